What follows belongs to an exercise in optimizing a design on an open flow for small area, a short achievable clock period and few clock cycles; a production flow would make more cautious choices.
Where RTL was checked, it was by simulation tests only, not by an equivalence proof against the original.
The runs stand in the order in which they began. Some may have run side by side, so a run need not build on the results above it, and the first need not be the original design.
The series may have gaps, and a smaller design here may also do less where the tests do not look.
For runs 1 to 6, 13 and 16 to 18, only the layout was checked, not whether the RTL still works.
No activity file was given, so power comes from the tool's default toggle rates.

==> design/flow/design.v <==
module crc16_step (
    input  wire [15:0] crc_in,
    input  wire [7:0]  data,
    output wire [15:0] crc_out
);
    wire [7:0] idx = crc_in[15:8] ^ data;
    reg  [15:0] crc_table;
    always @(*) begin
        case (idx)
        8'h00: crc_table = 16'h0000;
        8'h01: crc_table = 16'h8005;
        8'h02: crc_table = 16'h800F;
        8'h03: crc_table = 16'h000A;
        8'h04: crc_table = 16'h801B;
        8'h05: crc_table = 16'h001E;
        8'h06: crc_table = 16'h0014;
        8'h07: crc_table = 16'h8011;
        8'h08: crc_table = 16'h8033;
        8'h09: crc_table = 16'h0036;
        8'h0A: crc_table = 16'h003C;
        8'h0B: crc_table = 16'h8039;
        8'h0C: crc_table = 16'h0028;
        8'h0D: crc_table = 16'h802D;
        8'h0E: crc_table = 16'h8027;
        8'h0F: crc_table = 16'h0022;
        8'h10: crc_table = 16'h8063;
        8'h11: crc_table = 16'h0066;
        8'h12: crc_table = 16'h006C;
        8'h13: crc_table = 16'h8069;
        8'h14: crc_table = 16'h0078;
        8'h15: crc_table = 16'h807D;
        8'h16: crc_table = 16'h8077;
        8'h17: crc_table = 16'h0072;
        8'h18: crc_table = 16'h0050;
        8'h19: crc_table = 16'h8055;
        8'h1A: crc_table = 16'h805F;
        8'h1B: crc_table = 16'h005A;
        8'h1C: crc_table = 16'h804B;
        8'h1D: crc_table = 16'h004E;
        8'h1E: crc_table = 16'h0044;
        8'h1F: crc_table = 16'h8041;
        8'h20: crc_table = 16'h80C3;
        8'h21: crc_table = 16'h00C6;
        8'h22: crc_table = 16'h00CC;
        8'h23: crc_table = 16'h80C9;
        8'h24: crc_table = 16'h00D8;
        8'h25: crc_table = 16'h80DD;
        8'h26: crc_table = 16'h80D7;
        8'h27: crc_table = 16'h00D2;
        8'h28: crc_table = 16'h00F0;
        8'h29: crc_table = 16'h80F5;
        8'h2A: crc_table = 16'h80FF;
        8'h2B: crc_table = 16'h00FA;
        8'h2C: crc_table = 16'h80EB;
        8'h2D: crc_table = 16'h00EE;
        8'h2E: crc_table = 16'h00E4;
        8'h2F: crc_table = 16'h80E1;
        8'h30: crc_table = 16'h00A0;
        8'h31: crc_table = 16'h80A5;
        8'h32: crc_table = 16'h80AF;
        8'h33: crc_table = 16'h00AA;
        8'h34: crc_table = 16'h80BB;
        8'h35: crc_table = 16'h00BE;
        8'h36: crc_table = 16'h00B4;
        8'h37: crc_table = 16'h80B1;
        8'h38: crc_table = 16'h8093;
        8'h39: crc_table = 16'h0096;
        8'h3A: crc_table = 16'h009C;
        8'h3B: crc_table = 16'h8099;
        8'h3C: crc_table = 16'h0088;
        8'h3D: crc_table = 16'h808D;
        8'h3E: crc_table = 16'h8087;
        8'h3F: crc_table = 16'h0082;
        8'h40: crc_table = 16'h8183;
        8'h41: crc_table = 16'h0186;
        8'h42: crc_table = 16'h018C;
        8'h43: crc_table = 16'h8189;
        8'h44: crc_table = 16'h0198;
        8'h45: crc_table = 16'h819D;
        8'h46: crc_table = 16'h8197;
        8'h47: crc_table = 16'h0192;
        8'h48: crc_table = 16'h01B0;
        8'h49: crc_table = 16'h81B5;
        8'h4A: crc_table = 16'h81BF;
        8'h4B: crc_table = 16'h01BA;
        8'h4C: crc_table = 16'h81AB;
        8'h4D: crc_table = 16'h01AE;
        8'h4E: crc_table = 16'h01A4;
        8'h4F: crc_table = 16'h81A1;
        8'h50: crc_table = 16'h01E0;
        8'h51: crc_table = 16'h81E5;
        8'h52: crc_table = 16'h81EF;
        8'h53: crc_table = 16'h01EA;
        8'h54: crc_table = 16'h81FB;
        8'h55: crc_table = 16'h01FE;
        8'h56: crc_table = 16'h01F4;
        8'h57: crc_table = 16'h81F1;
        8'h58: crc_table = 16'h81D3;
        8'h59: crc_table = 16'h01D6;
        8'h5A: crc_table = 16'h01DC;
        8'h5B: crc_table = 16'h81D9;
        8'h5C: crc_table = 16'h01C8;
        8'h5D: crc_table = 16'h81CD;
        8'h5E: crc_table = 16'h81C7;
        8'h5F: crc_table = 16'h01C2;
        8'h60: crc_table = 16'h0140;
        8'h61: crc_table = 16'h8145;
        8'h62: crc_table = 16'h814F;
        8'h63: crc_table = 16'h014A;
        8'h64: crc_table = 16'h815B;
        8'h65: crc_table = 16'h015E;
        8'h66: crc_table = 16'h0154;
        8'h67: crc_table = 16'h8151;
        8'h68: crc_table = 16'h8173;
        8'h69: crc_table = 16'h0176;
        8'h6A: crc_table = 16'h017C;
        8'h6B: crc_table = 16'h8179;
        8'h6C: crc_table = 16'h0168;
        8'h6D: crc_table = 16'h816D;
        8'h6E: crc_table = 16'h8167;
        8'h6F: crc_table = 16'h0162;
        8'h70: crc_table = 16'h8123;
        8'h71: crc_table = 16'h0126;
        8'h72: crc_table = 16'h012C;
        8'h73: crc_table = 16'h8129;
        8'h74: crc_table = 16'h0138;
        8'h75: crc_table = 16'h813D;
        8'h76: crc_table = 16'h8137;
        8'h77: crc_table = 16'h0132;
        8'h78: crc_table = 16'h0110;
        8'h79: crc_table = 16'h8115;
        8'h7A: crc_table = 16'h811F;
        8'h7B: crc_table = 16'h011A;
        8'h7C: crc_table = 16'h810B;
        8'h7D: crc_table = 16'h010E;
        8'h7E: crc_table = 16'h0104;
        8'h7F: crc_table = 16'h8101;
        8'h80: crc_table = 16'h8303;
        8'h81: crc_table = 16'h0306;
        8'h82: crc_table = 16'h030C;
        8'h83: crc_table = 16'h8309;
        8'h84: crc_table = 16'h0318;
        8'h85: crc_table = 16'h831D;
        8'h86: crc_table = 16'h8317;
        8'h87: crc_table = 16'h0312;
        8'h88: crc_table = 16'h0330;
        8'h89: crc_table = 16'h8335;
        8'h8A: crc_table = 16'h833F;
        8'h8B: crc_table = 16'h033A;
        8'h8C: crc_table = 16'h832B;
        8'h8D: crc_table = 16'h032E;
        8'h8E: crc_table = 16'h0324;
        8'h8F: crc_table = 16'h8321;
        8'h90: crc_table = 16'h0360;
        8'h91: crc_table = 16'h8365;
        8'h92: crc_table = 16'h836F;
        8'h93: crc_table = 16'h036A;
        8'h94: crc_table = 16'h837B;
        8'h95: crc_table = 16'h037E;
        8'h96: crc_table = 16'h0374;
        8'h97: crc_table = 16'h8371;
        8'h98: crc_table = 16'h8353;
        8'h99: crc_table = 16'h0356;
        8'h9A: crc_table = 16'h035C;
        8'h9B: crc_table = 16'h8359;
        8'h9C: crc_table = 16'h0348;
        8'h9D: crc_table = 16'h834D;
        8'h9E: crc_table = 16'h8347;
        8'h9F: crc_table = 16'h0342;
        8'hA0: crc_table = 16'h03C0;
        8'hA1: crc_table = 16'h83C5;
        8'hA2: crc_table = 16'h83CF;
        8'hA3: crc_table = 16'h03CA;
        8'hA4: crc_table = 16'h83DB;
        8'hA5: crc_table = 16'h03DE;
        8'hA6: crc_table = 16'h03D4;
        8'hA7: crc_table = 16'h83D1;
        8'hA8: crc_table = 16'h83F3;
        8'hA9: crc_table = 16'h03F6;
        8'hAA: crc_table = 16'h03FC;
        8'hAB: crc_table = 16'h83F9;
        8'hAC: crc_table = 16'h03E8;
        8'hAD: crc_table = 16'h83ED;
        8'hAE: crc_table = 16'h83E7;
        8'hAF: crc_table = 16'h03E2;
        8'hB0: crc_table = 16'h83A3;
        8'hB1: crc_table = 16'h03A6;
        8'hB2: crc_table = 16'h03AC;
        8'hB3: crc_table = 16'h83A9;
        8'hB4: crc_table = 16'h03B8;
        8'hB5: crc_table = 16'h83BD;
        8'hB6: crc_table = 16'h83B7;
        8'hB7: crc_table = 16'h03B2;
        8'hB8: crc_table = 16'h0390;
        8'hB9: crc_table = 16'h8395;
        8'hBA: crc_table = 16'h839F;
        8'hBB: crc_table = 16'h039A;
        8'hBC: crc_table = 16'h838B;
        8'hBD: crc_table = 16'h038E;
        8'hBE: crc_table = 16'h0384;
        8'hBF: crc_table = 16'h8381;
        8'hC0: crc_table = 16'h0280;
        8'hC1: crc_table = 16'h8285;
        8'hC2: crc_table = 16'h828F;
        8'hC3: crc_table = 16'h028A;
        8'hC4: crc_table = 16'h829B;
        8'hC5: crc_table = 16'h029E;
        8'hC6: crc_table = 16'h0294;
        8'hC7: crc_table = 16'h8291;
        8'hC8: crc_table = 16'h82B3;
        8'hC9: crc_table = 16'h02B6;
        8'hCA: crc_table = 16'h02BC;
        8'hCB: crc_table = 16'h82B9;
        8'hCC: crc_table = 16'h02A8;
        8'hCD: crc_table = 16'h82AD;
        8'hCE: crc_table = 16'h82A7;
        8'hCF: crc_table = 16'h02A2;
        8'hD0: crc_table = 16'h82E3;
        8'hD1: crc_table = 16'h02E6;
        8'hD2: crc_table = 16'h02EC;
        8'hD3: crc_table = 16'h82E9;
        8'hD4: crc_table = 16'h02F8;
        8'hD5: crc_table = 16'h82FD;
        8'hD6: crc_table = 16'h82F7;
        8'hD7: crc_table = 16'h02F2;
        8'hD8: crc_table = 16'h02D0;
        8'hD9: crc_table = 16'h82D5;
        8'hDA: crc_table = 16'h82DF;
        8'hDB: crc_table = 16'h02DA;
        8'hDC: crc_table = 16'h82CB;
        8'hDD: crc_table = 16'h02CE;
        8'hDE: crc_table = 16'h02C4;
        8'hDF: crc_table = 16'h82C1;
        8'hE0: crc_table = 16'h8243;
        8'hE1: crc_table = 16'h0246;
        8'hE2: crc_table = 16'h024C;
        8'hE3: crc_table = 16'h8249;
        8'hE4: crc_table = 16'h0258;
        8'hE5: crc_table = 16'h825D;
        8'hE6: crc_table = 16'h8257;
        8'hE7: crc_table = 16'h0252;
        8'hE8: crc_table = 16'h0270;
        8'hE9: crc_table = 16'h8275;
        8'hEA: crc_table = 16'h827F;
        8'hEB: crc_table = 16'h027A;
        8'hEC: crc_table = 16'h826B;
        8'hED: crc_table = 16'h026E;
        8'hEE: crc_table = 16'h0264;
        8'hEF: crc_table = 16'h8261;
        8'hF0: crc_table = 16'h0220;
        8'hF1: crc_table = 16'h8225;
        8'hF2: crc_table = 16'h822F;
        8'hF3: crc_table = 16'h022A;
        8'hF4: crc_table = 16'h823B;
        8'hF5: crc_table = 16'h023E;
        8'hF6: crc_table = 16'h0234;
        8'hF7: crc_table = 16'h8231;
        8'hF8: crc_table = 16'h8213;
        8'hF9: crc_table = 16'h0216;
        8'hFA: crc_table = 16'h021C;
        8'hFB: crc_table = 16'h8219;
        8'hFC: crc_table = 16'h0208;
        8'hFD: crc_table = 16'h820D;
        8'hFE: crc_table = 16'h8207;
        8'hFF: crc_table = 16'h0202;
        default: crc_table = 16'h0000;
        endcase
    end
    assign crc_out = {crc_in[7:0], 8'h00} ^ crc_table;
endmodule
module frm_pack (
    input  wire        clk,
    input  wire        rst,
    input  wire        start,
    input  wire [7:0]  ft,
    input  wire [7:0]  sub,
    input  wire [15:0] cmd,          
    input  wire [7:0]  dlen,
    input  wire [11:0] plen,         
    output wire        idle,
    input  wire        pi_valid,
    output wire        pi_ready,
    input  wire [3:0]  pi_count,
    input  wire [63:0] pi_data,      
    output wire        fo_valid,
    input  wire        fo_ready,
    output wire [28:0] fo_id,
    output wire [3:0]  fo_len,
    output wire [63:0] fo_data,      
    output reg         done,
    output reg  [7:0]  status,
    output reg  [7:0]  subcode
);
    localparam [7:0]  HOST_ID  = 8'h08;
    localparam [31:0] PREAMBLE = 32'hA55AA55A;
    localparam [11:0] MAX_PLEN = 12'd2034;    
    localparam [7:0] ST_OK      = 8'h00;
    localparam [7:0] ST_REFUSED = 8'hFF;
    localparam [7:0] RF_TOO_MANY_FRAGMENTS = 8'h03;
    localparam [1:0] S_IDLE = 2'd0;
    localparam [1:0] S_RUN  = 2'd1;
    localparam [1:0] S_LAST = 2'd2;
    localparam [12:0] P_FT   = 13'd4;
    localparam [12:0] P_SUB  = 13'd5;
    localparam [12:0] P_DLEN = 13'd8;
    reg [1:0]  state;
    reg [7:0]  op_ft;
    reg [7:0]  op_sub;
    reg [15:0] op_cmd;
    reg [7:0]  op_dlen;
    reg [11:0] op_plen;
    reg        op_multi;
    reg [12:0] pos;
    reg [15:0] crc;
    reg [7:0]  fcnt;         
    reg [63:0] fbuf;         
    reg [3:0]  fill;         
    reg [63:0] pshr;         
    reg [3:0]  pcnt;
    wire [12:0] p_end   = 13'd9 + {1'b0, op_plen};    
    wire        in_par  = (pos >= 13'd9) && (pos < p_end);
    wire        full    = (fill == 4'd8);
    assign idle     = (state == S_IDLE);
    assign pi_ready = (state == S_RUN) && !full && in_par && (pcnt == 4'd0);
    assign fo_valid = ((state == S_RUN) && full) || (state == S_LAST);
    assign fo_id    = {HOST_ID, op_sub, op_multi, fcnt, 4'hF};
    assign fo_len   = fill;
    assign fo_data  = fbuf;
    reg  [7:0] cur_byte;
    reg        cur_avail;
    reg        cur_crc;
    reg        cur_wire;
    always @(*) begin
        cur_avail = 1'b1;
        cur_crc   = 1'b1;
        cur_wire  = 1'b1;
        if (pos < P_FT) begin
            cur_byte = PREAMBLE[31 - 8 * pos[1:0] -: 8];
            cur_wire = 1'b0;
        end else if (pos == P_FT) begin
            cur_byte = op_ft;
        end else if (pos == P_SUB) begin
            cur_byte = op_sub;
            cur_wire = 1'b0;
        end else if (pos == 13'd6) begin
            cur_byte = op_cmd[15:8];
        end else if (pos == 13'd7) begin
            cur_byte = op_cmd[7:0];
        end else if (pos == P_DLEN) begin
            cur_byte = op_dlen;
        end else if (in_par) begin
            cur_byte  = pshr[63:56];
            cur_avail = (pcnt != 4'd0);
        end else if (pos == p_end) begin
            cur_byte = crc[15:8];
            cur_crc  = 1'b0;
        end else begin
            cur_byte = crc[7:0];
            cur_crc  = 1'b0;
        end
    end
    wire [15:0] crc_next;
    crc16_step u_crc (
        .crc_in  (crc),
        .data    (cur_byte),
        .crc_out (crc_next)
    );
    wire [12:0] wire_len = {1'b0, plen} + 13'd6;
    wire [9:0]  nfrag    = wire_len[12:3] + {9'd0, wire_len[2:0] != 3'd0};
    always @(posedge clk) begin
        if (rst) begin
            state <= S_IDLE;
            done  <= 1'b0;
        end else begin
            done <= 1'b0;
            case (state)
            S_IDLE: begin
                if (start) begin
                    if (plen > MAX_PLEN) begin
                        done    <= 1'b1;
                        status  <= ST_REFUSED;
                        subcode <= RF_TOO_MANY_FRAGMENTS;
                    end else begin
                        op_ft    <= ft;
                        op_sub   <= sub;
                        op_cmd   <= cmd;
                        op_dlen  <= dlen;
                        op_plen  <= plen;
                        op_multi <= (nfrag > 10'd1);
                        fcnt     <= nfrag[7:0] - 8'd1;
                        pos      <= 13'd0;
                        crc      <= 16'h0000;
                        fill     <= 4'd0;
                        pcnt     <= 4'd0;
                        state    <= S_RUN;
                    end
                end
            end
            S_RUN: begin
                if (full) begin
                    if (fo_ready) begin
                        fill <= 4'd0;
                        fcnt <= fcnt - 8'd1;
                    end
                end else begin
                    if (pi_valid && pi_ready) begin
                        pshr <= pi_data;
                        pcnt <= pi_count;
                    end
                    if (cur_avail) begin
                        if (cur_crc)
                            crc <= crc_next;
                        if (cur_wire) begin
                            fbuf[63 - 8 * fill[2:0] -: 8] <= cur_byte;
                            fill <= fill + 4'd1;
                        end
                        if (in_par) begin
                            pshr <= {pshr[55:0], 8'h00};
                            pcnt <= pcnt - 4'd1;
                        end
                        pos <= pos + 13'd1;
                        if (pos == p_end + 13'd1)
                            state <= S_LAST;
                    end
                end
            end
            S_LAST: begin
                if (fo_ready) begin
                    done    <= 1'b1;
                    status  <= ST_OK;
                    subcode <= 8'h00;
                    state   <= S_IDLE;
                end
            end
            default: state <= S_IDLE;
            endcase
        end
    end
endmodule
==> design/flow/run.sh <==
#!/bin/bash
# synth_recipe.tcl (not shown) runs the flow's synth.tcl, then flattens the netlist and writes it again
# the make line also repeats each setting of config.mk as NAME=value (left out here)
make -C /OpenROAD-flow-scripts/flow DESIGN_CONFIG=/design/flow/config.mk WORK_HOME=/design/flow/orfs CLKGATE_MAP_FILE= SYNTH_SCRIPT=/design/flow/synth_recipe.tcl finish
==> design/flow/config.mk <==
export PLATFORM = sky130hd
export DESIGN_NAME = frm_pack
export DESIGN_NICKNAME = frm_pack
export VERILOG_FILES = /design/flow/design.v
export SDC_FILE = /design/flow/constraint.sdc
export NUM_CORES = 4
export LEC_CHECK = 0
export CAP_MARGIN = 20
export CORE_MARGIN = 2
export CORE_UTILIZATION = 40
export PLACE_DENSITY = 0.6
export SLEW_MARGIN = 20
==> design/flow/constraint.sdc <==
create_clock -name core_clock -period 10.0 [get_ports {clk}]
set_input_delay 2.0000 -clock core_clock [delete_from_list [all_inputs] [get_ports {clk}]]
set_output_delay 2.0000 -clock core_clock [all_outputs]
set_load 0.01 [all_outputs]
==> results of run 1 <==
## flip-flops by register name, indices dropped and copies added, names as in the netlist, 2 cells and up
name     cells
fbuf        64
pshr        64
crc         16
op_cmd      16
pos         13
op_plen     12
fcnt         8
op_dlen      8
op_ft        8
op_sub       8
fill         4
pcnt         4
state        2
## worst paths after layout
check / start / endpoint / slack (ns) / cells past startpoint
hold / removal: crc[3]$_SDFFCE_PN0P_ / crc[11]$_SDFFCE_PN0P_ / 0.55 / 1
hold reg to reg: crc[3]$_SDFFCE_PN0P_ / crc[11]$_SDFFCE_PN0P_ / 0.55 / 1
setup / recovery: op_plen[0]$_DFFE_PP_ / pi_ready / 3.19 / 10
setup reg to reg: op_plen[0]$_DFFE_PP_ / crc[15]$_SDFFCE_PN0P_ / 4.19 / 16
## cell usage in the layout (no fill, tap or decap), types with 10 or more instances in the layout
cell,instances
sky130_fd_sc_hd__a21oi_1,44
sky130_fd_sc_hd__and2_1,10
sky130_fd_sc_hd__and3_1,11
sky130_fd_sc_hd__buf_4,10
sky130_fd_sc_hd__clkbuf_16,27
sky130_fd_sc_hd__clkdlybuf4s50_1,223
sky130_fd_sc_hd__conb_1,18
sky130_fd_sc_hd__edfxtp_1,227
sky130_fd_sc_hd__ha_1,32
sky130_fd_sc_hd__inv_1,26
sky130_fd_sc_hd__mux2i_1,70
sky130_fd_sc_hd__nand2_1,193
sky130_fd_sc_hd__nand3_1,24
sky130_fd_sc_hd__nor2_1,62
sky130_fd_sc_hd__nor3_1,19
sky130_fd_sc_hd__o21ai_0,142
sky130_fd_sc_hd__or3_1,10
sky130_fd_sc_hd__xnor2_1,43
sky130_fd_sc_hd__xor2_1,29
## layer usage
layer,vias to the layer above,routed length (um),GRT usage (%)
met5,-,12,0
met4,2,572,4.548
met3,41,2412,4.450
met2,290,14500,30.50
met1,4557,15680,28.12
li1,4661,-,-
## power by group through the flow
| stage | Sequential [mW] | Combinational [mW] | Clock [mW] |
|---|---|---|---|
| floorplan | 1.15 | 0.196 | 0 |
| global placement | 1.15 | 0.320 | 0 |
| detailed placement | 1.15 | 0.324 | 0 |
| CTS | 1.13 | 0.325 | 0.986 |
| global route | 1.14 | 0.358 | 1.02 |
| finish | 1.13 | 0.323 | 0.965 |
## kinds of logic after synthesis
family | Yosys count | synth area share [%]
AOI/OAI and AO/OA | 262 | 12.45
buffers and inverters | 108 | 4.381
xor gates and xnor gates | 76 | 5.592
and+or+nand+nor | 392 | 14.47
other | 2 | 0.05909
muxes | 73 | 5.779
DFF | 230 | 54.11
adders and majority gates | 32 | 3.151
## worst max-delay path: cells and delay by family (launching register included)
kind,cells,cell delay (ns)
and+or+nand+nor,3,1.37
AOI/OAI and AO/OA,3,0.68
buffers and inverters,1,0.65
adders and majority gates,2,0.63
DFF,1,0.51
xor gates and xnor gates,1,0.40
## stage by stage
| step | instances | cell area, sq um |
|---|---|---|
| floorplan | 1191 | 12770 |
| global placement | 1745 | 15160 |
| detailed placement | 1745 | 15160 |
| CTS | 1795 | 16020 |
| global route | 1795 | 16020 |
| finish | 1795 | 16020 |
## layout make-up
cell class | instances | share of cell area, %
clock buffers | 36 | 4.553
inverters | 26 | 0.6091
well taps | 402 | 3.139
flip-flops and latches | 230 | 42.92
clock inverters | 14 | 0.8199
repair buffers | 234 | 14.47
multi-input cells | 853 | 33.49
==> Implementation_results.wiki, run 1 <==
{| class="wikitable"
! Metric !! Value
|-
| Startpoint-to-endpoint class of the critical path || reg -> out
|-
| Run status || complete, no violations
|-
| Die width || 182.2 um
|-
| Clock insertion delay at the later pin of the skew report || 0.54 ns
|-
| Sequential fraction of the synthesis area || 54.11%
|-
| Routed wire length per instance || 18.48 um
|-
| Weighted congestion reported at the end of routability-driven placement || 0.8362
|-
| VDD IR max || 0.0001274 V
|-
| Global-route wire length before repair || 51,940 um
|-
| Setup repair after global routing missed its margin || false
|-
| Detail Route Antenna Nets || 0
|-
| Core region area || 0.03139 sq mm
|-
| Max-slew violation count || 0
|-
| Final wirelength || 33,170 um
|-
| Ratio of cells with drive above 1 in the final layout || 5.815%
|-
| Post-synth EDFFs || 227
|-
| Number of buffers inserted by post-CTS setup repair || 0
|-
| Clock period minus worst slack || 6.811 ns
|-
| Pre-antenna DRT Iters || 5
|-
| Maximum clock frequency || 0.1468 GHz
|-
| Detailed-route via count || 9,551
|-
| Clock Tree Root || sky130_fd_sc_hd__clkbuf_16
|-
| Net load switching power || 0.5989 mW
|-
| Combinational Power Share || 13.3%
|-
| Vias in the first global route || 9,266
|-
| H-tree depth reported by CTS || 1
|-
| Number of port buffers || 223
|-
| Switching Share || 24.73%
|-
| Die footprint || 0.03321 sq mm
|-
| Cell type with the highest aggregate area in the netlist || sky130_fd_sc_hd__edfxtp_1
|-
| Static Leak || 5.559 nW
|-
| Number of hold violations in the final report || 0
|-
| Flip-flop cell with the highest count after synthesis || sky130_fd_sc_hd__edfxtp_1
|-
| Total number of yosys warnings || 2
|-
| Internal power contribution || 1.823 mW
|-
| Area added between synthesis and finish || 26.08%
|-
| Pin count of the biggest net entering global routing || 125
|-
| Register bit total from synthesis || 230
|-
| Effective utilization at floorplan || 40.48%
|-
| Cell variety after synth || 80
|-
| Clock-pin slew on the worst setup and hold paths || 0.06 ns
|-
| Worst slack after detailed placement || 3.787 ns
|-
| Gates resized, CTS repair || 0
|-
| Post-synth top area share || 53.64%
|-
| CTS tree || built
|-
| Half-perimeter wire length of the detailed placement result || 23,690 um
|-
| Floorplan die height || 182.2 um
|-
| Period utilization || 68.11%
|-
| Critical path, cell by cell || ha_1, a21oi_1, xor2_1, ha_1, nand3_1, o21bai_1, a311oi_2, or3_1, nor3_1, clkdlybuf4s50_1
|-
| Worst Clk Skew || 0.009950 ns
|-
| Total congestion overflow || 0
|-
| Final core utilization || 51.04%
|-
| Number of antenna violations at the first check in global routing || 1
|-
| Dominant cell type by count on the critical path || sky130_fd_sc_hd__ha_1
|-
| GRT Total Usage || 19.67%
|-
| Final #Nets || 1,529
|-
| Critical path's slowest cell || sky130_fd_sc_hd__clkdlybuf4s50_1
|-
| Clock sink count || 230
|-
| Worst setup SP type || flip-flop
|-
| Clock group share of total power || 39.9%
|-
| DR iter-0 viols || 718
|-
| Slew at the pin closest to its max-slew limit || 1.096 ns
|-
| Total setup violations reported at the end of the flow || 0
|-
| IO Count || 242
|-
| Post-synthesis instance area || 0.01271 sq mm
|-
| Required time of the critical path || 8.00 ns
|-
| Worst path setup slack after routing || 3.189 ns
|-
| Via/cell ratio || 5.321
|-
| Filler Cell Count || 2,881
|-
| Max incr delay on CP || 0.65 ns
|-
| Part of the total power dissipated in sequential elements || 46.8%
|-
| Relative slew margins || 26.93%
|-
| Post-detailed-route DRC marker count || 0
|-
| Number of CTS-inserted buffers || 27
|-
| Average size of a mapped cell || 10.82 sq um
|-
| Number of buffers on the longest clock path || 3
|-
| WHS || 0.5536 ns
|-
| Share of synthesized registers carrying an async set or reset || 0%
|-
| Number of buffers inserted for hold repair after clock tree synthesis || 0
|-
| Largest fanout on the critical path || 10
|-
| Total inserted antenna cells || 0
|-
| Total design power || 2.422 mW
|-
| Path type of the worst min-delay path || reg -> reg
|-
| Area occupied by multi-input gates || 0.005366 sq mm
|-
| CP Capture Type || output port
|-
| Instance count of the mapped netlist || 1,175
|-
| Largest cells by area after synthesis || sky130_fd_sc_hd__edfxtp_1, sky130_fd_sc_hd__nand2_1, sky130_fd_sc_hd__o21ai_0, sky130_fd_sc_hd__mux2i_1, sky130_fd_sc_hd__ha_1
|-
| Count of max-cap constraint violations || 0
|-
| Library cell with the highest instance count after synthesis || sky130_fd_sc_hd__edfxtp_1
|-
| Accumulated negative setup slack || 0 ns
|-
| Arrival time at the worst endpoint || 4.81 ns
|-
| Core Rows || 65
|-
| Area taken by flip-flops and latches || 0.006877 sq mm
|-
| Leading post-synthesis cells by instance count || sky130_fd_sc_hd__edfxtp_1, sky130_fd_sc_hd__nand2_1, sky130_fd_sc_hd__o21ai_0, sky130_fd_sc_hd__mux2i_1, sky130_fd_sc_hd__nor2_1
|-
| Power Density || 151.1 mW/mm^2
|}
==> run 2: changes to the inputs <==
==> design/flow/design.v (replaced) <==
module crc16_f8 (input wire [15:0] c, input wire [63:0] d, output wire [15:0] o);
    assign o[0] = c[0] ^ c[1] ^ c[2] ^ c[3] ^ c[4] ^ c[5] ^ c[6] ^ c[7] ^ c[12] ^ c[13] ^ c[14] ^ c[15] ^ d[0] ^ d[1] ^ d[2] ^ d[3] ^ d[4] ^ d[5] ^ d[6] ^ d[7] ^ d[8] ^ d[9] ^ d[10] ^ d[11] ^ d[12] ^ d[13] ^ d[15] ^ d[16] ^ d[17] ^ d[18] ^ d[19] ^ d[20] ^ d[21] ^ d[22] ^ d[23] ^ d[24] ^ d[25] ^ d[26] ^ d[27] ^ d[30] ^ d[31] ^ d[32] ^ d[33] ^ d[34] ^ d[35] ^ d[36] ^ d[37] ^ d[38] ^ d[39] ^ d[40] ^ d[41] ^ d[43] ^ d[45] ^ d[46] ^ d[47] ^ d[48] ^ d[49] ^ d[50] ^ d[51] ^ d[52] ^ d[53] ^ d[54] ^ d[55] ^ d[60] ^ d[61] ^ d[62] ^ d[63];
    assign o[1] = c[0] ^ c[1] ^ c[2] ^ c[3] ^ c[4] ^ c[5] ^ c[6] ^ c[7] ^ c[8] ^ c[13] ^ c[14] ^ c[15] ^ d[1] ^ d[2] ^ d[3] ^ d[4] ^ d[5] ^ d[6] ^ d[7] ^ d[8] ^ d[9] ^ d[10] ^ d[11] ^ d[12] ^ d[13] ^ d[14] ^ d[16] ^ d[17] ^ d[18] ^ d[19] ^ d[20] ^ d[21] ^ d[22] ^ d[23] ^ d[24] ^ d[25] ^ d[26] ^ d[27] ^ d[28] ^ d[31] ^ d[32] ^ d[33] ^ d[34] ^ d[35] ^ d[36] ^ d[37] ^ d[38] ^ d[39] ^ d[40] ^ d[41] ^ d[42] ^ d[44] ^ d[46] ^ d[47] ^ d[48] ^ d[49] ^ d[50] ^ d[51] ^ d[52] ^ d[53] ^ d[54] ^ d[55] ^ d[56] ^ d[61] ^ d[62] ^ d[63];
    assign o[2] = c[8] ^ c[9] ^ c[12] ^ c[13] ^ d[0] ^ d[1] ^ d[14] ^ d[16] ^ d[28] ^ d[29] ^ d[30] ^ d[31] ^ d[42] ^ d[46] ^ d[56] ^ d[57] ^ d[60] ^ d[61];
    assign o[3] = c[9] ^ c[10] ^ c[13] ^ c[14] ^ d[1] ^ d[2] ^ d[15] ^ d[17] ^ d[29] ^ d[30] ^ d[31] ^ d[32] ^ d[43] ^ d[47] ^ d[57] ^ d[58] ^ d[61] ^ d[62];
    assign o[4] = c[0] ^ c[10] ^ c[11] ^ c[14] ^ c[15] ^ d[2] ^ d[3] ^ d[16] ^ d[18] ^ d[30] ^ d[31] ^ d[32] ^ d[33] ^ d[44] ^ d[48] ^ d[58] ^ d[59] ^ d[62] ^ d[63];
    assign o[5] = c[1] ^ c[11] ^ c[12] ^ c[15] ^ d[3] ^ d[4] ^ d[17] ^ d[19] ^ d[31] ^ d[32] ^ d[33] ^ d[34] ^ d[45] ^ d[49] ^ d[59] ^ d[60] ^ d[63];
    assign o[6] = c[2] ^ c[12] ^ c[13] ^ d[4] ^ d[5] ^ d[18] ^ d[20] ^ d[32] ^ d[33] ^ d[34] ^ d[35] ^ d[46] ^ d[50] ^ d[60] ^ d[61];
    assign o[7] = c[3] ^ c[13] ^ c[14] ^ d[5] ^ d[6] ^ d[19] ^ d[21] ^ d[33] ^ d[34] ^ d[35] ^ d[36] ^ d[47] ^ d[51] ^ d[61] ^ d[62];
    assign o[8] = c[0] ^ c[4] ^ c[14] ^ c[15] ^ d[6] ^ d[7] ^ d[20] ^ d[22] ^ d[34] ^ d[35] ^ d[36] ^ d[37] ^ d[48] ^ d[52] ^ d[62] ^ d[63];
    assign o[9] = c[1] ^ c[5] ^ c[15] ^ d[7] ^ d[8] ^ d[21] ^ d[23] ^ d[35] ^ d[36] ^ d[37] ^ d[38] ^ d[49] ^ d[53] ^ d[63];
    assign o[10] = c[2] ^ c[6] ^ d[8] ^ d[9] ^ d[22] ^ d[24] ^ d[36] ^ d[37] ^ d[38] ^ d[39] ^ d[50] ^ d[54];
    assign o[11] = c[3] ^ c[7] ^ d[9] ^ d[10] ^ d[23] ^ d[25] ^ d[37] ^ d[38] ^ d[39] ^ d[40] ^ d[51] ^ d[55];
    assign o[12] = c[4] ^ c[8] ^ d[10] ^ d[11] ^ d[24] ^ d[26] ^ d[38] ^ d[39] ^ d[40] ^ d[41] ^ d[52] ^ d[56];
    assign o[13] = c[5] ^ c[9] ^ d[11] ^ d[12] ^ d[25] ^ d[27] ^ d[39] ^ d[40] ^ d[41] ^ d[42] ^ d[53] ^ d[57];
    assign o[14] = c[6] ^ c[10] ^ d[12] ^ d[13] ^ d[26] ^ d[28] ^ d[40] ^ d[41] ^ d[42] ^ d[43] ^ d[54] ^ d[58];
    assign o[15] = c[0] ^ c[1] ^ c[2] ^ c[3] ^ c[4] ^ c[5] ^ c[6] ^ c[11] ^ c[12] ^ c[13] ^ c[14] ^ c[15] ^ d[0] ^ d[1] ^ d[2] ^ d[3] ^ d[4] ^ d[5] ^ d[6] ^ d[7] ^ d[8] ^ d[9] ^ d[10] ^ d[11] ^ d[12] ^ d[14] ^ d[15] ^ d[16] ^ d[17] ^ d[18] ^ d[19] ^ d[20] ^ d[21] ^ d[22] ^ d[23] ^ d[24] ^ d[25] ^ d[26] ^ d[29] ^ d[30] ^ d[31] ^ d[32] ^ d[33] ^ d[34] ^ d[35] ^ d[36] ^ d[37] ^ d[38] ^ d[39] ^ d[40] ^ d[42] ^ d[44] ^ d[45] ^ d[46] ^ d[47] ^ d[48] ^ d[49] ^ d[50] ^ d[51] ^ d[52] ^ d[53] ^ d[54] ^ d[59] ^ d[60] ^ d[61] ^ d[62] ^ d[63];
endmodule
module crc16_corr (input wire [15:0] c, input wire [2:0] m, output wire [15:0] o);
    wire [15:0] a, b, z, x, y;
    assign a[0] = c[0] ^ c[2] ^ c[4] ^ c[6] ^ c[8];
    assign a[1] = c[1] ^ c[3] ^ c[5] ^ c[7] ^ c[9];
    assign a[2] = c[10];
    assign a[3] = c[11];
    assign a[4] = c[12];
    assign a[5] = c[13];
    assign a[6] = c[14];
    assign a[7] = c[0] ^ c[15];
    assign a[8] = c[0] ^ c[1];
    assign a[9] = c[0] ^ c[1] ^ c[2];
    assign a[10] = c[0] ^ c[1] ^ c[2] ^ c[3];
    assign a[11] = c[0] ^ c[1] ^ c[2] ^ c[3] ^ c[4];
    assign a[12] = c[0] ^ c[1] ^ c[2] ^ c[3] ^ c[4] ^ c[5];
    assign a[13] = c[0] ^ c[1] ^ c[2] ^ c[3] ^ c[4] ^ c[5] ^ c[6];
    assign a[14] = c[0] ^ c[1] ^ c[2] ^ c[3] ^ c[4] ^ c[5] ^ c[6] ^ c[7];
    assign a[15] = c[1] ^ c[3] ^ c[5] ^ c[7];
    assign b[0] = x[1] ^ x[2] ^ x[4] ^ x[6] ^ x[8] ^ x[10] ^ x[12] ^ x[14];
    assign b[1] = x[2] ^ x[3] ^ x[5] ^ x[7] ^ x[9] ^ x[11] ^ x[13] ^ x[15];
    assign b[2] = x[0] ^ x[1] ^ x[2] ^ x[3];
    assign b[3] = x[0] ^ x[1] ^ x[2] ^ x[3] ^ x[4];
    assign b[4] = x[0] ^ x[1] ^ x[2] ^ x[3] ^ x[4] ^ x[5];
    assign b[5] = x[0] ^ x[1] ^ x[2] ^ x[3] ^ x[4] ^ x[5] ^ x[6];
    assign b[6] = x[0] ^ x[1] ^ x[2] ^ x[3] ^ x[4] ^ x[5] ^ x[6] ^ x[7];
    assign b[7] = x[0] ^ x[1] ^ x[2] ^ x[3] ^ x[4] ^ x[5] ^ x[6] ^ x[7] ^ x[8];
    assign b[8] = x[0] ^ x[1] ^ x[2] ^ x[3] ^ x[4] ^ x[5] ^ x[6] ^ x[7] ^ x[8] ^ x[9];
    assign b[9] = x[0] ^ x[1] ^ x[2] ^ x[3] ^ x[4] ^ x[5] ^ x[6] ^ x[7] ^ x[8] ^ x[9] ^ x[10];
    assign b[10] = x[0] ^ x[1] ^ x[2] ^ x[3] ^ x[4] ^ x[5] ^ x[6] ^ x[7] ^ x[8] ^ x[9] ^ x[10] ^ x[11];
    assign b[11] = x[0] ^ x[1] ^ x[2] ^ x[3] ^ x[4] ^ x[5] ^ x[6] ^ x[7] ^ x[8] ^ x[9] ^ x[10] ^ x[11] ^ x[12];
    assign b[12] = x[0] ^ x[1] ^ x[2] ^ x[3] ^ x[4] ^ x[5] ^ x[6] ^ x[7] ^ x[8] ^ x[9] ^ x[10] ^ x[11] ^ x[12] ^ x[13];
    assign b[13] = x[0] ^ x[1] ^ x[2] ^ x[3] ^ x[4] ^ x[5] ^ x[6] ^ x[7] ^ x[8] ^ x[9] ^ x[10] ^ x[11] ^ x[12] ^ x[13] ^ x[14];
    assign b[14] = x[1] ^ x[2] ^ x[3] ^ x[4] ^ x[5] ^ x[6] ^ x[7] ^ x[8] ^ x[9] ^ x[10] ^ x[11] ^ x[12] ^ x[13] ^ x[14] ^ x[15];
    assign b[15] = x[0] ^ x[1] ^ x[3] ^ x[5] ^ x[7] ^ x[9] ^ x[11] ^ x[13] ^ x[15];
    assign z[0] = y[1] ^ y[5] ^ y[6] ^ y[9] ^ y[10] ^ y[13] ^ y[14];
    assign z[1] = y[2] ^ y[6] ^ y[7] ^ y[10] ^ y[11] ^ y[14] ^ y[15];
    assign z[2] = y[1] ^ y[3] ^ y[5] ^ y[6] ^ y[7] ^ y[8] ^ y[9] ^ y[10] ^ y[11] ^ y[12] ^ y[13] ^ y[14] ^ y[15];
    assign z[3] = y[0] ^ y[2] ^ y[4] ^ y[6] ^ y[7] ^ y[8] ^ y[9] ^ y[10] ^ y[11] ^ y[12] ^ y[13] ^ y[14] ^ y[15];
    assign z[4] = y[1] ^ y[3] ^ y[5] ^ y[7] ^ y[8] ^ y[9] ^ y[10] ^ y[11] ^ y[12] ^ y[13] ^ y[14] ^ y[15];
    assign z[5] = y[0] ^ y[2] ^ y[4] ^ y[6] ^ y[8] ^ y[9] ^ y[10] ^ y[11] ^ y[12] ^ y[13] ^ y[14] ^ y[15];
    assign z[6] = y[1] ^ y[3] ^ y[5] ^ y[7] ^ y[9] ^ y[10] ^ y[11] ^ y[12] ^ y[13] ^ y[14] ^ y[15];
    assign z[7] = y[0] ^ y[2] ^ y[4] ^ y[6] ^ y[8] ^ y[10] ^ y[11] ^ y[12] ^ y[13] ^ y[14] ^ y[15];
    assign z[8] = y[1] ^ y[3] ^ y[5] ^ y[7] ^ y[9] ^ y[11] ^ y[12] ^ y[13] ^ y[14] ^ y[15];
    assign z[9] = y[0] ^ y[2] ^ y[4] ^ y[6] ^ y[8] ^ y[10] ^ y[12] ^ y[13] ^ y[14] ^ y[15];
    assign z[10] = y[1] ^ y[3] ^ y[5] ^ y[7] ^ y[9] ^ y[11] ^ y[13] ^ y[14] ^ y[15];
    assign z[11] = y[0] ^ y[2] ^ y[4] ^ y[6] ^ y[8] ^ y[10] ^ y[12] ^ y[14] ^ y[15];
    assign z[12] = y[1] ^ y[3] ^ y[5] ^ y[7] ^ y[9] ^ y[11] ^ y[13] ^ y[15];
    assign z[13] = y[2] ^ y[4] ^ y[6] ^ y[8] ^ y[10] ^ y[12] ^ y[14];
    assign z[14] = y[0] ^ y[3] ^ y[5] ^ y[7] ^ y[9] ^ y[11] ^ y[13] ^ y[15];
    assign z[15] = y[0] ^ y[4] ^ y[5] ^ y[8] ^ y[9] ^ y[12] ^ y[13];
    assign x = m[0] ? a : c;
    assign y = m[1] ? b : x;
    assign o = m[2] ? z : y;
endmodule
module frm_pack (
    input  wire        clk,
    input  wire        rst,
    input  wire        start,
    input  wire [7:0]  ft,
    input  wire [7:0]  sub,
    input  wire [15:0] cmd,          
    input  wire [7:0]  dlen,
    input  wire [11:0] plen,         
    output wire        idle,
    input  wire        pi_valid,
    output wire        pi_ready,
    input  wire [3:0]  pi_count,
    input  wire [63:0] pi_data,      
    output wire        fo_valid,
    input  wire        fo_ready,
    output wire [28:0] fo_id,
    output wire [3:0]  fo_len,
    output wire [63:0] fo_data,      
    output reg         done,
    output wire [7:0]  status,
    output wire [7:0]  subcode
);
    localparam [7:0]  HOST_ID  = 8'h08;
    localparam [11:0] MAX_PLEN = 12'd2034;    
    localparam [15:0] HDR_INIT = 16'h427B;
    reg         act;         
    reg         idle_r;
    reg         refused;
    reg         pir;         
    reg         fv;          
    reg  [7:0]  op_sub;
    reg         op_multi;
    reg  [7:0]  fcnt;        
    reg  [63:0] F;
    reg  [3:0]  f;
    reg  [31:0] Q;
    reg  [2:0]  q;
    reg  [63:0] R;
    reg  [3:0]  r;
    reg  [2:0]  rp;
    reg  [11:0] rem;         
    reg  [1:0]  tc;          
    reg  [15:0] crc;
    reg  [2:0]  cm;          
    assign idle     = idle_r;
    assign pi_ready = pir;
    assign fo_valid = fv;
    assign fo_id    = {HOST_ID, op_sub, op_multi, fcnt, 4'hF};
    assign fo_len   = f;
    assign fo_data  = F;
    assign status   = {8{refused}};
    assign subcode  = {6'd0, refused, refused};
    wire        take    = pi_valid & pir;
    wire        begin_op = start & idle_r;
    wire [15:0] crc_fix;
    crc16_corr u_corr (.c(crc), .m(cm), .o(crc_fix));
    reg  [63:0] mask;
    integer j;
    always @(*) begin
        for (j = 0; j < 8; j = j + 1)
            mask[63 - 8 * j -: 8] = {8{pi_count > j}};
    end
    wire [15:0] f8_c = begin_op ? HDR_INIT : crc;
    wire [63:0] f8_d = begin_op ? {24'd0, ft, sub, cmd, dlen} : (pi_data & mask);
    wire [15:0] f8_o;
    crc16_f8 u_f8 (.c(f8_c), .d(f8_d), .o(f8_o));
    wire        send    = fv & fo_ready;
    wire        last    = send & (fcnt == 8'd0);
    wire        free    = send | (f == 4'd0);
    wire [3:0]  f_base  = free ? {1'b0, q} : f;
    wire [2:0]  q_base  = free ? 3'd0 : q;
    wire        fast    = take & (r == 4'd0) & (f_base == 4'd4);
    wire        rload   = take & ~fast;
    wire        ins_r   = (r != 4'd0) & ~f_base[3];
    wire        tail    = act & (rem == 12'd0) & (r == 4'd0) & (q_base == 3'd0)
                          & (tc != 2'd0) & ~f_base[3];
    wire        ins0    = ins_r | tail;
    wire        ins1    = tail & tc[1] & (f_base != 4'd7);
    wire [7:0]  r_byte  = R[63 - 8 * rp -: 8];
    wire [7:0]  h0      = tail ? (tc[1] ? crc_fix[15:8] : crc_fix[7:0]) : r_byte;
    wire [7:0]  h1      = crc_fix[7:0];
    wire [3:0]  cin4    = (pi_count > 4'd4) ? 4'd4 : pi_count;
    reg  [63:0] F_n;
    always @(*) begin
        for (j = 0; j < 8; j = j + 1) begin
            if (ins0 && f_base == j)
                F_n[63 - 8 * j -: 8] = h0;
            else if (ins1 && f_base == j - 1)
                F_n[63 - 8 * j -: 8] = h1;
            else if (fast && j >= 4)
                F_n[63 - 8 * j -: 8] = pi_data[63 - 8 * (j - 4) -: 8];
            else if (free && j < 4)
                F_n[63 - 8 * j -: 8] = Q[31 - 8 * j -: 8];
            else
                F_n[63 - 8 * j -: 8] = F[63 - 8 * j -: 8];
        end
    end
    wire [3:0]  f_n   = f_base + (fast ? cin4 : 4'd0) + {3'd0, ins0} + {3'd0, ins1};
    wire [1:0]  tc_n  = tail ? (tc - {1'b0, ins0} - {1'b0, ins1}) : tc;
    wire [11:0] rem_n = take ? (rem - {8'd0, pi_count}) : rem;
    wire        rem_last = (rem[11:4] == 8'd0) & (rem[3:0] == pi_count);
    wire [12:0] nm1   = {1'b0, plen} + 13'd5;       
    always @(posedge clk) begin
        F <= F_n;
        if (rst) begin
            act     <= 1'b0;
            idle_r  <= 1'b1;
            done    <= 1'b0;
            pir     <= 1'b0;
            fv      <= 1'b0;
        end else begin
            done <= 1'b0;
            if (begin_op) begin
                refused <= (plen > MAX_PLEN);
                if (plen > MAX_PLEN) begin
                    done <= 1'b1;
                end else begin
                    act    <= 1'b1;
                    idle_r <= 1'b0;
                    pir    <= (plen != 12'd0);
                end
                op_sub   <= sub;
                op_multi <= (plen >= 12'd3);
                fcnt     <= nm1[10:3];
                Q        <= {ft, cmd, dlen};
                q        <= 3'd4;
                f        <= 4'd0;
                r        <= 4'd0;
                rem      <= plen;
                tc       <= 2'd2;
                crc      <= f8_o;
                cm       <= 3'd0;
                fv       <= 1'b0;
            end else begin
                if (last) begin
                    act    <= 1'b0;
                    idle_r <= 1'b1;
                    done   <= 1'b1;
                end
                if (send)
                    fcnt <= fcnt - 8'd1;
                f   <= f_n;
                tc  <= tc_n;
                rem <= rem_n;
                fv  <= act & ~last & (f_n[3] | ((tc_n == 2'd0) & (f_n != 4'd0)));
                if (fast) begin
                    Q <= pi_data[31:0];
                    q <= (pi_count > 4'd4) ? pi_count[2:0] - 3'd4 : 3'd0;
                end else begin
                    q <= q_base;
                end
                if (rload) begin
                    R  <= pi_data;
                    r  <= pi_count;
                    rp <= 3'd0;
                end else if (ins_r) begin
                    r  <= r - 4'd1;
                    rp <= rp + 3'd1;
                end
                if (take) begin
                    crc <= f8_o;
                    cm  <= 3'd0 - pi_count[2:0];
                end else begin
                    crc <= crc_fix;
                    cm  <= 3'd0;
                end
                pir <= act & ~last & (take ? (~rem_last & ~rload & pi_count[3])
                                           : ((rem != 12'd0) & (ins_r ? (r == 4'd1) : (r == 4'd0))));
            end
        end
    end
endmodule
==> Implementation_results.wiki, run 2 <==
{| class="wikitable"
! Metric !! Value
|-
| Period utilization || 58.66% (-9.5 points)
|-
| Worst path depth || 13 (+3)
|-
| Most common library cell in the layout ignoring fill and taps || sky130_fd_sc_hd__nand2_1
|-
| GRT Total Usage || 28.02% (+8.4 points)
|-
| Worst Clk Skew || 0.01757 ns (+0.007623 ns)
|-
| Largest cells by area after synthesis || sky130_fd_sc_hd__edfxtp_1, sky130_fd_sc_hd__xnor2_1, sky130_fd_sc_hd__nand2_1, sky130_fd_sc_hd__xor2_1, sky130_fd_sc_hd__mux2i_1
|-
| Number of port buffers || 223 (unchanged)
|-
| Final core utilization || 48.77% (-2.3 points)
|-
| CP Capture Type || flip-flop
|-
| Dominant cell type by count on the critical path || sky130_fd_sc_hd__nor3_1
|-
| Routed wire length per instance || 25.63 um (+39%)
|-
| CTS tree || built
|-
| Die footprint || 0.04421 sq mm (+33%)
|-
| Via/cell ratio || 5.549 (+4.3%)
|-
| Relative slew margins || 24.09% (-2.8 points)
|-
| Die width || 210.3 um (+15%)
|-
| Cell variety after synth || 74 (-7.5%)
|-
| Number of antenna violations at the first check in global routing || 5 (+4)
|-
| Maximum clock frequency || 0.1705 GHz (+16%)
|-
| Post-synth top area share || 39.70% (-14 points)
|-
| Post-synthesis instance area || 0.01702 sq mm (+34%)
|-
| H-tree depth reported by CTS || 1 (unchanged)
|-
| Number of hold violations in the final report || 0 (unchanged)
|-
| Library cell with the highest instance count after synthesis || sky130_fd_sc_hd__nand2_1
|-
| Average size of a mapped cell || 9.924 sq um (-8.2%)
|-
| Gates resized, CTS repair || 0 (unchanged)
|-
| Clock insertion delay at the later pin of the skew report || 0.56 ns (+0.02 ns)
|-
| Post-synth EDFFs || 225 (-0.88%)
|-
| Arrival time at the worst endpoint || 6.30 ns (+1.49 ns)
|-
| Global-route wire length before repair || 89,840 um (+73%)
|-
| Instance count of the mapped netlist || 1,715 (+46%)
|-
| Count of max-cap constraint violations || 0 (unchanged)
|-
| Half-perimeter wire length of the detailed placement result || 49,830 um (+110%)
|-
| DR iter-0 viols || 1,335 (+86%)
|-
| Clock period minus worst slack || 5.866 ns (-0.9454 ns)
|-
| Path type of the worst min-delay path || reg -> reg
|-
| Combined buffer and inverter count along the critical path || 2 (+1)
|-
| Hold Path Stages || 2 (+1)
|-
| Total setup violations reported at the end of the flow || 0 (unchanged)
|-
| Pin count of the biggest net entering global routing || 77 (-38%)
|-
| Filler Cell Count || 3,914 (+36%)
|-
| IO Count || 242 (unchanged)
|-
| Critical path's slowest cell || sky130_fd_sc_hd__nand3_1
|-
| Register bit total from synthesis || 230 (unchanged)
|-
| Number of buffers on the longest clock path || 3 (unchanged)
|-
| Post-detailed-route DRC marker count || 0 (unchanged)
|-
| Most frequent cells in the layout || sky130_fd_sc_hd__nand2_1, sky130_fd_sc_hd__xnor2_1, sky130_fd_sc_hd__edfxtp_1
|-
| Required time of the critical path || 10.43 ns (+2.43 ns)
|-
| Pre-antenna DRT Iters || 5 (unchanged)
|-
| Vias in the first global route || 13,119 (+42%)
|-
| Worst setup slack for register-to-register paths || 4.39 ns (+0.20 ns)
|-
| Critical path, cell by cell || clkdlybuf4s50_1, nand2_1, a21boi_1, buf_4, mux2i_1, nor3_1, nand3_1, nor3_1, ha_1, fa_1, xor2_1, o31ai_1, a2111oi_0
|-
| Cell type group with the largest total delay on the critical path || simple AND/OR/NAND/NOR gates
|-
| Total inserted antenna cells || 0 (unchanged)
|-
| Cell area reported after detailed placement || 0.01964 sq mm (+30%)
|-
| Core region area || 0.04195 sq mm (+34%)
|-
| Cell type with the highest aggregate area in the netlist || sky130_fd_sc_hd__edfxtp_1
|-
| Cell depth of the worst flop-to-flop path || 14 (-2)
|-
| Leading post-synthesis cells by instance count || sky130_fd_sc_hd__nand2_1, sky130_fd_sc_hd__xnor2_1, sky130_fd_sc_hd__edfxtp_1, sky130_fd_sc_hd__xor2_1, sky130_fd_sc_hd__nor2_1
|-
| Max-slew violation count || 0 (unchanged)
|-
| Clock Tree Root || sky130_fd_sc_hd__clkbuf_16
|-
| Total number of yosys warnings || 9 (+7)
|-
| Setup repair after global routing missed its margin || false
|-
| Ratio of cells with drive above 1 in the final layout || 6.502% (+0.69 points)
|-
| Area added between synthesis and finish || 20.20%
|-
| Largest fanout on the critical path || 12 (+2)
|-
| Clock-pin slew on the worst setup and hold paths || 0.06 ns (about the same)
|-
| Final wirelength || 62,690 um (+89%)
|-
| Sequential fraction of the synthesis area || 40.29% (-14 points)
|-
| Number of CTS-inserted buffers || 26 (-3.7%)
|-
| Startpoint-to-endpoint class of the critical path || in -> reg
|-
| Final standard cell area without fillers || 0.02046 sq mm (+28%)
|-
| Share of synthesized registers carrying an async set or reset || 0% (unchanged)
|-
| Effective utilization at floorplan || 40.57% (+0.090 points)
|-
| Number of buffers inserted by post-CTS setup repair || 0 (unchanged)
|-
| Floorplan die height || 210.3 um (+15%)
|-
| Flip-flop cell with the highest count after synthesis || sky130_fd_sc_hd__edfxtp_1
|-
| Detailed-route via count || 13,573 (+42%)
|-
| Detail Route Antenna Nets || 0 (unchanged)
|-
| Weighted congestion reported at the end of routability-driven placement || 1.008 (+20%)
|-
| Core Rows || 75 (+15%)
|-
| Total congestion overflow || 0 (unchanged)
|-
| Run status || complete, no violations
|-
| Worst setup SP type || input port
|-
| Accumulated negative setup slack || 0 ns (unchanged)
|-
| Final #Nets || 2,040 (+33%)
|-
| Slew at the pin closest to its max-slew limit || 1.139 ns (+0.04266 ns)
|-
| Clock sink count || 230 (unchanged)
|-
| Number of buffers inserted for hold repair after clock tree synthesis || 0 (unchanged)
|-
| Max incr delay on CP || 0.69 ns (+0.04 ns)
|}
-- run 2: changes by cell type after synthesis, moves of 10 or more --
cell | previous run | this run
sky130_fd_sc_hd__clkbuf_1 | 36 | 64
sky130_fd_sc_hd__o21ai_1 | 1 | 11
sky130_fd_sc_hd__xor2_1 | 29 | 120
sky130_fd_sc_hd__nand2_1 | 193 | 282
sky130_fd_sc_hd__xnor2_1 | 43 | 257
sky130_fd_sc_hd__ha_1 | 32 | 20
sky130_fd_sc_hd__nand2b_1 | 7 | 17
sky130_fd_sc_hd__nor2_1 | 64 | 108
sky130_fd_sc_hd__a211oi_1 | 6 | 25
sky130_fd_sc_hd__a21oi_1 | 45 | 91
sky130_fd_sc_hd__mux2_2 | 3 | 18
sky130_fd_sc_hd__xnor3_1 | 1 | 12
sky130_fd_sc_hd__o21ai_0 | 142 | 93
-- run 2: area by class of cell --
cell class | count | area (sq um) | share of cell area (%)
clock inverters | 7 | 98.84 | 0.4832
clock buffers | 37 | 721.9 | 3.529
multi-input cells | 1358 | 9573 | 46.80
flip-flops and latches | 230 | 6857 | 33.52
repair buffers | 247 | 2427 | 11.87
well taps | 539 | 674.4 | 3.297
inverters | 28 | 105.1 | 0.5138
-- run 2: cell families (layout without fill, tap and decap cells) --
group                    after synthesis  after routing  share of synthesized area (%)
AO/OA/AOI/OAI                        288            288                          10.19
flip-flops                           230            230                          40.29
adder cells (fa/ha/maj)               24             24                          1.941
multiplexers                          96             96                          6.727
AND/OR/NAND/NOR                      522            522                          13.24
buffers and inverters                143            319                          3.999
other                                  2             18                        0.04413
XOR/XNOR                             410            410                          23.57
-- run 2: tightest hold or removal path, cell delays in order (launching register included) --
cell and delay [ns]:
sky130_fd_sc_hd__edfxtp_1 0.32, sky130_fd_sc_hd__nand2_1 0.05, sky130_fd_sc_hd__o21ai_1 0.06
-- run 2: per-layer routing --
layer / global-route usage (%) / routed length (um) / vias up
met4: 7.973 / 1901 / 6
met5: 0 / 46 / -
met2: 43.59 / 27770 / 648
met3: 4.499 / 5251 / 107
met1: 40.36 / 27720 / 6573
li1: - / - / 6239
-- run 2: metrics by stage --
stage | worst slack [ns] | hold WS (ns) | instances
final | 4.134 | 0.5403 | 2446
after global routing | 3.924 | 0.6042 | 2446
after CTS | 4.231 | 0.5453 | 2446
after detailed placement | 3.661 | 0.5223 | 2402
after global placement | 3.693 | 0.5307 | 2400
after floorplan | 1.486 | 0.4590 | 1731
-- run 2: worst paths after layout --
| check | startpoint | endpoint |
|---|---|---|
| worst max-delay path | fo_ready | fv$_SDFF_PP0_ |
| worst min-delay path | Q[31]$_DFFE_PP_ | F[63]$_DFFE_PP_ |
| worst max register to register | crc[3]$_DFFE_PN_ | crc[3]$_DFFE_PN_ |
| worst min register to register | Q[31]$_DFFE_PP_ | F[63]$_DFFE_PP_ |
Power of run 2 is not shown: default switching activity piles up to over one toggle a cycle in this logic, so the estimate is an artifact.
==> run 3: changes to the inputs <==
--- a/design/flow/config.mk
+++ b/design/flow/config.mk
@@ -6,7 +6,9 @@
 export NUM_CORES = 4
 export LEC_CHECK = 0
+export ABC_CLOCK_PERIOD_IN_PS = 3000
 export CAP_MARGIN = 20
 export CORE_MARGIN = 2
 export CORE_UTILIZATION = 40
 export PLACE_DENSITY = 0.6
+export SETUP_SLACK_MARGIN = 5
 export SLEW_MARGIN = 20
==> Implementation_results.wiki, run 3 <==
{| class="wikitable"
! Metric !! Value
|-
| Run status || complete, no violations
|-
| Critical path, cell by cell || clkdlybuf4s50_1, nand2_2, a21boi_4, buf_6, buf_4, nor3_2, a21oi_2, nor3_2, and3_4, nand3_2, fa_1, inv_1, ha_1, fa_2, xor2_2, o31ai_1, a2111oi_0
|-
| Ratio of cells with drive above 1 in the final layout || 13.45% (+7.0 points)
|-
| Number of antenna violations at the first check in global routing || 2 (-3)
|-
| Core region area || 0.04195 sq mm (unchanged)
|-
| CTS tree || built
|-
| Worst setup slack for register-to-register paths || 5.06 ns (+0.67 ns)
|-
| Effective utilization at floorplan || 40.57% (unchanged)
|-
| Average size of a mapped cell || 9.924 sq um (unchanged)
|-
| CP Capture Type || flip-flop
|-
| Accumulated negative setup slack || 0 ns (unchanged)
|-
| Clock insertion delay at the later pin of the skew report || 0.58 ns (+0.02 ns)
|-
| Post-synth top area share || 39.70% (unchanged)
|-
| Area occupied by multi-input gates || 0.01009 sq mm (+5.4%)
|-
| Cell depth of the worst flop-to-flop path || 14 (unchanged)
|-
| Most common library cell in the layout ignoring fill and taps || sky130_fd_sc_hd__nand2_1
|-
| Half-perimeter wire length of the detailed placement result || 49,730 um (-0.19%)
|-
| Pre-antenna DRT Iters || 5 (unchanged)
|-
| Largest fanout on the critical path || 6 (-6)
|-
| Max-slew violation count || 0 (unchanged)
|-
| Die footprint || 0.04421 sq mm (unchanged)
|-
| Detail Route Antenna Nets || 0 (unchanged)
|-
| Pin count of the biggest net entering global routing || 70 (-9.1%)
|-
| Core Rows || 75 (unchanged)
|-
| Largest cells by area after synthesis || sky130_fd_sc_hd__edfxtp_1, sky130_fd_sc_hd__xnor2_1, sky130_fd_sc_hd__nand2_1, sky130_fd_sc_hd__xor2_1, sky130_fd_sc_hd__mux2i_1
|-
| Critical path's slowest cell || sky130_fd_sc_hd__fa_1
|-
| Total number of yosys warnings || 9 (unchanged)
|-
| Maximum clock frequency || 0.1967 GHz (+15%)
|-
| Cell variety after synth || 74 (unchanged)
|-
| Global-route wire length before repair || 92,540 um (+3.0%)
|-
| Slew at the pin closest to its max-slew limit || 1.088 ns (-0.05104 ns)
|-
| Total setup violations reported at the end of the flow || 0 (unchanged)
|-
| Total congestion overflow || 0 (unchanged)
|-
| Area added between synthesis and finish || 27.53%
|-
| Floorplan die height || 210.3 um (unchanged)
|-
| Die width || 210.3 um (unchanged)
|-
| Library cell with the highest instance count after synthesis || sky130_fd_sc_hd__nand2_1
|-
| Cell type with the highest aggregate area in the netlist || sky130_fd_sc_hd__edfxtp_1
|-
| Flip-flop cell with the highest count after synthesis || sky130_fd_sc_hd__edfxtp_1
|-
| Post-synthesis instance area || 0.01702 sq mm (unchanged)
|-
| Filler Cell Count || 3,823 (-2.3%)
|-
| IO Count || 242 (unchanged)
|-
| Detailed-route via count || 14,100 (+3.9%)
|-
| Clock period minus worst slack || 5.085 ns (-0.7813 ns)
|-
| Total inserted antenna cells || 0 (unchanged)
|-
| Worst slack after detailed placement || 3.750 ns (+0.08845 ns)
|-
| Count of max-cap constraint violations || 0 (unchanged)
|-
| Routed wire length per instance || 25.72 um (+0.34%)
|-
| Number of hold violations in the final report || 0 (unchanged)
|-
| DR iter-0 viols || 1,580 (+18%)
|-
| Worst Clk Skew || 0.01754 ns (-0.00003530 ns)
|-
| Min-Delay Startpoint || Q[28]$_DFFE_PP_
|-
| Number of buffers on the longest clock path || 3 (unchanged)
|-
| Post-synth EDFFs || 225 (unchanged)
|-
| Most frequent cells in the layout || sky130_fd_sc_hd__nand2_1, sky130_fd_sc_hd__xnor2_1, sky130_fd_sc_hd__edfxtp_1
|-
| Setup repair after global routing missed its margin || true
|-
| Share of synthesized registers carrying an async set or reset || 0% (unchanged)
|-
| GRT Total Usage || 28.79% (+0.77 points)
|-
| Reg2reg start || crc[0]$_DFFE_PN_
|-
| Final wirelength || 65,090 um (+3.8%)
|-
| End of the worst register-to-register path || F[56]$_DFFE_PP_
|-
| Hold worst-path end || F[60]$_DFFE_PP_
|-
| Required time of the critical path || 10.45 ns (+0.02 ns)
|-
| Vias in the first global route || 13,225 (+0.81%)
|-
| H-tree depth reported by CTS || 1 (unchanged)
|-
| Dominant cell type by count on the critical path || sky130_fd_sc_hd__nor3_2
|-
| Arrival time at the worst endpoint || 5.53 ns (-0.77 ns)
|-
| Instance count of the mapped netlist || 1,715 (unchanged)
|-
| Relative slew margins || 26.73% (+2.6 points)
|-
| Post-detailed-route DRC marker count || 0 (unchanged)
|-
| Sequential fraction of the synthesis area || 40.29% (unchanged)
|-
| Register bit total from synthesis || 230 (unchanged)
|-
| Max incr delay on CP || 0.52 ns (-0.17 ns)
|-
| Final #Nets || 2,120 (+3.9%)
|-
| Via/cell ratio || 5.571 (+0.39%)
|-
| Clock Tree Root || sky130_fd_sc_hd__clkbuf_16
|-
| Startpoint-to-endpoint class of the critical path || in -> reg
|-
| Worst path setup slack after routing || 4.915 ns (+0.7813 ns)
|-
| Area taken by flip-flops and latches || 0.006857 sq mm (unchanged)
|-
| Number of CTS-inserted buffers || 27 (+3.8%)
|-
| Clock-pin slew on the worst setup and hold paths || 0.06 ns (about the same)
|-
| Weighted congestion reported at the end of routability-driven placement || 0.9630 (-4.4%)
|-
| Leading post-synthesis cells by instance count || sky130_fd_sc_hd__nand2_1, sky130_fd_sc_hd__xnor2_1, sky130_fd_sc_hd__edfxtp_1, sky130_fd_sc_hd__xor2_1, sky130_fd_sc_hd__nor2_1
|-
| Path type of the worst min-delay path || reg -> reg
|-
| Hold Path Stages || 2 (unchanged)
|-
| Number of port buffers || 223 (unchanged)
|-
| Worst setup SP type || input port
|-
| Period utilization || 50.85% (-7.8 points)
|-
| Final core utilization || 51.74% (+3.0 points)
|-
| Clock sink count || 230 (unchanged)
|}
==> run 3: critical path: cells and delay by family <==
kind | cells | cell delay, ns
adders and majority gates | 3 | 1.10
buffers and inverters | 4 | 0.81
AOI/OAI and AO/OA | 4 | 0.72
and+or+nand+nor | 5 | 0.70
xor gates and xnor gates | 1 | 0.18
==> run 3: per-stage QoR <==
stage                     cell area, sq um  hold WS (ns)  cells
after floorplan                      17200        0.4590   1731
after global placement               19610        0.5377   2397
after detailed placement             19620        0.5315   2397
after CTS                            21100        0.5491   2488
after global routing                 21700        0.5656   2531
final                                21700        0.5517   2531
==> run 3: metal layers <==
| layer | GRT usage [%] | up-vias | routed length (um) |
|---|---|---|---|
| met5 | 0 | - | 13 |
| met4 | 6.407 | 2 | 1501 |
| met3 | 5.304 | 84 | 6038 |
| met2 | 43.89 | 720 | 28820 |
| met1 | 42.50 | 6891 | 28720 |
| li1 | - | 6403 | - |
==> run 3: how the worst max path moves through the flow <==
stage	from	to	slack, ns
floorplan	start	R[0]$_DFFE_PP_	4.82
global placement	fo_ready	fv$_SDFF_PP0_	3.77
detailed placement	fo_ready	fv$_SDFF_PP0_	3.75
CTS	fo_ready	fv$_SDFF_PP0_	4.89
global route	fo_ready	fv$_SDFF_PP0_	4.79
finish	fo_ready	fv$_SDFF_PP0_	4.92
==> run 3: area by class of cell <==
cell class                      count  share of cell area [%]
Inverter                           28                  0.5016
Clock buffer                       33                   3.263
Sequential cell                   230                   31.59
Timing Repair Buffer              324                   14.23
Multi-Input combinational cell   1360                   46.47
Tap cell                          539                   3.107
Clock inverter                     17                  0.8302
==> run 3: cell families after synthesis <==
group / share of synthesized area [%]
AND/OR/NAND/NOR: 13.24
XOR/XNOR: 23.57
multiplexers: 6.727
other: 0.04413
buffers and inverters: 3.999
AO/OA/AOI/OAI: 10.19
flip-flops: 40.29
adder cells (fa/ha/maj): 1.941
==> run 3: repair_timing <==
item | 4_1_cts | 5_1_grt
setup buffers | 39 | 42
hold buffers | 0 | 0
pin swaps | 12 | 23
gates resized for setup | 51 | 44
hold endpoints to repair | 0 | 0
endpoints found under the setup margin | 168 | 149
gates cloned | 2 | 1
Power of run 3 is left out for the same reason.
==> run 4: changes to the inputs <==
--- a/design/flow/config.mk
+++ b/design/flow/config.mk
@@ -6,5 +6,4 @@
 export NUM_CORES = 4
 export LEC_CHECK = 0
-export ABC_CLOCK_PERIOD_IN_PS = 3000
 export CAP_MARGIN = 20
 export CORE_MARGIN = 2
==> Implementation_results.wiki, run 4 <==
{| class="wikitable"
! Metric !! Value
|-
| Run status || complete, no violations
|-
| Total congestion overflow || 0 (unchanged)
|-
| Register bit total from synthesis || 230 (unchanged)
|-
| Routed wire length per instance || 25.72 um (unchanged)
|-
| Post-synth EDFFs || 225 (unchanged)
|-
| CTS tree || built
|-
| Weighted congestion reported at the end of routability-driven placement || 0.9630 (unchanged)
|-
| Core region area || 0.04195 sq mm (unchanged)
|-
| Library cell with the highest instance count after synthesis || sky130_fd_sc_hd__nand2_1
|-
| Number of port buffers || 223 (unchanged)
|-
| Arrival time at the worst endpoint || 5.53 ns (about the same)
|-
| Cell variety after synth || 74 (unchanged)
|-
| Met2 layer usage reported by global route || 43.89% (unchanged)
|-
| Number of hold violations in the final report || 0 (unchanged)
|-
| Cell type group with the largest total delay on the critical path || adder cells
|-
| Via/cell ratio || 5.571 (unchanged)
|-
| CP Launch Point || fo_ready
|-
| H-tree depth reported by CTS || 1 (unchanged)
|-
| CP endpoint || fv$_SDFF_PP0_
|-
| Number of CTS-inserted buffers || 27 (unchanged)
|-
| CP Capture Type || flip-flop
|-
| Average size of a mapped cell || 9.924 sq um (unchanged)
|-
| Max incr delay on CP || 0.52 ns (about the same)
|-
| Clock sink count || 230 (unchanged)
|-
| Sequential fraction of the synthesis area || 40.29% (unchanged)
|-
| Worst path depth || 17 (unchanged)
|-
| Leading post-synthesis cells by instance count || sky130_fd_sc_hd__nand2_1, sky130_fd_sc_hd__xnor2_1, sky130_fd_sc_hd__edfxtp_1, sky130_fd_sc_hd__xor2_1, sky130_fd_sc_hd__nor2_1
|-
| Vias in the first global route || 13,225 (unchanged)
|-
| Largest cells by area after synthesis || sky130_fd_sc_hd__edfxtp_1, sky130_fd_sc_hd__xnor2_1, sky130_fd_sc_hd__nand2_1, sky130_fd_sc_hd__xor2_1, sky130_fd_sc_hd__mux2i_1
|-
| Clock Tree Root || sky130_fd_sc_hd__clkbuf_16
|-
| Die width || 210.3 um (unchanged)
|-
| Area share of fa/ha/maj cells after synthesis || 1.941% (unchanged)
|-
| Relative slew margins || 26.73% (unchanged)
|-
| Cell type with the highest aggregate area in the netlist || sky130_fd_sc_hd__edfxtp_1
|-
| Number of buffers on the longest clock path || 3 (unchanged)
|-
| Global-route wire length before repair || 92,540 um (unchanged)
|-
| Final #Nets || 2,120 (unchanged)
|-
| Largest fanout on the critical path || 6 (unchanged)
|-
| Cell depth of the worst flop-to-flop path || 14 (unchanged)
|-
| Worst setup slack for register-to-register paths || 5.06 ns (about the same)
|-
| Complex-gate fraction of the synthesized area || 10.19% (unchanged)
|-
| Final wirelength || 65,090 um (unchanged)
|-
| Count of max-cap constraint violations || 0 (unchanged)
|-
| Worst setup SP type || input port
|-
| Pin count of the biggest net entering global routing || 70 (unchanged)
|-
| Max-slew violation count || 0 (unchanged)
|-
| Path type of the worst min-delay path || reg -> reg
|-
| Flip-flop cell with the highest count after synthesis || sky130_fd_sc_hd__edfxtp_1
|-
| Total setup violations reported at the end of the flow || 0 (unchanged)
|-
| Share of synthesized registers carrying an async set or reset || 0% (unchanged)
|-
| Startpoint-to-endpoint class of the critical path || in -> reg
|-
| Detailed-route via count || 14,100 (unchanged)
|-
| Clock insertion delay at the later pin of the skew report || 0.58 ns (about the same)
|-
| Clock period minus worst slack || 5.085 ns (unchanged)
|-
| Period utilization || 50.85% (unchanged)
|-
| DR iter-0 viols || 1,580 (unchanged)
|-
| Critical path, cell by cell || clkdlybuf4s50_1, nand2_2, a21boi_4, buf_6, buf_4, nor3_2, a21oi_2, nor3_2, and3_4, nand3_2, fa_1, inv_1, ha_1, fa_2, xor2_2, o31ai_1, a2111oi_0
|-
| Core Rows || 75 (unchanged)
|-
| Met3 usage || 5.304% (unchanged)
|-
| Total number of yosys warnings || 9 (unchanged)
|-
| Slew at the pin closest to its max-slew limit || 1.088 ns (unchanged)
|-
| Post-detailed-route DRC marker count || 0 (unchanged)
|-
| Worst Clk Skew || 0.01754 ns (unchanged)
|-
| Die footprint || 0.04421 sq mm (unchanged)
|-
| Required time of the critical path || 10.45 ns (about the same)
|-
| Critical path's slowest cell || sky130_fd_sc_hd__fa_1
|-
| Post-synthesis instance area || 0.01702 sq mm (unchanged)
|-
| Largest family of logic cells by synthesized area || XOR/XNOR gates
|-
| Area taken by flip-flops and latches || 0.006857 sq mm (unchanged)
|-
| Detail Route Antenna Nets || 0 (unchanged)
|-
| Synthesized-area fraction occupied by xor and xnor cells || 23.57% (unchanged)
|-
| End of the worst register-to-register path || F[56]$_DFFE_PP_
|-
| Area added between synthesis and finish || 27.53% (unchanged)
|-
| Floorplan die height || 210.3 um (unchanged)
|-
| Combined buffer and inverter count along the critical path || 4 (unchanged)
|-
| IO Count || 242 (unchanged)
|-
| Accumulated negative setup slack || 0 ns (unchanged)
|-
| Maximum clock frequency || 0.1967 GHz (unchanged)
|-
| Post-synth top area share || 39.70% (unchanged)
|-
| Most frequent cells in the layout || sky130_fd_sc_hd__nand2_1, sky130_fd_sc_hd__xnor2_1, sky130_fd_sc_hd__edfxtp_1
|-
| Area occupied by multi-input gates || 0.01009 sq mm (unchanged)
|-
| Number of buffers inserted for hold repair after clock tree synthesis || 0 (unchanged)
|-
| Number of antenna violations at the first check in global routing || 2 (unchanged)
|-
| Layer with the highest usage || met2
|-
| Total inserted antenna cells || 0 (unchanged)
|-
| Clock-pin slew on the worst setup and hold paths || 0.06 ns (about the same)
|-
| Effective utilization at floorplan || 40.57% (unchanged)
|-
| Filler Cell Count || 3,823 (unchanged)
|-
| Instance count of the mapped netlist || 1,715 (unchanged)
|-
| Setup repair after global routing missed its margin || true
|-
| Ratio of cells with drive above 1 in the final layout || 13.45% (unchanged)
|-
| Met1 usage || 42.50% (unchanged)
|-
| Reg2reg start || crc[0]$_DFFE_PN_
|-
| Fraction of the mapped netlist area in simple logic gates || 13.24% (unchanged)
|-
| Most common library cell in the layout ignoring fill and taps || sky130_fd_sc_hd__nand2_1
|-
| Half-perimeter wire length of the detailed placement result || 49,730 um (unchanged)
|-
| Pre-antenna DRT Iters || 5 (unchanged)
|-
| Multiplexer share of the synthesized area || 6.727% (unchanged)
|-
| GRT Total Usage || 28.79% (unchanged)
|-
| Dominant cell type by count on the critical path || sky130_fd_sc_hd__nor3_2
|}
run 4: worst min-delay path by stage:
stage                     startpoint  cells after the start  slack, ns         endpoint
CTS                  Q[28]$_DFFE_PP_                      2       0.55  F[60]$_DFFE_PP_
global route         Q[28]$_DFFE_PP_                      2       0.57  F[60]$_DFFE_PP_
detailed placement   Q[28]$_DFFE_PP_                      2       0.53  F[60]$_DFFE_PP_
global placement     Q[28]$_DFFE_PP_                      2       0.54  F[60]$_DFFE_PP_
floorplan           act$_SDFFE_PP0P_                      2       0.46    fv$_SDFF_PP0_
finish               Q[28]$_DFFE_PP_                      2       0.55  F[60]$_DFFE_PP_
run 4: through the flow:
stage / std cells / hold slack [ns] / setup WS, ns / area [sq um] / util, %
6_report: 2531 / 0.5517 / 4.915 / 21700 / 51.74
5_1_grt: 2531 / 0.5656 / 4.788 / 21700 / 51.74
4_1_cts: 2488 / 0.5491 / 4.888 / 21100 / 50.30
3_5_place_dp: 2397 / 0.5315 / 3.750 / 19620 / 46.77
3_3_place_gp: 2397 / 0.5377 / 3.770 / 19610 / 46.76
2_1_floorplan: 1731 / 0.4590 / 4.823 / 17200 / -
run 4: area by class of cell:
cell class / count / share of cell area (%)
inverters: 28 / 0.5016
flip-flops and latches: 230 / 31.59
multi-input cells: 1360 / 46.47
clock inverters: 17 / 0.8302
well taps: 539 / 3.107
repair buffers: 324 / 14.23
clock buffers: 33 / 3.263
run 4: logic make-up (layout without fill, tap and decap cells):
group / count (synthesis) / in the layout
xor gates and xnor gates: 410 / 410
other: 2 / 18
buffers and inverters: 143 / 402
adders and majority gates: 24 / 24
and+or+nand+nor: 522 / 524
AOI/OAI and AO/OA: 288 / 288
muxes: 96 / 96
DFF: 230 / 230
run 4: what timing repair did:
action,in CTS,in global routing
pin swaps,12,23
gates resized for setup,51,44
cloned,2,1
endpoints found under the hold margin,0,0
setup buffers,39,42
setup endpoints to repair,168,149
run 4: worst min-delay path: stages, from the launching register on:
cell                       delay [ns]
sky130_fd_sc_hd__edfxtp_1        0.33
sky130_fd_sc_hd__nand2_1         0.05
sky130_fd_sc_hd__o21ai_1         0.06
run 4: routing by layer:
metal	share of wire [%]	up-vias	wire (um)
li1	-	6403	-
met1	44	6891	28720
met2	44	720	28820
met3	9.3	84	6038
met4	2.3	2	1501
met5	0.020	-	13
Power of run 4 is left out for the same reason.
==> run 5: changes to the inputs <==
==> design/flow/flow/run.sh (new file) <==
#!/bin/bash
set -euo pipefail
sed 's|"\${@:-finish}"|SETUP_SLACK_MARGIN=6.5 "BUFFER_PORTS_ARGS=-buffer_cell sky130_fd_sc_hd__buf_4" "${@:-finish}"|' standard.sh > standard_own.sh
grep -q 'SETUP_SLACK_MARGIN=6.5' standard_own.sh
bash standard_own.sh > flow.log 2>&1
==> design/flow/standard.sh (new file) <==
#!/bin/bash
# synth_recipe.tcl (not shown) runs the flow's synth.tcl, then flattens the netlist and writes it again
# the make line also repeats each setting of config.mk as NAME=value (left out here)
make -C /OpenROAD-flow-scripts/flow DESIGN_CONFIG=/design/flow/config.mk WORK_HOME=/design/flow/orfs CLKGATE_MAP_FILE= SYNTH_SCRIPT=/design/flow/synth_recipe.tcl "${@:-finish}"
--- a/design/flow/config.mk
+++ b/design/flow/config.mk
@@ -10,4 +10,3 @@
 export CORE_UTILIZATION = 40
 export PLACE_DENSITY = 0.6
-export SETUP_SLACK_MARGIN = 5
 export SLEW_MARGIN = 20
removed: design/flow/run.sh
==> Implementation_results.wiki, run 5 <==
{| class="wikitable"
! Metric !! Value
|-
| Flip-flop cell with the highest count after synthesis || sky130_fd_sc_hd__edfxtp_1
|-
| Final core utilization || 59.92% (+8.2 points)
|-
| Worst slack after detailed placement || 3.864 ns (+0.1147 ns)
|-
| Pre-antenna DRT Iters || 6 (+1)
|-
| Clock-pin slew on the worst setup and hold paths || 0.07 ns (about the same)
|-
| Leading post-synthesis cells by instance count || sky130_fd_sc_hd__nand2_1, sky130_fd_sc_hd__xnor2_1, sky130_fd_sc_hd__edfxtp_1, sky130_fd_sc_hd__xor2_1, sky130_fd_sc_hd__nor2_1
|-
| Path type of the worst min-delay path || reg -> reg
|-
| Clock sink count || 230 (unchanged)
|-
| Detail Route Antenna Nets || 0 (unchanged)
|-
| Ratio of cells with drive above 1 in the final layout || 41.79% (+28 points)
|-
| Accumulated negative setup slack || 0 ns (unchanged)
|-
| DR iter-0 viols || 1,740 (+10%)
|-
| Die width || 210.3 um (unchanged)
|-
| Via/cell ratio || 5.654 (+1.5%)
|-
| Post-synthesis instance area || 0.01702 sq mm (unchanged)
|-
| Share of synthesized registers carrying an async set or reset || 0% (unchanged)
|-
| Most frequent cells in the layout || sky130_fd_sc_hd__buf_4, sky130_fd_sc_hd__nand2_1, sky130_fd_sc_hd__edfxtp_1
|-
| Core Rows || 75 (unchanged)
|-
| Number of port buffers || 223 (unchanged)
|-
| Instance count of the mapped netlist || 1,715 (unchanged)
|-
| Post-synth EDFFs || 225 (unchanged)
|-
| Maximum clock frequency || 0.2087 GHz (+6.1%)
|-
| Setup repair after global routing missed its margin || true
|-
| GRT Total Usage || 30.22% (+1.4 points)
|-
| Largest fanout on the critical path || 8 (+2)
|-
| Count of max-cap constraint violations || 0 (unchanged)
|-
| Global-route wire length before repair || 97,610 um (+5.5%)
|-
| Library cell with the highest instance count after synthesis || sky130_fd_sc_hd__nand2_1
|-
| Average size of a mapped cell || 9.924 sq um (unchanged)
|-
| Startpoint-to-endpoint class of the critical path || reg -> reg
|-
| Relative slew margins || 23.79% (-2.9 points)
|-
| Number of hold violations in the final report || 0 (unchanged)
|-
| Floorplan die height || 210.3 um (unchanged)
|-
| Clock Tree Root || sky130_fd_sc_hd__clkbuf_16
|-
| Effective utilization at floorplan || 40.57% (unchanged)
|-
| Worst path setup slack after routing || 5.209 ns (+0.2932 ns)
|-
| Period utilization || 47.91% (-2.9 points)
|-
| H-tree depth reported by CTS || 1 (unchanged)
|-
| Worst setup SP type || flip-flop
|-
| Post-detailed-route DRC marker count || 0 (unchanged)
|-
| Detailed-route via count || 15,351 (+8.9%)
|-
| Half-perimeter wire length of the detailed placement result || 48,010 um (-3.5%)
|-
| Number of CTS-inserted buffers || 27 (unchanged)
|-
| IO Count || 242 (unchanged)
|-
| Post-synth top area share || 39.70% (unchanged)
|-
| Pin count of the biggest net entering global routing || 67 (-4.3%)
|-
| Routed wire length per instance || 25.54 um (-0.69%)
|-
| Cell variety after synth || 74 (unchanged)
|-
| Run status || complete, no violations
|-
| Sequential fraction of the synthesis area || 40.29% (unchanged)
|-
| Number of buffers on the longest clock path || 3 (unchanged)
|-
| Total number of yosys warnings || 9 (unchanged)
|-
| Worst Clk Skew || 0.01709 ns (-0.0004456 ns)
|-
| CP Capture Type || flip-flop
|-
| Most common library cell in the layout ignoring fill and taps || sky130_fd_sc_hd__buf_4
|-
| Slew at the pin closest to its max-slew limit || 1.143 ns (+0.05547 ns)
|-
| Number of antenna violations at the first check in global routing || 1 (-1)
|-
| Final standard cell area without fillers || 0.02514 sq mm (+16%)
|-
| Final #Nets || 2,304 (+8.7%)
|-
| Weighted congestion reported at the end of routability-driven placement || 0.9477 (-1.6%)
|-
| Register bit total from synthesis || 230 (unchanged)
|-
| Final wirelength || 69,340 um (+6.5%)
|-
| Required time of the critical path || 10.40 ns (-0.05 ns)
|-
| CTS tree || built
|-
| Clock insertion delay at the later pin of the skew report || 0.57 ns (about the same)
|-
| Max-slew violation count || 0 (unchanged)
|-
| Largest cells by area after synthesis || sky130_fd_sc_hd__edfxtp_1, sky130_fd_sc_hd__xnor2_1, sky130_fd_sc_hd__nand2_1, sky130_fd_sc_hd__xor2_1, sky130_fd_sc_hd__mux2i_1
|-
| Die footprint || 0.04421 sq mm (unchanged)
|-
| Cell area reported after detailed placement || 0.01981 sq mm (+0.98%)
|-
| Arrival time at the worst endpoint || 5.19 ns (-0.34 ns)
|-
| Core region area || 0.04195 sq mm (unchanged)
|-
| Area added between synthesis and finish || 47.69%
|-
| Total setup violations reported at the end of the flow || 0 (unchanged)
|-
| Vias in the first global route || 14,542 (+10%)
|-
| Cell type with the highest aggregate area in the netlist || sky130_fd_sc_hd__edfxtp_1
|-
| Total congestion overflow || 0 (unchanged)
|-
| Clock period minus worst slack || 4.791 ns (-0.2932 ns)
|-
| Number of buffers inserted for hold repair after clock tree synthesis || 0 (unchanged)
|}
[run 5: cell counts after synthesis]
Identical to the previous run, type by type.
[run 5: layer usage]
layer	GRT usage (%)	vias to the layer above	share of wire, %
met5	0	-	0.017
li1	-	6795	-
met4	11.01	2	4.8
met2	47.81	921	45
met3	5.557	202	10
met1	41.52	7431	40
[run 5: final cells by class]
cell class,count,area (sq um)
Clock inverter,13,155.1
Sequential cell,230,6858
Tap cell,539,674.4
Clock buffer,36,709.4
Multi-Input combinational cell,1364,11910
Inverter,28,128.9
Antenna cell,1,2.502
Fill cell,3361,16810
Timing Repair Buffer,504,4696
[run 5: worst paths after layout]
path              cells after the start               to              from  slack (ns)
setup / recovery                     18  F[52]$_DFFE_PP_  crc[4]$_DFFE_PN_        5.21
hold / removal                        2  F[61]$_DFFE_PP_   Q[29]$_DFFE_PP_        0.53
setup reg to reg                     18  F[52]$_DFFE_PP_  crc[4]$_DFFE_PN_        5.21
hold reg to reg                       2  F[61]$_DFFE_PP_   Q[29]$_DFFE_PP_        0.53
[run 5: critical path, stage by stage, from the launching register on]
cell,delay [ns]
sky130_fd_sc_hd__edfxtp_1,0.49
sky130_fd_sc_hd__buf_6,0.19
sky130_fd_sc_hd__xor2_2,0.15
sky130_fd_sc_hd__mux2i_4,0.18
sky130_fd_sc_hd__xnor2_2,0.14
sky130_fd_sc_hd__xnor3_2,0.39
sky130_fd_sc_hd__buf_6,0.15
sky130_fd_sc_hd__xnor2_4,0.18
sky130_fd_sc_hd__mux2i_2,0.31
sky130_fd_sc_hd__xnor2_2,0.20
sky130_fd_sc_hd__xnor3_2,0.57
sky130_fd_sc_hd__xnor2_4,0.29
sky130_fd_sc_hd__buf_6,0.15
sky130_fd_sc_hd__xnor2_4,0.07
sky130_fd_sc_hd__a211oi_1,0.32
sky130_fd_sc_hd__o32a_1,0.31
sky130_fd_sc_hd__a21oi_4,0.09
sky130_fd_sc_hd__buf_12,0.15
sky130_fd_sc_hd__a221oi_2,0.24
[run 5: logic make-up after synthesis]
logic type | share of synthesized area, %
adders and majority gates | 1.941
and+or+nand+nor | 13.24
AOI/OAI and AO/OA | 10.19
other | 0.04413
buffers and inverters | 3.999
DFF | 40.29
xor gates and xnor gates | 23.57
muxes | 6.727
[run 5: metrics by stage]
step,hold slack [ns],instances
after floorplan,0.4590,1731
after global placement,0.5316,2388
after detailed placement,0.5247,2388
after CTS,0.5263,2662
after global routing,0.5694,2714
final,0.5336,2715
[run 5: what timing repair did]
item | in CTS | in global routing
setup buffers | 211 | 50
setup endpoints to repair | 259 | 258
gates resized for setup | 302 | 125
gates cloned | 14 | 2
pin swaps | 112 | 94
Power of run 5 is left out for the same reason.
==> run 6: changes to the inputs <==
--- a/design/flow/design.v
+++ b/design/flow/design.v
@@ -71,4 +71,22 @@
     assign o = m[2] ? z : y;
 endmodule
+module crc16_b1 (input wire [15:0] c, input wire [7:0] d, output wire [15:0] o);
+    assign o[0] = c[8] ^ c[9] ^ c[10] ^ c[11] ^ c[12] ^ c[13] ^ c[14] ^ c[15] ^ d[0] ^ d[1] ^ d[2] ^ d[3] ^ d[4] ^ d[5] ^ d[6] ^ d[7];
+    assign o[1] = c[9] ^ c[10] ^ c[11] ^ c[12] ^ c[13] ^ c[14] ^ c[15] ^ d[1] ^ d[2] ^ d[3] ^ d[4] ^ d[5] ^ d[6] ^ d[7];
+    assign o[2] = c[8] ^ c[9] ^ d[0] ^ d[1];
+    assign o[3] = c[9] ^ c[10] ^ d[1] ^ d[2];
+    assign o[4] = c[10] ^ c[11] ^ d[2] ^ d[3];
+    assign o[5] = c[11] ^ c[12] ^ d[3] ^ d[4];
+    assign o[6] = c[12] ^ c[13] ^ d[4] ^ d[5];
+    assign o[7] = c[13] ^ c[14] ^ d[5] ^ d[6];
+    assign o[8] = c[0] ^ c[14] ^ c[15] ^ d[6] ^ d[7];
+    assign o[9] = c[1] ^ c[15] ^ d[7];
+    assign o[10] = c[2] ^ 1'b0;
+    assign o[11] = c[3] ^ 1'b0;
+    assign o[12] = c[4] ^ 1'b0;
+    assign o[13] = c[5] ^ 1'b0;
+    assign o[14] = c[6] ^ 1'b0;
+    assign o[15] = c[7] ^ c[8] ^ c[9] ^ c[10] ^ c[11] ^ c[12] ^ c[13] ^ c[14] ^ c[15] ^ d[0] ^ d[1] ^ d[2] ^ d[3] ^ d[4] ^ d[5] ^ d[6] ^ d[7];
+endmodule
 module frm_pack (
     input  wire        clk,
@@ -106,5 +124,7 @@
     reg  [7:0]  fcnt;        
     reg  [63:0] F;
-    reg  [3:0]  f;
+    reg  [3:0]  f;           
+    reg  [7:0]  ovh;         
+    reg  [7:0]  ovl;         
     reg  [31:0] Q;
     reg  [2:0]  q;
@@ -112,8 +132,10 @@
     reg  [3:0]  r;
     reg  [2:0]  rp;
+    reg         rb;          
     reg  [11:0] rem;         
     reg  [1:0]  tc;          
     reg  [15:0] crc;
     reg  [2:0]  cm;          
+    integer j;
     assign idle     = idle_r;
     assign pi_ready = pir;
@@ -121,44 +143,46 @@
     assign fo_id    = {HOST_ID, op_sub, op_multi, fcnt, 4'hF};
     assign fo_len   = f;
-    assign fo_data  = F;
     assign status   = {8{refused}};
     assign subcode  = {6'd0, refused, refused};
-    wire        take    = pi_valid & pir;
-    wire        begin_op = start & idle_r;
-    wire [15:0] crc_fix;
-    crc16_corr u_corr (.c(crc), .m(cm), .o(crc_fix));
-    reg  [63:0] mask;
-    integer j;
+    reg  [63:0] fo_d;
     always @(*) begin
         for (j = 0; j < 8; j = j + 1)
-            mask[63 - 8 * j -: 8] = {8{pi_count > j}};
+            fo_d[63 - 8 * j -: 8] = ovh[j] ? crc[15:8] : ovl[j] ? crc[7:0] : F[63 - 8 * j -: 8];
+    end
+    assign fo_data = fo_d;
+    wire        take     = pi_valid & pir;
+    wire        begin_op = start & idle_r;
+    wire        send     = fv & fo_ready;
+    wire        last     = send & (fcnt == 8'd0);
+    wire        free     = send | (f == 4'd0);
+    wire [3:0]  f_base   = free ? {1'b0, q} : f;
+    wire [2:0]  q_base   = free ? 3'd0 : q;
+    wire        exp8     = (rem[11:3] != 9'd0);              
+    wire        rem_last = (rem[11:4] == 8'd0) & (rem[3:0] == pi_count);
+    wire        fcount   = exp8 ? pi_count[3] : rem_last;    
+    wire        fast     = take & fcount & (r == 4'd0) & (f_base == 4'd4);
+    wire        rload    = take & ~fast;
+    wire        ins_r    = (r != 4'd0) & ~f_base[3];
+    wire        tail     = act & (rem == 12'd0) & (r == 4'd0) & (q_base == 3'd0)
+                           & (tc != 2'd0) & ~f_base[3];
+    wire        tail2    = tail & tc[1] & (f_base != 4'd7);   
+    wire [7:0]  r_byte   = R[63 - 8 * rp -: 8];
+    wire [3:0]  cin4     = (pi_count > 4'd4) ? 4'd4 : pi_count;
+    reg  [63:0] mask;
+    always @(*) begin
+        for (j = 0; j < 8; j = j + 1)
+            mask[63 - 8 * j -: 8] = {8{exp8 | (rem[2:0] > j)}};
     end
     wire [15:0] f8_c = begin_op ? HDR_INIT : crc;
     wire [63:0] f8_d = begin_op ? {24'd0, ft, sub, cmd, dlen} : (pi_data & mask);
-    wire [15:0] f8_o;
-    crc16_f8 u_f8 (.c(f8_c), .d(f8_d), .o(f8_o));
-    wire        send    = fv & fo_ready;
-    wire        last    = send & (fcnt == 8'd0);
-    wire        free    = send | (f == 4'd0);
-    wire [3:0]  f_base  = free ? {1'b0, q} : f;
-    wire [2:0]  q_base  = free ? 3'd0 : q;
-    wire        fast    = take & (r == 4'd0) & (f_base == 4'd4);
-    wire        rload   = take & ~fast;
-    wire        ins_r   = (r != 4'd0) & ~f_base[3];
-    wire        tail    = act & (rem == 12'd0) & (r == 4'd0) & (q_base == 3'd0)
-                          & (tc != 2'd0) & ~f_base[3];
-    wire        ins0    = ins_r | tail;
-    wire        ins1    = tail & tc[1] & (f_base != 4'd7);
-    wire [7:0]  r_byte  = R[63 - 8 * rp -: 8];
-    wire [7:0]  h0      = tail ? (tc[1] ? crc_fix[15:8] : crc_fix[7:0]) : r_byte;
-    wire [7:0]  h1      = crc_fix[7:0];
-    wire [3:0]  cin4    = (pi_count > 4'd4) ? 4'd4 : pi_count;
+    wire [15:0] f8_o, b1_o, fix_o;
+    crc16_f8   u_f8   (.c(f8_c), .d(f8_d), .o(f8_o));
+    crc16_b1   u_b1   (.c(crc), .d(r_byte), .o(b1_o));
+    crc16_corr u_corr (.c(crc), .m(cm), .o(fix_o));
     reg  [63:0] F_n;
     always @(*) begin
         for (j = 0; j < 8; j = j + 1) begin
-            if (ins0 && f_base == j)
-                F_n[63 - 8 * j -: 8] = h0;
-            else if (ins1 && f_base == j - 1)
-                F_n[63 - 8 * j -: 8] = h1;
+            if (ins_r && f_base == j)
+                F_n[63 - 8 * j -: 8] = r_byte;
             else if (fast && j >= 4)
                 F_n[63 - 8 * j -: 8] = pi_data[63 - 8 * (j - 4) -: 8];
@@ -169,8 +193,6 @@
         end
     end
-    wire [3:0]  f_n   = f_base + (fast ? cin4 : 4'd0) + {3'd0, ins0} + {3'd0, ins1};
-    wire [1:0]  tc_n  = tail ? (tc - {1'b0, ins0} - {1'b0, ins1}) : tc;
-    wire [11:0] rem_n = take ? (rem - {8'd0, pi_count}) : rem;
-    wire        rem_last = (rem[11:4] == 8'd0) & (rem[3:0] == pi_count);
+    wire [3:0]  f_n   = f_base + (fast ? cin4 : 4'd0) + {3'd0, ins_r | tail} + {3'd0, tail2};
+    wire [1:0]  tc_n  = tail ? (tc - 2'd1 - {1'b0, tail2}) : tc;
     wire [12:0] nm1   = {1'b0, plen} + 13'd5;       
     always @(posedge clk) begin
@@ -205,4 +227,6 @@
                 cm       <= 3'd0;
                 fv       <= 1'b0;
+                ovh      <= 8'd0;
+                ovl      <= 8'd0;
             end else begin
                 if (last) begin
@@ -215,6 +239,14 @@
                 f   <= f_n;
                 tc  <= tc_n;
-                rem <= rem_n;
                 fv  <= act & ~last & (f_n[3] | ((tc_n == 2'd0) & (f_n != 4'd0)));
+                if (tail) begin
+                    for (j = 0; j < 8; j = j + 1) begin
+                        ovh[j] <= tc[1] & (f_base == j);
+                        ovl[j] <= tc[1] ? (tail2 & (f_base == j - 1)) : (f_base == j);
+                    end
+                end else if (send) begin
+                    ovh <= 8'd0;
+                    ovl <= 8'd0;
+                end
                 if (fast) begin
                     Q <= pi_data[31:0];
@@ -223,20 +255,24 @@
                     q <= q_base;
                 end
+                if (take) begin
+                    R   <= pi_data;
+                    rem <= rem - {8'd0, pi_count};
+                end
                 if (rload) begin
-                    R  <= pi_data;
                     r  <= pi_count;
                     rp <= 3'd0;
+                    rb <= ~fcount;
                 end else if (ins_r) begin
                     r  <= r - 4'd1;
                     rp <= rp + 3'd1;
                 end
-                if (take) begin
+                if (take & fcount) begin
                     crc <= f8_o;
-                    cm  <= 3'd0 - pi_count[2:0];
+                    cm  <= exp8 ? 3'd0 : 3'd0 - rem[2:0];
                 end else begin
-                    crc <= crc_fix;
+                    crc <= (ins_r & rb) ? b1_o : fix_o;
                     cm  <= 3'd0;
                 end
-                pir <= act & ~last & (take ? (~rem_last & ~rload & pi_count[3])
+                pir <= act & ~last & (take ? (~rem_last & ~rload)
                                            : ((rem != 12'd0) & (ins_r ? (r == 4'd1) : (r == 4'd0))));
             end
==> design/flow/run.sh (new file) <==
#!/bin/bash
# synth_recipe.tcl (not shown) runs the flow's synth.tcl, then flattens the netlist and writes it again
# the make line also repeats each setting of config.mk as NAME=value (left out here)
make -C /OpenROAD-flow-scripts/flow DESIGN_CONFIG=/design/flow/config.mk WORK_HOME=/design/flow/orfs CLKGATE_MAP_FILE= SYNTH_SCRIPT=/design/flow/synth_recipe.tcl finish
--- a/design/flow/config.mk
+++ b/design/flow/config.mk
@@ -10,3 +10,4 @@
 export CORE_UTILIZATION = 40
 export PLACE_DENSITY = 0.6
+export SETUP_SLACK_MARGIN = 5
 export SLEW_MARGIN = 20
removed: design/flow/flow/run.sh
removed: design/flow/standard.sh
==> Implementation_results.wiki, run 6 <==
{| class="wikitable"
! Metric !! Value
|-
| Run status || complete, no violations
|-
| Count of max-cap constraint violations || 0 (unchanged)
|-
| Number of hold violations in the final report || 0 (unchanged)
|-
| Period utilization || 49.53% (+1.6 points)
|-
| Critical path, cell by cell || inv_2, ha_1, buf_4, nor2b_2, a21oi_1, a211oi_1, a31oi_2, xor2_1, xnor2_1, xnor2_1, xnor2_1, a211oi_1, a211oi_1
|-
| Clock insertion delay at the later pin of the skew report || 0.60 ns (+0.03 ns)
|-
| Final instance count without filler cells || 2,774 (+2.2%)
|-
| Total inserted antenna cells || 0 (-1)
|-
| Core region area || 0.04548 sq mm (+8.4%)
|-
| Setup repair after global routing missed its margin || true
|-
| Required time of the critical path || 10.34 ns (-0.06 ns)
|-
| Register bit total from synthesis || 247 (+7.4%)
|-
| H-tree depth reported by CTS || 1 (unchanged)
|-
| Dpl cells || 2,705 (+13%)
|-
| DR iter-0 viols || 1,754 (+0.80%)
|-
| Cell variety after synth || 77 (+4.1%)
|-
| Final #Nets || 2,300 (-0.17%)
|-
| Via/cell ratio || 5.712 (+1.0%)
|-
| Detailed-route via count || 15,846 (+3.2%)
|-
| Slew at the pin closest to its max-slew limit || 1.127 ns (-0.01620 ns)
|-
| Number of antenna violations at the first check in global routing || 5 (+4)
|-
| Worst path setup slack after routing || 5.047 ns (-0.1620 ns)
|-
| Instance count of the mapped netlist || 1,959 (+14%)
|-
| Number of buffers on the longest clock path || 3 (unchanged)
|-
| Maximum clock frequency || 0.2019 GHz (-3.3%)
|-
| Flip-flop cell with the highest count after synthesis || sky130_fd_sc_hd__edfxtp_1
|-
| Vias in the first global route || 14,889 (+2.4%)
|-
| GRT Total Usage || 30.28% (+0.060 points)
|-
| Weighted congestion reported at the end of routability-driven placement || 1.028 (+8.5%)
|-
| Number of CTS-inserted buffers || 29 (+7.4%)
|-
| Half-perimeter wire length of the detailed placement result || 56,120 um (+17%)
|-
| Effective utilization at floorplan || 40.69% (+0.12 points)
|-
| Post-detailed-route DRC marker count || 0 (unchanged)
|-
| WHS || 0.5386 ns (+0.004916 ns)
|-
| Worst slack after detailed placement || 4.016 ns (+0.1512 ns)
|-
| Average size of a mapped cell || 9.447 sq um (-4.8%)
|-
| Worst Clk Skew || 0.03861 ns (+0.02151 ns)
|-
| Total setup violations reported at the end of the flow || 0 (unchanged)
|-
| Number of port buffers || 223 (unchanged)
|-
| Library cell with the highest instance count after synthesis || sky130_fd_sc_hd__nand2_1
|-
| Largest cells by area after synthesis || sky130_fd_sc_hd__edfxtp_1, sky130_fd_sc_hd__xnor2_1, sky130_fd_sc_hd__nand2_1, sky130_fd_sc_hd__xor2_1, sky130_fd_sc_hd__mux2i_1
|-
| Area added between synthesis and finish || 22.89%
|-
| Relative slew margins || 24.60% (+0.80 points)
|-
| Die footprint || 0.04800 sq mm (+8.6%)
|-
| Most frequent cells in the layout || sky130_fd_sc_hd__nand2_1, sky130_fd_sc_hd__xnor2_1, sky130_fd_sc_hd__edfxtp_1
|-
| Leading post-synthesis cells by instance count || sky130_fd_sc_hd__nand2_1, sky130_fd_sc_hd__xnor2_1, sky130_fd_sc_hd__edfxtp_1, sky130_fd_sc_hd__nor2_1, sky130_fd_sc_hd__o21ai_0
|-
| Startpoint-to-endpoint class of the critical path || reg -> reg
|-
| Post-synthesis instance area || 0.01851 sq mm (+8.7%)
|-
| Cell type group with the largest total delay on the critical path || compound AO/OA/AOI/OAI gates
|-
| Max-slew violation count || 0 (unchanged)
|-
| Most common library cell in the layout ignoring fill and taps || sky130_fd_sc_hd__nand2_1
|-
| Max incr delay on CP || 0.61 ns (+0.04 ns)
|-
| Clock period minus worst slack || 4.953 ns (+0.1620 ns)
|-
| Final wirelength || 74,130 um (+6.9%)
|-
| Hold Path Stages || 2 (unchanged)
|-
| Post-synth top area share || 39.27% (-0.43 points)
|-
| IO Count || 242 (unchanged)
|-
| Core Rows || 78 (+4.0%)
|-
| Combined buffer and inverter count along the critical path || 2 (-2)
|-
| Ratio of cells with drive above 1 in the final layout || 8.326% (-33 points)
|-
| Path type of the worst min-delay path || reg -> reg
|-
| CP Capture Type || flip-flop
|-
| Clock Tree Root || sky130_fd_sc_hd__clkbuf_16
|-
| Detail Route Antenna Nets || 0 (unchanged)
|-
| Post-synth EDFFs || 242 (+7.6%)
|-
| Total congestion overflow || 0 (unchanged)
|-
| Share of synthesized registers carrying an async set or reset || 0% (unchanged)
|-
| Filler Cell Count || 4,290 (+28%)
|-
| Accumulated negative setup slack || 0 ns (unchanged)
|-
| Cell type with the highest aggregate area in the netlist || sky130_fd_sc_hd__edfxtp_1
|-
| Floorplan die height || 219.1 um (+4.2%)
|-
| Pin count of the biggest net entering global routing || 73 (+9.0%)
|-
| Cell depth of the worst flop-to-flop path || 13 (-5)
|-
| Pre-antenna DRT Iters || 6 (unchanged)
|-
| CTS tree || built
|-
| Total number of yosys warnings || 9 (unchanged)
|-
| Critical path's slowest cell || sky130_fd_sc_hd__a211oi_1
|-
| Largest fanout on the critical path || 16 (+8)
|-
| Arrival time at the worst endpoint || 5.29 ns (+0.10 ns)
|-
| Clock sink count || 247 (+7.4%)
|-
| Clock-pin slew on the worst setup and hold paths || 0.06 ns (about the same)
|-
| Worst path depth || 13 (-5)
|-
| Die width || 219.1 um (+4.2%)
|-
| Global-route wire length before repair || 104,200 um (+6.7%)
|-
| Sequential fraction of the synthesis area || 39.81% (-0.48 points)
|-
| Routed wire length per instance || 26.72 um (+4.6%)
|-
| Worst setup SP type || flip-flop
|}
## run 6: cell types whose count changed after synthesis, moves of 17 or more
cell                       change
sky130_fd_sc_hd__a21oi_1      +26
sky130_fd_sc_hd__edfxtp_1     +17
sky130_fd_sc_hd__mux2i_1      +28
sky130_fd_sc_hd__clkbuf_1     +22
sky130_fd_sc_hd__a31oi_1      +18
sky130_fd_sc_hd__nand2_1      +47
sky130_fd_sc_hd__o21ai_0      +55
sky130_fd_sc_hd__nor2_1       +47
## run 6: path summary, 6_finish.rpt
check                       from                 to  slack [ns]
max          rp[0]$_SDFFCE_PP0P_  crc[15]$_DFFE_PN_        5.05
max reg2reg  rp[0]$_SDFFCE_PP0P_  crc[15]$_DFFE_PN_        5.05
min              Q[12]$_DFFE_PP_    F[44]$_DFFE_PP_        0.54
min reg2reg      Q[12]$_DFFE_PP_    F[44]$_DFFE_PP_        0.54
## run 6: layout make-up
type	count	area, sq um	area share, %
Multi-Input combinational cell	1567	10790	47.42
Sequential cell	247	7367	32.39
Timing Repair Buffer	281	2740	12.05
Tap cell	600	750.7	3.301
Clock buffer	32	737.0	3.240
Clock inverter	21	257.7	1.133
Inverter	26	105.1	0.4621
## run 6: what timing repair did
action / in CTS / in global routing
setup buffers: 2 / 10
cloned: 0 / 3
pin swaps: 2 / 6
resized for setup: 13 / 31
endpoints found under the setup margin: 49 / 23
endpoints found under the hold margin: 0 / 0
hold buffers: 0 / 0
## run 6: layer usage
| layer | vias up | GRT usage, % | share of wire, % |
|---|---|---|---|
| li1 | 7167 | - | - |
| met1 | 7593 | 41.14 | 41 |
| met2 | 918 | 47.63 | 45 |
| met3 | 166 | 6.126 | 10 |
| met4 | 2 | 11.40 | 4.3 |
| met5 | - | 0 | 0.018 |
## run 6: stage by stage
step           area [sq um]  util, %
2_1_floorplan         18670        -
3_3_place_gp          21350    46.94
3_5_place_dp          21350    46.95
4_1_cts               22440    49.33
5_1_grt               22740    50.01
6_report              22740    50.01
## run 6: logic make-up (layout without fill, tap and decap cells)
logic type      Yosys count  after routing  synth area share [%]
compound gates          377            377                 11.67
xor+xnor                422            422                 22.15
fa+ha+maj                23             23                 1.677
buf+inv                 164            360                 4.023
flops                   247            247                 39.81
mux                     106            107                 6.416
other cells               2             18               0.04058
simple gates            618            620                 14.22
## run 6: worst reg2reg max path, cell delays in order, from the launching register on
cell and delay, ns:
sky130_fd_sc_hd__edfxtp_1 0.40, sky130_fd_sc_hd__inv_2 0.25, sky130_fd_sc_hd__ha_1 0.42, sky130_fd_sc_hd__buf_4 0.39, sky130_fd_sc_hd__nor2b_2 0.52, sky130_fd_sc_hd__a21oi_1 0.27
sky130_fd_sc_hd__a211oi_1 0.61, sky130_fd_sc_hd__a31oi_2 0.34, sky130_fd_sc_hd__xor2_1 0.51, sky130_fd_sc_hd__xnor2_1 0.14, sky130_fd_sc_hd__xnor2_1 0.31, sky130_fd_sc_hd__xnor2_1 0.13
sky130_fd_sc_hd__a211oi_1 0.34, sky130_fd_sc_hd__a211oi_1 0.07
Power of run 6 is not shown: the default activity estimate is doubtful for this run.
==> run 7: changes to the inputs <==
--- a/design/flow/design.v
+++ b/design/flow/design.v
@@ -71,22 +71,4 @@
     assign o = m[2] ? z : y;
 endmodule
-module crc16_b1 (input wire [15:0] c, input wire [7:0] d, output wire [15:0] o);
-    assign o[0] = c[8] ^ c[9] ^ c[10] ^ c[11] ^ c[12] ^ c[13] ^ c[14] ^ c[15] ^ d[0] ^ d[1] ^ d[2] ^ d[3] ^ d[4] ^ d[5] ^ d[6] ^ d[7];
-    assign o[1] = c[9] ^ c[10] ^ c[11] ^ c[12] ^ c[13] ^ c[14] ^ c[15] ^ d[1] ^ d[2] ^ d[3] ^ d[4] ^ d[5] ^ d[6] ^ d[7];
-    assign o[2] = c[8] ^ c[9] ^ d[0] ^ d[1];
-    assign o[3] = c[9] ^ c[10] ^ d[1] ^ d[2];
-    assign o[4] = c[10] ^ c[11] ^ d[2] ^ d[3];
-    assign o[5] = c[11] ^ c[12] ^ d[3] ^ d[4];
-    assign o[6] = c[12] ^ c[13] ^ d[4] ^ d[5];
-    assign o[7] = c[13] ^ c[14] ^ d[5] ^ d[6];
-    assign o[8] = c[0] ^ c[14] ^ c[15] ^ d[6] ^ d[7];
-    assign o[9] = c[1] ^ c[15] ^ d[7];
-    assign o[10] = c[2] ^ 1'b0;
-    assign o[11] = c[3] ^ 1'b0;
-    assign o[12] = c[4] ^ 1'b0;
-    assign o[13] = c[5] ^ 1'b0;
-    assign o[14] = c[6] ^ 1'b0;
-    assign o[15] = c[7] ^ c[8] ^ c[9] ^ c[10] ^ c[11] ^ c[12] ^ c[13] ^ c[14] ^ c[15] ^ d[0] ^ d[1] ^ d[2] ^ d[3] ^ d[4] ^ d[5] ^ d[6] ^ d[7];
-endmodule
 module frm_pack (
     input  wire        clk,
@@ -108,5 +90,5 @@
     output wire [3:0]  fo_len,
     output wire [63:0] fo_data,      
-    output reg         done,
+    output wire        done,
     output wire [7:0]  status,
     output wire [7:0]  subcode
@@ -117,4 +99,6 @@
     reg         act;         
     reg         idle_r;
+    reg         done_r;      
+    reg         lastf;       
     reg         refused;
     reg         pir;         
@@ -124,7 +108,5 @@
     reg  [7:0]  fcnt;        
     reg  [63:0] F;
-    reg  [3:0]  f;           
-    reg  [7:0]  ovh;         
-    reg  [7:0]  ovl;         
+    reg  [3:0]  f;
     reg  [31:0] Q;
     reg  [2:0]  q;
@@ -132,57 +114,54 @@
     reg  [3:0]  r;
     reg  [2:0]  rp;
-    reg         rb;          
     reg  [11:0] rem;         
     reg  [1:0]  tc;          
     reg  [15:0] crc;
     reg  [2:0]  cm;          
-    integer j;
-    assign idle     = idle_r;
+    assign done     = done_r | (lastf & fo_ready);
+    assign idle     = idle_r | (lastf & fo_ready);
     assign pi_ready = pir;
     assign fo_valid = fv;
     assign fo_id    = {HOST_ID, op_sub, op_multi, fcnt, 4'hF};
     assign fo_len   = f;
+    assign fo_data  = F;
     assign status   = {8{refused}};
     assign subcode  = {6'd0, refused, refused};
-    reg  [63:0] fo_d;
+    wire        take    = pi_valid & pir;
+    wire        begin_op = start & idle;
+    wire [15:0] crc_fix;
+    crc16_corr u_corr (.c(crc), .m(cm), .o(crc_fix));
+    reg  [63:0] mask;
+    integer j;
     always @(*) begin
         for (j = 0; j < 8; j = j + 1)
-            fo_d[63 - 8 * j -: 8] = ovh[j] ? crc[15:8] : ovl[j] ? crc[7:0] : F[63 - 8 * j -: 8];
+            mask[63 - 8 * j -: 8] = {8{pi_count > j}};
     end
-    assign fo_data = fo_d;
-    wire        take     = pi_valid & pir;
-    wire        begin_op = start & idle_r;
-    wire        send     = fv & fo_ready;
-    wire        last     = send & (fcnt == 8'd0);
-    wire        free     = send | (f == 4'd0);
-    wire [3:0]  f_base   = free ? {1'b0, q} : f;
-    wire [2:0]  q_base   = free ? 3'd0 : q;
-    wire        exp8     = (rem[11:3] != 9'd0);              
-    wire        rem_last = (rem[11:4] == 8'd0) & (rem[3:0] == pi_count);
-    wire        fcount   = exp8 ? pi_count[3] : rem_last;    
-    wire        fast     = take & fcount & (r == 4'd0) & (f_base == 4'd4);
-    wire        rload    = take & ~fast;
-    wire        ins_r    = (r != 4'd0) & ~f_base[3];
-    wire        tail     = act & (rem == 12'd0) & (r == 4'd0) & (q_base == 3'd0)
-                           & (tc != 2'd0) & ~f_base[3];
-    wire        tail2    = tail & tc[1] & (f_base != 4'd7);   
-    wire [7:0]  r_byte   = R[63 - 8 * rp -: 8];
-    wire [3:0]  cin4     = (pi_count > 4'd4) ? 4'd4 : pi_count;
-    reg  [63:0] mask;
-    always @(*) begin
-        for (j = 0; j < 8; j = j + 1)
-            mask[63 - 8 * j -: 8] = {8{exp8 | (rem[2:0] > j)}};
-    end
-    wire [15:0] f8_c = begin_op ? HDR_INIT : crc;
-    wire [63:0] f8_d = begin_op ? {24'd0, ft, sub, cmd, dlen} : (pi_data & mask);
-    wire [15:0] f8_o, b1_o, fix_o;
-    crc16_f8   u_f8   (.c(f8_c), .d(f8_d), .o(f8_o));
-    crc16_b1   u_b1   (.c(crc), .d(r_byte), .o(b1_o));
-    crc16_corr u_corr (.c(crc), .m(cm), .o(fix_o));
+    wire [15:0] f8_c = pir ? crc : HDR_INIT;
+    wire [63:0] f8_d = pir ? (pi_data & mask) : {24'd0, ft, sub, cmd, dlen};
+    wire [15:0] f8_o;
+    crc16_f8 u_f8 (.c(f8_c), .d(f8_d), .o(f8_o));
+    wire        send    = fv & fo_ready;
+    wire        last    = lastf & fo_ready;
+    wire        free    = send | (f == 4'd0);
+    wire [3:0]  f_base  = free ? {1'b0, q} : f;
+    wire [2:0]  q_base  = free ? 3'd0 : q;
+    wire        fast    = take & (r == 4'd0) & (f_base == 4'd4);
+    wire        rload   = take & ~fast;
+    wire        ins_r   = (r != 4'd0) & ~f_base[3];
+    wire        tail    = act & (rem == 12'd0) & (r == 4'd0) & (q_base == 3'd0)
+                          & (tc != 2'd0) & ~f_base[3];
+    wire        ins0    = ins_r | tail;
+    wire        ins1    = tail & tc[1] & (f_base != 4'd7);
+    wire [7:0]  r_byte  = R[63 - 8 * rp -: 8];
+    wire [7:0]  h0      = tail ? (tc[1] ? crc_fix[15:8] : crc_fix[7:0]) : r_byte;
+    wire [7:0]  h1      = crc_fix[7:0];
+    wire [3:0]  cin4    = (pi_count > 4'd4) ? 4'd4 : pi_count;
     reg  [63:0] F_n;
     always @(*) begin
         for (j = 0; j < 8; j = j + 1) begin
-            if (ins_r && f_base == j)
-                F_n[63 - 8 * j -: 8] = r_byte;
+            if (ins0 && f_base == j)
+                F_n[63 - 8 * j -: 8] = h0;
+            else if (ins1 && f_base == j - 1)
+                F_n[63 - 8 * j -: 8] = h1;
             else if (fast && j >= 4)
                 F_n[63 - 8 * j -: 8] = pi_data[63 - 8 * (j - 4) -: 8];
@@ -193,6 +172,9 @@
         end
     end
-    wire [3:0]  f_n   = f_base + (fast ? cin4 : 4'd0) + {3'd0, ins_r | tail} + {3'd0, tail2};
-    wire [1:0]  tc_n  = tail ? (tc - 2'd1 - {1'b0, tail2}) : tc;
+    wire [3:0]  f_n   = f_base + (fast ? cin4 : 4'd0) + {3'd0, ins0} + {3'd0, ins1};
+    wire [1:0]  tc_n  = tail ? (tc - {1'b0, ins0} - {1'b0, ins1}) : tc;
+    wire [11:0] rem_n = take ? (rem - {8'd0, pi_count}) : rem;
+    wire        fv_n  = act & ~last & (f_n[3] | ((tc_n == 2'd0) & (f_n != 4'd0)));
+    wire        rem_last = (rem[11:4] == 8'd0) & (rem[3:0] == pi_count);
     wire [12:0] nm1   = {1'b0, plen} + 13'd5;       
     always @(posedge clk) begin
@@ -201,18 +183,17 @@
             act     <= 1'b0;
             idle_r  <= 1'b1;
-            done    <= 1'b0;
+            done_r  <= 1'b0;
+            lastf   <= 1'b0;
             pir     <= 1'b0;
             fv      <= 1'b0;
         end else begin
-            done <= 1'b0;
+            done_r <= 1'b0;
             if (begin_op) begin
                 refused <= (plen > MAX_PLEN);
-                if (plen > MAX_PLEN) begin
-                    done <= 1'b1;
-                end else begin
-                    act    <= 1'b1;
-                    idle_r <= 1'b0;
-                    pir    <= (plen != 12'd0);
-                end
+                done_r  <= (plen > MAX_PLEN);
+                act     <= (plen <= MAX_PLEN);
+                idle_r  <= (plen > MAX_PLEN);
+                pir     <= (plen != 12'd0) & (plen <= MAX_PLEN);
+                lastf   <= 1'b0;
                 op_sub   <= sub;
                 op_multi <= (plen >= 12'd3);
@@ -227,26 +208,16 @@
                 cm       <= 3'd0;
                 fv       <= 1'b0;
-                ovh      <= 8'd0;
-                ovl      <= 8'd0;
             end else begin
                 if (last) begin
                     act    <= 1'b0;
                     idle_r <= 1'b1;
-                    done   <= 1'b1;
                 end
                 if (send)
                     fcnt <= fcnt - 8'd1;
+                lastf <= fv_n & (send ? (fcnt == 8'd1) : (fcnt == 8'd0));
                 f   <= f_n;
                 tc  <= tc_n;
-                fv  <= act & ~last & (f_n[3] | ((tc_n == 2'd0) & (f_n != 4'd0)));
-                if (tail) begin
-                    for (j = 0; j < 8; j = j + 1) begin
-                        ovh[j] <= tc[1] & (f_base == j);
-                        ovl[j] <= tc[1] ? (tail2 & (f_base == j - 1)) : (f_base == j);
-                    end
-                end else if (send) begin
-                    ovh <= 8'd0;
-                    ovl <= 8'd0;
-                end
+                rem <= rem_n;
+                fv  <= fv_n;
                 if (fast) begin
                     Q <= pi_data[31:0];
@@ -255,24 +226,20 @@
                     q <= q_base;
                 end
-                if (take) begin
-                    R   <= pi_data;
-                    rem <= rem - {8'd0, pi_count};
-                end
                 if (rload) begin
+                    R  <= pi_data;
                     r  <= pi_count;
                     rp <= 3'd0;
-                    rb <= ~fcount;
                 end else if (ins_r) begin
                     r  <= r - 4'd1;
                     rp <= rp + 3'd1;
                 end
-                if (take & fcount) begin
+                if (take) begin
                     crc <= f8_o;
-                    cm  <= exp8 ? 3'd0 : 3'd0 - rem[2:0];
+                    cm  <= 3'd0 - pi_count[2:0];
                 end else begin
-                    crc <= (ins_r & rb) ? b1_o : fix_o;
+                    crc <= crc_fix;
                     cm  <= 3'd0;
                 end
-                pir <= act & ~last & (take ? (~rem_last & ~rload)
+                pir <= act & ~last & (take ? (~rem_last & ~rload & pi_count[3])
                                            : ((rem != 12'd0) & (ins_r ? (r == 4'd1) : (r == 4'd0))));
             end
==> Implementation_results.wiki, run 7 <==
{| class="wikitable"
! Metric !! Value
|-
| Number of antenna violations at the first check in global routing || 3 (-2)
|-
| Relative slew margins || 27.02% (+2.4 points)
|-
| H-tree depth reported by CTS || 1 (unchanged)
|-
| CP Capture Type || flip-flop
|-
| Clock Tree Root || sky130_fd_sc_hd__clkbuf_16
|-
| Period utilization || 48.96% (-0.57 points)
|-
| Largest fanout on the critical path || 8 (-8)
|-
| Multiplexer share of the synthesized area || 4.217% (-2.2 points)
|-
| M1 wire length || 26,640 um (-12%)
|-
| Post-detailed-route DRC marker count || 0 (unchanged)
|-
| GRT Total Usage || 28.38% (-1.9 points)
|-
| Accumulated negative setup slack || 0 ns (unchanged)
|-
| Share of synthesized registers carrying an async set or reset || 0% (unchanged)
|-
| Pre-antenna DRT Iters || 6 (unchanged)
|-
| Clock insertion delay at the later pin of the skew report || 0.57 ns (-0.03 ns)
|-
| Final #Nets || 2,100 (-8.7%)
|-
| Number of CTS-inserted buffers || 26 (-10%)
|-
| Routed wire length per instance || 25.52 um (-4.5%)
|-
| Leading post-synthesis cells by instance count || sky130_fd_sc_hd__nand2_1, sky130_fd_sc_hd__edfxtp_1, sky130_fd_sc_hd__xnor2_1, sky130_fd_sc_hd__nor2_1, sky130_fd_sc_hd__xor2_1
|-
| Most common library cell in the layout ignoring fill and taps || sky130_fd_sc_hd__nand2_1
|-
| Flip-flop cell with the highest count after synthesis || sky130_fd_sc_hd__edfxtp_1
|-
| Via/cell ratio || 5.724 (+0.20%)
|-
| Final wirelength || 64,030 um (-14%)
|-
| Total number of yosys warnings || 9 (unchanged)
|-
| Max-slew violation count || 0 (unchanged)
|-
| Worst setup SP type || flip-flop
|-
| Effective utilization at floorplan || 40.48% (-0.21 points)
|-
| Most frequent cells in the layout || sky130_fd_sc_hd__nand2_1, sky130_fd_sc_hd__edfxtp_1, sky130_fd_sc_hd__xnor2_1
|-
| Number of buffers on the longest clock path || 3 (unchanged)
|-
| Path type of the worst min-delay path || reg -> reg
|-
| Ratio of cells with drive above 1 in the final layout || 10.91% (+2.6 points)
|-
| Area added between synthesis and finish || 24.92%
|-
| Startpoint-to-endpoint class of the critical path || reg -> reg
|-
| Core Rows || 75 (-3.8%)
|-
| Die footprint || 0.04402 sq mm (-8.3%)
|-
| Half-perimeter wire length of the detailed placement result || 49,990 um (-11%)
|-
| Clock period minus worst slack || 4.896 ns (-0.05696 ns)
|-
| Library cell with the highest instance count after synthesis || sky130_fd_sc_hd__nand2_1
|-
| Number of hold violations in the final report || 0 (unchanged)
|-
| Die width || 209.8 um (-4.2%)
|-
| Instance count of the mapped netlist || 1,731 (-12%)
|-
| Worst setup slack for register-to-register paths || 5.10 ns (+0.06 ns)
|-
| Detailed-route via count || 14,361 (-9.4%)
|-
| Fraction of the mapped netlist area in simple logic gates || 14.01% (-0.21 points)
|-
| Met3 routed WL || 6293 um (-17%)
|-
| Clock sink count || 231 (-6.5%)
|-
| Count of max-cap constraint violations || 0 (unchanged)
|-
| Total congestion overflow || 0 (unchanged)
|-
| Number of buffers inserted for hold repair after clock tree synthesis || 0 (unchanged)
|-
| Run status || complete, no violations
|-
| Register bit total from synthesis || 231 (-6.5%)
|-
| Area share of fa/ha/maj cells after synthesis || 2.023% (+0.35 points)
|-
| Sequential fraction of the synthesis area || 40.58% (+0.78 points)
|-
| Vias in the first global route || 13,602 (-8.6%)
|-
| Core region area || 0.04185 sq mm (-8.0%)
|-
| Pin count of the biggest net entering global routing || 68 (-6.8%)
|-
| Met2 Routed Length || 28,830 um (-13%)
|-
| Largest family of logic cells by synthesized area || XOR/XNOR gates
|-
| Worst Clk Skew || 0.03813 ns (-0.0004754 ns)
|-
| Post-synth EDFFs || 225 (-7.0%)
|-
| Weighted congestion reported at the end of routability-driven placement || 1.044 (+1.6%)
|-
| Post-synth top area share || 39.88% (+0.61 points)
|-
| Cell type with the highest aggregate area in the netlist || sky130_fd_sc_hd__edfxtp_1
|-
| Global-route wire length before repair || 91,390 um (-12%)
|-
| Setup repair after global routing missed its margin || true
|-
| Number of port buffers || 223 (unchanged)
|-
| Total setup violations reported at the end of the flow || 0 (unchanged)
|-
| Average size of a mapped cell || 9.788 sq um (+3.6%)
|-
| IO Count || 242 (unchanged)
|-
| Arrival time at the worst endpoint || 5.16 ns (-0.13 ns)
|-
| Floorplan die height || 209.8 um (-4.2%)
|-
| CTS tree || built
|-
| Slew at the pin closest to its max-slew limit || 1.091 ns (-0.03615 ns)
|-
| Max Used Layer || met5
|-
| Complex-gate fraction of the synthesized area || 12.77% (+1.1 points)
|-
| Post-synthesis instance area || 0.01694 sq mm (-8.4%)
|-
| Synthesized-area fraction occupied by xor and xnor cells || 21.87% (-0.28 points)
|-
| Largest cells by area after synthesis || sky130_fd_sc_hd__edfxtp_1, sky130_fd_sc_hd__xnor2_1, sky130_fd_sc_hd__nand2_1, sky130_fd_sc_hd__xor2_1, sky130_fd_sc_hd__o21ai_0
|-
| Maximum clock frequency || 0.2042 GHz (+1.2%)
|-
| DR iter-0 viols || 1,652 (-5.8%)
|-
| Total inserted antenna cells || 0 (unchanged)
|-
| Required time of the critical path || 10.26 ns (-0.08 ns)
|-
| Detail Route Antenna Nets || 0 (unchanged)
|-
| Cell variety after synth || 83 (+7.8%)
|-
| Clock-pin slew on the worst setup and hold paths || 0.07 ns (about the same)
|}
-- run 7: worst max-delay path, cell delays in order, from the launching register on --
cell,delay (ns)
sky130_fd_sc_hd__edfxtp_1,0.55
sky130_fd_sc_hd__xnor3_2,0.48
sky130_fd_sc_hd__xor2_2,0.30
sky130_fd_sc_hd__xor3_4,0.44
sky130_fd_sc_hd__a21o_1,0.33
sky130_fd_sc_hd__or3_1,0.39
sky130_fd_sc_hd__a21boi_0,0.18
sky130_fd_sc_hd__nor2_1,0.11
sky130_fd_sc_hd__xnor3_1,0.56
sky130_fd_sc_hd__xnor3_1,0.40
sky130_fd_sc_hd__and2_1,0.34
sky130_fd_sc_hd__nor3_1,0.42
sky130_fd_sc_hd__a21oi_1,0.10
-- run 7: path summary, 6_finish.rpt --
| check | cells past startpoint | end | from |
|---|---|---|---|
| max | 12 | crc[4]$_DFFE_PN_ | crc[2]$_DFFE_PN_ |
| min | 2 | F[57]$_DFFE_PP_ | Q[25]$_DFFE_PP_ |
| max reg2reg | 12 | crc[4]$_DFFE_PN_ | crc[2]$_DFFE_PN_ |
| min reg2reg | 2 | F[57]$_DFFE_PP_ | Q[25]$_DFFE_PP_ |
-- run 7: area by class of cell --
| type | count | area (sq um) |
|---|---|---|
| inverters | 36 | 152.6 |
| multi-input cells | 1361 | 9739 |
| clock buffers | 29 | 661.9 |
| flip-flops and latches | 231 | 6878 |
| fillers | 3878 | 20690 |
| repair inverters | 1 | 5.005 |
| well taps | 539 | 674.4 |
| clock inverters | 19 | 193.9 |
| repair buffers | 293 | 2860 |
-- run 7: cell families after synthesis --
family,count (synthesis)
other,2
buffers and inverters,155
muxes,58
and+or+nand+nor,552
DFF,231
AOI/OAI and AO/OA,344
adders and majority gates,25
xor gates and xnor gates,364
-- run 7: repair_timing --
item	4_1_cts	5_1_grt
pin swaps	6	8
cloned	1	1
endpoints found under the hold margin	0	0
resized for setup	42	35
setup endpoints to repair	244	75
setup buffers	19	30
-- run 7: routing by layer --
layer	up-vias	global-route usage [%]
li1	6489	-
met2	817	44.83
met1	6922	39.57
met4	2	8.829
met5	-	0
met3	131	5.297
-- run 7: per-stage QoR --
step	cells	util (%)	instance area (sq um)	hold WS (ns)	setup WS, ns
after floorplan	1747	-	17100	0.4833	4.985
after global placement	2410	46.69	19540	0.5197	2.899
after detailed placement	2410	46.69	19540	0.5158	2.710
after CTS	2478	49.62	20770	0.5307	4.927
after global routing	2509	50.57	21170	0.5758	4.942
final	2509	50.57	21170	0.5301	5.104
Testbench counts for the RTL of run 7, summed over its fixed seeds: cycles 13,075.
Power of run 7 is not shown: default switching activity piles up to over one toggle a cycle in this logic, so the estimate is an artifact.
==> run 8: changes to the inputs <==
--- a/design/flow/design.v
+++ b/design/flow/design.v
@@ -102,5 +102,6 @@
     reg         lastf;       
     reg         refused;
-    reg         pir;         
+    reg         pa;          
+    reg         pb;          
     reg         fv;          
     reg  [7:0]  op_sub;
@@ -109,6 +110,4 @@
     reg  [63:0] F;
     reg  [3:0]  f;
-    reg  [31:0] Q;
-    reg  [2:0]  q;
     reg  [63:0] R;
     reg  [3:0]  r;
@@ -120,5 +119,5 @@
     assign done     = done_r | (lastf & fo_ready);
     assign idle     = idle_r | (lastf & fo_ready);
-    assign pi_ready = pir;
+    assign pi_ready = pa | (pb & fo_ready);
     assign fo_valid = fv;
     assign fo_id    = {HOST_ID, op_sub, op_multi, fcnt, 4'hF};
@@ -127,5 +126,5 @@
     assign status   = {8{refused}};
     assign subcode  = {6'd0, refused, refused};
-    wire        take    = pi_valid & pir;
+    wire        take    = pi_valid & pi_ready;
     wire        begin_op = start & idle;
     wire [15:0] crc_fix;
@@ -137,17 +136,21 @@
             mask[63 - 8 * j -: 8] = {8{pi_count > j}};
     end
-    wire [15:0] f8_c = pir ? crc : HDR_INIT;
-    wire [63:0] f8_d = pir ? (pi_data & mask) : {24'd0, ft, sub, cmd, dlen};
+    wire        hsel = ~(pa | pb);
+    wire [15:0] f8_c = hsel ? HDR_INIT : crc;
+    wire [63:0] f8_d = hsel ? {24'd0, ft, sub, cmd, dlen} : (pi_data & mask);
     wire [15:0] f8_o;
     crc16_f8 u_f8 (.c(f8_c), .d(f8_d), .o(f8_o));
     wire        send    = fv & fo_ready;
+    wire        rem_last = (rem[11:4] == 8'd0) & (rem[3:0] == pi_count);
     wire        last    = lastf & fo_ready;
     wire        free    = send | (f == 4'd0);
-    wire [3:0]  f_base  = free ? {1'b0, q} : f;
-    wire [2:0]  q_base  = free ? 3'd0 : q;
-    wire        fast    = take & (r == 4'd0) & (f_base == 4'd4);
+    wire        mv      = free & (rp == 3'd4) & (r != 4'd0);    
+    wire [3:0]  f_base  = free ? (mv ? r : 4'd0) : f;
+    wire [3:0]  r_base  = mv ? 4'd0 : r;
+    wire        fcount  = pi_count[3] | rem_last;                
+    wire        fast    = take & fcount & (r_base == 4'd0) & (f_base == 4'd4);
     wire        rload   = take & ~fast;
-    wire        ins_r   = (r != 4'd0) & ~f_base[3];
-    wire        tail    = act & (rem == 12'd0) & (r == 4'd0) & (q_base == 3'd0)
+    wire        ins_r   = (r_base != 4'd0) & ~f_base[3];
+    wire        tail    = act & (rem == 12'd0) & (r_base == 4'd0)
                           & (tc != 2'd0) & ~f_base[3];
     wire        ins0    = ins_r | tail;
@@ -166,6 +169,6 @@
             else if (fast && j >= 4)
                 F_n[63 - 8 * j -: 8] = pi_data[63 - 8 * (j - 4) -: 8];
-            else if (free && j < 4)
-                F_n[63 - 8 * j -: 8] = Q[31 - 8 * j -: 8];
+            else if (mv && j < 4)
+                F_n[63 - 8 * j -: 8] = R[31 - 8 * j -: 8];
             else
                 F_n[63 - 8 * j -: 8] = F[63 - 8 * j -: 8];
@@ -176,5 +179,8 @@
     wire [11:0] rem_n = take ? (rem - {8'd0, pi_count}) : rem;
     wire        fv_n  = act & ~last & (f_n[3] | ((tc_n == 2'd0) & (f_n != 4'd0)));
-    wire        rem_last = (rem[11:4] == 8'd0) & (rem[3:0] == pi_count);
+    wire [3:0]  r_n   = fast ? ((pi_count > 4'd4) ? pi_count - 4'd4 : 4'd0)
+                      : rload ? pi_count : ins_r ? r_base - 4'd1 : r_base;
+    wire [2:0]  rp_n  = take ? (fast ? 3'd4 : 3'd0) : ins_r ? rp + 3'd1 : rp;
+    wire        base_n = act & ~last & (take ? (~rem_last & pi_count[3]) : (rem != 12'd0));
     wire [12:0] nm1   = {1'b0, plen} + 13'd5;       
     always @(posedge clk) begin
@@ -185,5 +191,6 @@
             done_r  <= 1'b0;
             lastf   <= 1'b0;
-            pir     <= 1'b0;
+            pa      <= 1'b0;
+            pb      <= 1'b0;
             fv      <= 1'b0;
         end else begin
@@ -194,13 +201,14 @@
                 act     <= (plen <= MAX_PLEN);
                 idle_r  <= (plen > MAX_PLEN);
-                pir     <= (plen != 12'd0) & (plen <= MAX_PLEN);
+                pa      <= (plen != 12'd0) & (plen <= MAX_PLEN);
+                pb      <= 1'b0;
                 lastf   <= 1'b0;
                 op_sub   <= sub;
                 op_multi <= (plen >= 12'd3);
                 fcnt     <= nm1[10:3];
-                Q        <= {ft, cmd, dlen};
-                q        <= 3'd4;
+                R[31:0]  <= {ft, cmd, dlen};
+                rp       <= 3'd4;
+                r        <= 4'd4;
                 f        <= 4'd0;
-                r        <= 4'd0;
                 rem      <= plen;
                 tc       <= 2'd2;
@@ -220,17 +228,17 @@
                 rem <= rem_n;
                 fv  <= fv_n;
+                if (take)
+                    R <= pi_data;
                 if (fast) begin
-                    Q <= pi_data[31:0];
-                    q <= (pi_count > 4'd4) ? pi_count[2:0] - 3'd4 : 3'd0;
-                end else begin
-                    q <= q_base;
-                end
-                if (rload) begin
-                    R  <= pi_data;
+                    r  <= (pi_count > 4'd4) ? pi_count - 4'd4 : 4'd0;
+                    rp <= 3'd4;
+                end else if (rload) begin
                     r  <= pi_count;
                     rp <= 3'd0;
                 end else if (ins_r) begin
-                    r  <= r - 4'd1;
+                    r  <= r_base - 4'd1;
                     rp <= rp + 3'd1;
+                end else begin
+                    r  <= r_base;
                 end
                 if (take) begin
@@ -241,6 +249,6 @@
                     cm  <= 3'd0;
                 end
-                pir <= act & ~last & (take ? (~rem_last & ~rload & pi_count[3])
-                                           : ((rem != 12'd0) & (ins_r ? (r == 4'd1) : (r == 4'd0))));
+                pa <= base_n & ((r_n == 4'd0) | ((f_n == 4'd0) & (rp_n == 3'd4)));
+                pb <= base_n & fv_n & (rp_n == 3'd4);
             end
         end
==> Implementation_results.wiki, run 8 <==
{| class="wikitable"
! Metric !! Value
|-
| Run status || complete, no violations
|-
| Arrival time at the worst endpoint || 5.50 ns (+0.34 ns)
|-
| Share of synthesized registers carrying an async set or reset || 0% (unchanged)
|-
| GRT Total Usage || 28.86% (+0.48 points)
|-
| Area added between synthesis and finish || 28.00%
|-
| Maximum clock frequency || 0.1957 GHz (-4.2%)
|-
| Cell variety after synth || 80 (-3.6%)
|-
| Die footprint || 0.04283 sq mm (-2.7%)
|-
| Effective utilization at floorplan || 40.44% (-0.042 points)
|-
| Cell area reported after detailed placement || 0.01910 sq mm (-2.3%)
|-
| Dpl cells || 2,456 (+1.9%)
|-
| Flip-flop cell with the highest count after synthesis || sky130_fd_sc_hd__edfxtp_1
|-
| Half-perimeter wire length of the detailed placement result || 47,790 um (-4.4%)
|-
| Cell type with the highest aggregate area in the netlist || sky130_fd_sc_hd__edfxtp_1
|-
| Number of buffers on the longest clock path || 2 (-1)
|-
| Most frequent cells in the layout || sky130_fd_sc_hd__nand2_1, sky130_fd_sc_hd__clkdlybuf4s50_1, sky130_fd_sc_hd__xnor2_1
|-
| Hold Path Stages || 2 (unchanged)
|-
| Setup repair after global routing missed its margin || true
|-
| Clock insertion delay at the later pin of the skew report || 0.47 ns (-0.10 ns)
|-
| Slew at the pin closest to its max-slew limit || 0.9564 ns (-0.1343 ns)
|-
| Layer with the highest usage || met2
|-
| Largest fanout on the critical path || 5 (-3)
|-
| Cell depth of the worst flop-to-flop path || 14 (+2)
|-
| Via/cell ratio || 5.788 (+1.1%)
|-
| Die width || 207.0 um (-1.4%)
|-
| Core Rows || 74 (-1.3%)
|-
| Register bit total from synthesis || 197 (-15%)
|-
| Total congestion overflow || 0 (unchanged)
|-
| Period utilization || 51.09% (+2.1 points)
|-
| Largest cells by area after synthesis || sky130_fd_sc_hd__edfxtp_1, sky130_fd_sc_hd__xnor2_1, sky130_fd_sc_hd__nand2_1, sky130_fd_sc_hd__xor2_1, sky130_fd_sc_hd__xnor3_1
|-
| Relative slew margins || 36.24% (+9.2 points)
|-
| Clock Tree Root || sky130_fd_sc_hd__clkbuf_16
|-
| Pin count of the biggest net entering global routing || 69 (+1.5%)
|-
| Met2 layer usage reported by global route || 43.95% (-0.88 points)
|-
| Path type of the worst min-delay path || reg -> reg
|-
| Routed wire length per instance || 24.33 um (-4.6%)
|-
| Detail Route Antenna Nets || 0 (unchanged)
|-
| Post-synthesis instance area || 0.01648 sq mm (-2.8%)
|-
| IO Count || 242 (unchanged)
|-
| Met3 usage || 4.505% (-0.79 points)
|-
| Instance count of the mapped netlist || 1,782 (+2.9%)
|-
| Weighted congestion reported at the end of routability-driven placement || 0.9928 (-4.9%)
|-
| Max incr delay on CP || 0.56 ns (about the same)
|-
| Number of hold violations in the final report || 0 (unchanged)
|-
| Number of CTS-inserted buffers || 17 (-35%)
|-
| Final standard cell area without fillers || 0.02109 sq mm (-0.36%)
|-
| Accumulated negative setup slack || 0 ns (unchanged)
|-
| DR iter-0 viols || 1,561 (-5.5%)
|-
| Clock sink count || 197 (-15%)
|-
| Global-route wire length before repair || 89,650 um (-1.9%)
|-
| Most common library cell in the layout ignoring fill and taps || sky130_fd_sc_hd__nand2_1
|-
| Max-slew violation count || 0 (unchanged)
|-
| Leading post-synthesis cells by instance count || sky130_fd_sc_hd__nand2_1, sky130_fd_sc_hd__xnor2_1, sky130_fd_sc_hd__edfxtp_1, sky130_fd_sc_hd__nor2_1, sky130_fd_sc_hd__a21oi_1
|-
| Worst Clk Skew || 0.01820 ns (-0.01993 ns)
|-
| Final wirelength || 62,630 um (-2.2%)
|-
| Filler Cell Count || 3,720 (-4.1%)
|-
| Total number of yosys warnings || 9 (unchanged)
|-
| Final instance count without filler cells || 2,574 (+2.6%)
|-
| CTS tree || built
|-
| Dominant cell type by count on the critical path || sky130_fd_sc_hd__xnor2_1
|-
| Ratio of cells with drive above 1 in the final layout || 14.55% (+3.6 points)
|-
| Average size of a mapped cell || 9.246 sq um (-5.5%)
|-
| Post-synth EDFFs || 190 (-16%)
|-
| Number of port buffers || 223 (unchanged)
|-
| Library cell with the highest instance count after synthesis || sky130_fd_sc_hd__nand2_1
|-
| Detailed-route via count || 14,899 (+3.7%)
|-
| Startpoint-to-endpoint class of the critical path || in -> reg
|-
| Core region area || 0.04074 sq mm (-2.7%)
|-
| Count of max-cap constraint violations || 0 (unchanged)
|-
| Number of antenna violations at the first check in global routing || 2 (-1)
|-
| Met1 usage || 42.37% (+2.8 points)
|-
| H-tree depth reported by CTS || 4 (+3)
|-
| Sequential fraction of the synthesis area || 35.48% (-5.1 points)
|-
| CP Capture Type || flip-flop
|-
| Clock-pin slew on the worst setup and hold paths || 0.07 ns (about the same)
|-
| Critical path, cell by cell || buf_12, inv_8, ha_4, nand4_1, nor2_2, o21ai_2, nor3_4, and2_4, nand3_2, fa_2, inv_2, ha_4, a21o_1, a21oi_2, xnor2_1, xnor2_1, xnor2_1, or3_1, a211o_1, a21oi_1
|-
| Pre-antenna DRT Iters || 6 (unchanged)
|-
| Floorplan die height || 207.0 um (-1.4%)
|-
| Critical path's slowest cell || sky130_fd_sc_hd__fa_2
|-
| Vias in the first global route || 13,777 (+1.3%)
|-
| Total setup violations reported at the end of the flow || 0 (unchanged)
|-
| Clock period minus worst slack || 5.109 ns (+0.2126 ns)
|-
| Post-synth top area share || 34.63% (-5.2 points)
|-
| Final #Nets || 2,183 (+4.0%)
|-
| Worst setup SP type || input port
|-
| Post-detailed-route DRC marker count || 0 (unchanged)
|-
| Required time of the critical path || 10.39 ns (+0.13 ns)
|}
[run 8: what timing repair did]
action / in CTS / in global routing
gates cloned: 1 / 0
hold buffers: 0 / 0
resized for setup: 106 / 81
pin swaps: 32 / 37
endpoints found under the setup margin: 147 / 67
setup buffers: 43 / 43
[run 8: critical path: cells and delay by family]
kind                     cells  cell delay (ns)
adder cells (fa/ha/maj)      3             0.98
AND/OR/NAND/NOR              6             1.16
AO/OA/AOI/OAI                5             0.76
XOR/XNOR                     3             0.43
buffers and inverters        3             0.17
[run 8: final cells by class]
type | count | area [sq um] | area share [%]
tap | 532 | 665.6 | 3.156
sequential | 197 | 5846 | 27.72
antenna | 1 | 2.502 | 0.01187
inverter | 31 | 138.9 | 0.6586
multi-input combinational | 1454 | 10710 | 50.77
clock inverter | 12 | 153.9 | 0.7298
timing repair buffer | 329 | 3146 | 14.92
clock buffer | 18 | 429.2 | 2.035
[run 8: layer usage]
| metal | vias to the layer above | part of all wire (%) |
|---|---|---|
| li1 | 6720 | - |
| met1 | 7202 | 44 |
| met2 | 889 | 44 |
| met3 | 88 | 9.8 |
| met4 | 0 | 2.2 |
| met5 | - | 0 |
[run 8: worst paths after layout]
kind / to / slack (ns) / start
worst min-delay path: pb$_SDFF_PP0_ / 0.58 / act$_SDFFE_PP0P_
worst max-delay path: pa$_SDFF_PP0_ / 4.89 / pi_count[2]
worst min register to register: pb$_SDFF_PP0_ / 0.58 / act$_SDFFE_PP0P_
worst max register to register: F[55]$_DFFE_PP_ / 5.07 / crc[2]$_DFFE_PN_
[run 8: logic make-up (layout without fill, tap and decap cells)]
family                     count (synthesis)  count (layout)  share of synthesized area, %
DFF                                      197             197                         35.48
buffers and inverters                    147             390                         4.139
other                                      2              19                       0.04558
muxes                                     75              75                         5.718
and+or+nand+nor                          638             638                         17.35
AOI/OAI and AO/OA                        342             342                         12.62
adders and majority gates                 28              28                         2.309
xor gates and xnor gates                 353             353                         22.33
[run 8: through the flow]
| step | hold slack (ns) | setup slack [ns] | util, % |
|---|---|---|---|
| final | 0.5849 | 4.891 | 51.77 |
| after detailed placement | 0.5560 | 3.335 | 46.88 |
| after global placement | 0.5534 | 3.436 | 46.79 |
| after global routing | 0.6019 | 4.714 | 51.76 |
| after CTS | 0.5700 | 4.868 | 50.15 |
| after floorplan | 0.4835 | 4.658 | - |
Testbench counts for the RTL of run 8, summed over its fixed seeds: cycles 13,075.
Power of run 8 is left out for the same reason.
==> run 9: changes to the inputs <==
--- a/design/flow/config.mk
+++ b/design/flow/config.mk
@@ -6,4 +6,5 @@
 export NUM_CORES = 4
 export LEC_CHECK = 0
+export ABC_AREA = 1
 export CAP_MARGIN = 20
 export CORE_MARGIN = 2
==> Implementation_results.wiki, run 9 <==
{| class="wikitable"
! Metric !! Value
|-
| Post-detailed-route DRC marker count || 0 (unchanged)
|-
| Instance count of the mapped netlist || 2,303 (+29%)
|-
| Clock insertion delay at the later pin of the skew report || 0.47 ns (about the same)
|-
| Clock period minus worst slack || 5.132 ns (+0.02261 ns)
|-
| Via/cell ratio || 5.362 (-7.4%)
|-
| Die footprint || 0.04496 sq mm (+5.0%)
|-
| Worst setup SP type || input port
|-
| IO Count || 242 (unchanged)
|-
| Clock sink count || 197 (unchanged)
|-
| Worst slack after detailed placement || 3.196 ns (-0.1388 ns)
|-
| Period utilization || 51.32% (+0.23 points)
|-
| Min-Delay Startpoint || idle_r$_SDFFE_PP1P_
|-
| Average size of a mapped cell || 7.516 sq um (-19%)
|-
| Accumulated negative setup slack || 0 ns (unchanged)
|-
| Register bit total from synthesis || 197 (unchanged)
|-
| Post-synthesis instance area || 0.01731 sq mm (+5.1%)
|-
| Count of max-cap constraint violations || 0 (unchanged)
|-
| Cell type with the highest aggregate area in the netlist || sky130_fd_sc_hd__edfxtp_1
|-
| H-tree depth reported by CTS || 4 (unchanged)
|-
| Library cell with the highest instance count after synthesis || sky130_fd_sc_hd__nand2_1
|-
| Filler Cell Count || 4,163 (+12%)
|-
| Clock-pin slew on the worst setup and hold paths || 0.08 ns (about the same)
|-
| Cell variety after synth || 57 (-29%)
|-
| Largest cells by area after synthesis || sky130_fd_sc_hd__edfxtp_1, sky130_fd_sc_hd__nand2_1, sky130_fd_sc_hd__xor2_1, sky130_fd_sc_hd__xnor2_1, sky130_fd_sc_hd__nand3_1
|-
| Worst Clk Skew || 0.01937 ns (+0.001168 ns)
|-
| Detail Route Antenna Nets || 0 (unchanged)
|-
| Core region area || 0.04289 sq mm (+5.3%)
|-
| Slew at the pin closest to its max-slew limit || 1.096 ns (+0.1394 ns)
|-
| Post-synth top area share || 32.96% (-1.7 points)
|-
| Area taken by flip-flops and latches || 0.005846 sq mm (unchanged)
|-
| Routed wire length per instance || 21.02 um (-14%)
|-
| Clock Tree Root || sky130_fd_sc_hd__clkbuf_16
|-
| Reg2reg start || rp[0]$_SDFFCE_PP0N_
|-
| Number of hold violations in the final report || 0 (unchanged)
|-
| Final standard cell area without fillers || 0.02174 sq mm (+3.1%)
|-
| Global-route wire length before repair || 96,270 um (+7.4%)
|-
| Final #Nets || 2,705 (+24%)
|-
| Required time of the critical path || 10.36 ns (-0.03 ns)
|-
| Cell area reported after detailed placement || 0.02016 sq mm (+5.6%)
|-
| Most common library cell in the layout ignoring fill and taps || sky130_fd_sc_hd__nand2_1
|-
| Total congestion overflow || 0 (unchanged)
|-
| Floorplan die height || 212.0 um (+2.5%)
|-
| Number of CTS-inserted buffers || 17 (unchanged)
|-
| Half-perimeter wire length of the detailed placement result || 52,680 um (+10%)
|-
| Number of buffers inserted for hold repair after clock tree synthesis || 0 (unchanged)
|-
| Relative slew margins || 26.68% (-9.6 points)
|-
| Largest fanout on the critical path || 9 (+4)
|-
| Core Rows || 76 (+2.7%)
|-
| Leading post-synthesis cells by instance count || sky130_fd_sc_hd__nand2_1, sky130_fd_sc_hd__inv_1, sky130_fd_sc_hd__xor2_1, sky130_fd_sc_hd__edfxtp_1, sky130_fd_sc_hd__nor2_1
|-
| Total setup violations reported at the end of the flow || 0 (unchanged)
|-
| Sequential fraction of the synthesis area || 33.77% (-1.7 points)
|-
| Most frequent cells in the layout || sky130_fd_sc_hd__nand2_1, sky130_fd_sc_hd__clkdlybuf4s50_1, sky130_fd_sc_hd__xor2_1
|-
| Final wirelength || 66,240 um (+5.8%)
|-
| CP Capture Type || flip-flop
|-
| Worst path setup slack after routing || 4.868 ns (-0.02261 ns)
|-
| DR iter-0 viols || 1,851 (+19%)
|-
| Weighted congestion reported at the end of routability-driven placement || 0.9917 (-0.11%)
|-
| Arrival time at the worst endpoint || 5.50 ns (about the same)
|-
| Area occupied by multi-input gates || 0.01079 sq mm (+0.74%)
|-
| Post-synth EDFFs || 190 (unchanged)
|-
| Area added between synthesis and finish || 25.59%
|-
| Pre-antenna DRT Iters || 6 (unchanged)
|-
| Path type of the worst min-delay path || reg -> reg
|-
| Maximum clock frequency || 0.1949 GHz (-0.44%)
|-
| GRT Total Usage || 29.11% (+0.25 points)
|-
| CTS tree || built
|-
| Setup repair after global routing missed its margin || true
|-
| Flip-flop cell with the highest count after synthesis || sky130_fd_sc_hd__edfxtp_1
|-
| Run status || complete, no violations
|-
| Number of buffers on the longest clock path || 2 (unchanged)
|-
| Effective utilization at floorplan || 40.36% (-0.079 points)
|-
| Max-slew violation count || 0 (unchanged)
|-
| Startpoint-to-endpoint class of the critical path || in -> reg
|-
| Vias in the first global route || 15,344 (+11%)
|-
| Number of antenna violations at the first check in global routing || 3 (+1)
|-
| Die width || 212.0 um (+2.5%)
|-
| Share of synthesized registers carrying an async set or reset || 0% (unchanged)
|-
| Ratio of cells with drive above 1 in the final layout || 13.84% (-0.71 points)
|-
| CP Launch Point || fo_ready
|-
| Total number of yosys warnings || 9 (unchanged)
|-
| Number of port buffers || 223 (unchanged)
|-
| Pin count of the biggest net entering global routing || 95 (+38%)
|-
| Detailed-route via count || 16,895 (+13%)
|}
## run 9: changes by cell type after synthesis, moves of 23 or more
cell	before	now
sky130_fd_sc_hd__mux2i_1	51	1
sky130_fd_sc_hd__a21oi_1	106	83
sky130_fd_sc_hd__inv_1	30	212
sky130_fd_sc_hd__xnor2_1	219	129
sky130_fd_sc_hd__inv_2	0	24
sky130_fd_sc_hd__o21ai_1	4	54
sky130_fd_sc_hd__clkbuf_1	63	35
sky130_fd_sc_hd__o21ai_0	98	161
sky130_fd_sc_hd__nand3_1	30	179
sky130_fd_sc_hd__xnor3_1	24	0
sky130_fd_sc_hd__nand2_2	0	43
sky130_fd_sc_hd__xor2_1	91	204
sky130_fd_sc_hd__nor2_1	142	190
sky130_fd_sc_hd__nand2_1	308	546
## run 9: through the flow
step                      utilization [%]  hold slack, ns  cells
after floorplan                         -          0.5201   2319
after global placement              47.01          0.5331   3054
after detailed placement            47.01          0.5445   3054
after CTS                           49.56          0.5601   3120
after global routing                50.69          0.5686   3151
final                               50.69          0.5586   3151
## run 9: metal layers
| metal | GRT usage (%) | part of all wire (%) |
|---|---|---|
| met1 | 41.42 | 44 |
| met3 | 5.421 | 8.9 |
| met5 | 0 | 0 |
| met4 | 8.499 | 3.0 |
| met2 | 44.95 | 44 |
## run 9: path summary, 6_finish.rpt
check             slack (ns)  depth (start not counted)             endpoint
setup / recovery        4.87                         22     lastf$_SDFF_PP0_
hold / removal          0.56                          3  idle_r$_SDFFE_PP1P_
setup reg to reg        5.15                         22     lastf$_SDFF_PP0_
hold reg to reg         0.56                          3  idle_r$_SDFFE_PP1P_
## run 9: critical path, stage by stage
cell and delay [ns]:
sky130_fd_sc_hd__buf_8 0.10, sky130_fd_sc_hd__nand2_4 0.06, sky130_fd_sc_hd__inv_4 0.04, sky130_fd_sc_hd__a41oi_2 0.15, sky130_fd_sc_hd__inv_2 0.11, sky130_fd_sc_hd__buf_6 0.14
sky130_fd_sc_hd__o22ai_4 0.17, sky130_fd_sc_hd__inv_1 0.06, sky130_fd_sc_hd__nor2_1 0.13, sky130_fd_sc_hd__inv_2 0.06, sky130_fd_sc_hd__nor2_4 0.15, sky130_fd_sc_hd__nand2_4 0.09
sky130_fd_sc_hd__buf_4 0.20, sky130_fd_sc_hd__nor3_1 0.31, sky130_fd_sc_hd__ha_1 0.32, sky130_fd_sc_hd__inv_1 0.09, sky130_fd_sc_hd__fa_2 0.44, sky130_fd_sc_hd__nand2_2 0.09
sky130_fd_sc_hd__nor2_2 0.04, sky130_fd_sc_hd__o31ai_2 0.25, sky130_fd_sc_hd__nand4_1 0.22, sky130_fd_sc_hd__a2111oi_2 0.27
## run 9: layout make-up
type                            instances  area share [%]
Sequential cell                       197           26.89
Clock inverter                         14          0.7884
Antenna cell                            1         0.01151
Timing Repair inverter                  1         0.02302
Tap cell                              585           3.367
Clock buffer                           18           1.974
Timing Repair Buffer                  300           13.04
Inverter                              241           4.299
Multi-Input combinational cell       1794           49.61
## run 9: what timing repair did
item,in CTS,in global routing
endpoints found under the setup margin,177,80
cloned,1,0
setup buffers,33,28
pin swaps,25,16
resized for setup,92,55
## run 9: cells by family after synthesis
family | synth area share, %
AND/OR/NAND/NOR | 26.40
AO/OA/AOI/OAI | 11.83
XOR/XNOR | 17.69
buffers and inverters | 8.009
flip-flops | 33.77
adder cells (fa/ha/maj) | 2.197
other | 0.04338
multiplexers | 0.05783
Power of run 9 is not shown: the default activity estimate is doubtful for this run.
==> run 10: changes to the inputs <==
--- a/design/flow/design.v
+++ b/design/flow/design.v
@@ -102,6 +102,5 @@
     reg         lastf;       
     reg         refused;
-    reg         pa;          
-    reg         pb;          
+    reg         pok;         
     reg         fv;          
     reg  [7:0]  op_sub;
@@ -119,5 +118,5 @@
     assign done     = done_r | (lastf & fo_ready);
     assign idle     = idle_r | (lastf & fo_ready);
-    assign pi_ready = pa | (pb & fo_ready);
+    assign pi_ready = pok & ((r == 4'd0) | ((rp == 3'd4) & ((f == 4'd0) | (fv & fo_ready))));
     assign fo_valid = fv;
     assign fo_id    = {HOST_ID, op_sub, op_multi, fcnt, 4'hF};
@@ -136,5 +135,5 @@
             mask[63 - 8 * j -: 8] = {8{pi_count > j}};
     end
-    wire        hsel = ~(pa | pb);
+    wire        hsel = ~pok;
     wire [15:0] f8_c = hsel ? HDR_INIT : crc;
     wire [63:0] f8_d = hsel ? {24'd0, ft, sub, cmd, dlen} : (pi_data & mask);
@@ -179,8 +178,4 @@
     wire [11:0] rem_n = take ? (rem - {8'd0, pi_count}) : rem;
     wire        fv_n  = act & ~last & (f_n[3] | ((tc_n == 2'd0) & (f_n != 4'd0)));
-    wire [3:0]  r_n   = fast ? ((pi_count > 4'd4) ? pi_count - 4'd4 : 4'd0)
-                      : rload ? pi_count : ins_r ? r_base - 4'd1 : r_base;
-    wire [2:0]  rp_n  = take ? (fast ? 3'd4 : 3'd0) : ins_r ? rp + 3'd1 : rp;
-    wire        base_n = act & ~last & (take ? (~rem_last & pi_count[3]) : (rem != 12'd0));
     wire [12:0] nm1   = {1'b0, plen} + 13'd5;       
     always @(posedge clk) begin
@@ -191,6 +186,5 @@
             done_r  <= 1'b0;
             lastf   <= 1'b0;
-            pa      <= 1'b0;
-            pb      <= 1'b0;
+            pok     <= 1'b0;
             fv      <= 1'b0;
         end else begin
@@ -201,6 +195,5 @@
                 act     <= (plen <= MAX_PLEN);
                 idle_r  <= (plen > MAX_PLEN);
-                pa      <= (plen != 12'd0) & (plen <= MAX_PLEN);
-                pb      <= 1'b0;
+                pok     <= (plen != 12'd0) & (plen <= MAX_PLEN);
                 lastf   <= 1'b0;
                 op_sub   <= sub;
@@ -249,6 +242,5 @@
                     cm  <= 3'd0;
                 end
-                pa <= base_n & ((r_n == 4'd0) | ((f_n == 4'd0) & (rp_n == 3'd4)));
-                pb <= base_n & fv_n & (rp_n == 3'd4);
+                pok <= act & ~last & (take ? (~rem_last & pi_count[3]) : (rem != 12'd0));
             end
         end
--- a/design/flow/config.mk
+++ b/design/flow/config.mk
@@ -6,5 +6,4 @@
 export NUM_CORES = 4
 export LEC_CHECK = 0
-export ABC_AREA = 1
 export CAP_MARGIN = 20
 export CORE_MARGIN = 2
==> Implementation_results.wiki, run 10 <==
{| class="wikitable"
! Metric !! Value
|-
| Final #Nets || 2,069 (-24%)
|-
| Startpoint-to-endpoint class of the critical path || in -> reg
|-
| Slew at the pin closest to its max-slew limit || 1.142 ns (+0.04620 ns)
|-
| Area added between synthesis and finish || 26.35%
|-
| CP Launch Point || pi_count[0]
|-
| Filler Cell Count || 3,600 (-14%)
|-
| CP Capture Type || flip-flop
|-
| Half-perimeter wire length of the detailed placement result || 46,980 um (-11%)
|-
| Number of buffers inserted for hold repair after clock tree synthesis || 0 (unchanged)
|-
| Count of max-cap constraint violations || 0 (unchanged)
|-
| Register bit total from synthesis || 196 (-0.51%)
|-
| Floorplan die height || 202.5 um (-4.5%)
|-
| Number of port buffers || 223 (unchanged)
|-
| Number of CTS-inserted buffers || 17 (unchanged)
|-
| Total congestion overflow || 0 (unchanged)
|-
| Accumulated negative setup slack || 0 ns (unchanged)
|-
| Worst setup SP type || input port
|-
| Period utilization || 50.65% (-0.66 points)
|-
| Worst setup slack for register-to-register paths || 5.15 ns (about the same)
|-
| H-tree depth reported by CTS || 4 (unchanged)
|-
| Cell variety after synth || 84 (+47%)
|-
| Clock Tree Root || sky130_fd_sc_hd__clkbuf_16
|-
| Final wirelength || 60,150 um (-9.2%)
|-
| CTS tree || built
|-
| GRT Total Usage || 28.79% (-0.32 points)
|-
| Pin count of the biggest net entering global routing || 93 (-2.1%)
|-
| IO Count || 242 (unchanged)
|-
| Number of antenna violations at the first check in global routing || 0 (-3)
|-
| Clock sink count || 196 (-0.51%)
|-
| Routed wire length per instance || 24.55 um (+17%)
|-
| CP endpoint || crc[15]$_DFFE_PN_
|-
| Number of buffers on the longest clock path || 2 (unchanged)
|-
| Leading post-synthesis cells by instance count || sky130_fd_sc_hd__nand2_1, sky130_fd_sc_hd__xnor2_1, sky130_fd_sc_hd__edfxtp_1, sky130_fd_sc_hd__nor2_1, sky130_fd_sc_hd__a21oi_1
|-
| Vias in the first global route || 13,042 (-15%)
|-
| Pre-antenna DRT Iters || 6 (unchanged)
|-
| Required time of the critical path || 10.21 ns (-0.15 ns)
|-
| Max-slew violation count || 0 (unchanged)
|-
| Detailed-route via count || 13,790 (-18%)
|-
| Clock period minus worst slack || 5.065 ns (-0.06645 ns)
|-
| Average size of a mapped cell || 9.275 sq um (+23%)
|-
| Library cell with the highest instance count after synthesis || sky130_fd_sc_hd__nand2_1
|-
| Most frequent cells in the layout || sky130_fd_sc_hd__nand2_1, sky130_fd_sc_hd__clkdlybuf4s50_1, sky130_fd_sc_hd__xnor2_1
|-
| Effective utilization at floorplan || 40.70% (+0.34 points)
|-
| Via/cell ratio || 5.629 (+5.0%)
|-
| Die footprint || 0.04102 sq mm (-8.8%)
|-
| Total number of yosys warnings || 9 (unchanged)
|-
| Post-synthesis instance area || 0.01577 sq mm (-8.9%)
|-
| Run status || complete, no violations
|-
| Post-synth top area share || 36.18% (+3.2 points)
|-
| Post-detailed-route DRC marker count || 0 (unchanged)
|-
| Die width || 202.5 um (-4.5%)
|-
| Weighted congestion reported at the end of routability-driven placement || 0.9426 (-5.0%)
|-
| Core region area || 0.03874 sq mm (-9.7%)
|-
| Flip-flop cell with the highest count after synthesis || sky130_fd_sc_hd__edfxtp_1
|-
| Setup repair after global routing missed its margin || true
|-
| Total inserted antenna cells || 0 (-1)
|-
| Detail Route Antenna Nets || 0 (unchanged)
|-
| Clock-pin slew on the worst setup and hold paths || 0.08 ns (about the same)
|-
| Clock insertion delay at the later pin of the skew report || 0.47 ns (about the same)
|-
| Global-route wire length before repair || 86,390 um (-10%)
|-
| End of the worst register-to-register path || F[25]$_DFFE_PP_
|-
| Number of hold violations in the final report || 0 (unchanged)
|-
| Critical path, cell by cell || dlygate4sd2_1, inv_1, ha_1, nor3b_1, o21a_2, buf_4, nand2_1, xor2_1, a21oi_1, xnor2_1, xnor2_2, xnor2_1, xnor2_2, buf_4, xnor2_2, xnor2_1, nor2_1, a21oi_1
|-
| Maximum clock frequency || 0.1974 GHz (+1.3%)
|-
| Arrival time at the worst endpoint || 5.28 ns (-0.22 ns)
|-
| Total setup violations reported at the end of the flow || 0 (unchanged)
|-
| Share of synthesized registers carrying an async set or reset || 0% (unchanged)
|-
| Cell depth of the worst flop-to-flop path || 13 (-41%)
|-
| Relative slew margins || 23.73% (-2.9 points)
|-
| Most common library cell in the layout ignoring fill and taps || sky130_fd_sc_hd__nand2_1
|-
| Largest fanout on the critical path || 7 (-2)
|-
| DR iter-0 viols || 1,601 (-14%)
|-
| Largest cells by area after synthesis || sky130_fd_sc_hd__edfxtp_1, sky130_fd_sc_hd__xnor2_1, sky130_fd_sc_hd__nand2_1, sky130_fd_sc_hd__xor2_1, sky130_fd_sc_hd__nor2_1
|-
| Cell type with the highest aggregate area in the netlist || sky130_fd_sc_hd__edfxtp_1
|-
| Instance count of the mapped netlist || 1,700 (-26%)
|-
| Max incr delay on CP || 0.37 ns (-0.07 ns)
|-
| Worst Clk Skew || 0.01210 ns (-0.007271 ns)
|-
| Core Rows || 72 (-5.3%)
|-
| Ratio of cells with drive above 1 in the final layout || 12.06% (-1.8 points)
|-
| Reg2reg start || crc[6]$_DFFE_PN_
|-
| Post-synth EDFFs || 190 (unchanged)
|-
| Path type of the worst min-delay path || reg -> reg
|-
| Sequential fraction of the synthesis area || 36.95% (+3.2 points)
|-
| Critical path's slowest cell || sky130_fd_sc_hd__dlygate4sd2_1
|}
==> run 10: cell types whose count changed in the layout (fill, tap and decap cells not counted), sizes merged, moves of 25 or more <==
cell and delta:
nand2 -312, inv -201, nand3 -178, o21ai -139, xor2 -111, xnor2 +95
mux2i +48, nor2 -25, nor2b +25
==> run 10: logic make-up after synthesis <==
family          after synthesis  synth area share [%]
fa+ha+maj                    25                 2.174
flops                       196                 36.95
compound gates              329                 13.09
buf+inv                     144                 4.364
simple gates                594                 16.31
other cells                   2               0.04763
mux                          62                 4.840
xor+xnor                    348                 22.23
==> run 10: worst max-delay path, delay by kind of cell <==
family                   cells  cell delay, ns
XOR/XNOR                     7            1.15
AO/OA/AOI/OAI                3            0.55
adder cells (fa/ha/maj)      1            0.27
buffers and inverters        4            0.83
AND/OR/NAND/NOR              3            0.47
==> run 10: layout make-up <==
class / instances / area [sq um] / share of cell area [%]
sequential: 196 / 5827 / 29.25
tap: 518 / 648.1 / 3.253
clock inverter: 15 / 185.2 / 0.9295
inverter: 35 / 143.9 / 0.7222
multi-input combinational: 1377 / 9882 / 49.60
clock buffer: 17 / 425.4 / 2.135
timing repair buffer: 292 / 2811 / 14.11
==> run 10: layer usage <==
| layer | GRT usage [%] | vias up | share of wire (%) |
|---|---|---|---|
| met5 | 0 | - | 0 |
| met4 | 8.472 | 0 | 2.6 |
| met3 | 4.077 | 81 | 8.2 |
| met2 | 47.05 | 698 | 47 |
| met1 | 39.76 | 6671 | 43 |
| li1 | - | 6340 | - |
==> run 10: timing repair <==
| item | CTS | global route |
|---|---|---|
| endpoints found under the setup margin | 140 | 99 |
| setup buffers | 33 | 16 |
| gates cloned | 0 | 1 |
| pin swaps | 21 | 13 |
| resized for setup | 65 | 37 |
==> run 10: worst min-delay path by stage <==
stage | slack (ns) | end | start | depth (start not counted)
after CTS | 0.57 | fv$_SDFF_PP0_ | act$_SDFFE_PP0P_ | 2
after floorplan | 0.49 | fv$_SDFF_PP0_ | act$_SDFFE_PP0P_ | 2
after global placement | 0.55 | act$_SDFFE_PP0P_ | act$_SDFFE_PP0P_ | 2
final | 0.57 | fv$_SDFF_PP0_ | act$_SDFFE_PP0P_ | 2
after global routing | 0.60 | fv$_SDFF_PP0_ | act$_SDFFE_PP0P_ | 2
after detailed placement | 0.54 | act$_SDFFE_PP0P_ | act$_SDFFE_PP0P_ | 2
==> run 10: stage by stage <==
stage               instances  util [%]  cell area, sq um  hold WS [ns]  worst slack [ns]
floorplan                1716         -             15960        0.4889             5.010
global placement         2368     47.62             18450        0.5466             3.492
detailed placement       2368     47.62             18450        0.5408             3.437
CTS                      2433     50.58             19590        0.5711             4.902
global route             2450     51.43             19920        0.6047             4.780
finish                   2450     51.43             19920        0.5677             4.935
Testbench counts for the RTL of run 10, summed over its fixed seeds: cycles 13,075.
Power of run 10 is not shown: default switching activity piles up to over one toggle a cycle in this logic, so the estimate is an artifact.
==> run 11: changes to the inputs <==
==> design/flow/flow/run.sh (new file) <==
#!/bin/bash
# The standard layout (standard.sh) with buf_1 cells as the port buffers and a setup repair margin of 5.6 ns.
# ORFS writes each step's log under orfs/logs; the make output goes to flow.log.
set -euo pipefail
sed 's|"\${@:-finish}"|SETUP_SLACK_MARGIN=5.6 "BUFFER_PORTS_ARGS=-buffer_cell sky130_fd_sc_hd__buf_1" "${@:-finish}"|' standard.sh > standard_own.sh
grep -q 'BUFFER_PORTS_ARGS=' standard_own.sh
bash standard_own.sh > flow.log 2>&1
==> design/flow/standard.sh (new file) <==
#!/bin/bash
# synth_recipe.tcl (not shown) runs the flow's synth.tcl, then flattens the netlist and writes it again
# the make line also repeats each setting of config.mk as NAME=value (left out here)
make -C /OpenROAD-flow-scripts/flow DESIGN_CONFIG=/design/flow/config.mk WORK_HOME=/design/flow/orfs CLKGATE_MAP_FILE= SYNTH_SCRIPT=/design/flow/synth_recipe.tcl "${@:-finish}"
removed: design/flow/run.sh
==> Implementation_results.wiki, run 11 <==
{| class="wikitable"
! Metric !! Value
|-
| Clock period minus worst slack || 4.864 ns (-0.2016 ns)
|-
| Post-detailed-route DRC marker count || 0 (unchanged)
|-
| Worst path setup slack after routing || 5.136 ns (+0.2016 ns)
|-
| IO Count || 242 (unchanged)
|-
| Count of max-cap constraint violations || 0 (unchanged)
|-
| Global-route wire length before repair || 86,870 um (+0.56%)
|-
| Number of buffers inserted for hold repair after clock tree synthesis || 0 (unchanged)
|-
| Most common library cell in the layout ignoring fill and taps || sky130_fd_sc_hd__nand2_1
|-
| Cell variety after synth || 84 (unchanged)
|-
| Core region area || 0.03874 sq mm (unchanged)
|-
| Filler Cell Count || 3,559 (-1.1%)
|-
| Die width || 202.5 um (unchanged)
|-
| Area taken by flip-flops and latches || 0.005827 sq mm (unchanged)
|-
| Via/cell ratio || 5.753 (+2.2%)
|-
| Clock insertion delay at the later pin of the skew report || 0.46 ns (about the same)
|-
| CP Capture Type || flip-flop
|-
| Vias in the first global route || 13,350 (+2.4%)
|-
| Worst Clk Skew || 0.01332 ns (+0.001223 ns)
|-
| Die footprint || 0.04102 sq mm (unchanged)
|-
| Detailed-route via count || 14,682 (+6.5%)
|-
| Maximum clock frequency || 0.2056 GHz (+4.1%)
|-
| Setup repair after global routing missed its margin || true
|-
| Max incr delay on CP || 0.56 ns (+0.19 ns)
|-
| Core Rows || 72 (unchanged)
|-
| Pre-antenna DRT Iters || 6 (unchanged)
|-
| Area occupied by multi-input gates || 0.01068 sq mm (+8.1%)
|-
| Area added between synthesis and finish || 28.75%
|-
| Worst slack after detailed placement || 3.776 ns (+0.3390 ns)
|-
| Most frequent cells in the layout || sky130_fd_sc_hd__nand2_1, sky130_fd_sc_hd__buf_1, sky130_fd_sc_hd__edfxtp_1
|-
| Largest cells by area after synthesis || sky130_fd_sc_hd__edfxtp_1, sky130_fd_sc_hd__xnor2_1, sky130_fd_sc_hd__nand2_1, sky130_fd_sc_hd__xor2_1, sky130_fd_sc_hd__nor2_1
|-
| Ratio of cells with drive above 1 in the final layout || 21.35% (+9.3 points)
|-
| Final core utilization || 52.41% (+0.98 points)
|-
| Required time of the critical path || 10.40 ns (+0.19 ns)
|-
| Library cell with the highest instance count after synthesis || sky130_fd_sc_hd__nand2_1
|-
| Clock sink count || 196 (unchanged)
|-
| Accumulated negative setup slack || 0 ns (unchanged)
|-
| Relative slew margins || 23.58% (-0.14 points)
|-
| WHS || 0.5847 ns (+0.01702 ns)
|-
| Arrival time at the worst endpoint || 5.27 ns (about the same)
|-
| Leading post-synthesis cells by instance count || sky130_fd_sc_hd__nand2_1, sky130_fd_sc_hd__xnor2_1, sky130_fd_sc_hd__edfxtp_1, sky130_fd_sc_hd__nor2_1, sky130_fd_sc_hd__a21oi_1
|-
| Post-synth EDFFs || 190 (unchanged)
|-
| Slew at the pin closest to its max-slew limit || 1.134 ns (-0.007759 ns)
|-
| Effective utilization at floorplan || 40.70% (unchanged)
|-
| Period utilization || 48.64% (-2.0 points)
|-
| Floorplan die height || 202.5 um (unchanged)
|-
| Largest fanout on the critical path || 4 (-3)
|-
| H-tree depth reported by CTS || 4 (unchanged)
|-
| Max-slew violation count || 0 (unchanged)
|-
| Number of antenna violations at the first check in global routing || 0 (unchanged)
|-
| Sequential fraction of the synthesis area || 36.95% (unchanged)
|-
| Share of synthesized registers carrying an async set or reset || 0% (unchanged)
|-
| Routed wire length per instance || 24.23 um (-1.3%)
|-
| Number of buffers on the longest clock path || 2 (unchanged)
|-
| Run status || complete, no violations
|-
| Number of hold violations in the final report || 0 (unchanged)
|-
| Critical path's slowest cell || sky130_fd_sc_hd__fa_1
|-
| Weighted congestion reported at the end of routability-driven placement || 0.9518 (+0.98%)
|-
| Half-perimeter wire length of the detailed placement result || 45,220 um (-3.8%)
|-
| Critical path, cell by cell || buf_8, nand2_8, o41ai_4, and2_4, a22o_4, nor3_4, nand2_4, nor2_4, nand4_1, fa_1, inv_2, ha_4, inv_2, fa_2, nand3b_1, o311ai_4, a211oi_2, and4_1
|-
| Total setup violations reported at the end of the flow || 0 (unchanged)
|-
| Pin count of the biggest net entering global routing || 82 (-12%)
|-
| Dominant cell type by count on the critical path || sky130_fd_sc_hd__inv_2
|-
| Average size of a mapped cell || 9.275 sq um (unchanged)
|-
| Total number of yosys warnings || 9 (unchanged)
|-
| Worst setup SP type || input port
|-
| Total congestion overflow || 0 (unchanged)
|-
| DR iter-0 viols || 1,646 (+2.8%)
|-
| Detail Route Antenna Nets || 0 (unchanged)
|-
| Clock Tree Root || sky130_fd_sc_hd__clkbuf_16
|-
| Final wirelength || 61,820 um (+2.8%)
|-
| Post-synth top area share || 36.18% (unchanged)
|-
| Cell type with the highest aggregate area in the netlist || sky130_fd_sc_hd__edfxtp_1
|-
| Instance count of the mapped netlist || 1,700 (unchanged)
|-
| Startpoint-to-endpoint class of the critical path || in -> reg
|-
| CTS tree || built
|-
| Register bit total from synthesis || 196 (unchanged)
|-
| Clock-pin slew on the worst setup and hold paths || 0.08 ns (about the same)
|-
| Flip-flop cell with the highest count after synthesis || sky130_fd_sc_hd__edfxtp_1
|-
| Path type of the worst min-delay path || reg -> reg
|-
| Post-synthesis instance area || 0.01577 sq mm (unchanged)
|-
| GRT Total Usage || 28.58% (-0.21 points)
|-
| Number of CTS-inserted buffers || 17 (unchanged)
|-
| Final #Nets || 2,170 (+4.9%)
|-
| Number of port buffers || 223 (unchanged)
|}
-- run 11: path summary, 6_finish.rpt --
path | startpoint | end | slack (ns) | cells after the start
worst max-delay path | fo_ready | lastf$_SDFF_PP0_ | 5.14 | 18
worst min-delay path | act$_SDFFE_PP0P_ | fv$_SDFF_PP0_ | 0.58 | 2
worst max register to register | crc[2]$_DFFE_PN_ | F[27]$_DFFE_PP_ | 5.15 | 14
worst min register to register | act$_SDFFE_PP0P_ | fv$_SDFF_PP0_ | 0.58 | 2
-- run 11: cell families (layout without fill, tap and decap cells) --
kind of cell             after synthesis  after routing  synth area share, %
AO/OA/AOI/OAI                        329            329                13.09
XOR/XNOR                             348            348                22.23
adder cells (fa/ha/maj)               25             25                2.174
buffers and inverters                144            461                4.364
flip-flops                           196            196                36.95
multiplexers                          62             62                4.840
other                                  2             19              0.04763
AND/OR/NAND/NOR                      594            594                16.31
-- run 11: layer usage --
| metal | vias to the layer above | GRT usage (%) | wire length [um] |
|---|---|---|---|
| met5 | - | 0 | 0 |
| met4 | 0 | 10.14 | 2522 |
| met3 | 163 | 6.340 | 6452 |
| met2 | 890 | 44.59 | 27740 |
| met1 | 7085 | 39.11 | 25100 |
| li1 | 6544 | - | - |
-- run 11: through the flow --
stage	cells	cell area [sq um]
after floorplan	1716	15990
after global placement	2369	17080
after detailed placement	2369	17080
after CTS	2504	19380
after global routing	2551	20300
final	2552	20300
-- run 11: area by class of cell --
cell class / count / area share [%]
clock inverter: 15 / 0.7951
inverter: 35 / 0.7766
tap: 518 / 3.193
clock buffer: 17 / 2.096
timing repair buffer: 394 / 11.80
antenna: 1 / 0.01233
multi-input combinational: 1376 / 52.62
sequential: 196 / 28.70
-- run 11: worst max-delay path, delay by kind of cell --
kind	cells	cell delay (ns)
AND/OR/NAND/NOR	8	1.21
AO/OA/AOI/OAI	4	0.70
buffers and inverters	3	0.21
adder cells (fa/ha/maj)	3	1.14
-- run 11: what timing repair did --
action,in CTS,in global routing
setup buffers,102,47
pin swaps,58,50
cloned,1,0
resized for setup,151,113
endpoints found under the setup margin,147,136
hold endpoints to repair,0,0
Power of run 11 is left out for the same reason.
==> run 12: changes to the inputs <==
==> design/flow/flow/run.sh (replaced) <==
#!/bin/bash
# The standard layout (standard.sh) with buf_1 cells as the port buffers.
# ORFS writes each step's log under orfs/logs; the make output goes to flow.log.
set -euo pipefail
sed 's|"\${@:-finish}"|"BUFFER_PORTS_ARGS=-buffer_cell sky130_fd_sc_hd__buf_1" "${@:-finish}"|' standard.sh > standard_own.sh
grep -q 'BUFFER_PORTS_ARGS=' standard_own.sh
bash standard_own.sh > flow.log 2>&1
==> Implementation_results.wiki, run 12 <==
{| class="wikitable"
! Metric !! Value
|-
| Multiplexer share of the synthesized area || 4.841% (unchanged)
|-
| Leading post-synthesis cells by instance count || sky130_fd_sc_hd__nand2_1, sky130_fd_sc_hd__xnor2_1, sky130_fd_sc_hd__edfxtp_1, sky130_fd_sc_hd__nor2_1, sky130_fd_sc_hd__a21oi_1
|-
| CTS tree || built
|-
| Hold Path Stages || 2 (unchanged)
|-
| Largest family of logic cells by synthesized area || XOR/XNOR gates
|-
| CP Capture Type || flip-flop
|-
| Pin count of the biggest net entering global routing || 81 (-1.2%)
|-
| Most frequent cells in the layout || sky130_fd_sc_hd__nand2_1, sky130_fd_sc_hd__buf_1, sky130_fd_sc_hd__xnor2_1
|-
| Largest cells by area after synthesis || sky130_fd_sc_hd__edfxtp_1, sky130_fd_sc_hd__xnor2_1, sky130_fd_sc_hd__nand2_1, sky130_fd_sc_hd__xor2_1, sky130_fd_sc_hd__nor2_1
|-
| Worst setup slack for register-to-register paths || 5.08 ns (-0.07 ns)
|-
| Register bit total from synthesis || 196 (unchanged)
|-
| Total inserted antenna cells || 0 (-1)
|-
| Ratio of cells with drive above 1 in the final layout || 11.88% (-9.5 points)
|-
| Die width || 202.5 um (unchanged)
|-
| Clock-pin slew on the worst setup and hold paths || 0.08 ns (about the same)
|-
| Cell type with the highest aggregate area in the netlist || sky130_fd_sc_hd__edfxtp_1
|-
| Period utilization || 49.51% (+0.88 points)
|-
| Accumulated negative setup slack || 0 ns (unchanged)
|-
| Cell depth of the worst flop-to-flop path || 16 (+2)
|-
| Max incr delay on CP || 0.54 ns (-0.02 ns)
|-
| Library cell with the highest instance count after synthesis || sky130_fd_sc_hd__nand2_1
|-
| Largest fanout on the critical path || 7 (+3)
|-
| Clock sink count || 196 (unchanged)
|-
| Core region area || 0.03874 sq mm (unchanged)
|-
| Worst setup SP type || input port
|-
| Detail Route Antenna Nets || 0 (unchanged)
|-
| Final #Nets || 2,066 (-4.8%)
|-
| Max-slew violation count || 0 (unchanged)
|-
| Setup repair after global routing missed its margin || true
|-
| Total number of yosys warnings || 9 (unchanged)
|-
| Filler Cell Count || 3,750 (+5.4%)
|-
| Instance count of the mapped netlist || 1,700 (unchanged)
|-
| Number of buffers inserted for hold repair after clock tree synthesis || 0 (unchanged)
|-
| Number of hold violations in the final report || 0 (unchanged)
|-
| Number of buffers on the longest clock path || 2 (unchanged)
|-
| Share of synthesized registers carrying an async set or reset || 0% (unchanged)
|-
| Post-detailed-route DRC marker count || 0 (unchanged)
|-
| Post-synth EDFFs || 190 (unchanged)
|-
| Core Rows || 72 (unchanged)
|-
| Detailed-route via count || 13,934 (-5.1%)
|-
| Path type of the worst min-delay path || reg -> reg
|-
| Floorplan die height || 202.5 um (unchanged)
|-
| Effective utilization at floorplan || 40.70% (unchanged)
|-
| Sequential fraction of the synthesis area || 36.95% (unchanged)
|-
| Synthesized-area fraction occupied by xor and xnor cells || 22.23% (unchanged)
|-
| Via/cell ratio || 5.697 (-0.98%)
|-
| Critical path's slowest cell || sky130_fd_sc_hd__fa_1
|-
| Final instance count without filler cells || 2,446 (-4.2%)
|-
| Hold worst-path end || fv$_SDFF_PP0_
|-
| Die footprint || 0.04102 sq mm (unchanged)
|-
| Clock insertion delay at the later pin of the skew report || 0.46 ns (about the same)
|-
| Routed wire length per instance || 23.73 um (-2.0%)
|-
| Final wirelength || 58,050 um (-6.1%)
|-
| Number of CTS-inserted buffers || 17 (unchanged)
|-
| Fraction of the mapped netlist area in simple logic gates || 16.31% (unchanged)
|-
| Critical path, cell by cell || buf_8, nand2_8, buf_4, nand2_1, nand2_4, nor3_4, nand2_4, nor2_4, nand4_1, fa_1, inv_2, ha_4, inv_2, fa_2, xor2_2, nand3b_1, o311ai_4, a211oi_2, and4_1
|-
| Clock Tree Root || sky130_fd_sc_hd__clkbuf_16
|-
| Total congestion overflow || 0 (unchanged)
|-
| DR iter-0 viols || 1,694 (+2.9%)
|-
| Required time of the critical path || 10.41 ns (about the same)
|-
| Count of max-cap constraint violations || 0 (unchanged)
|-
| Post-synth top area share || 36.18% (unchanged)
|-
| Weighted congestion reported at the end of routability-driven placement || 0.9401 (-1.2%)
|-
| Number of antenna violations at the first check in global routing || 0 (unchanged)
|-
| Maximum clock frequency || 0.2020 GHz (-1.8%)
|-
| IO Count || 242 (unchanged)
|-
| Post-synthesis instance area || 0.01577 sq mm (unchanged)
|-
| Global-route wire length before repair || 84,250 um (-3.0%)
|-
| Flip-flop cell with the highest count after synthesis || sky130_fd_sc_hd__edfxtp_1
|-
| Slew at the pin closest to its max-slew limit || 1.050 ns (-0.08475 ns)
|-
| Run status || complete, no violations
|-
| End of the worst register-to-register path || F[59]$_DFFE_PP_
|-
| Min-Delay Startpoint || act$_SDFFE_PP0P_
|-
| Most common library cell in the layout ignoring fill and taps || sky130_fd_sc_hd__nand2_1
|-
| Clock period minus worst slack || 4.951 ns (+0.08772 ns)
|-
| Half-perimeter wire length of the detailed placement result || 45,190 um (about the same)
|-
| Total setup violations reported at the end of the flow || 0 (unchanged)
|-
| Area share of fa/ha/maj cells after synthesis || 2.174% (unchanged)
|-
| Pre-antenna DRT Iters || 7 (+1)
|-
| GRT Total Usage || 27.78% (-0.81 points)
|-
| Vias in the first global route || 12,999 (-2.6%)
|-
| Final standard cell area without fillers || 0.01848 sq mm (-9.0%)
|-
| Relative slew margins || 29.77% (+6.2 points)
|-
| Average size of a mapped cell || 9.275 sq um (unchanged)
|-
| Worst Clk Skew || 0.01261 ns (-0.0007170 ns)
|-
| Cell variety after synth || 84 (unchanged)
|-
| Area added between synthesis and finish || 17.20%
|-
| Complex-gate fraction of the synthesized area || 13.09% (unchanged)
|-
| Dpl cells || 2,368 (-0.042%)
|-
| H-tree depth reported by CTS || 4 (unchanged)
|-
| Number of port buffers || 223 (unchanged)
|-
| Reg2reg start || cm[0]$_SDFFCE_PP0N_
|-
| Cell area reported after detailed placement || 0.01705 sq mm (-0.18%)
|-
| Startpoint-to-endpoint class of the critical path || in -> reg
|-
| Arrival time at the worst endpoint || 5.36 ns (+0.09 ns)
|}
[run 12: cell counts after synthesis]
Identical to the previous run, type by type.
[run 12: cells by family after synthesis]
family / Yosys count
flip-flops: 196
AND/OR/NAND/NOR: 594
AO/OA/AOI/OAI: 329
other: 2
buffers and inverters: 144
XOR/XNOR: 348
multiplexers: 62
adder cells (fa/ha/maj): 25
[run 12: critical path: cells and delay by family]
family,cells,cell delay [ns]
fa+ha+maj,3,1.01
buf+inv,4,0.35
xor+xnor,1,0.16
compound gates,2,0.36
simple gates,9,1.45
[run 12: through the flow]
stage          worst slack (ns)  utilization (%)  hold WS (ns)
6_report                  5.049            47.70        0.6122
5_1_grt                   4.895            47.70        0.6369
3_3_place_gp              3.847            44.01        0.5942
3_5_place_dp              3.756            44.01        0.5970
2_1_floorplan             5.010                -        0.4889
4_1_cts                   4.984            46.82        0.6246
[run 12: repair_timing]
item,in CTS,in global routing
pin swaps,13,23
setup buffers,28,19
endpoints found under the setup margin,80,82
gates resized for setup,58,36
[run 12: routing by layer]
| layer | GRT usage (%) | part of all wire [%] | vias to the layer above |
|---|---|---|---|
| li1 | - | - | 6320 |
| met1 | 39.02 | 43 | 6713 |
| met2 | 43.95 | 45 | 789 |
| met3 | 5.201 | 9.4 | 112 |
| met4 | 7.482 | 2.7 | 0 |
| met5 | 0 | 0 | - |
[run 12: worst max path at each step]
stage | startpoint | slack (ns) | cells after the start | to
final | fo_ready | 5.05 | 19 | lastf$_SDFF_PP0_
after CTS | crc[2]$_DFFE_PN_ | 4.98 | 14 | F[55]$_DFFE_PP_
after global routing | fo_ready | 4.89 | 19 | lastf$_SDFF_PP0_
after detailed placement | fo_ready | 3.76 | 16 | lastf$_SDFF_PP0_
after global placement | fo_ready | 3.85 | 16 | lastf$_SDFF_PP0_
after floorplan | fo_ready | 5.01 | 18 | lastf$_SDFF_PP0_
[run 12: final cells by class]
cell class	instances	area, sq um	area share (%)
Clock buffer	17	425.4	2.302
Clock inverter	14	142.6	0.7719
Inverter	35	151.4	0.8193
Multi-Input combinational cell	1376	9856	53.33
Sequential cell	196	5827	31.53
Tap cell	518	648.1	3.507
Timing Repair Buffer	290	1429	7.732
Power of run 12 is left out for the same reason.
==> run 13: changes to the inputs <==
--- a/design/flow/design.v
+++ b/design/flow/design.v
@@ -1,54 +1,229 @@
 module crc16_f8 (input wire [15:0] c, input wire [63:0] d, output wire [15:0] o);
-    assign o[0] = c[0] ^ c[1] ^ c[2] ^ c[3] ^ c[4] ^ c[5] ^ c[6] ^ c[7] ^ c[12] ^ c[13] ^ c[14] ^ c[15] ^ d[0] ^ d[1] ^ d[2] ^ d[3] ^ d[4] ^ d[5] ^ d[6] ^ d[7] ^ d[8] ^ d[9] ^ d[10] ^ d[11] ^ d[12] ^ d[13] ^ d[15] ^ d[16] ^ d[17] ^ d[18] ^ d[19] ^ d[20] ^ d[21] ^ d[22] ^ d[23] ^ d[24] ^ d[25] ^ d[26] ^ d[27] ^ d[30] ^ d[31] ^ d[32] ^ d[33] ^ d[34] ^ d[35] ^ d[36] ^ d[37] ^ d[38] ^ d[39] ^ d[40] ^ d[41] ^ d[43] ^ d[45] ^ d[46] ^ d[47] ^ d[48] ^ d[49] ^ d[50] ^ d[51] ^ d[52] ^ d[53] ^ d[54] ^ d[55] ^ d[60] ^ d[61] ^ d[62] ^ d[63];
-    assign o[1] = c[0] ^ c[1] ^ c[2] ^ c[3] ^ c[4] ^ c[5] ^ c[6] ^ c[7] ^ c[8] ^ c[13] ^ c[14] ^ c[15] ^ d[1] ^ d[2] ^ d[3] ^ d[4] ^ d[5] ^ d[6] ^ d[7] ^ d[8] ^ d[9] ^ d[10] ^ d[11] ^ d[12] ^ d[13] ^ d[14] ^ d[16] ^ d[17] ^ d[18] ^ d[19] ^ d[20] ^ d[21] ^ d[22] ^ d[23] ^ d[24] ^ d[25] ^ d[26] ^ d[27] ^ d[28] ^ d[31] ^ d[32] ^ d[33] ^ d[34] ^ d[35] ^ d[36] ^ d[37] ^ d[38] ^ d[39] ^ d[40] ^ d[41] ^ d[42] ^ d[44] ^ d[46] ^ d[47] ^ d[48] ^ d[49] ^ d[50] ^ d[51] ^ d[52] ^ d[53] ^ d[54] ^ d[55] ^ d[56] ^ d[61] ^ d[62] ^ d[63];
-    assign o[2] = c[8] ^ c[9] ^ c[12] ^ c[13] ^ d[0] ^ d[1] ^ d[14] ^ d[16] ^ d[28] ^ d[29] ^ d[30] ^ d[31] ^ d[42] ^ d[46] ^ d[56] ^ d[57] ^ d[60] ^ d[61];
-    assign o[3] = c[9] ^ c[10] ^ c[13] ^ c[14] ^ d[1] ^ d[2] ^ d[15] ^ d[17] ^ d[29] ^ d[30] ^ d[31] ^ d[32] ^ d[43] ^ d[47] ^ d[57] ^ d[58] ^ d[61] ^ d[62];
-    assign o[4] = c[0] ^ c[10] ^ c[11] ^ c[14] ^ c[15] ^ d[2] ^ d[3] ^ d[16] ^ d[18] ^ d[30] ^ d[31] ^ d[32] ^ d[33] ^ d[44] ^ d[48] ^ d[58] ^ d[59] ^ d[62] ^ d[63];
-    assign o[5] = c[1] ^ c[11] ^ c[12] ^ c[15] ^ d[3] ^ d[4] ^ d[17] ^ d[19] ^ d[31] ^ d[32] ^ d[33] ^ d[34] ^ d[45] ^ d[49] ^ d[59] ^ d[60] ^ d[63];
-    assign o[6] = c[2] ^ c[12] ^ c[13] ^ d[4] ^ d[5] ^ d[18] ^ d[20] ^ d[32] ^ d[33] ^ d[34] ^ d[35] ^ d[46] ^ d[50] ^ d[60] ^ d[61];
-    assign o[7] = c[3] ^ c[13] ^ c[14] ^ d[5] ^ d[6] ^ d[19] ^ d[21] ^ d[33] ^ d[34] ^ d[35] ^ d[36] ^ d[47] ^ d[51] ^ d[61] ^ d[62];
-    assign o[8] = c[0] ^ c[4] ^ c[14] ^ c[15] ^ d[6] ^ d[7] ^ d[20] ^ d[22] ^ d[34] ^ d[35] ^ d[36] ^ d[37] ^ d[48] ^ d[52] ^ d[62] ^ d[63];
-    assign o[9] = c[1] ^ c[5] ^ c[15] ^ d[7] ^ d[8] ^ d[21] ^ d[23] ^ d[35] ^ d[36] ^ d[37] ^ d[38] ^ d[49] ^ d[53] ^ d[63];
-    assign o[10] = c[2] ^ c[6] ^ d[8] ^ d[9] ^ d[22] ^ d[24] ^ d[36] ^ d[37] ^ d[38] ^ d[39] ^ d[50] ^ d[54];
-    assign o[11] = c[3] ^ c[7] ^ d[9] ^ d[10] ^ d[23] ^ d[25] ^ d[37] ^ d[38] ^ d[39] ^ d[40] ^ d[51] ^ d[55];
-    assign o[12] = c[4] ^ c[8] ^ d[10] ^ d[11] ^ d[24] ^ d[26] ^ d[38] ^ d[39] ^ d[40] ^ d[41] ^ d[52] ^ d[56];
-    assign o[13] = c[5] ^ c[9] ^ d[11] ^ d[12] ^ d[25] ^ d[27] ^ d[39] ^ d[40] ^ d[41] ^ d[42] ^ d[53] ^ d[57];
-    assign o[14] = c[6] ^ c[10] ^ d[12] ^ d[13] ^ d[26] ^ d[28] ^ d[40] ^ d[41] ^ d[42] ^ d[43] ^ d[54] ^ d[58];
-    assign o[15] = c[0] ^ c[1] ^ c[2] ^ c[3] ^ c[4] ^ c[5] ^ c[6] ^ c[11] ^ c[12] ^ c[13] ^ c[14] ^ c[15] ^ d[0] ^ d[1] ^ d[2] ^ d[3] ^ d[4] ^ d[5] ^ d[6] ^ d[7] ^ d[8] ^ d[9] ^ d[10] ^ d[11] ^ d[12] ^ d[14] ^ d[15] ^ d[16] ^ d[17] ^ d[18] ^ d[19] ^ d[20] ^ d[21] ^ d[22] ^ d[23] ^ d[24] ^ d[25] ^ d[26] ^ d[29] ^ d[30] ^ d[31] ^ d[32] ^ d[33] ^ d[34] ^ d[35] ^ d[36] ^ d[37] ^ d[38] ^ d[39] ^ d[40] ^ d[42] ^ d[44] ^ d[45] ^ d[46] ^ d[47] ^ d[48] ^ d[49] ^ d[50] ^ d[51] ^ d[52] ^ d[53] ^ d[54] ^ d[59] ^ d[60] ^ d[61] ^ d[62] ^ d[63];
+    wire t0 = c[13] ^ d[61];
+    wire t1 = c[14] ^ d[62];
+    wire t2 = c[15] ^ d[63];
+    wire t3 = d[31] ^ d[32];
+    wire t4 = d[33] ^ d[34];
+    wire t5 = d[35] ^ d[36];
+    wire t6 = d[37] ^ d[38];
+    wire t7 = d[39] ^ d[40];
+    wire t8 = c[0] ^ d[48];
+    wire t9 = c[12] ^ d[60];
+    wire t10 = c[1] ^ d[49];
+    wire t11 = c[2] ^ d[50];
+    wire t12 = c[3] ^ d[51];
+    wire t13 = c[4] ^ d[52];
+    wire t14 = c[5] ^ d[53];
+    wire t15 = c[6] ^ d[54];
+    wire t16 = t0 ^ t1;
+    wire t17 = t10 ^ t2;
+    wire t18 = d[10] ^ t7;
+    wire t19 = d[17] ^ t3;
+    wire t20 = d[19] ^ t4;
+    wire t21 = d[21] ^ t5;
+    wire t22 = d[23] ^ t6;
+    wire t23 = d[47] ^ t16;
+    wire t24 = d[11] ^ d[12];
+    wire t25 = d[16] ^ d[18];
+    wire t26 = d[1] ^ d[2];
+    wire t27 = d[20] ^ d[22];
+    wire t28 = d[24] ^ d[26];
+    wire t29 = d[25] ^ d[9];
+    wire t30 = d[3] ^ d[4];
+    wire t31 = d[46] ^ d[5];
+    wire t32 = d[6] ^ d[7];
+    wire t33 = t11 ^ t15;
+    wire t34 = t12 ^ t29;
+    wire t35 = t13 ^ t27;
+    wire t36 = t14 ^ t24;
+    wire t37 = t25 ^ t8;
+    wire t38 = t17 ^ t19;
+    wire t39 = t18 ^ t22;
+    wire t40 = t20 ^ t21;
+    wire t41 = t32 ^ t35;
+    wire t42 = d[8] ^ t33;
+    wire t43 = t23 ^ t40;
+    wire t44 = t34 ^ t39;
+    wire t45 = t30 ^ t38;
+    wire t46 = c[7] ^ d[55];
+    wire t47 = d[0] ^ d[30];
+    wire t48 = d[13] ^ d[41];
+    wire t49 = c[8] ^ d[56];
+    wire t50 = d[14] ^ d[42];
+    wire t51 = c[9] ^ d[57];
+    wire t52 = c[10] ^ d[58];
+    wire t53 = c[11] ^ d[59];
+    wire t54 = t26 ^ t28;
+    wire t55 = t31 ^ t9;
+    wire t56 = t36 ^ t37;
+    wire t57 = t41 ^ t42;
+    wire t58 = t54 ^ t56;
+    wire t59 = t43 ^ t44;
+    wire t60 = t45 ^ t57;
+    wire t61 = t59 ^ t60;
+    wire t62 = t58 ^ t61;
+    wire t63 = d[15] ^ d[43];
+    wire t64 = t46 ^ t48;
+    wire t65 = t49 ^ t50;
+    wire t66 = t1 ^ t2;
+    wire t67 = d[45] ^ t47;
+    wire t68 = d[29] ^ t51;
+    wire t69 = d[30] ^ t52;
+    wire t70 = d[44] ^ t53;
+    wire t71 = t55 ^ t67;
+    wire t72 = d[27] ^ t64;
+    wire t73 = d[28] ^ t65;
+    wire t74 = t63 ^ t71;
+    wire t75 = t72 ^ t74;
+    wire t76 = t75 ^ t62;
+    wire t77 = d[44] ^ t31;
+    wire t78 = t77 ^ t72;
+    wire t79 = t73 ^ t78;
+    wire t80 = t79 ^ t62;
+    wire t81 = d[16] ^ d[1];
+    wire t82 = d[31] ^ d[46];
+    wire t83 = t0 ^ t47;
+    wire t84 = t81 ^ t82;
+    wire t85 = t9 ^ t68;
+    wire t86 = t83 ^ t84;
+    wire t87 = t73 ^ t85;
+    wire t88 = t86 ^ t87;
+    wire t89 = t26 ^ t63;
+    wire t90 = t19 ^ t68;
+    wire t91 = t69 ^ t89;
+    wire t92 = t23 ^ t90;
+    wire t93 = t91 ^ t92;
+    wire t94 = d[2] ^ d[33];
+    wire t95 = d[3] ^ t3;
+    wire t96 = t94 ^ t37;
+    wire t97 = t66 ^ t69;
+    wire t98 = t70 ^ t95;
+    wire t99 = t96 ^ t97;
+    wire t100 = t98 ^ t99;
+    wire t101 = d[45] ^ t53;
+    wire t102 = t9 ^ t101;
+    wire t103 = t20 ^ t102;
+    wire t104 = t103 ^ t45;
+    wire t105 = d[18] ^ d[20];
+    wire t106 = d[32] ^ d[35];
+    wire t107 = d[4] ^ t0;
+    wire t108 = t105 ^ t106;
+    wire t109 = t11 ^ t4;
+    wire t110 = t107 ^ t108;
+    wire t111 = t109 ^ t55;
+    wire t112 = t110 ^ t111;
+    wire t113 = d[5] ^ d[6];
+    wire t114 = t113 ^ t12;
+    wire t115 = t114 ^ t43;
+    wire t116 = d[34] ^ d[37];
+    wire t117 = t116 ^ t5;
+    wire t118 = t8 ^ t117;
+    wire t119 = t66 ^ t118;
+    wire t120 = t41 ^ t119;
+    wire t121 = d[7] ^ d[8];
+    wire t122 = t121 ^ t14;
+    wire t123 = t122 ^ t17;
+    wire t124 = t21 ^ t22;
+    wire t125 = t123 ^ t124;
+    wire t126 = d[22] ^ d[24];
+    wire t127 = d[36] ^ d[39];
+    wire t128 = d[9] ^ t126;
+    wire t129 = t127 ^ t6;
+    wire t130 = t128 ^ t129;
+    wire t131 = t130 ^ t42;
+    wire t132 = t46 ^ t44;
+    wire t133 = d[11] ^ d[38];
+    wire t134 = d[41] ^ t13;
+    wire t135 = t133 ^ t28;
+    wire t136 = t49 ^ t134;
+    wire t137 = t135 ^ t18;
+    wire t138 = t136 ^ t137;
+    wire t139 = d[25] ^ d[27];
+    wire t140 = d[41] ^ d[42];
+    wire t141 = t139 ^ t140;
+    wire t142 = t51 ^ t7;
+    wire t143 = t141 ^ t142;
+    wire t144 = t36 ^ t143;
+    wire t145 = d[12] ^ d[26];
+    wire t146 = d[28] ^ d[40];
+    wire t147 = d[42] ^ d[43];
+    wire t148 = t145 ^ t146;
+    wire t149 = t147 ^ t15;
+    wire t150 = t48 ^ t52;
+    wire t151 = t148 ^ t149;
+    wire t152 = t150 ^ t151;
+    wire t153 = d[15] ^ d[29];
+    wire t154 = t153 ^ t50;
+    wire t155 = t154 ^ t70;
+    wire t156 = t155 ^ t71;
+    wire t157 = t156 ^ t62;
+    assign o[0] = t76;
+    assign o[1] = t80;
+    assign o[2] = t88;
+    assign o[3] = t93;
+    assign o[4] = t100;
+    assign o[5] = t104;
+    assign o[6] = t112;
+    assign o[7] = t115;
+    assign o[8] = t120;
+    assign o[9] = t125;
+    assign o[10] = t131;
+    assign o[11] = t132;
+    assign o[12] = t138;
+    assign o[13] = t144;
+    assign o[14] = t152;
+    assign o[15] = t157;
 endmodule
 module crc16_corr (input wire [15:0] c, input wire [2:0] m, output wire [15:0] o);
-    wire [15:0] a, b, z, x, y;
-    assign a[0] = c[0] ^ c[2] ^ c[4] ^ c[6] ^ c[8];
-    assign a[1] = c[1] ^ c[3] ^ c[5] ^ c[7] ^ c[9];
-    assign a[2] = c[10];
-    assign a[3] = c[11];
-    assign a[4] = c[12];
-    assign a[5] = c[13];
-    assign a[6] = c[14];
-    assign a[7] = c[0] ^ c[15];
-    assign a[8] = c[0] ^ c[1];
-    assign a[9] = c[0] ^ c[1] ^ c[2];
-    assign a[10] = c[0] ^ c[1] ^ c[2] ^ c[3];
-    assign a[11] = c[0] ^ c[1] ^ c[2] ^ c[3] ^ c[4];
-    assign a[12] = c[0] ^ c[1] ^ c[2] ^ c[3] ^ c[4] ^ c[5];
-    assign a[13] = c[0] ^ c[1] ^ c[2] ^ c[3] ^ c[4] ^ c[5] ^ c[6];
-    assign a[14] = c[0] ^ c[1] ^ c[2] ^ c[3] ^ c[4] ^ c[5] ^ c[6] ^ c[7];
-    assign a[15] = c[1] ^ c[3] ^ c[5] ^ c[7];
-    assign b[0] = x[1] ^ x[2] ^ x[4] ^ x[6] ^ x[8] ^ x[10] ^ x[12] ^ x[14];
-    assign b[1] = x[2] ^ x[3] ^ x[5] ^ x[7] ^ x[9] ^ x[11] ^ x[13] ^ x[15];
-    assign b[2] = x[0] ^ x[1] ^ x[2] ^ x[3];
-    assign b[3] = x[0] ^ x[1] ^ x[2] ^ x[3] ^ x[4];
-    assign b[4] = x[0] ^ x[1] ^ x[2] ^ x[3] ^ x[4] ^ x[5];
-    assign b[5] = x[0] ^ x[1] ^ x[2] ^ x[3] ^ x[4] ^ x[5] ^ x[6];
-    assign b[6] = x[0] ^ x[1] ^ x[2] ^ x[3] ^ x[4] ^ x[5] ^ x[6] ^ x[7];
-    assign b[7] = x[0] ^ x[1] ^ x[2] ^ x[3] ^ x[4] ^ x[5] ^ x[6] ^ x[7] ^ x[8];
-    assign b[8] = x[0] ^ x[1] ^ x[2] ^ x[3] ^ x[4] ^ x[5] ^ x[6] ^ x[7] ^ x[8] ^ x[9];
-    assign b[9] = x[0] ^ x[1] ^ x[2] ^ x[3] ^ x[4] ^ x[5] ^ x[6] ^ x[7] ^ x[8] ^ x[9] ^ x[10];
-    assign b[10] = x[0] ^ x[1] ^ x[2] ^ x[3] ^ x[4] ^ x[5] ^ x[6] ^ x[7] ^ x[8] ^ x[9] ^ x[10] ^ x[11];
-    assign b[11] = x[0] ^ x[1] ^ x[2] ^ x[3] ^ x[4] ^ x[5] ^ x[6] ^ x[7] ^ x[8] ^ x[9] ^ x[10] ^ x[11] ^ x[12];
-    assign b[12] = x[0] ^ x[1] ^ x[2] ^ x[3] ^ x[4] ^ x[5] ^ x[6] ^ x[7] ^ x[8] ^ x[9] ^ x[10] ^ x[11] ^ x[12] ^ x[13];
-    assign b[13] = x[0] ^ x[1] ^ x[2] ^ x[3] ^ x[4] ^ x[5] ^ x[6] ^ x[7] ^ x[8] ^ x[9] ^ x[10] ^ x[11] ^ x[12] ^ x[13] ^ x[14];
-    assign b[14] = x[1] ^ x[2] ^ x[3] ^ x[4] ^ x[5] ^ x[6] ^ x[7] ^ x[8] ^ x[9] ^ x[10] ^ x[11] ^ x[12] ^ x[13] ^ x[14] ^ x[15];
-    assign b[15] = x[0] ^ x[1] ^ x[3] ^ x[5] ^ x[7] ^ x[9] ^ x[11] ^ x[13] ^ x[15];
+    wire [15:0] a1, a2, a3, z;
+    reg  [15:0] y;
+    assign a1[0] = c[0] ^ c[2] ^ c[4] ^ c[6] ^ c[8];
+    assign a1[1] = c[1] ^ c[3] ^ c[5] ^ c[7] ^ c[9];
+    assign a1[2] = c[10];
+    assign a1[3] = c[11];
+    assign a1[4] = c[12];
+    assign a1[5] = c[13];
+    assign a1[6] = c[14];
+    assign a1[7] = c[0] ^ c[15];
+    assign a1[8] = c[0] ^ c[1];
+    assign a1[9] = c[0] ^ c[1] ^ c[2];
+    assign a1[10] = c[0] ^ c[1] ^ c[2] ^ c[3];
+    assign a1[11] = c[0] ^ c[1] ^ c[2] ^ c[3] ^ c[4];
+    assign a1[12] = c[0] ^ c[1] ^ c[2] ^ c[3] ^ c[4] ^ c[5];
+    assign a1[13] = c[0] ^ c[1] ^ c[2] ^ c[3] ^ c[4] ^ c[5] ^ c[6];
+    assign a1[14] = c[0] ^ c[1] ^ c[2] ^ c[3] ^ c[4] ^ c[5] ^ c[6] ^ c[7];
+    assign a1[15] = c[1] ^ c[3] ^ c[5] ^ c[7];
+    assign a2[0] = c[1] ^ c[2] ^ c[4] ^ c[6] ^ c[8] ^ c[10] ^ c[12] ^ c[14];
+    assign a2[1] = c[2] ^ c[3] ^ c[5] ^ c[7] ^ c[9] ^ c[11] ^ c[13] ^ c[15];
+    assign a2[2] = c[0] ^ c[1] ^ c[2] ^ c[3];
+    assign a2[3] = c[0] ^ c[1] ^ c[2] ^ c[3] ^ c[4];
+    assign a2[4] = c[0] ^ c[1] ^ c[2] ^ c[3] ^ c[4] ^ c[5];
+    assign a2[5] = c[0] ^ c[1] ^ c[2] ^ c[3] ^ c[4] ^ c[5] ^ c[6];
+    assign a2[6] = c[0] ^ c[1] ^ c[2] ^ c[3] ^ c[4] ^ c[5] ^ c[6] ^ c[7];
+    assign a2[7] = c[0] ^ c[1] ^ c[2] ^ c[3] ^ c[4] ^ c[5] ^ c[6] ^ c[7] ^ c[8];
+    assign a2[8] = c[0] ^ c[1] ^ c[2] ^ c[3] ^ c[4] ^ c[5] ^ c[6] ^ c[7] ^ c[8] ^ c[9];
+    assign a2[9] = c[0] ^ c[1] ^ c[2] ^ c[3] ^ c[4] ^ c[5] ^ c[6] ^ c[7] ^ c[8] ^ c[9] ^ c[10];
+    assign a2[10] = c[0] ^ c[1] ^ c[2] ^ c[3] ^ c[4] ^ c[5] ^ c[6] ^ c[7] ^ c[8] ^ c[9] ^ c[10] ^ c[11];
+    assign a2[11] = c[0] ^ c[1] ^ c[2] ^ c[3] ^ c[4] ^ c[5] ^ c[6] ^ c[7] ^ c[8] ^ c[9] ^ c[10] ^ c[11] ^ c[12];
+    assign a2[12] = c[0] ^ c[1] ^ c[2] ^ c[3] ^ c[4] ^ c[5] ^ c[6] ^ c[7] ^ c[8] ^ c[9] ^ c[10] ^ c[11] ^ c[12] ^ c[13];
+    assign a2[13] = c[0] ^ c[1] ^ c[2] ^ c[3] ^ c[4] ^ c[5] ^ c[6] ^ c[7] ^ c[8] ^ c[9] ^ c[10] ^ c[11] ^ c[12] ^ c[13] ^ c[14];
+    assign a2[14] = c[1] ^ c[2] ^ c[3] ^ c[4] ^ c[5] ^ c[6] ^ c[7] ^ c[8] ^ c[9] ^ c[10] ^ c[11] ^ c[12] ^ c[13] ^ c[14] ^ c[15];
+    assign a2[15] = c[0] ^ c[1] ^ c[3] ^ c[5] ^ c[7] ^ c[9] ^ c[11] ^ c[13] ^ c[15];
+    assign a3[0] = c[1] ^ c[2] ^ c[5] ^ c[6] ^ c[9] ^ c[10] ^ c[12] ^ c[14];
+    assign a3[1] = c[2] ^ c[3] ^ c[6] ^ c[7] ^ c[10] ^ c[11] ^ c[13] ^ c[15];
+    assign a3[2] = c[0] ^ c[1] ^ c[2] ^ c[3] ^ c[4] ^ c[5] ^ c[6] ^ c[7] ^ c[8] ^ c[9] ^ c[10] ^ c[11];
+    assign a3[3] = c[0] ^ c[1] ^ c[2] ^ c[3] ^ c[4] ^ c[5] ^ c[6] ^ c[7] ^ c[8] ^ c[9] ^ c[10] ^ c[11] ^ c[12];
+    assign a3[4] = c[0] ^ c[1] ^ c[2] ^ c[3] ^ c[4] ^ c[5] ^ c[6] ^ c[7] ^ c[8] ^ c[9] ^ c[10] ^ c[11] ^ c[12] ^ c[13];
+    assign a3[5] = c[0] ^ c[1] ^ c[2] ^ c[3] ^ c[4] ^ c[5] ^ c[6] ^ c[7] ^ c[8] ^ c[9] ^ c[10] ^ c[11] ^ c[12] ^ c[13] ^ c[14];
+    assign a3[6] = c[1] ^ c[2] ^ c[3] ^ c[4] ^ c[5] ^ c[6] ^ c[7] ^ c[8] ^ c[9] ^ c[10] ^ c[11] ^ c[12] ^ c[13] ^ c[14] ^ c[15];
+    assign a3[7] = c[0] ^ c[2] ^ c[3] ^ c[4] ^ c[5] ^ c[6] ^ c[7] ^ c[8] ^ c[9] ^ c[10] ^ c[11] ^ c[12] ^ c[13] ^ c[14] ^ c[15];
+    assign a3[8] = c[1] ^ c[3] ^ c[4] ^ c[5] ^ c[6] ^ c[7] ^ c[8] ^ c[9] ^ c[10] ^ c[11] ^ c[12] ^ c[13] ^ c[14] ^ c[15];
+    assign a3[9] = c[0] ^ c[2] ^ c[4] ^ c[5] ^ c[6] ^ c[7] ^ c[8] ^ c[9] ^ c[10] ^ c[11] ^ c[12] ^ c[13] ^ c[14] ^ c[15];
+    assign a3[10] = c[1] ^ c[3] ^ c[5] ^ c[6] ^ c[7] ^ c[8] ^ c[9] ^ c[10] ^ c[11] ^ c[12] ^ c[13] ^ c[14] ^ c[15];
+    assign a3[11] = c[0] ^ c[2] ^ c[4] ^ c[6] ^ c[7] ^ c[8] ^ c[9] ^ c[10] ^ c[11] ^ c[12] ^ c[13] ^ c[14] ^ c[15];
+    assign a3[12] = c[1] ^ c[3] ^ c[5] ^ c[7] ^ c[8] ^ c[9] ^ c[10] ^ c[11] ^ c[12] ^ c[13] ^ c[14] ^ c[15];
+    assign a3[13] = c[0] ^ c[2] ^ c[4] ^ c[6] ^ c[8] ^ c[9] ^ c[10] ^ c[11] ^ c[12] ^ c[13] ^ c[14] ^ c[15];
+    assign a3[14] = c[1] ^ c[3] ^ c[5] ^ c[7] ^ c[9] ^ c[10] ^ c[11] ^ c[12] ^ c[13] ^ c[14] ^ c[15];
+    assign a3[15] = c[0] ^ c[1] ^ c[4] ^ c[5] ^ c[8] ^ c[9] ^ c[11] ^ c[13] ^ c[15];
     assign z[0] = y[1] ^ y[5] ^ y[6] ^ y[9] ^ y[10] ^ y[13] ^ y[14];
     assign z[1] = y[2] ^ y[6] ^ y[7] ^ y[10] ^ y[11] ^ y[14] ^ y[15];
@@ -67,6 +242,12 @@
     assign z[14] = y[0] ^ y[3] ^ y[5] ^ y[7] ^ y[9] ^ y[11] ^ y[13] ^ y[15];
     assign z[15] = y[0] ^ y[4] ^ y[5] ^ y[8] ^ y[9] ^ y[12] ^ y[13];
-    assign x = m[0] ? a : c;
-    assign y = m[1] ? b : x;
+    always @(*) begin
+        case (m[1:0])
+        2'd0: y = c;
+        2'd1: y = a1;
+        2'd2: y = a2;
+        default: y = a3;
+        endcase
+    end
     assign o = m[2] ? z : y;
 endmodule
==> Implementation_results.wiki, run 13 <==
{| class="wikitable"
! Metric !! Value
|-
| Critical path's slowest cell || sky130_fd_sc_hd__fa_2
|-
| Dpl cells || 2,296 (-3.0%)
|-
| Clock Tree Root || sky130_fd_sc_hd__clkbuf_16
|-
| Cell variety after synth || 77 (-8.3%)
|-
| Instance count of the mapped netlist || 1,635 (-3.8%)
|-
| Cell area reported after detailed placement || 0.01711 sq mm (+0.36%)
|-
| Post-synth EDFFs || 190 (unchanged)
|-
| Critical path, cell by cell || buf_8, nand2_8, o41ai_4, and2_4, a22o_4, and2_4, nand2_2, or3_4, nor2_4, nand2_2, fa_2, inv_2, ha_4, a21o_1, a21oi_2, xnor2_1, xnor2_1, xnor2_1, a2111oi_1
|-
| Multiplexer share of the synthesized area || 6.209% (+1.4 points)
|-
| Final standard cell area without fillers || 0.01882 sq mm (+1.8%)
|-
| Total congestion overflow || 0 (unchanged)
|-
| Total inserted antenna cells || 0 (unchanged)
|-
| Clock-pin slew on the worst setup and hold paths || 0.08 ns (about the same)
|-
| Area share of fa/ha/maj cells after synthesis || 2.395% (+0.22 points)
|-
| Routed wire length per instance || 23.60 um (-0.57%)
|-
| Leading post-synthesis cells by instance count || sky130_fd_sc_hd__nand2_1, sky130_fd_sc_hd__xnor2_1, sky130_fd_sc_hd__edfxtp_1, sky130_fd_sc_hd__nor2_1, sky130_fd_sc_hd__a21oi_1
|-
| Sequential fraction of the synthesis area || 36.69% (-0.26 points)
|-
| Number of buffers on the longest clock path || 2 (unchanged)
|-
| Weighted congestion reported at the end of routability-driven placement || 0.9470 (+0.73%)
|-
| M1 wire length || 23,830 um (-3.6%)
|-
| Worst Clk Skew || 0.01536 ns (+0.002755 ns)
|-
| Post-synth top area share || 35.93% (-0.25 points)
|-
| Met2 Routed Length || 25,820 um (-1.9%)
|-
| Total setup violations reported at the end of the flow || 0 (unchanged)
|-
| CP Capture Type || flip-flop
|-
| Number of antenna violations at the first check in global routing || 0 (unchanged)
|-
| Worst setup SP type || input port
|-
| Most common library cell in the layout ignoring fill and taps || sky130_fd_sc_hd__nand2_1
|-
| Run status || complete, no violations
|-
| Vias in the first global route || 12,806 (-1.5%)
|-
| Period utilization || 50.29% (+0.78 points)
|-
| Dominant cell type by count on the critical path || sky130_fd_sc_hd__xnor2_1
|-
| Count of max-cap constraint violations || 0 (unchanged)
|-
| Register bit total from synthesis || 196 (unchanged)
|-
| Die footprint || 0.04131 sq mm (+0.69%)
|-
| Post-synthesis instance area || 0.01588 sq mm (+0.71%)
|-
| Arrival time at the worst endpoint || 5.38 ns (+0.02 ns)
|-
| Max Used Layer || met4
|-
| Clock period minus worst slack || 5.029 ns (+0.07796 ns)
|-
| Cell type with the highest aggregate area in the netlist || sky130_fd_sc_hd__edfxtp_1
|-
| Largest cells by area after synthesis || sky130_fd_sc_hd__edfxtp_1, sky130_fd_sc_hd__xnor2_1, sky130_fd_sc_hd__nand2_1, sky130_fd_sc_hd__xnor3_1, sky130_fd_sc_hd__mux2i_1
|-
| Via/cell ratio || 5.775 (+1.4%)
|-
| Detail Route Antenna Nets || 0 (unchanged)
|-
| H-tree depth reported by CTS || 4 (unchanged)
|-
| Met3 routed WL || 5886 um (+8.4%)
|-
| Max-slew violation count || 0 (unchanged)
|-
| Synthesized-area fraction occupied by xor and xnor cells || 21.68% (-0.54 points)
|-
| Fraction of the mapped netlist area in simple logic gates || 14.33% (-2.0 points)
|-
| Post-detailed-route DRC marker count || 0 (unchanged)
|-
| Core Rows || 72 (unchanged)
|-
| Complex-gate fraction of the synthesized area || 14.04% (+0.95 points)
|-
| IO Count || 242 (unchanged)
|-
| Ratio of cells with drive above 1 in the final layout || 14.07% (+2.2 points)
|-
| Average size of a mapped cell || 9.712 sq um (+4.7%)
|-
| Largest family of logic cells by synthesized area || XOR/XNOR gates
|-
| Most frequent cells in the layout || sky130_fd_sc_hd__nand2_1, sky130_fd_sc_hd__buf_1, sky130_fd_sc_hd__edfxtp_1
|-
| Global-route wire length before repair || 82,010 um (-2.7%)
|-
| CTS tree || built
|-
| Relative slew margins || 30.93% (+1.2 points)
|-
| Pre-antenna DRT Iters || 6 (-1)
|-
| Effective utilization at floorplan || 40.80% (+0.098 points)
|-
| Library cell with the highest instance count after synthesis || sky130_fd_sc_hd__nand2_1
|-
| DR iter-0 viols || 1,561 (-7.9%)
|-
| Pin count of the biggest net entering global routing || 77 (-4.9%)
|-
| Core region area || 0.03892 sq mm (+0.46%)
|-
| Number of hold violations in the final report || 0 (unchanged)
|-
| Total number of yosys warnings || 10 (+1)
|-
| Max incr delay on CP || 0.57 ns (+0.03 ns)
|-
| Clock sink count || 196 (unchanged)
|-
| Die width || 203.2 um (+0.35%)
|-
| Half-perimeter wire length of the detailed placement result || 42,810 um (-5.3%)
|-
| Final wirelength || 57,010 um (-1.8%)
|-
| Maximum clock frequency || 0.1988 GHz (-1.6%)
|-
| Clock insertion delay at the later pin of the skew report || 0.46 ns (about the same)
|-
| Largest fanout on the critical path || 8 (+1)
|-
| Path type of the worst min-delay path || reg -> reg
|-
| Number of port buffers || 223 (unchanged)
|-
| Detailed-route via count || 13,952 (+0.13%)
|-
| Accumulated negative setup slack || 0 ns (unchanged)
|-
| Number of CTS-inserted buffers || 17 (unchanged)
|-
| GRT Total Usage || 26.69% (-1.1 points)
|-
| Area added between synthesis and finish || 18.53%
|-
| Required time of the critical path || 10.35 ns (-0.06 ns)
|-
| Setup repair after global routing missed its margin || true
|-
| Final #Nets || 2,038 (-1.4%)
|-
| Final instance count without filler cells || 2,416 (-1.2%)
|-
| Share of synthesized registers carrying an async set or reset || 0% (unchanged)
|-
| Floorplan die height || 203.2 um (+0.35%)
|-
| Slew at the pin closest to its max-slew limit || 1.032 ns (-0.01726 ns)
|-
| Flip-flop cell with the highest count after synthesis || sky130_fd_sc_hd__edfxtp_1
|-
| Startpoint-to-endpoint class of the critical path || in -> reg
|}
[run 13: changes by cell type after synthesis, moves of 13 or more]
cell / change
sky130_fd_sc_hd__xor2_1: -34
sky130_fd_sc_hd__o22ai_1: -14
sky130_fd_sc_hd__o21ai_0: +23
sky130_fd_sc_hd__nor2_1: -46
sky130_fd_sc_hd__a22oi_1: +30
sky130_fd_sc_hd__mux2i_1: +23
sky130_fd_sc_hd__xnor3_1: +22
sky130_fd_sc_hd__o211ai_1: -13
sky130_fd_sc_hd__xnor2_1: -21
sky130_fd_sc_hd__o21ai_1: -16
sky130_fd_sc_hd__nand2_1: -49
[run 13: metrics by stage]
stage	utilization (%)	hold slack [ns]	setup slack (ns)
detailed placement	43.96	0.6022	3.606
global placement	43.96	0.5790	3.747
finish	48.36	0.6106	4.971
global route	48.36	0.6452	4.836
CTS	47.06	0.6254	4.995
floorplan	-	0.4987	4.722
[run 13: per-layer routing]
| metal | GRT usage [%] | vias to the layer above |
|---|---|---|
| met4 | 7.195 | 0 |
| met3 | 5.593 | 103 |
| met5 | 0 | - |
| li1 | - | 6301 |
| met2 | 41.87 | 837 |
| met1 | 37.43 | 6711 |
[run 13: cells by family (layout without fill, tap and decap cells)]
group / Yosys count / count (layout)
adder cells (fa/ha/maj): 28 / 28
multiplexers: 83 / 83
AO/OA/AOI/OAI: 347 / 347
AND/OR/NAND/NOR: 511 / 511
buffers and inverters: 157 / 404
XOR/XNOR: 311 / 311
flip-flops: 196 / 196
other: 2 / 18
[run 13: final timing paths]
check / start / end / slack, ns / cells after the start
max: fo_ready / lastf$_SDFF_PP0_ / 4.97 / 19
min: act$_SDFFE_PP0P_ / lastf$_SDFF_PP0_ / 0.61 / 2
max reg2reg: crc[5]$_DFFE_PN_ / F[0]$_DFFE_PP_ / 5.15 / 11
min reg2reg: act$_SDFFE_PP0P_ / lastf$_SDFF_PP0_ / 0.61 / 2
[run 13: critical path, delay by kind of cell]
kind	cells	cell delay [ns]
buffers and inverters	2	0.14
xor gates and xnor gates	3	0.42
adders and majority gates	2	0.72
and+or+nand+nor	7	1.17
AOI/OAI and AO/OA	5	0.93
[run 13: layout make-up]
cell class,count,area (sq um)
Clock buffer,18,429.2
Sequential cell,196,5827
Clock inverter,14,167.7
Tap cell,518,648.1
Timing Repair Buffer,329,1694
Inverter,43,163.9
Multi-Input combinational cell,1298,9891
Fill cell,3677,20100
[run 13: what timing repair did]
item                                    4_1_cts  5_1_grt
endpoints found under the setup margin       74       54
setup buffers                                44       43
gates cloned                                  1        0
gates resized for setup                      59       45
pin swaps                                    17       39
hold buffers                                  0        0
Power of run 13 is left out for the same reason.
==> run 14: changes to the inputs <==
==> design/flow/design.v: back to that of run 10 <==
--- a/design/flow/config.mk
+++ b/design/flow/config.mk
@@ -8,6 +8,6 @@
 export CAP_MARGIN = 20
 export CORE_MARGIN = 2
-export CORE_UTILIZATION = 40
-export PLACE_DENSITY = 0.6
+export CORE_UTILIZATION = 60
+export PLACE_DENSITY = 0.75
 export SETUP_SLACK_MARGIN = 5
 export SLEW_MARGIN = 20
==> Implementation_results.wiki, run 14 <==
{| class="wikitable"
! Metric !! Value
|-
| Worst Clk Skew || 0.02666 ns (+0.01130 ns)
|-
| Most common library cell in the layout ignoring fill and taps || sky130_fd_sc_hd__nand2_1
|-
| Largest family of logic cells by synthesized area || XOR/XNOR gates
|-
| Accumulated negative setup slack || 0 ns (unchanged)
|-
| Post-synth EDFFs || 190 (unchanged)
|-
| Clock-pin slew on the worst setup and hold paths || 0.08 ns (about the same)
|-
| Post-synth top area share || 36.18% (+0.25 points)
|-
| Average size of a mapped cell || 9.275 sq um (-4.5%)
|-
| Library cell with the highest instance count after synthesis || sky130_fd_sc_hd__nand2_1
|-
| Floorplan die height || 166.1 um (-18%)
|-
| Reg2reg start || crc[6]$_DFFE_PN_
|-
| Setup repair after global routing missed its margin || true
|-
| Core region area || 0.02591 sq mm (-33%)
|-
| Register bit total from synthesis || 196 (unchanged)
|-
| Post-synthesis instance area || 0.01577 sq mm (-0.70%)
|-
| Vias in the first global route || 13,188 (+3.0%)
|-
| Detailed-route via count || 14,426 (+3.4%)
|-
| Ratio of cells with drive above 1 in the final layout || 12.54% (-1.5 points)
|-
| Number of buffers on the longest clock path || 2 (unchanged)
|-
| Worst path depth || 14 (-5)
|-
| Clock sink count || 196 (unchanged)
|-
| Final wirelength || 55,640 um (-2.4%)
|-
| Max incr delay on CP || 0.71 ns (+0.14 ns)
|-
| Period utilization || 50.34% (about the same)
|-
| Pre-antenna DRT Iters || 6 (unchanged)
|-
| Area share of fa/ha/maj cells after synthesis || 2.174% (-0.22 points)
|-
| Run status || complete, no violations
|-
| Core Rows || 59 (-18%)
|-
| Via/cell ratio || 6.324 (+9.5%)
|-
| Critical path, cell by cell || xor2_4, xor2_1, nor2_1, xnor2_2, xnor3_1, nand2_1, xor2_1, xor3_2, xor2_4, buf_4, xnor2_1, mux2i_1, a211o_2, o21ai_1
|-
| Cell variety after synth || 84 (+9.1%)
|-
| Fraction of the mapped netlist area in simple logic gates || 16.31% (+2.0 points)
|-
| Complex-gate fraction of the synthesized area || 13.09% (-0.95 points)
|-
| Effective utilization at floorplan || 60.85% (+20 points)
|-
| Total inserted antenna cells || 0 (unchanged)
|-
| Critical path's slowest cell || sky130_fd_sc_hd__edfxtp_1
|-
| Instance count of the mapped netlist || 1,700 (+4.0%)
|-
| Cell type with the highest aggregate area in the netlist || sky130_fd_sc_hd__edfxtp_1
|-
| DR iter-0 viols || 2,126 (+36%)
|-
| Die footprint || 0.02759 sq mm (-33%)
|-
| Multiplexer share of the synthesized area || 4.841% (-1.4 points)
|-
| Total setup violations reported at the end of the flow || 0 (unchanged)
|-
| Cell type group with the largest total delay on the critical path || XOR/XNOR gates
|-
| Clock insertion delay at the later pin of the skew report || 0.46 ns (about the same)
|-
| CTS tree || built
|-
| Worst setup SP type || flip-flop
|-
| Largest fanout on the critical path || 8 (unchanged)
|-
| GRT Total Usage || 39.05% (+12 points)
|-
| Most frequent cells in the layout || sky130_fd_sc_hd__nand2_1, sky130_fd_sc_hd__buf_1, sky130_fd_sc_hd__xnor2_1
|-
| Sequential fraction of the synthesis area || 36.95% (+0.26 points)
|-
| Share of synthesized registers carrying an async set or reset || 0% (unchanged)
|-
| Worst setup slack for register-to-register paths || 4.97 ns (-0.18 ns)
|-
| Pin count of the biggest net entering global routing || 92 (+19%)
|-
| Half-perimeter wire length of the detailed placement result || 42,210 um (-1.4%)
|-
| Cell depth of the worst flop-to-flop path || 14 (+3)
|-
| Global-route wire length before repair || 81,450 um (-0.68%)
|-
| Total number of yosys warnings || 9 (-1)
|-
| Maximum clock frequency || 0.1987 GHz (about the same)
|-
| Routed wire length per instance || 24.39 um (+3.4%)
|-
| Post-detailed-route DRC marker count || 0 (unchanged)
|-
| Arrival time at the worst endpoint || 5.22 ns (-0.16 ns)
|-
| Die width || 166.1 um (-18%)
|-
| Number of antenna violations at the first check in global routing || 0 (unchanged)
|-
| Combined buffer and inverter count along the critical path || 1 (-1)
|-
| Leading post-synthesis cells by instance count || sky130_fd_sc_hd__nand2_1, sky130_fd_sc_hd__xnor2_1, sky130_fd_sc_hd__edfxtp_1, sky130_fd_sc_hd__nor2_1, sky130_fd_sc_hd__a21oi_1
|-
| Count of max-cap constraint violations || 0 (unchanged)
|-
| Required time of the critical path || 10.18 ns (-0.17 ns)
|-
| Max-slew violation count || 0 (unchanged)
|-
| Weighted congestion reported at the end of routability-driven placement || 1.037 (+9.5%)
|-
| Number of buffers inserted for hold repair after clock tree synthesis || 0 (unchanged)
|-
| Clock Tree Root || sky130_fd_sc_hd__clkbuf_16
|-
| IO Count || 242 (unchanged)
|-
| H-tree depth reported by CTS || 4 (unchanged)
|-
| Total congestion overflow || 0 (unchanged)
|-
| End of the worst register-to-register path || F[25]$_DFFE_PP_
|-
| Relative slew margins || 27.41% (-3.5 points)
|-
| Startpoint-to-endpoint class of the critical path || reg -> reg
|-
| Largest cells by area after synthesis || sky130_fd_sc_hd__edfxtp_1, sky130_fd_sc_hd__xnor2_1, sky130_fd_sc_hd__nand2_1, sky130_fd_sc_hd__xor2_1, sky130_fd_sc_hd__nor2_1
|-
| Number of hold violations in the final report || 0 (unchanged)
|-
| Final #Nets || 2,083 (+2.2%)
|-
| Detail Route Antenna Nets || 0 (unchanged)
|-
| CP endpoint || F[25]$_DFFE_PP_
|-
| Area added between synthesis and finish || 16.66%
|-
| CP Launch Point || crc[6]$_DFFE_PN_
|-
| CP Capture Type || flip-flop
|-
| Slew at the pin closest to its max-slew limit || 1.077 ns (+0.04521 ns)
|-
| Flip-flop cell with the highest count after synthesis || sky130_fd_sc_hd__edfxtp_1
|-
| Number of CTS-inserted buffers || 17 (unchanged)
|-
| Synthesized-area fraction occupied by xor and xnor cells || 22.23% (+0.54 points)
|-
| Clock period minus worst slack || 5.034 ns (+0.004620 ns)
|-
| Number of port buffers || 223 (unchanged)
|-
| WHS || 0.6102 ns (-0.0003810 ns)
|-
| Path type of the worst min-delay path || reg -> reg
|}
[run 14: cell types whose count changed after synthesis, sizes merged, moves of 13 or more]
cell	previous run	this run
a22oi	33	3
mux2i	68	49
nand2	237	287
nor2	120	166
o211ai	7	20
o22ai	10	24
xnor2	206	225
xnor3	37	15
xor2	61	100
[run 14: per-layer routing]
layer  vias up  part of all wire, %  global-route usage, %
li1       6362                    -                      -
met1      6780                   39                  54.94
met2      1073                   44                  59.08
met3       211                   13                  9.271
met4         0                  4.8                  14.71
met5         -                    0                      0
[run 14: cell families (layout without fill, tap and decap cells)]
kind of cell,count (synthesis),count (layout)
multiplexers,62,62
flip-flops,196,196
XOR/XNOR,348,348
AND/OR/NAND/NOR,594,594
other,2,18
buffers and inverters,144,374
adder cells (fa/ha/maj),25,25
AO/OA/AOI/OAI,329,329
[run 14: final cells by class]
type,instances,area [sq um]
multi-input combinational,1376,9827
fill,1979,7516
sequential,196,5827
timing repair buffer,307,1530
clock buffer,17,425.4
tap,335,419.2
clock inverter,15,219.0
inverter,35,147.6
[run 14: stage by stage]
stage	setup WS [ns]	instances	instance area, sq um	util, %
final	4.966	2281	18400	70.99
after global routing	4.919	2281	18400	70.99
after CTS	4.990	2247	17900	69.09
after detailed placement	3.959	2182	16810	64.88
after global placement	3.960	2181	16790	64.80
after floorplan	5.010	1716	15960	-
[run 14: worst min path at each step]
stage                             endpoint  depth (start not counted)  slack (ns)        startpoint
after detailed placement  act$_SDFFE_PP0P_                          2        0.58  act$_SDFFE_PP0P_
final                     act$_SDFFE_PP0P_                          2        0.61  act$_SDFFE_PP0P_
after global routing      act$_SDFFE_PP0P_                          2        0.63  act$_SDFFE_PP0P_
after floorplan              fv$_SDFF_PP0_                          2        0.49  act$_SDFFE_PP0P_
after global placement    act$_SDFFE_PP0P_                          2        0.58  act$_SDFFE_PP0P_
after CTS                    fv$_SDFF_PP0_                          2        0.61  act$_SDFFE_PP0P_
[run 14: tightest hold or removal path: cells and delay by family (launching register included)]
kind	cells	cell delay, ns
AOI/OAI and AO/OA	1	0.08
DFF	1	0.33
and+or+nand+nor	1	0.15
[run 14: repair_timing]
item,4_1_cts,5_1_grt
endpoints found under the setup margin,85,71
setup buffers,33,34
gates resized for setup,43,37
pin swaps,15,15
Testbench counts for the RTL of run 14, summed over its fixed seeds: cycles 13,075.
Power of run 14 is left out for the same reason.
==> run 15: changes to the inputs <==
--- a/design/flow/config.mk
+++ b/design/flow/config.mk
@@ -8,6 +8,8 @@
 export CAP_MARGIN = 20
 export CORE_MARGIN = 2
-export CORE_UTILIZATION = 60
-export PLACE_DENSITY = 0.75
+export CORE_UTILIZATION = 40
+export CTS_BUF_LIST = sky130_fd_sc_hd__clkbuf_4 sky130_fd_sc_hd__clkbuf_8
+export CTS_CLUSTER_SIZE = 30
+export PLACE_DENSITY = 0.6
 export SETUP_SLACK_MARGIN = 5
 export SLEW_MARGIN = 20
==> Implementation_results.wiki, run 15 <==
{| class="wikitable"
! Metric !! Value
|-
| CTS tree || built
|-
| Filler Cell Count || 3,781 (+91%)
|-
| Number of hold violations in the final report || 0 (unchanged)
|-
| Largest fanout on the critical path || 6 (-2)
|-
| Core Rows || 72 (+22%)
|-
| Clock sink count || 196 (unchanged)
|-
| Arrival time at the worst endpoint || 5.44 ns (+0.22 ns)
|-
| Pre-antenna DRT Iters || 7 (+1)
|-
| Post-synth top area share || 36.18% (unchanged)
|-
| Number of buffers on the longest clock path || 2 (unchanged)
|-
| Min-Delay Startpoint || act$_SDFFE_PP0P_
|-
| Total number of yosys warnings || 9 (unchanged)
|-
| Reg2reg start || cm[0]$_SDFFCE_PP0N_
|-
| Cell depth of the worst flop-to-flop path || 16 (+2)
|-
| Final instance count without filler cells || 2,446 (+7.2%)
|-
| Slew at the pin closest to its max-slew limit || 1.039 ns (-0.03814 ns)
|-
| Floorplan die height || 202.5 um (+22%)
|-
| Instance count of the mapped netlist || 1,700 (unchanged)
|-
| Hold Path Stages || 2 (unchanged)
|-
| Cell type with the highest aggregate area in the netlist || sky130_fd_sc_hd__edfxtp_1
|-
| Accumulated negative setup slack || 0 ns (unchanged)
|-
| Number of antenna violations at the first check in global routing || 1 (+1)
|-
| Final #Nets || 2,066 (-0.82%)
|-
| Die footprint || 0.04102 sq mm (+49%)
|-
| Number of port buffers || 223 (unchanged)
|-
| Effective utilization at floorplan || 40.70% (-20 points)
|-
| IO Count || 242 (unchanged)
|-
| Global-route wire length before repair || 83,900 um (+3.0%)
|-
| Vias in the first global route || 12,987 (-1.5%)
|-
| Core region area || 0.03874 sq mm (+50%)
|-
| Share of synthesized registers carrying an async set or reset || 0% (unchanged)
|-
| Clock insertion delay at the later pin of the skew report || 0.50 ns (+0.04 ns)
|-
| Average size of a mapped cell || 9.275 sq um (unchanged)
|-
| GRT Total Usage || 27.60% (-11 points)
|-
| Post-detailed-route DRC marker count || 0 (unchanged)
|-
| End of the worst register-to-register path || F[47]$_DFFE_PP_
|-
| Final standard cell area without fillers || 0.01826 sq mm (-0.74%)
|-
| Worst Clk Skew || 0.01767 ns (-0.008990 ns)
|-
| Post-synthesis instance area || 0.01577 sq mm (unchanged)
|-
| Via/cell ratio || 5.694 (-10%)
|-
| Most common library cell in the layout ignoring fill and taps || sky130_fd_sc_hd__nand2_1
|-
| WHS || 0.6151 ns (+0.004930 ns)
|-
| Most frequent cells in the layout || sky130_fd_sc_hd__nand2_1, sky130_fd_sc_hd__buf_1, sky130_fd_sc_hd__xnor2_1
|-
| Startpoint-to-endpoint class of the critical path || in -> reg
|-
| Cell area reported after detailed placement || 0.01705 sq mm (+1.4%)
|-
| Path type of the worst min-delay path || reg -> reg
|-
| Routed wire length per instance || 23.72 um (-2.8%)
|-
| Weighted congestion reported at the end of routability-driven placement || 0.9401 (-9.3%)
|-
| Dpl cells || 2,368 (+8.5%)
|-
| Maximum clock frequency || 0.2005 GHz (+0.93%)
|-
| Number of CTS-inserted buffers || 17 (unchanged)
|-
| Pin count of the biggest net entering global routing || 81 (-12%)
|-
| Clock-pin slew on the worst setup and hold paths || 0.12 ns (+0.04 ns)
|-
| Post-synth EDFFs || 190 (unchanged)
|-
| Relative slew margins || 30.46% (+3.0 points)
|-
| Hold worst-path end || act$_SDFFE_PP0P_
|-
| Library cell with the highest instance count after synthesis || sky130_fd_sc_hd__nand2_1
|-
| Max-slew violation count || 0 (unchanged)
|-
| H-tree depth reported by CTS || 4 (unchanged)
|-
| Largest cells by area after synthesis || sky130_fd_sc_hd__edfxtp_1, sky130_fd_sc_hd__xnor2_1, sky130_fd_sc_hd__nand2_1, sky130_fd_sc_hd__xor2_1, sky130_fd_sc_hd__nor2_1
|-
| Cell variety after synth || 84 (unchanged)
|-
| Leading post-synthesis cells by instance count || sky130_fd_sc_hd__nand2_1, sky130_fd_sc_hd__xnor2_1, sky130_fd_sc_hd__edfxtp_1, sky130_fd_sc_hd__nor2_1, sky130_fd_sc_hd__a21oi_1
|-
| Ratio of cells with drive above 1 in the final layout || 11.72% (-0.82 points)
|-
| Period utilization || 49.87% (-0.47 points)
|-
| Flip-flop cell with the highest count after synthesis || sky130_fd_sc_hd__edfxtp_1
|-
| Register bit total from synthesis || 196 (unchanged)
|-
| Area taken by flip-flops and latches || 0.005827 sq mm (unchanged)
|-
| Total setup violations reported at the end of the flow || 0 (unchanged)
|-
| Clock period minus worst slack || 4.987 ns (-0.04657 ns)
|-
| Die width || 202.5 um (+22%)
|-
| Area added between synthesis and finish || 15.80%
|-
| Required time of the critical path || 10.45 ns (+0.27 ns)
|-
| Worst setup slack for register-to-register paths || 5.08 ns (+0.11 ns)
|-
| Count of max-cap constraint violations || 0 (unchanged)
|-
| Area occupied by multi-input gates || 0.009848 sq mm (+0.22%)
|-
| Detailed-route via count || 13,927 (-3.5%)
|-
| Total congestion overflow || 0 (unchanged)
|-
| Sequential fraction of the synthesis area || 36.95% (unchanged)
|-
| Total inserted antenna cells || 0 (unchanged)
|-
| Clock Tree Root || sky130_fd_sc_hd__clkbuf_8
|-
| Half-perimeter wire length of the detailed placement result || 45,190 um (+7.0%)
|-
| CP Capture Type || flip-flop
|-
| Final wirelength || 58,010 um (+4.3%)
|-
| Run status || complete, no violations
|-
| Worst setup SP type || input port
|-
| DR iter-0 viols || 1,520 (-29%)
|-
| Setup repair after global routing missed its margin || true
|-
| Detail Route Antenna Nets || 0 (unchanged)
|}
[run 15: critical path: stages]
cell	delay (ns)
sky130_fd_sc_hd__buf_8	0.11
sky130_fd_sc_hd__nand2_8	0.06
sky130_fd_sc_hd__o41ai_4	0.10
sky130_fd_sc_hd__and2_4	0.20
sky130_fd_sc_hd__a22o_4	0.27
sky130_fd_sc_hd__nor3_4	0.22
sky130_fd_sc_hd__nand2_4	0.10
sky130_fd_sc_hd__nor2_4	0.13
sky130_fd_sc_hd__buf_4	0.12
sky130_fd_sc_hd__nand2_2	0.16
sky130_fd_sc_hd__nor3_2	0.28
sky130_fd_sc_hd__ha_1	0.31
sky130_fd_sc_hd__ha_1	0.29
sky130_fd_sc_hd__a21o_1	0.15
sky130_fd_sc_hd__a21oi_1	0.17
sky130_fd_sc_hd__xnor2_1	0.15
sky130_fd_sc_hd__xnor2_1	0.11
sky130_fd_sc_hd__a211oi_2	0.28
sky130_fd_sc_hd__and4_1	0.21
[run 15: area by class of cell]
type	instances	share of cell area, %
tap	518	3.550
sequential	196	31.91
clock inverter	14	0.7812
inverter	35	0.8018
clock buffer	17	1.281
multi-input combinational	1376	53.94
timing repair buffer	290	7.737
[run 15: worst max path at each step]
stage                             endpoint              from  depth (start not counted)
after floorplan           lastf$_SDFF_PP0_          fo_ready                         18
after global placement    lastf$_SDFF_PP0_          fo_ready                         16
after detailed placement  lastf$_SDFF_PP0_          fo_ready                         16
after CTS                  F[55]$_DFFE_PP_  crc[0]$_DFFE_PN_                         14
after global routing      lastf$_SDFF_PP0_          fo_ready                         18
final                     lastf$_SDFF_PP0_          fo_ready                         19
[run 15: what timing repair did]
item | in CTS | in global routing
setup endpoints to repair | 80 | 92
pin swaps | 12 | 18
hold buffers | 0 | 0
resized for setup | 56 | 32
setup buffers | 20 | 27
[run 15: through the flow]
step	worst slack [ns]	utilization [%]
after floorplan	5.010	-
after global placement	3.847	44.01
after CTS	5.015	46.16
after global routing	4.916	47.14
final	5.013	47.14
after detailed placement	3.756	44.01
[run 15: cells by family after synthesis]
group / Yosys count / share of synthesized area (%)
flip-flops: 196 / 36.95
buffers and inverters: 144 / 4.364
AND/OR/NAND/NOR: 594 / 16.31
other: 2 / 0.04763
adder cells (fa/ha/maj): 25 / 2.174
AO/OA/AOI/OAI: 329 / 13.09
XOR/XNOR: 348 / 22.23
multiplexers: 62 / 4.840
[run 15: layer usage]
| layer | up-vias | wire length [um] | global-route usage, % |
|---|---|---|---|
| met5 | - | 0 | 0 |
| met4 | 0 | 1633 | 7.742 |
| met3 | 116 | 5589 | 5.441 |
| met2 | 801 | 26210 | 43.53 |
| met1 | 6691 | 24580 | 38.59 |
| li1 | 6319 | - | - |
Power of run 15 is left out for the same reason.
==> run 16: changes to the inputs <==
--- a/design/flow/design.v
+++ b/design/flow/design.v
@@ -116,7 +116,11 @@
     reg  [15:0] crc;
     reg  [2:0]  cm;          
-    assign done     = done_r | (lastf & fo_ready);
-    assign idle     = idle_r | (lastf & fo_ready);
-    assign pi_ready = pok & ((r == 4'd0) | ((rp == 3'd4) & ((f == 4'd0) | (fv & fo_ready))));
+    wire        send     = fv & fo_ready;
+    wire        last     = lastf & fo_ready;
+    assign done     = done_r | last;
+    assign idle     = idle_r | last;
+    wire        pr_a     = pok & ((r == 4'd0) | ((rp == 3'd4) & (f == 4'd0)));
+    wire        pr_b     = pok & (rp == 3'd4) & fv;
+    assign pi_ready = pr_a | (pr_b & fo_ready);
     assign fo_valid = fv;
     assign fo_id    = {HOST_ID, op_sub, op_multi, fcnt, 4'hF};
@@ -125,5 +129,5 @@
     assign status   = {8{refused}};
     assign subcode  = {6'd0, refused, refused};
-    wire        take    = pi_valid & pi_ready;
+    wire        take     = pi_valid & pi_ready;
     wire        begin_op = start & idle;
     wire [15:0] crc_fix;
@@ -140,23 +144,46 @@
     wire [15:0] f8_o;
     crc16_f8 u_f8 (.c(f8_c), .d(f8_d), .o(f8_o));
-    wire        send    = fv & fo_ready;
     wire        rem_last = (rem[11:4] == 8'd0) & (rem[3:0] == pi_count);
-    wire        last    = lastf & fo_ready;
-    wire        free    = send | (f == 4'd0);
-    wire        mv      = free & (rp == 3'd4) & (r != 4'd0);    
-    wire [3:0]  f_base  = free ? (mv ? r : 4'd0) : f;
-    wire [3:0]  r_base  = mv ? 4'd0 : r;
-    wire        fcount  = pi_count[3] | rem_last;                
-    wire        fast    = take & fcount & (r_base == 4'd0) & (f_base == 4'd4);
-    wire        rload   = take & ~fast;
-    wire        ins_r   = (r_base != 4'd0) & ~f_base[3];
-    wire        tail    = act & (rem == 12'd0) & (r_base == 4'd0)
-                          & (tc != 2'd0) & ~f_base[3];
-    wire        ins0    = ins_r | tail;
-    wire        ins1    = tail & tc[1] & (f_base != 4'd7);
-    wire [7:0]  r_byte  = R[63 - 8 * rp -: 8];
-    wire [7:0]  h0      = tail ? (tc[1] ? crc_fix[15:8] : crc_fix[7:0]) : r_byte;
-    wire [7:0]  h1      = crc_fix[7:0];
-    wire [3:0]  cin4    = (pi_count > 4'd4) ? 4'd4 : pi_count;
+    wire        rem_z    = (rem == 12'd0);
+    wire        fcount   = pi_count[3] | rem_last;                
+    wire [3:0]  cin4     = (pi_count > 4'd4) ? 4'd4 : pi_count;
+    wire [3:0]  r_fast   = (pi_count > 4'd4) ? pi_count - 4'd4 : 4'd0;
+    wire        fz       = (f == 4'd0);
+    wire        rp4      = (rp == 3'd4);
+    wire        mv_1     = rp4 & (r != 4'd0);
+    wire        mv_0     = fz & mv_1;
+    wire [3:0]  fb_1     = mv_1 ? r : 4'd0;               
+    wire [3:0]  fb_0     = fz ? fb_1 : f;
+    wire [3:0]  rb_1     = mv_1 ? 4'd0 : r;               
+    wire [3:0]  rb_0     = mv_0 ? 4'd0 : r;
+    wire        ins_1    = (rb_1 != 4'd0) & ~fb_1[3];     
+    wire        ins_0    = (rb_0 != 4'd0) & ~fb_0[3];
+    wire        tail_1   = act & rem_z & (rb_1 == 4'd0) & (tc != 2'd0) & ~fb_1[3];
+    wire        tail_0   = act & rem_z & (rb_0 == 4'd0) & (tc != 2'd0) & ~fb_0[3];
+    wire        t2_1     = tail_1 & tc[1] & (fb_1 != 4'd7);   
+    wire        t2_0     = tail_0 & tc[1] & (fb_0 != 4'd7);
+    wire        fok_1    = (rb_1 == 4'd0) & (fb_1 == 4'd4);   
+    wire        fok_0    = (rb_0 == 4'd0) & (fb_0 == 4'd4);
+    wire [3:0]  fn_1     = fb_1 + {3'd0, ins_1 | tail_1} + {3'd0, t2_1};
+    wire [3:0]  fn_0     = fb_0 + {3'd0, ins_0 | tail_0} + {3'd0, t2_0};
+    wire [1:0]  tcn_1    = tc - {1'b0, tail_1} - {1'b0, t2_1};
+    wire [1:0]  tcn_0    = tc - {1'b0, tail_0} - {1'b0, t2_0};
+    wire [3:0]  rn_1     = rb_1 - {3'd0, ins_1};
+    wire [3:0]  rn_0     = rb_0 - {3'd0, ins_0};
+    wire        fvn_1    = fn_1[3] | ((tcn_1 == 2'd0) & (fn_1 != 4'd0));
+    wire        fvn_0    = fn_0[3] | ((tcn_0 == 2'd0) & (fn_0 != 4'd0));
+    wire        lfn_1    = (tcn_1 == 2'd0) & (fn_1 != 4'd0);
+    wire        lfn_0    = (tcn_0 == 2'd0) & (fn_0 != 4'd0);
+    wire        mv       = send ? mv_1   : mv_0;
+    wire [3:0]  f_base   = send ? fb_1   : fb_0;
+    wire        ins_r    = send ? ins_1  : ins_0;
+    wire        tail     = send ? tail_1 : tail_0;
+    wire        tail2    = send ? t2_1   : t2_0;
+    wire        fast     = take & fcount & (send ? fok_1 : fok_0);
+    wire        rload    = take & ~fast;
+    wire        ins0     = ins_r | tail;
+    wire [7:0]  r_byte   = R[63 - 8 * rp -: 8];
+    wire [7:0]  h0       = tail ? (tc[1] ? crc_fix[15:8] : crc_fix[7:0]) : r_byte;
+    wire [7:0]  h1       = crc_fix[7:0];
     reg  [63:0] F_n;
     always @(*) begin
@@ -164,5 +191,5 @@
             if (ins0 && f_base == j)
                 F_n[63 - 8 * j -: 8] = h0;
-            else if (ins1 && f_base == j - 1)
+            else if (tail2 && f_base == j - 1)
                 F_n[63 - 8 * j -: 8] = h1;
             else if (fast && j >= 4)
@@ -174,8 +201,4 @@
         end
     end
-    wire [3:0]  f_n   = f_base + (fast ? cin4 : 4'd0) + {3'd0, ins0} + {3'd0, ins1};
-    wire [1:0]  tc_n  = tail ? (tc - {1'b0, ins0} - {1'b0, ins1}) : tc;
-    wire [11:0] rem_n = take ? (rem - {8'd0, pi_count}) : rem;
-    wire        fv_n  = act & ~last & (f_n[3] | ((tc_n == 2'd0) & (f_n != 4'd0)));
     wire [12:0] nm1   = {1'b0, plen} + 13'd5;       
     always @(posedge clk) begin
@@ -191,10 +214,10 @@
             done_r <= 1'b0;
             if (begin_op) begin
-                refused <= (plen > MAX_PLEN);
-                done_r  <= (plen > MAX_PLEN);
-                act     <= (plen <= MAX_PLEN);
-                idle_r  <= (plen > MAX_PLEN);
-                pok     <= (plen != 12'd0) & (plen <= MAX_PLEN);
-                lastf   <= 1'b0;
+                refused  <= (plen > MAX_PLEN);
+                done_r   <= (plen > MAX_PLEN);
+                act      <= (plen <= MAX_PLEN);
+                idle_r   <= (plen > MAX_PLEN);
+                pok      <= (plen != 12'd0) & (plen <= MAX_PLEN);
+                lastf    <= 1'b0;
                 op_sub   <= sub;
                 op_multi <= (plen >= 12'd3);
@@ -216,31 +239,23 @@
                 if (send)
                     fcnt <= fcnt - 8'd1;
-                lastf <= fv_n & (send ? (fcnt == 8'd1) : (fcnt == 8'd0));
-                f   <= f_n;
-                tc  <= tc_n;
-                rem <= rem_n;
-                fv  <= fv_n;
-                if (take)
-                    R <= pi_data;
-                if (fast) begin
-                    r  <= (pi_count > 4'd4) ? pi_count - 4'd4 : 4'd0;
-                    rp <= 3'd4;
-                end else if (rload) begin
-                    r  <= pi_count;
-                    rp <= 3'd0;
-                end else if (ins_r) begin
-                    r  <= r_base - 4'd1;
-                    rp <= rp + 3'd1;
-                end else begin
-                    r  <= r_base;
-                end
+                lastf <= act & ~last & (send ? lfn_1 : lfn_0);
+                fv    <= act & ~last & (fast ? (pi_count > 4'd3) : (send ? fvn_1 : fvn_0));
+                f     <= fast ? 4'd4 + cin4 : (send ? fn_1 : fn_0);
+                tc    <= send ? tcn_1 : tcn_0;
                 if (take) begin
+                    R   <= pi_data;
+                    rem <= rem - {8'd0, pi_count};
+                    r   <= fast ? r_fast : pi_count;
+                    rp  <= fast ? 3'd4 : 3'd0;
                     crc <= f8_o;
                     cm  <= 3'd0 - pi_count[2:0];
                 end else begin
+                    r   <= send ? rn_1 : rn_0;
+                    if (ins_r)
+                        rp <= rp + 3'd1;
                     crc <= crc_fix;
                     cm  <= 3'd0;
                 end
-                pok <= act & ~last & (take ? (~rem_last & pi_count[3]) : (rem != 12'd0));
+                pok <= act & ~last & (take ? (~rem_last & pi_count[3]) : ~rem_z);
             end
         end
--- a/design/flow/config.mk
+++ b/design/flow/config.mk
@@ -9,6 +9,4 @@
 export CORE_MARGIN = 2
 export CORE_UTILIZATION = 40
-export CTS_BUF_LIST = sky130_fd_sc_hd__clkbuf_4 sky130_fd_sc_hd__clkbuf_8
-export CTS_CLUSTER_SIZE = 30
 export PLACE_DENSITY = 0.6
 export SETUP_SLACK_MARGIN = 5
==> Implementation_results.wiki, run 16 <==
{| class="wikitable"
! Metric !! Value
|-
| Post-synth top area share || 35.01% (-1.2 points)
|-
| GRT Total Usage || 27.83% (+0.23 points)
|-
| Clock sink count || 196 (unchanged)
|-
| Most common library cell in the layout ignoring fill and taps || sky130_fd_sc_hd__nand2_1
|-
| Critical path, cell by cell || buf_4, xor2_2, xnor3_2, xnor2_2, a21o_2, xnor2_1, xnor2_1, a21oi_2, xor2_1, xnor3_2, buf_12, xnor3_1, a21oi_4, mux2i_1, mux2i_1
|-
| Startpoint-to-endpoint class of the critical path || reg -> reg
|-
| Number of buffers inserted for hold repair after clock tree synthesis || 0 (unchanged)
|-
| Max-slew violation count || 0 (unchanged)
|-
| Sequential fraction of the synthesis area || 35.75% (-1.2 points)
|-
| Period utilization || 49.02% (-0.85 points)
|-
| Most frequent cells in the layout || sky130_fd_sc_hd__nand2_1, sky130_fd_sc_hd__xnor2_1, sky130_fd_sc_hd__buf_1
|-
| Run status || complete, no violations
|-
| Fraction of the mapped netlist area in simple logic gates || 15.63% (-0.68 points)
|-
| Number of port buffers || 223 (unchanged)
|-
| Total number of yosys warnings || 9 (unchanged)
|-
| Critical path's slowest cell || sky130_fd_sc_hd__xnor3_2
|-
| Clock-pin slew on the worst setup and hold paths || 0.07 ns (-0.05 ns)
|-
| Accumulated negative setup slack || 0 ns (unchanged)
|-
| Min-Delay Startpoint || act$_SDFFE_PP0P_
|-
| Die width || 205.8 um (+1.6%)
|-
| Arrival time at the worst endpoint || 5.17 ns (-0.27 ns)
|-
| Total congestion overflow || 0 (unchanged)
|-
| Path type of the worst min-delay path || reg -> reg
|-
| Total inserted antenna cells || 0 (unchanged)
|-
| Clock insertion delay at the later pin of the skew report || 0.46 ns (-0.04 ns)
|-
| Share of synthesized registers carrying an async set or reset || 0% (unchanged)
|-
| Clock period minus worst slack || 4.902 ns (-0.08511 ns)
|-
| Multiplexer share of the synthesized area || 5.344% (+0.50 points)
|-
| CP Capture Type || flip-flop
|-
| CP Launch Point || crc[6]$_DFFE_PN_
|-
| Area added between synthesis and finish || 14.60%
|-
| Routed wire length per instance || 23.64 um (-0.34%)
|-
| Pin count of the biggest net entering global routing || 63 (-22%)
|-
| Largest family of logic cells by synthesized area || XOR/XNOR gates
|-
| Post-synthesis instance area || 0.01630 sq mm (+3.3%)
|-
| Weighted congestion reported at the end of routability-driven placement || 0.9438 (+0.39%)
|-
| Post-synth EDFFs || 190 (unchanged)
|-
| Final wirelength || 59,730 um (+3.0%)
|-
| Global-route wire length before repair || 86,260 um (+2.8%)
|-
| Number of antenna violations at the first check in global routing || 0 (-1)
|-
| Cell type with the highest aggregate area in the netlist || sky130_fd_sc_hd__edfxtp_1
|-
| Worst Clk Skew || 0.01286 ns (-0.004810 ns)
|-
| Complex-gate fraction of the synthesized area || 13.67% (+0.58 points)
|-
| Final #Nets || 2,140 (+3.6%)
|-
| IO Count || 242 (unchanged)
|-
| CTS tree || built
|-
| Effective utilization at floorplan || 40.73% (about the same)
|-
| Detailed-route via count || 14,342 (+3.0%)
|-
| Detail Route Antenna Nets || 0 (unchanged)
|-
| Average size of a mapped cell || 9.099 sq um (-1.9%)
|-
| Number of CTS-inserted buffers || 17 (unchanged)
|-
| Register bit total from synthesis || 196 (unchanged)
|-
| Reg2reg start || crc[6]$_DFFE_PN_
|-
| Combined buffer and inverter count along the critical path || 2 (unchanged)
|-
| Pre-antenna DRT Iters || 5 (-2)
|-
| Area share of fa/ha/maj cells after synthesis || 2.227% (+0.052 points)
|-
| Worst setup slack for register-to-register paths || 5.10 ns (+0.02 ns)
|-
| Vias in the first global route || 13,454 (+3.6%)
|-
| DR iter-0 viols || 1,713 (+13%)
|-
| Cell type group with the largest total delay on the critical path || XOR/XNOR gates
|-
| Clock Tree Root || sky130_fd_sc_hd__clkbuf_16
|-
| Max incr delay on CP || 0.56 ns (+0.25 ns)
|-
| H-tree depth reported by CTS || 4 (unchanged)
|-
| Cell depth of the worst flop-to-flop path || 15 (-1)
|-
| Half-perimeter wire length of the detailed placement result || 46,500 um (+2.9%)
|-
| Largest fanout on the critical path || 8 (+2)
|-
| Maximum clock frequency || 0.2040 GHz (+1.7%)
|-
| Number of buffers on the longest clock path || 2 (unchanged)
|-
| Synthesized-area fraction occupied by xor and xnor cells || 22.87% (+0.64 points)
|-
| Leading post-synthesis cells by instance count || sky130_fd_sc_hd__nand2_1, sky130_fd_sc_hd__xnor2_1, sky130_fd_sc_hd__edfxtp_1, sky130_fd_sc_hd__nor2_1, sky130_fd_sc_hd__xor2_1
|-
| Core Rows || 73 (+1.4%)
|-
| Hold Path Stages || 2 (unchanged)
|-
| Via/cell ratio || 5.676 (-0.32%)
|-
| Required time of the critical path || 10.27 ns (-0.18 ns)
|-
| Largest cells by area after synthesis || sky130_fd_sc_hd__edfxtp_1, sky130_fd_sc_hd__xnor2_1, sky130_fd_sc_hd__nand2_1, sky130_fd_sc_hd__xor2_1, sky130_fd_sc_hd__mux2i_1
|-
| Worst setup SP type || flip-flop
|-
| Die footprint || 0.04237 sq mm (+3.3%)
|-
| Slew at the pin closest to its max-slew limit || 1.065 ns (+0.02529 ns)
|-
| Ratio of cells with drive above 1 in the final layout || 9.391% (-2.3 points)
|-
| Relative slew margins || 28.48% (-2.0 points)
|-
| Setup repair after global routing missed its margin || false
|-
| Floorplan die height || 205.8 um (+1.6%)
|-
| Cell variety after synth || 83 (-1.2%)
|-
| Instance count of the mapped netlist || 1,791 (+5.4%)
|-
| Total setup violations reported at the end of the flow || 0 (unchanged)
|-
| Filler Cell Count || 3,890 (+2.9%)
|-
| Worst path depth || 15 (-4)
|-
| Number of hold violations in the final report || 0 (unchanged)
|-
| Library cell with the highest instance count after synthesis || sky130_fd_sc_hd__nand2_1
|-
| Flip-flop cell with the highest count after synthesis || sky130_fd_sc_hd__edfxtp_1
|-
| Count of max-cap constraint violations || 0 (unchanged)
|-
| Post-detailed-route DRC marker count || 0 (unchanged)
|-
| Core region area || 0.04001 sq mm (+3.3%)
|}
## run 16: cell count changes after synthesis, sizes merged, moves of 10 or more
cell / delta
or3: -10
o21ai: +26
nand2: +47
nand3: -12
o221ai: +17
nor2: -32
xnor2: +11
xor2: +21
clkbuf: +19
o22ai: -10
## run 16: worst min-delay path: stages (launching register included)
cell	delay, ns
sky130_fd_sc_hd__dfxtp_1	0.33
sky130_fd_sc_hd__nand4_1	0.17
sky130_fd_sc_hd__a21oi_1	0.06
## run 16: routing by layer
layer	global-route usage, %	wire length (um)	up-vias
met5	0	0	-
met4	7.041	1510	0
met2	45.01	27550	772
met3	5.480	5934	96
met1	38.21	24740	6907
li1	-	-	6567
## run 16: layout make-up
cell class                      instances  area [sq um]  area share [%]
Multi-Input combinational cell       1452         10080           54.00
Sequential cell                       196          5827           31.20
Timing Repair Buffer                  287          1370           7.337
Tap cell                              525         656.9           3.518
Clock buffer                           19         432.9           2.318
Clock inverter                         13         168.9          0.9045
Inverter                               35         135.1          0.7236
## run 16: cell families (layout without fill, tap and decap cells)
| logic type | count (synthesis) | count (layout) |
|---|---|---|
| AOI/OAI and AO/OA | 358 | 358 |
| adders and majority gates | 26 | 26 |
| muxes | 71 | 71 |
| DFF | 196 | 196 |
| and+or+nand+nor | 599 | 600 |
| other | 2 | 18 |
| xor gates and xnor gates | 379 | 379 |
| buffers and inverters | 160 | 354 |
## run 16: final timing paths
check,to
max,F[19]$_DFFE_PP_
min,fv$_SDFF_PP0_
max reg2reg,F[19]$_DFFE_PP_
min reg2reg,fv$_SDFF_PP0_
## run 16: through the flow
step	util, %	cells	hold slack (ns)	instance area (sq um)	setup WS, ns
CTS	45.63	2498	0.6264	18250	4.885
finish	46.68	2527	0.6182	18670	5.098
detailed placement	43.52	2448	0.6059	17410	4.141
floorplan	-	1807	0.4847	16360	5.320
global placement	43.52	2448	0.5834	17410	4.102
global route	46.68	2527	0.6617	18670	4.981
## run 16: timing repair
action	4_1_cts	5_1_grt
gates resized for setup	23	35
gates cloned	0	1
endpoints found under the setup margin	77	131
pin swaps	0	3
setup buffers	18	27
Power of run 16 is left out for the same reason.
==> run 17: changes to the inputs <==
==> design/flow/flow/run.sh (replaced) <==
#!/bin/bash
# The standard layout (standard.sh) with buf_1 cells as the port buffers and a setup repair margin of 5.6 ns.
# ORFS writes each step's log under orfs/logs; the make output goes to flow.log.
set -euo pipefail
sed 's|"\${@:-finish}"|SETUP_SLACK_MARGIN=5.6 "BUFFER_PORTS_ARGS=-buffer_cell sky130_fd_sc_hd__buf_1" "${@:-finish}"|' standard.sh > standard_own.sh
grep -q 'BUFFER_PORTS_ARGS=' standard_own.sh
bash standard_own.sh > flow.log 2>&1
==> Implementation_results.wiki, run 17 <==
{| class="wikitable"
! Metric !! Value
|-
| Run status || complete, no violations
|-
| H-tree depth reported by CTS || 4 (unchanged)
|-
| Effective utilization at floorplan || 40.73% (unchanged)
|-
| Post-synth top area share || 35.01% (unchanged)
|-
| CP Capture Type || output port
|-
| Accumulated negative setup slack || 0 ns (unchanged)
|-
| Floorplan die height || 205.8 um (unchanged)
|-
| Final #Nets || 2,233 (+4.3%)
|-
| Number of port buffers || 223 (unchanged)
|-
| Sequential fraction of the synthesis area || 35.75% (unchanged)
|-
| Post-synthesis instance area || 0.01630 sq mm (unchanged)
|-
| Flip-flop cell with the highest count after synthesis || sky130_fd_sc_hd__edfxtp_1
|-
| Final wirelength || 62,940 um (+5.4%)
|-
| Total number of yosys warnings || 9 (unchanged)
|-
| Cell type with the highest aggregate area in the netlist || sky130_fd_sc_hd__edfxtp_1
|-
| Slew at the pin closest to its max-slew limit || 1.053 ns (-0.01163 ns)
|-
| Core region area || 0.04001 sq mm (unchanged)
|-
| Clock insertion delay at the later pin of the skew report || 0.46 ns (about the same)
|-
| Post-detailed-route DRC marker count || 0 (unchanged)
|-
| Dominant cell type by count on the critical path || sky130_fd_sc_hd__and2_4
|-
| Arrival time at the worst endpoint || 2.78 ns (-2.39 ns)
|-
| Clock-pin slew on the worst setup and hold paths || 0.09 ns (+0.02 ns)
|-
| Relative slew margins || 29.54% (+1.1 points)
|-
| Cell variety after synth || 83 (unchanged)
|-
| Number of buffers on the longest clock path || 2 (unchanged)
|-
| CTS tree || built
|-
| Detailed-route via count || 15,040 (+4.9%)
|-
| Maximum clock frequency || 0.2092 GHz (+2.6%)
|-
| Pin count of the biggest net entering global routing || 88 (+40%)
|-
| Routed wire length per instance || 23.99 um (+1.5%)
|-
| Worst Clk Skew || 0.01758 ns (+0.004720 ns)
|-
| Setup repair after global routing missed its margin || true
|-
| Vias in the first global route || 13,992 (+4.0%)
|-
| Startpoint-to-endpoint class of the critical path || in -> out
|-
| Largest cells by area after synthesis || sky130_fd_sc_hd__edfxtp_1, sky130_fd_sc_hd__xnor2_1, sky130_fd_sc_hd__nand2_1, sky130_fd_sc_hd__xor2_1, sky130_fd_sc_hd__mux2i_1
|-
| Instance count of the mapped netlist || 1,791 (unchanged)
|-
| Average size of a mapped cell || 9.099 sq um (unchanged)
|-
| Number of CTS-inserted buffers || 17 (unchanged)
|-
| Period utilization || 47.80% (-1.2 points)
|-
| Pre-antenna DRT Iters || 6 (+1)
|-
| Most frequent cells in the layout || sky130_fd_sc_hd__nand2_1, sky130_fd_sc_hd__buf_1, sky130_fd_sc_hd__xnor2_1
|-
| Global-route wire length before repair || 89,470 um (+3.7%)
|-
| Count of max-cap constraint violations || 0 (unchanged)
|-
| Worst setup slack for register-to-register paths || 5.33 ns (+0.23 ns)
|-
| Core Rows || 73 (unchanged)
|-
| Filler Cell Count || 3,702 (-4.8%)
|-
| Required time of the critical path || 8.00 ns (-2.27 ns)
|-
| Critical path's slowest cell || sky130_fd_sc_hd__o21ai_4
|-
| Path type of the worst min-delay path || reg -> reg
|-
| Area taken by flip-flops and latches || 0.005827 sq mm (unchanged)
|-
| Critical path, cell by cell || buf_8, and2_4, o21ai_4, nand2_2, and2_4, buf_6
|-
| Most common library cell in the layout ignoring fill and taps || sky130_fd_sc_hd__nand2_1
|-
| Clock period minus worst slack || 4.780 ns (-0.1223 ns)
|-
| DR iter-0 viols || 1,585 (-7.5%)
|-
| Area added between synthesis and finish || 27.20%
|-
| Post-synth EDFFs || 190 (unchanged)
|-
| Number of hold violations in the final report || 0 (unchanged)
|-
| Register bit total from synthesis || 196 (unchanged)
|-
| Die footprint || 0.04237 sq mm (unchanged)
|-
| Total setup violations reported at the end of the flow || 0 (unchanged)
|-
| Largest fanout on the critical path || 3 (-5)
|-
| IO Count || 242 (unchanged)
|-
| Leading post-synthesis cells by instance count || sky130_fd_sc_hd__nand2_1, sky130_fd_sc_hd__xnor2_1, sky130_fd_sc_hd__edfxtp_1, sky130_fd_sc_hd__nor2_1, sky130_fd_sc_hd__xor2_1
|-
| Total congestion overflow || 0 (unchanged)
|-
| Share of synthesized registers carrying an async set or reset || 0% (unchanged)
|-
| Ratio of cells with drive above 1 in the final layout || 20.53% (+11 points)
|-
| Max-slew violation count || 0 (unchanged)
|-
| GRT Total Usage || 28.77% (+0.94 points)
|-
| Max incr delay on CP || 0.17 ns (-0.39 ns)
|-
| Number of antenna violations at the first check in global routing || 2 (+2)
|-
| Die width || 205.8 um (unchanged)
|-
| Library cell with the highest instance count after synthesis || sky130_fd_sc_hd__nand2_1
|-
| Number of buffers inserted for hold repair after clock tree synthesis || 0 (unchanged)
|-
| Clock sink count || 196 (unchanged)
|-
| Via/cell ratio || 5.734 (+1.0%)
|-
| Area occupied by multi-input gates || 0.01120 sq mm (+11%)
|-
| Weighted congestion reported at the end of routability-driven placement || 0.9552 (+1.2%)
|-
| Half-perimeter wire length of the detailed placement result || 46,830 um (+0.73%)
|-
| Detail Route Antenna Nets || 0 (unchanged)
|-
| Worst setup SP type || input port
|-
| Clock Tree Root || sky130_fd_sc_hd__clkbuf_16
|}
==> run 17: cell types whose count changed in the layout (fill, tap and decap cells not counted), sizes merged <==
cell | before | now
clkbuf | 21 | 18
clkinv | 7 | 6
diode | 0 | 3
buf | 285 | 379
inv | 37 | 42
bufinv | 2 | 0
==> run 17: layout make-up <==
type                    instances  share of cell area, %
repair buffers                380                  11.12
well taps                     525                  3.169
multi-input cells            1452                  54.01
diodes                          3                0.03622
clock inverters                15                 0.8451
flip-flops and latches        196                  28.11
clock buffers                  17                  2.052
inverters                      35                 0.6519
==> run 17: timing repair <==
item	CTS	global route
cloned	1	0
endpoints found under the hold margin	0	0
gates resized for setup	151	145
endpoints found under the setup margin	158	148
setup buffers	91	44
pin swaps	53	45
==> run 17: worst paths after layout <==
| kind | to | cells past startpoint | start |
|---|---|---|---|
| worst max-delay path | pi_ready | 6 | fo_ready |
| worst min-delay path | idle_r$_SDFFE_PP1P_ | 3 | idle_r$_SDFFE_PP1P_ |
| worst max register to register | F[19]$_DFFE_PP_ | 17 | crc[3]$_DFFE_PN_ |
| worst min register to register | idle_r$_SDFFE_PP1P_ | 3 | idle_r$_SDFFE_PP1P_ |
==> run 17: kinds of logic (layout without fill, tap and decap cells) <==
kind of cell    Yosys count  count (layout)  share of synthesized area [%]
compound gates          358             358                          13.67
other cells               2              21                        0.04609
flops                   196             196                          35.75
xor+xnor                379             379                          22.87
buf+inv                 160             447                          4.469
fa+ha+maj                26              26                          2.227
simple gates            599             600                          15.63
mux                      71              71                          5.344
==> run 17: stage by stage <==
stage                     cell area (sq um)  hold slack (ns)  util (%)  std cells  setup slack [ns]
after floorplan                       16390           0.4847         -       1807             5.488
after global placement                17460           0.5902     43.64       2452             4.373
after detailed placement              17460           0.5992     43.64       2452             4.210
after CTS                             19650           0.5779     49.11       2576             5.206
after global routing                  20720           0.6283     51.80       2620             5.195
final                                 20730           0.5600     51.81       2623             5.220
==> run 17: critical path: cells and delay by family <==
family | cells | cell delay [ns]
simple gates | 3 | 0.39
buf+inv | 2 | 0.21
compound gates | 1 | 0.17
==> run 17: metal layers <==
layer | global-route usage (%) | up-vias | wire length, um | share of wire, %
met5 | 0 | - | 0 | 0
met4 | 7.653 | 0 | 2088 | 3.3
met3 | 6.367 | 136 | 6521 | 10
met2 | 46.99 | 794 | 29240 | 46
met1 | 38.51 | 7331 | 25090 | 40
li1 | - | 6779 | - | -
Power of run 17 is left out for the same reason.
==> run 18: changes to the inputs <==
--- a/design/flow/design.v
+++ b/design/flow/design.v
@@ -19,20 +19,20 @@
 module crc16_corr (input wire [15:0] c, input wire [2:0] m, output wire [15:0] o);
     wire [15:0] a, b, z, x, y;
-    assign a[0] = c[0] ^ c[2] ^ c[4] ^ c[6] ^ c[8];
-    assign a[1] = c[1] ^ c[3] ^ c[5] ^ c[7] ^ c[9];
-    assign a[2] = c[10];
-    assign a[3] = c[11];
-    assign a[4] = c[12];
-    assign a[5] = c[13];
-    assign a[6] = c[14];
-    assign a[7] = c[0] ^ c[15];
-    assign a[8] = c[0] ^ c[1];
-    assign a[9] = c[0] ^ c[1] ^ c[2];
-    assign a[10] = c[0] ^ c[1] ^ c[2] ^ c[3];
-    assign a[11] = c[0] ^ c[1] ^ c[2] ^ c[3] ^ c[4];
-    assign a[12] = c[0] ^ c[1] ^ c[2] ^ c[3] ^ c[4] ^ c[5];
-    assign a[13] = c[0] ^ c[1] ^ c[2] ^ c[3] ^ c[4] ^ c[5] ^ c[6];
-    assign a[14] = c[0] ^ c[1] ^ c[2] ^ c[3] ^ c[4] ^ c[5] ^ c[6] ^ c[7];
-    assign a[15] = c[1] ^ c[3] ^ c[5] ^ c[7];
+    assign z[0] = c[1] ^ c[5] ^ c[6] ^ c[9] ^ c[10] ^ c[13] ^ c[14];
+    assign z[1] = c[2] ^ c[6] ^ c[7] ^ c[10] ^ c[11] ^ c[14] ^ c[15];
+    assign z[2] = c[1] ^ c[3] ^ c[5] ^ c[6] ^ c[7] ^ c[8] ^ c[9] ^ c[10] ^ c[11] ^ c[12] ^ c[13] ^ c[14] ^ c[15];
+    assign z[3] = c[0] ^ c[2] ^ c[4] ^ c[6] ^ c[7] ^ c[8] ^ c[9] ^ c[10] ^ c[11] ^ c[12] ^ c[13] ^ c[14] ^ c[15];
+    assign z[4] = c[1] ^ c[3] ^ c[5] ^ c[7] ^ c[8] ^ c[9] ^ c[10] ^ c[11] ^ c[12] ^ c[13] ^ c[14] ^ c[15];
+    assign z[5] = c[0] ^ c[2] ^ c[4] ^ c[6] ^ c[8] ^ c[9] ^ c[10] ^ c[11] ^ c[12] ^ c[13] ^ c[14] ^ c[15];
+    assign z[6] = c[1] ^ c[3] ^ c[5] ^ c[7] ^ c[9] ^ c[10] ^ c[11] ^ c[12] ^ c[13] ^ c[14] ^ c[15];
+    assign z[7] = c[0] ^ c[2] ^ c[4] ^ c[6] ^ c[8] ^ c[10] ^ c[11] ^ c[12] ^ c[13] ^ c[14] ^ c[15];
+    assign z[8] = c[1] ^ c[3] ^ c[5] ^ c[7] ^ c[9] ^ c[11] ^ c[12] ^ c[13] ^ c[14] ^ c[15];
+    assign z[9] = c[0] ^ c[2] ^ c[4] ^ c[6] ^ c[8] ^ c[10] ^ c[12] ^ c[13] ^ c[14] ^ c[15];
+    assign z[10] = c[1] ^ c[3] ^ c[5] ^ c[7] ^ c[9] ^ c[11] ^ c[13] ^ c[14] ^ c[15];
+    assign z[11] = c[0] ^ c[2] ^ c[4] ^ c[6] ^ c[8] ^ c[10] ^ c[12] ^ c[14] ^ c[15];
+    assign z[12] = c[1] ^ c[3] ^ c[5] ^ c[7] ^ c[9] ^ c[11] ^ c[13] ^ c[15];
+    assign z[13] = c[2] ^ c[4] ^ c[6] ^ c[8] ^ c[10] ^ c[12] ^ c[14];
+    assign z[14] = c[0] ^ c[3] ^ c[5] ^ c[7] ^ c[9] ^ c[11] ^ c[13] ^ c[15];
+    assign z[15] = c[0] ^ c[4] ^ c[5] ^ c[8] ^ c[9] ^ c[12] ^ c[13];
     assign b[0] = x[1] ^ x[2] ^ x[4] ^ x[6] ^ x[8] ^ x[10] ^ x[12] ^ x[14];
     assign b[1] = x[2] ^ x[3] ^ x[5] ^ x[7] ^ x[9] ^ x[11] ^ x[13] ^ x[15];
@@ -51,23 +51,23 @@
     assign b[14] = x[1] ^ x[2] ^ x[3] ^ x[4] ^ x[5] ^ x[6] ^ x[7] ^ x[8] ^ x[9] ^ x[10] ^ x[11] ^ x[12] ^ x[13] ^ x[14] ^ x[15];
     assign b[15] = x[0] ^ x[1] ^ x[3] ^ x[5] ^ x[7] ^ x[9] ^ x[11] ^ x[13] ^ x[15];
-    assign z[0] = y[1] ^ y[5] ^ y[6] ^ y[9] ^ y[10] ^ y[13] ^ y[14];
-    assign z[1] = y[2] ^ y[6] ^ y[7] ^ y[10] ^ y[11] ^ y[14] ^ y[15];
-    assign z[2] = y[1] ^ y[3] ^ y[5] ^ y[6] ^ y[7] ^ y[8] ^ y[9] ^ y[10] ^ y[11] ^ y[12] ^ y[13] ^ y[14] ^ y[15];
-    assign z[3] = y[0] ^ y[2] ^ y[4] ^ y[6] ^ y[7] ^ y[8] ^ y[9] ^ y[10] ^ y[11] ^ y[12] ^ y[13] ^ y[14] ^ y[15];
-    assign z[4] = y[1] ^ y[3] ^ y[5] ^ y[7] ^ y[8] ^ y[9] ^ y[10] ^ y[11] ^ y[12] ^ y[13] ^ y[14] ^ y[15];
-    assign z[5] = y[0] ^ y[2] ^ y[4] ^ y[6] ^ y[8] ^ y[9] ^ y[10] ^ y[11] ^ y[12] ^ y[13] ^ y[14] ^ y[15];
-    assign z[6] = y[1] ^ y[3] ^ y[5] ^ y[7] ^ y[9] ^ y[10] ^ y[11] ^ y[12] ^ y[13] ^ y[14] ^ y[15];
-    assign z[7] = y[0] ^ y[2] ^ y[4] ^ y[6] ^ y[8] ^ y[10] ^ y[11] ^ y[12] ^ y[13] ^ y[14] ^ y[15];
-    assign z[8] = y[1] ^ y[3] ^ y[5] ^ y[7] ^ y[9] ^ y[11] ^ y[12] ^ y[13] ^ y[14] ^ y[15];
-    assign z[9] = y[0] ^ y[2] ^ y[4] ^ y[6] ^ y[8] ^ y[10] ^ y[12] ^ y[13] ^ y[14] ^ y[15];
-    assign z[10] = y[1] ^ y[3] ^ y[5] ^ y[7] ^ y[9] ^ y[11] ^ y[13] ^ y[14] ^ y[15];
-    assign z[11] = y[0] ^ y[2] ^ y[4] ^ y[6] ^ y[8] ^ y[10] ^ y[12] ^ y[14] ^ y[15];
-    assign z[12] = y[1] ^ y[3] ^ y[5] ^ y[7] ^ y[9] ^ y[11] ^ y[13] ^ y[15];
-    assign z[13] = y[2] ^ y[4] ^ y[6] ^ y[8] ^ y[10] ^ y[12] ^ y[14];
-    assign z[14] = y[0] ^ y[3] ^ y[5] ^ y[7] ^ y[9] ^ y[11] ^ y[13] ^ y[15];
-    assign z[15] = y[0] ^ y[4] ^ y[5] ^ y[8] ^ y[9] ^ y[12] ^ y[13];
-    assign x = m[0] ? a : c;
+    assign a[0] = y[0] ^ y[2] ^ y[4] ^ y[6] ^ y[8];
+    assign a[1] = y[1] ^ y[3] ^ y[5] ^ y[7] ^ y[9];
+    assign a[2] = y[10];
+    assign a[3] = y[11];
+    assign a[4] = y[12];
+    assign a[5] = y[13];
+    assign a[6] = y[14];
+    assign a[7] = y[0] ^ y[15];
+    assign a[8] = y[0] ^ y[1];
+    assign a[9] = y[0] ^ y[1] ^ y[2];
+    assign a[10] = y[0] ^ y[1] ^ y[2] ^ y[3];
+    assign a[11] = y[0] ^ y[1] ^ y[2] ^ y[3] ^ y[4];
+    assign a[12] = y[0] ^ y[1] ^ y[2] ^ y[3] ^ y[4] ^ y[5];
+    assign a[13] = y[0] ^ y[1] ^ y[2] ^ y[3] ^ y[4] ^ y[5] ^ y[6];
+    assign a[14] = y[0] ^ y[1] ^ y[2] ^ y[3] ^ y[4] ^ y[5] ^ y[6] ^ y[7];
+    assign a[15] = y[1] ^ y[3] ^ y[5] ^ y[7];
+    assign x = m[2] ? z : c;
     assign y = m[1] ? b : x;
-    assign o = m[2] ? z : y;
+    assign o = m[0] ? a : y;
 endmodule
 module frm_pack (
@@ -116,11 +116,7 @@
     reg  [15:0] crc;
     reg  [2:0]  cm;          
-    wire        send     = fv & fo_ready;
-    wire        last     = lastf & fo_ready;
-    assign done     = done_r | last;
-    assign idle     = idle_r | last;
-    wire        pr_a     = pok & ((r == 4'd0) | ((rp == 3'd4) & (f == 4'd0)));
-    wire        pr_b     = pok & (rp == 3'd4) & fv;
-    assign pi_ready = pr_a | (pr_b & fo_ready);
+    assign done     = done_r | (lastf & fo_ready);
+    assign idle     = idle_r | (lastf & fo_ready);
+    assign pi_ready = pok & ((r == 4'd0) | ((rp == 3'd4) & ((f == 4'd0) | (fv & fo_ready))));
     assign fo_valid = fv;
     assign fo_id    = {HOST_ID, op_sub, op_multi, fcnt, 4'hF};
@@ -129,5 +125,5 @@
     assign status   = {8{refused}};
     assign subcode  = {6'd0, refused, refused};
-    wire        take     = pi_valid & pi_ready;
+    wire        take    = pi_valid & pi_ready;
     wire        begin_op = start & idle;
     wire [15:0] crc_fix;
@@ -144,46 +140,23 @@
     wire [15:0] f8_o;
     crc16_f8 u_f8 (.c(f8_c), .d(f8_d), .o(f8_o));
+    wire        send    = fv & fo_ready;
     wire        rem_last = (rem[11:4] == 8'd0) & (rem[3:0] == pi_count);
-    wire        rem_z    = (rem == 12'd0);
-    wire        fcount   = pi_count[3] | rem_last;                
-    wire [3:0]  cin4     = (pi_count > 4'd4) ? 4'd4 : pi_count;
-    wire [3:0]  r_fast   = (pi_count > 4'd4) ? pi_count - 4'd4 : 4'd0;
-    wire        fz       = (f == 4'd0);
-    wire        rp4      = (rp == 3'd4);
-    wire        mv_1     = rp4 & (r != 4'd0);
-    wire        mv_0     = fz & mv_1;
-    wire [3:0]  fb_1     = mv_1 ? r : 4'd0;               
-    wire [3:0]  fb_0     = fz ? fb_1 : f;
-    wire [3:0]  rb_1     = mv_1 ? 4'd0 : r;               
-    wire [3:0]  rb_0     = mv_0 ? 4'd0 : r;
-    wire        ins_1    = (rb_1 != 4'd0) & ~fb_1[3];     
-    wire        ins_0    = (rb_0 != 4'd0) & ~fb_0[3];
-    wire        tail_1   = act & rem_z & (rb_1 == 4'd0) & (tc != 2'd0) & ~fb_1[3];
-    wire        tail_0   = act & rem_z & (rb_0 == 4'd0) & (tc != 2'd0) & ~fb_0[3];
-    wire        t2_1     = tail_1 & tc[1] & (fb_1 != 4'd7);   
-    wire        t2_0     = tail_0 & tc[1] & (fb_0 != 4'd7);
-    wire        fok_1    = (rb_1 == 4'd0) & (fb_1 == 4'd4);   
-    wire        fok_0    = (rb_0 == 4'd0) & (fb_0 == 4'd4);
-    wire [3:0]  fn_1     = fb_1 + {3'd0, ins_1 | tail_1} + {3'd0, t2_1};
-    wire [3:0]  fn_0     = fb_0 + {3'd0, ins_0 | tail_0} + {3'd0, t2_0};
-    wire [1:0]  tcn_1    = tc - {1'b0, tail_1} - {1'b0, t2_1};
-    wire [1:0]  tcn_0    = tc - {1'b0, tail_0} - {1'b0, t2_0};
-    wire [3:0]  rn_1     = rb_1 - {3'd0, ins_1};
-    wire [3:0]  rn_0     = rb_0 - {3'd0, ins_0};
-    wire        fvn_1    = fn_1[3] | ((tcn_1 == 2'd0) & (fn_1 != 4'd0));
-    wire        fvn_0    = fn_0[3] | ((tcn_0 == 2'd0) & (fn_0 != 4'd0));
-    wire        lfn_1    = (tcn_1 == 2'd0) & (fn_1 != 4'd0);
-    wire        lfn_0    = (tcn_0 == 2'd0) & (fn_0 != 4'd0);
-    wire        mv       = send ? mv_1   : mv_0;
-    wire [3:0]  f_base   = send ? fb_1   : fb_0;
-    wire        ins_r    = send ? ins_1  : ins_0;
-    wire        tail     = send ? tail_1 : tail_0;
-    wire        tail2    = send ? t2_1   : t2_0;
-    wire        fast     = take & fcount & (send ? fok_1 : fok_0);
-    wire        rload    = take & ~fast;
-    wire        ins0     = ins_r | tail;
-    wire [7:0]  r_byte   = R[63 - 8 * rp -: 8];
-    wire [7:0]  h0       = tail ? (tc[1] ? crc_fix[15:8] : crc_fix[7:0]) : r_byte;
-    wire [7:0]  h1       = crc_fix[7:0];
+    wire        last    = lastf & fo_ready;
+    wire        free    = send | (f == 4'd0);
+    wire        mv      = free & (rp == 3'd4) & (r != 4'd0);    
+    wire [3:0]  f_base  = free ? (mv ? r : 4'd0) : f;
+    wire [3:0]  r_base  = mv ? 4'd0 : r;
+    wire        fcount  = pi_count[3] | rem_last;                
+    wire        fast    = take & fcount & (r_base == 4'd0) & (f_base == 4'd4);
+    wire        rload   = take & ~fast;
+    wire        ins_r   = (r_base != 4'd0) & ~f_base[3];
+    wire        tail    = act & (rem == 12'd0) & (r_base == 4'd0)
+                          & (tc != 2'd0) & ~f_base[3];
+    wire        ins0    = ins_r | tail;
+    wire        ins1    = tail & tc[1] & (f_base != 4'd7);
+    wire [7:0]  r_byte  = R[63 - 8 * rp -: 8];
+    wire [7:0]  h0      = tail ? (tc[1] ? crc_fix[15:8] : crc_fix[7:0]) : r_byte;
+    wire [7:0]  h1      = crc_fix[7:0];
+    wire [3:0]  cin4    = (pi_count > 4'd4) ? 4'd4 : pi_count;
     reg  [63:0] F_n;
     always @(*) begin
@@ -191,5 +164,5 @@
             if (ins0 && f_base == j)
                 F_n[63 - 8 * j -: 8] = h0;
-            else if (tail2 && f_base == j - 1)
+            else if (ins1 && f_base == j - 1)
                 F_n[63 - 8 * j -: 8] = h1;
             else if (fast && j >= 4)
@@ -201,4 +174,8 @@
         end
     end
+    wire [3:0]  f_n   = f_base + (fast ? cin4 : 4'd0) + {3'd0, ins0} + {3'd0, ins1};
+    wire [1:0]  tc_n  = tail ? (tc - {1'b0, ins0} - {1'b0, ins1}) : tc;
+    wire [11:0] rem_n = take ? (rem - {8'd0, pi_count}) : rem;
+    wire        fv_n  = act & ~last & (f_n[3] | ((tc_n == 2'd0) & (f_n != 4'd0)));
     wire [12:0] nm1   = {1'b0, plen} + 13'd5;       
     always @(posedge clk) begin
@@ -214,10 +191,10 @@
             done_r <= 1'b0;
             if (begin_op) begin
-                refused  <= (plen > MAX_PLEN);
-                done_r   <= (plen > MAX_PLEN);
-                act      <= (plen <= MAX_PLEN);
-                idle_r   <= (plen > MAX_PLEN);
-                pok      <= (plen != 12'd0) & (plen <= MAX_PLEN);
-                lastf    <= 1'b0;
+                refused <= (plen > MAX_PLEN);
+                done_r  <= (plen > MAX_PLEN);
+                act     <= (plen <= MAX_PLEN);
+                idle_r  <= (plen > MAX_PLEN);
+                pok     <= (plen != 12'd0) & (plen <= MAX_PLEN);
+                lastf   <= 1'b0;
                 op_sub   <= sub;
                 op_multi <= (plen >= 12'd3);
@@ -239,23 +216,31 @@
                 if (send)
                     fcnt <= fcnt - 8'd1;
-                lastf <= act & ~last & (send ? lfn_1 : lfn_0);
-                fv    <= act & ~last & (fast ? (pi_count > 4'd3) : (send ? fvn_1 : fvn_0));
-                f     <= fast ? 4'd4 + cin4 : (send ? fn_1 : fn_0);
-                tc    <= send ? tcn_1 : tcn_0;
+                lastf <= fv_n & (send ? (fcnt == 8'd1) : (fcnt == 8'd0));
+                f   <= f_n;
+                tc  <= tc_n;
+                rem <= rem_n;
+                fv  <= fv_n;
+                if (take)
+                    R <= pi_data;
+                if (fast) begin
+                    r  <= (pi_count > 4'd4) ? pi_count - 4'd4 : 4'd0;
+                    rp <= 3'd4;
+                end else if (rload) begin
+                    r  <= pi_count;
+                    rp <= 3'd0;
+                end else if (ins_r) begin
+                    r  <= r_base - 4'd1;
+                    rp <= rp + 3'd1;
+                end else begin
+                    r  <= r_base;
+                end
                 if (take) begin
-                    R   <= pi_data;
-                    rem <= rem - {8'd0, pi_count};
-                    r   <= fast ? r_fast : pi_count;
-                    rp  <= fast ? 3'd4 : 3'd0;
                     crc <= f8_o;
                     cm  <= 3'd0 - pi_count[2:0];
                 end else begin
-                    r   <= send ? rn_1 : rn_0;
-                    if (ins_r)
-                        rp <= rp + 3'd1;
                     crc <= crc_fix;
                     cm  <= 3'd0;
                 end
-                pok <= act & ~last & (take ? (~rem_last & pi_count[3]) : ~rem_z);
+                pok <= act & ~last & (take ? (~rem_last & pi_count[3]) : (rem != 12'd0));
             end
         end
==> design/flow/flow/run.sh (replaced) <==
#!/bin/bash
# The standard layout (standard.sh) with buf_1 cells as the port buffers.
# ORFS writes each step's log under orfs/logs; the make output goes to flow.log.
set -euo pipefail
sed 's|"\${@:-finish}"|"BUFFER_PORTS_ARGS=-buffer_cell sky130_fd_sc_hd__buf_1" "${@:-finish}"|' standard.sh > standard_own.sh
grep -q 'BUFFER_PORTS_ARGS=' standard_own.sh
bash standard_own.sh > flow.log 2>&1
==> Implementation_results.wiki, run 18 <==
{| class="wikitable"
! Metric !! Value
|-
| Run status || complete, no violations
|-
| Critical path, cell by cell || clkbuf_2, and2_4, o21a_4, a22o_4, nor2_4, nand2_2, nor3_4, nand4_1, fa_2, inv_2, ha_4, inv_2, fa_2, nand3b_1, o211ai_1, a211oi_2, and4_1
|-
| Critical path's slowest cell || sky130_fd_sc_hd__fa_2
|-
| Post-synth top area share || 35.81% (+0.80 points)
|-
| Slew at the pin closest to its max-slew limit || 1.011 ns (-0.04191 ns)
|-
| Number of buffers inserted for hold repair after clock tree synthesis || 0 (unchanged)
|-
| Most common library cell in the layout ignoring fill and taps || sky130_fd_sc_hd__nand2_1
|-
| Instance count of the mapped netlist || 1,724 (-3.7%)
|-
| GRT Total Usage || 29.23% (+0.46 points)
|-
| Path type of the worst min-delay path || reg -> reg
|-
| Register bit total from synthesis || 196 (unchanged)
|-
| Core Rows || 73 (unchanged)
|-
| Core region area || 0.03955 sq mm (-1.1%)
|-
| Effective utilization at floorplan || 40.28% (-0.45 points)
|-
| Startpoint-to-endpoint class of the critical path || in -> reg
|-
| Global-route wire length before repair || 88,530 um (-1.1%)
|-
| CP Capture Type || flip-flop
|-
| Number of hold violations in the final report || 0 (unchanged)
|-
| Number of buffers on the longest clock path || 2 (unchanged)
|-
| Post-detailed-route DRC marker count || 0 (unchanged)
|-
| Filler Cell Count || 3,786 (+2.3%)
|-
| Share of synthesized registers carrying an async set or reset || 0% (unchanged)
|-
| Cell type group with the largest total delay on the critical path || adder cells
|-
| Dpl cells || 2,402 (-2.0%)
|-
| Floorplan die height || 203.6 um (-1.1%)
|-
| Final #Nets || 2,101 (-5.9%)
|-
| Largest cells by area after synthesis || sky130_fd_sc_hd__edfxtp_1, sky130_fd_sc_hd__xnor2_1, sky130_fd_sc_hd__nand2_1, sky130_fd_sc_hd__xor2_1, sky130_fd_sc_hd__a21oi_1
|-
| IO Count || 242 (unchanged)
|-
| Cell type with the highest aggregate area in the netlist || sky130_fd_sc_hd__edfxtp_1
|-
| Cell variety after synth || 80 (-3.6%)
|-
| Post-synthesis instance area || 0.01593 sq mm (-2.2%)
|-
| DR iter-0 viols || 1,544 (-2.6%)
|-
| Worst slack after detailed placement || 3.873 ns (-0.3372 ns)
|-
| Routed wire length per instance || 24.79 um (+3.3%)
|-
| Library cell with the highest instance count after synthesis || sky130_fd_sc_hd__nand2_1
|-
| Count of max-cap constraint violations || 0 (unchanged)
|-
| Final instance count without filler cells || 2,489 (-5.1%)
|-
| Number of CTS-inserted buffers || 17 (unchanged)
|-
| CTS tree || built
|-
| Die footprint || 0.04144 sq mm (-2.2%)
|-
| Final core utilization || 47.36% (-4.5 points)
|-
| Die width || 203.6 um (-1.1%)
|-
| Required time of the critical path || 10.41 ns (+2.41 ns)
|-
| Total inserted antenna cells || 0 (-3)
|-
| Combined buffer and inverter count along the critical path || 3 (+1)
|-
| Total congestion overflow || 0 (unchanged)
|-
| Area added between synthesis and finish || 17.58%
|-
| Total number of yosys warnings || 9 (unchanged)
|-
| Ratio of cells with drive above 1 in the final layout || 12.37% (-8.2 points)
|-
| Total setup violations reported at the end of the flow || 0 (unchanged)
|-
| H-tree depth reported by CTS || 4 (unchanged)
|-
| Final wirelength || 61,710 um (-2.0%)
|-
| Clock period minus worst slack || 4.908 ns (+0.1284 ns)
|-
| Half-perimeter wire length of the detailed placement result || 48,310 um (+3.1%)
|-
| Clock-pin slew on the worst setup and hold paths || 0.09 ns (about the same)
|-
| Clock sink count || 196 (unchanged)
|-
| Sequential fraction of the synthesis area || 36.57% (+0.82 points)
|-
| Worst path setup slack after routing || 5.092 ns (-0.1284 ns)
|-
| Max incr delay on CP || 0.58 ns (+0.41 ns)
|-
| Detailed-route via count || 14,312 (-4.8%)
|-
| Average size of a mapped cell || 9.241 sq um (+1.6%)
|-
| Weighted congestion reported at the end of routability-driven placement || 0.9790 (+2.5%)
|-
| Max-slew violation count || 0 (unchanged)
|-
| Largest fanout on the critical path || 5 (+2)
|-
| Number of antenna violations at the first check in global routing || 3 (+1)
|-
| Clock insertion delay at the later pin of the skew report || 0.46 ns (about the same)
|-
| Maximum clock frequency || 0.2037 GHz (-2.6%)
|-
| Arrival time at the worst endpoint || 5.32 ns (+2.54 ns)
|-
| Leading post-synthesis cells by instance count || sky130_fd_sc_hd__nand2_1, sky130_fd_sc_hd__xnor2_1, sky130_fd_sc_hd__edfxtp_1, sky130_fd_sc_hd__nor2_1, sky130_fd_sc_hd__a21oi_1
|-
| Detail Route Antenna Nets || 0 (unchanged)
|-
| Vias in the first global route || 13,120 (-6.2%)
|-
| Most frequent cells in the layout || sky130_fd_sc_hd__nand2_1, sky130_fd_sc_hd__buf_1, sky130_fd_sc_hd__xnor2_1
|-
| Pre-antenna DRT Iters || 6 (unchanged)
|-
| Number of port buffers || 223 (unchanged)
|-
| Setup repair after global routing missed its margin || true
|-
| Via/cell ratio || 5.750 (+0.28%)
|-
| Pin count of the biggest net entering global routing || 79 (-10%)
|-
| Period utilization || 49.08% (+1.3 points)
|-
| Accumulated negative setup slack || 0 ns (unchanged)
|-
| Relative slew margins || 31.88% (+2.3 points)
|-
| Post-synth EDFFs || 190 (unchanged)
|-
| Clock Tree Root || sky130_fd_sc_hd__clkbuf_16
|-
| Worst setup SP type || input port
|-
| Worst Clk Skew || 0.01524 ns (-0.002339 ns)
|-
| Flip-flop cell with the highest count after synthesis || sky130_fd_sc_hd__edfxtp_1
|}
run 18: cell count changes after synthesis, sizes merged, moves of 8 or more:
cell	change
clkbuf	-13
mux2i	-21
xor2	-14
o22ai	+13
mux2	+8
nor2	+19
o21ai	-18
a21oi	+16
nand2	-36
run 18: cells by family (layout without fill, tap and decap cells):
| logic type | count (synthesis) | after routing | synth area share [%] |
|---|---|---|---|
| xor+xnor | 366 | 366 | 23.22 |
| fa+ha+maj | 25 | 25 | 2.152 |
| other cells | 2 | 18 | 0.04714 |
| simple gates | 582 | 582 | 15.76 |
| flops | 196 | 196 | 36.57 |
| mux | 57 | 57 | 4.594 |
| buf+inv | 148 | 371 | 4.319 |
| compound gates | 348 | 349 | 13.34 |
run 18: path summary, 6_finish.rpt:
path	cells past startpoint	startpoint	slack [ns]	to
min	2	act$_SDFFE_PP0P_	0.61	fv$_SDFF_PP0_
max reg2reg	13	crc[10]$_DFFE_PN_	5.13	F[40]$_DFFE_PP_
max	17	fo_ready	5.09	lastf$_SDFF_PP0_
min reg2reg	2	act$_SDFFE_PP0P_	0.61	fv$_SDFF_PP0_
run 18: worst min-delay path, stage by stage, from the launching register on:
cell	delay, ns
sky130_fd_sc_hd__dfxtp_1	0.33
sky130_fd_sc_hd__nand3_1	0.16
sky130_fd_sc_hd__a211oi_2	0.07
run 18: per-layer routing:
layer  part of all wire (%)  track usage, %  up-vias
met5                      0               0        -
met2                     45           45.87      864
met1                     42           41.54     6878
li1                       -               -     6435
met3                    9.7           4.314      135
met4                    3.5           9.281        0
run 18: per-stage QoR:
stage / cell area [sq um] / hold WS [ns]
global route: 18730 / 0.6461
floorplan: 16040 / 0.4858
CTS: 18100 / 0.6218
finish: 18730 / 0.6096
detailed placement: 17170 / 0.5969
global placement: 17170 / 0.5897
run 18: cell type report:
class	count	area (sq um)	area share (%)
clock inverter	15	219.0	1.169
multi-input combinational	1397	9992	53.34
clock buffer	17	425.4	2.271
timing repair buffer	296	1426	7.615
inverter	43	185.2	0.9886
tap	525	656.9	3.507
sequential	196	5827	31.11
run 18: what timing repair did:
action                     CTS  global route
gates cloned                 0             1
setup endpoints to repair   76            68
setup buffers               15            39
resized for setup           42            62
hold endpoints to repair     0             0
pin swaps                    4            24
Power of run 18 is left out for the same reason.
==> run 19: changes to the inputs <==
==> design/flow/design.v: back to that of run 10 <==
--- a/design/flow/config.mk
+++ b/design/flow/config.mk
@@ -9,5 +9,6 @@
 export CORE_MARGIN = 2
 export CORE_UTILIZATION = 40
+export CTS_BUF_LIST = sky130_fd_sc_hd__clkbuf_8
 export PLACE_DENSITY = 0.6
-export SETUP_SLACK_MARGIN = 5
+export SETUP_SLACK_MARGIN = 4.7
 export SLEW_MARGIN = 20
==> Implementation_results.wiki, run 19 <==
{| class="wikitable"
! Metric !! Value
|-
| CTS tree || built
|-
| Clock insertion delay at the later pin of the skew report || 0.51 ns (+0.05 ns)
|-
| Maximum clock frequency || 0.1899 GHz (-6.8%)
|-
| Count of max-cap constraint violations || 0 (unchanged)
|-
| Floorplan die height || 202.5 um (-0.51%)
|-
| Relative slew margins || 26.97% (-4.9 points)
|-
| Most common library cell in the layout ignoring fill and taps || sky130_fd_sc_hd__nand2_1
|-
| Startpoint-to-endpoint class of the critical path || in -> reg
|-
| Flip-flop cell with the highest count after synthesis || sky130_fd_sc_hd__edfxtp_1
|-
| Largest cells by area after synthesis || sky130_fd_sc_hd__edfxtp_1, sky130_fd_sc_hd__xnor2_1, sky130_fd_sc_hd__nand2_1, sky130_fd_sc_hd__xor2_1, sky130_fd_sc_hd__nor2_1
|-
| Cell depth of the worst flop-to-flop path || 12 (-1)
|-
| Detailed-route via count || 13,854 (-3.2%)
|-
| Final wirelength || 56,900 um (-7.8%)
|-
| Average size of a mapped cell || 9.275 sq um (+0.37%)
|-
| Ratio of cells with drive above 1 in the final layout || 9.182% (-3.2 points)
|-
| Cell variety after synth || 84 (+5.0%)
|-
| Run status || complete, no violations
|-
| Weighted congestion reported at the end of routability-driven placement || 0.9459 (-3.4%)
|-
| CP Capture Type || flip-flop
|-
| H-tree depth reported by CTS || 4 (unchanged)
|-
| Instance count of the mapped netlist || 1,700 (-1.4%)
|-
| DR iter-0 viols || 1,921 (+24%)
|-
| Worst setup slack for register-to-register paths || 4.91 ns (-0.22 ns)
|-
| Clock Tree Root || sky130_fd_sc_hd__clkbuf_8
|-
| Final #Nets || 2,043 (-2.8%)
|-
| End of the worst register-to-register path || F[61]$_DFFE_PP_
|-
| Number of port buffers || 223 (unchanged)
|-
| Post-synth top area share || 36.18% (+0.37 points)
|-
| Number of buffers inserted for hold repair after clock tree synthesis || 0 (unchanged)
|-
| Clock sink count || 196 (unchanged)
|-
| Post-synthesis instance area || 0.01577 sq mm (-1.0%)
|-
| Leading post-synthesis cells by instance count || sky130_fd_sc_hd__nand2_1, sky130_fd_sc_hd__xnor2_1, sky130_fd_sc_hd__edfxtp_1, sky130_fd_sc_hd__nor2_1, sky130_fd_sc_hd__a21oi_1
|-
| Total setup violations reported at the end of the flow || 0 (unchanged)
|-
| Cell type with the highest aggregate area in the netlist || sky130_fd_sc_hd__edfxtp_1
|-
| Worst setup SP type || input port
|-
| Largest fanout on the critical path || 5 (unchanged)
|-
| Die width || 202.5 um (-0.51%)
|-
| Worst Clk Skew || 0.02251 ns (+0.007265 ns)
|-
| Sequential fraction of the synthesis area || 36.95% (+0.38 points)
|-
| Core region area || 0.03874 sq mm (-2.1%)
|-
| GRT Total Usage || 27.27% (-2.0 points)
|-
| Post-synth EDFFs || 190 (unchanged)
|-
| Path type of the worst min-delay path || reg -> reg
|-
| Via/cell ratio || 5.715 (-0.60%)
|-
| Total number of yosys warnings || 9 (unchanged)
|-
| Die footprint || 0.04102 sq mm (-1.0%)
|-
| Number of buffers on the longest clock path || 2 (unchanged)
|-
| Arrival time at the worst endpoint || 5.72 ns (+0.40 ns)
|-
| Vias in the first global route || 12,659 (-3.5%)
|-
| Pin count of the biggest net entering global routing || 93 (+18%)
|-
| Filler Cell Count || 3,848 (+1.6%)
|-
| Number of hold violations in the final report || 0 (unchanged)
|-
| Routed wire length per instance || 23.47 um (-5.3%)
|-
| Clock period minus worst slack || 5.267 ns (+0.3587 ns)
|-
| Core Rows || 72 (-1.4%)
|-
| IO Count || 242 (unchanged)
|-
| Global-route wire length before repair || 83,030 um (-6.2%)
|-
| Hold worst-path end || fv$_SDFF_PP0_
|-
| Pre-antenna DRT Iters || 6 (unchanged)
|-
| Detail Route Antenna Nets || 0 (unchanged)
|-
| Effective utilization at floorplan || 40.70% (+0.42 points)
|-
| Setup repair after global routing missed its margin || true
|-
| Hold Path Stages || 2 (unchanged)
|-
| Number of CTS-inserted buffers || 17 (unchanged)
|-
| Total congestion overflow || 0 (unchanged)
|-
| Half-perimeter wire length of the detailed placement result || 44,510 um (-7.9%)
|-
| Accumulated negative setup slack || 0 ns (unchanged)
|-
| Number of antenna violations at the first check in global routing || 0 (-3)
|-
| Total inserted antenna cells || 0 (unchanged)
|-
| Post-detailed-route DRC marker count || 0 (unchanged)
|-
| Area added between synthesis and finish || 12.78%
|-
| Period utilization || 52.67% (+3.6 points)
|-
| Reg2reg start || crc[2]$_DFFE_PN_
|-
| Min-Delay Startpoint || act$_SDFFE_PP0P_
|-
| Required time of the critical path || 10.45 ns (+0.04 ns)
|-
| Slew at the pin closest to its max-slew limit || 1.084 ns (+0.07293 ns)
|-
| Most frequent cells in the layout || sky130_fd_sc_hd__nand2_1, sky130_fd_sc_hd__buf_1, sky130_fd_sc_hd__xnor2_1
|-
| Clock-pin slew on the worst setup and hold paths || 0.11 ns (+0.02 ns)
|-
| Max-slew violation count || 0 (unchanged)
|-
| Share of synthesized registers carrying an async set or reset || 0% (unchanged)
|-
| Register bit total from synthesis || 196 (unchanged)
|-
| Library cell with the highest instance count after synthesis || sky130_fd_sc_hd__nand2_1
|}
==> run 19: how the worst max path moves through the flow <==
| stage | slack, ns | cells past startpoint | start | endpoint |
|---|---|---|---|---|
| after floorplan | 4.71 | 17 | pi_count[3] | lastf$_SDFF_PP0_ |
| after global placement | 3.59 | 18 | fo_ready | lastf$_SDFF_PP0_ |
| after detailed placement | 3.46 | 18 | fo_ready | lastf$_SDFF_PP0_ |
| after CTS | 4.60 | 19 | pi_count[3] | lastf$_SDFF_PP0_ |
| after global routing | 4.56 | 19 | pi_count[3] | lastf$_SDFF_PP0_ |
| final | 4.73 | 17 | fo_ready | lastf$_SDFF_PP0_ |
==> run 19: critical path, cell delays in order <==
cell and delay [ns]:
sky130_fd_sc_hd__buf_1 0.11, sky130_fd_sc_hd__nand2_2 0.10, sky130_fd_sc_hd__o41ai_2 0.09, sky130_fd_sc_hd__and2_1 0.24
sky130_fd_sc_hd__a22o_2 0.30, sky130_fd_sc_hd__nor2_1 0.29, sky130_fd_sc_hd__nand2_1 0.28, sky130_fd_sc_hd__o21ai_0 0.38
sky130_fd_sc_hd__fa_1 0.51, sky130_fd_sc_hd__ha_1 0.19, sky130_fd_sc_hd__nor2_1 0.14, sky130_fd_sc_hd__xnor2_1 0.13
sky130_fd_sc_hd__nand2_1 0.10, sky130_fd_sc_hd__o21ai_0 0.20, sky130_fd_sc_hd__o311ai_1 0.16, sky130_fd_sc_hd__a211oi_2 0.28
sky130_fd_sc_hd__and4_1 0.21
==> run 19: through the flow <==
stage,hold slack (ns),area [sq um],util (%),worst slack [ns],cells
2_1_floorplan,0.4890,15860,-,4.709,1716
3_3_place_gp,0.5684,16970,43.80,3.586,2370
3_5_place_dp,0.5742,16970,43.80,3.458,2370
4_1_cts,0.5913,17540,45.29,4.602,2409
5_1_grt,0.6441,17780,45.90,4.558,2424
6_report,0.6014,17780,45.90,4.733,2424
==> run 19: logic make-up after synthesis <==
group,after synthesis,share of synthesized area (%)
DFF,196,36.95
xor gates and xnor gates,348,22.23
other,2,0.04763
buffers and inverters,144,4.364
adders and majority gates,25,2.174
and+or+nand+nor,594,16.31
muxes,62,4.840
AOI/OAI and AO/OA,329,13.09
==> run 19: area by class of cell <==
| type | instances | area [sq um] | area share [%] |
|---|---|---|---|
| repair buffers | 267 | 1199 | 6.741 |
| clock inverters | 15 | 148.9 | 0.8373 |
| well taps | 518 | 648.1 | 3.645 |
| clock buffers | 17 | 234.0 | 1.316 |
| multi-input cells | 1376 | 9589 | 53.93 |
| flip-flops and latches | 196 | 5827 | 32.77 |
| inverters | 35 | 136.4 | 0.7670 |
==> run 19: routing by layer <==
layer  up-vias  GRT usage, %  share of wire, %
met4         0         7.377               2.8
met1      6634         38.51                43
met5         -             0                 0
met2       839         42.21                44
met3       108         6.019                10
li1       6273             -                 -
==> run 19: timing repair <==
action,4_1_cts,5_1_grt
pin swaps,7,9
setup endpoints to repair,73,64
endpoints found under the hold margin,0,0
setup buffers,7,15
resized for setup,29,27
Testbench counts for the RTL of run 19, summed over its fixed seeds: cycles 13,075.
Power of run 19 is left out for the same reason.
==> run 20: changes to the inputs <==
--- a/design/flow/config.mk
+++ b/design/flow/config.mk
@@ -11,4 +11,4 @@
 export CTS_BUF_LIST = sky130_fd_sc_hd__clkbuf_8
 export PLACE_DENSITY = 0.6
-export SETUP_SLACK_MARGIN = 4.7
+export SETUP_SLACK_MARGIN = 5
 export SLEW_MARGIN = 20
==> Implementation_results.wiki, run 20 <==
{| class="wikitable"
! Metric !! Value
|-
| Run status || complete, no violations
|-
| Ratio of cells with drive above 1 in the final layout || 11.72% (+2.5 points)
|-
| Leading post-synthesis cells by instance count || sky130_fd_sc_hd__nand2_1, sky130_fd_sc_hd__xnor2_1, sky130_fd_sc_hd__edfxtp_1, sky130_fd_sc_hd__nor2_1, sky130_fd_sc_hd__a21oi_1
|-
| Path type of the worst min-delay path || reg -> reg
|-
| Count of max-cap constraint violations || 0 (unchanged)
|-
| Core region area || 0.03874 sq mm (unchanged)
|-
| Library cell with the highest instance count after synthesis || sky130_fd_sc_hd__nand2_1
|-
| End of the worst register-to-register path || F[47]$_DFFE_PP_
|-
| Dpl cells || 2,368 (-0.084%)
|-
| Setup repair after global routing missed its margin || true
|-
| Required time of the critical path || 10.45 ns (about the same)
|-
| Final #Nets || 2,066 (+1.1%)
|-
| Largest family of logic cells by synthesized area || XOR/XNOR gates
|-
| IO Count || 242 (unchanged)
|-
| Min-Delay Startpoint || act$_SDFFE_PP0P_
|-
| Arrival time at the worst endpoint || 5.44 ns (-0.28 ns)
|-
| Post-synth EDFFs || 190 (unchanged)
|-
| Cell variety after synth || 84 (unchanged)
|-
| Number of antenna violations at the first check in global routing || 1 (+1)
|-
| Cell type with the highest aggregate area in the netlist || sky130_fd_sc_hd__edfxtp_1
|-
| Reg2reg start || cm[0]$_SDFFCE_PP0N_
|-
| CP Capture Type || flip-flop
|-
| Routed wire length per instance || 23.72 um (+1.0%)
|-
| Hold Path Stages || 2 (unchanged)
|-
| Multiplexer share of the synthesized area || 4.841% (unchanged)
|-
| Accumulated negative setup slack || 0 ns (unchanged)
|-
| Detail Route Antenna Nets || 0 (unchanged)
|-
| Clock period minus worst slack || 4.987 ns (-0.2796 ns)
|-
| Effective utilization at floorplan || 40.70% (unchanged)
|-
| Max-slew violation count || 0 (unchanged)
|-
| Half-perimeter wire length of the detailed placement result || 45,190 um (+1.5%)
|-
| Maximum clock frequency || 0.2005 GHz (+5.6%)
|-
| Number of hold violations in the final report || 0 (unchanged)
|-
| Weighted congestion reported at the end of routability-driven placement || 0.9401 (-0.61%)
|-
| Die footprint || 0.04102 sq mm (unchanged)
|-
| Total congestion overflow || 0 (unchanged)
|-
| Share of synthesized registers carrying an async set or reset || 0% (unchanged)
|-
| Hold worst-path end || act$_SDFFE_PP0P_
|-
| Pre-antenna DRT Iters || 7 (+1)
|-
| Core Rows || 72 (unchanged)
|-
| Post-detailed-route DRC marker count || 0 (unchanged)
|-
| Area added between synthesis and finish || 15.80%
|-
| Final instance count without filler cells || 2,446 (+0.91%)
|-
| Global-route wire length before repair || 83,900 um (+1.0%)
|-
| Die width || 202.5 um (unchanged)
|-
| Largest cells by area after synthesis || sky130_fd_sc_hd__edfxtp_1, sky130_fd_sc_hd__xnor2_1, sky130_fd_sc_hd__nand2_1, sky130_fd_sc_hd__xor2_1, sky130_fd_sc_hd__nor2_1
|-
| Clock sink count || 196 (unchanged)
|-
| Fraction of the mapped netlist area in simple logic gates || 16.31% (unchanged)
|-
| Area share of fa/ha/maj cells after synthesis || 2.174% (unchanged)
|-
| Flip-flop cell with the highest count after synthesis || sky130_fd_sc_hd__edfxtp_1
|-
| Average size of a mapped cell || 9.275 sq um (unchanged)
|-
| Total inserted antenna cells || 0 (unchanged)
|-
| Worst Clk Skew || 0.01767 ns (-0.004837 ns)
|-
| Cell depth of the worst flop-to-flop path || 16 (+4)
|-
| CTS tree || built
|-
| Clock insertion delay at the later pin of the skew report || 0.50 ns (about the same)
|-
| Post-synthesis instance area || 0.01577 sq mm (unchanged)
|-
| Vias in the first global route || 12,987 (+2.6%)
|-
| GRT Total Usage || 27.60% (+0.33 points)
|-
| Post-synth top area share || 36.18% (unchanged)
|-
| Register bit total from synthesis || 196 (unchanged)
|-
| Number of buffers on the longest clock path || 2 (unchanged)
|-
| Number of port buffers || 223 (unchanged)
|-
| Sequential fraction of the synthesis area || 36.95% (unchanged)
|-
| H-tree depth reported by CTS || 4 (unchanged)
|-
| Number of buffers inserted for hold repair after clock tree synthesis || 0 (unchanged)
|-
| Worst setup SP type || input port
|-
| Period utilization || 49.87% (-2.8 points)
|-
| Detailed-route via count || 13,927 (+0.53%)
|-
| Pin count of the biggest net entering global routing || 81 (-13%)
|-
| Startpoint-to-endpoint class of the critical path || in -> reg
|-
| Total setup violations reported at the end of the flow || 0 (unchanged)
|-
| Slew at the pin closest to its max-slew limit || 1.039 ns (-0.04467 ns)
|-
| Number of CTS-inserted buffers || 17 (unchanged)
|-
| Most frequent cells in the layout || sky130_fd_sc_hd__nand2_1, sky130_fd_sc_hd__buf_1, sky130_fd_sc_hd__xnor2_1
|-
| Filler Cell Count || 3,781 (-1.7%)
|-
| Synthesized-area fraction occupied by xor and xnor cells || 22.23% (unchanged)
|-
| Via/cell ratio || 5.694 (-0.38%)
|-
| Complex-gate fraction of the synthesized area || 13.09% (unchanged)
|-
| DR iter-0 viols || 1,520 (-21%)
|-
| Instance count of the mapped netlist || 1,700 (unchanged)
|-
| Clock-pin slew on the worst setup and hold paths || 0.12 ns (about the same)
|-
| Total number of yosys warnings || 9 (unchanged)
|-
| Relative slew margins || 30.46% (+3.5 points)
|-
| Largest fanout on the critical path || 6 (+1)
|-
| Worst setup slack for register-to-register paths || 5.08 ns (+0.17 ns)
|-
| Clock Tree Root || sky130_fd_sc_hd__clkbuf_8
|-
| Most common library cell in the layout ignoring fill and taps || sky130_fd_sc_hd__nand2_1
|-
| Final wirelength || 58,010 um (+1.9%)
|-
| Floorplan die height || 202.5 um (unchanged)
|}
run 20: cell counts after synthesis:
No cell type changed its count.
run 20: metal layers:
layer / wire length (um) / global-route usage, %
met5: 0 / 0
met4: 1633 / 7.742
met3: 5589 / 5.441
met2: 26210 / 43.53
met1: 24580 / 38.59
run 20: repair_timing:
item,CTS,global route
resized for setup,56,32
setup buffers,20,27
endpoints found under the setup margin,80,92
pin swaps,12,18
run 20: logic make-up (layout without fill, tap and decap cells):
family          after synthesis  in the layout
flops                       196            196
compound gates              329            329
buf+inv                     144            356
simple gates                594            594
other cells                   2             18
xor+xnor                    348            348
fa+ha+maj                    25             25
mux                          62             62
run 20: final cells by class:
class	count	area, sq um	share of cell area, %
Timing Repair Buffer	290	1413	7.737
Multi-Input combinational cell	1376	9848	53.94
Inverter	35	146.4	0.8018
Tap cell	518	648.1	3.550
Sequential cell	196	5827	31.91
Clock inverter	14	142.6	0.7812
Clock buffer	17	234.0	1.281
run 20: stage by stage:
| stage | cell area [sq um] | utilization [%] | hold slack (ns) | setup WS, ns |
|---|---|---|---|---|
| floorplan | 15960 | - | 0.4889 | 5.010 |
| global placement | 17050 | 44.01 | 0.5942 | 3.847 |
| detailed placement | 17050 | 44.01 | 0.5970 | 3.756 |
| CTS | 17880 | 46.16 | 0.6300 | 5.015 |
| global route | 18260 | 47.14 | 0.6431 | 4.916 |
| finish | 18260 | 47.14 | 0.6151 | 5.013 |
run 20: worst max path at each step:
stage | startpoint | endpoint | slack (ns) | cells after the start
2_1_floorplan | fo_ready | lastf$_SDFF_PP0_ | 5.01 | 18
3_3_place_gp | fo_ready | lastf$_SDFF_PP0_ | 3.85 | 16
3_5_place_dp | fo_ready | lastf$_SDFF_PP0_ | 3.76 | 16
4_1_cts | crc[0]$_DFFE_PN_ | F[55]$_DFFE_PP_ | 5.01 | 14
5_1_grt | fo_ready | lastf$_SDFF_PP0_ | 4.92 | 18
6_report | fo_ready | lastf$_SDFF_PP0_ | 5.01 | 19
run 20: worst max-delay path, stage by stage:
cell and delay, ns:
sky130_fd_sc_hd__buf_8 0.11, sky130_fd_sc_hd__nand2_8 0.06, sky130_fd_sc_hd__o41ai_4 0.10, sky130_fd_sc_hd__and2_4 0.20, sky130_fd_sc_hd__a22o_4 0.27, sky130_fd_sc_hd__nor3_4 0.22
sky130_fd_sc_hd__nand2_4 0.10, sky130_fd_sc_hd__nor2_4 0.13, sky130_fd_sc_hd__buf_4 0.12, sky130_fd_sc_hd__nand2_2 0.16, sky130_fd_sc_hd__nor3_2 0.28, sky130_fd_sc_hd__ha_1 0.31
sky130_fd_sc_hd__ha_1 0.29, sky130_fd_sc_hd__a21o_1 0.15, sky130_fd_sc_hd__a21oi_1 0.17, sky130_fd_sc_hd__xnor2_1 0.15, sky130_fd_sc_hd__xnor2_1 0.11, sky130_fd_sc_hd__a211oi_2 0.28
sky130_fd_sc_hd__and4_1 0.21
Power of run 20 is left out for the same reason.
==> run 21: changes to the inputs <==
==> design/flow/flow/run.sh (replaced) <==
#!/bin/bash
# The standard layout (standard.sh) with buf_1 cells as the port buffers and a setup repair margin of 5.2 ns.
# ORFS writes each step's log under orfs/logs; the make output goes to flow.log.
set -euo pipefail
sed 's|"\${@:-finish}"|SETUP_SLACK_MARGIN=5.2 "BUFFER_PORTS_ARGS=-buffer_cell sky130_fd_sc_hd__buf_1" "${@:-finish}"|' standard.sh > standard_own.sh
grep -q 'BUFFER_PORTS_ARGS=' standard_own.sh
bash standard_own.sh > flow.log 2>&1
==> Implementation_results.wiki, run 21 <==
{| class="wikitable"
! Metric !! Value
|-
| Total congestion overflow || 0 (unchanged)
|-
| GRT Total Usage || 27.84% (+0.25 points)
|-
| Worst Clk Skew || 0.01657 ns (-0.001099 ns)
|-
| Relative slew margins || 19.26% (-11 points)
|-
| Core region area || 0.03874 sq mm (unchanged)
|-
| Number of CTS-inserted buffers || 17 (unchanged)
|-
| Count of max-cap constraint violations || 0 (unchanged)
|-
| Final wirelength || 58,330 um (+0.55%)
|-
| Detailed-route via count || 14,087 (+1.1%)
|-
| Largest cells by area after synthesis || sky130_fd_sc_hd__edfxtp_1, sky130_fd_sc_hd__xnor2_1, sky130_fd_sc_hd__nand2_1, sky130_fd_sc_hd__xor2_1, sky130_fd_sc_hd__nor2_1
|-
| Via/cell ratio || 5.653 (-0.72%)
|-
| Number of buffers on the longest clock path || 2 (unchanged)
|-
| Clock period minus worst slack || 4.846 ns (-0.1416 ns)
|-
| Final #Nets || 2,112 (+2.2%)
|-
| Number of hold violations in the final report || 0 (unchanged)
|-
| Critical path's slowest cell || sky130_fd_sc_hd__ha_1
|-
| CP Capture Type || flip-flop
|-
| Post-synth EDFFs || 190 (unchanged)
|-
| Floorplan die height || 202.5 um (unchanged)
|-
| Register bit total from synthesis || 196 (unchanged)
|-
| Post-synth top area share || 36.18% (unchanged)
|-
| Max-slew violation count || 0 (unchanged)
|-
| Routed wire length per instance || 23.41 um (-1.3%)
|-
| Worst setup SP type || input port
|-
| Path type of the worst min-delay path || reg -> reg
|-
| Largest fanout on the critical path || 6 (unchanged)
|-
| Number of port buffers || 223 (unchanged)
|-
| Startpoint-to-endpoint class of the critical path || in -> reg
|-
| Combined buffer and inverter count along the critical path || 3 (+1)
|-
| Number of antenna violations at the first check in global routing || 1 (unchanged)
|-
| Cell type group with the largest total delay on the critical path || simple AND/OR/NAND/NOR gates
|-
| CTS tree || built
|-
| Clock insertion delay at the later pin of the skew report || 0.50 ns (about the same)
|-
| Post-synthesis instance area || 0.01577 sq mm (unchanged)
|-
| Run status || complete, no violations
|-
| Share of synthesized registers carrying an async set or reset || 0% (unchanged)
|-
| Global-route wire length before repair || 84,590 um (+0.82%)
|-
| Dpl cells || 2,371 (+0.13%)
|-
| Detail Route Antenna Nets || 0 (unchanged)
|-
| Vias in the first global route || 13,056 (+0.53%)
|-
| Accumulated negative setup slack || 0 ns (unchanged)
|-
| Pin count of the biggest net entering global routing || 82 (+1.2%)
|-
| Required time of the critical path || 10.24 ns (-0.21 ns)
|-
| DR iter-0 viols || 1,671 (+9.9%)
|-
| Arrival time at the worst endpoint || 5.09 ns (-0.35 ns)
|-
| Cell variety after synth || 84 (unchanged)
|-
| Library cell with the highest instance count after synthesis || sky130_fd_sc_hd__nand2_1
|-
| Clock sink count || 196 (unchanged)
|-
| IO Count || 242 (unchanged)
|-
| Total number of yosys warnings || 9 (unchanged)
|-
| Cell type with the highest aggregate area in the netlist || sky130_fd_sc_hd__edfxtp_1
|-
| Instance count of the mapped netlist || 1,700 (unchanged)
|-
| Total inserted antenna cells || 0 (unchanged)
|-
| Final core utilization || 48.49% (+1.4 points)
|-
| H-tree depth reported by CTS || 4 (unchanged)
|-
| Ratio of cells with drive above 1 in the final layout || 14.59% (+2.9 points)
|-
| Sequential fraction of the synthesis area || 36.95% (unchanged)
|-
| Setup repair after global routing missed its margin || true
|-
| Most frequent cells in the layout || sky130_fd_sc_hd__nand2_1, sky130_fd_sc_hd__buf_1, sky130_fd_sc_hd__xnor2_1
|-
| Die width || 202.5 um (unchanged)
|-
| Core Rows || 72 (unchanged)
|-
| Die footprint || 0.04102 sq mm (unchanged)
|-
| Final instance count without filler cells || 2,492 (+1.9%)
|-
| Slew at the pin closest to its max-slew limit || 1.198 ns (+0.1590 ns)
|-
| Area added between synthesis and finish || 19.14%
|-
| Maximum clock frequency || 0.2064 GHz (+2.9%)
|-
| Filler Cell Count || 3,767 (-0.37%)
|-
| Max incr delay on CP || 0.29 ns (-0.02 ns)
|-
| Most common library cell in the layout ignoring fill and taps || sky130_fd_sc_hd__nand2_1
|-
| Total setup violations reported at the end of the flow || 0 (unchanged)
|-
| Clock Tree Root || sky130_fd_sc_hd__clkbuf_8
|-
| Period utilization || 48.46% (-1.4 points)
|-
| Average size of a mapped cell || 9.275 sq um (unchanged)
|-
| Weighted congestion reported at the end of routability-driven placement || 0.9580 (+1.9%)
|-
| Effective utilization at floorplan || 40.70% (unchanged)
|-
| Pre-antenna DRT Iters || 6 (-1)
|-
| Post-detailed-route DRC marker count || 0 (unchanged)
|-
| Flip-flop cell with the highest count after synthesis || sky130_fd_sc_hd__edfxtp_1
|-
| Leading post-synthesis cells by instance count || sky130_fd_sc_hd__nand2_1, sky130_fd_sc_hd__xnor2_1, sky130_fd_sc_hd__edfxtp_1, sky130_fd_sc_hd__nor2_1, sky130_fd_sc_hd__a21oi_1
|-
| Critical path, cell by cell || buf_8, nand2_8, o41ai_4, and2_4, a22o_4, nor3_4, nand2_4, nor2_4, buf_4, nand2_4, nor3_4, ha_1, ha_1, a21o_1, a21oi_2, xnor2_1, xnor2_1, buf_4, nor2_1
|-
| Half-perimeter wire length of the detailed placement result || 44,690 um (-1.1%)
|-
| Clock-pin slew on the worst setup and hold paths || 0.11 ns (about the same)
|}
[run 21: area by class of cell]
| class | instances | area, sq um | share of cell area (%) |
|---|---|---|---|
| well taps | 518 | 648.1 | 3.450 |
| multi-input cells | 1376 | 9992 | 53.19 |
| clock buffers | 17 | 234.0 | 1.246 |
| repair buffers | 336 | 1795 | 9.558 |
| flip-flops and latches | 196 | 5827 | 31.02 |
| inverters | 35 | 146.4 | 0.7793 |
| clock inverters | 14 | 142.6 | 0.7593 |
[run 21: metrics by stage]
step / cell area, sq um / hold slack, ns / setup WS [ns]
finish: 18790 / 0.5855 / 5.154
floorplan: 15960 / 0.4889 / 5.010
detailed placement: 17070 / 0.5678 / 3.860
CTS: 18190 / 0.6000 / 5.099
global placement: 17070 / 0.5570 / 3.917
global route: 18790 / 0.6351 / 4.992
[run 21: layer usage]
metal / vias to the layer above / share of wire [%] / track usage (%)
met4: 0 / 3.1 / 7.977
met3: 120 / 10 / 5.586
met1: 6761 / 42 / 38.85
li1: 6401 / - / -
met2: 805 / 45 / 43.87
met5: - / 0 / 0
[run 21: logic make-up after synthesis]
| kind of cell | count (synthesis) | share of synthesized area, % |
|---|---|---|
| and+or+nand+nor | 594 | 16.31 |
| xor gates and xnor gates | 348 | 22.23 |
| AOI/OAI and AO/OA | 329 | 13.09 |
| DFF | 196 | 36.95 |
| buffers and inverters | 144 | 4.364 |
| muxes | 62 | 4.840 |
| adders and majority gates | 25 | 2.174 |
| other | 2 | 0.04763 |
[run 21: final timing paths]
path                            slack, ns  depth (start not counted)            endpoint             start
worst max-delay path                 5.15                         19  f[3]$_SDFFCE_PP0N_          fo_ready
worst min-delay path                 0.59                          2       fv$_SDFF_PP0_  act$_SDFFE_PP0P_
worst max register to register       5.27                         14     F[27]$_DFFE_PP_  crc[0]$_DFFE_PN_
worst min register to register       0.59                          2       fv$_SDFF_PP0_  act$_SDFFE_PP0P_
[run 21: what timing repair did]
item / CTS / global route
setup buffers: 46 / 43
pin swaps: 19 / 36
setup endpoints to repair: 139 / 118
hold buffers: 0 / 0
gates resized for setup: 70 / 44
cloned: 0 / 1
[run 21: worst min-delay path, stage by stage (launching register included)]
cell and delay, ns:
sky130_fd_sc_hd__dfxtp_1 0.34, sky130_fd_sc_hd__nand3_1 0.14, sky130_fd_sc_hd__a211oi_2 0.07
Power of run 21 is left out for the same reason.
==> run 22: changes to the inputs <==
==> design/flow/flow/run.sh (replaced) <==
#!/bin/bash
# The standard layout (standard.sh) with buf_1 cells as the port buffers.
# ORFS writes each step's log under orfs/logs; the make output goes to flow.log.
set -euo pipefail
sed 's|"\${@:-finish}"|"BUFFER_PORTS_ARGS=-buffer_cell sky130_fd_sc_hd__buf_1" "${@:-finish}"|' standard.sh > standard_own.sh
grep -q 'BUFFER_PORTS_ARGS=' standard_own.sh
bash standard_own.sh > flow.log 2>&1
--- a/design/flow/config.mk
+++ b/design/flow/config.mk
@@ -6,5 +6,5 @@
 export NUM_CORES = 4
 export LEC_CHECK = 0
-export CAP_MARGIN = 20
+export CAP_MARGIN = 5
 export CORE_MARGIN = 2
 export CORE_UTILIZATION = 40
@@ -12,3 +12,3 @@
 export PLACE_DENSITY = 0.6
 export SETUP_SLACK_MARGIN = 5
-export SLEW_MARGIN = 20
+export SLEW_MARGIN = 5
==> Implementation_results.wiki, run 22 <==
{| class="wikitable"
! Metric !! Value
|-
| Number of CTS-inserted buffers || 17 (unchanged)
|-
| Cell depth of the worst flop-to-flop path || 18 (+4)
|-
| Reg2reg start || rem[6]$_DFFE_PP_
|-
| Detailed-route via count || 13,961 (-0.89%)
|-
| Post-synth EDFFs || 190 (unchanged)
|-
| Clock sink count || 196 (unchanged)
|-
| Largest cells by area after synthesis || sky130_fd_sc_hd__edfxtp_1, sky130_fd_sc_hd__xnor2_1, sky130_fd_sc_hd__nand2_1, sky130_fd_sc_hd__xor2_1, sky130_fd_sc_hd__nor2_1
|-
| Post-detailed-route DRC marker count || 0 (unchanged)
|-
| Floorplan die height || 202.5 um (unchanged)
|-
| Clock insertion delay at the later pin of the skew report || 0.50 ns (about the same)
|-
| Run status || complete, no violations
|-
| Critical path's slowest cell || sky130_fd_sc_hd__ha_1
|-
| Required time of the critical path || 10.45 ns (+0.21 ns)
|-
| Clock-pin slew on the worst setup and hold paths || 0.11 ns (about the same)
|-
| Path type of the worst min-delay path || reg -> reg
|-
| Library cell with the highest instance count after synthesis || sky130_fd_sc_hd__nand2_1
|-
| Largest fanout on the critical path || 6 (unchanged)
|-
| Share of synthesized registers carrying an async set or reset || 0% (unchanged)
|-
| Core region area || 0.03874 sq mm (unchanged)
|-
| Final instance count without filler cells || 2,448 (-1.8%)
|-
| Number of buffers on the longest clock path || 2 (unchanged)
|-
| Setup repair after global routing missed its margin || true
|-
| Weighted congestion reported at the end of routability-driven placement || 0.9401 (-1.9%)
|-
| Via/cell ratio || 5.703 (+0.89%)
|-
| Number of hold violations in the final report || 0 (unchanged)
|-
| Total inserted antenna cells || 0 (unchanged)
|-
| WHS || 0.6218 ns (+0.03632 ns)
|-
| Cell type group with the largest total delay on the critical path || simple AND/OR/NAND/NOR gates
|-
| CTS tree || built
|-
| Final core utilization || 47.17% (-1.3 points)
|-
| Instance count of the mapped netlist || 1,700 (unchanged)
|-
| Half-perimeter wire length of the detailed placement result || 45,190 um (+1.1%)
|-
| Max incr delay on CP || 0.31 ns (+0.02 ns)
|-
| Average size of a mapped cell || 9.275 sq um (unchanged)
|-
| Core Rows || 72 (unchanged)
|-
| Most common library cell in the layout ignoring fill and taps || sky130_fd_sc_hd__nand2_1
|-
| Cell type with the highest aggregate area in the netlist || sky130_fd_sc_hd__edfxtp_1
|-
| Cell variety after synth || 84 (unchanged)
|-
| Worst Clk Skew || 0.01520 ns (-0.001376 ns)
|-
| Number of buffers inserted for hold repair after clock tree synthesis || 0 (unchanged)
|-
| Global-route wire length before repair || 83,900 um (-0.82%)
|-
| Clock Tree Root || sky130_fd_sc_hd__clkbuf_8
|-
| Total number of yosys warnings || 9 (unchanged)
|-
| Critical path, cell by cell || buf_8, nand2_8, o41ai_4, and2_4, a22o_4, nor3_4, nand2_4, nor2_4, buf_4, nand2_2, nor3_2, ha_1, ha_1, a21o_1, a21oi_1, xnor2_1, xnor2_1, a211oi_2, and4_1
|-
| Total setup violations reported at the end of the flow || 0 (unchanged)
|-
| Ratio of cells with drive above 1 in the final layout || 11.81% (-2.8 points)
|-
| Clock period minus worst slack || 4.992 ns (+0.1461 ns)
|-
| Combined buffer and inverter count along the critical path || 2 (-1)
|-
| CP Capture Type || flip-flop
|-
| IO Count || 242 (unchanged)
|-
| Post-synthesis instance area || 0.01577 sq mm (unchanged)
|-
| Hold Path Stages || 2 (unchanged)
|-
| Flip-flop cell with the highest count after synthesis || sky130_fd_sc_hd__edfxtp_1
|-
| Area added between synthesis and finish || 15.89%
|-
| Count of max-cap constraint violations || 0 (unchanged)
|-
| Final wirelength || 57,880 um (-0.77%)
|-
| Routed wire length per instance || 23.64 um (+1.0%)
|-
| Vias in the first global route || 12,987 (-0.53%)
|-
| H-tree depth reported by CTS || 4 (unchanged)
|-
| Min-Delay Startpoint || act$_SDFFE_PP0P_
|-
| Register bit total from synthesis || 196 (unchanged)
|-
| Detail Route Antenna Nets || 0 (unchanged)
|-
| Worst setup SP type || input port
|-
| End of the worst register-to-register path || lastf$_SDFF_PP0_
|-
| Number of port buffers || 223 (unchanged)
|-
| Die width || 202.5 um (unchanged)
|-
| Relative slew margins || 18.71% (-0.55 points)
|-
| Effective utilization at floorplan || 40.70% (unchanged)
|-
| Final #Nets || 2,068 (-2.1%)
|-
| Die footprint || 0.04102 sq mm (unchanged)
|-
| Leading post-synthesis cells by instance count || sky130_fd_sc_hd__nand2_1, sky130_fd_sc_hd__xnor2_1, sky130_fd_sc_hd__edfxtp_1, sky130_fd_sc_hd__nor2_1, sky130_fd_sc_hd__a21oi_1
|-
| Total congestion overflow || 0 (unchanged)
|-
| Sequential fraction of the synthesis area || 36.95% (unchanged)
|-
| Worst setup slack for register-to-register paths || 5.12 ns (-0.15 ns)
|-
| Hold worst-path end || act$_SDFFE_PP0P_
|-
| DR iter-0 viols || 1,544 (-7.6%)
|-
| Arrival time at the worst endpoint || 5.44 ns (+0.35 ns)
|-
| Most frequent cells in the layout || sky130_fd_sc_hd__nand2_1, sky130_fd_sc_hd__buf_1, sky130_fd_sc_hd__xnor2_1
|-
| Slew at the pin closest to its max-slew limit || 1.207 ns (+0.008184 ns)
|-
| Accumulated negative setup slack || 0 ns (unchanged)
|-
| Period utilization || 49.92% (+1.5 points)
|-
| GRT Total Usage || 27.60% (-0.25 points)
|-
| Startpoint-to-endpoint class of the critical path || in -> reg
|-
| Post-synth top area share || 36.18% (unchanged)
|-
| Pin count of the biggest net entering global routing || 81 (-1.2%)
|-
| Number of antenna violations at the first check in global routing || 1 (unchanged)
|-
| Max-slew violation count || 0 (unchanged)
|-
| Pre-antenna DRT Iters || 5 (-1)
|-
| Dpl cells || 2,368 (-0.13%)
|-
| Maximum clock frequency || 0.2003 GHz (-2.9%)
|}
-- run 22: timing repair --
item,in CTS,in global routing
pin swaps,12,19
endpoints found under the setup margin,80,92
gates resized for setup,56,32
setup buffers,20,29
-- run 22: tightest hold or removal path, delay by kind of cell (launching register included) --
kind | cells | cell delay [ns]
flops | 1 | 0.35
simple gates | 1 | 0.15
compound gates | 1 | 0.08
-- run 22: area by class of cell --
cell class / count / area [sq um]
fillers: 3780 / 20460
well taps: 518 / 648.1
repair buffers: 292 / 1428
inverters: 35 / 146.4
flip-flops and latches: 196 / 5827
clock buffers: 17 / 234.0
multi-input cells: 1376 / 9848
clock inverters: 14 / 142.6
-- run 22: cells by family after synthesis --
| logic type | count (synthesis) | share of synthesized area, % |
|---|---|---|
| fa+ha+maj | 25 | 2.174 |
| flops | 196 | 36.95 |
| other cells | 2 | 0.04763 |
| mux | 62 | 4.840 |
| xor+xnor | 348 | 22.23 |
| compound gates | 329 | 13.09 |
| buf+inv | 144 | 4.364 |
| simple gates | 594 | 16.31 |
-- run 22: how the worst max path moves through the flow --
stage	startpoint	endpoint	slack, ns	depth (start not counted)
finish	fo_ready	lastf$_SDFF_PP0_	5.01	19
global route	fo_ready	lastf$_SDFF_PP0_	4.92	18
CTS	crc[0]$_DFFE_PN_	F[55]$_DFFE_PP_	5.01	14
detailed placement	fo_ready	lastf$_SDFF_PP0_	3.76	16
global placement	fo_ready	lastf$_SDFF_PP0_	3.85	16
floorplan	fo_ready	lastf$_SDFF_PP0_	5.01	18
-- run 22: through the flow --
step	instance area [sq um]	worst slack, ns
after global routing	18270	4.916
after detailed placement	17050	3.756
after global placement	17050	3.847
after CTS	17880	5.015
after floorplan	15960	5.010
final	18270	5.008
-- run 22: routing by layer --
| layer | vias to the layer above | part of all wire (%) | GRT usage (%) |
|---|---|---|---|
| li1 | 6325 | - | - |
| met1 | 6729 | 43 | 38.59 |
| met2 | 793 | 45 | 43.53 |
| met3 | 114 | 9.5 | 5.441 |
| met4 | 0 | 2.8 | 7.742 |
| met5 | - | 0 | 0 |
Power of run 22 is left out for the same reason.

==> afterwards: timing with drivers on the ports <==
No port has a modelled driver above. Below, the same layouts with a new extraction and two added sets of constraints. Step 1, drivers: a clkbuf_16 drives clk and a buf_2 each remaining input, both assumed. Step 2 adds t to the input delays and takes it off the output delays; t is the mean of the earliest and latest rising clock arrival at the registers after step 1. Input paths then give back, and output paths get back, about the clock's delay inside the block. a / b / c = ideal ports / drivers / drivers and shift; a / b = the first two.
run	t (ns)	setup slack, ns	worst data-port slew with drivers (ns)
run 1	0.587	3.189 / 3.139 / 3.726	0.06
run 2	0.610	4.134 / 4.158 / 3.548	0.05
run 3	0.625	4.915 / 4.942 / 4.318	0.05
run 4	0.625	4.915 / 4.942 / 4.318	0.05
run 5	0.621	5.209 / 5.209 / 4.795	0.07
run 6	0.631	5.047 / 5.047 / 4.522	0.04
run 7	0.605	5.104 / 5.104 / 4.602	0.05
run 8	0.520	4.891 / 4.880 / 4.361	0.06
run 9	0.516	4.868 / 4.880 / 4.363	0.10
run 10	0.520	4.935 / 4.951 / 4.431	0.07
run 11	0.502	5.136 / 5.121 / 4.630	0.07
run 12	0.508	5.049 / 5.033 / 4.525	0.06
run 13	0.506	4.971 / 4.969 / 4.464	0.06
run 14	0.508	4.966 / 4.966 / 4.576	0.04
run 15	0.540	5.013 / 5.007 / 4.467	0.07
run 16	0.505	5.098 / 5.090 / 4.673	0.06
run 17	0.500	5.220 / 5.171 / 4.909	0.07
run 18	0.506	5.092 / 5.053 / 4.584	0.07
run 19	0.546	4.733 / 4.762 / 4.216	0.06
run 20	0.540	5.013 / 5.007 / 4.467	0.07
run 21	0.543	5.154 / 5.120 / 4.607	0.07
run 22	0.542	5.008 / 5.004 / 4.462	0.06
After both steps setup and hold are still met in every run listed.
